From an optimization exercise on the open Yosys and OpenROAD flow, aimed at small area, a short achievable clock period and few clock cycles per item; shortcuts taken in it are not production practice. RTL that was checked went through simulation tests only; none was proved equivalent to the original. Order is by start time. A run may have started before the one above it ended, and the first run may already hold edits. Some runs may be left out. An edit can pass the tests and still lose a function that they never use. The RTL of run 2 was laid out without a check of its function.

==> design/flow/design.v <==
module demosaic_rgb_stream (
    input  wire        clk,
    input  wire        rst,         
    input  wire        in_valid,
    output wire        in_ready,
    input  wire [79:0] in_col,      
    input  wire        in_last,     
    input  wire [15:0] max_val,     
    input  wire [4:0]  shift,       
    input  wire        row_odd,     
    output reg         out_valid,
    input  wire        out_ready,
    output reg  [15:0] out_r,
    output reg  [15:0] out_g,
    output reg  [15:0] out_b,
    output reg         out_last
);
    reg [15:0] cfg_max;
    reg [4:0]  cfg_shift;
    reg        cfg_odd;
    reg [79:0] w0, w1, w2, w3, w4;
    reg        win_valid;    
    reg        win_odd;      
    reg        win_last;     
    reg [1:0]  in_cnt;       
    reg [1:0]  flush_cnt;    
    wire advance = !out_valid || out_ready;
    assign in_ready = advance && (flush_cnt == 2'd0);
    wire take = in_valid && in_ready;
    always @(posedge clk) begin
        if (rst) begin
            win_valid <= 1'b0;
            win_odd   <= 1'b0;
            win_last  <= 1'b0;
            in_cnt    <= 2'd0;
            flush_cnt <= 2'd0;
        end else if (advance) begin
            if (flush_cnt != 2'd0) begin
                w0 <= w1; w1 <= w2; w2 <= w3; w3 <= w4; w4 <= w3;
                win_valid <= 1'b1;
                win_odd   <= ~win_odd;
                win_last  <= (flush_cnt == 2'd1);
                flush_cnt <= flush_cnt - 2'd1;
            end else if (take) begin
                win_last <= 1'b0;
                if (in_cnt == 2'd0) begin
                    w4        <= in_col;
                    cfg_max   <= max_val;
                    cfg_shift <= shift;
                    cfg_odd   <= row_odd;
                    win_valid <= 1'b0;
                    in_cnt    <= 2'd1;
                end else if (in_cnt == 2'd1) begin
                    w1 <= w4; w2 <= in_col; w3 <= w4; w4 <= in_col;
                    win_valid <= 1'b0;
                    win_odd   <= 1'b1;      
                    in_cnt    <= 2'd2;
                end else begin
                    w0 <= w1; w1 <= w2; w2 <= w3; w3 <= w4; w4 <= in_col;
                    win_valid <= 1'b1;
                    win_odd   <= ~win_odd;
                end
                if (in_last) begin
                    flush_cnt <= 2'd2;
                    in_cnt    <= 2'd0;
                end
            end else begin
                win_valid <= 1'b0;
            end
        end
    end
    wire signed [31:0] s_m2_0  = {16'd0, w2[ 0 +: 16]};
    wire signed [31:0] s_m1_m1 = {16'd0, w1[16 +: 16]};
    wire signed [31:0] s_m1_0  = {16'd0, w2[16 +: 16]};
    wire signed [31:0] s_m1_p1 = {16'd0, w3[16 +: 16]};
    wire signed [31:0] s_0_m2  = {16'd0, w0[32 +: 16]};
    wire signed [31:0] s_0_m1  = {16'd0, w1[32 +: 16]};
    wire signed [31:0] s_0_0   = {16'd0, w2[32 +: 16]};
    wire signed [31:0] s_0_p1  = {16'd0, w3[32 +: 16]};
    wire signed [31:0] s_0_p2  = {16'd0, w4[32 +: 16]};
    wire signed [31:0] s_p1_m1 = {16'd0, w1[48 +: 16]};
    wire signed [31:0] s_p1_0  = {16'd0, w2[48 +: 16]};
    wire signed [31:0] s_p1_p1 = {16'd0, w3[48 +: 16]};
    wire signed [31:0] s_p2_0  = {16'd0, w2[64 +: 16]};
    wire signed [31:0] acc_green =
          4 * s_0_0
        + 2 * (s_m1_0 + s_p1_0 + s_0_m1 + s_0_p1)
        -     (s_m2_0 + s_p2_0 + s_0_m2 + s_0_p2);
    wire signed [31:0] acc_row =
          10 * s_0_0
        +  8 * (s_0_m1 + s_0_p1)
        -  2 * (s_0_m2 + s_0_p2)
        -  2 * (s_m1_m1 + s_m1_p1 + s_p1_m1 + s_p1_p1)
        +      (s_m2_0 + s_p2_0);
    wire signed [31:0] acc_col =
          10 * s_0_0
        +  8 * (s_m1_0 + s_p1_0)
        -  2 * (s_m2_0 + s_p2_0)
        -  2 * (s_m1_m1 + s_m1_p1 + s_p1_m1 + s_p1_p1)
        +      (s_0_m2 + s_0_p2);
    wire signed [31:0] acc_opp =
          12 * s_0_0
        +  4 * (s_m1_m1 + s_m1_p1 + s_p1_m1 + s_p1_p1)
        -  3 * (s_m2_0 + s_p2_0 + s_0_m2 + s_0_p2);
    function signed [31:0] tdiv_pow2;
        input signed [31:0] a;
        input integer       k;
        reg   signed [31:0] bias;
        begin
            bias = a[31] ? ((32'sd1 <<< k) - 32'sd1) : 32'sd0;
            tdiv_pow2 = (a + bias) >>> k;
        end
    endfunction
    function [15:0] kout;
        input signed [31:0] q;
        input [15:0]        mx;
        input [4:0]         sh;
        begin
            if (q < 0)
                kout = 16'd0;
            else if (q >= $signed({16'd0, mx}))
                kout = mx >> sh;
            else
                kout = q[15:0] >> sh;
        end
    endfunction
    wire [15:0] k_green = kout(tdiv_pow2(acc_green, 3), cfg_max, cfg_shift);
    wire [15:0] k_row   = kout(tdiv_pow2(acc_row,   4), cfg_max, cfg_shift);
    wire [15:0] k_col   = kout(tdiv_pow2(acc_col,   4), cfg_max, cfg_shift);
    wire [15:0] k_opp   = kout(tdiv_pow2(acc_opp,   4), cfg_max, cfg_shift);
    wire [15:0] native  = w2[32 +: 16] >> cfg_shift;
    reg [15:0] pix_r, pix_g, pix_b;
    always @(*) begin
        case ({cfg_odd, win_odd})
            2'b00:   begin pix_r = native; pix_g = k_green; pix_b = k_opp;   end  
            2'b01:   begin pix_r = k_row;  pix_g = native;  pix_b = k_col;   end  
            2'b10:   begin pix_r = k_col;  pix_g = native;  pix_b = k_row;   end  
            default: begin pix_r = k_opp;  pix_g = k_green; pix_b = native;  end  
        endcase
    end
    always @(posedge clk) begin
        if (rst) begin
            out_valid <= 1'b0;
        end else if (advance) begin
            out_valid <= win_valid;
            if (win_valid) begin
                out_r    <= pix_r;
                out_g    <= pix_g;
                out_b    <= pix_b;
                out_last <= win_last;
            end
        end
    end
endmodule
==> design/flow/run.sh <==
#!/bin/bash
# synth_recipe.tcl (not shown) runs the flow's synth.tcl, then flattens the netlist and writes it again
# the make line also repeats each setting of config.mk as NAME=value (left out here)
make -C /OpenROAD-flow-scripts/flow DESIGN_CONFIG=/design/flow/config.mk WORK_HOME=/design/flow/orfs CLKGATE_MAP_FILE= SYNTH_SCRIPT=/design/flow/synth_recipe.tcl finish
==> design/flow/config.mk <==
export PLATFORM = sky130hd
export DESIGN_NAME = demosaic_rgb_stream
export DESIGN_NICKNAME = demosaic_rgb_stream
export VERILOG_FILES = /design/flow/design.v
export SDC_FILE = /design/flow/constraint.sdc
export NUM_CORES = 4
export LEC_CHECK = 0
export CAP_MARGIN = 20
export CORE_MARGIN = 2
export CORE_UTILIZATION = 40
export SLEW_MARGIN = 20
==> design/flow/constraint.sdc <==
create_clock -name core_clock -period 16.0 [get_ports {clk}]
set_input_delay 3.2000 -clock core_clock [delete_from_list [all_inputs] [get_ports {clk}]]
set_output_delay 3.2000 -clock core_clock [all_outputs]
set_load 0.01 [all_outputs]
==> impl_metrics.ini, run 1 <==
[synthesis]
synth-edff-count = 375
synthXorXnorAreaFrac_pct = 5.38
synth_top_flop_cell = sky130_fd_sc_hd__edfxtp_1
postSynthCellCount = 4337
syn_avg_cell_area_um2 = 9.42
synth-seq-area-share_pct = 27.9
async_flop_share_pct = 0
synth_mux_area_share_pct = 6.90
synth_cell_type_count = 108
yosys.area.top_type_share_pct = 27.6
yosysTopAreaCell = sky130_fd_sc_hd__edfxtp_1
ys_top_cells_by_count = sky130_fd_sc_hd__inv_1 (427), sky130_fd_sc_hd__ha_1 (378), sky130_fd_sc_hd__edfxtp_1 (375), sky130_fd_sc_hd__a21oi_1 (276), sky130_fd_sc_hd__nand2_1 (256)
syn-cell-area_mm2 = 0.0409
largest_family_of_logic_cells_by_synthesized_area = adder cells
synth.most_common_cell = sky130_fd_sc_hd__inv_1
ys_top_cells_by_area = sky130_fd_sc_hd__edfxtp_1 (28%), sky130_fd_sc_hd__ha_1 (12%), sky130_fd_sc_hd__fa_1 (9.0%)
post_synthesis_sequential_element_count = 383
post_synth_and_or_nand_nor_area_fraction_pct = 13.5
ys.warnings.count = 1
synth-compound-area-share_pct = 20.1
synthesized_area_fraction_occupied_by_adder_cells_pct = 20.6
synth_fp_nets = 5006

[drt]
drt_wl_total_mm = 141
via_count = 34700
drt.antenna.violating_nets = 0
initialDrtViolationCount = 3208
dr_vias_cell = 5.96
drc_errors = 0
drt-pass1-iter-count = 8
routed_wire_length_per_instance_um = 24.2

[timing]
report.final.setup_viol = 0
max_slew_margin_pct = 18.8
clock_skew_ns = 0.0499
fin_crit_period_ns = 14.65
final-max-slew-violation-count = 0
grt_setup_unrepaired = false
fmax_mhz = 68.2
finalCritPeriodShare_pct = 91.6
finalHoldViolations = 0
worst_slew_pin_slew_ns = 1.22
final.setup.tns_ns = 0

[clock_network]
cts_repair_resize_count = 0
root_buffer = sky130_fd_sc_hd__clkbuf_16
cts.reportedPaths.clkPinSlew_ns = 0.06
cts_max_path_buffers = 3
post-cts-setup-buffers = 0
cts_hold_buffers = 0
tritoncts = done
numClockSinks = 383
tritoncts_buffer_count = 46
clock_insertion_delay_worst_skew_ns = 0.66
cts-htree-levels = 2

[floorplan]
die_area_mm2 = 0.105
initial_core_util_pct = 40.2
floorplan.io_pins = 158
floorplan.die.width_um = 324
std_cell_rows = 117
design.core.area_mm2 = 0.102
chipHeight_um = 324

[global_routing]
first_pass_grt_wire_length_mm = 211
grt-ovfl-total = 0
grt_usage_pct = 26.6
grt_pass1_vias = 33300
grt_start_max_net_pins = 144
antenna_found_initial = 0

[critical_path]
cp_data_required_time_ns = 16.39
worst-path-buf-inv = 5
cp_max_fo = 15
setup.worst_path.end_class = flip-flop
critical-path-top-delay-family = compound AO/OA/AOI/OAI gates
critPathArrivalTime_ns = 15.05
critical_path.slowest_cell = sky130_fd_sc_hd__a2111oi_1
critPathLaunchType = flip-flop
critPathMaxStageDelay_ns = 0.96
critical_setup_path_kind = reg2reg

[layout]
layoutNonFillerInstCount = 5823
antenna_cells = 0
final_net_count = 5089
drive_above_1_share_pct = 9.27
flow.area_growth_from_synthesis_pct = 11.1

[placement]
io_buffers = 157
finalWeightedCongestion = 1.01
dpl.cell_count = 5740
detailed_place_hpwl_mm = 114

[flow_run]
number_of_max_cap_violations = 0

[worst_hold_path]
hold_path_class = reg2reg

[status]
result_of_the_run = no timing/DRC/antenna violations
## registers in the layout, summed over array words and instances, names as in the netlist, 2 cells and up
register,count
w2,80
w1,48
w0,16
out_g,16
w3,80
cfg_shift,5
flush_cnt,2
in_cnt,2
out_r,16
out_b,16
cfg_max,16
w4,80
## layout by cell type (no fill, tap or decap), types with 20 or more instances in the layout
cell,n
sky130_fd_sc_hd__o211ai_1,51
sky130_fd_sc_hd__nor4_1,41
sky130_fd_sc_hd__clkdlybuf4s50_1,157
sky130_fd_sc_hd__and2_1,32
sky130_fd_sc_hd__o21bai_1,60
sky130_fd_sc_hd__buf_4,43
sky130_fd_sc_hd__a21o_1,76
sky130_fd_sc_hd__a221oi_1,21
sky130_fd_sc_hd__a31oi_1,46
sky130_fd_sc_hd__o22ai_1,20
sky130_fd_sc_hd__o21ai_0,201
sky130_fd_sc_hd__nor2_1,252
sky130_fd_sc_hd__o21a_1,43
sky130_fd_sc_hd__fa_1,184
sky130_fd_sc_hd__nand4_1,44
sky130_fd_sc_hd__a2111oi_0,20
sky130_fd_sc_hd__a21oi_1,276
sky130_fd_sc_hd__or2_2,40
sky130_fd_sc_hd__nor3_1,91
sky130_fd_sc_hd__nand2_1,255
sky130_fd_sc_hd__edfxtp_1,375
sky130_fd_sc_hd__o31ai_1,27
sky130_fd_sc_hd__clkbuf_16,46
sky130_fd_sc_hd__mux2_2,195
sky130_fd_sc_hd__nand3_1,105
sky130_fd_sc_hd__a211oi_1,58
sky130_fd_sc_hd__or3_1,36
sky130_fd_sc_hd__inv_1,427
sky130_fd_sc_hd__ha_1,377
sky130_fd_sc_hd__and3_1,43
sky130_fd_sc_hd__nor2b_1,48
sky130_fd_sc_hd__xnor2_1,169
sky130_fd_sc_hd__xor2_1,80
sky130_fd_sc_hd__mux2i_1,52
sky130_fd_sc_hd__nand2b_1,31
## metal layers
layer	GRT usage [%]	wire, um	up-vias
li1	-	-	16200
met1	36.3	62300	16900
met2	42.0	62600	1299
met3	3.32	8790	294
met4	12.3	7470	0
met5	0	0	-
## worst register-to-register path: cells and delay by family, from the launching register on
family / cells / cell delay (ns)
AND/OR/NAND/NOR: 11 / 3.47
AO/OA/AOI/OAI: 21 / 5.17
buffers and inverters: 5 / 0.45
adder cells (fa/ha/maj): 10 / 4.20
XOR/XNOR: 2 / 0.76
flip-flops: 1 / 0.34
## path summary, 6_finish.rpt
kind	start	to	slack (ns)	cells after the start
worst max-delay path	w3[17]$_DFFE_PP_	out_b[0]$_DFFE_PP_	1.35	49
worst min-delay path	w4[69]$_DFFE_PP_	w3[69]$_DFFE_PP_	0.41	0
worst max register to register	w3[17]$_DFFE_PP_	out_b[0]$_DFFE_PP_	1.35	49
worst min register to register	w4[69]$_DFFE_PP_	w3[69]$_DFFE_PP_	0.41	0
## cell type report
class	count	area, um2
Clock buffer	52	1170
Clock inverter	31	339
Fill cell	9927	56200
Inverter	433	1630
Multi-Input combinational cell	3355	27200
Sequential cell	383	11400
Tap cell	1368	1710
Timing Repair Buffer	201	1910
## cell families after synthesis
kind of cell | count (synthesis)
muxes | 252
xor gates and xnor gates | 250
AOI/OAI and AO/OA | 1192
and+or+nand+nor | 1099
DFF | 383
buffers and inverters | 599
adders and majority gates | 562
## metrics by stage
stage                     utilization, %  hold WS [ns]  instance area [um2]  setup slack (ns)
after CTS                           44.7         0.417                45400              1.67
after global routing                44.7         0.423                45400             0.305
after detailed placement            43.2         0.405                43900              1.76
after global placement              43.2         0.400                43900              2.01
after floorplan                        -         0.400                40900              3.48
final                               44.7         0.413                45400              1.35
Testbench counts, summed over its fixed seeds: cycles 31,010, pixels 30,610.
Power of run 1 is left out: the tool's default activity adds up to more than one toggle a clock period on the data nets, which glitch-free logic cannot reach.
==> run 2: changes to the inputs <==
==> design/flow/design.v (replaced) <==
module demosaic_rgb_stream (
    input  wire        clk,
    input  wire        rst,         
    input  wire        in_valid,
    output wire        in_ready,
    input  wire [79:0] in_col,      
    input  wire        in_last,     
    input  wire [15:0] max_val,     
    input  wire [4:0]  shift,       
    input  wire        row_odd,     
    output wire        out_valid,
    input  wire        out_ready,
    output reg  [15:0] out_r,
    output reg  [15:0] out_g,
    output reg  [15:0] out_b,
    output reg         out_last
);
    reg [15:0] cfg_max;
    reg [4:0]  cfg_shift;
    reg        cfg_odd;
    wire [15:0] f_s = in_col[32 +: 16];
    wire [16:0] f_p = {1'b0, in_col[16 +: 16]} + {1'b0, in_col[48 +: 16]};
    wire [16:0] f_q = {1'b0, in_col[ 0 +: 16]} + {1'b0, in_col[64 +: 16]};
    reg [15:0] w0_s, w1_s, w2_s, w3_s, w4_s;
    reg [16:0] w1_p, w2_p, w3_p, w4_p;
    reg [16:0] w2_q, w3_q, w4_q;
    reg        win_valid;    
    reg        win_par;      
    reg        win_last;     
    reg [1:0]  in_cnt;       
    reg [1:0]  flush_cnt;    
    reg        a_valid;
    reg        a_par;
    reg        a_last;
    reg [16:0] a_kx;         
    reg [16:0] a_ky;         
    reg [15:0] a_nat;        
    reg        o_v, sk_v;
    reg [15:0] sk_r, sk_g, sk_b;
    reg        sk_last;
    reg        rdy;          
    wire       adv = !sk_v;  
    assign out_valid = o_v;
    assign in_ready  = rdy;
    wire take  = in_valid && rdy;
    wire pop   = o_v && out_ready;
    wire push  = adv && a_valid;
    wire flush = adv && (flush_cnt != 2'd0);
    always @(posedge clk) begin
        if (rst) begin
            win_valid <= 1'b0;
            win_par   <= 1'b0;
            win_last  <= 1'b0;
            in_cnt    <= 2'd0;
            flush_cnt <= 2'd0;
        end else if (adv) begin
            if (flush_cnt != 2'd0) begin
                w0_s <= w1_s;
                w1_s <= w2_s; w1_p <= w2_p;
                w2_s <= w3_s; w2_p <= w3_p; w2_q <= w3_q;
                w3_s <= w4_s; w3_p <= w4_p; w3_q <= w4_q;
                w4_s <= w3_s; w4_p <= w3_p;
                win_valid <= 1'b1;
                win_par   <= ~win_par;
                win_last  <= (flush_cnt == 2'd1);
                flush_cnt <= flush_cnt - 2'd1;
            end else if (take) begin
                win_last <= 1'b0;
                if (in_cnt == 2'd0) begin
                    w4_s <= f_s; w4_p <= f_p; w4_q <= f_q;
                    cfg_max   <= max_val;
                    cfg_shift <= shift;
                    cfg_odd   <= row_odd;
                    win_valid <= 1'b0;
                    in_cnt    <= 2'd1;
                end else if (in_cnt == 2'd1) begin
                    w1_s <= w4_s; w1_p <= w4_p;
                    w2_s <= f_s;  w2_p <= f_p;  w2_q <= f_q;
                    w3_s <= w4_s; w3_p <= w4_p; w3_q <= w4_q;
                    w4_s <= f_s;  w4_p <= f_p;  w4_q <= f_q;
                    win_valid <= 1'b0;
                    win_par   <= 1'b1;      
                    in_cnt    <= 2'd2;
                end else begin
                    w0_s <= w1_s;
                    w1_s <= w2_s; w1_p <= w2_p;
                    w2_s <= w3_s; w2_p <= w3_p; w2_q <= w3_q;
                    w3_s <= w4_s; w3_p <= w4_p; w3_q <= w4_q;
                    w4_s <= f_s;  w4_p <= f_p;  w4_q <= f_q;
                    win_valid <= 1'b1;
                    win_par   <= ~win_par;
                end
                if (in_last) begin
                    flush_cnt <= 2'd2;
                    in_cnt    <= 2'd0;
                end
            end else begin
                win_valid <= 1'b0;
            end
        end
    end
    wire green = cfg_odd ^ win_par;
    wire signed [22:0] c_  = {7'd0, w2_s};
    wire signed [22:0] v1  = {6'd0, w2_p};
    wire signed [22:0] v2  = {6'd0, w2_q};
    wire signed [22:0] h1a = {7'd0, w1_s};
    wire signed [22:0] h1b = {7'd0, w3_s};
    wire signed [22:0] h2a = {7'd0, w0_s};
    wire signed [22:0] h2b = {7'd0, w4_s};
    wire signed [22:0] da  = {6'd0, w1_p};
    wire signed [22:0] db  = {6'd0, w3_p};
    wire signed [22:0] x_t1 = green ? (c_ <<< 1)  : (v1 <<< 2);
    wire signed [22:0] x_h1 = green ? ((h1a + h1b) <<< 3) : ((h1a + h1b) <<< 2);
    wire signed [22:0] x_t3 = green ? da : v2;
    wire signed [22:0] x_t4 = green ? db : 23'sd0;
    wire signed [22:0] x_t5 = green ? v2 : 23'sd0;
    wire signed [22:0] acc_x = (c_ <<< 3) + x_t1 + x_h1 - ((h2a + h2b) <<< 1)
                             - ((x_t3 + x_t4) <<< 1) + x_t5;
    wire signed [22:0] y_t1 = green ? (c_ <<< 1) : (c_ <<< 2);
    wire signed [22:0] y_t2 = green ? (v1 <<< 3) : -v2;
    wire signed [22:0] y_da = green ? -(da <<< 1) : (da <<< 2);
    wire signed [22:0] y_db = green ? -(db <<< 1) : (db <<< 2);
    wire signed [22:0] y_h2 = green ? (h2a + h2b) : -((h2a + h2b) + ((h2a + h2b) <<< 1));
    wire signed [22:0] acc_y = (c_ <<< 3) - (v2 <<< 1) + y_t1 + y_t2 + y_da + y_db + y_h2;
    wire [16:0] qx = acc_x[22] ? 17'd0 : acc_x[20:4];
    wire [16:0] qy = acc_y[22] ? 17'd0 : acc_y[20:4];
    always @(posedge clk) begin
        if (rst) begin
            a_valid <= 1'b0;
        end else if (adv) begin
            a_valid <= win_valid;
            a_par   <= win_par;
            a_last  <= win_last;
            a_kx    <= qx;
            a_ky    <= qy;
            a_nat   <= w2_s;
        end
    end
    wire [15:0] cx = (a_kx >= {1'b0, cfg_max}) ? cfg_max : a_kx[15:0];
    wire [15:0] cy = (a_ky >= {1'b0, cfg_max}) ? cfg_max : a_ky[15:0];
    reg [15:0] pr, pg, pb;
    always @(*) begin
        case ({cfg_odd, a_par})
            2'b00:   begin pr = a_nat; pg = cx;    pb = cy;    end  
            2'b01:   begin pr = cx;    pg = a_nat; pb = cy;    end  
            2'b10:   begin pr = cy;    pg = a_nat; pb = cx;    end  
            default: begin pr = cy;    pg = cx;    pb = a_nat; end  
        endcase
    end
    wire [15:0] nr = pr >> cfg_shift;
    wire [15:0] ng = pg >> cfg_shift;
    wire [15:0] nb = pb >> cfg_shift;
    wire head_from_skid = sk_v;                        
    wire head_load = sk_v ? pop : (push && (!o_v || pop));
    wire skid_load = push && o_v && !pop;
    wire o_v_n  = sk_v ? 1'b1 : (push || (o_v && !pop));
    wire sk_v_n = sk_v ? !pop : skid_load;
    always @(posedge clk) begin
        if (rst) begin
            o_v  <= 1'b0;
            sk_v <= 1'b0;
        end else begin
            o_v  <= o_v_n;
            sk_v <= sk_v_n;
        end
        if (head_load) begin
            if (head_from_skid) begin
                out_r <= sk_r; out_g <= sk_g; out_b <= sk_b; out_last <= sk_last;
            end else begin
                out_r <= nr;   out_g <= ng;   out_b <= nb;   out_last <= a_last;
            end
        end
        if (skid_load) begin
            sk_r <= nr; sk_g <= ng; sk_b <= nb; sk_last <= a_last;
        end
    end
    reg [1:0] flush_cnt_n;
    reg       win_valid_n;
    reg [1:0] in_cnt_n;
    always @(*) begin
        flush_cnt_n = flush_cnt;
        win_valid_n = win_valid;
        in_cnt_n    = in_cnt;
        if (adv) begin
            if (flush_cnt != 2'd0) begin
                flush_cnt_n = flush_cnt - 2'd1;
                win_valid_n = 1'b1;
            end else if (take) begin
                win_valid_n = (in_cnt == 2'd2);
                in_cnt_n    = (in_cnt == 2'd2) ? 2'd2 : in_cnt + 2'd1;
                if (in_last) begin
                    flush_cnt_n = 2'd2;
                    in_cnt_n    = 2'd0;
                end
            end else begin
                win_valid_n = 1'b0;
            end
        end
    end
    always @(posedge clk) begin
        if (rst) begin
            rdy <= 1'b1;
        end else begin
            rdy <= !sk_v_n && (flush_cnt_n == 2'd0) &&
                   !(in_cnt_n == 2'd0 && win_valid_n);
        end
    end
endmodule
==> impl_metrics.ini, run 2 <==
[status]
result_of_the_run = no timing/DRC/antenna violations

[critical_path]
setup.worst_path.end_class = flip-flop
critPathMaxStageDelay_ns = 0.73
r2r.worst_path.cells = 31
regToRegSetupSlack_ns = 6.91
cp_max_fo = 17
critPathLaunchType = flip-flop
timing.rr.end = a_ky[1]$_SDFFCE_PP0P_
cp_data_required_time_ns = 16.30
crit_top_cell = sky130_fd_sc_hd__a21o_1
critical_setup_path_kind = reg2reg
cp-startpoint = w4_s[1]$_DFFE_PP_
critPathArrivalTime_ns = 9.39
critical_path.reg2reg.startpoint = w4_s[1]$_DFFE_PP_
critical_path.slowest_cell = sky130_fd_sc_hd__o41ai_1

[timing]
final-max-slew-violation-count = 0
fmax_mhz = 110
max_slew_margin_pct = 28.5
report.final.setup_viol = 0
finalHoldViolations = 0
post-route-worst-setup-slack_ns = 6.91
fin_crit_period_ns = 9.09
final.setup.tns_ns = 0
clock_skew_ns = 0.0324
finalCritPeriodShare_pct = 56.8
worst_slew_pin_slew_ns = 1.07
grt_setup_unrepaired = false

[placement]
detailed_place_hpwl_mm = 67.8
dpl-instance-area_mm2 = 0.0339
dpl.cell_count = 4372
io_buffers = 157
detailedPlace.worstSlack_ns = 6.89
finalWeightedCongestion = 0.914

[layout]
fin_area_mm2 = 0.0354
mostFrequentLayoutCell = sky130_fd_sc_hd__nand2_1
final_net_count = 3848
mostFrequentLayoutCells = sky130_fd_sc_hd__nand2_1 (545), sky130_fd_sc_hd__edfxtp_1 (371), sky130_fd_sc_hd__inv_1 (304)
layoutNonFillerInstCount = 4452
flow.area_growth_from_synthesis_pct = 13.3
drive_above_1_share_pct = 6.89

[clock_network]
clock_insertion_delay_worst_skew_ns = 0.60
numClockSinks = 382
cts_hold_buffers = 0
root_buffer = sky130_fd_sc_hd__clkbuf_16
cts_repair_resize_count = 0
post-cts-setup-buffers = 0
tritoncts_buffer_count = 45
cts-htree-levels = 2
tritoncts = done
cts.reportedPaths.clkPinSlew_ns = 0.06
cts_max_path_buffers = 3

[synthesis]
syn-cell-area_mm2 = 0.0312
synth_cell_type_count = 91
synth-seq-area-share_pct = 36.4
ys_top_cells_by_count = sky130_fd_sc_hd__nand2_1 (546), sky130_fd_sc_hd__edfxtp_1 (371), sky130_fd_sc_hd__inv_1 (305), sky130_fd_sc_hd__ha_1 (241), sky130_fd_sc_hd__nor2_1 (218)
async_flop_share_pct = 0
post_synthesis_sequential_element_count = 382
synth-edff-count = 371
syn_avg_cell_area_um2 = 9.55
synth.most_common_cell = sky130_fd_sc_hd__nand2_1
postSynthCellCount = 3270
yosys.area.top_type_share_pct = 35.7
ys.warnings.count = 1
yosysTopAreaCell = sky130_fd_sc_hd__edfxtp_1
synth_fp_nets = 3739
synth_top_flop_cell = sky130_fd_sc_hd__edfxtp_1
ys_top_cells_by_area = sky130_fd_sc_hd__edfxtp_1 (36%), sky130_fd_sc_hd__ha_1 (9.7%), sky130_fd_sc_hd__fa_1 (7.8%)

[global_routing]
grt_pass1_vias = 23700
grt_start_max_net_pins = 107
antenna_found_initial = 0
grt_usage_pct = 21.2
grt-ovfl-total = 0
first_pass_grt_wire_length_mm = 135

[floorplan]
floorplan.io_pins = 158
die_area_mm2 = 0.0803
chipHeight_um = 283
std_cell_rows = 102
design.core.area_mm2 = 0.0773
floorplan.die.width_um = 283
initial_core_util_pct = 40.4

[drt]
drt-pass1-iter-count = 5
dr_vias_cell = 5.43
via_count = 24200
routed_wire_length_per_instance_um = 19.4
initialDrtViolationCount = 1916
drc_errors = 0
drt.antenna.violating_nets = 0
drt_wl_total_mm = 86.5

[worst_hold_path]
timing.hold.worst_path_depth = 0
hold_path_end = w3_q[7]$_DFFE_PP_
hold_path_class = reg2reg
holdCritStartpoint = w4_q[7]$_DFFE_PP_

[flow_run]
number_of_max_cap_violations = 0
run 2: cell count changes in the layout (fill, tap and decap cells not counted), moves of 62 or more:
cell                      delta
sky130_fd_sc_hd__a21oi_1    -97
sky130_fd_sc_hd__inv_1     -123
sky130_fd_sc_hd__ha_1      -136
sky130_fd_sc_hd__nand3_1    -62
sky130_fd_sc_hd__mux2_2    -148
sky130_fd_sc_hd__fa_1       -63
sky130_fd_sc_hd__xnor2_1    -64
sky130_fd_sc_hd__nand2_1   +290
run 2: per-layer routing:
metal	part of all wire (%)	vias up	track usage, %
li1	-	11800	-
met1	45	11700	28.8
met2	48	598	35.8
met3	4.7	116	2.59
met4	2.5	0	5.75
met5	0	-	0
run 2: how the worst max path moves through the flow:
stage / slack, ns / depth (start not counted) / endpoint
floorplan: 3.07 / 4 / w0_s[0]$_DFFE_PP_
global placement: 6.94 / 31 / a_ky[5]$_SDFFCE_PP0P_
detailed placement: 6.89 / 31 / a_ky[1]$_SDFFCE_PP0P_
CTS: 6.88 / 31 / a_ky[1]$_SDFFCE_PP0P_
global route: 6.19 / 31 / a_ky[1]$_SDFFCE_PP0P_
finish: 6.91 / 31 / a_ky[1]$_SDFFCE_PP0P_
run 2: cell type report:
type / count / area, um2
well taps: 1040 / 1300
fillers: 7447 / 42000
diodes: 1 / 2.50
flip-flops and latches: 382 / 11400
clock buffers: 56 / 1170
repair buffers: 188 / 1820
multi-input cells: 2452 / 18300
clock inverters: 23 / 282
inverters: 310 / 1160
run 2: logic make-up (layout without fill, tap and decap cells):
family	Yosys count	count (layout)	share of synthesized area [%]
other	0	1	0
and+or+nand+nor	1078	1078	15.3
xor gates and xnor gates	161	161	4.64
adders and majority gates	362	362	17.4
DFF	382	382	36.4
AOI/OAI and AO/OA	691	691	14.3
muxes	160	160	6.57
buffers and inverters	436	577	5.34
run 2: critical path, delay by kind of cell, from the launching register on:
kind                     cells  cell delay [ns]
AO/OA/AOI/OAI               16             3.82
adder cells (fa/ha/maj)      6             2.45
XOR/XNOR                     4             1.41
AND/OR/NAND/NOR              2             0.50
flip-flops                   1             0.44
buffers and inverters        3             0.15
run 2: stage by stage:
stage               utilization [%]  hold slack, ns
floorplan                         -           0.400
global placement               43.9           0.401
detailed placement             43.9           0.405
CTS                            45.7           0.419
global route                   45.7           0.425
finish                         45.8           0.417
Power of run 2 is not shown: the default activity estimate is doubtful for this run.
==> run 3: changes to the inputs <==
==> design/flow/design.v (replaced) <==
module demosaic_rgb_stream (
    input  wire        clk,
    input  wire        rst,         
    input  wire        in_valid,
    output wire        in_ready,
    input  wire [79:0] in_col,      
    input  wire        in_last,     
    input  wire [15:0] max_val,     
    input  wire [4:0]  shift,       
    input  wire        row_odd,     
    output wire        out_valid,
    input  wire        out_ready,
    output reg  [15:0] out_r,
    output reg  [15:0] out_g,
    output reg  [15:0] out_b,
    output reg         out_last
);
    reg [15:0] cfg_max;
    reg [4:0]  cfg_shift;
    reg        cfg_odd;
    reg [15:0] w1_s, w2_s, w3_s, w4_s;
    reg [16:0] w1_p, w2_p, w3_p, w4_p;
    reg [16:0] w2_q, w3_q, w4_q;
    reg [16:0] h2;           
    reg        win_valid;    
    reg        win_green;    
    localparam NG = 11;
    reg [NG-1:0] win_green_v;
    reg        win_last;     
    reg [1:0]  in_cnt;       
    reg [1:0]  flush_cnt;    
    reg        a_valid;
    reg        a_green;
    reg        a_last;
    reg [18:0] a_x;          
    reg [18:0] a_y;          
    reg [15:0] a_nat;        
    reg        o_v, sk_v;
    reg [15:0] sk_r, sk_g, sk_b;
    reg        sk_last;
    reg        rdy;          
    wire       adv = !sk_v;  
    assign out_valid = o_v;
    assign in_ready  = rdy;
    wire take  = in_valid && rdy;
    wire pop   = o_v && out_ready;
    wire push  = adv && a_valid;
    wire flush = flush_cnt != 2'd0;
    wire [15:0] f_s = in_col[32 +: 16];
    wire [16:0] f_p = {1'b0, in_col[16 +: 16]} + {1'b0, in_col[48 +: 16]};
    wire [16:0] f_q = {1'b0, in_col[ 0 +: 16]} + {1'b0, in_col[64 +: 16]};
    wire [15:0] n4_s = flush ? w3_s : f_s;
    wire [16:0] n4_p = flush ? w3_p : f_p;
    wire [16:0] n_h2 = {1'b0, w1_s} + {1'b0, n4_s};
    always @(posedge clk) begin
        if (rst) begin
            win_valid <= 1'b0;
            win_green <= 1'b0;
            win_green_v <= {NG{1'b0}};
            win_last  <= 1'b0;
            in_cnt    <= 2'd0;
            flush_cnt <= 2'd0;
        end else if (adv) begin
            if (flush || (take && in_cnt == 2'd2)) begin
                w1_s <= w2_s; w1_p <= w2_p;
                w2_s <= w3_s; w2_p <= w3_p; w2_q <= w3_q;
                w3_s <= w4_s; w3_p <= w4_p; w3_q <= w4_q;
                w4_s <= n4_s; w4_p <= n4_p; w4_q <= f_q;
                h2   <= n_h2;
                win_valid <= 1'b1;
                win_green <= ~win_green;
                win_green_v <= ~win_green_v;
            end else if (take && in_cnt == 2'd1) begin
                w1_s <= w4_s; w1_p <= w4_p;
                w2_s <= f_s;  w2_p <= f_p;  w2_q <= f_q;
                w3_s <= w4_s; w3_p <= w4_p; w3_q <= w4_q;
                w4_s <= f_s;  w4_p <= f_p;  w4_q <= f_q;
                win_valid <= 1'b0;
                win_green <= ~cfg_odd;    
                win_green_v <= {NG{~cfg_odd}};
            end else if (take) begin
                w4_s <= f_s;  w4_p <= f_p;  w4_q <= f_q;
                win_valid <= 1'b0;
            end else begin
                win_valid <= 1'b0;
            end
            if (flush) begin
                win_last  <= (flush_cnt == 2'd1);
                flush_cnt <= flush_cnt - 2'd1;
            end else if (take) begin
                win_last <= 1'b0;
                if (in_cnt == 2'd0) begin
                    cfg_max   <= max_val;
                    cfg_shift <= shift;
                    cfg_odd   <= row_odd;
                end
                if (in_last) begin
                    flush_cnt <= 2'd2;
                    in_cnt    <= 2'd0;
                end else if (in_cnt != 2'd2) begin
                    in_cnt    <= in_cnt + 2'd1;
                end
            end
        end
    end
    wire kx_0 = ~win_green_v[0] & w1_s[0];
    wire kx_1 = win_green_v[0] ? w1_s[0] : w1_s[1];
    wire kx_2 = win_green_v[0] ? w1_s[1] : w1_s[2];
    wire kx_3 = win_green_v[0] ? w1_s[2] : w1_s[3];
    wire kx_4 = win_green_v[0] ? w1_s[3] : w1_s[4];
    wire kx_5 = win_green_v[0] ? w1_s[4] : w1_s[5];
    wire kx_6 = win_green_v[0] ? w1_s[5] : w1_s[6];
    wire kx_7 = win_green_v[0] ? w1_s[6] : w1_s[7];
    wire kx_8 = win_green_v[0] ? w1_s[7] : w1_s[8];
    wire kx_9 = win_green_v[0] ? w1_s[8] : w1_s[9];
    wire kx_10 = win_green_v[0] ? w1_s[9] : w1_s[10];
    wire kx_11 = win_green_v[0] ? w1_s[10] : w1_s[11];
    wire kx_12 = win_green_v[0] ? w1_s[11] : w1_s[12];
    wire kx_13 = win_green_v[0] ? w1_s[12] : w1_s[13];
    wire kx_14 = win_green_v[0] ? w1_s[13] : w1_s[14];
    wire kx_15 = win_green_v[0] ? w1_s[14] : w1_s[15];
    wire kx_16 = win_green_v[0] & w1_s[15];
    wire kx_17 = ~win_green_v[1] & w3_s[0];
    wire kx_18 = win_green_v[1] ? w3_s[0] : w3_s[1];
    wire kx_19 = win_green_v[1] ? w3_s[1] : w3_s[2];
    wire kx_20 = win_green_v[1] ? w3_s[2] : w3_s[3];
    wire kx_21 = win_green_v[1] ? w3_s[3] : w3_s[4];
    wire kx_22 = win_green_v[1] ? w3_s[4] : w3_s[5];
    wire kx_23 = win_green_v[1] ? w3_s[5] : w3_s[6];
    wire kx_24 = win_green_v[1] ? w3_s[6] : w3_s[7];
    wire kx_25 = win_green_v[1] ? w3_s[7] : w3_s[8];
    wire kx_26 = win_green_v[1] ? w3_s[8] : w3_s[9];
    wire kx_27 = win_green_v[1] ? w3_s[9] : w3_s[10];
    wire kx_28 = win_green_v[1] ? w3_s[10] : w3_s[11];
    wire kx_29 = win_green_v[1] ? w3_s[11] : w3_s[12];
    wire kx_30 = win_green_v[1] ? w3_s[12] : w3_s[13];
    wire kx_31 = win_green_v[1] ? w3_s[13] : w3_s[14];
    wire kx_32 = win_green_v[1] ? w3_s[14] : w3_s[15];
    wire kx_33 = win_green_v[1] & w3_s[15];
    wire kx_34 = win_green_v[2] & w2_s[0];
    wire kx_35 = win_green_v[2] ? w2_s[1] : w2_p[0];
    wire kx_36 = win_green_v[2] ? w2_s[2] : w2_p[1];
    wire kx_37 = win_green_v[2] ? w2_s[3] : w2_p[2];
    wire kx_38 = win_green_v[2] ? w2_s[4] : w2_p[3];
    wire kx_39 = win_green_v[2] ? w2_s[5] : w2_p[4];
    wire kx_40 = win_green_v[2] ? w2_s[6] : w2_p[5];
    wire kx_41 = win_green_v[2] ? w2_s[7] : w2_p[6];
    wire kx_42 = win_green_v[2] ? w2_s[8] : w2_p[7];
    wire kx_43 = win_green_v[2] ? w2_s[9] : w2_p[8];
    wire kx_44 = win_green_v[2] ? w2_s[10] : w2_p[9];
    wire kx_45 = win_green_v[2] ? w2_s[11] : w2_p[10];
    wire kx_46 = win_green_v[2] ? w2_s[12] : w2_p[11];
    wire kx_47 = win_green_v[2] ? w2_s[13] : w2_p[12];
    wire kx_48 = win_green_v[2] ? w2_s[14] : w2_p[13];
    wire kx_49 = win_green_v[2] ? w2_s[15] : w2_p[14];
    wire kx_50 = ~win_green_v[2] & w2_p[15];
    wire kx_51 = ~win_green_v[2] & w2_p[16];
    wire kx_52 = win_green_v[3] ? w1_p[0] : w2_q[0];
    wire kx_53 = win_green_v[3] ? w1_p[1] : w2_q[1];
    wire kx_54 = win_green_v[3] ? w1_p[2] : w2_q[2];
    wire kx_55 = win_green_v[3] ? w1_p[3] : w2_q[3];
    wire kx_56 = win_green_v[3] ? w1_p[4] : w2_q[4];
    wire kx_57 = win_green_v[3] ? w1_p[5] : w2_q[5];
    wire kx_58 = win_green_v[3] ? w1_p[6] : w2_q[6];
    wire kx_59 = win_green_v[3] ? w1_p[7] : w2_q[7];
    wire kx_60 = win_green_v[3] ? w1_p[8] : w2_q[8];
    wire kx_61 = win_green_v[3] ? w1_p[9] : w2_q[9];
    wire kx_62 = win_green_v[3] ? w1_p[10] : w2_q[10];
    wire kx_63 = win_green_v[3] ? w1_p[11] : w2_q[11];
    wire kx_64 = win_green_v[3] ? w1_p[12] : w2_q[12];
    wire kx_65 = win_green_v[3] ? w1_p[13] : w2_q[13];
    wire kx_66 = win_green_v[3] ? w1_p[14] : w2_q[14];
    wire kx_67 = win_green_v[3] ? w1_p[15] : w2_q[15];
    wire kx_68 = win_green_v[3] ? w1_p[16] : w2_q[16];
    wire kx_69 = win_green_v[4] & ~w3_p[0];
    wire kx_70 = win_green_v[4] & ~w3_p[1];
    wire kx_71 = win_green_v[4] & ~w3_p[2];
    wire kx_72 = win_green_v[4] & ~w3_p[3];
    wire kx_73 = win_green_v[4] & ~w3_p[4];
    wire kx_74 = win_green_v[4] & ~w3_p[5];
    wire kx_75 = win_green_v[4] & ~w3_p[6];
    wire kx_76 = win_green_v[4] & ~w3_p[7];
    wire kx_77 = win_green_v[4] & ~w3_p[8];
    wire kx_78 = win_green_v[4] & ~w3_p[9];
    wire kx_79 = win_green_v[4] & ~w3_p[10];
    wire kx_80 = win_green_v[4] & ~w3_p[11];
    wire kx_81 = win_green_v[4] & ~w3_p[12];
    wire kx_82 = win_green_v[4] & ~w3_p[13];
    wire kx_83 = win_green_v[4] & ~w3_p[14];
    wire kx_84 = win_green_v[4] & ~w3_p[15];
    wire kx_85 = win_green_v[4] & ~w3_p[16];
    wire kx_86 = win_green_v[5] & w2_q[0];
    wire kx_87 = win_green_v[5] & w2_q[1];
    wire kx_88 = win_green_v[5] & w2_q[2];
    wire kx_89 = win_green_v[5] & w2_q[3];
    wire kx_90 = win_green_v[5] & w2_q[4];
    wire kx_91 = win_green_v[5] & w2_q[5];
    wire kx_92 = win_green_v[5] & w2_q[6];
    wire kx_93 = win_green_v[5] & w2_q[7];
    wire kx_94 = win_green_v[5] & w2_q[8];
    wire kx_95 = win_green_v[5] & w2_q[9];
    wire kx_96 = win_green_v[5] & w2_q[10];
    wire kx_97 = win_green_v[5] & w2_q[11];
    wire kx_98 = win_green_v[5] & w2_q[12];
    wire kx_99 = win_green_v[5] & w2_q[13];
    wire kx_100 = win_green_v[5] & w2_q[14];
    wire kx_101 = win_green_v[5] & w2_q[15];
    wire kx_102 = win_green_v[5] & w2_q[16];
    wire kx_103 = kx_0 ^ kx_17 ^ kx_35;
    wire kx_104 = (kx_0 & kx_17) | (kx_35 & (kx_0 | kx_17));
    wire kx_105 = w2_s[0] ^ kx_1 ^ kx_18;
    wire kx_106 = (w2_s[0] & kx_1) | (kx_18 & (w2_s[0] | kx_1));
    wire kx_107 = h2[2] ^ kx_54;
    wire kx_108 = h2[2] | kx_54;
    wire kx_109 = w2_s[1] ^ kx_2 ^ kx_19;
    wire kx_110 = (w2_s[1] & kx_2) | (kx_19 & (w2_s[1] | kx_2));
    wire kx_111 = kx_37 ^ kx_72 ^ kx_90;
    wire kx_112 = (kx_37 & kx_72) | (kx_90 & (kx_37 | kx_72));
    wire kx_113 = w2_s[2] ^ kx_3 ^ kx_20;
    wire kx_114 = (w2_s[2] & kx_3) | (kx_20 & (w2_s[2] | kx_3));
    wire kx_115 = kx_38 ^ kx_73 ^ kx_91;
    wire kx_116 = (kx_38 & kx_73) | (kx_91 & (kx_38 | kx_73));
    wire kx_117 = w2_s[3] ^ kx_4 ^ kx_21;
    wire kx_118 = (w2_s[3] & kx_4) | (kx_21 & (w2_s[3] | kx_4));
    wire kx_119 = kx_39 ^ kx_74 ^ kx_92;
    wire kx_120 = (kx_39 & kx_74) | (kx_92 & (kx_39 | kx_74));
    wire kx_121 = w2_s[4] ^ kx_5 ^ kx_22;
    wire kx_122 = (w2_s[4] & kx_5) | (kx_22 & (w2_s[4] | kx_5));
    wire kx_123 = kx_40 ^ kx_75 ^ kx_93;
    wire kx_124 = (kx_40 & kx_75) | (kx_93 & (kx_40 | kx_75));
    wire kx_125 = w2_s[5] ^ kx_6 ^ kx_23;
    wire kx_126 = (w2_s[5] & kx_6) | (kx_23 & (w2_s[5] | kx_6));
    wire kx_127 = kx_41 ^ kx_76 ^ kx_94;
    wire kx_128 = (kx_41 & kx_76) | (kx_94 & (kx_41 | kx_76));
    wire kx_129 = w2_s[6] ^ kx_7 ^ kx_24;
    wire kx_130 = (w2_s[6] & kx_7) | (kx_24 & (w2_s[6] | kx_7));
    wire kx_131 = kx_42 ^ kx_77 ^ kx_95;
    wire kx_132 = (kx_42 & kx_77) | (kx_95 & (kx_42 | kx_77));
    wire kx_133 = w2_s[7] ^ kx_8 ^ kx_25;
    wire kx_134 = (w2_s[7] & kx_8) | (kx_25 & (w2_s[7] | kx_8));
    wire kx_135 = kx_43 ^ kx_78 ^ kx_96;
    wire kx_136 = (kx_43 & kx_78) | (kx_96 & (kx_43 | kx_78));
    wire kx_137 = w2_s[8] ^ kx_9 ^ kx_26;
    wire kx_138 = (w2_s[8] & kx_9) | (kx_26 & (w2_s[8] | kx_9));
    wire kx_139 = kx_44 ^ kx_79 ^ kx_97;
    wire kx_140 = (kx_44 & kx_79) | (kx_97 & (kx_44 | kx_79));
    wire kx_141 = w2_s[9] ^ kx_10 ^ kx_27;
    wire kx_142 = (w2_s[9] & kx_10) | (kx_27 & (w2_s[9] | kx_10));
    wire kx_143 = kx_45 ^ kx_80 ^ kx_98;
    wire kx_144 = (kx_45 & kx_80) | (kx_98 & (kx_45 | kx_80));
    wire kx_145 = w2_s[10] ^ kx_11 ^ kx_28;
    wire kx_146 = (w2_s[10] & kx_11) | (kx_28 & (w2_s[10] | kx_11));
    wire kx_147 = kx_46 ^ kx_81 ^ kx_99;
    wire kx_148 = (kx_46 & kx_81) | (kx_99 & (kx_46 | kx_81));
    wire kx_149 = w2_s[11] ^ kx_12 ^ kx_29;
    wire kx_150 = (w2_s[11] & kx_12) | (kx_29 & (w2_s[11] | kx_12));
    wire kx_151 = kx_47 ^ kx_82 ^ kx_100;
    wire kx_152 = (kx_47 & kx_82) | (kx_100 & (kx_47 | kx_82));
    wire kx_153 = w2_s[12] ^ kx_13 ^ kx_30;
    wire kx_154 = (w2_s[12] & kx_13) | (kx_30 & (w2_s[12] | kx_13));
    wire kx_155 = kx_48 ^ kx_83 ^ kx_101;
    wire kx_156 = (kx_48 & kx_83) | (kx_101 & (kx_48 | kx_83));
    wire kx_157 = w2_s[13] ^ kx_14 ^ kx_31;
    wire kx_158 = (w2_s[13] & kx_14) | (kx_31 & (w2_s[13] | kx_14));
    wire kx_159 = kx_49 ^ kx_84 ^ kx_102;
    wire kx_160 = (kx_49 & kx_84) | (kx_102 & (kx_49 | kx_84));
    wire kx_161 = w2_s[14] ^ kx_15 ^ kx_32;
    wire kx_162 = (w2_s[14] & kx_15) | (kx_32 & (w2_s[14] | kx_15));
    wire kx_163 = h2[16] ^ kx_68;
    wire kx_164 = h2[16] | kx_68;
    wire kx_165 = w2_s[15] ^ kx_16;
    wire kx_166 = w2_s[15] & kx_16;
    wire kx_167 = kx_34 ^ kx_69 ^ kx_87;
    wire kx_168 = (kx_34 & kx_69) | (kx_87 & (kx_34 | kx_69));
    wire kx_169 = kx_103 ^ kx_70 ^ kx_88;
    wire kx_170 = (kx_103 & kx_70) | (kx_88 & (kx_103 | kx_70));
    wire kx_171 = h2[1] ^ kx_53;
    wire kx_172 = h2[1] | kx_53;
    wire kx_173 = kx_104 ^ kx_105 ^ kx_107;
    wire kx_174 = (kx_104 & kx_105) | (kx_107 & (kx_104 | kx_105));
    wire kx_175 = kx_36 ^ kx_71 ^ kx_89;
    wire kx_176 = (kx_36 & kx_71) | (kx_89 & (kx_36 | kx_71));
    wire kx_177 = kx_108 ^ h2[3] ^ kx_55;
    wire kx_178 = (kx_108 & h2[3]) | (kx_55 & (kx_108 | h2[3]));
    wire kx_179 = kx_106 ^ kx_109 ^ kx_111;
    wire kx_180 = (kx_106 & kx_109) | (kx_111 & (kx_106 | kx_109));
    wire kx_181 = kx_110 ^ kx_112 ^ kx_113;
    wire kx_182 = (kx_110 & kx_112) | (kx_113 & (kx_110 | kx_112));
    wire kx_183 = ~kx_115 ^ h2[4] ^ kx_56;
    wire kx_184 = (~kx_115 & h2[4]) | (kx_56 & (~kx_115 | h2[4]));
    wire kx_185 = kx_114 ^ kx_116 ^ kx_117;
    wire kx_186 = (kx_114 & kx_116) | (kx_117 & (kx_114 | kx_116));
    wire kx_187 = ~kx_119 ^ h2[5] ^ kx_57;
    wire kx_188 = (~kx_119 & h2[5]) | (kx_57 & (~kx_119 | h2[5]));
    wire kx_189 = kx_118 ^ kx_120 ^ kx_121;
    wire kx_190 = (kx_118 & kx_120) | (kx_121 & (kx_118 | kx_120));
    wire kx_191 = ~kx_123 ^ h2[6] ^ kx_58;
    wire kx_192 = (~kx_123 & h2[6]) | (kx_58 & (~kx_123 | h2[6]));
    wire kx_193 = kx_122 ^ kx_124 ^ kx_125;
    wire kx_194 = (kx_122 & kx_124) | (kx_125 & (kx_122 | kx_124));
    wire kx_195 = ~kx_127 ^ h2[7] ^ kx_59;
    wire kx_196 = (~kx_127 & h2[7]) | (kx_59 & (~kx_127 | h2[7]));
    wire kx_197 = kx_126 ^ kx_128 ^ kx_129;
    wire kx_198 = (kx_126 & kx_128) | (kx_129 & (kx_126 | kx_128));
    wire kx_199 = ~kx_131 ^ h2[8] ^ kx_60;
    wire kx_200 = (~kx_131 & h2[8]) | (kx_60 & (~kx_131 | h2[8]));
    wire kx_201 = kx_130 ^ kx_132 ^ kx_133;
    wire kx_202 = (kx_130 & kx_132) | (kx_133 & (kx_130 | kx_132));
    wire kx_203 = ~kx_135 ^ h2[9] ^ kx_61;
    wire kx_204 = (~kx_135 & h2[9]) | (kx_61 & (~kx_135 | h2[9]));
    wire kx_205 = kx_134 ^ kx_136 ^ kx_137;
    wire kx_206 = (kx_134 & kx_136) | (kx_137 & (kx_134 | kx_136));
    wire kx_207 = ~kx_139 ^ h2[10] ^ kx_62;
    wire kx_208 = (~kx_139 & h2[10]) | (kx_62 & (~kx_139 | h2[10]));
    wire kx_209 = kx_138 ^ kx_140 ^ kx_141;
    wire kx_210 = (kx_138 & kx_140) | (kx_141 & (kx_138 | kx_140));
    wire kx_211 = ~kx_143 ^ h2[11] ^ kx_63;
    wire kx_212 = (~kx_143 & h2[11]) | (kx_63 & (~kx_143 | h2[11]));
    wire kx_213 = kx_142 ^ kx_144 ^ kx_145;
    wire kx_214 = (kx_142 & kx_144) | (kx_145 & (kx_142 | kx_144));
    wire kx_215 = ~kx_147 ^ h2[12] ^ kx_64;
    wire kx_216 = (~kx_147 & h2[12]) | (kx_64 & (~kx_147 | h2[12]));
    wire kx_217 = kx_146 ^ kx_148 ^ kx_149;
    wire kx_218 = (kx_146 & kx_148) | (kx_149 & (kx_146 | kx_148));
    wire kx_219 = ~kx_151 ^ h2[13] ^ kx_65;
    wire kx_220 = (~kx_151 & h2[13]) | (kx_65 & (~kx_151 | h2[13]));
    wire kx_221 = kx_150 ^ kx_152 ^ kx_153;
    wire kx_222 = (kx_150 & kx_152) | (kx_153 & (kx_150 | kx_152));
    wire kx_223 = ~kx_155 ^ h2[14] ^ kx_66;
    wire kx_224 = (~kx_155 & h2[14]) | (kx_66 & (~kx_155 | h2[14]));
    wire kx_225 = kx_154 ^ kx_156 ^ kx_157;
    wire kx_226 = (kx_154 & kx_156) | (kx_157 & (kx_154 | kx_156));
    wire kx_227 = ~kx_159 ^ h2[15] ^ kx_67;
    wire kx_228 = (~kx_159 & h2[15]) | (kx_67 & (~kx_159 | h2[15]));
    wire kx_229 = kx_158 ^ kx_160 ^ kx_161;
    wire kx_230 = (kx_158 & kx_160) | (kx_161 & (kx_158 | kx_160));
    wire kx_231 = kx_163 ^ kx_50 ^ kx_85;
    wire kx_232 = (kx_163 & kx_50) | (kx_85 & (kx_163 | kx_50));
    wire kx_233 = kx_162 ^ kx_165 ^ kx_33;
    wire kx_234 = (kx_162 & kx_165) | (kx_33 & (kx_162 | kx_165));
    wire kx_235 = ~kx_164 ^ kx_51 ^ win_green;
    wire kx_236 = (~kx_164 & kx_51) | (win_green & (~kx_164 | kx_51));
    wire kx_237 = h2[0] ^ kx_52;
    wire kx_238 = h2[0] | kx_52;
    wire kx_239 = kx_168 ^ kx_169 ^ kx_171;
    wire kx_240 = (kx_168 & kx_169) | (kx_171 & (kx_168 | kx_169));
    wire kx_241 = kx_170 ^ kx_173 ^ kx_175;
    wire kx_242 = (kx_170 & kx_173) | (kx_175 & (kx_170 | kx_173));
    wire kx_243 = kx_174 ^ kx_176 ^ kx_179;
    wire kx_244 = (kx_174 & kx_176) | (kx_179 & (kx_174 | kx_176));
    wire kx_245 = ~kx_178 ^ kx_180 ^ kx_181;
    wire kx_246 = (~kx_178 & kx_180) | (kx_181 & (~kx_178 | kx_180));
    wire kx_247 = kx_182 ^ ~kx_184 ^ kx_185;
    wire kx_248 = (kx_182 & ~kx_184) | (kx_185 & (kx_182 | ~kx_184));
    wire kx_249 = kx_186 ^ ~kx_188 ^ kx_189;
    wire kx_250 = (kx_186 & ~kx_188) | (kx_189 & (kx_186 | ~kx_188));
    wire kx_251 = kx_190 ^ ~kx_192 ^ kx_193;
    wire kx_252 = (kx_190 & ~kx_192) | (kx_193 & (kx_190 | ~kx_192));
    wire kx_253 = kx_194 ^ ~kx_196 ^ kx_197;
    wire kx_254 = (kx_194 & ~kx_196) | (kx_197 & (kx_194 | ~kx_196));
    wire kx_255 = kx_198 ^ ~kx_200 ^ kx_201;
    wire kx_256 = (kx_198 & ~kx_200) | (kx_201 & (kx_198 | ~kx_200));
    wire kx_257 = kx_202 ^ ~kx_204 ^ kx_205;
    wire kx_258 = (kx_202 & ~kx_204) | (kx_205 & (kx_202 | ~kx_204));
    wire kx_259 = kx_206 ^ ~kx_208 ^ kx_209;
    wire kx_260 = (kx_206 & ~kx_208) | (kx_209 & (kx_206 | ~kx_208));
    wire kx_261 = kx_210 ^ ~kx_212 ^ kx_213;
    wire kx_262 = (kx_210 & ~kx_212) | (kx_213 & (kx_210 | ~kx_212));
    wire kx_263 = kx_214 ^ ~kx_216 ^ kx_217;
    wire kx_264 = (kx_214 & ~kx_216) | (kx_217 & (kx_214 | ~kx_216));
    wire kx_265 = kx_218 ^ ~kx_220 ^ kx_221;
    wire kx_266 = (kx_218 & ~kx_220) | (kx_221 & (kx_218 | ~kx_220));
    wire kx_267 = kx_222 ^ ~kx_224 ^ kx_225;
    wire kx_268 = (kx_222 & ~kx_224) | (kx_225 & (kx_222 | ~kx_224));
    wire kx_269 = kx_226 ^ kx_229 ^ kx_231;
    wire kx_270 = (kx_226 & kx_229) | (kx_231 & (kx_226 | kx_229));
    wire kx_271 = kx_230 ^ kx_232 ^ kx_233;
    wire kx_272 = (kx_230 & kx_232) | (kx_233 & (kx_230 | kx_232));
    wire kx_273 = kx_234 ^ kx_236 ^ kx_166;
    wire kx_274 = (kx_234 & kx_236) | (kx_166 & (kx_234 | kx_236));
    wire kx_275 = kx_237 ^ kx_167;
    wire kx_276 = kx_237 & kx_167;
    wire kx_277 = ~kx_238 ^ kx_239 ^ 1'b1;
    wire kx_278 = (~kx_238 & kx_239) | (1'b1 & (~kx_238 | kx_239));
    wire kx_279 = kx_240 ^ kx_241 ^ ~kx_172;
    wire kx_280 = (kx_240 & kx_241) | (~kx_172 & (kx_240 | kx_241));
    wire kx_281 = kx_242 ^ kx_243 ^ ~kx_177;
    wire kx_282 = (kx_242 & kx_243) | (~kx_177 & (kx_242 | kx_243));
    wire kx_283 = kx_244 ^ kx_245 ^ ~kx_183;
    wire kx_284 = (kx_244 & kx_245) | (~kx_183 & (kx_244 | kx_245));
    wire kx_285 = kx_246 ^ kx_247 ^ ~kx_187;
    wire kx_286 = (kx_246 & kx_247) | (~kx_187 & (kx_246 | kx_247));
    wire kx_287 = kx_248 ^ kx_249 ^ ~kx_191;
    wire kx_288 = (kx_248 & kx_249) | (~kx_191 & (kx_248 | kx_249));
    wire kx_289 = kx_250 ^ kx_251 ^ ~kx_195;
    wire kx_290 = (kx_250 & kx_251) | (~kx_195 & (kx_250 | kx_251));
    wire kx_291 = kx_252 ^ kx_253 ^ ~kx_199;
    wire kx_292 = (kx_252 & kx_253) | (~kx_199 & (kx_252 | kx_253));
    wire kx_293 = kx_254 ^ kx_255 ^ ~kx_203;
    wire kx_294 = (kx_254 & kx_255) | (~kx_203 & (kx_254 | kx_255));
    wire kx_295 = kx_256 ^ kx_257 ^ ~kx_207;
    wire kx_296 = (kx_256 & kx_257) | (~kx_207 & (kx_256 | kx_257));
    wire kx_297 = kx_258 ^ kx_259 ^ ~kx_211;
    wire kx_298 = (kx_258 & kx_259) | (~kx_211 & (kx_258 | kx_259));
    wire kx_299 = kx_260 ^ kx_261 ^ ~kx_215;
    wire kx_300 = (kx_260 & kx_261) | (~kx_215 & (kx_260 | kx_261));
    wire kx_301 = kx_262 ^ kx_263 ^ ~kx_219;
    wire kx_302 = (kx_262 & kx_263) | (~kx_219 & (kx_262 | kx_263));
    wire kx_303 = kx_264 ^ kx_265 ^ ~kx_223;
    wire kx_304 = (kx_264 & kx_265) | (~kx_223 & (kx_264 | kx_265));
    wire kx_305 = kx_266 ^ kx_267 ^ ~kx_227;
    wire kx_306 = (kx_266 & kx_267) | (~kx_227 & (kx_266 | kx_267));
    wire kx_307 = kx_268 ^ kx_269 ^ ~kx_228;
    wire kx_308 = (kx_268 & kx_269) | (~kx_228 & (kx_268 | kx_269));
    wire kx_309 = kx_270 ^ kx_271 ^ kx_235;
    wire kx_310 = (kx_270 & kx_271) | (kx_235 & (kx_270 | kx_271));
    wire kx_311 = kx_272 ^ kx_273 ^ ~win_green;
    wire kx_312 = (kx_272 & kx_273) | (~win_green & (kx_272 | kx_273));
    wire kx_313 = kx_274 ^ 1'b1;
    wire kx_314 = kx_274 & 1'b1;
    wire [21:0] x_ra = {kx_314, kx_312, kx_310, kx_308, kx_306, kx_304, kx_302, kx_300, kx_298, kx_296, kx_294, kx_292, kx_290, kx_288, kx_286, kx_284, kx_282, kx_280, kx_278, kx_276, kx_275, kx_86};
    wire [21:0] x_rb = {1'b1, kx_313, kx_311, kx_309, kx_307, kx_305, kx_303, kx_301, kx_299, kx_297, kx_295, kx_293, kx_291, kx_289, kx_287, kx_285, kx_283, kx_281, kx_279, kx_277, win_green, 1'b0};
    wire ky_0 = win_green_v[6] & w2_s[0];
    wire ky_1 = win_green_v[6] ? w2_s[1] : w2_s[0];
    wire ky_2 = win_green_v[6] ? w2_s[2] : w2_s[1];
    wire ky_3 = win_green_v[6] ? w2_s[3] : w2_s[2];
    wire ky_4 = win_green_v[6] ? w2_s[4] : w2_s[3];
    wire ky_5 = win_green_v[6] ? w2_s[5] : w2_s[4];
    wire ky_6 = win_green_v[6] ? w2_s[6] : w2_s[5];
    wire ky_7 = win_green_v[6] ? w2_s[7] : w2_s[6];
    wire ky_8 = win_green_v[6] ? w2_s[8] : w2_s[7];
    wire ky_9 = win_green_v[6] ? w2_s[9] : w2_s[8];
    wire ky_10 = win_green_v[6] ? w2_s[10] : w2_s[9];
    wire ky_11 = win_green_v[6] ? w2_s[11] : w2_s[10];
    wire ky_12 = win_green_v[6] ? w2_s[12] : w2_s[11];
    wire ky_13 = win_green_v[6] ? w2_s[13] : w2_s[12];
    wire ky_14 = win_green_v[6] ? w2_s[14] : w2_s[13];
    wire ky_15 = win_green_v[6] ? w2_s[15] : w2_s[14];
    wire ky_16 = ~win_green_v[6] & w2_s[15];
    wire ky_17 = ~win_green_v[7] & ~w2_q[0];
    wire ky_18 = ~win_green_v[7] & ~w2_q[1];
    wire ky_19 = ~win_green_v[7] & ~w2_q[2];
    wire ky_20 = win_green_v[7] ? w2_p[0] : ~w2_q[3];
    wire ky_21 = win_green_v[7] ? w2_p[1] : ~w2_q[4];
    wire ky_22 = win_green_v[7] ? w2_p[2] : ~w2_q[5];
    wire ky_23 = win_green_v[7] ? w2_p[3] : ~w2_q[6];
    wire ky_24 = win_green_v[7] ? w2_p[4] : ~w2_q[7];
    wire ky_25 = win_green_v[7] ? w2_p[5] : ~w2_q[8];
    wire ky_26 = win_green_v[7] ? w2_p[6] : ~w2_q[9];
    wire ky_27 = win_green_v[7] ? w2_p[7] : ~w2_q[10];
    wire ky_28 = win_green_v[7] ? w2_p[8] : ~w2_q[11];
    wire ky_29 = win_green_v[7] ? w2_p[9] : ~w2_q[12];
    wire ky_30 = win_green_v[7] ? w2_p[10] : ~w2_q[13];
    wire ky_31 = win_green_v[7] ? w2_p[11] : ~w2_q[14];
    wire ky_32 = win_green_v[7] ? w2_p[12] : ~w2_q[15];
    wire ky_33 = win_green_v[7] ? w2_p[13] : ~w2_q[16];
    wire ky_34 = win_green_v[7] & w2_p[14];
    wire ky_35 = win_green_v[7] & w2_p[15];
    wire ky_36 = win_green_v[7] & w2_p[16];
    wire ky_37 = win_green_v[8] & ~w1_p[0];
    wire ky_38 = win_green_v[8] ? ~w1_p[1] : w1_p[0];
    wire ky_39 = win_green_v[8] ? ~w1_p[2] : w1_p[1];
    wire ky_40 = win_green_v[8] ? ~w1_p[3] : w1_p[2];
    wire ky_41 = win_green_v[8] ? ~w1_p[4] : w1_p[3];
    wire ky_42 = win_green_v[8] ? ~w1_p[5] : w1_p[4];
    wire ky_43 = win_green_v[8] ? ~w1_p[6] : w1_p[5];
    wire ky_44 = win_green_v[8] ? ~w1_p[7] : w1_p[6];
    wire ky_45 = win_green_v[8] ? ~w1_p[8] : w1_p[7];
    wire ky_46 = win_green_v[8] ? ~w1_p[9] : w1_p[8];
    wire ky_47 = win_green_v[8] ? ~w1_p[10] : w1_p[9];
    wire ky_48 = win_green_v[8] ? ~w1_p[11] : w1_p[10];
    wire ky_49 = win_green_v[8] ? ~w1_p[12] : w1_p[11];
    wire ky_50 = win_green_v[8] ? ~w1_p[13] : w1_p[12];
    wire ky_51 = win_green_v[8] ? ~w1_p[14] : w1_p[13];
    wire ky_52 = win_green_v[8] ? ~w1_p[15] : w1_p[14];
    wire ky_53 = win_green_v[8] ? ~w1_p[16] : w1_p[15];
    wire ky_54 = ~win_green_v[8] & w1_p[16];
    wire ky_55 = win_green_v[9] & ~w3_p[0];
    wire ky_56 = win_green_v[9] ? ~w3_p[1] : w3_p[0];
    wire ky_57 = win_green_v[9] ? ~w3_p[2] : w3_p[1];
    wire ky_58 = win_green_v[9] ? ~w3_p[3] : w3_p[2];
    wire ky_59 = win_green_v[9] ? ~w3_p[4] : w3_p[3];
    wire ky_60 = win_green_v[9] ? ~w3_p[5] : w3_p[4];
    wire ky_61 = win_green_v[9] ? ~w3_p[6] : w3_p[5];
    wire ky_62 = win_green_v[9] ? ~w3_p[7] : w3_p[6];
    wire ky_63 = win_green_v[9] ? ~w3_p[8] : w3_p[7];
    wire ky_64 = win_green_v[9] ? ~w3_p[9] : w3_p[8];
    wire ky_65 = win_green_v[9] ? ~w3_p[10] : w3_p[9];
    wire ky_66 = win_green_v[9] ? ~w3_p[11] : w3_p[10];
    wire ky_67 = win_green_v[9] ? ~w3_p[12] : w3_p[11];
    wire ky_68 = win_green_v[9] ? ~w3_p[13] : w3_p[12];
    wire ky_69 = win_green_v[9] ? ~w3_p[14] : w3_p[13];
    wire ky_70 = win_green_v[9] ? ~w3_p[15] : w3_p[14];
    wire ky_71 = win_green_v[9] ? ~w3_p[16] : w3_p[15];
    wire ky_72 = ~win_green_v[9] & w3_p[16];
    wire ky_73 = ~win_green_v[10] & ~h2[0];
    wire ky_74 = ~win_green_v[10] & ~h2[1];
    wire ky_75 = ~win_green_v[10] & ~h2[2];
    wire ky_76 = ~win_green_v[10] & ~h2[3];
    wire ky_77 = ~win_green_v[10] & ~h2[4];
    wire ky_78 = ~win_green_v[10] & ~h2[5];
    wire ky_79 = ~win_green_v[10] & ~h2[6];
    wire ky_80 = ~win_green_v[10] & ~h2[7];
    wire ky_81 = ~win_green_v[10] & ~h2[8];
    wire ky_82 = ~win_green_v[10] & ~h2[9];
    wire ky_83 = ~win_green_v[10] & ~h2[10];
    wire ky_84 = ~win_green_v[10] & ~h2[11];
    wire ky_85 = ~win_green_v[10] & ~h2[12];
    wire ky_86 = ~win_green_v[10] & ~h2[13];
    wire ky_87 = ~win_green_v[10] & ~h2[14];
    wire ky_88 = ~win_green_v[10] & ~h2[15];
    wire ky_89 = ~win_green_v[10] & ~h2[16];
    wire ky_90 = ky_0 ^ ky_18;
    wire ky_91 = ky_0 & ky_18;
    wire ky_92 = ky_1 ^ ky_19 ^ ky_38;
    wire ky_93 = (ky_1 & ky_19) | (ky_38 & (ky_1 | ky_19));
    wire ky_94 = ky_56 ^ h2[2];
    wire ky_95 = ky_56 & h2[2];
    wire ky_96 = w2_s[0] ^ ky_2 ^ ky_20;
    wire ky_97 = (w2_s[0] & ky_2) | (ky_20 & (w2_s[0] | ky_2));
    wire ky_98 = ky_39 ^ ky_57 ^ h2[3];
    wire ky_99 = (ky_39 & ky_57) | (h2[3] & (ky_39 | ky_57));
    wire ky_100 = w2_s[1] ^ ky_3 ^ ky_21;
    wire ky_101 = (w2_s[1] & ky_3) | (ky_21 & (w2_s[1] | ky_3));
    wire ky_102 = ky_40 ^ ky_58 ^ h2[4];
    wire ky_103 = (ky_40 & ky_58) | (h2[4] & (ky_40 | ky_58));
    wire ky_104 = w2_s[2] ^ ky_4 ^ ky_22;
    wire ky_105 = (w2_s[2] & ky_4) | (ky_22 & (w2_s[2] | ky_4));
    wire ky_106 = ky_41 ^ ky_59 ^ h2[5];
    wire ky_107 = (ky_41 & ky_59) | (h2[5] & (ky_41 | ky_59));
    wire ky_108 = w2_s[3] ^ ky_5 ^ ky_23;
    wire ky_109 = (w2_s[3] & ky_5) | (ky_23 & (w2_s[3] | ky_5));
    wire ky_110 = ky_42 ^ ky_60 ^ h2[6];
    wire ky_111 = (ky_42 & ky_60) | (h2[6] & (ky_42 | ky_60));
    wire ky_112 = w2_s[4] ^ ky_6 ^ ky_24;
    wire ky_113 = (w2_s[4] & ky_6) | (ky_24 & (w2_s[4] | ky_6));
    wire ky_114 = ky_43 ^ ky_61 ^ h2[7];
    wire ky_115 = (ky_43 & ky_61) | (h2[7] & (ky_43 | ky_61));
    wire ky_116 = w2_s[5] ^ ky_7 ^ ky_25;
    wire ky_117 = (w2_s[5] & ky_7) | (ky_25 & (w2_s[5] | ky_7));
    wire ky_118 = ky_44 ^ ky_62 ^ h2[8];
    wire ky_119 = (ky_44 & ky_62) | (h2[8] & (ky_44 | ky_62));
    wire ky_120 = w2_s[6] ^ ky_8 ^ ky_26;
    wire ky_121 = (w2_s[6] & ky_8) | (ky_26 & (w2_s[6] | ky_8));
    wire ky_122 = ky_45 ^ ky_63 ^ h2[9];
    wire ky_123 = (ky_45 & ky_63) | (h2[9] & (ky_45 | ky_63));
    wire ky_124 = w2_s[7] ^ ky_9 ^ ky_27;
    wire ky_125 = (w2_s[7] & ky_9) | (ky_27 & (w2_s[7] | ky_9));
    wire ky_126 = ky_46 ^ ky_64 ^ h2[10];
    wire ky_127 = (ky_46 & ky_64) | (h2[10] & (ky_46 | ky_64));
    wire ky_128 = w2_s[8] ^ ky_10 ^ ky_28;
    wire ky_129 = (w2_s[8] & ky_10) | (ky_28 & (w2_s[8] | ky_10));
    wire ky_130 = ky_47 ^ ky_65 ^ h2[11];
    wire ky_131 = (ky_47 & ky_65) | (h2[11] & (ky_47 | ky_65));
    wire ky_132 = w2_s[9] ^ ky_11 ^ ky_29;
    wire ky_133 = (w2_s[9] & ky_11) | (ky_29 & (w2_s[9] | ky_11));
    wire ky_134 = ky_48 ^ ky_66 ^ h2[12];
    wire ky_135 = (ky_48 & ky_66) | (h2[12] & (ky_48 | ky_66));
    wire ky_136 = w2_s[10] ^ ky_12 ^ ky_30;
    wire ky_137 = (w2_s[10] & ky_12) | (ky_30 & (w2_s[10] | ky_12));
    wire ky_138 = ky_49 ^ ky_67 ^ h2[13];
    wire ky_139 = (ky_49 & ky_67) | (h2[13] & (ky_49 | ky_67));
    wire ky_140 = w2_s[11] ^ ky_13 ^ ky_31;
    wire ky_141 = (w2_s[11] & ky_13) | (ky_31 & (w2_s[11] | ky_13));
    wire ky_142 = ky_50 ^ ky_68 ^ h2[14];
    wire ky_143 = (ky_50 & ky_68) | (h2[14] & (ky_50 | ky_68));
    wire ky_144 = w2_s[12] ^ ky_14 ^ ky_32;
    wire ky_145 = (w2_s[12] & ky_14) | (ky_32 & (w2_s[12] | ky_14));
    wire ky_146 = ky_51 ^ ky_69 ^ h2[15];
    wire ky_147 = (ky_51 & ky_69) | (h2[15] & (ky_51 | ky_69));
    wire ky_148 = w2_s[13] ^ ky_15 ^ ky_33;
    wire ky_149 = (w2_s[13] & ky_15) | (ky_33 & (w2_s[13] | ky_15));
    wire ky_150 = ky_52 ^ ky_70 ^ h2[16];
    wire ky_151 = (ky_52 & ky_70) | (h2[16] & (ky_52 | ky_70));
    wire ky_152 = w2_s[14] ^ ky_16 ^ ky_34;
    wire ky_153 = (w2_s[14] & ky_16) | (ky_34 & (w2_s[14] | ky_16));
    wire ky_154 = ky_53 ^ ky_71 ^ ky_88;
    wire ky_155 = (ky_53 & ky_71) | (ky_88 & (ky_53 | ky_71));
    wire ky_156 = w2_s[15] ^ ky_35 ^ ky_54;
    wire ky_157 = (w2_s[15] & ky_35) | (ky_54 & (w2_s[15] | ky_35));
    wire ky_158 = ky_90 ^ ky_37 ^ ky_55;
    wire ky_159 = (ky_90 & ky_37) | (ky_55 & (ky_90 | ky_37));
    wire ky_160 = ky_91 ^ ky_92 ^ ky_94;
    wire ky_161 = (ky_91 & ky_92) | (ky_94 & (ky_91 | ky_92));
    wire ky_162 = ky_73 ^ 1'b1;
    wire ky_163 = ky_73 & 1'b1;
    wire ky_164 = ky_93 ^ ky_95 ^ ky_96;
    wire ky_165 = (ky_93 & ky_95) | (ky_96 & (ky_93 | ky_95));
    wire ky_166 = ky_98 ^ ~w2_q[2] ^ ky_74;
    wire ky_167 = (ky_98 & ~w2_q[2]) | (ky_74 & (ky_98 | ~w2_q[2]));
    wire ky_168 = ky_97 ^ ky_99 ^ ky_100;
    wire ky_169 = (ky_97 & ky_99) | (ky_100 & (ky_97 | ky_99));
    wire ky_170 = ky_102 ^ ~w2_q[3] ^ ky_75;
    wire ky_171 = (ky_102 & ~w2_q[3]) | (ky_75 & (ky_102 | ~w2_q[3]));
    wire ky_172 = ky_101 ^ ky_103 ^ ky_104;
    wire ky_173 = (ky_101 & ky_103) | (ky_104 & (ky_101 | ky_103));
    wire ky_174 = ky_106 ^ ~w2_q[4] ^ ky_76;
    wire ky_175 = (ky_106 & ~w2_q[4]) | (ky_76 & (ky_106 | ~w2_q[4]));
    wire ky_176 = ky_105 ^ ky_107 ^ ky_108;
    wire ky_177 = (ky_105 & ky_107) | (ky_108 & (ky_105 | ky_107));
    wire ky_178 = ky_110 ^ ~w2_q[5] ^ ky_77;
    wire ky_179 = (ky_110 & ~w2_q[5]) | (ky_77 & (ky_110 | ~w2_q[5]));
    wire ky_180 = ky_109 ^ ky_111 ^ ky_112;
    wire ky_181 = (ky_109 & ky_111) | (ky_112 & (ky_109 | ky_111));
    wire ky_182 = ky_114 ^ ~w2_q[6] ^ ky_78;
    wire ky_183 = (ky_114 & ~w2_q[6]) | (ky_78 & (ky_114 | ~w2_q[6]));
    wire ky_184 = ky_113 ^ ky_115 ^ ky_116;
    wire ky_185 = (ky_113 & ky_115) | (ky_116 & (ky_113 | ky_115));
    wire ky_186 = ky_118 ^ ~w2_q[7] ^ ky_79;
    wire ky_187 = (ky_118 & ~w2_q[7]) | (ky_79 & (ky_118 | ~w2_q[7]));
    wire ky_188 = ky_117 ^ ky_119 ^ ky_120;
    wire ky_189 = (ky_117 & ky_119) | (ky_120 & (ky_117 | ky_119));
    wire ky_190 = ky_122 ^ ~w2_q[8] ^ ky_80;
    wire ky_191 = (ky_122 & ~w2_q[8]) | (ky_80 & (ky_122 | ~w2_q[8]));
    wire ky_192 = ky_121 ^ ky_123 ^ ky_124;
    wire ky_193 = (ky_121 & ky_123) | (ky_124 & (ky_121 | ky_123));
    wire ky_194 = ky_126 ^ ~w2_q[9] ^ ky_81;
    wire ky_195 = (ky_126 & ~w2_q[9]) | (ky_81 & (ky_126 | ~w2_q[9]));
    wire ky_196 = ky_125 ^ ky_127 ^ ky_128;
    wire ky_197 = (ky_125 & ky_127) | (ky_128 & (ky_125 | ky_127));
    wire ky_198 = ky_130 ^ ~w2_q[10] ^ ky_82;
    wire ky_199 = (ky_130 & ~w2_q[10]) | (ky_82 & (ky_130 | ~w2_q[10]));
    wire ky_200 = ky_129 ^ ky_131 ^ ky_132;
    wire ky_201 = (ky_129 & ky_131) | (ky_132 & (ky_129 | ky_131));
    wire ky_202 = ky_134 ^ ~w2_q[11] ^ ky_83;
    wire ky_203 = (ky_134 & ~w2_q[11]) | (ky_83 & (ky_134 | ~w2_q[11]));
    wire ky_204 = ky_133 ^ ky_135 ^ ky_136;
    wire ky_205 = (ky_133 & ky_135) | (ky_136 & (ky_133 | ky_135));
    wire ky_206 = ky_138 ^ ~w2_q[12] ^ ky_84;
    wire ky_207 = (ky_138 & ~w2_q[12]) | (ky_84 & (ky_138 | ~w2_q[12]));
    wire ky_208 = ky_137 ^ ky_139 ^ ky_140;
    wire ky_209 = (ky_137 & ky_139) | (ky_140 & (ky_137 | ky_139));
    wire ky_210 = ky_142 ^ ~w2_q[13] ^ ky_85;
    wire ky_211 = (ky_142 & ~w2_q[13]) | (ky_85 & (ky_142 | ~w2_q[13]));
    wire ky_212 = ky_141 ^ ky_143 ^ ky_144;
    wire ky_213 = (ky_141 & ky_143) | (ky_144 & (ky_141 | ky_143));
    wire ky_214 = ky_146 ^ ~w2_q[14] ^ ky_86;
    wire ky_215 = (ky_146 & ~w2_q[14]) | (ky_86 & (ky_146 | ~w2_q[14]));
    wire ky_216 = ky_145 ^ ky_147 ^ ky_148;
    wire ky_217 = (ky_145 & ky_147) | (ky_148 & (ky_145 | ky_147));
    wire ky_218 = ky_150 ^ ~w2_q[15] ^ ky_87;
    wire ky_219 = (ky_150 & ~w2_q[15]) | (ky_87 & (ky_150 | ~w2_q[15]));
    wire ky_220 = ky_149 ^ ky_151 ^ ky_152;
    wire ky_221 = (ky_149 & ky_151) | (ky_152 & (ky_149 | ky_151));
    wire ky_222 = ~ky_154 ^ w2_q[16] ^ win_green;
    wire ky_223 = (~ky_154 & w2_q[16]) | (win_green & (~ky_154 | w2_q[16]));
    wire ky_224 = ky_153 ^ ky_155 ^ ky_156;
    wire ky_225 = (ky_153 & ky_155) | (ky_156 & (ky_153 | ky_155));
    wire ky_226 = ky_72 ^ ky_89 ^ win_green;
    wire ky_227 = (ky_72 & ky_89) | (win_green & (ky_72 | ky_89));
    wire ky_228 = ky_158 ^ h2[1];
    wire ky_229 = ky_158 & h2[1];
    wire ky_230 = ky_159 ^ ky_160 ^ ky_162;
    wire ky_231 = (ky_159 & ky_160) | (ky_162 & (ky_159 | ky_160));
    wire ky_232 = ky_161 ^ ky_163 ^ ky_164;
    wire ky_233 = (ky_161 & ky_163) | (ky_164 & (ky_161 | ky_163));
    wire ky_234 = ky_165 ^ ky_167 ^ ky_168;
    wire ky_235 = (ky_165 & ky_167) | (ky_168 & (ky_165 | ky_167));
    wire ky_236 = ky_169 ^ ky_171 ^ ky_172;
    wire ky_237 = (ky_169 & ky_171) | (ky_172 & (ky_169 | ky_171));
    wire ky_238 = ky_173 ^ ky_175 ^ ky_176;
    wire ky_239 = (ky_173 & ky_175) | (ky_176 & (ky_173 | ky_175));
    wire ky_240 = ky_177 ^ ky_179 ^ ky_180;
    wire ky_241 = (ky_177 & ky_179) | (ky_180 & (ky_177 | ky_179));
    wire ky_242 = ky_181 ^ ky_183 ^ ky_184;
    wire ky_243 = (ky_181 & ky_183) | (ky_184 & (ky_181 | ky_183));
    wire ky_244 = ky_185 ^ ky_187 ^ ky_188;
    wire ky_245 = (ky_185 & ky_187) | (ky_188 & (ky_185 | ky_187));
    wire ky_246 = ky_189 ^ ky_191 ^ ky_192;
    wire ky_247 = (ky_189 & ky_191) | (ky_192 & (ky_189 | ky_191));
    wire ky_248 = ky_193 ^ ky_195 ^ ky_196;
    wire ky_249 = (ky_193 & ky_195) | (ky_196 & (ky_193 | ky_195));
    wire ky_250 = ky_197 ^ ky_199 ^ ky_200;
    wire ky_251 = (ky_197 & ky_199) | (ky_200 & (ky_197 | ky_199));
    wire ky_252 = ky_201 ^ ky_203 ^ ky_204;
    wire ky_253 = (ky_201 & ky_203) | (ky_204 & (ky_201 | ky_203));
    wire ky_254 = ky_205 ^ ky_207 ^ ky_208;
    wire ky_255 = (ky_205 & ky_207) | (ky_208 & (ky_205 | ky_207));
    wire ky_256 = ky_209 ^ ky_211 ^ ky_212;
    wire ky_257 = (ky_209 & ky_211) | (ky_212 & (ky_209 | ky_211));
    wire ky_258 = ky_213 ^ ky_215 ^ ky_216;
    wire ky_259 = (ky_213 & ky_215) | (ky_216 & (ky_213 | ky_215));
    wire ky_260 = ky_217 ^ ky_219 ^ ky_220;
    wire ky_261 = (ky_217 & ky_219) | (ky_220 & (ky_217 | ky_219));
    wire ky_262 = ky_221 ^ ky_224 ^ ky_226;
    wire ky_263 = (ky_221 & ky_224) | (ky_226 & (ky_221 | ky_224));
    wire ky_264 = ky_225 ^ ky_227 ^ ky_157;
    wire ky_265 = (ky_225 & ky_227) | (ky_157 & (ky_225 | ky_227));
    wire ky_266 = ky_17 ^ h2[0];
    wire ky_267 = ky_17 & h2[0];
    wire ky_268 = ky_228 ^ ~w2_q[0] ^ 1'b1;
    wire ky_269 = (ky_228 & ~w2_q[0]) | (1'b1 & (ky_228 | ~w2_q[0]));
    wire ky_270 = ky_229 ^ ky_230 ^ ~w2_q[1];
    wire ky_271 = (ky_229 & ky_230) | (~w2_q[1] & (ky_229 | ky_230));
    wire ky_272 = ky_231 ^ ky_232 ^ ky_166;
    wire ky_273 = (ky_231 & ky_232) | (ky_166 & (ky_231 | ky_232));
    wire ky_274 = ky_233 ^ ky_234 ^ ky_170;
    wire ky_275 = (ky_233 & ky_234) | (ky_170 & (ky_233 | ky_234));
    wire ky_276 = ky_235 ^ ky_236 ^ ky_174;
    wire ky_277 = (ky_235 & ky_236) | (ky_174 & (ky_235 | ky_236));
    wire ky_278 = ky_237 ^ ky_238 ^ ky_178;
    wire ky_279 = (ky_237 & ky_238) | (ky_178 & (ky_237 | ky_238));
    wire ky_280 = ky_239 ^ ky_240 ^ ky_182;
    wire ky_281 = (ky_239 & ky_240) | (ky_182 & (ky_239 | ky_240));
    wire ky_282 = ky_241 ^ ky_242 ^ ky_186;
    wire ky_283 = (ky_241 & ky_242) | (ky_186 & (ky_241 | ky_242));
    wire ky_284 = ky_243 ^ ky_244 ^ ky_190;
    wire ky_285 = (ky_243 & ky_244) | (ky_190 & (ky_243 | ky_244));
    wire ky_286 = ky_245 ^ ky_246 ^ ky_194;
    wire ky_287 = (ky_245 & ky_246) | (ky_194 & (ky_245 | ky_246));
    wire ky_288 = ky_247 ^ ky_248 ^ ky_198;
    wire ky_289 = (ky_247 & ky_248) | (ky_198 & (ky_247 | ky_248));
    wire ky_290 = ky_249 ^ ky_250 ^ ky_202;
    wire ky_291 = (ky_249 & ky_250) | (ky_202 & (ky_249 | ky_250));
    wire ky_292 = ky_251 ^ ky_252 ^ ky_206;
    wire ky_293 = (ky_251 & ky_252) | (ky_206 & (ky_251 | ky_252));
    wire ky_294 = ky_253 ^ ky_254 ^ ky_210;
    wire ky_295 = (ky_253 & ky_254) | (ky_210 & (ky_253 | ky_254));
    wire ky_296 = ky_255 ^ ky_256 ^ ky_214;
    wire ky_297 = (ky_255 & ky_256) | (ky_214 & (ky_255 | ky_256));
    wire ky_298 = ky_257 ^ ky_258 ^ ky_218;
    wire ky_299 = (ky_257 & ky_258) | (ky_218 & (ky_257 | ky_258));
    wire ky_300 = ky_259 ^ ky_260 ^ ~ky_222;
    wire ky_301 = (ky_259 & ky_260) | (~ky_222 & (ky_259 | ky_260));
    wire ky_302 = ky_261 ^ ky_262 ^ ~ky_223;
    wire ky_303 = (ky_261 & ky_262) | (~ky_223 & (ky_261 | ky_262));
    wire ky_304 = ky_263 ^ ky_264 ^ ky_36;
    wire ky_305 = (ky_263 & ky_264) | (ky_36 & (ky_263 | ky_264));
    wire ky_306 = ky_265 ^ 1'b1;
    wire ky_307 = ky_265 & 1'b1;
    wire [21:0] y_ra = {ky_307, ky_305, ky_303, ky_301, ky_299, ky_297, ky_295, ky_293, ky_291, ky_289, ky_287, ky_285, ky_283, ky_281, ky_279, ky_277, ky_275, ky_273, ky_271, ky_269, ky_267, ky_266};
    wire [21:0] y_rb = {1'b1, ky_306, ky_304, ky_302, ky_300, ky_298, ky_296, ky_294, ky_292, ky_290, ky_288, ky_286, ky_284, ky_282, ky_280, ky_278, ky_276, ky_274, ky_272, ky_270, ky_268, ~win_green};
    wire [12:0] lo_x = {1'b0, x_ra[11:0]} + {1'b0, x_rb[11:0]};
    wire [12:0] lo_y = {1'b0, y_ra[11:0]} + {1'b0, y_rb[11:0]};
    wire [9:0]  hi_x = x_ra[21:12] + x_rb[21:12];
    wire [9:0]  hi_y = y_ra[21:12] + y_rb[21:12];
    always @(posedge clk) begin
        if (rst) begin
            a_valid <= 1'b0;
        end else if (adv) begin
            a_valid <= win_valid;
            a_green <= win_green;
            a_last  <= win_last;
            a_x     <= {hi_x, lo_x[12:4]};
            a_y     <= {hi_y, lo_y[12:4]};
            a_nat   <= w2_s;
        end
    end
    wire [17:0] sx = {a_x[18:9] + {9'd0, a_x[8]}, a_x[7:0]};
    wire [17:0] sy = {a_y[18:9] + {9'd0, a_y[8]}, a_y[7:0]};
    wire [15:0] cx = sx[17] ? 16'd0 :
                     (sx[16:0] >= {1'b0, cfg_max}) ? cfg_max : sx[15:0];
    wire [15:0] cy = sy[17] ? 16'd0 :
                     (sy[16:0] >= {1'b0, cfg_max}) ? cfg_max : sy[15:0];
    reg [15:0] pr, pg, pb;
    always @(*) begin
        case ({cfg_odd, a_green})
            2'b00:   begin pr = a_nat; pg = cx;    pb = cy;    end  
            2'b01:   begin pr = cx;    pg = a_nat; pb = cy;    end  
            2'b11:   begin pr = cy;    pg = a_nat; pb = cx;    end  
            default: begin pr = cy;    pg = cx;    pb = a_nat; end  
        endcase
    end
    wire [15:0] nr = pr >> cfg_shift;
    wire [15:0] ng = pg >> cfg_shift;
    wire [15:0] nb = pb >> cfg_shift;
    wire head_load = sk_v ? pop : (push && (!o_v || pop));
    wire skid_load = !sk_v && push && o_v && !pop;
    wire o_v_n     = sk_v || push || (o_v && !pop);
    wire sk_v_n    = sk_v ? !pop : skid_load;
    always @(posedge clk) begin
        if (rst) begin
            o_v  <= 1'b0;
            sk_v <= 1'b0;
        end else begin
            o_v  <= o_v_n;
            sk_v <= sk_v_n;
        end
        if (head_load) begin
            if (sk_v) begin
                out_r <= sk_r; out_g <= sk_g; out_b <= sk_b; out_last <= sk_last;
            end else begin
                out_r <= nr;   out_g <= ng;   out_b <= nb;   out_last <= a_last;
            end
        end
        if (skid_load) begin
            sk_r <= nr; sk_g <= ng; sk_b <= nb; sk_last <= a_last;
        end
    end
    reg [1:0] flush_cnt_n;
    reg       win_valid_n;
    reg [1:0] in_cnt_n;
    always @(*) begin
        flush_cnt_n = flush_cnt;
        win_valid_n = win_valid;
        in_cnt_n    = in_cnt;
        if (adv) begin
            if (flush) begin
                flush_cnt_n = flush_cnt - 2'd1;
                win_valid_n = 1'b1;
            end else if (take) begin
                win_valid_n = (in_cnt == 2'd2);
                in_cnt_n    = (in_cnt == 2'd2) ? 2'd2 : in_cnt + 2'd1;
                if (in_last) begin
                    flush_cnt_n = 2'd2;
                    in_cnt_n    = 2'd0;
                end
            end else begin
                win_valid_n = 1'b0;
            end
        end
    end
    always @(posedge clk) begin
        if (rst)
            rdy <= 1'b1;
        else
            rdy <= !sk_v_n && (flush_cnt_n == 2'd0) &&
                   !(in_cnt_n == 2'd0 && win_valid_n);
    end
endmodule
--- a/design/flow/config.mk
+++ b/design/flow/config.mk
@@ -6,6 +6,7 @@
 export NUM_CORES = 4
 export LEC_CHECK = 0
+export ABC_AREA = 1
 export CAP_MARGIN = 20
 export CORE_MARGIN = 2
-export CORE_UTILIZATION = 40
+export CORE_UTILIZATION = 55
 export SLEW_MARGIN = 20
==> impl_metrics.ini, run 3 <==
[global_routing]
first_pass_grt_wire_length_mm = 122
global_route.usage.met3_pct = 3.66
grt_busiest_layer = met2
grt_pass1_vias = 22100
grtUsageMet1_pct = 39.8
grt_start_max_net_pins = 111
grt-ovfl-total = 0
global_route.usage.met2_pct = 48.2
grt_usage_pct = 29.2
antenna_found_initial = 0

[clock_network]
tritoncts_buffer_count = 44
tritoncts = done
cts_max_path_buffers = 3
post-cts-setup-buffers = 0
cts.reportedPaths.clkPinSlew_ns = 0.05
cts-htree-levels = 2
root_buffer = sky130_fd_sc_hd__clkbuf_16
cts_repair_resize_count = 0
numClockSinks = 398
clock_insertion_delay_worst_skew_ns = 0.58
cts_hold_buffers = 0

[synthesis]
ys_top_cells_by_area = sky130_fd_sc_hd__edfxtp_1 (39%), sky130_fd_sc_hd__fa_1 (14%), sky130_fd_sc_hd__nand2_1 (12%)
postSynthCellCount = 3259
yosys.area.top_type_share_pct = 39.0
synth_fp_nets = 3710
post_synthesis_sequential_element_count = 398
yosysTopAreaCell = sky130_fd_sc_hd__edfxtp_1
synth-edff-count = 376
syn-cell-area_mm2 = 0.0289
async_flop_share_pct = 0
synth_cell_type_count = 51
syn_avg_cell_area_um2 = 8.88
synth-seq-area-share_pct = 40.5
ys_top_cells_by_count = sky130_fd_sc_hd__nand2_1 (947), sky130_fd_sc_hd__inv_1 (499), sky130_fd_sc_hd__edfxtp_1 (376), sky130_fd_sc_hd__nand3_1 (251), sky130_fd_sc_hd__o21ai_0 (229)
ys.warnings.count = 1
synth.most_common_cell = sky130_fd_sc_hd__nand2_1
synth_top_flop_cell = sky130_fd_sc_hd__edfxtp_1

[critical_path]
cp_max_fo = 57
setup.worst_path.end_class = flip-flop
critPathArrivalTime_ns = 6.64
cp_data_required_time_ns = 16.20
critPathLaunchType = primary input
critical_setup_path_kind = in2reg

[timing]
hold_ws_ns = 0.416
clock_skew_ns = 0.0209
fin_crit_period_ns = 6.44
finalHoldViolations = 0
max_slew_margin_pct = 26.2
worst_slew_pin_slew_ns = 1.11
finalCritPeriodShare_pct = 40.3
grt_setup_unrepaired = false
fmax_mhz = 155
post-route-worst-setup-slack_ns = 9.56
final-max-slew-violation-count = 0
report.final.setup_viol = 0
final.setup.tns_ns = 0

[layout]
final.fill_count = 4525
final_net_count = 3813
mostFrequentLayoutCells = sky130_fd_sc_hd__nand2_1 (947), sky130_fd_sc_hd__inv_1 (498), sky130_fd_sc_hd__edfxtp_1 (376)
mostFrequentLayoutCell = sky130_fd_sc_hd__nand2_1
layoutNonFillerInstCount = 4082
reg.largest.list = a_x: 19 flops, a_y: 19 flops
flow.area_growth_from_synthesis_pct = 12.2
drive_above_1_share_pct = 4.95
antenna_cells = 0

[placement]
dpl.cell_count = 4004
detailedPlace.worstSlack_ns = 8.99
finalWeightedCongestion = 0.951
detailed_place_hpwl_mm = 61.4
io_buffers = 157

[drt]
drt_wl_total_mm = 78.5
drt-pass1-iter-count = 6
via_count = 22600
routed_wire_length_per_instance_um = 19.2
drt.antenna.violating_nets = 0
dr_vias_cell = 5.54
initialDrtViolationCount = 2024
drc_errors = 0

[status]
result_of_the_run = no timing/DRC/antenna violations

[floorplan]
initial_core_util_pct = 55.4
floorplan.io_pins = 158
design.core.area_mm2 = 0.0522
std_cell_rows = 84
floorplan.die.width_um = 233
chipHeight_um = 233
die_area_mm2 = 0.0545

[flow_run]
number_of_max_cap_violations = 0

[worst_hold_path]
hold_path_class = reg2reg
## run 3: cell count changes after synthesis, sizes merged, moves of 32 or more
cell   change
inv      +194
mux2      -47
nor2     -120
nor3      -71
ha       -102
fa        +84
nand2    +413
o31ai     -32
a21oi     -84
mux2i     -78
nand3    +224
xnor2     -89
o21ai     +76
## run 3: path summary, 6_finish.rpt
check	startpoint	end	slack (ns)	cells after the start
max	rst	w3_p[7]$_DFFE_PP_	9.56	6
min	w4_q[16]$_DFFE_PP_	w3_q[16]$_DFFE_PP_	0.42	0
max reg2reg	win_green_v[4]$_SDFFE_PP0P_	a_x[8]$_DFFE_PP_	10.28	18
min reg2reg	w4_q[16]$_DFFE_PP_	w3_q[16]$_DFFE_PP_	0.42	0
## run 3: cells by family (layout without fill, tap and decap cells)
kind of cell	Yosys count	in the layout	synth area share, %
compound gates	412	412	7.87
xor+xnor	82	82	2.51
fa+ha+maj	344	344	20.2
buf+inv	631	766	8.37
flops	398	398	40.5
mux	5	5	0.173
simple gates	1387	1387	20.3
## run 3: layout make-up
type | instances | area, um2 | share of cell area (%)
Inverter | 504 | 1890 | 5.83
Clock inverter | 24 | 176 | 0.543
Sequential cell | 398 | 11700 | 36.1
Multi-Input combinational cell | 2230 | 14800 | 45.7
Timing Repair Buffer | 184 | 1780 | 5.48
Tap cell | 688 | 861 | 2.65
Clock buffer | 54 | 1180 | 3.64
## run 3: per-stage QoR
stage / instance area [um2] / util, %
2_1_floorplan: 28900 / -
3_3_place_gp: 31100 / 59.5
3_5_place_dp: 31100 / 59.6
4_1_cts: 32500 / 62.2
5_1_grt: 32500 / 62.2
6_report: 32500 / 62.2
## run 3: critical path, cell delays in order
cell	delay [ns]
sky130_fd_sc_hd__clkdlybuf4s50_1	0.89
sky130_fd_sc_hd__nor2_4	0.27
sky130_fd_sc_hd__inv_1	0.12
sky130_fd_sc_hd__nor2_4	0.65
sky130_fd_sc_hd__buf_4	0.73
sky130_fd_sc_hd__buf_4	0.66
## run 3: per-layer routing
metal / vias up / wire length (um)
li1: 10800 / -
met1: 11000 / 33500
met2: 764 / 37400
met3: 131 / 4870
met4: 0 / 2700
met5: - / 0
Testbench counts for the RTL of run 3, summed over its fixed seeds: cycles 31,202, pixels 30,610.
Power of run 3 is not shown: the default activity estimate is doubtful for this run.
==> run 4: changes to the inputs <==
==> design/flow/flow/run.sh (new file) <==
#!/bin/bash
# Standard layout, with timing repair aiming below the clock period.
set -e
cp standard.sh standard_sh.txt
cp config.mk config_mk.txt
export SETUP_SLACK_MARGIN=11
bash standard.sh > standard.log 2>&1
==> design/flow/standard.sh (new file) <==
#!/bin/bash
# synth_recipe.tcl (not shown) runs the flow's synth.tcl, then flattens the netlist and writes it again
# the make line also repeats each setting of config.mk as NAME=value (left out here)
make -C /OpenROAD-flow-scripts/flow DESIGN_CONFIG=/design/flow/config.mk WORK_HOME=/design/flow/orfs CLKGATE_MAP_FILE= SYNTH_SCRIPT=/design/flow/synth_recipe.tcl "${@:-finish}"
removed: design/flow/run.sh
==> impl_metrics.ini, run 4 <==
[status]
result_of_the_run = no timing/DRC/antenna violations

[synthesis]
ys.warnings.count = 1
postSynthCellCount = 3259
synth-seq-area-share_pct = 40.5
yosysTopAreaCell = sky130_fd_sc_hd__edfxtp_1
synth_cell_type_count = 51
synth_top_flop_cell = sky130_fd_sc_hd__edfxtp_1
synth-edff-count = 376
yosys.area.top_type_share_pct = 39.0
ys_top_cells_by_count = sky130_fd_sc_hd__nand2_1 (947), sky130_fd_sc_hd__inv_1 (499), sky130_fd_sc_hd__edfxtp_1 (376), sky130_fd_sc_hd__nand3_1 (251), sky130_fd_sc_hd__o21ai_0 (229)
ys_top_cells_by_area = sky130_fd_sc_hd__edfxtp_1 (39%), sky130_fd_sc_hd__fa_1 (14%), sky130_fd_sc_hd__nand2_1 (12%)
syn_avg_cell_area_um2 = 8.88
syn-cell-area_mm2 = 0.0289
async_flop_share_pct = 0
synth.most_common_cell = sky130_fd_sc_hd__nand2_1
post_synthesis_sequential_element_count = 398
synth_fp_nets = 3710

[drt]
drt.antenna.violating_nets = 0
dr_vias_cell = 5.58
drc_errors = 0
via_count = 23500
routed_wire_length_per_instance_um = 20.2
initialDrtViolationCount = 2032
drt-pass1-iter-count = 6
drt_wl_total_mm = 85.2

[timing]
fin_crit_period_ns = 5.07
finalHoldViolations = 0
grt_setup_unrepaired = true
final-max-slew-violation-count = 0
max_slew_margin_pct = 30.7
clock_skew_ns = 0.0368
worst_slew_pin_slew_ns = 1.04
report.final.setup_viol = 0
finalCritPeriodShare_pct = 31.7
post-route-worst-setup-slack_ns = 10.93
hold_ws_ns = 0.420
final.setup.tns_ns = 0
fmax_mhz = 197

[critical_path]
r2r.worst_path.cells = 23
worst-path-buf-inv = 3
cp_data_required_time_ns = 16.33
cp_cell_sequence = clkdlybuf4s50_1, ha_1, a21oi_1, o21ai_2, a21oi_2, o21bai_2, buf_6, nand2_2, inv_2, a21boi_4, o21ai_2, xor2_1, nand2_1, nand2_1
critPathLaunchType = primary input
critical-path-top-delay-family = compound AO/OA/AOI/OAI gates
timing.rr.end = a_x[7]$_DFFE_PP_
critical_path.reg2reg.startpoint = win_green_v[2]$_SDFFE_PP0P_
critPathArrivalTime_ns = 5.40
critical_setup_path_kind = in2reg
worstSetupPathDepth = 14
setup.worst_path.end_class = flip-flop
regToRegSetupSlack_ns = 10.98
critical_path.slowest_cell = sky130_fd_sc_hd__clkdlybuf4s50_1
critPathMaxStageDelay_ns = 0.42
cp_max_fo = 4

[worst_hold_path]
hold_path_class = reg2reg
timing.hold.worst_path_depth = 0
hold_path_end = w3_q[16]$_DFFE_PP_
holdCritStartpoint = w4_q[16]$_DFFE_PP_

[flow_run]
number_of_max_cap_violations = 0

[layout]
postLayoutCoreUtil_pct = 66.3
final_net_count = 3936
reg.largest.list = a_x: 19 flops, a_y: 19 flops
mostFrequentLayoutCells = sky130_fd_sc_hd__nand2_1 (926), sky130_fd_sc_hd__inv_1 (467), sky130_fd_sc_hd__edfxtp_1 (376)
mostFrequentLayoutCell = sky130_fd_sc_hd__nand2_1
flow.area_growth_from_synthesis_pct = 19.7
final.fill_count = 4246
drive_above_1_share_pct = 13.8

[clock_network]
numClockSinks = 398
cts-htree-levels = 2
tritoncts_buffer_count = 45
clock_insertion_delay_worst_skew_ns = 0.60
root_buffer = sky130_fd_sc_hd__clkbuf_16
cts_max_path_buffers = 3
cts.reportedPaths.clkPinSlew_ns = 0.06
tritoncts = done

[global_routing]
grt-ovfl-total = 0
first_pass_grt_wire_length_mm = 130
grt_usage_pct = 31.3
grt_start_max_net_pins = 102
antenna_found_initial = 0
grt_pass1_vias = 23000

[placement]
io_buffers = 157
detailedPlace.worstSlack_ns = 9.00
detailed_place_hpwl_mm = 61.4
finalWeightedCongestion = 0.937

[floorplan]
floorplan.die.width_um = 233
chipHeight_um = 233
std_cell_rows = 84
floorplan.io_pins = 158
design.core.area_mm2 = 0.0522
initial_core_util_pct = 55.4
die_area_mm2 = 0.0545
-- run 4: changes by cell type in the layout (fill, tap and decap cells not counted), moves of 21 or more --
cell / delta
sky130_fd_sc_hd__nand2_1: -21
sky130_fd_sc_hd__inv_1: -31
sky130_fd_sc_hd__clkdlybuf4s50_1: -29
sky130_fd_sc_hd__ha_4: +25
sky130_fd_sc_hd__a21oi_2: +26
sky130_fd_sc_hd__a21oi_1: -31
sky130_fd_sc_hd__o21ai_0: -36
sky130_fd_sc_hd__buf_4: +94
sky130_fd_sc_hd__ha_1: -27
sky130_fd_sc_hd__inv_2: +25
-- run 4: timing repair --
item | CTS | global route
setup endpoints to repair | 266 | 75
pin swaps | 84 | 101
hold buffers | 0 | 0
resized for setup | 188 | 123
setup buffers | 67 | 45
gates cloned | 9 | 0
-- run 4: worst max path at each step --
stage / startpoint / end / slack [ns]
2_1_floorplan: rst / w1_p[0]$_DFFE_PP_ / 9.34
3_3_place_gp: in_valid / w3_p[16]$_DFFE_PP_ / 9.07
3_5_place_dp: in_valid / w1_s[15]$_DFFE_PP_ / 9.00
4_1_cts: in_col[36] / h2[15]$_DFFE_PP_ / 10.87
5_1_grt: win_green_v[2]$_SDFFE_PP0P_ / a_x[8]$_DFFE_PP_ / 10.81
6_report: in_col[7] / w2_q[14]$_DFFE_PP_ / 10.93
-- run 4: layout make-up --
cell class / count / area, um2 / area share [%]
Timing Repair inverter: 1 / 7.51 / 0.0217
Clock buffer: 60 / 1240 / 3.59
Tap cell: 688 / 861 / 2.49
Sequential cell: 398 / 11800 / 34.0
Timing Repair Buffer: 303 / 2970 / 8.56
Clock inverter: 23 / 161 / 0.466
Multi-Input combinational cell: 2232 / 15700 / 45.4
Inverter: 504 / 1920 / 5.54
Antenna cell: 1 / 2.50 / 0.00723
-- run 4: layer usage --
metal,track usage [%],share of wire [%],vias up
li1,-,-,11000
met1,41.5,41,11400
met2,52.8,48,916
met3,3.32,6.2,173
met4,12.4,4.3,0
met5,0,0,-
-- run 4: kinds of logic after synthesis --
family / count (synthesis) / share of synthesized area [%]
AOI/OAI and AO/OA: 412 / 7.87
xor gates and xnor gates: 82 / 2.51
adders and majority gates: 344 / 20.2
buffers and inverters: 631 / 8.37
DFF: 398 / 40.5
muxes: 5 / 0.173
and+or+nand+nor: 1387 / 20.3
-- run 4: stage by stage --
step,std cells,instance area (um2)
5_1_grt,4209,34600
6_report,4210,34600
4_1_cts,4164,33900
3_5_place_dp,4005,31300
3_3_place_gp,4004,31300
2_1_floorplan,3259,29200
-- run 4: worst register-to-register path, delay by kind of cell, from the launching register on --
kind,cells,cell delay [ns]
XOR/XNOR,1,0.15
AND/OR/NAND/NOR,1,0.09
adder cells (fa/ha/maj),5,1.99
flip-flops,1,0.35
AO/OA/AOI/OAI,9,1.48
buffers and inverters,7,0.69
Power of run 4 is not shown: the default activity estimate is doubtful for this run.
==> run 5: changes to the inputs <==
==> design/flow/flow/run.sh (replaced) <==
#!/bin/bash
set -euo pipefail
export SETUP_SLACK_MARGIN=11
bash standard.sh > standard.log 2>&1
==> impl_metrics.ini, run 5 <==
[status]
result_of_the_run = no timing/DRC/antenna violations

[synthesis]
yosysTopAreaCell = sky130_fd_sc_hd__edfxtp_1
yosys.area.top_type_share_pct = 39.0
synth_top_flop_cell = sky130_fd_sc_hd__edfxtp_1
synth.most_common_cell = sky130_fd_sc_hd__nand2_1
synth_fp_nets = 3710
async_flop_share_pct = 0
syn-cell-area_mm2 = 0.0289
postSynthCellCount = 3259
synth_cell_type_count = 51
synth-seq-area-share_pct = 40.5
ys_top_cells_by_area = sky130_fd_sc_hd__edfxtp_1 (39%), sky130_fd_sc_hd__fa_1 (14%), sky130_fd_sc_hd__nand2_1 (12%)
ys_top_cells_by_count = sky130_fd_sc_hd__nand2_1 (947), sky130_fd_sc_hd__inv_1 (499), sky130_fd_sc_hd__edfxtp_1 (376), sky130_fd_sc_hd__nand3_1 (251), sky130_fd_sc_hd__o21ai_0 (229)
post_synthesis_sequential_element_count = 398
ys.warnings.count = 1
syn_avg_cell_area_um2 = 8.88
synth-edff-count = 376

[timing]
hold_ws_ns = 0.420
final.setup.tns_ns = 0
max_slew_margin_pct = 30.7
final-max-slew-violation-count = 0
finalCritPeriodShare_pct = 31.7
fmax_mhz = 197
grt_setup_unrepaired = true
finalHoldViolations = 0
report.final.setup_viol = 0
worst_slew_pin_slew_ns = 1.04
fin_crit_period_ns = 5.07
clock_skew_ns = 0.0368

[critical_path]
critPathMaxStageDelay_ns = 0.42
critPathArrivalTime_ns = 5.40
regToRegSetupSlack_ns = 10.98
timing.rr.end = a_x[7]$_DFFE_PP_
cp_cell_sequence = clkdlybuf4s50_1, ha_1, a21oi_1, o21ai_2, a21oi_2, o21bai_2, buf_6, nand2_2, inv_2, a21boi_4, o21ai_2, xor2_1, nand2_1, nand2_1
worst-path-buf-inv = 3
cp_data_required_time_ns = 16.33
critical_path.slowest_cell = sky130_fd_sc_hd__clkdlybuf4s50_1
critical_path.reg2reg.startpoint = win_green_v[2]$_SDFFE_PP0P_
setup.worst_path.end_class = flip-flop
critical_setup_path_kind = in2reg
critPathLaunchType = primary input
r2r.worst_path.cells = 23
critical-path-top-delay-family = compound AO/OA/AOI/OAI gates
cp_max_fo = 4

[floorplan]
floorplan.io_pins = 158
floorplan.die.width_um = 233
initial_core_util_pct = 55.4
chipHeight_um = 233
design.core.area_mm2 = 0.0522
die_area_mm2 = 0.0545
std_cell_rows = 84

[clock_network]
cts_max_path_buffers = 3
root_buffer = sky130_fd_sc_hd__clkbuf_16
numClockSinks = 398
tritoncts = done
tritoncts_buffer_count = 45
clock_insertion_delay_worst_skew_ns = 0.60
cts.reportedPaths.clkPinSlew_ns = 0.06
cts-htree-levels = 2
cts_hold_buffers = 0

[layout]
flow.area_growth_from_synthesis_pct = 19.7
mostFrequentLayoutCell = sky130_fd_sc_hd__nand2_1
mostFrequentLayoutCells = sky130_fd_sc_hd__nand2_1 (926), sky130_fd_sc_hd__inv_1 (467), sky130_fd_sc_hd__edfxtp_1 (376)
drive_above_1_share_pct = 13.8
reg.largest.list = a_x: 19 flops, a_y: 19 flops
final_net_count = 3936

[drt]
drc_errors = 0
initialDrtViolationCount = 2032
drt_wl_total_mm = 85.2
met1_wire_length_mm = 35.0
via_count = 23500
drt-pass1-iter-count = 6
drt.antenna.violating_nets = 0
dr_vias_cell = 5.58
met2RoutedLength_mm = 41.2
wl_met3_mm = 5.29
routed_wire_length_per_instance_um = 20.2
routed.top_layer = met4

[placement]
io_buffers = 157
detailed_place_hpwl_mm = 61.4
finalWeightedCongestion = 0.937

[worst_hold_path]
timing.hold.worst_path_depth = 0
hold_path_class = reg2reg
holdCritStartpoint = w4_q[16]$_DFFE_PP_
hold_path_end = w3_q[16]$_DFFE_PP_

[global_routing]
first_pass_grt_wire_length_mm = 130
grt_start_max_net_pins = 102
grt_pass1_vias = 23000
antenna_found_initial = 0
grt-ovfl-total = 0
grt_usage_pct = 31.3

[flow_run]
number_of_max_cap_violations = 0
run 5: repair_timing:
item / 4_1_cts / 5_1_grt
endpoints found under the setup margin: 266 / 75
cloned: 9 / 0
pin swaps: 84 / 101
setup buffers: 67 / 45
gates resized for setup: 188 / 123
run 5: worst register-to-register path, cell delays in order, from the launching register on:
cell	delay (ns)
sky130_fd_sc_hd__dfxtp_4	0.35
sky130_fd_sc_hd__buf_12	0.13
sky130_fd_sc_hd__clkinvlp_4	0.20
sky130_fd_sc_hd__buf_6	0.18
sky130_fd_sc_hd__o21ai_4	0.13
sky130_fd_sc_hd__fa_2	0.21
sky130_fd_sc_hd__inv_2	0.04
sky130_fd_sc_hd__fa_1	0.50
sky130_fd_sc_hd__inv_2	0.04
sky130_fd_sc_hd__fa_1	0.56
sky130_fd_sc_hd__inv_2	0.05
sky130_fd_sc_hd__fa_1	0.51
sky130_fd_sc_hd__inv_2	0.05
sky130_fd_sc_hd__ha_4	0.21
sky130_fd_sc_hd__a21oi_2	0.13
sky130_fd_sc_hd__nand2_1	0.09
sky130_fd_sc_hd__a21o_1	0.18
sky130_fd_sc_hd__a21o_1	0.17
sky130_fd_sc_hd__a21o_1	0.17
sky130_fd_sc_hd__a21o_1	0.17
sky130_fd_sc_hd__a21o_1	0.17
sky130_fd_sc_hd__a21o_1	0.18
sky130_fd_sc_hd__a21o_1	0.18
sky130_fd_sc_hd__xor2_1	0.15
run 5: how the worst max path moves through the flow:
| stage | from | endpoint | slack (ns) | cells past startpoint |
|---|---|---|---|---|
| after floorplan | rst | w1_p[0]$_DFFE_PP_ | 9.34 | 3 |
| final | in_col[7] | w2_q[14]$_DFFE_PP_ | 10.93 | 14 |
| after global routing | win_green_v[2]$_SDFFE_PP0P_ | a_x[8]$_DFFE_PP_ | 10.81 | 23 |
| after global placement | in_valid | w3_p[16]$_DFFE_PP_ | 9.07 | 10 |
| after detailed placement | in_valid | w1_s[15]$_DFFE_PP_ | 9.00 | 10 |
| after CTS | in_col[36] | h2[15]$_DFFE_PP_ | 10.87 | 14 |
run 5: final cells by class:
cell class	count	area, um2
Sequential cell	398	11800
Timing Repair inverter	1	7.51
Clock buffer	60	1240
Inverter	504	1920
Fill cell	4246	17600
Tap cell	688	861
Antenna cell	1	2.50
Multi-Input combinational cell	2232	15700
Clock inverter	23	161
Timing Repair Buffer	303	2970
run 5: routing by layer:
metal	up-vias	global-route usage, %
met2	916	52.8
met5	-	0
li1	11000	-
met3	173	3.32
met1	11400	41.5
met4	0	12.4
run 5: cell families (layout without fill, tap and decap cells):
group,after synthesis,in the layout,synth area share [%]
other,0,1,0
XOR/XNOR,82,82,2.51
flip-flops,398,398,40.5
multiplexers,5,5,0.173
adder cells (fa/ha/maj),344,344,20.2
AND/OR/NAND/NOR,1387,1388,20.3
buffers and inverters,631,891,8.37
AO/OA/AOI/OAI,412,413,7.87
run 5: through the flow:
step	cell area, um2	instances	setup WS (ns)	util (%)
final	34600	4210	10.93	66.3
after global routing	34600	4209	10.81	66.3
after CTS	33900	4164	10.87	64.9
after detailed placement	31300	4005	9.00	59.9
after global placement	31300	4004	9.07	59.9
after floorplan	29200	3259	9.34	-
Power of run 5 is not shown: the default activity estimate is doubtful for this run.
==> run 6: changes to the inputs <==
==> design/flow/flow/run.sh (replaced) <==
#!/bin/bash
set -euo pipefail
export SETUP_SLACK_MARGIN=11
export BUFFER_PORTS_ARGS="-buffer_cell sky130_fd_sc_hd__buf_1"
bash standard.sh > standard.log 2>&1
==> impl_metrics.ini, run 6 <==
[status]
result_of_the_run = no timing/DRC/antenna violations

[global_routing]
grt-ovfl-total = 0
antenna_found_initial = 0
grt_start_max_net_pins = 106
grt_usage_pct = 30.3
first_pass_grt_wire_length_mm = 125
grt_pass1_vias = 22300

[timing]
worst_slew_pin_slew_ns = 1.04
max_slew_margin_pct = 30.1
final-max-slew-violation-count = 0
final.setup.tns_ns = 0
post-route-worst-setup-slack_ns = 11.02
finalHoldViolations = 0
fin_crit_period_ns = 4.98
clock_skew_ns = 0.0229
fmax_mhz = 201
grt_setup_unrepaired = true
finalCritPeriodShare_pct = 31.2
report.final.setup_viol = 0

[floorplan]
floorplan.die.width_um = 233
initial_core_util_pct = 55.4
die_area_mm2 = 0.0545
design.core.area_mm2 = 0.0522
chipHeight_um = 233
std_cell_rows = 84
floorplan.io_pins = 158

[drt]
drt_wl_total_mm = 84.1
via_count = 23100
dr_vias_cell = 5.52
initialDrtViolationCount = 2148
routed_wire_length_per_instance_um = 20.1
drt-pass1-iter-count = 6
drc_errors = 0
drt.antenna.violating_nets = 0

[synthesis]
post_synthesis_sequential_element_count = 398
synth-edff-count = 376
yosys.area.top_type_share_pct = 39.0
ys_top_cells_by_count = sky130_fd_sc_hd__nand2_1 (947), sky130_fd_sc_hd__inv_1 (499), sky130_fd_sc_hd__edfxtp_1 (376), sky130_fd_sc_hd__nand3_1 (251), sky130_fd_sc_hd__o21ai_0 (229)
syn-cell-area_mm2 = 0.0289
async_flop_share_pct = 0
synth.most_common_cell = sky130_fd_sc_hd__nand2_1
postSynthCellCount = 3259
ys.warnings.count = 1
yosysTopAreaCell = sky130_fd_sc_hd__edfxtp_1
synth_fp_nets = 3710
ys_top_cells_by_area = sky130_fd_sc_hd__edfxtp_1 (39%), sky130_fd_sc_hd__fa_1 (14%), sky130_fd_sc_hd__nand2_1 (12%)
synth_top_flop_cell = sky130_fd_sc_hd__edfxtp_1
syn_avg_cell_area_um2 = 8.88
synth-seq-area-share_pct = 40.5
synth_cell_type_count = 51

[worst_hold_path]
hold_path_end = w3_q[11]$_DFFE_PP_
timing.hold.worst_path_depth = 0
holdCritStartpoint = w4_q[11]$_DFFE_PP_
hold_path_class = reg2reg

[layout]
final.fill_count = 4351
reg.largest.list = a_x: 19 flops, a_y: 19 flops
mostFrequentLayoutCells = sky130_fd_sc_hd__nand2_1 (926), sky130_fd_sc_hd__inv_1 (473), sky130_fd_sc_hd__edfxtp_1 (376)
drive_above_1_share_pct = 12.4
mostFrequentLayoutCell = sky130_fd_sc_hd__nand2_1
final_net_count = 3917
fin_area_mm2 = 0.0334
flow.area_growth_from_synthesis_pct = 15.5
postLayoutCoreUtil_pct = 64.0

[critical_path]
cp_max_fo = 2
critical_path.reg2reg.startpoint = win_green_v[4]$_SDFFE_PP0P_
critPathLaunchType = primary input
cp_data_required_time_ns = 16.44
worst-path-buf-inv = 3
critPathArrivalTime_ns = 5.42
critPathMaxStageDelay_ns = 0.38
critical_path.slowest_cell = sky130_fd_sc_hd__fa_2
timing.rr.end = a_x[8]$_DFFE_PP_
cp-startpoint = in_col[0]
setup.worst_path.end_class = flip-flop
cp_cell_sequence = buf_8, ha_4, inv_2, fa_2, o21ai_4, a31oi_4, o21ai_4, a21oi_2, o21bai_2, nand2_1, inv_2, a21boi_4, o21ai_2, nand2_1, a21oi_2, nand2_1, nand2_1
regToRegSetupSlack_ns = 11.02
critical_setup_path_kind = in2reg
crit_top_cell = sky130_fd_sc_hd__nand2_1
r2r.worst_path.cells = 19
critical-path-top-delay-family = compound AO/OA/AOI/OAI gates

[placement]
detailedPlace.worstSlack_ns = 9.37
finalWeightedCongestion = 0.933
detailed_place_hpwl_mm = 61.4
io_buffers = 157
dpl-instance-area_mm2 = 0.0303

[flow_run]
number_of_max_cap_violations = 0

[clock_network]
cts.reportedPaths.clkPinSlew_ns = 0.06
tritoncts = done
tritoncts_buffer_count = 44
cts-htree-levels = 2
numClockSinks = 398
root_buffer = sky130_fd_sc_hd__clkbuf_16
cts_max_path_buffers = 3
cts_hold_buffers = 0
clock_insertion_delay_worst_skew_ns = 0.58
[run 6: cell counts after synthesis]
No cell type changed its count.
[run 6: cell type report]
cell class                 instances  area, um2  share of cell area, %
clock inverter                    24        258                  0.771
sequential                       398      11800                   35.2
timing repair buffer             284       1830                   5.47
tap                              688        861                   2.58
clock buffer                      57       1220                   3.66
antenna                            1       2.50                0.00749
multi-input combinational       2232      15600                   46.6
timing repair inverter             2       15.0                 0.0449
inverter                         504       1920                   5.73
[run 6: worst max-delay path by stage]
stage / cells after the start / endpoint / slack (ns)
detailed placement: 10 / w1_p[16]$_DFFE_PP_ / 9.37
CTS: 23 / a_x[7]$_DFFE_PP_ / 10.89
floorplan: 3 / w1_p[0]$_DFFE_PP_ / 9.34
global placement: 10 / w2_s[15]$_DFFE_PP_ / 9.38
finish: 17 / w2_q[16]$_DFFE_PP_ / 11.02
global route: 17 / w2_q[16]$_DFFE_PP_ / 10.85
[run 6: stage by stage]
step | cells | hold slack (ns)
after floorplan | 3259 | 0.400
after global placement | 4009 | 0.400
after detailed placement | 4009 | 0.405
after CTS | 4142 | 0.420
after global routing | 4189 | 0.427
final | 4190 | 0.420
[run 6: metal layers]
metal	routed length [um]	vias to the layer above	share of wire, %	track usage [%]
li1	-	11000	-	-
met4	3590	0	4.3	12.3
met1	34700	11100	41	40.6
met5	0	-	0	0
met3	5220	159	6.2	3.14
met2	40600	876	48	50.6
[run 6: kinds of logic after synthesis]
family,after synthesis,share of synthesized area (%)
AND/OR/NAND/NOR,1387,20.3
adder cells (fa/ha/maj),344,20.2
multiplexers,5,0.173
XOR/XNOR,82,2.51
AO/OA/AOI/OAI,412,7.87
flip-flops,398,40.5
buffers and inverters,631,8.37
[run 6: what timing repair did]
action,4_1_cts,5_1_grt
endpoints found under the setup margin,183,132
setup buffers,48,42
gates cloned,4,5
resized for setup,111,112
pin swaps,59,98
Power of run 6 is not shown: the default activity estimate is doubtful for this run.
==> run 7: changes to the inputs <==
--- a/design/flow/design.v
+++ b/design/flow/design.v
@@ -23,10 +23,12 @@
     reg [16:0] w2_q, w3_q, w4_q;
     reg [16:0] h2;           
+    reg        r3, r4;       
+    reg        f3, f4;       
     reg        win_valid;    
     reg        win_green;    
-    localparam NG = 11;
+    localparam NG = 6;
     reg [NG-1:0] win_green_v;
     reg        win_last;     
-    reg [1:0]  in_cnt;       
+    reg        row_start;    
     reg [1:0]  flush_cnt;    
     reg        a_valid;
@@ -35,5 +37,5 @@
     reg [18:0] a_x;          
     reg [18:0] a_y;          
-    reg [15:0] a_nat;        
+    reg        a_w1;         
     reg        o_v, sk_v;
     reg [15:0] sk_r, sk_g, sk_b;
@@ -50,55 +52,60 @@
     wire [16:0] f_p = {1'b0, in_col[16 +: 16]} + {1'b0, in_col[48 +: 16]};
     wire [16:0] f_q = {1'b0, in_col[ 0 +: 16]} + {1'b0, in_col[64 +: 16]};
+    wire shift_w = adv && (flush || take);
     wire [15:0] n4_s = flush ? w3_s : f_s;
     wire [16:0] n4_p = flush ? w3_p : f_p;
-    wire [16:0] n_h2 = {1'b0, w1_s} + {1'b0, n4_s};
+    wire [15:0] n0_s = f3 ? w3_s : w1_s;
+    wire [16:0] n_h2 = {1'b0, n0_s} + {1'b0, n4_s};
+    always @(posedge clk) begin
+        if (shift_w) begin
+            if (f3) begin
+                w1_s <= w4_s; w1_p <= w4_p;    
+            end else begin
+                w1_s <= w2_s; w1_p <= w2_p;
+            end
+            w2_s <= w3_s; w2_p <= w3_p; w2_q <= w3_q;
+            w3_s <= w4_s; w3_p <= w4_p; w3_q <= w4_q;
+            w4_s <= n4_s; w4_p <= n4_p; w4_q <= f_q;
+            h2   <= n_h2;
+        end
+        if (adv && take && row_start) begin
+            cfg_max   <= max_val;
+            cfg_shift <= shift;
+            cfg_odd   <= row_odd;
+        end
+    end
     always @(posedge clk) begin
         if (rst) begin
+            r3 <= 1'b0; r4 <= 1'b0; f3 <= 1'b0; f4 <= 1'b0;
             win_valid <= 1'b0;
             win_green <= 1'b0;
             win_green_v <= {NG{1'b0}};
             win_last  <= 1'b0;
-            in_cnt    <= 2'd0;
+            row_start <= 1'b1;
             flush_cnt <= 2'd0;
         end else if (adv) begin
-            if (flush || (take && in_cnt == 2'd2)) begin
-                w1_s <= w2_s; w1_p <= w2_p;
-                w2_s <= w3_s; w2_p <= w3_p; w2_q <= w3_q;
-                w3_s <= w4_s; w3_p <= w4_p; w3_q <= w4_q;
-                w4_s <= n4_s; w4_p <= n4_p; w4_q <= f_q;
-                h2   <= n_h2;
-                win_valid <= 1'b1;
-                win_green <= ~win_green;
-                win_green_v <= ~win_green_v;
-            end else if (take && in_cnt == 2'd1) begin
-                w1_s <= w4_s; w1_p <= w4_p;
-                w2_s <= f_s;  w2_p <= f_p;  w2_q <= f_q;
-                w3_s <= w4_s; w3_p <= w4_p; w3_q <= w4_q;
-                w4_s <= f_s;  w4_p <= f_p;  w4_q <= f_q;
-                win_valid <= 1'b0;
-                win_green <= ~cfg_odd;    
-                win_green_v <= {NG{~cfg_odd}};
-            end else if (take) begin
-                w4_s <= f_s;  w4_p <= f_p;  w4_q <= f_q;
-                win_valid <= 1'b0;
+            if (shift_w) begin
+                r4 <= !flush;
+                r3 <= r4;
+                f4 <= !flush && row_start;
+                f3 <= f4;
+                win_valid <= r3;               
+                win_last  <= flush && (flush_cnt == 2'd1);
+                if (f3) begin
+                    win_green   <= cfg_odd;    
+                    win_green_v <= {NG{cfg_odd}};
+                end else begin
+                    win_green   <= ~win_green;
+                    win_green_v <= ~win_green_v;
+                end
             end else begin
                 win_valid <= 1'b0;
             end
             if (flush) begin
-                win_last  <= (flush_cnt == 2'd1);
                 flush_cnt <= flush_cnt - 2'd1;
             end else if (take) begin
-                win_last <= 1'b0;
-                if (in_cnt == 2'd0) begin
-                    cfg_max   <= max_val;
-                    cfg_shift <= shift;
-                    cfg_odd   <= row_odd;
-                end
-                if (in_last) begin
+                row_start <= in_last;
+                if (in_last)
                     flush_cnt <= 2'd2;
-                    in_cnt    <= 2'd0;
-                end else if (in_cnt != 2'd2) begin
-                    in_cnt    <= in_cnt + 2'd1;
-                end
             end
         end
@@ -421,94 +428,94 @@
     wire [21:0] x_ra = {kx_314, kx_312, kx_310, kx_308, kx_306, kx_304, kx_302, kx_300, kx_298, kx_296, kx_294, kx_292, kx_290, kx_288, kx_286, kx_284, kx_282, kx_280, kx_278, kx_276, kx_275, kx_86};
     wire [21:0] x_rb = {1'b1, kx_313, kx_311, kx_309, kx_307, kx_305, kx_303, kx_301, kx_299, kx_297, kx_295, kx_293, kx_291, kx_289, kx_287, kx_285, kx_283, kx_281, kx_279, kx_277, win_green, 1'b0};
-    wire ky_0 = win_green_v[6] & w2_s[0];
-    wire ky_1 = win_green_v[6] ? w2_s[1] : w2_s[0];
-    wire ky_2 = win_green_v[6] ? w2_s[2] : w2_s[1];
-    wire ky_3 = win_green_v[6] ? w2_s[3] : w2_s[2];
-    wire ky_4 = win_green_v[6] ? w2_s[4] : w2_s[3];
-    wire ky_5 = win_green_v[6] ? w2_s[5] : w2_s[4];
-    wire ky_6 = win_green_v[6] ? w2_s[6] : w2_s[5];
-    wire ky_7 = win_green_v[6] ? w2_s[7] : w2_s[6];
-    wire ky_8 = win_green_v[6] ? w2_s[8] : w2_s[7];
-    wire ky_9 = win_green_v[6] ? w2_s[9] : w2_s[8];
-    wire ky_10 = win_green_v[6] ? w2_s[10] : w2_s[9];
-    wire ky_11 = win_green_v[6] ? w2_s[11] : w2_s[10];
-    wire ky_12 = win_green_v[6] ? w2_s[12] : w2_s[11];
-    wire ky_13 = win_green_v[6] ? w2_s[13] : w2_s[12];
-    wire ky_14 = win_green_v[6] ? w2_s[14] : w2_s[13];
-    wire ky_15 = win_green_v[6] ? w2_s[15] : w2_s[14];
-    wire ky_16 = ~win_green_v[6] & w2_s[15];
-    wire ky_17 = ~win_green_v[7] & ~w2_q[0];
-    wire ky_18 = ~win_green_v[7] & ~w2_q[1];
-    wire ky_19 = ~win_green_v[7] & ~w2_q[2];
-    wire ky_20 = win_green_v[7] ? w2_p[0] : ~w2_q[3];
-    wire ky_21 = win_green_v[7] ? w2_p[1] : ~w2_q[4];
-    wire ky_22 = win_green_v[7] ? w2_p[2] : ~w2_q[5];
-    wire ky_23 = win_green_v[7] ? w2_p[3] : ~w2_q[6];
-    wire ky_24 = win_green_v[7] ? w2_p[4] : ~w2_q[7];
-    wire ky_25 = win_green_v[7] ? w2_p[5] : ~w2_q[8];
-    wire ky_26 = win_green_v[7] ? w2_p[6] : ~w2_q[9];
-    wire ky_27 = win_green_v[7] ? w2_p[7] : ~w2_q[10];
-    wire ky_28 = win_green_v[7] ? w2_p[8] : ~w2_q[11];
-    wire ky_29 = win_green_v[7] ? w2_p[9] : ~w2_q[12];
-    wire ky_30 = win_green_v[7] ? w2_p[10] : ~w2_q[13];
-    wire ky_31 = win_green_v[7] ? w2_p[11] : ~w2_q[14];
-    wire ky_32 = win_green_v[7] ? w2_p[12] : ~w2_q[15];
-    wire ky_33 = win_green_v[7] ? w2_p[13] : ~w2_q[16];
-    wire ky_34 = win_green_v[7] & w2_p[14];
-    wire ky_35 = win_green_v[7] & w2_p[15];
-    wire ky_36 = win_green_v[7] & w2_p[16];
-    wire ky_37 = win_green_v[8] & ~w1_p[0];
-    wire ky_38 = win_green_v[8] ? ~w1_p[1] : w1_p[0];
-    wire ky_39 = win_green_v[8] ? ~w1_p[2] : w1_p[1];
-    wire ky_40 = win_green_v[8] ? ~w1_p[3] : w1_p[2];
-    wire ky_41 = win_green_v[8] ? ~w1_p[4] : w1_p[3];
-    wire ky_42 = win_green_v[8] ? ~w1_p[5] : w1_p[4];
-    wire ky_43 = win_green_v[8] ? ~w1_p[6] : w1_p[5];
-    wire ky_44 = win_green_v[8] ? ~w1_p[7] : w1_p[6];
-    wire ky_45 = win_green_v[8] ? ~w1_p[8] : w1_p[7];
-    wire ky_46 = win_green_v[8] ? ~w1_p[9] : w1_p[8];
-    wire ky_47 = win_green_v[8] ? ~w1_p[10] : w1_p[9];
-    wire ky_48 = win_green_v[8] ? ~w1_p[11] : w1_p[10];
-    wire ky_49 = win_green_v[8] ? ~w1_p[12] : w1_p[11];
-    wire ky_50 = win_green_v[8] ? ~w1_p[13] : w1_p[12];
-    wire ky_51 = win_green_v[8] ? ~w1_p[14] : w1_p[13];
-    wire ky_52 = win_green_v[8] ? ~w1_p[15] : w1_p[14];
-    wire ky_53 = win_green_v[8] ? ~w1_p[16] : w1_p[15];
-    wire ky_54 = ~win_green_v[8] & w1_p[16];
-    wire ky_55 = win_green_v[9] & ~w3_p[0];
-    wire ky_56 = win_green_v[9] ? ~w3_p[1] : w3_p[0];
-    wire ky_57 = win_green_v[9] ? ~w3_p[2] : w3_p[1];
-    wire ky_58 = win_green_v[9] ? ~w3_p[3] : w3_p[2];
-    wire ky_59 = win_green_v[9] ? ~w3_p[4] : w3_p[3];
-    wire ky_60 = win_green_v[9] ? ~w3_p[5] : w3_p[4];
-    wire ky_61 = win_green_v[9] ? ~w3_p[6] : w3_p[5];
-    wire ky_62 = win_green_v[9] ? ~w3_p[7] : w3_p[6];
-    wire ky_63 = win_green_v[9] ? ~w3_p[8] : w3_p[7];
-    wire ky_64 = win_green_v[9] ? ~w3_p[9] : w3_p[8];
-    wire ky_65 = win_green_v[9] ? ~w3_p[10] : w3_p[9];
-    wire ky_66 = win_green_v[9] ? ~w3_p[11] : w3_p[10];
-    wire ky_67 = win_green_v[9] ? ~w3_p[12] : w3_p[11];
-    wire ky_68 = win_green_v[9] ? ~w3_p[13] : w3_p[12];
-    wire ky_69 = win_green_v[9] ? ~w3_p[14] : w3_p[13];
-    wire ky_70 = win_green_v[9] ? ~w3_p[15] : w3_p[14];
-    wire ky_71 = win_green_v[9] ? ~w3_p[16] : w3_p[15];
-    wire ky_72 = ~win_green_v[9] & w3_p[16];
-    wire ky_73 = ~win_green_v[10] & ~h2[0];
-    wire ky_74 = ~win_green_v[10] & ~h2[1];
-    wire ky_75 = ~win_green_v[10] & ~h2[2];
-    wire ky_76 = ~win_green_v[10] & ~h2[3];
-    wire ky_77 = ~win_green_v[10] & ~h2[4];
-    wire ky_78 = ~win_green_v[10] & ~h2[5];
-    wire ky_79 = ~win_green_v[10] & ~h2[6];
-    wire ky_80 = ~win_green_v[10] & ~h2[7];
-    wire ky_81 = ~win_green_v[10] & ~h2[8];
-    wire ky_82 = ~win_green_v[10] & ~h2[9];
-    wire ky_83 = ~win_green_v[10] & ~h2[10];
-    wire ky_84 = ~win_green_v[10] & ~h2[11];
-    wire ky_85 = ~win_green_v[10] & ~h2[12];
-    wire ky_86 = ~win_green_v[10] & ~h2[13];
-    wire ky_87 = ~win_green_v[10] & ~h2[14];
-    wire ky_88 = ~win_green_v[10] & ~h2[15];
-    wire ky_89 = ~win_green_v[10] & ~h2[16];
+    wire ky_0 = win_green_v[0] & w2_s[0];
+    wire ky_1 = win_green_v[0] ? w2_s[1] : w2_s[0];
+    wire ky_2 = win_green_v[0] ? w2_s[2] : w2_s[1];
+    wire ky_3 = win_green_v[0] ? w2_s[3] : w2_s[2];
+    wire ky_4 = win_green_v[0] ? w2_s[4] : w2_s[3];
+    wire ky_5 = win_green_v[0] ? w2_s[5] : w2_s[4];
+    wire ky_6 = win_green_v[0] ? w2_s[6] : w2_s[5];
+    wire ky_7 = win_green_v[0] ? w2_s[7] : w2_s[6];
+    wire ky_8 = win_green_v[0] ? w2_s[8] : w2_s[7];
+    wire ky_9 = win_green_v[0] ? w2_s[9] : w2_s[8];
+    wire ky_10 = win_green_v[0] ? w2_s[10] : w2_s[9];
+    wire ky_11 = win_green_v[0] ? w2_s[11] : w2_s[10];
+    wire ky_12 = win_green_v[0] ? w2_s[12] : w2_s[11];
+    wire ky_13 = win_green_v[0] ? w2_s[13] : w2_s[12];
+    wire ky_14 = win_green_v[0] ? w2_s[14] : w2_s[13];
+    wire ky_15 = win_green_v[0] ? w2_s[15] : w2_s[14];
+    wire ky_16 = ~win_green_v[0] & w2_s[15];
+    wire ky_17 = ~win_green_v[1] & ~w2_q[0];
+    wire ky_18 = ~win_green_v[1] & ~w2_q[1];
+    wire ky_19 = ~win_green_v[1] & ~w2_q[2];
+    wire ky_20 = win_green_v[1] ? w2_p[0] : ~w2_q[3];
+    wire ky_21 = win_green_v[1] ? w2_p[1] : ~w2_q[4];
+    wire ky_22 = win_green_v[1] ? w2_p[2] : ~w2_q[5];
+    wire ky_23 = win_green_v[1] ? w2_p[3] : ~w2_q[6];
+    wire ky_24 = win_green_v[1] ? w2_p[4] : ~w2_q[7];
+    wire ky_25 = win_green_v[1] ? w2_p[5] : ~w2_q[8];
+    wire ky_26 = win_green_v[1] ? w2_p[6] : ~w2_q[9];
+    wire ky_27 = win_green_v[1] ? w2_p[7] : ~w2_q[10];
+    wire ky_28 = win_green_v[1] ? w2_p[8] : ~w2_q[11];
+    wire ky_29 = win_green_v[1] ? w2_p[9] : ~w2_q[12];
+    wire ky_30 = win_green_v[1] ? w2_p[10] : ~w2_q[13];
+    wire ky_31 = win_green_v[1] ? w2_p[11] : ~w2_q[14];
+    wire ky_32 = win_green_v[1] ? w2_p[12] : ~w2_q[15];
+    wire ky_33 = win_green_v[1] ? w2_p[13] : ~w2_q[16];
+    wire ky_34 = win_green_v[1] & w2_p[14];
+    wire ky_35 = win_green_v[1] & w2_p[15];
+    wire ky_36 = win_green_v[1] & w2_p[16];
+    wire ky_37 = win_green_v[2] & ~w1_p[0];
+    wire ky_38 = win_green_v[2] ? ~w1_p[1] : w1_p[0];
+    wire ky_39 = win_green_v[2] ? ~w1_p[2] : w1_p[1];
+    wire ky_40 = win_green_v[2] ? ~w1_p[3] : w1_p[2];
+    wire ky_41 = win_green_v[2] ? ~w1_p[4] : w1_p[3];
+    wire ky_42 = win_green_v[2] ? ~w1_p[5] : w1_p[4];
+    wire ky_43 = win_green_v[2] ? ~w1_p[6] : w1_p[5];
+    wire ky_44 = win_green_v[2] ? ~w1_p[7] : w1_p[6];
+    wire ky_45 = win_green_v[2] ? ~w1_p[8] : w1_p[7];
+    wire ky_46 = win_green_v[2] ? ~w1_p[9] : w1_p[8];
+    wire ky_47 = win_green_v[2] ? ~w1_p[10] : w1_p[9];
+    wire ky_48 = win_green_v[2] ? ~w1_p[11] : w1_p[10];
+    wire ky_49 = win_green_v[2] ? ~w1_p[12] : w1_p[11];
+    wire ky_50 = win_green_v[2] ? ~w1_p[13] : w1_p[12];
+    wire ky_51 = win_green_v[2] ? ~w1_p[14] : w1_p[13];
+    wire ky_52 = win_green_v[2] ? ~w1_p[15] : w1_p[14];
+    wire ky_53 = win_green_v[2] ? ~w1_p[16] : w1_p[15];
+    wire ky_54 = ~win_green_v[2] & w1_p[16];
+    wire ky_55 = win_green_v[3] & ~w3_p[0];
+    wire ky_56 = win_green_v[3] ? ~w3_p[1] : w3_p[0];
+    wire ky_57 = win_green_v[3] ? ~w3_p[2] : w3_p[1];
+    wire ky_58 = win_green_v[3] ? ~w3_p[3] : w3_p[2];
+    wire ky_59 = win_green_v[3] ? ~w3_p[4] : w3_p[3];
+    wire ky_60 = win_green_v[3] ? ~w3_p[5] : w3_p[4];
+    wire ky_61 = win_green_v[3] ? ~w3_p[6] : w3_p[5];
+    wire ky_62 = win_green_v[3] ? ~w3_p[7] : w3_p[6];
+    wire ky_63 = win_green_v[3] ? ~w3_p[8] : w3_p[7];
+    wire ky_64 = win_green_v[3] ? ~w3_p[9] : w3_p[8];
+    wire ky_65 = win_green_v[3] ? ~w3_p[10] : w3_p[9];
+    wire ky_66 = win_green_v[3] ? ~w3_p[11] : w3_p[10];
+    wire ky_67 = win_green_v[3] ? ~w3_p[12] : w3_p[11];
+    wire ky_68 = win_green_v[3] ? ~w3_p[13] : w3_p[12];
+    wire ky_69 = win_green_v[3] ? ~w3_p[14] : w3_p[13];
+    wire ky_70 = win_green_v[3] ? ~w3_p[15] : w3_p[14];
+    wire ky_71 = win_green_v[3] ? ~w3_p[16] : w3_p[15];
+    wire ky_72 = ~win_green_v[3] & w3_p[16];
+    wire ky_73 = ~win_green_v[4] & ~h2[0];
+    wire ky_74 = ~win_green_v[4] & ~h2[1];
+    wire ky_75 = ~win_green_v[4] & ~h2[2];
+    wire ky_76 = ~win_green_v[4] & ~h2[3];
+    wire ky_77 = ~win_green_v[4] & ~h2[4];
+    wire ky_78 = ~win_green_v[4] & ~h2[5];
+    wire ky_79 = ~win_green_v[4] & ~h2[6];
+    wire ky_80 = ~win_green_v[4] & ~h2[7];
+    wire ky_81 = ~win_green_v[4] & ~h2[8];
+    wire ky_82 = ~win_green_v[4] & ~h2[9];
+    wire ky_83 = ~win_green_v[4] & ~h2[10];
+    wire ky_84 = ~win_green_v[4] & ~h2[11];
+    wire ky_85 = ~win_green_v[4] & ~h2[12];
+    wire ky_86 = ~win_green_v[4] & ~h2[13];
+    wire ky_87 = ~win_green_v[4] & ~h2[14];
+    wire ky_88 = ~win_green_v[4] & ~h2[15];
+    wire ky_89 = ~win_green_v[4] & ~h2[16];
     wire ky_90 = ky_0 ^ ky_18;
     wire ky_91 = ky_0 & ky_18;
@@ -744,5 +751,5 @@
             a_x     <= {hi_x, lo_x[12:4]};
             a_y     <= {hi_y, lo_y[12:4]};
-            a_nat   <= w2_s;
+            a_w1    <= shift_w;
         end
     end
@@ -753,4 +760,5 @@
     wire [15:0] cy = sy[17] ? 16'd0 :
                      (sy[16:0] >= {1'b0, cfg_max}) ? cfg_max : sy[15:0];
+    wire [15:0] a_nat = a_w1 ? w1_s : w2_s;
     reg [15:0] pr, pg, pb;
     always @(*) begin
@@ -790,22 +798,17 @@
     reg [1:0] flush_cnt_n;
     reg       win_valid_n;
-    reg [1:0] in_cnt_n;
+    reg       row_start_n;
     always @(*) begin
         flush_cnt_n = flush_cnt;
         win_valid_n = win_valid;
-        in_cnt_n    = in_cnt;
+        row_start_n = row_start;
         if (adv) begin
+            win_valid_n = shift_w && r3;
             if (flush) begin
                 flush_cnt_n = flush_cnt - 2'd1;
-                win_valid_n = 1'b1;
             end else if (take) begin
-                win_valid_n = (in_cnt == 2'd2);
-                in_cnt_n    = (in_cnt == 2'd2) ? 2'd2 : in_cnt + 2'd1;
-                if (in_last) begin
+                row_start_n = in_last;
+                if (in_last)
                     flush_cnt_n = 2'd2;
-                    in_cnt_n    = 2'd0;
-                end
-            end else begin
-                win_valid_n = 1'b0;
             end
         end
@@ -816,5 +819,5 @@
         else
             rdy <= !sk_v_n && (flush_cnt_n == 2'd0) &&
-                   !(in_cnt_n == 2'd0 && win_valid_n);
+                   !(row_start_n && win_valid_n);
     end
 endmodule
==> impl_metrics.ini, run 7 <==
[status]
result_of_the_run = no timing/DRC/antenna violations

[layout]
antenna_cells = 0
drive_above_1_share_pct = 10.1
mostFrequentLayoutCells = sky130_fd_sc_hd__nand2_1 (768), sky130_fd_sc_hd__inv_1 (461), sky130_fd_sc_hd__edfxtp_1 (361)
reg.largest.list = a_x: 19 flops, a_y: 19 flops
flow.area_growth_from_synthesis_pct = 14.3
final_net_count = 3757
mostFrequentLayoutCell = sky130_fd_sc_hd__nand2_1
fin_area_mm2 = 0.0319

[drt]
routed_wire_length_per_instance_um = 21.1
drt.antenna.violating_nets = 0
via_count = 22500
drt_wl_total_mm = 84.5
initialDrtViolationCount = 1919
drc_errors = 0
dr_vias_cell = 5.61
drt-pass1-iter-count = 6

[clock_network]
cts-htree-levels = 2
tritoncts = done
root_buffer = sky130_fd_sc_hd__clkbuf_16
cts.reportedPaths.clkPinSlew_ns = 0.06
numClockSinks = 381
cts_max_path_buffers = 3
tritoncts_buffer_count = 43
cts_hold_buffers = 0
clock_insertion_delay_worst_skew_ns = 0.59

[synthesis]
synth_fp_nets = 3582
postSynthCellCount = 3134
largest_family_of_logic_cells_by_synthesized_area = adder cells
ys.warnings.count = 1
synth.most_common_cell = sky130_fd_sc_hd__nand2_1
synth-seq-area-share_pct = 40.3
synth_top_flop_cell = sky130_fd_sc_hd__edfxtp_1
synthXorXnorAreaFrac_pct = 2.39
synth_mux_area_share_pct = 0.144
yosysTopAreaCell = sky130_fd_sc_hd__edfxtp_1
post_synthesis_sequential_element_count = 381
yosys.area.top_type_share_pct = 38.9
syn-cell-area_mm2 = 0.0279
synth-compound-area-share_pct = 7.73
async_flop_share_pct = 0
synth-edff-count = 361
syn_avg_cell_area_um2 = 8.90
post_synth_and_or_nand_nor_area_fraction_pct = 20.4
synthesized_area_fraction_occupied_by_adder_cells_pct = 20.8
synth_cell_type_count = 44
ys_top_cells_by_area = sky130_fd_sc_hd__edfxtp_1 (39%), sky130_fd_sc_hd__fa_1 (15%), sky130_fd_sc_hd__nand2_1 (10%)
ys_top_cells_by_count = sky130_fd_sc_hd__nand2_1 (777), sky130_fd_sc_hd__inv_1 (477), sky130_fd_sc_hd__edfxtp_1 (361), sky130_fd_sc_hd__nand3_1 (313), sky130_fd_sc_hd__o21ai_0 (225)

[global_routing]
grt_pass1_vias = 22500
first_pass_grt_wire_length_mm = 129
grt_start_max_net_pins = 133
antenna_found_initial = 0
grt_usage_pct = 32.2
grt-ovfl-total = 0

[placement]
dpl-instance-area_mm2 = 0.0292
detailed_place_hpwl_mm = 62.7
finalWeightedCongestion = 0.965
io_buffers = 157
detailedPlace.worstSlack_ns = 10.11

[worst_hold_path]
hold_path_class = reg2reg
holdCritStartpoint = w3_q[2]$_DFFE_PP_

[timing]
fin_crit_period_ns = 5.05
finalCritPeriodShare_pct = 31.5
post-route-worst-setup-slack_ns = 10.95
worst_slew_pin_slew_ns = 1.20
final.setup.tns_ns = 0
max_slew_margin_pct = 18.9
fmax_mhz = 198
report.final.setup_viol = 0
clock_skew_ns = 0.0273
grt_setup_unrepaired = true
finalHoldViolations = 0
final-max-slew-violation-count = 0

[critical_path]
critical_path.slowest_cell = sky130_fd_sc_hd__fa_2
critPathArrivalTime_ns = 5.38
crit_top_cell = sky130_fd_sc_hd__a21oi_2
cp-startpoint = in_col[32]
cp_cell_sequence = buf_8, nand2_4, o21ai_4, ha_4, fa_2, nand3_2, nand2_2, a21oi_2, o21bai_1, a21o_1, a21oi_2, o21ai_2, a21oi_2, o21bai_1, nand3_1, nand2_2, xor2_2
setup.worst_path.end_class = flip-flop
cp_max_fo = 2
worst-path-buf-inv = 1
critical_setup_path_kind = in2reg
critical_path.reg2reg.startpoint = win_green_v[1]$_SDFFE_PP0P_
critPathMaxStageDelay_ns = 0.35
cp_data_required_time_ns = 16.33
critical-path-top-delay-family = compound AO/OA/AOI/OAI gates
critPathLaunchType = primary input
regToRegSetupSlack_ns = 11.02

[floorplan]
design.core.area_mm2 = 0.0501
std_cell_rows = 82
initial_core_util_pct = 55.7
chipHeight_um = 229
die_area_mm2 = 0.0525
floorplan.io_pins = 158
floorplan.die.width_um = 229

[flow_run]
number_of_max_cap_violations = 0
[run 7: cell count changes in the layout (fill, tap and decap cells not counted), moves of 9 or more]
cell                       change
sky130_fd_sc_hd__or2_2        +12
sky130_fd_sc_hd__nand3_2      -17
sky130_fd_sc_hd__inv_1        -12
sky130_fd_sc_hd__a221oi_1     -12
sky130_fd_sc_hd__buf_4        -38
sky130_fd_sc_hd__nand2_1     -158
sky130_fd_sc_hd__nand2_2      -19
sky130_fd_sc_hd__buf_1        +10
sky130_fd_sc_hd__a21oi_1      +35
sky130_fd_sc_hd__nor2_1       +37
sky130_fd_sc_hd__nand3_1      +69
sky130_fd_sc_hd__edfxtp_1     -15
sky130_fd_sc_hd__o211ai_1      -9
[run 7: final timing paths]
path,cells after the start,to
worst max-delay path,17,h2[14]$_DFFE_PP_
worst min-delay path,0,w2_q[2]$_DFFE_PP_
worst max register to register,24,a_y[18]$_DFFE_PP_
worst min register to register,0,w2_q[2]$_DFFE_PP_
[run 7: logic make-up (layout without fill, tap and decap cells)]
kind of cell | Yosys count | count (layout)
AO/OA/AOI/OAI | 406 | 406
XOR/XNOR | 76 | 76
adder cells (fa/ha/maj) | 341 | 341
multiplexers | 4 | 4
AND/OR/NAND/NOR | 1322 | 1322
buffers and inverters | 604 | 813
flip-flops | 381 | 381
[run 7: layer usage]
layer  wire length [um]  global-route usage (%)  up-vias
met3               6600                    6.19      182
met4               4730                    15.5        0
li1                   -                       -    10600
met5                  0                       0        -
met2              40700                    53.7      986
met1              32500                    40.6    10800
[run 7: repair_timing]
action | in CTS | in global routing
resized for setup | 47 | 100
pin swaps | 27 | 89
gates cloned | 9 | 1
setup buffers | 27 | 38
endpoints found under the setup margin | 113 | 111
hold endpoints to repair | 0 | 0
[run 7: layout make-up]
| type | instances | area, um2 |
|---|---|---|
| clock inverter | 30 | 268 |
| multi-input combinational | 2149 | 14900 |
| timing repair inverter | 2 | 12.5 |
| fill | 4232 | 18200 |
| timing repair buffer | 252 | 1640 |
| tap | 672 | 841 |
| sequential | 381 | 11300 |
| clock buffer | 49 | 1100 |
| inverter | 480 | 1830 |
[run 7: worst register-to-register path, stage by stage, from the launching register on]
cell	delay, ns
sky130_fd_sc_hd__dfxtp_4	0.41
sky130_fd_sc_hd__buf_12	0.16
sky130_fd_sc_hd__clkinvlp_4	0.18
sky130_fd_sc_hd__buf_12	0.18
sky130_fd_sc_hd__buf_6	0.12
sky130_fd_sc_hd__nand2_1	0.07
sky130_fd_sc_hd__o21ai_1	0.10
sky130_fd_sc_hd__fa_1	0.51
sky130_fd_sc_hd__inv_1	0.05
sky130_fd_sc_hd__fa_1	0.44
sky130_fd_sc_hd__fa_1	0.48
sky130_fd_sc_hd__inv_1	0.05
sky130_fd_sc_hd__fa_1	0.55
sky130_fd_sc_hd__inv_1	0.07
sky130_fd_sc_hd__ha_1	0.28
sky130_fd_sc_hd__nand3_1	0.10
sky130_fd_sc_hd__nand2_1	0.09
sky130_fd_sc_hd__a21oi_2	0.12
sky130_fd_sc_hd__inv_1	0.08
sky130_fd_sc_hd__a21oi_4	0.20
sky130_fd_sc_hd__o31ai_4	0.08
sky130_fd_sc_hd__a21oi_1	0.15
sky130_fd_sc_hd__nor2_1	0.05
sky130_fd_sc_hd__nor2_1	0.12
sky130_fd_sc_hd__xnor2_1	0.08
[run 7: metrics by stage]
stage	cells	util (%)	hold WS, ns
after floorplan	3134	-	0.400
after global placement	3860	58.3	0.400
after detailed placement	3860	58.3	0.405
after CTS	3975	62.3	0.414
after global routing	4015	63.7	0.424
final	4015	63.7	0.412
Testbench counts for the RTL of run 7, summed over its fixed seeds: cycles 31,202, pixels 30,610.
Power of run 7 is left out: the tool's default activity adds up to more than one toggle a clock period on the data nets, which glitch-free logic cannot reach.
## Run 8: large edit since run 7, in outline
design/flow/design.v: 823 -> 927 lines; modules unchanged: 0
  demosaic_rgb_stream: edited, 823 -> 927 lines, shown in part
==> module demosaic_rgb_stream, changes in run 8, first 42 of 1287 lines <==
@@ -20,7 +20,7 @@
     reg        cfg_odd;
     reg [15:0] w1_s, w2_s, w3_s, w4_s;
-    reg [16:0] w1_p, w2_p, w3_p, w4_p;
-    reg [16:0] w2_q, w3_q, w4_q;
-    reg [16:0] h2;           
+    reg [17:0] w1_p, w2_p, w3_p, w4_p;
+    reg [17:0] w2_q, w3_q, w4_q;
+    reg [17:0] h2;           
     reg        r3, r4;       
     reg        f3, f4;       
@@ -35,6 +35,6 @@
     reg        a_green;
     reg        a_last;
-    reg [18:0] a_x;          
-    reg [18:0] a_y;          
+    reg [19:0] a_x;          
+    reg [19:0] a_y;          
     reg        a_w1;         
     reg        o_v, sk_v;
@@ -50,11 +50,14 @@
     wire flush = flush_cnt != 2'd0;
     wire [15:0] f_s = in_col[32 +: 16];
-    wire [16:0] f_p = {1'b0, in_col[16 +: 16]} + {1'b0, in_col[48 +: 16]};
-    wire [16:0] f_q = {1'b0, in_col[ 0 +: 16]} + {1'b0, in_col[64 +: 16]};
+    wire [17:0] f_p = {{1'b0, in_col[24 +: 8]} + {1'b0, in_col[56 +: 8]},
+                       {1'b0, in_col[16 +: 8]} + {1'b0, in_col[48 +: 8]}};
+    wire [17:0] f_q = {{1'b0, in_col[ 8 +: 8]} + {1'b0, in_col[72 +: 8]},
+                       {1'b0, in_col[ 0 +: 8]} + {1'b0, in_col[64 +: 8]}};
     wire shift_w = adv && (flush || take);
     wire [15:0] n4_s = flush ? w3_s : f_s;
-    wire [16:0] n4_p = flush ? w3_p : f_p;
+    wire [17:0] n4_p = flush ? w3_p : f_p;
     wire [15:0] n0_s = f3 ? w3_s : w1_s;
-    wire [16:0] n_h2 = {1'b0, n0_s} + {1'b0, n4_s};
+    wire [17:0] n_h2 = {{1'b0, n0_s[15:8]} + {1'b0, n4_s[15:8]},
+                        {1'b0, n0_s[7:0]} + {1'b0, n4_s[7:0]}};
     always @(posedge clk) begin
         if (shift_w) begin
@@ -155,277 +158,321 @@
     wire kx_42 = win_green_v[2] ? w2_s[8] : w2_p[7];
     wire kx_43 = win_green_v[2] ? w2_s[9] : w2_p[8];
==> design/flow/flow/run.sh (replaced) <==
#!/bin/bash
set -euo pipefail
export SETUP_SLACK_MARGIN=11.5
export BUFFER_PORTS_ARGS="-buffer_cell sky130_fd_sc_hd__buf_1"
bash standard.sh > standard.log 2>&1
==> impl_metrics.ini, run 8 <==
[synthesis]
ys_top_cells_by_area = sky130_fd_sc_hd__edfxtp_1 (39%), sky130_fd_sc_hd__fa_1 (16%), sky130_fd_sc_hd__nand2_1 (11%)
synth_top_flop_cell = sky130_fd_sc_hd__edfxtp_1
post_synthesis_sequential_element_count = 391
synth_cell_type_count = 47
syn_avg_cell_area_um2 = 9.05
yosys.area.top_type_share_pct = 38.6
synth.most_common_cell = sky130_fd_sc_hd__nand2_1
postSynthCellCount = 3188
ys.warnings.count = 1
synth-seq-area-share_pct = 40.0
synth-edff-count = 371
yosysTopAreaCell = sky130_fd_sc_hd__edfxtp_1
async_flop_share_pct = 0
syn-cell-area_mm2 = 0.0288
synth_fp_nets = 3686
ys_top_cells_by_count = sky130_fd_sc_hd__nand2_1 (813), sky130_fd_sc_hd__inv_1 (527), sky130_fd_sc_hd__edfxtp_1 (371), sky130_fd_sc_hd__nand3_1 (241), sky130_fd_sc_hd__o21ai_0 (229)

[timing]
final.setup.tns_ns = 0
grt_setup_unrepaired = true
clock_skew_ns = 0.0336
post-route-worst-setup-slack_ns = 11.33
finalHoldViolations = 0
worst_slew_pin_slew_ns = 1.18
hold_ws_ns = 0.418
fmax_mhz = 214
final-max-slew-violation-count = 0
report.final.setup_viol = 0
finalCritPeriodShare_pct = 29.2
max_slew_margin_pct = 20.8
fin_crit_period_ns = 4.67

[layout]
final_net_count = 3899
flow.area_growth_from_synthesis_pct = 18.1
antenna_cells = 0
mostFrequentLayoutCells = sky130_fd_sc_hd__nand2_1 (763), sky130_fd_sc_hd__inv_1 (495), sky130_fd_sc_hd__edfxtp_1 (371)
postLayoutCoreUtil_pct = 66.0
drive_above_1_share_pct = 16.1
mostFrequentLayoutCell = sky130_fd_sc_hd__nand2_1
reg.largest.list = a_x: 20 flops, a_y: 20 flops
final.fill_count = 4146

[clock_network]
cts-htree-levels = 2
tritoncts_buffer_count = 43
tritoncts = done
clock_insertion_delay_worst_skew_ns = 0.59
cts_max_path_buffers = 3
cts.reportedPaths.clkPinSlew_ns = 0.06
numClockSinks = 391
root_buffer = sky130_fd_sc_hd__clkbuf_16

[global_routing]
grt_pass1_vias = 22500
grt-ovfl-total = 0
first_pass_grt_wire_length_mm = 126
antenna_found_initial = 1
grt_usage_pct = 30.7
grt_start_max_net_pins = 88

[drt]
via_count = 23200
initialDrtViolationCount = 2287
drt.antenna.violating_nets = 0
drt_wl_total_mm = 84.0
routed_wire_length_per_instance_um = 20.4
drc_errors = 0
drt-pass1-iter-count = 7
dr_vias_cell = 5.63

[floorplan]
floorplan.die.width_um = 233
design.core.area_mm2 = 0.0516
floorplan.io_pins = 158
die_area_mm2 = 0.0543
initial_core_util_pct = 55.9
chipHeight_um = 233
std_cell_rows = 83

[critical_path]
setup.worst_path.end_class = flip-flop
cp_data_required_time_ns = 16.33
r2r.worst_path.cells = 18
critPathLaunchType = flip-flop
regToRegSetupSlack_ns = 11.33
critical_path.reg2reg.startpoint = w2_q[8]$_DFFE_PP_
critPathArrivalTime_ns = 5.00
timing.rr.end = a_y[11]$_DFFE_PP_
cp_max_fo = 2
critical_setup_path_kind = reg2reg

[flow_run]
number_of_max_cap_violations = 0

[worst_hold_path]
hold_path_class = reg2reg
holdCritStartpoint = w4_q[2]$_DFFE_PP_
timing.hold.worst_path_depth = 0
hold_path_end = w3_q[2]$_DFFE_PP_

[placement]
finalWeightedCongestion = 0.932
detailedPlace.worstSlack_ns = 10.31
detailed_place_hpwl_mm = 60.3
io_buffers = 157

[status]
result_of_the_run = no timing/DRC/antenna violations
[run 8: cell types whose count changed after synthesis, sizes merged, moves of 13 or more]
cell   previous run  this run
nand4            32        57
nand2           783       818
fa              205       226
a21oi           129        88
o21ai           233       246
nand3           320       244
ha              136       165
inv             479       528
a21o             14         1
[run 8: cell type report]
type	instances	area (um2)	area share [%]
multi-input combinational	2142	16200	47.6
sequential	391	11600	33.9
inverter	532	2060	6.06
timing repair buffer	289	2040	5.98
clock buffer	48	1120	3.28
tap	680	851	2.50
clock inverter	29	206	0.606
timing repair inverter	2	16.3	0.0477
[run 8: kinds of logic (layout without fill, tap and decap cells)]
family	Yosys count	in the layout	share of synthesized area, %
mux	8	8	0.278
compound gates	380	380	7.14
fa+ha+maj	391	391	22.8
buf+inv	658	900	8.69
simple gates	1286	1289	18.8
flops	391	391	40.0
xor+xnor	74	74	2.25
[run 8: timing repair]
item,4_1_cts,5_1_grt
setup endpoints to repair,215,212
setup buffers,41,53
pin swaps,43,153
resized for setup,139,207
gates cloned,12,3
hold buffers,0,0
[run 8: worst max path at each step]
stage | startpoint | endpoint | slack (ns) | cells after the start
after detailed placement | in_valid | w2_p[17]$_DFFE_PP_ | 10.31 | 4
after global routing | win_green_v[1]$_SDFFE_PP0P_ | a_y[11]$_DFFE_PP_ | 11.19 | 20
after global placement | in_valid | w3_p[17]$_DFFE_PP_ | 10.33 | 4
after CTS | win_green_v[1]$_SDFFE_PP0P_ | a_y[11]$_DFFE_PP_ | 11.32 | 20
final | w2_q[8]$_DFFE_PP_ | a_y[11]$_DFFE_PP_ | 11.33 | 18
after floorplan | out_ready | sk_b[0]$_DFFE_PP_ | 11.11 | 3
[run 8: stage by stage]
step | instance area, um2 | std cells
global route | 34100 | 4113
finish | 34100 | 4113
floorplan | 29500 | 3188
global placement | 30400 | 3926
CTS | 32800 | 4056
detailed placement | 30400 | 3926
[run 8: critical path, cell delays in order, from the launching register on]
cell                       delay, ns
sky130_fd_sc_hd__edfxtp_1       0.53
sky130_fd_sc_hd__nand2_4        0.12
sky130_fd_sc_hd__o21ai_2        0.06
sky130_fd_sc_hd__fa_1           0.53
sky130_fd_sc_hd__inv_1          0.05
sky130_fd_sc_hd__fa_1           0.45
sky130_fd_sc_hd__fa_1           0.51
sky130_fd_sc_hd__inv_1          0.05
sky130_fd_sc_hd__fa_1           0.49
sky130_fd_sc_hd__inv_2          0.04
sky130_fd_sc_hd__fa_1           0.48
sky130_fd_sc_hd__ha_2           0.19
sky130_fd_sc_hd__inv_2          0.04
sky130_fd_sc_hd__fa_2           0.37
sky130_fd_sc_hd__o21ai_2        0.15
sky130_fd_sc_hd__a21oi_1        0.08
sky130_fd_sc_hd__nor2_1         0.10
sky130_fd_sc_hd__nor2_1         0.06
sky130_fd_sc_hd__xor2_1         0.14
[run 8: metal layers]
| layer | part of all wire [%] | up-vias | global-route usage (%) |
|---|---|---|---|
| met1 | 42 | 11200 | 42.2 |
| met4 | 4.2 | 0 | 11.8 |
| met5 | 0 | - | 0 |
| met3 | 7.1 | 169 | 3.91 |
| li1 | - | 10800 | - |
| met2 | 47 | 984 | 50.0 |
Testbench counts for the RTL of run 8, summed over its fixed seeds: cycles 31,202, pixels 30,610.
Power of run 8 is not shown: the default activity estimate is doubtful for this run.
==> run 9: changes to the inputs <==
==> design/flow/design.v (replaced) <==
module demosaic_rgb_stream (
    input  wire        clk,
    input  wire        rst,         
    input  wire        in_valid,
    output wire        in_ready,
    input  wire [79:0] in_col,      
    input  wire        in_last,     
    input  wire [15:0] max_val,     
    input  wire [4:0]  shift,       
    input  wire        row_odd,     
    output wire        out_valid,
    input  wire        out_ready,
    output reg  [15:0] out_r,
    output reg  [15:0] out_g,
    output reg  [15:0] out_b,
    output reg         out_last
);
    reg [15:0] cfg_max;
    reg [4:0]  cfg_shift;
    reg        cfg_odd;
    reg [15:0] w1_s, w2_s, w3_s, w4_s;
    reg [16:0] w1_p, w2_p, w3_p;
    reg [16:0] w2_q, w3_q;
    reg [17:0] w4_p, w4_q;
    reg [17:0] h2;           
    reg        r3, r4;       
    reg        f3, f4;       
    reg        win_valid;    
    reg        win_green;    
    localparam NG = 6;
    reg [NG-1:0] win_green_v;
    reg        win_last;     
    reg        row_start;    
    reg [1:0]  flush_cnt;    
    reg        a_valid;
    reg        a_green;
    reg        a_last;
    reg [19:0] a_x;          
    reg [19:0] a_y;          
    reg        a_w1;         
    reg        o_v, sk_v;
    reg [15:0] sk_r, sk_g, sk_b;
    reg        sk_last;
    reg        rdy;          
    wire       adv = !sk_v;  
    assign out_valid = o_v;
    assign in_ready  = rdy;
    wire take  = in_valid && rdy;
    wire pop   = o_v && out_ready;
    wire push  = adv && a_valid;
    wire flush = flush_cnt != 2'd0;
    wire [15:0] f_s = in_col[32 +: 16];
    function [17:0] add8x2;
        input [15:0] a, b;
        begin
            add8x2 = {{1'b0, a[15:8]} + {1'b0, b[15:8]}, {1'b0, a[7:0]} + {1'b0, b[7:0]}};
        end
    endfunction
    function [16:0] join8x2;
        input [17:0] v;
        begin
            join8x2 = {v[17:9] + {8'd0, v[8]}, v[7:0]};
        end
    endfunction
    wire [17:0] f_p = add8x2(in_col[16 +: 16], in_col[48 +: 16]);
    wire [17:0] f_q = add8x2(in_col[ 0 +: 16], in_col[64 +: 16]);
    wire [16:0] w4_pf = join8x2(w4_p);
    wire [16:0] w4_qf = join8x2(w4_q);
    wire shift_w = adv && (flush || take);
    wire [15:0] n4_s = flush ? w3_s : f_s;
    wire [17:0] n4_p = flush ? {w3_p[16:8], 1'b0, w3_p[7:0]} : f_p;
    wire [15:0] n0_s = f3 ? w3_s : w1_s;
    wire [17:0] n_h2 = add8x2(n0_s, n4_s);
    always @(posedge clk) begin
        if (shift_w) begin
            if (f3) begin
                w1_s <= w4_s; w1_p <= w4_pf;   
            end else begin
                w1_s <= w2_s; w1_p <= w2_p;
            end
            w2_s <= w3_s; w2_p <= w3_p; w2_q <= w3_q;
            w3_s <= w4_s; w3_p <= w4_pf; w3_q <= w4_qf;
            w4_s <= n4_s; w4_p <= n4_p; w4_q <= f_q;
            h2   <= n_h2;
        end
        if (adv && take && row_start) begin
            cfg_max   <= max_val;
            cfg_shift <= shift;
            cfg_odd   <= row_odd;
        end
    end
    always @(posedge clk) begin
        if (rst) begin
            r3 <= 1'b0; r4 <= 1'b0; f3 <= 1'b0; f4 <= 1'b0;
            win_valid <= 1'b0;
            win_green <= 1'b0;
            win_green_v <= {NG{1'b0}};
            win_last  <= 1'b0;
            row_start <= 1'b1;
            flush_cnt <= 2'd0;
        end else if (adv) begin
            if (shift_w) begin
                r4 <= !flush;
                r3 <= r4;
                f4 <= !flush && row_start;
                f3 <= f4;
                win_valid <= r3;               
                win_last  <= flush && (flush_cnt == 2'd1);
                if (f3) begin
                    win_green   <= cfg_odd;    
                    win_green_v <= {NG{cfg_odd}};
                end else begin
                    win_green   <= ~win_green;
                    win_green_v <= ~win_green_v;
                end
            end else begin
                win_valid <= 1'b0;
            end
            if (flush) begin
                flush_cnt <= flush_cnt - 2'd1;
            end else if (take) begin
                row_start <= in_last;
                if (in_last)
                    flush_cnt <= 2'd2;
            end
        end
    end
    wire kx_0 = ~win_green_v[0] & w1_s[0];
    wire kx_1 = win_green_v[0] ? w1_s[0] : w1_s[1];
    wire kx_2 = win_green_v[0] ? w1_s[1] : w1_s[2];
    wire kx_3 = win_green_v[0] ? w1_s[2] : w1_s[3];
    wire kx_4 = win_green_v[0] ? w1_s[3] : w1_s[4];
    wire kx_5 = win_green_v[0] ? w1_s[4] : w1_s[5];
    wire kx_6 = win_green_v[0] ? w1_s[5] : w1_s[6];
    wire kx_7 = win_green_v[0] ? w1_s[6] : w1_s[7];
    wire kx_8 = win_green_v[0] ? w1_s[7] : w1_s[8];
    wire kx_9 = win_green_v[0] ? w1_s[8] : w1_s[9];
    wire kx_10 = win_green_v[0] ? w1_s[9] : w1_s[10];
    wire kx_11 = win_green_v[0] ? w1_s[10] : w1_s[11];
    wire kx_12 = win_green_v[0] ? w1_s[11] : w1_s[12];
    wire kx_13 = win_green_v[0] ? w1_s[12] : w1_s[13];
    wire kx_14 = win_green_v[0] ? w1_s[13] : w1_s[14];
    wire kx_15 = win_green_v[0] ? w1_s[14] : w1_s[15];
    wire kx_16 = win_green_v[0] & w1_s[15];
    wire kx_17 = ~win_green_v[1] & w3_s[0];
    wire kx_18 = win_green_v[1] ? w3_s[0] : w3_s[1];
    wire kx_19 = win_green_v[1] ? w3_s[1] : w3_s[2];
    wire kx_20 = win_green_v[1] ? w3_s[2] : w3_s[3];
    wire kx_21 = win_green_v[1] ? w3_s[3] : w3_s[4];
    wire kx_22 = win_green_v[1] ? w3_s[4] : w3_s[5];
    wire kx_23 = win_green_v[1] ? w3_s[5] : w3_s[6];
    wire kx_24 = win_green_v[1] ? w3_s[6] : w3_s[7];
    wire kx_25 = win_green_v[1] ? w3_s[7] : w3_s[8];
    wire kx_26 = win_green_v[1] ? w3_s[8] : w3_s[9];
    wire kx_27 = win_green_v[1] ? w3_s[9] : w3_s[10];
    wire kx_28 = win_green_v[1] ? w3_s[10] : w3_s[11];
    wire kx_29 = win_green_v[1] ? w3_s[11] : w3_s[12];
    wire kx_30 = win_green_v[1] ? w3_s[12] : w3_s[13];
    wire kx_31 = win_green_v[1] ? w3_s[13] : w3_s[14];
    wire kx_32 = win_green_v[1] ? w3_s[14] : w3_s[15];
    wire kx_33 = win_green_v[1] & w3_s[15];
    wire kx_34 = win_green_v[2] & w2_s[0];
    wire kx_35 = win_green_v[2] ? w2_s[1] : w2_p[0];
    wire kx_36 = win_green_v[2] ? w2_s[2] : w2_p[1];
    wire kx_37 = win_green_v[2] ? w2_s[3] : w2_p[2];
    wire kx_38 = win_green_v[2] ? w2_s[4] : w2_p[3];
    wire kx_39 = win_green_v[2] ? w2_s[5] : w2_p[4];
    wire kx_40 = win_green_v[2] ? w2_s[6] : w2_p[5];
    wire kx_41 = win_green_v[2] ? w2_s[7] : w2_p[6];
    wire kx_42 = win_green_v[2] ? w2_s[8] : w2_p[7];
    wire kx_43 = win_green_v[2] ? w2_s[9] : w2_p[8];
    wire kx_44 = win_green_v[2] ? w2_s[10] : w2_p[9];
    wire kx_45 = win_green_v[2] ? w2_s[11] : w2_p[10];
    wire kx_46 = win_green_v[2] ? w2_s[12] : w2_p[11];
    wire kx_47 = win_green_v[2] ? w2_s[13] : w2_p[12];
    wire kx_48 = win_green_v[2] ? w2_s[14] : w2_p[13];
    wire kx_49 = win_green_v[2] ? w2_s[15] : w2_p[14];
    wire kx_50 = ~win_green_v[2] & w2_p[15];
    wire kx_51 = ~win_green_v[2] & w2_p[16];
    wire kx_52 = win_green_v[3] ? w1_p[0] : w2_q[0];
    wire kx_53 = win_green_v[3] ? w1_p[1] : w2_q[1];
    wire kx_54 = win_green_v[3] ? w1_p[2] : w2_q[2];
    wire kx_55 = win_green_v[3] ? w1_p[3] : w2_q[3];
    wire kx_56 = win_green_v[3] ? w1_p[4] : w2_q[4];
    wire kx_57 = win_green_v[3] ? w1_p[5] : w2_q[5];
    wire kx_58 = win_green_v[3] ? w1_p[6] : w2_q[6];
    wire kx_59 = win_green_v[3] ? w1_p[7] : w2_q[7];
    wire kx_60 = win_green_v[3] ? w1_p[8] : w2_q[8];
    wire kx_61 = win_green_v[3] ? w1_p[9] : w2_q[9];
    wire kx_62 = win_green_v[3] ? w1_p[10] : w2_q[10];
    wire kx_63 = win_green_v[3] ? w1_p[11] : w2_q[11];
    wire kx_64 = win_green_v[3] ? w1_p[12] : w2_q[12];
    wire kx_65 = win_green_v[3] ? w1_p[13] : w2_q[13];
    wire kx_66 = win_green_v[3] ? w1_p[14] : w2_q[14];
    wire kx_67 = win_green_v[3] ? w1_p[15] : w2_q[15];
    wire kx_68 = win_green_v[3] ? w1_p[16] : w2_q[16];
    wire kx_69 = win_green_v[4] & ~w3_p[0];
    wire kx_70 = win_green_v[4] & ~w3_p[1];
    wire kx_71 = win_green_v[4] & ~w3_p[2];
    wire kx_72 = win_green_v[4] & ~w3_p[3];
    wire kx_73 = win_green_v[4] & ~w3_p[4];
    wire kx_74 = win_green_v[4] & ~w3_p[5];
    wire kx_75 = win_green_v[4] & ~w3_p[6];
    wire kx_76 = win_green_v[4] & ~w3_p[7];
    wire kx_77 = win_green_v[4] & ~w3_p[8];
    wire kx_78 = win_green_v[4] & ~w3_p[9];
    wire kx_79 = win_green_v[4] & ~w3_p[10];
    wire kx_80 = win_green_v[4] & ~w3_p[11];
    wire kx_81 = win_green_v[4] & ~w3_p[12];
    wire kx_82 = win_green_v[4] & ~w3_p[13];
    wire kx_83 = win_green_v[4] & ~w3_p[14];
    wire kx_84 = win_green_v[4] & ~w3_p[15];
    wire kx_85 = win_green_v[4] & ~w3_p[16];
    wire kx_86 = win_green_v[5] & w2_q[0];
    wire kx_87 = win_green_v[5] & w2_q[1];
    wire kx_88 = win_green_v[5] & w2_q[2];
    wire kx_89 = win_green_v[5] & w2_q[3];
    wire kx_90 = win_green_v[5] & w2_q[4];
    wire kx_91 = win_green_v[5] & w2_q[5];
    wire kx_92 = win_green_v[5] & w2_q[6];
    wire kx_93 = win_green_v[5] & w2_q[7];
    wire kx_94 = win_green_v[5] & w2_q[8];
    wire kx_95 = win_green_v[5] & w2_q[9];
    wire kx_96 = win_green_v[5] & w2_q[10];
    wire kx_97 = win_green_v[5] & w2_q[11];
    wire kx_98 = win_green_v[5] & w2_q[12];
    wire kx_99 = win_green_v[5] & w2_q[13];
    wire kx_100 = win_green_v[5] & w2_q[14];
    wire kx_101 = win_green_v[5] & w2_q[15];
    wire kx_102 = win_green_v[5] & w2_q[16];
    wire kx_103 = h2[8] ^ h2[9];
    wire kx_104 = h2[8] | h2[9];
    wire kx_105 = h2[10] ^ kx_61;
    wire kx_106 = h2[10] | kx_61;
    wire kx_107 = h2[11] ^ kx_62;
    wire kx_108 = h2[11] | kx_62;
    wire kx_109 = h2[12] ^ kx_63;
    wire kx_110 = h2[12] | kx_63;
    wire kx_111 = h2[13] ^ kx_64;
    wire kx_112 = h2[13] | kx_64;
    wire kx_113 = h2[14] ^ kx_65;
    wire kx_114 = h2[14] | kx_65;
    wire kx_115 = h2[15] ^ kx_66;
    wire kx_116 = h2[15] | kx_66;
    wire kx_117 = h2[16] ^ kx_67;
    wire kx_118 = h2[16] | kx_67;
    wire kx_119 = kx_0 ^ kx_17 ^ kx_35;
    wire kx_120 = (kx_0 & kx_17) | (kx_35 & (kx_0 | kx_17));
    wire kx_121 = w2_s[0] ^ kx_1 ^ kx_18;
    wire kx_122 = (w2_s[0] & kx_1) | (kx_18 & (w2_s[0] | kx_1));
    wire kx_123 = h2[2] ^ kx_54;
    wire kx_124 = h2[2] | kx_54;
    wire kx_125 = w2_s[1] ^ kx_2 ^ kx_19;
    wire kx_126 = (w2_s[1] & kx_2) | (kx_19 & (w2_s[1] | kx_2));
    wire kx_127 = kx_37 ^ kx_72 ^ kx_90;
    wire kx_128 = (kx_37 & kx_72) | (kx_90 & (kx_37 | kx_72));
    wire kx_129 = w2_s[2] ^ kx_3 ^ kx_20;
    wire kx_130 = (w2_s[2] & kx_3) | (kx_20 & (w2_s[2] | kx_3));
    wire kx_131 = kx_38 ^ kx_73 ^ kx_91;
    wire kx_132 = (kx_38 & kx_73) | (kx_91 & (kx_38 | kx_73));
    wire kx_133 = w2_s[3] ^ kx_4 ^ kx_21;
    wire kx_134 = (w2_s[3] & kx_4) | (kx_21 & (w2_s[3] | kx_4));
    wire kx_135 = kx_39 ^ kx_74 ^ kx_92;
    wire kx_136 = (kx_39 & kx_74) | (kx_92 & (kx_39 | kx_74));
    wire kx_137 = w2_s[4] ^ kx_5 ^ kx_22;
    wire kx_138 = (w2_s[4] & kx_5) | (kx_22 & (w2_s[4] | kx_5));
    wire kx_139 = kx_40 ^ kx_75 ^ kx_93;
    wire kx_140 = (kx_40 & kx_75) | (kx_93 & (kx_40 | kx_75));
    wire kx_141 = w2_s[5] ^ kx_6 ^ kx_23;
    wire kx_142 = (w2_s[5] & kx_6) | (kx_23 & (w2_s[5] | kx_6));
    wire kx_143 = kx_41 ^ kx_76 ^ kx_94;
    wire kx_144 = (kx_41 & kx_76) | (kx_94 & (kx_41 | kx_76));
    wire kx_145 = kx_103 ^ w2_s[6] ^ kx_7;
    wire kx_146 = (kx_103 & w2_s[6]) | (kx_7 & (kx_103 | w2_s[6]));
    wire kx_147 = kx_24 ^ kx_42 ^ kx_77;
    wire kx_148 = (kx_24 & kx_42) | (kx_77 & (kx_24 | kx_42));
    wire kx_149 = kx_95 ^ 1'b1;
    wire kx_150 = kx_95 & 1'b1;
    wire kx_151 = kx_105 ^ w2_s[7] ^ kx_8;
    wire kx_152 = (kx_105 & w2_s[7]) | (kx_8 & (kx_105 | w2_s[7]));
    wire kx_153 = kx_25 ^ kx_43 ^ kx_78;
    wire kx_154 = (kx_25 & kx_43) | (kx_78 & (kx_25 | kx_43));
    wire kx_155 = ~kx_104 ^ kx_96 ^ 1'b1;
    wire kx_156 = (~kx_104 & kx_96) | (1'b1 & (~kx_104 | kx_96));
    wire kx_157 = kx_107 ^ w2_s[8] ^ kx_9;
    wire kx_158 = (kx_107 & w2_s[8]) | (kx_9 & (kx_107 | w2_s[8]));
    wire kx_159 = kx_26 ^ kx_44 ^ kx_79;
    wire kx_160 = (kx_26 & kx_44) | (kx_79 & (kx_26 | kx_44));
    wire kx_161 = ~kx_106 ^ kx_97 ^ 1'b1;
    wire kx_162 = (~kx_106 & kx_97) | (1'b1 & (~kx_106 | kx_97));
    wire kx_163 = kx_109 ^ w2_s[9] ^ kx_10;
    wire kx_164 = (kx_109 & w2_s[9]) | (kx_10 & (kx_109 | w2_s[9]));
    wire kx_165 = kx_27 ^ kx_45 ^ kx_80;
    wire kx_166 = (kx_27 & kx_45) | (kx_80 & (kx_27 | kx_45));
    wire kx_167 = ~kx_108 ^ kx_98 ^ 1'b1;
    wire kx_168 = (~kx_108 & kx_98) | (1'b1 & (~kx_108 | kx_98));
    wire kx_169 = kx_111 ^ w2_s[10] ^ kx_11;
    wire kx_170 = (kx_111 & w2_s[10]) | (kx_11 & (kx_111 | w2_s[10]));
    wire kx_171 = kx_28 ^ kx_46 ^ kx_81;
    wire kx_172 = (kx_28 & kx_46) | (kx_81 & (kx_28 | kx_46));
    wire kx_173 = ~kx_110 ^ kx_99 ^ 1'b1;
    wire kx_174 = (~kx_110 & kx_99) | (1'b1 & (~kx_110 | kx_99));
    wire kx_175 = kx_113 ^ w2_s[11] ^ kx_12;
    wire kx_176 = (kx_113 & w2_s[11]) | (kx_12 & (kx_113 | w2_s[11]));
    wire kx_177 = kx_29 ^ kx_47 ^ kx_82;
    wire kx_178 = (kx_29 & kx_47) | (kx_82 & (kx_29 | kx_47));
    wire kx_179 = ~kx_112 ^ kx_100 ^ 1'b1;
    wire kx_180 = (~kx_112 & kx_100) | (1'b1 & (~kx_112 | kx_100));
    wire kx_181 = kx_115 ^ w2_s[12] ^ kx_13;
    wire kx_182 = (kx_115 & w2_s[12]) | (kx_13 & (kx_115 | w2_s[12]));
    wire kx_183 = kx_30 ^ kx_48 ^ kx_83;
    wire kx_184 = (kx_30 & kx_48) | (kx_83 & (kx_30 | kx_48));
    wire kx_185 = ~kx_114 ^ kx_101 ^ 1'b1;
    wire kx_186 = (~kx_114 & kx_101) | (1'b1 & (~kx_114 | kx_101));
    wire kx_187 = kx_117 ^ w2_s[13] ^ kx_14;
    wire kx_188 = (kx_117 & w2_s[13]) | (kx_14 & (kx_117 | w2_s[13]));
    wire kx_189 = kx_31 ^ kx_49 ^ kx_84;
    wire kx_190 = (kx_31 & kx_49) | (kx_84 & (kx_31 | kx_49));
    wire kx_191 = ~kx_116 ^ kx_102 ^ 1'b1;
    wire kx_192 = (~kx_116 & kx_102) | (1'b1 & (~kx_116 | kx_102));
    wire kx_193 = kx_118 ^ h2[17] ^ kx_68;
    wire kx_194 = (kx_118 & h2[17]) | (kx_68 & (kx_118 | h2[17]));
    wire kx_195 = w2_s[14] ^ kx_15 ^ kx_32;
    wire kx_196 = (w2_s[14] & kx_15) | (kx_32 & (w2_s[14] | kx_15));
    wire kx_197 = kx_50 ^ kx_85 ^ 1'b1;
    wire kx_198 = (kx_50 & kx_85) | (1'b1 & (kx_50 | kx_85));
    wire kx_199 = w2_s[15] ^ kx_16 ^ kx_33;
    wire kx_200 = (w2_s[15] & kx_16) | (kx_33 & (w2_s[15] | kx_16));
    wire kx_201 = kx_34 ^ kx_69 ^ kx_87;
    wire kx_202 = (kx_34 & kx_69) | (kx_87 & (kx_34 | kx_69));
    wire kx_203 = kx_119 ^ kx_70 ^ kx_88;
    wire kx_204 = (kx_119 & kx_70) | (kx_88 & (kx_119 | kx_70));
    wire kx_205 = h2[1] ^ kx_53;
    wire kx_206 = h2[1] | kx_53;
    wire kx_207 = kx_120 ^ kx_121 ^ kx_123;
    wire kx_208 = (kx_120 & kx_121) | (kx_123 & (kx_120 | kx_121));
    wire kx_209 = kx_36 ^ kx_71 ^ kx_89;
    wire kx_210 = (kx_36 & kx_71) | (kx_89 & (kx_36 | kx_71));
    wire kx_211 = kx_124 ^ h2[3] ^ kx_55;
    wire kx_212 = (kx_124 & h2[3]) | (kx_55 & (kx_124 | h2[3]));
    wire kx_213 = kx_122 ^ kx_125 ^ kx_127;
    wire kx_214 = (kx_122 & kx_125) | (kx_127 & (kx_122 | kx_125));
    wire kx_215 = kx_126 ^ kx_128 ^ kx_129;
    wire kx_216 = (kx_126 & kx_128) | (kx_129 & (kx_126 | kx_128));
    wire kx_217 = ~kx_131 ^ h2[4] ^ kx_56;
    wire kx_218 = (~kx_131 & h2[4]) | (kx_56 & (~kx_131 | h2[4]));
    wire kx_219 = kx_130 ^ kx_132 ^ kx_133;
    wire kx_220 = (kx_130 & kx_132) | (kx_133 & (kx_130 | kx_132));
    wire kx_221 = ~kx_135 ^ h2[5] ^ kx_57;
    wire kx_222 = (~kx_135 & h2[5]) | (kx_57 & (~kx_135 | h2[5]));
    wire kx_223 = kx_134 ^ kx_136 ^ kx_137;
    wire kx_224 = (kx_134 & kx_136) | (kx_137 & (kx_134 | kx_136));
    wire kx_225 = ~kx_139 ^ h2[6] ^ kx_58;
    wire kx_226 = (~kx_139 & h2[6]) | (kx_58 & (~kx_139 | h2[6]));
    wire kx_227 = kx_138 ^ kx_140 ^ kx_141;
    wire kx_228 = (kx_138 & kx_140) | (kx_141 & (kx_138 | kx_140));
    wire kx_229 = ~kx_143 ^ h2[7] ^ kx_59;
    wire kx_230 = (~kx_143 & h2[7]) | (kx_59 & (~kx_143 | h2[7]));
    wire kx_231 = kx_142 ^ kx_144 ^ kx_145;
    wire kx_232 = (kx_142 & kx_144) | (kx_145 & (kx_142 | kx_144));
    wire kx_233 = kx_147 ^ kx_149 ^ ~kx_60;
    wire kx_234 = (kx_147 & kx_149) | (~kx_60 & (kx_147 | kx_149));
    wire kx_235 = kx_146 ^ kx_148 ^ kx_150;
    wire kx_236 = (kx_146 & kx_148) | (kx_150 & (kx_146 | kx_148));
    wire kx_237 = kx_151 ^ kx_153 ^ kx_155;
    wire kx_238 = (kx_151 & kx_153) | (kx_155 & (kx_151 | kx_153));
    wire kx_239 = kx_152 ^ kx_154 ^ kx_156;
    wire kx_240 = (kx_152 & kx_154) | (kx_156 & (kx_152 | kx_154));
    wire kx_241 = kx_157 ^ kx_159 ^ kx_161;
    wire kx_242 = (kx_157 & kx_159) | (kx_161 & (kx_157 | kx_159));
    wire kx_243 = kx_158 ^ kx_160 ^ kx_162;
    wire kx_244 = (kx_158 & kx_160) | (kx_162 & (kx_158 | kx_160));
    wire kx_245 = kx_163 ^ kx_165 ^ kx_167;
    wire kx_246 = (kx_163 & kx_165) | (kx_167 & (kx_163 | kx_165));
    wire kx_247 = kx_164 ^ kx_166 ^ kx_168;
    wire kx_248 = (kx_164 & kx_166) | (kx_168 & (kx_164 | kx_166));
    wire kx_249 = kx_169 ^ kx_171 ^ kx_173;
    wire kx_250 = (kx_169 & kx_171) | (kx_173 & (kx_169 | kx_171));
    wire kx_251 = kx_170 ^ kx_172 ^ kx_174;
    wire kx_252 = (kx_170 & kx_172) | (kx_174 & (kx_170 | kx_172));
    wire kx_253 = kx_175 ^ kx_177 ^ kx_179;
    wire kx_254 = (kx_175 & kx_177) | (kx_179 & (kx_175 | kx_177));
    wire kx_255 = kx_176 ^ kx_178 ^ kx_180;
    wire kx_256 = (kx_176 & kx_178) | (kx_180 & (kx_176 | kx_178));
    wire kx_257 = kx_181 ^ kx_183 ^ kx_185;
    wire kx_258 = (kx_181 & kx_183) | (kx_185 & (kx_181 | kx_183));
    wire kx_259 = kx_182 ^ kx_184 ^ kx_186;
    wire kx_260 = (kx_182 & kx_184) | (kx_186 & (kx_182 | kx_184));
    wire kx_261 = kx_187 ^ kx_189 ^ kx_191;
    wire kx_262 = (kx_187 & kx_189) | (kx_191 & (kx_187 | kx_189));
    wire kx_263 = kx_188 ^ kx_190 ^ kx_192;
    wire kx_264 = (kx_188 & kx_190) | (kx_192 & (kx_188 | kx_190));
    wire kx_265 = ~kx_193 ^ kx_195 ^ kx_197;
    wire kx_266 = (~kx_193 & kx_195) | (kx_197 & (~kx_193 | kx_195));
    wire kx_267 = kx_196 ^ kx_198 ^ kx_199;
    wire kx_268 = (kx_196 & kx_198) | (kx_199 & (kx_196 | kx_198));
    wire kx_269 = kx_194 ^ ~kx_51 ^ win_green;
    wire kx_270 = (kx_194 & ~kx_51) | (win_green & (kx_194 | ~kx_51));
    wire kx_271 = h2[0] ^ kx_52;
    wire kx_272 = h2[0] | kx_52;
    wire kx_273 = kx_202 ^ kx_203 ^ kx_205;
    wire kx_274 = (kx_202 & kx_203) | (kx_205 & (kx_202 | kx_203));
    wire kx_275 = kx_204 ^ kx_207 ^ kx_209;
    wire kx_276 = (kx_204 & kx_207) | (kx_209 & (kx_204 | kx_207));
    wire kx_277 = kx_208 ^ kx_210 ^ kx_213;
    wire kx_278 = (kx_208 & kx_210) | (kx_213 & (kx_208 | kx_210));
    wire kx_279 = ~kx_212 ^ kx_214 ^ kx_215;
    wire kx_280 = (~kx_212 & kx_214) | (kx_215 & (~kx_212 | kx_214));
    wire kx_281 = kx_216 ^ ~kx_218 ^ kx_219;
    wire kx_282 = (kx_216 & ~kx_218) | (kx_219 & (kx_216 | ~kx_218));
    wire kx_283 = kx_220 ^ ~kx_222 ^ kx_223;
    wire kx_284 = (kx_220 & ~kx_222) | (kx_223 & (kx_220 | ~kx_222));
    wire kx_285 = kx_224 ^ ~kx_226 ^ kx_227;
    wire kx_286 = (kx_224 & ~kx_226) | (kx_227 & (kx_224 | ~kx_226));
    wire kx_287 = kx_228 ^ kx_231 ^ kx_233;
    wire kx_288 = (kx_228 & kx_231) | (kx_233 & (kx_228 | kx_231));
    wire kx_289 = kx_232 ^ kx_234 ^ kx_235;
    wire kx_290 = (kx_232 & kx_234) | (kx_235 & (kx_232 | kx_234));
    wire kx_291 = kx_236 ^ kx_238 ^ kx_239;
    wire kx_292 = (kx_236 & kx_238) | (kx_239 & (kx_236 | kx_238));
    wire kx_293 = kx_240 ^ kx_242 ^ kx_243;
    wire kx_294 = (kx_240 & kx_242) | (kx_243 & (kx_240 | kx_242));
    wire kx_295 = kx_244 ^ kx_246 ^ kx_247;
    wire kx_296 = (kx_244 & kx_246) | (kx_247 & (kx_244 | kx_246));
    wire kx_297 = kx_248 ^ kx_250 ^ kx_251;
    wire kx_298 = (kx_248 & kx_250) | (kx_251 & (kx_248 | kx_250));
    wire kx_299 = kx_252 ^ kx_254 ^ kx_255;
    wire kx_300 = (kx_252 & kx_254) | (kx_255 & (kx_252 | kx_254));
    wire kx_301 = kx_256 ^ kx_258 ^ kx_259;
    wire kx_302 = (kx_256 & kx_258) | (kx_259 & (kx_256 | kx_258));
    wire kx_303 = kx_260 ^ kx_262 ^ kx_263;
    wire kx_304 = (kx_260 & kx_262) | (kx_263 & (kx_260 | kx_262));
    wire kx_305 = kx_264 ^ kx_266 ^ kx_267;
    wire kx_306 = (kx_264 & kx_266) | (kx_267 & (kx_264 | kx_266));
    wire kx_307 = kx_268 ^ kx_200;
    wire kx_308 = kx_268 & kx_200;
    wire kx_309 = kx_271 ^ kx_201;
    wire kx_310 = kx_271 & kx_201;
    wire kx_311 = ~kx_272 ^ kx_273 ^ 1'b1;
    wire kx_312 = (~kx_272 & kx_273) | (1'b1 & (~kx_272 | kx_273));
    wire kx_313 = kx_274 ^ kx_275 ^ ~kx_206;
    wire kx_314 = (kx_274 & kx_275) | (~kx_206 & (kx_274 | kx_275));
    wire kx_315 = kx_276 ^ kx_277 ^ ~kx_211;
    wire kx_316 = (kx_276 & kx_277) | (~kx_211 & (kx_276 | kx_277));
    wire kx_317 = kx_278 ^ kx_279 ^ ~kx_217;
    wire kx_318 = (kx_278 & kx_279) | (~kx_217 & (kx_278 | kx_279));
    wire kx_319 = kx_280 ^ kx_281 ^ ~kx_221;
    wire kx_320 = (kx_280 & kx_281) | (~kx_221 & (kx_280 | kx_281));
    wire kx_321 = kx_282 ^ kx_283 ^ ~kx_225;
    wire kx_322 = (kx_282 & kx_283) | (~kx_225 & (kx_282 | kx_283));
    wire kx_323 = kx_284 ^ kx_285 ^ ~kx_229;
    wire kx_324 = (kx_284 & kx_285) | (~kx_229 & (kx_284 | kx_285));
    wire kx_325 = kx_286 ^ kx_287 ^ ~kx_230;
    wire kx_326 = (kx_286 & kx_287) | (~kx_230 & (kx_286 | kx_287));
    wire kx_327 = kx_288 ^ kx_289 ^ kx_237;
    wire kx_328 = (kx_288 & kx_289) | (kx_237 & (kx_288 | kx_289));
    wire kx_329 = kx_290 ^ kx_291 ^ kx_241;
    wire kx_330 = (kx_290 & kx_291) | (kx_241 & (kx_290 | kx_291));
    wire kx_331 = kx_292 ^ kx_293 ^ kx_245;
    wire kx_332 = (kx_292 & kx_293) | (kx_245 & (kx_292 | kx_293));
    wire kx_333 = kx_294 ^ kx_295 ^ kx_249;
    wire kx_334 = (kx_294 & kx_295) | (kx_249 & (kx_294 | kx_295));
    wire kx_335 = kx_296 ^ kx_297 ^ kx_253;
    wire kx_336 = (kx_296 & kx_297) | (kx_253 & (kx_296 | kx_297));
    wire kx_337 = kx_298 ^ kx_299 ^ kx_257;
    wire kx_338 = (kx_298 & kx_299) | (kx_257 & (kx_298 | kx_299));
    wire kx_339 = kx_300 ^ kx_301 ^ kx_261;
    wire kx_340 = (kx_300 & kx_301) | (kx_261 & (kx_300 | kx_301));
    wire kx_341 = kx_302 ^ kx_303 ^ kx_265;
    wire kx_342 = (kx_302 & kx_303) | (kx_265 & (kx_302 | kx_303));
    wire kx_343 = kx_304 ^ kx_305 ^ ~kx_269;
    wire kx_344 = (kx_304 & kx_305) | (~kx_269 & (kx_304 | kx_305));
    wire kx_345 = kx_306 ^ kx_307 ^ ~kx_270;
    wire kx_346 = (kx_306 & kx_307) | (~kx_270 & (kx_306 | kx_307));
    wire kx_347 = kx_308 ^ 1'b1;
    wire kx_348 = kx_308 & 1'b1;
    wire [21:0] x_ra = {kx_348, kx_346, kx_344, kx_342, kx_340, kx_338, kx_336, kx_334, kx_332, kx_330, kx_328, kx_326, kx_324, kx_322, kx_320, kx_318, kx_316, kx_314, kx_312, kx_310, kx_309, kx_86};
    wire [21:0] x_rb = {1'b1, kx_347, kx_345, kx_343, kx_341, kx_339, kx_337, kx_335, kx_333, kx_331, kx_329, kx_327, kx_325, kx_323, kx_321, kx_319, kx_317, kx_315, kx_313, kx_311, win_green, 1'b0};
    wire ky_0 = win_green_v[0] & w2_s[0];
    wire ky_1 = win_green_v[0] ? w2_s[1] : w2_s[0];
    wire ky_2 = win_green_v[0] ? w2_s[2] : w2_s[1];
    wire ky_3 = win_green_v[0] ? w2_s[3] : w2_s[2];
    wire ky_4 = win_green_v[0] ? w2_s[4] : w2_s[3];
    wire ky_5 = win_green_v[0] ? w2_s[5] : w2_s[4];
    wire ky_6 = win_green_v[0] ? w2_s[6] : w2_s[5];
    wire ky_7 = win_green_v[0] ? w2_s[7] : w2_s[6];
    wire ky_8 = win_green_v[0] ? w2_s[8] : w2_s[7];
    wire ky_9 = win_green_v[0] ? w2_s[9] : w2_s[8];
    wire ky_10 = win_green_v[0] ? w2_s[10] : w2_s[9];
    wire ky_11 = win_green_v[0] ? w2_s[11] : w2_s[10];
    wire ky_12 = win_green_v[0] ? w2_s[12] : w2_s[11];
    wire ky_13 = win_green_v[0] ? w2_s[13] : w2_s[12];
    wire ky_14 = win_green_v[0] ? w2_s[14] : w2_s[13];
    wire ky_15 = win_green_v[0] ? w2_s[15] : w2_s[14];
    wire ky_16 = ~win_green_v[0] & w2_s[15];
    wire ky_17 = ~win_green_v[1] & ~w2_q[0];
    wire ky_18 = ~win_green_v[1] & ~w2_q[1];
    wire ky_19 = ~win_green_v[1] & ~w2_q[2];
    wire ky_20 = win_green_v[1] ? w2_p[0] : ~w2_q[3];
    wire ky_21 = win_green_v[1] ? w2_p[1] : ~w2_q[4];
    wire ky_22 = win_green_v[1] ? w2_p[2] : ~w2_q[5];
    wire ky_23 = win_green_v[1] ? w2_p[3] : ~w2_q[6];
    wire ky_24 = win_green_v[1] ? w2_p[4] : ~w2_q[7];
    wire ky_25 = win_green_v[1] ? w2_p[5] : ~w2_q[8];
    wire ky_26 = win_green_v[1] ? w2_p[6] : ~w2_q[9];
    wire ky_27 = win_green_v[1] ? w2_p[7] : ~w2_q[10];
    wire ky_28 = win_green_v[1] ? w2_p[8] : ~w2_q[11];
    wire ky_29 = win_green_v[1] ? w2_p[9] : ~w2_q[12];
    wire ky_30 = win_green_v[1] ? w2_p[10] : ~w2_q[13];
    wire ky_31 = win_green_v[1] ? w2_p[11] : ~w2_q[14];
    wire ky_32 = win_green_v[1] ? w2_p[12] : ~w2_q[15];
    wire ky_33 = win_green_v[1] ? w2_p[13] : ~w2_q[16];
    wire ky_34 = win_green_v[1] & w2_p[14];
    wire ky_35 = win_green_v[1] & w2_p[15];
    wire ky_36 = win_green_v[1] & w2_p[16];
    wire ky_37 = win_green_v[2] & ~w1_p[0];
    wire ky_38 = win_green_v[2] ? ~w1_p[1] : w1_p[0];
    wire ky_39 = win_green_v[2] ? ~w1_p[2] : w1_p[1];
    wire ky_40 = win_green_v[2] ? ~w1_p[3] : w1_p[2];
    wire ky_41 = win_green_v[2] ? ~w1_p[4] : w1_p[3];
    wire ky_42 = win_green_v[2] ? ~w1_p[5] : w1_p[4];
    wire ky_43 = win_green_v[2] ? ~w1_p[6] : w1_p[5];
    wire ky_44 = win_green_v[2] ? ~w1_p[7] : w1_p[6];
    wire ky_45 = win_green_v[2] ? ~w1_p[8] : w1_p[7];
    wire ky_46 = win_green_v[2] ? ~w1_p[9] : w1_p[8];
    wire ky_47 = win_green_v[2] ? ~w1_p[10] : w1_p[9];
    wire ky_48 = win_green_v[2] ? ~w1_p[11] : w1_p[10];
    wire ky_49 = win_green_v[2] ? ~w1_p[12] : w1_p[11];
    wire ky_50 = win_green_v[2] ? ~w1_p[13] : w1_p[12];
    wire ky_51 = win_green_v[2] ? ~w1_p[14] : w1_p[13];
    wire ky_52 = win_green_v[2] ? ~w1_p[15] : w1_p[14];
    wire ky_53 = win_green_v[2] ? ~w1_p[16] : w1_p[15];
    wire ky_54 = ~win_green_v[2] & w1_p[16];
    wire ky_55 = win_green_v[3] & ~w3_p[0];
    wire ky_56 = win_green_v[3] ? ~w3_p[1] : w3_p[0];
    wire ky_57 = win_green_v[3] ? ~w3_p[2] : w3_p[1];
    wire ky_58 = win_green_v[3] ? ~w3_p[3] : w3_p[2];
    wire ky_59 = win_green_v[3] ? ~w3_p[4] : w3_p[3];
    wire ky_60 = win_green_v[3] ? ~w3_p[5] : w3_p[4];
    wire ky_61 = win_green_v[3] ? ~w3_p[6] : w3_p[5];
    wire ky_62 = win_green_v[3] ? ~w3_p[7] : w3_p[6];
    wire ky_63 = win_green_v[3] ? ~w3_p[8] : w3_p[7];
    wire ky_64 = win_green_v[3] ? ~w3_p[9] : w3_p[8];
    wire ky_65 = win_green_v[3] ? ~w3_p[10] : w3_p[9];
    wire ky_66 = win_green_v[3] ? ~w3_p[11] : w3_p[10];
    wire ky_67 = win_green_v[3] ? ~w3_p[12] : w3_p[11];
    wire ky_68 = win_green_v[3] ? ~w3_p[13] : w3_p[12];
    wire ky_69 = win_green_v[3] ? ~w3_p[14] : w3_p[13];
    wire ky_70 = win_green_v[3] ? ~w3_p[15] : w3_p[14];
    wire ky_71 = win_green_v[3] ? ~w3_p[16] : w3_p[15];
    wire ky_72 = ~win_green_v[3] & w3_p[16];
    wire ky_73 = ~win_green_v[4] & ~h2[0];
    wire ky_74 = ~win_green_v[4] & ~h2[1];
    wire ky_75 = ~win_green_v[4] & ~h2[2];
    wire ky_76 = ~win_green_v[4] & ~h2[3];
    wire ky_77 = ~win_green_v[4] & ~h2[4];
    wire ky_78 = ~win_green_v[4] & ~h2[5];
    wire ky_79 = ~win_green_v[4] & ~h2[6];
    wire ky_80 = ~win_green_v[4] & ~h2[7];
    wire ky_81 = ~win_green_v[4] & ~h2[8];
    wire ky_82 = ~win_green_v[4] & ~h2[9];
    wire ky_83 = ~win_green_v[4] & ~h2[10];
    wire ky_84 = ~win_green_v[4] & ~h2[11];
    wire ky_85 = ~win_green_v[4] & ~h2[12];
    wire ky_86 = ~win_green_v[4] & ~h2[13];
    wire ky_87 = ~win_green_v[4] & ~h2[14];
    wire ky_88 = ~win_green_v[4] & ~h2[15];
    wire ky_89 = ~win_green_v[4] & ~h2[16];
    wire ky_90 = ~win_green_v[4] & ~h2[17];
    wire ky_91 = w2_q[9] ^ win_green;
    wire ky_92 = w2_q[9] | win_green;
    wire ky_93 = w2_q[10] ^ win_green;
    wire ky_94 = w2_q[10] | win_green;
    wire ky_95 = w2_q[11] ^ win_green;
    wire ky_96 = w2_q[11] | win_green;
    wire ky_97 = w2_q[12] ^ win_green;
    wire ky_98 = w2_q[12] | win_green;
    wire ky_99 = w2_q[13] ^ win_green;
    wire ky_100 = w2_q[13] | win_green;
    wire ky_101 = w2_q[14] ^ win_green;
    wire ky_102 = w2_q[14] | win_green;
    wire ky_103 = w2_q[15] ^ win_green;
    wire ky_104 = w2_q[15] | win_green;
    wire ky_105 = ky_0 ^ ky_18;
    wire ky_106 = ky_0 & ky_18;
    wire ky_107 = ky_1 ^ ky_19 ^ ky_38;
    wire ky_108 = (ky_1 & ky_19) | (ky_38 & (ky_1 | ky_19));
    wire ky_109 = ky_56 ^ h2[2];
    wire ky_110 = ky_56 & h2[2];
    wire ky_111 = w2_s[0] ^ ky_2 ^ ky_20;
    wire ky_112 = (w2_s[0] & ky_2) | (ky_20 & (w2_s[0] | ky_2));
    wire ky_113 = ky_39 ^ ky_57 ^ h2[3];
    wire ky_114 = (ky_39 & ky_57) | (h2[3] & (ky_39 | ky_57));
    wire ky_115 = w2_s[1] ^ ky_3 ^ ky_21;
    wire ky_116 = (w2_s[1] & ky_3) | (ky_21 & (w2_s[1] | ky_3));
    wire ky_117 = ky_40 ^ ky_58 ^ h2[4];
    wire ky_118 = (ky_40 & ky_58) | (h2[4] & (ky_40 | ky_58));
    wire ky_119 = w2_s[2] ^ ky_4 ^ ky_22;
    wire ky_120 = (w2_s[2] & ky_4) | (ky_22 & (w2_s[2] | ky_4));
    wire ky_121 = ky_41 ^ ky_59 ^ h2[5];
    wire ky_122 = (ky_41 & ky_59) | (h2[5] & (ky_41 | ky_59));
    wire ky_123 = w2_s[3] ^ ky_5 ^ ky_23;
    wire ky_124 = (w2_s[3] & ky_5) | (ky_23 & (w2_s[3] | ky_5));
    wire ky_125 = ky_42 ^ ky_60 ^ h2[6];
    wire ky_126 = (ky_42 & ky_60) | (h2[6] & (ky_42 | ky_60));
    wire ky_127 = w2_s[4] ^ ky_6 ^ ky_24;
    wire ky_128 = (w2_s[4] & ky_6) | (ky_24 & (w2_s[4] | ky_6));
    wire ky_129 = ky_43 ^ ky_61 ^ h2[7];
    wire ky_130 = (ky_43 & ky_61) | (h2[7] & (ky_43 | ky_61));
    wire ky_131 = w2_s[5] ^ ky_7 ^ ky_25;
    wire ky_132 = (w2_s[5] & ky_7) | (ky_25 & (w2_s[5] | ky_7));
    wire ky_133 = ky_44 ^ ky_62 ^ h2[8];
    wire ky_134 = (ky_44 & ky_62) | (h2[8] & (ky_44 | ky_62));
    wire ky_135 = h2[9] ^ ky_79;
    wire ky_136 = h2[9] & ky_79;
    wire ky_137 = w2_s[6] ^ ky_8 ^ ky_26;
    wire ky_138 = (w2_s[6] & ky_8) | (ky_26 & (w2_s[6] | ky_8));
    wire ky_139 = ky_45 ^ ky_63 ^ h2[10];
    wire ky_140 = (ky_45 & ky_63) | (h2[10] & (ky_45 | ky_63));
    wire ky_141 = ~w2_q[8] ^ ky_80;
    wire ky_142 = ~w2_q[8] & ky_80;
    wire ky_143 = ky_91 ^ w2_s[7] ^ ky_9;
    wire ky_144 = (ky_91 & w2_s[7]) | (ky_9 & (ky_91 | w2_s[7]));
    wire ky_145 = ky_27 ^ ky_46 ^ ky_64;
    wire ky_146 = (ky_27 & ky_46) | (ky_64 & (ky_27 | ky_46));
    wire ky_147 = h2[11] ^ ky_81 ^ ky_82;
    wire ky_148 = (h2[11] & ky_81) | (ky_82 & (h2[11] | ky_81));
    wire ky_149 = ky_93 ^ w2_s[8] ^ ky_10;
    wire ky_150 = (ky_93 & w2_s[8]) | (ky_10 & (ky_93 | w2_s[8]));
    wire ky_151 = ky_28 ^ ky_47 ^ ky_65;
    wire ky_152 = (ky_28 & ky_47) | (ky_65 & (ky_28 | ky_47));
    wire ky_153 = ~ky_92 ^ h2[12] ^ ky_83;
    wire ky_154 = (~ky_92 & h2[12]) | (ky_83 & (~ky_92 | h2[12]));
    wire ky_155 = ky_95 ^ w2_s[9] ^ ky_11;
    wire ky_156 = (ky_95 & w2_s[9]) | (ky_11 & (ky_95 | w2_s[9]));
    wire ky_157 = ky_29 ^ ky_48 ^ ky_66;
    wire ky_158 = (ky_29 & ky_48) | (ky_66 & (ky_29 | ky_48));
    wire ky_159 = ~ky_94 ^ h2[13] ^ ky_84;
    wire ky_160 = (~ky_94 & h2[13]) | (ky_84 & (~ky_94 | h2[13]));
    wire ky_161 = ky_97 ^ w2_s[10] ^ ky_12;
    wire ky_162 = (ky_97 & w2_s[10]) | (ky_12 & (ky_97 | w2_s[10]));
    wire ky_163 = ky_30 ^ ky_49 ^ ky_67;
    wire ky_164 = (ky_30 & ky_49) | (ky_67 & (ky_30 | ky_49));
    wire ky_165 = ~ky_96 ^ h2[14] ^ ky_85;
    wire ky_166 = (~ky_96 & h2[14]) | (ky_85 & (~ky_96 | h2[14]));
    wire ky_167 = ky_99 ^ w2_s[11] ^ ky_13;
    wire ky_168 = (ky_99 & w2_s[11]) | (ky_13 & (ky_99 | w2_s[11]));
    wire ky_169 = ky_31 ^ ky_50 ^ ky_68;
    wire ky_170 = (ky_31 & ky_50) | (ky_68 & (ky_31 | ky_50));
    wire ky_171 = ~ky_98 ^ h2[15] ^ ky_86;
    wire ky_172 = (~ky_98 & h2[15]) | (ky_86 & (~ky_98 | h2[15]));
    wire ky_173 = ky_101 ^ w2_s[12] ^ ky_14;
    wire ky_174 = (ky_101 & w2_s[12]) | (ky_14 & (ky_101 | w2_s[12]));
    wire ky_175 = ky_32 ^ ky_51 ^ ky_69;
    wire ky_176 = (ky_32 & ky_51) | (ky_69 & (ky_32 | ky_51));
    wire ky_177 = ~ky_100 ^ h2[16] ^ ky_87;
    wire ky_178 = (~ky_100 & h2[16]) | (ky_87 & (~ky_100 | h2[16]));
    wire ky_179 = ky_103 ^ w2_s[13] ^ ky_15;
    wire ky_180 = (ky_103 & w2_s[13]) | (ky_15 & (ky_103 | w2_s[13]));
    wire ky_181 = ky_33 ^ ky_52 ^ ky_70;
    wire ky_182 = (ky_33 & ky_52) | (ky_70 & (ky_33 | ky_52));
    wire ky_183 = ~ky_102 ^ h2[17] ^ ky_88;
    wire ky_184 = (~ky_102 & h2[17]) | (ky_88 & (~ky_102 | h2[17]));
    wire ky_185 = w2_s[14] ^ ky_16 ^ ky_34;
    wire ky_186 = (w2_s[14] & ky_16) | (ky_34 & (w2_s[14] | ky_16));
    wire ky_187 = ky_53 ^ ky_71 ^ ky_89;
    wire ky_188 = (ky_53 & ky_71) | (ky_89 & (ky_53 | ky_71));
    wire ky_189 = ky_104 ^ w2_q[16];
    wire ky_190 = ky_104 | w2_q[16];
    wire ky_191 = w2_s[15] ^ ky_35 ^ ky_54;
    wire ky_192 = (w2_s[15] & ky_35) | (ky_54 & (w2_s[15] | ky_35));
    wire ky_193 = ky_72 ^ ky_90;
    wire ky_194 = ky_72 & ky_90;
    wire ky_195 = ky_105 ^ ky_37 ^ ky_55;
    wire ky_196 = (ky_105 & ky_37) | (ky_55 & (ky_105 | ky_37));
    wire ky_197 = ky_106 ^ ky_107 ^ ky_109;
    wire ky_198 = (ky_106 & ky_107) | (ky_109 & (ky_106 | ky_107));
    wire ky_199 = ky_73 ^ 1'b1;
    wire ky_200 = ky_73 & 1'b1;
    wire ky_201 = ky_108 ^ ky_110 ^ ky_111;
    wire ky_202 = (ky_108 & ky_110) | (ky_111 & (ky_108 | ky_110));
    wire ky_203 = ky_113 ^ ~w2_q[2] ^ ky_74;
    wire ky_204 = (ky_113 & ~w2_q[2]) | (ky_74 & (ky_113 | ~w2_q[2]));
    wire ky_205 = ky_112 ^ ky_114 ^ ky_115;
    wire ky_206 = (ky_112 & ky_114) | (ky_115 & (ky_112 | ky_114));
    wire ky_207 = ky_117 ^ ~w2_q[3] ^ ky_75;
    wire ky_208 = (ky_117 & ~w2_q[3]) | (ky_75 & (ky_117 | ~w2_q[3]));
    wire ky_209 = ky_116 ^ ky_118 ^ ky_119;
    wire ky_210 = (ky_116 & ky_118) | (ky_119 & (ky_116 | ky_118));
    wire ky_211 = ky_121 ^ ~w2_q[4] ^ ky_76;
    wire ky_212 = (ky_121 & ~w2_q[4]) | (ky_76 & (ky_121 | ~w2_q[4]));
    wire ky_213 = ky_120 ^ ky_122 ^ ky_123;
    wire ky_214 = (ky_120 & ky_122) | (ky_123 & (ky_120 | ky_122));
    wire ky_215 = ky_125 ^ ~w2_q[5] ^ ky_77;
    wire ky_216 = (ky_125 & ~w2_q[5]) | (ky_77 & (ky_125 | ~w2_q[5]));
    wire ky_217 = ky_124 ^ ky_126 ^ ky_127;
    wire ky_218 = (ky_124 & ky_126) | (ky_127 & (ky_124 | ky_126));
    wire ky_219 = ky_129 ^ ~w2_q[6] ^ ky_78;
    wire ky_220 = (ky_129 & ~w2_q[6]) | (ky_78 & (ky_129 | ~w2_q[6]));
    wire ky_221 = ky_128 ^ ky_130 ^ ky_131;
    wire ky_222 = (ky_128 & ky_130) | (ky_131 & (ky_128 | ky_130));
    wire ky_223 = ky_133 ^ ky_135 ^ ~w2_q[7];
    wire ky_224 = (ky_133 & ky_135) | (~w2_q[7] & (ky_133 | ky_135));
    wire ky_225 = ky_132 ^ ky_134 ^ ky_136;
    wire ky_226 = (ky_132 & ky_134) | (ky_136 & (ky_132 | ky_134));
    wire ky_227 = ky_137 ^ ky_139 ^ ky_141;
    wire ky_228 = (ky_137 & ky_139) | (ky_141 & (ky_137 | ky_139));
    wire ky_229 = ky_138 ^ ky_140 ^ ky_142;
    wire ky_230 = (ky_138 & ky_140) | (ky_142 & (ky_138 | ky_140));
    wire ky_231 = ky_143 ^ ky_145 ^ ky_147;
    wire ky_232 = (ky_143 & ky_145) | (ky_147 & (ky_143 | ky_145));
    wire ky_233 = ky_144 ^ ky_146 ^ ky_148;
    wire ky_234 = (ky_144 & ky_146) | (ky_148 & (ky_144 | ky_146));
    wire ky_235 = ky_149 ^ ky_151 ^ ky_153;
    wire ky_236 = (ky_149 & ky_151) | (ky_153 & (ky_149 | ky_151));
    wire ky_237 = ky_150 ^ ky_152 ^ ky_154;
    wire ky_238 = (ky_150 & ky_152) | (ky_154 & (ky_150 | ky_152));
    wire ky_239 = ky_155 ^ ky_157 ^ ky_159;
    wire ky_240 = (ky_155 & ky_157) | (ky_159 & (ky_155 | ky_157));
    wire ky_241 = ky_156 ^ ky_158 ^ ky_160;
    wire ky_242 = (ky_156 & ky_158) | (ky_160 & (ky_156 | ky_158));
    wire ky_243 = ky_161 ^ ky_163 ^ ky_165;
    wire ky_244 = (ky_161 & ky_163) | (ky_165 & (ky_161 | ky_163));
    wire ky_245 = ky_162 ^ ky_164 ^ ky_166;
    wire ky_246 = (ky_162 & ky_164) | (ky_166 & (ky_162 | ky_164));
    wire ky_247 = ky_167 ^ ky_169 ^ ky_171;
    wire ky_248 = (ky_167 & ky_169) | (ky_171 & (ky_167 | ky_169));
    wire ky_249 = ky_168 ^ ky_170 ^ ky_172;
    wire ky_250 = (ky_168 & ky_170) | (ky_172 & (ky_168 | ky_170));
    wire ky_251 = ky_173 ^ ky_175 ^ ky_177;
    wire ky_252 = (ky_173 & ky_175) | (ky_177 & (ky_173 | ky_175));
    wire ky_253 = ky_174 ^ ky_176 ^ ky_178;
    wire ky_254 = (ky_174 & ky_176) | (ky_178 & (ky_174 | ky_176));
    wire ky_255 = ky_179 ^ ky_181 ^ ky_183;
    wire ky_256 = (ky_179 & ky_181) | (ky_183 & (ky_179 | ky_181));
    wire ky_257 = ky_180 ^ ky_182 ^ ky_184;
    wire ky_258 = (ky_180 & ky_182) | (ky_184 & (ky_180 | ky_182));
    wire ky_259 = ky_185 ^ ky_187 ^ ky_189;
    wire ky_260 = (ky_185 & ky_187) | (ky_189 & (ky_185 | ky_187));
    wire ky_261 = ky_186 ^ ky_188 ^ ky_191;
    wire ky_262 = (ky_186 & ky_188) | (ky_191 & (ky_186 | ky_188));
    wire ky_263 = ~ky_190 ^ ky_193 ^ win_green;
    wire ky_264 = (~ky_190 & ky_193) | (win_green & (~ky_190 | ky_193));
    wire ky_265 = ky_192 ^ ky_194;
    wire ky_266 = ky_192 & ky_194;
    wire ky_267 = ky_195 ^ h2[1];
    wire ky_268 = ky_195 & h2[1];
    wire ky_269 = ky_196 ^ ky_197 ^ ky_199;
    wire ky_270 = (ky_196 & ky_197) | (ky_199 & (ky_196 | ky_197));
    wire ky_271 = ky_198 ^ ky_200 ^ ky_201;
    wire ky_272 = (ky_198 & ky_200) | (ky_201 & (ky_198 | ky_200));
    wire ky_273 = ky_202 ^ ky_204 ^ ky_205;
    wire ky_274 = (ky_202 & ky_204) | (ky_205 & (ky_202 | ky_204));
    wire ky_275 = ky_206 ^ ky_208 ^ ky_209;
    wire ky_276 = (ky_206 & ky_208) | (ky_209 & (ky_206 | ky_208));
    wire ky_277 = ky_210 ^ ky_212 ^ ky_213;
    wire ky_278 = (ky_210 & ky_212) | (ky_213 & (ky_210 | ky_212));
    wire ky_279 = ky_214 ^ ky_216 ^ ky_217;
    wire ky_280 = (ky_214 & ky_216) | (ky_217 & (ky_214 | ky_216));
    wire ky_281 = ky_218 ^ ky_220 ^ ky_221;
    wire ky_282 = (ky_218 & ky_220) | (ky_221 & (ky_218 | ky_220));
    wire ky_283 = ky_222 ^ ky_224 ^ ky_225;
    wire ky_284 = (ky_222 & ky_224) | (ky_225 & (ky_222 | ky_224));
    wire ky_285 = ky_226 ^ ky_228 ^ ky_229;
    wire ky_286 = (ky_226 & ky_228) | (ky_229 & (ky_226 | ky_228));
    wire ky_287 = ky_230 ^ ky_232 ^ ky_233;
    wire ky_288 = (ky_230 & ky_232) | (ky_233 & (ky_230 | ky_232));
    wire ky_289 = ky_234 ^ ky_236 ^ ky_237;
    wire ky_290 = (ky_234 & ky_236) | (ky_237 & (ky_234 | ky_236));
    wire ky_291 = ky_238 ^ ky_240 ^ ky_241;
    wire ky_292 = (ky_238 & ky_240) | (ky_241 & (ky_238 | ky_240));
    wire ky_293 = ky_242 ^ ky_244 ^ ky_245;
    wire ky_294 = (ky_242 & ky_244) | (ky_245 & (ky_242 | ky_244));
    wire ky_295 = ky_246 ^ ky_248 ^ ky_249;
    wire ky_296 = (ky_246 & ky_248) | (ky_249 & (ky_246 | ky_248));
    wire ky_297 = ky_250 ^ ky_252 ^ ky_253;
    wire ky_298 = (ky_250 & ky_252) | (ky_253 & (ky_250 | ky_252));
    wire ky_299 = ky_254 ^ ky_256 ^ ky_257;
    wire ky_300 = (ky_254 & ky_256) | (ky_257 & (ky_254 | ky_256));
    wire ky_301 = ky_258 ^ ky_260 ^ ky_261;
    wire ky_302 = (ky_258 & ky_260) | (ky_261 & (ky_258 | ky_260));
    wire ky_303 = ky_262 ^ ky_264 ^ ky_265;
    wire ky_304 = (ky_262 & ky_264) | (ky_265 & (ky_262 | ky_264));
    wire ky_305 = ky_17 ^ h2[0];
    wire ky_306 = ky_17 & h2[0];
    wire ky_307 = ky_267 ^ ~w2_q[0] ^ 1'b1;
    wire ky_308 = (ky_267 & ~w2_q[0]) | (1'b1 & (ky_267 | ~w2_q[0]));
    wire ky_309 = ky_268 ^ ky_269 ^ ~w2_q[1];
    wire ky_310 = (ky_268 & ky_269) | (~w2_q[1] & (ky_268 | ky_269));
    wire ky_311 = ky_270 ^ ky_271 ^ ky_203;
    wire ky_312 = (ky_270 & ky_271) | (ky_203 & (ky_270 | ky_271));
    wire ky_313 = ky_272 ^ ky_273 ^ ky_207;
    wire ky_314 = (ky_272 & ky_273) | (ky_207 & (ky_272 | ky_273));
    wire ky_315 = ky_274 ^ ky_275 ^ ky_211;
    wire ky_316 = (ky_274 & ky_275) | (ky_211 & (ky_274 | ky_275));
    wire ky_317 = ky_276 ^ ky_277 ^ ky_215;
    wire ky_318 = (ky_276 & ky_277) | (ky_215 & (ky_276 | ky_277));
    wire ky_319 = ky_278 ^ ky_279 ^ ky_219;
    wire ky_320 = (ky_278 & ky_279) | (ky_219 & (ky_278 | ky_279));
    wire ky_321 = ky_280 ^ ky_281 ^ ky_223;
    wire ky_322 = (ky_280 & ky_281) | (ky_223 & (ky_280 | ky_281));
    wire ky_323 = ky_282 ^ ky_283 ^ ky_227;
    wire ky_324 = (ky_282 & ky_283) | (ky_227 & (ky_282 | ky_283));
    wire ky_325 = ky_284 ^ ky_285 ^ ky_231;
    wire ky_326 = (ky_284 & ky_285) | (ky_231 & (ky_284 | ky_285));
    wire ky_327 = ky_286 ^ ky_287 ^ ky_235;
    wire ky_328 = (ky_286 & ky_287) | (ky_235 & (ky_286 | ky_287));
    wire ky_329 = ky_288 ^ ky_289 ^ ky_239;
    wire ky_330 = (ky_288 & ky_289) | (ky_239 & (ky_288 | ky_289));
    wire ky_331 = ky_290 ^ ky_291 ^ ky_243;
    wire ky_332 = (ky_290 & ky_291) | (ky_243 & (ky_290 | ky_291));
    wire ky_333 = ky_292 ^ ky_293 ^ ky_247;
    wire ky_334 = (ky_292 & ky_293) | (ky_247 & (ky_292 | ky_293));
    wire ky_335 = ky_294 ^ ky_295 ^ ky_251;
    wire ky_336 = (ky_294 & ky_295) | (ky_251 & (ky_294 | ky_295));
    wire ky_337 = ky_296 ^ ky_297 ^ ky_255;
    wire ky_338 = (ky_296 & ky_297) | (ky_255 & (ky_296 | ky_297));
    wire ky_339 = ky_298 ^ ky_299 ^ ky_259;
    wire ky_340 = (ky_298 & ky_299) | (ky_259 & (ky_298 | ky_299));
    wire ky_341 = ky_300 ^ ky_301 ^ ky_263;
    wire ky_342 = (ky_300 & ky_301) | (ky_263 & (ky_300 | ky_301));
    wire ky_343 = ky_302 ^ ky_303 ^ ky_36;
    wire ky_344 = (ky_302 & ky_303) | (ky_36 & (ky_302 | ky_303));
    wire ky_345 = ky_304 ^ ky_266 ^ 1'b1;
    wire ky_346 = (ky_304 & ky_266) | (1'b1 & (ky_304 | ky_266));
    wire [21:0] y_ra = {ky_346, ky_344, ky_342, ky_340, ky_338, ky_336, ky_334, ky_332, ky_330, ky_328, ky_326, ky_324, ky_322, ky_320, ky_318, ky_316, ky_314, ky_312, ky_310, ky_308, ky_306, ky_305};
    wire [21:0] y_rb = {1'b1, ky_345, ky_343, ky_341, ky_339, ky_337, ky_335, ky_333, ky_331, ky_329, ky_327, ky_325, ky_323, ky_321, ky_319, ky_317, ky_315, ky_313, ky_311, ky_309, ky_307, ~win_green};
    wire [8:0] g1_x = {1'b0, x_ra[7:0]}  + {1'b0, x_rb[7:0]};
    wire [7:0] g2_x = {1'b0, x_ra[14:8]} + {1'b0, x_rb[14:8]};
    wire [6:0] g3_x = x_ra[21:15] + x_rb[21:15];
    wire [8:0] g1_y = {1'b0, y_ra[7:0]}  + {1'b0, y_rb[7:0]};
    wire [7:0] g2_y = {1'b0, y_ra[14:8]} + {1'b0, y_rb[14:8]};
    wire [6:0] g3_y = y_ra[21:15] + y_rb[21:15];
    always @(posedge clk) begin
        if (rst) begin
            a_valid <= 1'b0;
        end else if (adv) begin
            a_valid <= win_valid;
            a_green <= win_green;
            a_last  <= win_last;
            a_x     <= {g3_x, g2_x, g1_x[8:4]};
            a_y     <= {g3_y, g2_y, g1_y[8:4]};
            a_w1    <= shift_w;
        end
    end
    wire [7:0]  ux = {1'b0, a_x[11:5]} + {7'd0, a_x[4]};
    wire [6:0]  vx = a_x[19:13] + {6'd0, a_x[12] | ux[7]};
    wire [17:0] sx = {vx, ux[6:0], a_x[3:0]};
    wire [7:0]  uy = {1'b0, a_y[11:5]} + {7'd0, a_y[4]};
    wire [6:0]  vy = a_y[19:13] + {6'd0, a_y[12] | uy[7]};
    wire [17:0] sy = {vy, uy[6:0], a_y[3:0]};
    wire [15:0] cx = sx[17] ? 16'd0 :
                     (sx[16:0] >= {1'b0, cfg_max}) ? cfg_max : sx[15:0];
    wire [15:0] cy = sy[17] ? 16'd0 :
                     (sy[16:0] >= {1'b0, cfg_max}) ? cfg_max : sy[15:0];
    wire [15:0] a_nat = a_w1 ? w1_s : w2_s;
    reg [15:0] pr, pg, pb;
    always @(*) begin
        case ({cfg_odd, a_green})
            2'b00:   begin pr = a_nat; pg = cx;    pb = cy;    end  
            2'b01:   begin pr = cx;    pg = a_nat; pb = cy;    end  
            2'b11:   begin pr = cy;    pg = a_nat; pb = cx;    end  
            default: begin pr = cy;    pg = cx;    pb = a_nat; end  
        endcase
    end
    wire [15:0] nr = pr >> cfg_shift;
    wire [15:0] ng = pg >> cfg_shift;
    wire [15:0] nb = pb >> cfg_shift;
    wire head_load = sk_v ? pop : (push && (!o_v || pop));
    wire skid_load = !sk_v && push && o_v && !pop;
    wire o_v_n     = sk_v || push || (o_v && !pop);
    wire sk_v_n    = sk_v ? !pop : skid_load;
    always @(posedge clk) begin
        if (rst) begin
            o_v  <= 1'b0;
            sk_v <= 1'b0;
        end else begin
            o_v  <= o_v_n;
            sk_v <= sk_v_n;
        end
        if (head_load) begin
            if (sk_v) begin
                out_r <= sk_r; out_g <= sk_g; out_b <= sk_b; out_last <= sk_last;
            end else begin
                out_r <= nr;   out_g <= ng;   out_b <= nb;   out_last <= a_last;
            end
        end
        if (skid_load) begin
            sk_r <= nr; sk_g <= ng; sk_b <= nb; sk_last <= a_last;
        end
    end
    reg [1:0] flush_cnt_n;
    reg       win_valid_n;
    reg       row_start_n;
    always @(*) begin
        flush_cnt_n = flush_cnt;
        win_valid_n = win_valid;
        row_start_n = row_start;
        if (adv) begin
            win_valid_n = shift_w && r3;
            if (flush) begin
                flush_cnt_n = flush_cnt - 2'd1;
            end else if (take) begin
                row_start_n = in_last;
                if (in_last)
                    flush_cnt_n = 2'd2;
            end
        end
    end
    always @(posedge clk) begin
        if (rst)
            rdy <= 1'b1;
        else
            rdy <= !sk_v_n && (flush_cnt_n == 2'd0) &&
                   !(row_start_n && win_valid_n);
    end
endmodule
==> impl_metrics.ini, run 9 <==
[drt]
routed_wire_length_per_instance_um = 20.6
drt-pass1-iter-count = 5
drt_wl_total_mm = 84.7
initialDrtViolationCount = 1971
dr_vias_cell = 5.65
drc_errors = 0
via_count = 23300
drt.antenna.violating_nets = 0

[timing]
grt_setup_unrepaired = true
finalHoldViolations = 0
final.setup.tns_ns = 0
report.final.setup_viol = 0
fmax_mhz = 217
finalCritPeriodShare_pct = 28.8
max_slew_margin_pct = 8.67
worst_slew_pin_slew_ns = 1.37
final-max-slew-violation-count = 0
clock_skew_ns = 0.0290
fin_crit_period_ns = 4.61

[floorplan]
floorplan.die.width_um = 233
design.core.area_mm2 = 0.0515
std_cell_rows = 83
initial_core_util_pct = 55.9
floorplan.io_pins = 158
chipHeight_um = 233
die_area_mm2 = 0.0542

[synthesis]
postSynthCellCount = 3200
ys_top_cells_by_count = sky130_fd_sc_hd__nand2_1 (804), sky130_fd_sc_hd__inv_1 (525), sky130_fd_sc_hd__edfxtp_1 (366), sky130_fd_sc_hd__nand3_1 (241), sky130_fd_sc_hd__o21ai_0 (239)
synth_fp_nets = 3696
synthXorXnorAreaFrac_pct = 2.68
largest_family_of_logic_cells_by_synthesized_area = adder cells
synth-compound-area-share_pct = 7.31
synth_cell_type_count = 52
synthesized_area_fraction_occupied_by_adder_cells_pct = 22.6
yosys.area.top_type_share_pct = 38.2
synth-seq-area-share_pct = 39.6
async_flop_share_pct = 0
ys_top_cells_by_area = sky130_fd_sc_hd__edfxtp_1 (38%), sky130_fd_sc_hd__fa_1 (15%), sky130_fd_sc_hd__nand2_1 (10%)
post_synth_and_or_nand_nor_area_fraction_pct = 19.1
synth.most_common_cell = sky130_fd_sc_hd__nand2_1
syn_avg_cell_area_um2 = 9.00
ys.warnings.count = 1
yosysTopAreaCell = sky130_fd_sc_hd__edfxtp_1
synth-edff-count = 366
syn-cell-area_mm2 = 0.0288
post_synthesis_sequential_element_count = 386
synth_top_flop_cell = sky130_fd_sc_hd__edfxtp_1
synth_mux_area_share_pct = 0.143

[status]
result_of_the_run = no timing/DRC/antenna violations

[clock_network]
cts_max_path_buffers = 3
cts.reportedPaths.clkPinSlew_ns = 0.06
cts_hold_buffers = 0
cts-htree-levels = 2
root_buffer = sky130_fd_sc_hd__clkbuf_16
tritoncts_buffer_count = 43
tritoncts = done
numClockSinks = 386
clock_insertion_delay_worst_skew_ns = 0.59

[critical_path]
cp_max_fo = 7
critical_setup_path_kind = reg2reg
critical_path.slowest_cell = sky130_fd_sc_hd__fa_1
cp_cell_sequence = buf_12, clkinvlp_4, buf_12, nand2_1, o21ai_2, ha_1, inv_1, fa_2, fa_1, fa_1, inv_1, fa_1, ha_1, inv_1, fa_2, o21ai_2, nand2_1, a21oi_1, nor2_1, xor2_1
critPathArrivalTime_ns = 4.93
setup.worst_path.end_class = flip-flop
cp_data_required_time_ns = 16.33
critPathMaxStageDelay_ns = 0.50
critPathLaunchType = flip-flop

[layout]
flow.area_growth_from_synthesis_pct = 22.9
final_net_count = 3908
mostFrequentLayoutCells = sky130_fd_sc_hd__nand2_1 (629), sky130_fd_sc_hd__inv_1 (496), sky130_fd_sc_hd__edfxtp_1 (366)
mostFrequentLayoutCell = sky130_fd_sc_hd__nand2_1
drive_above_1_share_pct = 22.4
antenna_cells = 0
reg.largest.list = a_x: 20 flops, a_y: 20 flops

[global_routing]
grt_usage_pct = 31.0
antenna_found_initial = 0
grt_pass1_vias = 23000
first_pass_grt_wire_length_mm = 128
grt-ovfl-total = 0
grt_start_max_net_pins = 83

[flow_run]
number_of_max_cap_violations = 0

[worst_hold_path]
hold_path_class = reg2reg

[placement]
detailed_place_hpwl_mm = 60.8
io_buffers = 157
finalWeightedCongestion = 0.971
## run 9: cell count changes in the layout (fill, tap and decap cells not counted), moves of 16 or more
| cell | delta |
|---|---|
| sky130_fd_sc_hd__nand3_2 | +76 |
| sky130_fd_sc_hd__nand2_1 | -134 |
| sky130_fd_sc_hd__nand3_4 | +31 |
| sky130_fd_sc_hd__nand3_1 | -101 |
| sky130_fd_sc_hd__nor2_1 | -22 |
| sky130_fd_sc_hd__o21ai_2 | -17 |
| sky130_fd_sc_hd__o21ai_0 | +30 |
| sky130_fd_sc_hd__nand2_2 | +100 |
| sky130_fd_sc_hd__nand2_4 | +29 |
| sky130_fd_sc_hd__o21ai_1 | -17 |
| sky130_fd_sc_hd__buf_6 | +16 |
## run 9: worst max-delay path: cells and delay by family, from the launching register on
family          cells  cell delay [ns]
xor+xnor            1             0.14
simple gates        3             0.21
buf+inv             6             0.67
compound gates      3             0.36
fa+ha+maj           7             2.60
flops               1             0.35
## run 9: repair_timing
item                       CTS  global route
pin swaps                   61           283
cloned                      17             1
setup endpoints to repair  218           206
setup buffers               41            43
resized for setup          188           504
## run 9: final timing paths
check	startpoint	to	slack (ns)	depth (start not counted)
setup / recovery	win_green_v[3]$_SDFFE_PP0P_	a_x[19]$_DFFE_PP_	11.39	20
hold / removal	w4_q[1]$_DFFE_PP_	w3_q[1]$_DFFE_PP_	0.42	0
setup reg to reg	win_green_v[3]$_SDFFE_PP0P_	a_x[19]$_DFFE_PP_	11.39	20
hold reg to reg	w4_q[1]$_DFFE_PP_	w3_q[1]$_DFFE_PP_	0.42	0
## run 9: cells by family after synthesis
kind of cell,Yosys count
AO/OA/AOI/OAI,391
AND/OR/NAND/NOR,1288
buffers and inverters,654
flip-flops,386
multiplexers,4
XOR/XNOR,88
adder cells (fa/ha/maj),389
## run 9: routing by layer
layer / global-route usage (%) / vias up / routed length, um
li1: - / 10900 / -
met1: 41.6 / 11500 / 35200
met2: 51.9 / 816 / 40800
met3: 4.55 / 168 / 5420
met4: 10.4 / 0 / 3330
met5: 0 / - / 0
## run 9: through the flow
step / cell area, um2 / std cells / worst slack [ns] / hold slack (ns) / util (%)
floorplan: 29200 / 3200 / 11.08 / 0.400 / -
global placement: 30400 / 3945 / 10.39 / 0.402 / 58.9
detailed placement: 30400 / 3945 / 10.37 / 0.405 / 59.0
CTS: 33100 / 4077 / 11.44 / 0.418 / 64.2
global route: 35400 / 4121 / 11.22 / 0.429 / 68.7
finish: 35400 / 4121 / 11.39 / 0.416 / 68.7
## run 9: layout make-up
class / instances / area, um2
multi-input combinational: 2167 / 17700
timing repair inverter: 1 / 7.51
tap: 680 / 851
clock inverter: 25 / 195
fill: 4125 / 16100
clock buffer: 49 / 1100
inverter: 531 / 2060
sequential: 386 / 11400
timing repair buffer: 282 / 2010
Testbench counts for the RTL of run 9, summed over its fixed seeds: cycles 31,202, pixels 30,610.
Power of run 9 is not shown: the default activity estimate is doubtful for this run.
==> run 10: changes to the inputs <==
==> design/flow/design.v (replaced) <==
module demosaic_rgb_stream (
    input  wire        clk,
    input  wire        rst,         
    input  wire        in_valid,
    output wire        in_ready,
    input  wire [79:0] in_col,      
    input  wire        in_last,     
    input  wire [15:0] max_val,     
    input  wire [4:0]  shift,       
    input  wire        row_odd,     
    output wire        out_valid,
    input  wire        out_ready,
    output reg  [15:0] out_r,
    output reg  [15:0] out_g,
    output reg  [15:0] out_b,
    output reg         out_last
);
    reg [15:0] cfg_max;
    reg [4:0]  cfg_shift;
    reg        cfg_odd;
    reg [15:0] w1_s, w2_s, w3_s, w4_s;
    reg [16:0] w1_p, w2_p, w3_p;
    reg [16:0] w2_q, w3_q;
    reg [17:0] w4_p, w4_q;
    reg [17:0] h2;           
    reg        r3, r4;       
    reg        f3, f4;       
    reg        win_valid;    
    reg        win_green;    
    localparam NG = 6;
    reg [NG-1:0] win_green_v;
    reg        win_last;     
    reg        row_start;    
    reg [1:0]  flush_cnt;    
    reg        a_valid;
    reg        a_green;
    reg        a_last;
    reg [19:0] a_x;          
    reg [19:0] a_y;          
    reg        a_w1;         
    reg        o_v, sk_v;
    reg [15:0] sk_r, sk_g, sk_b;
    reg        sk_last;
    reg        rdy;          
    wire       adv = !sk_v;  
    assign out_valid = o_v;
    assign in_ready  = rdy;
    wire take  = in_valid && rdy;
    wire pop   = o_v && out_ready;
    wire push  = adv && a_valid;
    wire flush = flush_cnt != 2'd0;
    wire [15:0] f_s = in_col[32 +: 16];
    function [17:0] add8x2;
        input [15:0] a, b;
        begin
            add8x2 = {{1'b0, a[15:8]} + {1'b0, b[15:8]}, {1'b0, a[7:0]} + {1'b0, b[7:0]}};
        end
    endfunction
    function [16:0] join8x2;
        input [17:0] v;
        begin
            join8x2 = {v[17:9] + {8'd0, v[8]}, v[7:0]};
        end
    endfunction
    wire [17:0] f_p = add8x2(in_col[16 +: 16], in_col[48 +: 16]);
    wire [17:0] f_q = add8x2(in_col[ 0 +: 16], in_col[64 +: 16]);
    wire [16:0] w4_pf = join8x2(w4_p);
    wire [16:0] w4_qf = join8x2(w4_q);
    wire shift_w = adv && (flush || take);
    wire [15:0] n4_s = flush ? w3_s : f_s;
    wire [17:0] n4_p = flush ? {w3_p[16:8], 1'b0, w3_p[7:0]} : f_p;
    wire [15:0] n0_s = f3 ? w3_s : w1_s;
    wire [17:0] n_h2 = add8x2(n0_s, n4_s);
    always @(posedge clk) begin
        if (shift_w) begin
            if (f3) begin
                w1_s <= w4_s; w1_p <= w4_pf;   
            end else begin
                w1_s <= w2_s; w1_p <= w2_p;
            end
            w2_s <= w3_s; w2_p <= w3_p; w2_q <= w3_q;
            w3_s <= w4_s; w3_p <= w4_pf; w3_q <= w4_qf;
            w4_s <= n4_s; w4_p <= n4_p; w4_q <= f_q;
            h2   <= n_h2;
        end
        if (adv && take && row_start) begin
            cfg_max   <= max_val;
            cfg_shift <= shift;
            cfg_odd   <= row_odd;
        end
    end
    always @(posedge clk) begin
        if (rst) begin
            r3 <= 1'b0; r4 <= 1'b0; f3 <= 1'b0; f4 <= 1'b0;
            win_valid <= 1'b0;
            win_green <= 1'b0;
            win_green_v <= {NG{1'b0}};
            win_last  <= 1'b0;
            row_start <= 1'b1;
            flush_cnt <= 2'd0;
        end else if (adv) begin
            if (shift_w) begin
                r4 <= !flush;
                r3 <= r4;
                f4 <= !flush && row_start;
                f3 <= f4;
                win_valid <= r3;               
                win_last  <= flush && (flush_cnt == 2'd1);
                if (f3) begin
                    win_green   <= cfg_odd;    
                    win_green_v <= {NG{cfg_odd}};
                end else begin
                    win_green   <= ~win_green;
                    win_green_v <= ~win_green_v;
                end
            end else begin
                win_valid <= 1'b0;
            end
            if (flush) begin
                flush_cnt <= flush_cnt - 2'd1;
            end else if (take) begin
                row_start <= in_last;
                if (in_last)
                    flush_cnt <= 2'd2;
            end
        end
    end
    wire kx_0 = ~win_green_v[0] & w1_s[0];
    wire kx_1 = win_green_v[0] ? w1_s[0] : w1_s[1];
    wire kx_2 = win_green_v[0] ? w1_s[1] : w1_s[2];
    wire kx_3 = win_green_v[0] ? w1_s[2] : w1_s[3];
    wire kx_4 = win_green_v[0] ? w1_s[3] : w1_s[4];
    wire kx_5 = win_green_v[0] ? w1_s[4] : w1_s[5];
    wire kx_6 = win_green_v[0] ? w1_s[5] : w1_s[6];
    wire kx_7 = win_green_v[0] ? w1_s[6] : w1_s[7];
    wire kx_8 = win_green_v[0] ? w1_s[7] : w1_s[8];
    wire kx_9 = win_green_v[0] ? w1_s[8] : w1_s[9];
    wire kx_10 = win_green_v[0] ? w1_s[9] : w1_s[10];
    wire kx_11 = win_green_v[0] ? w1_s[10] : w1_s[11];
    wire kx_12 = win_green_v[0] ? w1_s[11] : w1_s[12];
    wire kx_13 = win_green_v[0] ? w1_s[12] : w1_s[13];
    wire kx_14 = win_green_v[0] ? w1_s[13] : w1_s[14];
    wire kx_15 = win_green_v[0] ? w1_s[14] : w1_s[15];
    wire kx_16 = win_green_v[0] & w1_s[15];
    wire kx_17 = ~win_green_v[1] & w3_s[0];
    wire kx_18 = win_green_v[1] ? w3_s[0] : w3_s[1];
    wire kx_19 = win_green_v[1] ? w3_s[1] : w3_s[2];
    wire kx_20 = win_green_v[1] ? w3_s[2] : w3_s[3];
    wire kx_21 = win_green_v[1] ? w3_s[3] : w3_s[4];
    wire kx_22 = win_green_v[1] ? w3_s[4] : w3_s[5];
    wire kx_23 = win_green_v[1] ? w3_s[5] : w3_s[6];
    wire kx_24 = win_green_v[1] ? w3_s[6] : w3_s[7];
    wire kx_25 = win_green_v[1] ? w3_s[7] : w3_s[8];
    wire kx_26 = win_green_v[1] ? w3_s[8] : w3_s[9];
    wire kx_27 = win_green_v[1] ? w3_s[9] : w3_s[10];
    wire kx_28 = win_green_v[1] ? w3_s[10] : w3_s[11];
    wire kx_29 = win_green_v[1] ? w3_s[11] : w3_s[12];
    wire kx_30 = win_green_v[1] ? w3_s[12] : w3_s[13];
    wire kx_31 = win_green_v[1] ? w3_s[13] : w3_s[14];
    wire kx_32 = win_green_v[1] ? w3_s[14] : w3_s[15];
    wire kx_33 = win_green_v[1] & w3_s[15];
    wire kx_34 = win_green_v[2] & w2_s[0];
    wire kx_35 = win_green_v[2] ? w2_s[1] : w2_p[0];
    wire kx_36 = win_green_v[2] ? w2_s[2] : w2_p[1];
    wire kx_37 = win_green_v[2] ? w2_s[3] : w2_p[2];
    wire kx_38 = win_green_v[2] ? w2_s[4] : w2_p[3];
    wire kx_39 = win_green_v[2] ? w2_s[5] : w2_p[4];
    wire kx_40 = win_green_v[2] ? w2_s[6] : w2_p[5];
    wire kx_41 = win_green_v[2] ? w2_s[7] : w2_p[6];
    wire kx_42 = win_green_v[2] ? w2_s[8] : w2_p[7];
    wire kx_43 = win_green_v[2] ? w2_s[9] : w2_p[8];
    wire kx_44 = win_green_v[2] ? w2_s[10] : w2_p[9];
    wire kx_45 = win_green_v[2] ? w2_s[11] : w2_p[10];
    wire kx_46 = win_green_v[2] ? w2_s[12] : w2_p[11];
    wire kx_47 = win_green_v[2] ? w2_s[13] : w2_p[12];
    wire kx_48 = win_green_v[2] ? w2_s[14] : w2_p[13];
    wire kx_49 = win_green_v[2] ? w2_s[15] : w2_p[14];
    wire kx_50 = ~win_green_v[2] & w2_p[15];
    wire kx_51 = ~win_green_v[2] & w2_p[16];
    wire kx_52 = win_green_v[3] ? w1_p[0] : w2_q[0];
    wire kx_53 = win_green_v[3] ? w1_p[1] : w2_q[1];
    wire kx_54 = win_green_v[3] ? w1_p[2] : w2_q[2];
    wire kx_55 = win_green_v[3] ? w1_p[3] : w2_q[3];
    wire kx_56 = win_green_v[3] ? w1_p[4] : w2_q[4];
    wire kx_57 = win_green_v[3] ? w1_p[5] : w2_q[5];
    wire kx_58 = win_green_v[3] ? w1_p[6] : w2_q[6];
    wire kx_59 = win_green_v[3] ? w1_p[7] : w2_q[7];
    wire kx_60 = win_green_v[3] ? w1_p[8] : w2_q[8];
    wire kx_61 = win_green_v[3] ? w1_p[9] : w2_q[9];
    wire kx_62 = win_green_v[3] ? w1_p[10] : w2_q[10];
    wire kx_63 = win_green_v[3] ? w1_p[11] : w2_q[11];
    wire kx_64 = win_green_v[3] ? w1_p[12] : w2_q[12];
    wire kx_65 = win_green_v[3] ? w1_p[13] : w2_q[13];
    wire kx_66 = win_green_v[3] ? w1_p[14] : w2_q[14];
    wire kx_67 = win_green_v[3] ? w1_p[15] : w2_q[15];
    wire kx_68 = win_green_v[3] ? w1_p[16] : w2_q[16];
    wire kx_69 = win_green_v[4] & ~w3_p[0];
    wire kx_70 = win_green_v[4] & ~w3_p[1];
    wire kx_71 = win_green_v[4] & ~w3_p[2];
    wire kx_72 = win_green_v[4] & ~w3_p[3];
    wire kx_73 = win_green_v[4] & ~w3_p[4];
    wire kx_74 = win_green_v[4] & ~w3_p[5];
    wire kx_75 = win_green_v[4] & ~w3_p[6];
    wire kx_76 = win_green_v[4] & ~w3_p[7];
    wire kx_77 = win_green_v[4] & ~w3_p[8];
    wire kx_78 = win_green_v[4] & ~w3_p[9];
    wire kx_79 = win_green_v[4] & ~w3_p[10];
    wire kx_80 = win_green_v[4] & ~w3_p[11];
    wire kx_81 = win_green_v[4] & ~w3_p[12];
    wire kx_82 = win_green_v[4] & ~w3_p[13];
    wire kx_83 = win_green_v[4] & ~w3_p[14];
    wire kx_84 = win_green_v[4] & ~w3_p[15];
    wire kx_85 = win_green_v[4] & ~w3_p[16];
    wire kx_86 = win_green_v[5] & w2_q[0];
    wire kx_87 = win_green_v[5] & w2_q[1];
    wire kx_88 = win_green_v[5] & w2_q[2];
    wire kx_89 = win_green_v[5] & w2_q[3];
    wire kx_90 = win_green_v[5] & w2_q[4];
    wire kx_91 = win_green_v[5] & w2_q[5];
    wire kx_92 = win_green_v[5] & w2_q[6];
    wire kx_93 = win_green_v[5] & w2_q[7];
    wire kx_94 = win_green_v[5] & w2_q[8];
    wire kx_95 = win_green_v[5] & w2_q[9];
    wire kx_96 = win_green_v[5] & w2_q[10];
    wire kx_97 = win_green_v[5] & w2_q[11];
    wire kx_98 = win_green_v[5] & w2_q[12];
    wire kx_99 = win_green_v[5] & w2_q[13];
    wire kx_100 = win_green_v[5] & w2_q[14];
    wire kx_101 = win_green_v[5] & w2_q[15];
    wire kx_102 = win_green_v[5] & w2_q[16];
    wire kx_103 = kx_0 ^ kx_17 ^ kx_35;
    wire kx_104 = (kx_0 & kx_17) | (kx_35 & (kx_0 | kx_17));
    wire kx_105 = w2_s[0] ^ kx_1 ^ kx_18;
    wire kx_106 = (w2_s[0] & kx_1) | (kx_18 & (w2_s[0] | kx_1));
    wire kx_107 = h2[2] ^ kx_54;
    wire kx_108 = h2[2] | kx_54;
    wire kx_109 = w2_s[1] ^ kx_2 ^ kx_19;
    wire kx_110 = (w2_s[1] & kx_2) | (kx_19 & (w2_s[1] | kx_2));
    wire kx_111 = kx_37 ^ kx_72 ^ kx_90;
    wire kx_112 = (kx_37 & kx_72) | (kx_90 & (kx_37 | kx_72));
    wire kx_113 = w2_s[2] ^ kx_3 ^ kx_20;
    wire kx_114 = (w2_s[2] & kx_3) | (kx_20 & (w2_s[2] | kx_3));
    wire kx_115 = kx_38 ^ kx_73 ^ kx_91;
    wire kx_116 = (kx_38 & kx_73) | (kx_91 & (kx_38 | kx_73));
    wire kx_117 = w2_s[3] ^ kx_4 ^ kx_21;
    wire kx_118 = (w2_s[3] & kx_4) | (kx_21 & (w2_s[3] | kx_4));
    wire kx_119 = kx_39 ^ kx_74 ^ kx_92;
    wire kx_120 = (kx_39 & kx_74) | (kx_92 & (kx_39 | kx_74));
    wire kx_121 = w2_s[4] ^ kx_5 ^ kx_22;
    wire kx_122 = (w2_s[4] & kx_5) | (kx_22 & (w2_s[4] | kx_5));
    wire kx_123 = kx_40 ^ kx_75 ^ kx_93;
    wire kx_124 = (kx_40 & kx_75) | (kx_93 & (kx_40 | kx_75));
    wire kx_125 = w2_s[5] ^ kx_6 ^ kx_23;
    wire kx_126 = (w2_s[5] & kx_6) | (kx_23 & (w2_s[5] | kx_6));
    wire kx_127 = kx_41 ^ kx_76 ^ kx_94;
    wire kx_128 = (kx_41 & kx_76) | (kx_94 & (kx_41 | kx_76));
    wire kx_129 = h2[8] ^ h2[9] ^ kx_60;
    wire kx_130 = (h2[8] & h2[9]) | (kx_60 & (h2[8] | h2[9]));
    wire kx_131 = w2_s[6] ^ kx_7 ^ kx_24;
    wire kx_132 = (w2_s[6] & kx_7) | (kx_24 & (w2_s[6] | kx_7));
    wire kx_133 = kx_42 ^ kx_77;
    wire kx_134 = kx_42 & kx_77;
    wire kx_135 = w2_s[7] ^ kx_8 ^ kx_25;
    wire kx_136 = (w2_s[7] & kx_8) | (kx_25 & (w2_s[7] | kx_8));
    wire kx_137 = kx_43 ^ kx_78 ^ kx_96;
    wire kx_138 = (kx_43 & kx_78) | (kx_96 & (kx_43 | kx_78));
    wire kx_139 = h2[10] ^ kx_61 ^ ~1'b1;
    wire kx_140 = (h2[10] & kx_61) | (~1'b1 & (h2[10] | kx_61));
    wire kx_141 = w2_s[8] ^ kx_9 ^ kx_26;
    wire kx_142 = (w2_s[8] & kx_9) | (kx_26 & (w2_s[8] | kx_9));
    wire kx_143 = kx_44 ^ kx_79 ^ kx_97;
    wire kx_144 = (kx_44 & kx_79) | (kx_97 & (kx_44 | kx_79));
    wire kx_145 = h2[11] ^ kx_62 ^ ~1'b1;
    wire kx_146 = (h2[11] & kx_62) | (~1'b1 & (h2[11] | kx_62));
    wire kx_147 = w2_s[9] ^ kx_10 ^ kx_27;
    wire kx_148 = (w2_s[9] & kx_10) | (kx_27 & (w2_s[9] | kx_10));
    wire kx_149 = kx_45 ^ kx_80 ^ kx_98;
    wire kx_150 = (kx_45 & kx_80) | (kx_98 & (kx_45 | kx_80));
    wire kx_151 = h2[12] ^ kx_63 ^ ~1'b1;
    wire kx_152 = (h2[12] & kx_63) | (~1'b1 & (h2[12] | kx_63));
    wire kx_153 = w2_s[10] ^ kx_11 ^ kx_28;
    wire kx_154 = (w2_s[10] & kx_11) | (kx_28 & (w2_s[10] | kx_11));
    wire kx_155 = kx_46 ^ kx_81 ^ kx_99;
    wire kx_156 = (kx_46 & kx_81) | (kx_99 & (kx_46 | kx_81));
    wire kx_157 = h2[13] ^ kx_64 ^ ~1'b1;
    wire kx_158 = (h2[13] & kx_64) | (~1'b1 & (h2[13] | kx_64));
    wire kx_159 = w2_s[11] ^ kx_12 ^ kx_29;
    wire kx_160 = (w2_s[11] & kx_12) | (kx_29 & (w2_s[11] | kx_12));
    wire kx_161 = kx_47 ^ kx_82 ^ kx_100;
    wire kx_162 = (kx_47 & kx_82) | (kx_100 & (kx_47 | kx_82));
    wire kx_163 = h2[14] ^ kx_65 ^ ~1'b1;
    wire kx_164 = (h2[14] & kx_65) | (~1'b1 & (h2[14] | kx_65));
    wire kx_165 = w2_s[12] ^ kx_13 ^ kx_30;
    wire kx_166 = (w2_s[12] & kx_13) | (kx_30 & (w2_s[12] | kx_13));
    wire kx_167 = kx_48 ^ kx_83 ^ kx_101;
    wire kx_168 = (kx_48 & kx_83) | (kx_101 & (kx_48 | kx_83));
    wire kx_169 = h2[15] ^ kx_66 ^ ~1'b1;
    wire kx_170 = (h2[15] & kx_66) | (~1'b1 & (h2[15] | kx_66));
    wire kx_171 = w2_s[13] ^ kx_14 ^ kx_31;
    wire kx_172 = (w2_s[13] & kx_14) | (kx_31 & (w2_s[13] | kx_14));
    wire kx_173 = kx_49 ^ kx_84 ^ kx_102;
    wire kx_174 = (kx_49 & kx_84) | (kx_102 & (kx_49 | kx_84));
    wire kx_175 = h2[16] ^ kx_67 ^ ~1'b1;
    wire kx_176 = (h2[16] & kx_67) | (~1'b1 & (h2[16] | kx_67));
    wire kx_177 = w2_s[14] ^ kx_15 ^ kx_32;
    wire kx_178 = (w2_s[14] & kx_15) | (kx_32 & (w2_s[14] | kx_15));
    wire kx_179 = kx_50 ^ kx_85 ^ 1'b1;
    wire kx_180 = (kx_50 & kx_85) | (1'b1 & (kx_50 | kx_85));
    wire kx_181 = h2[17] ^ kx_68;
    wire kx_182 = h2[17] | kx_68;
    wire kx_183 = w2_s[15] ^ kx_16 ^ kx_33;
    wire kx_184 = (w2_s[15] & kx_16) | (kx_33 & (w2_s[15] | kx_16));
    wire kx_185 = kx_34 ^ kx_69 ^ kx_87;
    wire kx_186 = (kx_34 & kx_69) | (kx_87 & (kx_34 | kx_69));
    wire kx_187 = kx_103 ^ kx_70 ^ kx_88;
    wire kx_188 = (kx_103 & kx_70) | (kx_88 & (kx_103 | kx_70));
    wire kx_189 = h2[1] ^ kx_53;
    wire kx_190 = h2[1] | kx_53;
    wire kx_191 = kx_104 ^ kx_105 ^ kx_107;
    wire kx_192 = (kx_104 & kx_105) | (kx_107 & (kx_104 | kx_105));
    wire kx_193 = kx_36 ^ kx_71 ^ kx_89;
    wire kx_194 = (kx_36 & kx_71) | (kx_89 & (kx_36 | kx_71));
    wire kx_195 = kx_108 ^ h2[3] ^ kx_55;
    wire kx_196 = (kx_108 & h2[3]) | (kx_55 & (kx_108 | h2[3]));
    wire kx_197 = kx_106 ^ kx_109 ^ kx_111;
    wire kx_198 = (kx_106 & kx_109) | (kx_111 & (kx_106 | kx_109));
    wire kx_199 = kx_110 ^ kx_112 ^ kx_113;
    wire kx_200 = (kx_110 & kx_112) | (kx_113 & (kx_110 | kx_112));
    wire kx_201 = ~kx_115 ^ h2[4] ^ kx_56;
    wire kx_202 = (~kx_115 & h2[4]) | (kx_56 & (~kx_115 | h2[4]));
    wire kx_203 = kx_114 ^ kx_116 ^ kx_117;
    wire kx_204 = (kx_114 & kx_116) | (kx_117 & (kx_114 | kx_116));
    wire kx_205 = ~kx_119 ^ h2[5] ^ kx_57;
    wire kx_206 = (~kx_119 & h2[5]) | (kx_57 & (~kx_119 | h2[5]));
    wire kx_207 = kx_118 ^ kx_120 ^ kx_121;
    wire kx_208 = (kx_118 & kx_120) | (kx_121 & (kx_118 | kx_120));
    wire kx_209 = ~kx_123 ^ h2[6] ^ kx_58;
    wire kx_210 = (~kx_123 & h2[6]) | (kx_58 & (~kx_123 | h2[6]));
    wire kx_211 = kx_122 ^ kx_124 ^ kx_125;
    wire kx_212 = (kx_122 & kx_124) | (kx_125 & (kx_122 | kx_124));
    wire kx_213 = ~kx_127 ^ h2[7] ^ kx_59;
    wire kx_214 = (~kx_127 & h2[7]) | (kx_59 & (~kx_127 | h2[7]));
    wire kx_215 = kx_126 ^ kx_128 ^ kx_131;
    wire kx_216 = (kx_126 & kx_128) | (kx_131 & (kx_126 | kx_128));
    wire kx_217 = kx_133 ^ kx_95 ^ 1'b1;
    wire kx_218 = (kx_133 & kx_95) | (1'b1 & (kx_133 | kx_95));
    wire kx_219 = kx_132 ^ kx_134 ^ kx_135;
    wire kx_220 = (kx_132 & kx_134) | (kx_135 & (kx_132 | kx_134));
    wire kx_221 = kx_130 ^ ~kx_137 ^ kx_139;
    wire kx_222 = (kx_130 & ~kx_137) | (kx_139 & (kx_130 | ~kx_137));
    wire kx_223 = kx_136 ^ kx_138 ^ kx_141;
    wire kx_224 = (kx_136 & kx_138) | (kx_141 & (kx_136 | kx_138));
    wire kx_225 = kx_140 ^ ~kx_143 ^ kx_145;
    wire kx_226 = (kx_140 & ~kx_143) | (kx_145 & (kx_140 | ~kx_143));
    wire kx_227 = kx_142 ^ kx_144 ^ kx_147;
    wire kx_228 = (kx_142 & kx_144) | (kx_147 & (kx_142 | kx_144));
    wire kx_229 = kx_146 ^ ~kx_149 ^ kx_151;
    wire kx_230 = (kx_146 & ~kx_149) | (kx_151 & (kx_146 | ~kx_149));
    wire kx_231 = kx_148 ^ kx_150 ^ kx_153;
    wire kx_232 = (kx_148 & kx_150) | (kx_153 & (kx_148 | kx_150));
    wire kx_233 = kx_152 ^ ~kx_155 ^ kx_157;
    wire kx_234 = (kx_152 & ~kx_155) | (kx_157 & (kx_152 | ~kx_155));
    wire kx_235 = kx_154 ^ kx_156 ^ kx_159;
    wire kx_236 = (kx_154 & kx_156) | (kx_159 & (kx_154 | kx_156));
    wire kx_237 = kx_158 ^ ~kx_161 ^ kx_163;
    wire kx_238 = (kx_158 & ~kx_161) | (kx_163 & (kx_158 | ~kx_161));
    wire kx_239 = kx_160 ^ kx_162 ^ kx_165;
    wire kx_240 = (kx_160 & kx_162) | (kx_165 & (kx_160 | kx_162));
    wire kx_241 = kx_164 ^ ~kx_167 ^ kx_169;
    wire kx_242 = (kx_164 & ~kx_167) | (kx_169 & (kx_164 | ~kx_167));
    wire kx_243 = kx_166 ^ kx_168 ^ kx_171;
    wire kx_244 = (kx_166 & kx_168) | (kx_171 & (kx_166 | kx_168));
    wire kx_245 = kx_170 ^ ~kx_173 ^ kx_175;
    wire kx_246 = (kx_170 & ~kx_173) | (kx_175 & (kx_170 | ~kx_173));
    wire kx_247 = kx_172 ^ kx_174 ^ kx_177;
    wire kx_248 = (kx_172 & kx_174) | (kx_177 & (kx_172 | kx_174));
    wire kx_249 = ~kx_176 ^ kx_179 ^ kx_181;
    wire kx_250 = (~kx_176 & kx_179) | (kx_181 & (~kx_176 | kx_179));
    wire kx_251 = kx_178 ^ kx_180 ^ kx_183;
    wire kx_252 = (kx_178 & kx_180) | (kx_183 & (kx_178 | kx_180));
    wire kx_253 = kx_182 ^ ~kx_51 ^ win_green;
    wire kx_254 = (kx_182 & ~kx_51) | (win_green & (kx_182 | ~kx_51));
    wire kx_255 = h2[0] ^ kx_52;
    wire kx_256 = h2[0] | kx_52;
    wire kx_257 = kx_186 ^ kx_187 ^ kx_189;
    wire kx_258 = (kx_186 & kx_187) | (kx_189 & (kx_186 | kx_187));
    wire kx_259 = kx_188 ^ kx_191 ^ kx_193;
    wire kx_260 = (kx_188 & kx_191) | (kx_193 & (kx_188 | kx_191));
    wire kx_261 = kx_192 ^ kx_194 ^ kx_197;
    wire kx_262 = (kx_192 & kx_194) | (kx_197 & (kx_192 | kx_194));
    wire kx_263 = ~kx_196 ^ kx_198 ^ kx_199;
    wire kx_264 = (~kx_196 & kx_198) | (kx_199 & (~kx_196 | kx_198));
    wire kx_265 = kx_200 ^ ~kx_202 ^ kx_203;
    wire kx_266 = (kx_200 & ~kx_202) | (kx_203 & (kx_200 | ~kx_202));
    wire kx_267 = kx_204 ^ ~kx_206 ^ kx_207;
    wire kx_268 = (kx_204 & ~kx_206) | (kx_207 & (kx_204 | ~kx_206));
    wire kx_269 = kx_208 ^ ~kx_210 ^ kx_211;
    wire kx_270 = (kx_208 & ~kx_210) | (kx_211 & (kx_208 | ~kx_210));
    wire kx_271 = kx_212 ^ kx_215 ^ kx_217;
    wire kx_272 = (kx_212 & kx_215) | (kx_217 & (kx_212 | kx_215));
    wire kx_273 = kx_216 ^ kx_218 ^ kx_219;
    wire kx_274 = (kx_216 & kx_218) | (kx_219 & (kx_216 | kx_218));
    wire kx_275 = kx_220 ^ ~kx_222 ^ kx_223;
    wire kx_276 = (kx_220 & ~kx_222) | (kx_223 & (kx_220 | ~kx_222));
    wire kx_277 = kx_224 ^ ~kx_226 ^ kx_227;
    wire kx_278 = (kx_224 & ~kx_226) | (kx_227 & (kx_224 | ~kx_226));
    wire kx_279 = kx_228 ^ ~kx_230 ^ kx_231;
    wire kx_280 = (kx_228 & ~kx_230) | (kx_231 & (kx_228 | ~kx_230));
    wire kx_281 = kx_232 ^ ~kx_234 ^ kx_235;
    wire kx_282 = (kx_232 & ~kx_234) | (kx_235 & (kx_232 | ~kx_234));
    wire kx_283 = kx_236 ^ ~kx_238 ^ kx_239;
    wire kx_284 = (kx_236 & ~kx_238) | (kx_239 & (kx_236 | ~kx_238));
    wire kx_285 = kx_240 ^ ~kx_242 ^ kx_243;
    wire kx_286 = (kx_240 & ~kx_242) | (kx_243 & (kx_240 | ~kx_242));
    wire kx_287 = kx_244 ^ kx_247 ^ kx_249;
    wire kx_288 = (kx_244 & kx_247) | (kx_249 & (kx_244 | kx_247));
    wire kx_289 = kx_248 ^ kx_250 ^ kx_251;
    wire kx_290 = (kx_248 & kx_250) | (kx_251 & (kx_248 | kx_250));
    wire kx_291 = kx_252 ^ kx_184;
    wire kx_292 = kx_252 & kx_184;
    wire kx_293 = kx_255 ^ kx_185;
    wire kx_294 = kx_255 & kx_185;
    wire kx_295 = ~kx_256 ^ kx_257 ^ 1'b1;
    wire kx_296 = (~kx_256 & kx_257) | (1'b1 & (~kx_256 | kx_257));
    wire kx_297 = kx_258 ^ kx_259 ^ ~kx_190;
    wire kx_298 = (kx_258 & kx_259) | (~kx_190 & (kx_258 | kx_259));
    wire kx_299 = kx_260 ^ kx_261 ^ ~kx_195;
    wire kx_300 = (kx_260 & kx_261) | (~kx_195 & (kx_260 | kx_261));
    wire kx_301 = kx_262 ^ kx_263 ^ ~kx_201;
    wire kx_302 = (kx_262 & kx_263) | (~kx_201 & (kx_262 | kx_263));
    wire kx_303 = kx_264 ^ kx_265 ^ ~kx_205;
    wire kx_304 = (kx_264 & kx_265) | (~kx_205 & (kx_264 | kx_265));
    wire kx_305 = kx_266 ^ kx_267 ^ ~kx_209;
    wire kx_306 = (kx_266 & kx_267) | (~kx_209 & (kx_266 | kx_267));
    wire kx_307 = kx_268 ^ kx_269 ^ ~kx_213;
    wire kx_308 = (kx_268 & kx_269) | (~kx_213 & (kx_268 | kx_269));
    wire kx_309 = kx_270 ^ kx_271 ^ ~kx_214;
    wire kx_310 = (kx_270 & kx_271) | (~kx_214 & (kx_270 | kx_271));
    wire kx_311 = kx_272 ^ kx_273 ^ ~kx_221;
    wire kx_312 = (kx_272 & kx_273) | (~kx_221 & (kx_272 | kx_273));
    wire kx_313 = kx_274 ^ kx_275 ^ ~kx_225;
    wire kx_314 = (kx_274 & kx_275) | (~kx_225 & (kx_274 | kx_275));
    wire kx_315 = kx_276 ^ kx_277 ^ ~kx_229;
    wire kx_316 = (kx_276 & kx_277) | (~kx_229 & (kx_276 | kx_277));
    wire kx_317 = kx_278 ^ kx_279 ^ ~kx_233;
    wire kx_318 = (kx_278 & kx_279) | (~kx_233 & (kx_278 | kx_279));
    wire kx_319 = kx_280 ^ kx_281 ^ ~kx_237;
    wire kx_320 = (kx_280 & kx_281) | (~kx_237 & (kx_280 | kx_281));
    wire kx_321 = kx_282 ^ kx_283 ^ ~kx_241;
    wire kx_322 = (kx_282 & kx_283) | (~kx_241 & (kx_282 | kx_283));
    wire kx_323 = kx_284 ^ kx_285 ^ ~kx_245;
    wire kx_324 = (kx_284 & kx_285) | (~kx_245 & (kx_284 | kx_285));
    wire kx_325 = kx_286 ^ kx_287 ^ ~kx_246;
    wire kx_326 = (kx_286 & kx_287) | (~kx_246 & (kx_286 | kx_287));
    wire kx_327 = kx_288 ^ kx_289 ^ ~kx_253;
    wire kx_328 = (kx_288 & kx_289) | (~kx_253 & (kx_288 | kx_289));
    wire kx_329 = kx_290 ^ kx_291 ^ ~kx_254;
    wire kx_330 = (kx_290 & kx_291) | (~kx_254 & (kx_290 | kx_291));
    wire kx_331 = kx_292 ^ 1'b1;
    wire kx_332 = kx_292 & 1'b1;
    wire [21:0] x_ra = {kx_332, kx_330, kx_328, kx_326, kx_324, kx_322, kx_320, kx_318, kx_316, kx_314, kx_312, kx_310, kx_308, kx_306, kx_304, kx_302, kx_300, kx_298, kx_296, kx_294, kx_293, kx_86};
    wire [21:0] x_rb = {1'b1, kx_331, kx_329, kx_327, kx_325, kx_323, kx_321, kx_319, kx_317, kx_315, kx_313, kx_311, kx_309, kx_307, kx_305, kx_303, kx_301, kx_299, kx_297, kx_295, win_green, 1'b0};
    wire x_rc = ~kx_129;
    localparam X_RC_COL = 9;
    wire ky_0 = win_green_v[0] & w2_s[0];
    wire ky_1 = win_green_v[0] ? w2_s[1] : w2_s[0];
    wire ky_2 = win_green_v[0] ? w2_s[2] : w2_s[1];
    wire ky_3 = win_green_v[0] ? w2_s[3] : w2_s[2];
    wire ky_4 = win_green_v[0] ? w2_s[4] : w2_s[3];
    wire ky_5 = win_green_v[0] ? w2_s[5] : w2_s[4];
    wire ky_6 = win_green_v[0] ? w2_s[6] : w2_s[5];
    wire ky_7 = win_green_v[0] ? w2_s[7] : w2_s[6];
    wire ky_8 = win_green_v[0] ? w2_s[8] : w2_s[7];
    wire ky_9 = win_green_v[0] ? w2_s[9] : w2_s[8];
    wire ky_10 = win_green_v[0] ? w2_s[10] : w2_s[9];
    wire ky_11 = win_green_v[0] ? w2_s[11] : w2_s[10];
    wire ky_12 = win_green_v[0] ? w2_s[12] : w2_s[11];
    wire ky_13 = win_green_v[0] ? w2_s[13] : w2_s[12];
    wire ky_14 = win_green_v[0] ? w2_s[14] : w2_s[13];
    wire ky_15 = win_green_v[0] ? w2_s[15] : w2_s[14];
    wire ky_16 = ~win_green_v[0] & w2_s[15];
    wire ky_17 = ~win_green_v[1] & ~w2_q[0];
    wire ky_18 = ~win_green_v[1] & ~w2_q[1];
    wire ky_19 = ~win_green_v[1] & ~w2_q[2];
    wire ky_20 = win_green_v[1] ? w2_p[0] : ~w2_q[3];
    wire ky_21 = win_green_v[1] ? w2_p[1] : ~w2_q[4];
    wire ky_22 = win_green_v[1] ? w2_p[2] : ~w2_q[5];
    wire ky_23 = win_green_v[1] ? w2_p[3] : ~w2_q[6];
    wire ky_24 = win_green_v[1] ? w2_p[4] : ~w2_q[7];
    wire ky_25 = win_green_v[1] ? w2_p[5] : ~w2_q[8];
    wire ky_26 = win_green_v[1] ? w2_p[6] : ~w2_q[9];
    wire ky_27 = win_green_v[1] ? w2_p[7] : ~w2_q[10];
    wire ky_28 = win_green_v[1] ? w2_p[8] : ~w2_q[11];
    wire ky_29 = win_green_v[1] ? w2_p[9] : ~w2_q[12];
    wire ky_30 = win_green_v[1] ? w2_p[10] : ~w2_q[13];
    wire ky_31 = win_green_v[1] ? w2_p[11] : ~w2_q[14];
    wire ky_32 = win_green_v[1] ? w2_p[12] : ~w2_q[15];
    wire ky_33 = win_green_v[1] ? w2_p[13] : ~w2_q[16];
    wire ky_34 = win_green_v[1] & w2_p[14];
    wire ky_35 = win_green_v[1] & w2_p[15];
    wire ky_36 = win_green_v[1] & w2_p[16];
    wire ky_37 = win_green_v[2] & ~w1_p[0];
    wire ky_38 = win_green_v[2] ? ~w1_p[1] : w1_p[0];
    wire ky_39 = win_green_v[2] ? ~w1_p[2] : w1_p[1];
    wire ky_40 = win_green_v[2] ? ~w1_p[3] : w1_p[2];
    wire ky_41 = win_green_v[2] ? ~w1_p[4] : w1_p[3];
    wire ky_42 = win_green_v[2] ? ~w1_p[5] : w1_p[4];
    wire ky_43 = win_green_v[2] ? ~w1_p[6] : w1_p[5];
    wire ky_44 = win_green_v[2] ? ~w1_p[7] : w1_p[6];
    wire ky_45 = win_green_v[2] ? ~w1_p[8] : w1_p[7];
    wire ky_46 = win_green_v[2] ? ~w1_p[9] : w1_p[8];
    wire ky_47 = win_green_v[2] ? ~w1_p[10] : w1_p[9];
    wire ky_48 = win_green_v[2] ? ~w1_p[11] : w1_p[10];
    wire ky_49 = win_green_v[2] ? ~w1_p[12] : w1_p[11];
    wire ky_50 = win_green_v[2] ? ~w1_p[13] : w1_p[12];
    wire ky_51 = win_green_v[2] ? ~w1_p[14] : w1_p[13];
    wire ky_52 = win_green_v[2] ? ~w1_p[15] : w1_p[14];
    wire ky_53 = win_green_v[2] ? ~w1_p[16] : w1_p[15];
    wire ky_54 = ~win_green_v[2] & w1_p[16];
    wire ky_55 = win_green_v[3] & ~w3_p[0];
    wire ky_56 = win_green_v[3] ? ~w3_p[1] : w3_p[0];
    wire ky_57 = win_green_v[3] ? ~w3_p[2] : w3_p[1];
    wire ky_58 = win_green_v[3] ? ~w3_p[3] : w3_p[2];
    wire ky_59 = win_green_v[3] ? ~w3_p[4] : w3_p[3];
    wire ky_60 = win_green_v[3] ? ~w3_p[5] : w3_p[4];
    wire ky_61 = win_green_v[3] ? ~w3_p[6] : w3_p[5];
    wire ky_62 = win_green_v[3] ? ~w3_p[7] : w3_p[6];
    wire ky_63 = win_green_v[3] ? ~w3_p[8] : w3_p[7];
    wire ky_64 = win_green_v[3] ? ~w3_p[9] : w3_p[8];
    wire ky_65 = win_green_v[3] ? ~w3_p[10] : w3_p[9];
    wire ky_66 = win_green_v[3] ? ~w3_p[11] : w3_p[10];
    wire ky_67 = win_green_v[3] ? ~w3_p[12] : w3_p[11];
    wire ky_68 = win_green_v[3] ? ~w3_p[13] : w3_p[12];
    wire ky_69 = win_green_v[3] ? ~w3_p[14] : w3_p[13];
    wire ky_70 = win_green_v[3] ? ~w3_p[15] : w3_p[14];
    wire ky_71 = win_green_v[3] ? ~w3_p[16] : w3_p[15];
    wire ky_72 = ~win_green_v[3] & w3_p[16];
    wire ky_73 = ~win_green_v[4] & ~h2[0];
    wire ky_74 = ~win_green_v[4] & ~h2[1];
    wire ky_75 = ~win_green_v[4] & ~h2[2];
    wire ky_76 = ~win_green_v[4] & ~h2[3];
    wire ky_77 = ~win_green_v[4] & ~h2[4];
    wire ky_78 = ~win_green_v[4] & ~h2[5];
    wire ky_79 = ~win_green_v[4] & ~h2[6];
    wire ky_80 = ~win_green_v[4] & ~h2[7];
    wire ky_81 = ~win_green_v[4] & ~h2[8];
    wire ky_82 = ~win_green_v[4] & ~h2[9];
    wire ky_83 = ~win_green_v[4] & ~h2[10];
    wire ky_84 = ~win_green_v[4] & ~h2[11];
    wire ky_85 = ~win_green_v[4] & ~h2[12];
    wire ky_86 = ~win_green_v[4] & ~h2[13];
    wire ky_87 = ~win_green_v[4] & ~h2[14];
    wire ky_88 = ~win_green_v[4] & ~h2[15];
    wire ky_89 = ~win_green_v[4] & ~h2[16];
    wire ky_90 = ~win_green_v[4] & ~h2[17];
    wire ky_91 = ky_0 ^ ky_18;
    wire ky_92 = ky_0 & ky_18;
    wire ky_93 = ky_1 ^ ky_19 ^ ky_38;
    wire ky_94 = (ky_1 & ky_19) | (ky_38 & (ky_1 | ky_19));
    wire ky_95 = ky_56 ^ h2[2];
    wire ky_96 = ky_56 & h2[2];
    wire ky_97 = w2_s[0] ^ ky_2 ^ ky_20;
    wire ky_98 = (w2_s[0] & ky_2) | (ky_20 & (w2_s[0] | ky_2));
    wire ky_99 = ky_39 ^ ky_57 ^ h2[3];
    wire ky_100 = (ky_39 & ky_57) | (h2[3] & (ky_39 | ky_57));
    wire ky_101 = w2_s[1] ^ ky_3 ^ ky_21;
    wire ky_102 = (w2_s[1] & ky_3) | (ky_21 & (w2_s[1] | ky_3));
    wire ky_103 = ky_40 ^ ky_58 ^ h2[4];
    wire ky_104 = (ky_40 & ky_58) | (h2[4] & (ky_40 | ky_58));
    wire ky_105 = w2_s[2] ^ ky_4 ^ ky_22;
    wire ky_106 = (w2_s[2] & ky_4) | (ky_22 & (w2_s[2] | ky_4));
    wire ky_107 = ky_41 ^ ky_59 ^ h2[5];
    wire ky_108 = (ky_41 & ky_59) | (h2[5] & (ky_41 | ky_59));
    wire ky_109 = w2_s[3] ^ ky_5 ^ ky_23;
    wire ky_110 = (w2_s[3] & ky_5) | (ky_23 & (w2_s[3] | ky_5));
    wire ky_111 = ky_42 ^ ky_60 ^ h2[6];
    wire ky_112 = (ky_42 & ky_60) | (h2[6] & (ky_42 | ky_60));
    wire ky_113 = w2_s[4] ^ ky_6 ^ ky_24;
    wire ky_114 = (w2_s[4] & ky_6) | (ky_24 & (w2_s[4] | ky_6));
    wire ky_115 = ky_43 ^ ky_61 ^ h2[7];
    wire ky_116 = (ky_43 & ky_61) | (h2[7] & (ky_43 | ky_61));
    wire ky_117 = w2_s[5] ^ ky_7 ^ ky_25;
    wire ky_118 = (w2_s[5] & ky_7) | (ky_25 & (w2_s[5] | ky_7));
    wire ky_119 = ky_44 ^ ky_62 ^ h2[8];
    wire ky_120 = (ky_44 & ky_62) | (h2[8] & (ky_44 | ky_62));
    wire ky_121 = h2[9] ^ ky_79;
    wire ky_122 = h2[9] & ky_79;
    wire ky_123 = w2_s[6] ^ ky_8 ^ ky_26;
    wire ky_124 = (w2_s[6] & ky_8) | (ky_26 & (w2_s[6] | ky_8));
    wire ky_125 = ky_45 ^ ky_63 ^ h2[10];
    wire ky_126 = (ky_45 & ky_63) | (h2[10] & (ky_45 | ky_63));
    wire ky_127 = ~w2_q[8] ^ ky_80;
    wire ky_128 = ~w2_q[8] & ky_80;
    wire ky_129 = w2_s[7] ^ ky_9 ^ ky_27;
    wire ky_130 = (w2_s[7] & ky_9) | (ky_27 & (w2_s[7] | ky_9));
    wire ky_131 = ky_46 ^ ky_64 ^ h2[11];
    wire ky_132 = (ky_46 & ky_64) | (h2[11] & (ky_46 | ky_64));
    wire ky_133 = ~w2_q[9] ^ ky_81 ^ ky_82;
    wire ky_134 = (~w2_q[9] & ky_81) | (ky_82 & (~w2_q[9] | ky_81));
    wire ky_135 = w2_s[8] ^ ky_10 ^ ky_28;
    wire ky_136 = (w2_s[8] & ky_10) | (ky_28 & (w2_s[8] | ky_10));
    wire ky_137 = ky_47 ^ ky_65 ^ h2[12];
    wire ky_138 = (ky_47 & ky_65) | (h2[12] & (ky_47 | ky_65));
    wire ky_139 = w2_q[10] ^ ~ky_83 ^ win_green;
    wire ky_140 = (w2_q[10] & ~ky_83) | (win_green & (w2_q[10] | ~ky_83));
    wire ky_141 = w2_s[9] ^ ky_11 ^ ky_29;
    wire ky_142 = (w2_s[9] & ky_11) | (ky_29 & (w2_s[9] | ky_11));
    wire ky_143 = ky_48 ^ ky_66 ^ h2[13];
    wire ky_144 = (ky_48 & ky_66) | (h2[13] & (ky_48 | ky_66));
    wire ky_145 = w2_q[11] ^ ~ky_84 ^ win_green;
    wire ky_146 = (w2_q[11] & ~ky_84) | (win_green & (w2_q[11] | ~ky_84));
    wire ky_147 = w2_s[10] ^ ky_12 ^ ky_30;
    wire ky_148 = (w2_s[10] & ky_12) | (ky_30 & (w2_s[10] | ky_12));
    wire ky_149 = ky_49 ^ ky_67 ^ h2[14];
    wire ky_150 = (ky_49 & ky_67) | (h2[14] & (ky_49 | ky_67));
    wire ky_151 = w2_q[12] ^ ~ky_85 ^ win_green;
    wire ky_152 = (w2_q[12] & ~ky_85) | (win_green & (w2_q[12] | ~ky_85));
    wire ky_153 = w2_s[11] ^ ky_13 ^ ky_31;
    wire ky_154 = (w2_s[11] & ky_13) | (ky_31 & (w2_s[11] | ky_13));
    wire ky_155 = ky_50 ^ ky_68 ^ h2[15];
    wire ky_156 = (ky_50 & ky_68) | (h2[15] & (ky_50 | ky_68));
    wire ky_157 = w2_q[13] ^ ~ky_86 ^ win_green;
    wire ky_158 = (w2_q[13] & ~ky_86) | (win_green & (w2_q[13] | ~ky_86));
    wire ky_159 = w2_s[12] ^ ky_14 ^ ky_32;
    wire ky_160 = (w2_s[12] & ky_14) | (ky_32 & (w2_s[12] | ky_14));
    wire ky_161 = ky_51 ^ ky_69 ^ h2[16];
    wire ky_162 = (ky_51 & ky_69) | (h2[16] & (ky_51 | ky_69));
    wire ky_163 = w2_q[14] ^ ~ky_87 ^ win_green;
    wire ky_164 = (w2_q[14] & ~ky_87) | (win_green & (w2_q[14] | ~ky_87));
    wire ky_165 = w2_s[13] ^ ky_15 ^ ky_33;
    wire ky_166 = (w2_s[13] & ky_15) | (ky_33 & (w2_s[13] | ky_15));
    wire ky_167 = ky_52 ^ ky_70 ^ h2[17];
    wire ky_168 = (ky_52 & ky_70) | (h2[17] & (ky_52 | ky_70));
    wire ky_169 = w2_q[15] ^ ~ky_88 ^ win_green;
    wire ky_170 = (w2_q[15] & ~ky_88) | (win_green & (w2_q[15] | ~ky_88));
    wire ky_171 = w2_s[14] ^ ky_16 ^ ky_34;
    wire ky_172 = (w2_s[14] & ky_16) | (ky_34 & (w2_s[14] | ky_16));
    wire ky_173 = ky_53 ^ ky_71 ^ ky_89;
    wire ky_174 = (ky_53 & ky_71) | (ky_89 & (ky_53 | ky_71));
    wire ky_175 = w2_s[15] ^ ky_35 ^ ky_54;
    wire ky_176 = (w2_s[15] & ky_35) | (ky_54 & (w2_s[15] | ky_35));
    wire ky_177 = ky_91 ^ ky_37 ^ ky_55;
    wire ky_178 = (ky_91 & ky_37) | (ky_55 & (ky_91 | ky_37));
    wire ky_179 = ky_92 ^ ky_93 ^ ky_95;
    wire ky_180 = (ky_92 & ky_93) | (ky_95 & (ky_92 | ky_93));
    wire ky_181 = ky_73 ^ 1'b1;
    wire ky_182 = ky_73 & 1'b1;
    wire ky_183 = ky_94 ^ ky_96 ^ ky_97;
    wire ky_184 = (ky_94 & ky_96) | (ky_97 & (ky_94 | ky_96));
    wire ky_185 = ky_99 ^ ~w2_q[2] ^ ky_74;
    wire ky_186 = (ky_99 & ~w2_q[2]) | (ky_74 & (ky_99 | ~w2_q[2]));
    wire ky_187 = ky_98 ^ ky_100 ^ ky_101;
    wire ky_188 = (ky_98 & ky_100) | (ky_101 & (ky_98 | ky_100));
    wire ky_189 = ky_103 ^ ~w2_q[3] ^ ky_75;
    wire ky_190 = (ky_103 & ~w2_q[3]) | (ky_75 & (ky_103 | ~w2_q[3]));
    wire ky_191 = ky_102 ^ ky_104 ^ ky_105;
    wire ky_192 = (ky_102 & ky_104) | (ky_105 & (ky_102 | ky_104));
    wire ky_193 = ky_107 ^ ~w2_q[4] ^ ky_76;
    wire ky_194 = (ky_107 & ~w2_q[4]) | (ky_76 & (ky_107 | ~w2_q[4]));
    wire ky_195 = ky_106 ^ ky_108 ^ ky_109;
    wire ky_196 = (ky_106 & ky_108) | (ky_109 & (ky_106 | ky_108));
    wire ky_197 = ky_111 ^ ~w2_q[5] ^ ky_77;
    wire ky_198 = (ky_111 & ~w2_q[5]) | (ky_77 & (ky_111 | ~w2_q[5]));
    wire ky_199 = ky_110 ^ ky_112 ^ ky_113;
    wire ky_200 = (ky_110 & ky_112) | (ky_113 & (ky_110 | ky_112));
    wire ky_201 = ky_115 ^ ~w2_q[6] ^ ky_78;
    wire ky_202 = (ky_115 & ~w2_q[6]) | (ky_78 & (ky_115 | ~w2_q[6]));
    wire ky_203 = ky_114 ^ ky_116 ^ ky_117;
    wire ky_204 = (ky_114 & ky_116) | (ky_117 & (ky_114 | ky_116));
    wire ky_205 = ky_119 ^ ky_121 ^ ~w2_q[7];
    wire ky_206 = (ky_119 & ky_121) | (~w2_q[7] & (ky_119 | ky_121));
    wire ky_207 = ky_118 ^ ky_120 ^ ky_122;
    wire ky_208 = (ky_118 & ky_120) | (ky_122 & (ky_118 | ky_120));
    wire ky_209 = ky_123 ^ ky_125 ^ ky_127;
    wire ky_210 = (ky_123 & ky_125) | (ky_127 & (ky_123 | ky_125));
    wire ky_211 = ky_124 ^ ky_126 ^ ky_128;
    wire ky_212 = (ky_124 & ky_126) | (ky_128 & (ky_124 | ky_126));
    wire ky_213 = ky_129 ^ ky_131 ^ ky_133;
    wire ky_214 = (ky_129 & ky_131) | (ky_133 & (ky_129 | ky_131));
    wire ky_215 = ky_130 ^ ky_132 ^ ky_134;
    wire ky_216 = (ky_130 & ky_132) | (ky_134 & (ky_130 | ky_132));
    wire ky_217 = ky_135 ^ ky_137 ^ ~ky_139;
    wire ky_218 = (ky_135 & ky_137) | (~ky_139 & (ky_135 | ky_137));
    wire ky_219 = ky_136 ^ ky_138 ^ ky_141;
    wire ky_220 = (ky_136 & ky_138) | (ky_141 & (ky_136 | ky_138));
    wire ky_221 = ky_140 ^ ~ky_143 ^ ky_145;
    wire ky_222 = (ky_140 & ~ky_143) | (ky_145 & (ky_140 | ~ky_143));
    wire ky_223 = ky_142 ^ ky_144 ^ ky_147;
    wire ky_224 = (ky_142 & ky_144) | (ky_147 & (ky_142 | ky_144));
    wire ky_225 = ky_146 ^ ~ky_149 ^ ky_151;
    wire ky_226 = (ky_146 & ~ky_149) | (ky_151 & (ky_146 | ~ky_149));
    wire ky_227 = ky_148 ^ ky_150 ^ ky_153;
    wire ky_228 = (ky_148 & ky_150) | (ky_153 & (ky_148 | ky_150));
    wire ky_229 = ky_152 ^ ~ky_155 ^ ky_157;
    wire ky_230 = (ky_152 & ~ky_155) | (ky_157 & (ky_152 | ~ky_155));
    wire ky_231 = ky_154 ^ ky_156 ^ ky_159;
    wire ky_232 = (ky_154 & ky_156) | (ky_159 & (ky_154 | ky_156));
    wire ky_233 = ky_158 ^ ~ky_161 ^ ky_163;
    wire ky_234 = (ky_158 & ~ky_161) | (ky_163 & (ky_158 | ~ky_161));
    wire ky_235 = ky_160 ^ ky_162 ^ ky_165;
    wire ky_236 = (ky_160 & ky_162) | (ky_165 & (ky_160 | ky_162));
    wire ky_237 = ky_164 ^ ~ky_167 ^ ky_169;
    wire ky_238 = (ky_164 & ~ky_167) | (ky_169 & (ky_164 | ~ky_167));
    wire ky_239 = ky_166 ^ ky_168 ^ ky_171;
    wire ky_240 = (ky_166 & ky_168) | (ky_171 & (ky_166 | ky_168));
    wire ky_241 = ky_170 ^ ~ky_173 ^ w2_q[16];
    wire ky_242 = (ky_170 & ~ky_173) | (w2_q[16] & (ky_170 | ~ky_173));
    wire ky_243 = ky_172 ^ ky_174 ^ ky_175;
    wire ky_244 = (ky_172 & ky_174) | (ky_175 & (ky_172 | ky_174));
    wire ky_245 = ky_72 ^ ky_90 ^ win_green;
    wire ky_246 = (ky_72 & ky_90) | (win_green & (ky_72 | ky_90));
    wire ky_247 = ky_177 ^ h2[1];
    wire ky_248 = ky_177 & h2[1];
    wire ky_249 = ky_178 ^ ky_179 ^ ky_181;
    wire ky_250 = (ky_178 & ky_179) | (ky_181 & (ky_178 | ky_179));
    wire ky_251 = ky_180 ^ ky_182 ^ ky_183;
    wire ky_252 = (ky_180 & ky_182) | (ky_183 & (ky_180 | ky_182));
    wire ky_253 = ky_184 ^ ky_186 ^ ky_187;
    wire ky_254 = (ky_184 & ky_186) | (ky_187 & (ky_184 | ky_186));
    wire ky_255 = ky_188 ^ ky_190 ^ ky_191;
    wire ky_256 = (ky_188 & ky_190) | (ky_191 & (ky_188 | ky_190));
    wire ky_257 = ky_192 ^ ky_194 ^ ky_195;
    wire ky_258 = (ky_192 & ky_194) | (ky_195 & (ky_192 | ky_194));
    wire ky_259 = ky_196 ^ ky_198 ^ ky_199;
    wire ky_260 = (ky_196 & ky_198) | (ky_199 & (ky_196 | ky_198));
    wire ky_261 = ky_200 ^ ky_202 ^ ky_203;
    wire ky_262 = (ky_200 & ky_202) | (ky_203 & (ky_200 | ky_202));
    wire ky_263 = ky_204 ^ ky_206 ^ ky_207;
    wire ky_264 = (ky_204 & ky_206) | (ky_207 & (ky_204 | ky_206));
    wire ky_265 = ky_208 ^ ky_210 ^ ky_211;
    wire ky_266 = (ky_208 & ky_210) | (ky_211 & (ky_208 | ky_210));
    wire ky_267 = ky_212 ^ ky_214 ^ ky_215;
    wire ky_268 = (ky_212 & ky_214) | (ky_215 & (ky_212 | ky_214));
    wire ky_269 = ky_216 ^ ky_218 ^ ky_219;
    wire ky_270 = (ky_216 & ky_218) | (ky_219 & (ky_216 | ky_218));
    wire ky_271 = ky_220 ^ ~ky_222 ^ ky_223;
    wire ky_272 = (ky_220 & ~ky_222) | (ky_223 & (ky_220 | ~ky_222));
    wire ky_273 = ky_224 ^ ~ky_226 ^ ky_227;
    wire ky_274 = (ky_224 & ~ky_226) | (ky_227 & (ky_224 | ~ky_226));
    wire ky_275 = ky_228 ^ ~ky_230 ^ ky_231;
    wire ky_276 = (ky_228 & ~ky_230) | (ky_231 & (ky_228 | ~ky_230));
    wire ky_277 = ky_232 ^ ~ky_234 ^ ky_235;
    wire ky_278 = (ky_232 & ~ky_234) | (ky_235 & (ky_232 | ~ky_234));
    wire ky_279 = ky_236 ^ ~ky_238 ^ ky_239;
    wire ky_280 = (ky_236 & ~ky_238) | (ky_239 & (ky_236 | ~ky_238));
    wire ky_281 = ky_240 ^ ky_243 ^ ky_245;
    wire ky_282 = (ky_240 & ky_243) | (ky_245 & (ky_240 | ky_243));
    wire ky_283 = ky_244 ^ ky_246 ^ ky_176;
    wire ky_284 = (ky_244 & ky_246) | (ky_176 & (ky_244 | ky_246));
    wire ky_285 = ky_17 ^ h2[0];
    wire ky_286 = ky_17 & h2[0];
    wire ky_287 = ky_247 ^ ~w2_q[0] ^ 1'b1;
    wire ky_288 = (ky_247 & ~w2_q[0]) | (1'b1 & (ky_247 | ~w2_q[0]));
    wire ky_289 = ky_248 ^ ky_249 ^ ~w2_q[1];
    wire ky_290 = (ky_248 & ky_249) | (~w2_q[1] & (ky_248 | ky_249));
    wire ky_291 = ky_250 ^ ky_251 ^ ky_185;
    wire ky_292 = (ky_250 & ky_251) | (ky_185 & (ky_250 | ky_251));
    wire ky_293 = ky_252 ^ ky_253 ^ ky_189;
    wire ky_294 = (ky_252 & ky_253) | (ky_189 & (ky_252 | ky_253));
    wire ky_295 = ky_254 ^ ky_255 ^ ky_193;
    wire ky_296 = (ky_254 & ky_255) | (ky_193 & (ky_254 | ky_255));
    wire ky_297 = ky_256 ^ ky_257 ^ ky_197;
    wire ky_298 = (ky_256 & ky_257) | (ky_197 & (ky_256 | ky_257));
    wire ky_299 = ky_258 ^ ky_259 ^ ky_201;
    wire ky_300 = (ky_258 & ky_259) | (ky_201 & (ky_258 | ky_259));
    wire ky_301 = ky_260 ^ ky_261 ^ ky_205;
    wire ky_302 = (ky_260 & ky_261) | (ky_205 & (ky_260 | ky_261));
    wire ky_303 = ky_262 ^ ky_263 ^ ky_209;
    wire ky_304 = (ky_262 & ky_263) | (ky_209 & (ky_262 | ky_263));
    wire ky_305 = ky_264 ^ ky_265 ^ ky_213;
    wire ky_306 = (ky_264 & ky_265) | (ky_213 & (ky_264 | ky_265));
    wire ky_307 = ky_266 ^ ky_267 ^ ky_217;
    wire ky_308 = (ky_266 & ky_267) | (ky_217 & (ky_266 | ky_267));
    wire ky_309 = ky_268 ^ ky_269 ^ ~ky_221;
    wire ky_310 = (ky_268 & ky_269) | (~ky_221 & (ky_268 | ky_269));
    wire ky_311 = ky_270 ^ ky_271 ^ ~ky_225;
    wire ky_312 = (ky_270 & ky_271) | (~ky_225 & (ky_270 | ky_271));
    wire ky_313 = ky_272 ^ ky_273 ^ ~ky_229;
    wire ky_314 = (ky_272 & ky_273) | (~ky_229 & (ky_272 | ky_273));
    wire ky_315 = ky_274 ^ ky_275 ^ ~ky_233;
    wire ky_316 = (ky_274 & ky_275) | (~ky_233 & (ky_274 | ky_275));
    wire ky_317 = ky_276 ^ ky_277 ^ ~ky_237;
    wire ky_318 = (ky_276 & ky_277) | (~ky_237 & (ky_276 | ky_277));
    wire ky_319 = ky_278 ^ ky_279 ^ ~ky_241;
    wire ky_320 = (ky_278 & ky_279) | (~ky_241 & (ky_278 | ky_279));
    wire ky_321 = ky_280 ^ ky_281 ^ ~ky_242;
    wire ky_322 = (ky_280 & ky_281) | (~ky_242 & (ky_280 | ky_281));
    wire ky_323 = ky_282 ^ ky_283 ^ ky_36;
    wire ky_324 = (ky_282 & ky_283) | (ky_36 & (ky_282 | ky_283));
    wire ky_325 = ky_284 ^ 1'b1;
    wire ky_326 = ky_284 & 1'b1;
    wire [21:0] y_ra = {ky_326, ky_324, ky_322, ky_320, ky_318, ky_316, ky_314, ky_312, ky_310, ky_308, ky_306, ky_304, ky_302, ky_300, ky_298, ky_296, ky_294, ky_292, ky_290, ky_288, ky_286, ky_285};
    wire [21:0] y_rb = {1'b1, ky_325, ky_323, ky_321, ky_319, ky_317, ky_315, ky_313, ky_311, ky_309, ky_307, ky_305, ky_303, ky_301, ky_299, ky_297, ky_295, ky_293, ky_291, ky_289, ky_287, ~win_green};
    wire y_rc = ~win_green;
    localparam Y_RC_COL = 10;
    wire [9:0]  g1_x = {1'b0, x_ra[8:0]}   + {1'b0, x_rb[8:0]};
    wire [6:0]  g2_x = {1'b0, x_ra[14:9]}  + {1'b0, x_rb[14:9]}  + {6'd0, x_rc};
    wire [6:0]  g3_x = x_ra[21:15] + x_rb[21:15];
    wire [10:0] g1_y = {1'b0, y_ra[9:0]}   + {1'b0, y_rb[9:0]};
    wire [5:0]  g2_y = {1'b0, y_ra[14:10]} + {1'b0, y_rb[14:10]} + {5'd0, y_rc};
    wire [6:0]  g3_y = y_ra[21:15] + y_rb[21:15];
    always @(posedge clk) begin
        if (rst) begin
            a_valid <= 1'b0;
        end else if (adv) begin
            a_valid <= win_valid;
            a_green <= win_green;
            a_last  <= win_last;
            a_x     <= {g3_x, g2_x, g1_x[9:4]};
            a_y     <= {g3_y, g2_y, g1_y[10:4]};
            a_w1    <= shift_w;
        end
    end
    wire [6:0]  ux = {1'b0, a_x[11:6]} + {6'd0, a_x[5]};
    wire [6:0]  vx = a_x[19:13] + {6'd0, a_x[12] | ux[6]};
    wire [17:0] sx = {vx, ux[5:0], a_x[4:0]};
    wire [5:0]  uy = {1'b0, a_y[11:7]} + {5'd0, a_y[6]};
    wire [6:0]  vy = a_y[19:13] + {6'd0, a_y[12] | uy[5]};
    wire [17:0] sy = {vy, uy[4:0], a_y[5:0]};
    wire [15:0] cx = sx[17] ? 16'd0 :
                     (sx[16:0] >= {1'b0, cfg_max}) ? cfg_max : sx[15:0];
    wire [15:0] cy = sy[17] ? 16'd0 :
                     (sy[16:0] >= {1'b0, cfg_max}) ? cfg_max : sy[15:0];
    wire [15:0] a_nat = a_w1 ? w1_s : w2_s;
    reg [15:0] pr, pg, pb;
    always @(*) begin
        case ({cfg_odd, a_green})
            2'b00:   begin pr = a_nat; pg = cx;    pb = cy;    end  
            2'b01:   begin pr = cx;    pg = a_nat; pb = cy;    end  
            2'b11:   begin pr = cy;    pg = a_nat; pb = cx;    end  
            default: begin pr = cy;    pg = cx;    pb = a_nat; end  
        endcase
    end
    wire [15:0] nr = pr >> cfg_shift;
    wire [15:0] ng = pg >> cfg_shift;
    wire [15:0] nb = pb >> cfg_shift;
    wire head_load = sk_v ? pop : (push && (!o_v || pop));
    wire skid_load = !sk_v && push && o_v && !pop;
    wire o_v_n     = sk_v || push || (o_v && !pop);
    wire sk_v_n    = sk_v ? !pop : skid_load;
    always @(posedge clk) begin
        if (rst) begin
            o_v  <= 1'b0;
            sk_v <= 1'b0;
        end else begin
            o_v  <= o_v_n;
            sk_v <= sk_v_n;
        end
        if (head_load) begin
            if (sk_v) begin
                out_r <= sk_r; out_g <= sk_g; out_b <= sk_b; out_last <= sk_last;
            end else begin
                out_r <= nr;   out_g <= ng;   out_b <= nb;   out_last <= a_last;
            end
        end
        if (skid_load) begin
            sk_r <= nr; sk_g <= ng; sk_b <= nb; sk_last <= a_last;
        end
    end
    reg [1:0] flush_cnt_n;
    reg       win_valid_n;
    reg       row_start_n;
    always @(*) begin
        flush_cnt_n = flush_cnt;
        win_valid_n = win_valid;
        row_start_n = row_start;
        if (adv) begin
            win_valid_n = shift_w && r3;
            if (flush) begin
                flush_cnt_n = flush_cnt - 2'd1;
            end else if (take) begin
                row_start_n = in_last;
                if (in_last)
                    flush_cnt_n = 2'd2;
            end
        end
    end
    always @(posedge clk) begin
        if (rst)
            rdy <= 1'b1;
        else
            rdy <= !sk_v_n && (flush_cnt_n == 2'd0) &&
                   !(row_start_n && win_valid_n);
    end
endmodule
==> design/flow/flow/run.sh (replaced) <==
#!/bin/bash
set -euo pipefail
export BUFFER_PORTS_ARGS="-buffer_cell sky130_fd_sc_hd__buf_1"
SETUP_SLACK_MARGIN=11.5 bash standard.sh cts > standard_cts.log 2>&1
bash standard.sh finish > standard_finish.log 2>&1
--- a/design/flow/config.mk
+++ b/design/flow/config.mk
@@ -9,4 +9,4 @@
 export CAP_MARGIN = 20
 export CORE_MARGIN = 2
-export CORE_UTILIZATION = 55
+export CORE_UTILIZATION = 65
 export SLEW_MARGIN = 20
==> impl_metrics.ini, run 10 <==
[worst_hold_path]
holdCritStartpoint = w4_q[2]$_DFFE_PP_
hold_path_end = w3_q[2]$_DFFE_PP_
timing.hold.worst_path_depth = 0
hold_path_class = reg2reg

[critical_path]
regToRegSetupSlack_ns = 11.35
critical_path.reg2reg.startpoint = win_green_v[1]$_SDFFE_PP0P_
timing.rr.end = a_x[5]$_DFFE_PP_
cp_data_required_time_ns = 16.32
critical_setup_path_kind = reg2reg
critPathLaunchType = flip-flop
r2r.worst_path.cells = 24
setup.worst_path.end_class = flip-flop
cp-startpoint = win_green_v[1]$_SDFFE_PP0P_
critPathArrivalTime_ns = 4.97
cp_max_fo = 5

[floorplan]
std_cell_rows = 76
die_area_mm2 = 0.0456
floorplan.io_pins = 158
initial_core_util_pct = 66.1
design.core.area_mm2 = 0.0432
chipHeight_um = 213
floorplan.die.width_um = 213

[timing]
worst_slew_pin_slew_ns = 1.15
clock_skew_ns = 0.0328
fin_crit_period_ns = 4.65
report.final.setup_viol = 0
max_slew_margin_pct = 22.8
finalHoldViolations = 0
final.setup.tns_ns = 0
post-route-worst-setup-slack_ns = 11.35
finalCritPeriodShare_pct = 29.1
fmax_mhz = 215
final-max-slew-violation-count = 0
grt_setup_unrepaired = false

[clock_network]
clock_insertion_delay_worst_skew_ns = 0.60
cts_max_path_buffers = 3
cts_hold_buffers = 0
numClockSinks = 386
tritoncts_buffer_count = 42
cts-htree-levels = 2
cts.reportedPaths.clkPinSlew_ns = 0.06
root_buffer = sky130_fd_sc_hd__clkbuf_16
tritoncts = done

[drt]
initialDrtViolationCount = 2683
dr_vias_cell = 5.85
via_count = 22900
drt_wl_total_mm = 79.9
drc_errors = 0
drt-pass1-iter-count = 7
routed_wire_length_per_instance_um = 20.4
drt.antenna.violating_nets = 0

[status]
result_of_the_run = no timing/DRC/antenna violations

[synthesis]
synth_top_flop_cell = sky130_fd_sc_hd__edfxtp_1
synth-edff-count = 366
async_flop_share_pct = 0
synth_fp_nets = 3617
synth.most_common_cell = sky130_fd_sc_hd__nand2_1
synthXorXnorAreaFrac_pct = 2.61
yosysTopAreaCell = sky130_fd_sc_hd__edfxtp_1
post_synthesis_sequential_element_count = 386
post_synth_and_or_nand_nor_area_fraction_pct = 19.5
syn_avg_cell_area_um2 = 9.09
synth-seq-area-share_pct = 39.9
ys_top_cells_by_area = sky130_fd_sc_hd__edfxtp_1 (39%), sky130_fd_sc_hd__fa_1 (15%), sky130_fd_sc_hd__nand2_1 (9.8%)
synth_cell_type_count = 53
largest_family_of_logic_cells_by_synthesized_area = adder cells
yosys.area.top_type_share_pct = 38.5
ys.warnings.count = 1
synth_mux_area_share_pct = 0.0702
synth-compound-area-share_pct = 7.20
postSynthCellCount = 3139
synthesized_area_fraction_occupied_by_adder_cells_pct = 22.0
syn-cell-area_mm2 = 0.0285
ys_top_cells_by_count = sky130_fd_sc_hd__nand2_1 (742), sky130_fd_sc_hd__inv_1 (520), sky130_fd_sc_hd__edfxtp_1 (366), sky130_fd_sc_hd__nand3_1 (237), sky130_fd_sc_hd__o21ai_0 (228)

[layout]
mostFrequentLayoutCells = sky130_fd_sc_hd__nand2_1 (724), sky130_fd_sc_hd__inv_1 (507), sky130_fd_sc_hd__edfxtp_1 (366)
drive_above_1_share_pct = 9.69
layoutNonFillerInstCount = 3918
reg.largest.list = a_x: 20 flops, a_y: 20 flops
flow.area_growth_from_synthesis_pct = 13.2
antenna_cells = 0
final_net_count = 3781
mostFrequentLayoutCell = sky130_fd_sc_hd__nand2_1

[placement]
detailedPlace.worstSlack_ns = 10.44
finalWeightedCongestion = 0.999
detailed_place_hpwl_mm = 56.6
dpl.cell_count = 3781
io_buffers = 157

[global_routing]
grt_usage_pct = 36.2
first_pass_grt_wire_length_mm = 125
grt_start_max_net_pins = 105
antenna_found_initial = 0
grt_pass1_vias = 23400
grt-ovfl-total = 0

[flow_run]
number_of_max_cap_violations = 0
[run 10: cell types whose count changed in the layout (fill, tap and decap cells not counted), sizes merged, moves of 3 or more]
cell,previous run,this run
a21o,2,5
nand4,64,88
clkinv,23,14
ha,171,153
nand2,813,753
buf,272,232
a21oi,95,84
clkbuf,52,56
inv,524,521
o21ai,247,240
nor2,133,145
xor2,65,68
xnor2,23,17
[run 10: final cells by class]
cell class                 count  area (um2)
timing repair buffer         241        1560
sequential                   386       11400
fill                        3014       10900
clock buffer                  56        1140
timing repair inverter         1        5.00
tap                          585         732
clock inverter                18         191
inverter                     526        2010
multi-input combinational   2105       15200
[run 10: cell families after synthesis]
group                    Yosys count
XOR/XNOR                          85
adder cells (fa/ha/maj)          371
multiplexers                       2
flip-flops                       386
AO/OA/AOI/OAI                    376
buffers and inverters            650
AND/OR/NAND/NOR                 1269
[run 10: metal layers]
layer | vias to the layer above | global-route usage [%] | routed length (um)
met4 | 0 | 24.1 | 5790
met5 | - | 0 | 0
li1 | 10600 | - | -
met1 | 10900 | 45.4 | 30300
met3 | 281 | 7.32 | 7050
met2 | 1186 | 57.2 | 36800
[run 10: repair_timing]
| action | in CTS | in global routing |
|---|---|---|
| setup buffers | 50 | 0 |
| endpoints found under the setup margin | 233 | 0 |
| gates resized for setup | 82 | 0 |
[run 10: worst max path at each step]
| stage | to | cells after the start |
|---|---|---|
| final | a_x[5]$_DFFE_PP_ | 24 |
| after floorplan | h2[0]$_DFFE_PP_ | 4 |
| after global routing | out_b[5]$_DFFE_PP_ | 32 |
| after CTS | a_y[6]$_DFFE_PP_ | 23 |
| after global placement | a_y[5]$_DFFE_PP_ | 22 |
| after detailed placement | a_y[5]$_DFFE_PP_ | 22 |
[run 10: metrics by stage]
step / hold WS, ns / utilization, % / area, um2
after global routing: 0.427 / 74.8 / 32300
after floorplan: 0.400 / - / 29000
final: 0.417 / 74.8 / 32300
after detailed placement: 0.405 / 69.4 / 29900
after CTS: 0.419 / 74.7 / 32300
after global placement: 0.402 / 69.4 / 29900
[run 10: critical path, cell delays in order, from the launching register on]
cell                         delay, ns
sky130_fd_sc_hd__dfxtp_4          0.41
sky130_fd_sc_hd__buf_12           0.14
sky130_fd_sc_hd__clkinvlp_4       0.09
sky130_fd_sc_hd__buf_6            0.14
sky130_fd_sc_hd__buf_6            0.12
sky130_fd_sc_hd__nand2_2          0.06
sky130_fd_sc_hd__fa_1             0.46
sky130_fd_sc_hd__fa_1             0.52
sky130_fd_sc_hd__inv_1            0.05
sky130_fd_sc_hd__fa_1             0.48
sky130_fd_sc_hd__inv_1            0.04
sky130_fd_sc_hd__ha_1             0.26
sky130_fd_sc_hd__inv_1            0.04
sky130_fd_sc_hd__ha_1             0.28
sky130_fd_sc_hd__a31o_2           0.24
sky130_fd_sc_hd__a21oi_2          0.17
sky130_fd_sc_hd__nor2_1           0.08
sky130_fd_sc_hd__nor2_1           0.13
sky130_fd_sc_hd__nor2_1           0.08
sky130_fd_sc_hd__nor2_1           0.10
sky130_fd_sc_hd__nor2_1           0.07
sky130_fd_sc_hd__nor2_1           0.10
sky130_fd_sc_hd__nor2_1           0.08
sky130_fd_sc_hd__nor2_2           0.15
sky130_fd_sc_hd__o21bai_1         0.11
Testbench counts for the RTL of run 10, summed over its fixed seeds: cycles 31,202, pixels 30,610.
Power of run 10 is left out: the tool's default activity adds up to more than one toggle a clock period on the data nets, which glitch-free logic cannot reach.
==> run 11: changes to the inputs <==
--- a/design/flow/design.v
+++ b/design/flow/design.v
@@ -28,5 +28,5 @@
     reg        win_valid;    
     reg        win_green;    
-    localparam NG = 6;
+    localparam NG = 3;
     reg [NG-1:0] win_green_v;
     reg        win_last;     
@@ -67,5 +67,5 @@
     wire [16:0] w4_pf = join8x2(w4_p);
     wire [16:0] w4_qf = join8x2(w4_q);
-    wire shift_w = adv && (flush || take);
+    wire shift_w = take || (adv && flush);    
     wire [15:0] n4_s = flush ? w3_s : f_s;
     wire [17:0] n4_p = flush ? {w3_p[16:8], 1'b0, w3_p[7:0]} : f_p;
@@ -178,55 +178,55 @@
     wire kx_50 = ~win_green_v[2] & w2_p[15];
     wire kx_51 = ~win_green_v[2] & w2_p[16];
-    wire kx_52 = win_green_v[3] ? w1_p[0] : w2_q[0];
-    wire kx_53 = win_green_v[3] ? w1_p[1] : w2_q[1];
-    wire kx_54 = win_green_v[3] ? w1_p[2] : w2_q[2];
-    wire kx_55 = win_green_v[3] ? w1_p[3] : w2_q[3];
-    wire kx_56 = win_green_v[3] ? w1_p[4] : w2_q[4];
-    wire kx_57 = win_green_v[3] ? w1_p[5] : w2_q[5];
-    wire kx_58 = win_green_v[3] ? w1_p[6] : w2_q[6];
-    wire kx_59 = win_green_v[3] ? w1_p[7] : w2_q[7];
-    wire kx_60 = win_green_v[3] ? w1_p[8] : w2_q[8];
-    wire kx_61 = win_green_v[3] ? w1_p[9] : w2_q[9];
-    wire kx_62 = win_green_v[3] ? w1_p[10] : w2_q[10];
-    wire kx_63 = win_green_v[3] ? w1_p[11] : w2_q[11];
-    wire kx_64 = win_green_v[3] ? w1_p[12] : w2_q[12];
-    wire kx_65 = win_green_v[3] ? w1_p[13] : w2_q[13];
-    wire kx_66 = win_green_v[3] ? w1_p[14] : w2_q[14];
-    wire kx_67 = win_green_v[3] ? w1_p[15] : w2_q[15];
-    wire kx_68 = win_green_v[3] ? w1_p[16] : w2_q[16];
-    wire kx_69 = win_green_v[4] & ~w3_p[0];
-    wire kx_70 = win_green_v[4] & ~w3_p[1];
-    wire kx_71 = win_green_v[4] & ~w3_p[2];
-    wire kx_72 = win_green_v[4] & ~w3_p[3];
-    wire kx_73 = win_green_v[4] & ~w3_p[4];
-    wire kx_74 = win_green_v[4] & ~w3_p[5];
-    wire kx_75 = win_green_v[4] & ~w3_p[6];
-    wire kx_76 = win_green_v[4] & ~w3_p[7];
-    wire kx_77 = win_green_v[4] & ~w3_p[8];
-    wire kx_78 = win_green_v[4] & ~w3_p[9];
-    wire kx_79 = win_green_v[4] & ~w3_p[10];
-    wire kx_80 = win_green_v[4] & ~w3_p[11];
-    wire kx_81 = win_green_v[4] & ~w3_p[12];
-    wire kx_82 = win_green_v[4] & ~w3_p[13];
-    wire kx_83 = win_green_v[4] & ~w3_p[14];
-    wire kx_84 = win_green_v[4] & ~w3_p[15];
-    wire kx_85 = win_green_v[4] & ~w3_p[16];
-    wire kx_86 = win_green_v[5] & w2_q[0];
-    wire kx_87 = win_green_v[5] & w2_q[1];
-    wire kx_88 = win_green_v[5] & w2_q[2];
-    wire kx_89 = win_green_v[5] & w2_q[3];
-    wire kx_90 = win_green_v[5] & w2_q[4];
-    wire kx_91 = win_green_v[5] & w2_q[5];
-    wire kx_92 = win_green_v[5] & w2_q[6];
-    wire kx_93 = win_green_v[5] & w2_q[7];
-    wire kx_94 = win_green_v[5] & w2_q[8];
-    wire kx_95 = win_green_v[5] & w2_q[9];
-    wire kx_96 = win_green_v[5] & w2_q[10];
-    wire kx_97 = win_green_v[5] & w2_q[11];
-    wire kx_98 = win_green_v[5] & w2_q[12];
-    wire kx_99 = win_green_v[5] & w2_q[13];
-    wire kx_100 = win_green_v[5] & w2_q[14];
-    wire kx_101 = win_green_v[5] & w2_q[15];
-    wire kx_102 = win_green_v[5] & w2_q[16];
+    wire kx_52 = win_green_v[0] ? w1_p[0] : w2_q[0];
+    wire kx_53 = win_green_v[0] ? w1_p[1] : w2_q[1];
+    wire kx_54 = win_green_v[0] ? w1_p[2] : w2_q[2];
+    wire kx_55 = win_green_v[0] ? w1_p[3] : w2_q[3];
+    wire kx_56 = win_green_v[0] ? w1_p[4] : w2_q[4];
+    wire kx_57 = win_green_v[0] ? w1_p[5] : w2_q[5];
+    wire kx_58 = win_green_v[0] ? w1_p[6] : w2_q[6];
+    wire kx_59 = win_green_v[0] ? w1_p[7] : w2_q[7];
+    wire kx_60 = win_green_v[0] ? w1_p[8] : w2_q[8];
+    wire kx_61 = win_green_v[0] ? w1_p[9] : w2_q[9];
+    wire kx_62 = win_green_v[0] ? w1_p[10] : w2_q[10];
+    wire kx_63 = win_green_v[0] ? w1_p[11] : w2_q[11];
+    wire kx_64 = win_green_v[0] ? w1_p[12] : w2_q[12];
+    wire kx_65 = win_green_v[0] ? w1_p[13] : w2_q[13];
+    wire kx_66 = win_green_v[0] ? w1_p[14] : w2_q[14];
+    wire kx_67 = win_green_v[0] ? w1_p[15] : w2_q[15];
+    wire kx_68 = win_green_v[0] ? w1_p[16] : w2_q[16];
+    wire kx_69 = win_green_v[1] & ~w3_p[0];
+    wire kx_70 = win_green_v[1] & ~w3_p[1];
+    wire kx_71 = win_green_v[1] & ~w3_p[2];
+    wire kx_72 = win_green_v[1] & ~w3_p[3];
+    wire kx_73 = win_green_v[1] & ~w3_p[4];
+    wire kx_74 = win_green_v[1] & ~w3_p[5];
+    wire kx_75 = win_green_v[1] & ~w3_p[6];
+    wire kx_76 = win_green_v[1] & ~w3_p[7];
+    wire kx_77 = win_green_v[1] & ~w3_p[8];
+    wire kx_78 = win_green_v[1] & ~w3_p[9];
+    wire kx_79 = win_green_v[1] & ~w3_p[10];
+    wire kx_80 = win_green_v[1] & ~w3_p[11];
+    wire kx_81 = win_green_v[1] & ~w3_p[12];
+    wire kx_82 = win_green_v[1] & ~w3_p[13];
+    wire kx_83 = win_green_v[1] & ~w3_p[14];
+    wire kx_84 = win_green_v[1] & ~w3_p[15];
+    wire kx_85 = win_green_v[1] & ~w3_p[16];
+    wire kx_86 = win_green_v[2] & w2_q[0];
+    wire kx_87 = win_green_v[2] & w2_q[1];
+    wire kx_88 = win_green_v[2] & w2_q[2];
+    wire kx_89 = win_green_v[2] & w2_q[3];
+    wire kx_90 = win_green_v[2] & w2_q[4];
+    wire kx_91 = win_green_v[2] & w2_q[5];
+    wire kx_92 = win_green_v[2] & w2_q[6];
+    wire kx_93 = win_green_v[2] & w2_q[7];
+    wire kx_94 = win_green_v[2] & w2_q[8];
+    wire kx_95 = win_green_v[2] & w2_q[9];
+    wire kx_96 = win_green_v[2] & w2_q[10];
+    wire kx_97 = win_green_v[2] & w2_q[11];
+    wire kx_98 = win_green_v[2] & w2_q[12];
+    wire kx_99 = win_green_v[2] & w2_q[13];
+    wire kx_100 = win_green_v[2] & w2_q[14];
+    wire kx_101 = win_green_v[2] & w2_q[15];
+    wire kx_102 = win_green_v[2] & w2_q[16];
     wire kx_103 = kx_0 ^ kx_17 ^ kx_35;
     wire kx_104 = (kx_0 & kx_17) | (kx_35 & (kx_0 | kx_17));
@@ -518,40 +518,40 @@
     wire ky_53 = win_green_v[2] ? ~w1_p[16] : w1_p[15];
     wire ky_54 = ~win_green_v[2] & w1_p[16];
-    wire ky_55 = win_green_v[3] & ~w3_p[0];
-    wire ky_56 = win_green_v[3] ? ~w3_p[1] : w3_p[0];
-    wire ky_57 = win_green_v[3] ? ~w3_p[2] : w3_p[1];
-    wire ky_58 = win_green_v[3] ? ~w3_p[3] : w3_p[2];
-    wire ky_59 = win_green_v[3] ? ~w3_p[4] : w3_p[3];
-    wire ky_60 = win_green_v[3] ? ~w3_p[5] : w3_p[4];
-    wire ky_61 = win_green_v[3] ? ~w3_p[6] : w3_p[5];
-    wire ky_62 = win_green_v[3] ? ~w3_p[7] : w3_p[6];
-    wire ky_63 = win_green_v[3] ? ~w3_p[8] : w3_p[7];
-    wire ky_64 = win_green_v[3] ? ~w3_p[9] : w3_p[8];
-    wire ky_65 = win_green_v[3] ? ~w3_p[10] : w3_p[9];
-    wire ky_66 = win_green_v[3] ? ~w3_p[11] : w3_p[10];
-    wire ky_67 = win_green_v[3] ? ~w3_p[12] : w3_p[11];
-    wire ky_68 = win_green_v[3] ? ~w3_p[13] : w3_p[12];
-    wire ky_69 = win_green_v[3] ? ~w3_p[14] : w3_p[13];
-    wire ky_70 = win_green_v[3] ? ~w3_p[15] : w3_p[14];
-    wire ky_71 = win_green_v[3] ? ~w3_p[16] : w3_p[15];
-    wire ky_72 = ~win_green_v[3] & w3_p[16];
-    wire ky_73 = ~win_green_v[4] & ~h2[0];
-    wire ky_74 = ~win_green_v[4] & ~h2[1];
-    wire ky_75 = ~win_green_v[4] & ~h2[2];
-    wire ky_76 = ~win_green_v[4] & ~h2[3];
-    wire ky_77 = ~win_green_v[4] & ~h2[4];
-    wire ky_78 = ~win_green_v[4] & ~h2[5];
-    wire ky_79 = ~win_green_v[4] & ~h2[6];
-    wire ky_80 = ~win_green_v[4] & ~h2[7];
-    wire ky_81 = ~win_green_v[4] & ~h2[8];
-    wire ky_82 = ~win_green_v[4] & ~h2[9];
-    wire ky_83 = ~win_green_v[4] & ~h2[10];
-    wire ky_84 = ~win_green_v[4] & ~h2[11];
-    wire ky_85 = ~win_green_v[4] & ~h2[12];
-    wire ky_86 = ~win_green_v[4] & ~h2[13];
-    wire ky_87 = ~win_green_v[4] & ~h2[14];
-    wire ky_88 = ~win_green_v[4] & ~h2[15];
-    wire ky_89 = ~win_green_v[4] & ~h2[16];
-    wire ky_90 = ~win_green_v[4] & ~h2[17];
+    wire ky_55 = win_green_v[0] & ~w3_p[0];
+    wire ky_56 = win_green_v[0] ? ~w3_p[1] : w3_p[0];
+    wire ky_57 = win_green_v[0] ? ~w3_p[2] : w3_p[1];
+    wire ky_58 = win_green_v[0] ? ~w3_p[3] : w3_p[2];
+    wire ky_59 = win_green_v[0] ? ~w3_p[4] : w3_p[3];
+    wire ky_60 = win_green_v[0] ? ~w3_p[5] : w3_p[4];
+    wire ky_61 = win_green_v[0] ? ~w3_p[6] : w3_p[5];
+    wire ky_62 = win_green_v[0] ? ~w3_p[7] : w3_p[6];
+    wire ky_63 = win_green_v[0] ? ~w3_p[8] : w3_p[7];
+    wire ky_64 = win_green_v[0] ? ~w3_p[9] : w3_p[8];
+    wire ky_65 = win_green_v[0] ? ~w3_p[10] : w3_p[9];
+    wire ky_66 = win_green_v[0] ? ~w3_p[11] : w3_p[10];
+    wire ky_67 = win_green_v[0] ? ~w3_p[12] : w3_p[11];
+    wire ky_68 = win_green_v[0] ? ~w3_p[13] : w3_p[12];
+    wire ky_69 = win_green_v[0] ? ~w3_p[14] : w3_p[13];
+    wire ky_70 = win_green_v[0] ? ~w3_p[15] : w3_p[14];
+    wire ky_71 = win_green_v[0] ? ~w3_p[16] : w3_p[15];
+    wire ky_72 = ~win_green_v[0] & w3_p[16];
+    wire ky_73 = ~win_green_v[1] & ~h2[0];
+    wire ky_74 = ~win_green_v[1] & ~h2[1];
+    wire ky_75 = ~win_green_v[1] & ~h2[2];
+    wire ky_76 = ~win_green_v[1] & ~h2[3];
+    wire ky_77 = ~win_green_v[1] & ~h2[4];
+    wire ky_78 = ~win_green_v[1] & ~h2[5];
+    wire ky_79 = ~win_green_v[1] & ~h2[6];
+    wire ky_80 = ~win_green_v[1] & ~h2[7];
+    wire ky_81 = ~win_green_v[1] & ~h2[8];
+    wire ky_82 = ~win_green_v[1] & ~h2[9];
+    wire ky_83 = ~win_green_v[1] & ~h2[10];
+    wire ky_84 = ~win_green_v[1] & ~h2[11];
+    wire ky_85 = ~win_green_v[1] & ~h2[12];
+    wire ky_86 = ~win_green_v[1] & ~h2[13];
+    wire ky_87 = ~win_green_v[1] & ~h2[14];
+    wire ky_88 = ~win_green_v[1] & ~h2[15];
+    wire ky_89 = ~win_green_v[1] & ~h2[16];
+    wire ky_90 = ~win_green_v[1] & ~h2[17];
     wire ky_91 = ky_0 ^ ky_18;
     wire ky_92 = ky_0 & ky_18;
==> impl_metrics.ini, run 11 <==
[global_routing]
antenna_found_initial = 0
global_route.usage.met3_pct = 7.37
grt_pass1_vias = 22700
global_route.usage.met2_pct = 57.3
grt-ovfl-total = 0
grt_usage_pct = 35.3
grt_busiest_layer = met2
grt_start_max_net_pins = 185
first_pass_grt_wire_length_mm = 122
grtUsageMet1_pct = 44.4

[drt]
drt.antenna.violating_nets = 0
drt-pass1-iter-count = 8
initialDrtViolationCount = 2521
via_count = 22700
drc_errors = 0
dr_vias_cell = 5.82
drt_wl_total_mm = 78.2
routed_wire_length_per_instance_um = 20.1

[floorplan]
std_cell_rows = 76
initial_core_util_pct = 65.9
die_area_mm2 = 0.0454
floorplan.io_pins = 158
design.core.area_mm2 = 0.0431
chipHeight_um = 213
floorplan.die.width_um = 213

[synthesis]
synth_top_flop_cell = sky130_fd_sc_hd__edfxtp_1
largest_family_of_logic_cells_by_synthesized_area = adder cells
yosys.area.top_type_share_pct = 38.7
postSynthCellCount = 3139
post_synthesis_sequential_element_count = 383
yosysTopAreaCell = sky130_fd_sc_hd__edfxtp_1
syn_avg_cell_area_um2 = 9.05
synthesized_area_fraction_occupied_by_adder_cells_pct = 22.1
post_synth_and_or_nand_nor_area_fraction_pct = 19.5
syn-cell-area_mm2 = 0.0284
synth-seq-area-share_pct = 39.9
synth.most_common_cell = sky130_fd_sc_hd__nand2_1
ys_top_cells_by_count = sky130_fd_sc_hd__nand2_1 (787), sky130_fd_sc_hd__inv_1 (512), sky130_fd_sc_hd__edfxtp_1 (366), sky130_fd_sc_hd__nand3_1 (231), sky130_fd_sc_hd__o21ai_0 (229)
synth_fp_nets = 3617
ys.warnings.count = 1
synthXorXnorAreaFrac_pct = 2.68
ys_top_cells_by_area = sky130_fd_sc_hd__edfxtp_1 (39%), sky130_fd_sc_hd__fa_1 (15%), sky130_fd_sc_hd__nand2_1 (10%)
synth_cell_type_count = 50
async_flop_share_pct = 0
synth-compound-area-share_pct = 7.04
synth_mux_area_share_pct = 0.0705
synth-edff-count = 366

[layout]
mostFrequentLayoutCell = sky130_fd_sc_hd__nand2_1
mostFrequentLayoutCells = sky130_fd_sc_hd__nand2_1 (765), sky130_fd_sc_hd__inv_1 (505), sky130_fd_sc_hd__edfxtp_1 (366)
drive_above_1_share_pct = 8.96
regArea_mm2 = 0.0113
multi_input_comb_area_mm2 = 0.0152
flow.area_growth_from_synthesis_pct = 12.5
final.fill_count = 3141
reg.largest.list = a_x: 20 flops, a_y: 20 flops
postLayoutCoreUtil_pct = 74.1
final_net_count = 3763
layoutNonFillerInstCount = 3898
antenna_cells = 0

[clock_network]
cts-htree-levels = 2
cts_hold_buffers = 0
tritoncts = done
numClockSinks = 383
clock_insertion_delay_worst_skew_ns = 0.57
cts_max_path_buffers = 3
tritoncts_buffer_count = 40
cts.reportedPaths.clkPinSlew_ns = 0.06
root_buffer = sky130_fd_sc_hd__clkbuf_16

[flow_run]
number_of_max_cap_violations = 0

[critical_path]
crit_end = out_r[5]$_DFFE_PP_
cp-startpoint = a_y[6]$_DFFE_PP_
regToRegSetupSlack_ns = 11.43
cp_max_fo = 17
critPathLaunchType = flip-flop
r2r.worst_path.cells = 26
critPathArrivalTime_ns = 4.99
timing.rr.end = out_r[5]$_DFFE_PP_
cp_data_required_time_ns = 16.42
critical_setup_path_kind = reg2reg
critical_path.reg2reg.startpoint = a_y[6]$_DFFE_PP_
setup.worst_path.end_class = flip-flop

[timing]
final-max-slew-violation-count = 0
grt_setup_unrepaired = false
fin_crit_period_ns = 4.57
hold_ws_ns = 0.414
max_slew_margin_pct = 15.5
report.final.setup_viol = 0
clock_skew_ns = 0.0249
worst_slew_pin_slew_ns = 1.25
finalHoldViolations = 0
fmax_mhz = 219
final.setup.tns_ns = 0
finalCritPeriodShare_pct = 28.6

[placement]
io_buffers = 157
finalWeightedCongestion = 0.978
detailed_place_hpwl_mm = 56.5
dpl.cell_count = 3781

[worst_hold_path]
holdCritStartpoint = w3_q[8]$_DFFE_PN_
hold_path_class = reg2reg

[status]
result_of_the_run = no timing/DRC/antenna violations
[run 11: cell count changes in the layout (fill, tap and decap cells not counted), moves of 5 or more]
cell and delta:
sky130_fd_sc_hd__inv_2 -6, sky130_fd_sc_hd__nand2_1 +41, sky130_fd_sc_hd__clkbuf_1 -5, sky130_fd_sc_hd__clkinv_2 +5
sky130_fd_sc_hd__nand3_2 +6, sky130_fd_sc_hd__nor2_1 -16, sky130_fd_sc_hd__nand3_1 -19, sky130_fd_sc_hd__buf_4 -8
[run 11: worst min-delay path by stage]
stage,endpoint,depth (start not counted)
after detailed placement,w2_q[8]$_DFFE_PN_,0
final,w2_q[8]$_DFFE_PN_,0
after CTS,w2_q[8]$_DFFE_PN_,0
after global placement,w3_q[6]$_DFFE_PN_,0
after floorplan,w2_q[0]$_DFFE_PN_,0
after global routing,w3_q[4]$_DFFE_PN_,0
[run 11: repair_timing]
item                                    in CTS  in global routing
endpoints found under the setup margin     134                  0
setup buffers                               37                  0
gates resized for setup                     79                  0
[run 11: final cells by class]
| type | count | area share, % |
|---|---|---|
| inverters | 519 | 6.22 |
| clock buffers | 49 | 3.40 |
| well taps | 585 | 2.29 |
| flip-flops and latches | 383 | 35.5 |
| multi-input cells | 2112 | 47.5 |
| repair buffers | 228 | 4.28 |
| repair inverters | 1 | 0.0235 |
| clock inverters | 21 | 0.772 |
[run 11: worst max-delay path, stage by stage (launching register included)]
cell and delay (ns):
sky130_fd_sc_hd__edfxtp_1 0.45, sky130_fd_sc_hd__ha_1 0.25, sky130_fd_sc_hd__nand3_1 0.12, sky130_fd_sc_hd__nor2_1 0.05, sky130_fd_sc_hd__a21o_1 0.16, sky130_fd_sc_hd__ha_1 0.19, sky130_fd_sc_hd__ha_1 0.36, sky130_fd_sc_hd__ha_1 0.32
sky130_fd_sc_hd__nand2_1 0.07, sky130_fd_sc_hd__inv_1 0.04, sky130_fd_sc_hd__nand2_1 0.07, sky130_fd_sc_hd__nor2_1 0.06, sky130_fd_sc_hd__a21oi_1 0.12, sky130_fd_sc_hd__nand2_1 0.06, sky130_fd_sc_hd__nand2_1 0.06, sky130_fd_sc_hd__nand2_1 0.06
sky130_fd_sc_hd__nand2_2 0.27, sky130_fd_sc_hd__nand2_2 0.28, sky130_fd_sc_hd__nand2_1 0.12, sky130_fd_sc_hd__nand3_1 0.17, sky130_fd_sc_hd__nand2_1 0.17, sky130_fd_sc_hd__nand4_1 0.21, sky130_fd_sc_hd__nand2_1 0.20, sky130_fd_sc_hd__nand3_2 0.13
sky130_fd_sc_hd__a21oi_2 0.22, sky130_fd_sc_hd__nand3_1 0.09, sky130_fd_sc_hd__nand2_1 0.10
[run 11: layer usage]
metal	wire [um]	part of all wire [%]
met5	0	0
met4	4810	6.2
met3	7400	9.5
met2	36500	47
met1	29500	38
[run 11: metrics by stage]
stage	instance area, um2	setup WS, ns
2_1_floorplan	28800	10.03
3_3_place_gp	29800	10.58
3_5_place_dp	29800	10.50
4_1_cts	31900	11.47
5_1_grt	31900	11.08
6_report	31900	11.43
[run 11: cell families (layout without fill, tap and decap cells)]
| logic type | count (synthesis) | after routing |
|---|---|---|
| xor gates and xnor gates | 87 | 87 |
| and+or+nand+nor | 1280 | 1281 |
| adders and majority gates | 371 | 371 |
| AOI/OAI and AO/OA | 371 | 371 |
| DFF | 383 | 383 |
| muxes | 2 | 2 |
| buffers and inverters | 645 | 818 |
Testbench counts for the RTL of run 11, summed over its fixed seeds: cycles 31,202, pixels 30,610.
Power of run 11 is left out for the same reason.
==> run 12: changes to the inputs <==
--- a/design/flow/design.v
+++ b/design/flow/design.v
@@ -43,8 +43,10 @@
     reg        sk_last;
     reg        rdy;          
+    reg        rdy_n;        
     wire       adv = !sk_v;  
     assign out_valid = o_v;
     assign in_ready  = rdy;
     wire take  = in_valid && rdy;
+    wire take2 = in_valid && !rdy_n;        
     wire pop   = o_v && out_ready;
     wire push  = adv && a_valid;
@@ -67,5 +69,6 @@
     wire [16:0] w4_pf = join8x2(w4_p);
     wire [16:0] w4_qf = join8x2(w4_q);
-    wire shift_w = take || (adv && flush);    
+    wire shift_w  = take  || (adv && flush);   
+    wire shift_w2 = take2 || (adv && flush);   
     wire [15:0] n4_s = flush ? w3_s : f_s;
     wire [17:0] n4_p = flush ? {w3_p[16:8], 1'b0, w3_p[7:0]} : f_p;
@@ -73,5 +76,5 @@
     wire [17:0] n_h2 = add8x2(n0_s, n4_s);
     always @(posedge clk) begin
-        if (shift_w) begin
+        if (shift_w2) begin
             if (f3) begin
                 w1_s <= w4_s; w1_p <= w4_pf;   
@@ -81,4 +84,6 @@
             w2_s <= w3_s; w2_p <= w3_p; w2_q <= w3_q;
             w3_s <= w4_s; w3_p <= w4_pf; w3_q <= w4_qf;
+        end
+        if (shift_w) begin
             w4_s <= n4_s; w4_p <= n4_p; w4_q <= f_q;
             h2   <= n_h2;
@@ -877,9 +882,13 @@
     end
     always @(posedge clk) begin
-        if (rst)
-            rdy <= 1'b1;
-        else
-            rdy <= !sk_v_n && (flush_cnt_n == 2'd0) &&
-                   !(row_start_n && win_valid_n);
+        if (rst) begin
+            rdy   <= 1'b1;
+            rdy_n <= 1'b0;
+        end else begin
+            rdy   <= !sk_v_n && (flush_cnt_n == 2'd0) &&
+                     !(row_start_n && win_valid_n);
+            rdy_n <= sk_v_n || (flush_cnt_n != 2'd0) ||
+                     (row_start_n && win_valid_n);
+        end
     end
 endmodule
==> impl_metrics.ini, run 12 <==
[status]
result_of_the_run = no timing/DRC/antenna violations

[critical_path]
cp_data_required_time_ns = 16.34
critical_setup_path_kind = reg2reg
setup.worst_path.end_class = flip-flop
critPathArrivalTime_ns = 4.99
critPathLaunchType = flip-flop
cp_max_fo = 16

[synthesis]
yosys.area.top_type_share_pct = 38.8
yosysTopAreaCell = sky130_fd_sc_hd__edfxtp_1
synth-edff-count = 366
synth_cell_type_count = 51
syn_avg_cell_area_um2 = 9.06
synth.most_common_cell = sky130_fd_sc_hd__nand2_1
ys_top_cells_by_area = sky130_fd_sc_hd__edfxtp_1 (39%), sky130_fd_sc_hd__fa_1 (15%), sky130_fd_sc_hd__nand2_1 (10%)
ys_top_cells_by_count = sky130_fd_sc_hd__nand2_1 (760), sky130_fd_sc_hd__inv_1 (508), sky130_fd_sc_hd__edfxtp_1 (366), sky130_fd_sc_hd__o21ai_0 (236), sky130_fd_sc_hd__nand3_1 (235)
synth-seq-area-share_pct = 40.1
async_flop_share_pct = 0
ys.warnings.count = 1
synth_fp_nets = 3604
synth_top_flop_cell = sky130_fd_sc_hd__edfxtp_1
syn-cell-area_mm2 = 0.0283
post_synthesis_sequential_element_count = 384
postSynthCellCount = 3126

[timing]
worst_slew_pin_slew_ns = 1.16
final-max-slew-violation-count = 0
grt_setup_unrepaired = false
clock_skew_ns = 0.0337
fin_crit_period_ns = 4.66
report.final.setup_viol = 0
final.setup.tns_ns = 0
hold_ws_ns = 0.415
finalCritPeriodShare_pct = 29.1
fmax_mhz = 215
max_slew_margin_pct = 22.0
finalHoldViolations = 0

[clock_network]
cts-htree-levels = 2
numClockSinks = 384
clock_insertion_delay_worst_skew_ns = 0.58
root_buffer = sky130_fd_sc_hd__clkbuf_16
cts_max_path_buffers = 3
tritoncts = done
cts_hold_buffers = 0
cts.reportedPaths.clkPinSlew_ns = 0.07
tritoncts_buffer_count = 41

[layout]
mostFrequentLayoutCells = sky130_fd_sc_hd__nand2_1 (746), sky130_fd_sc_hd__inv_1 (495), sky130_fd_sc_hd__edfxtp_1 (366)
postLayoutCoreUtil_pct = 74.1
flow.area_growth_from_synthesis_pct = 12.7
final_net_count = 3758
drive_above_1_share_pct = 8.54
antenna_cells = 0
final.fill_count = 3038
reg.largest.list = a_x: 20 flops, a_y: 20 flops
mostFrequentLayoutCell = sky130_fd_sc_hd__nand2_1

[floorplan]
chipHeight_um = 213
initial_core_util_pct = 65.7
floorplan.io_pins = 158
floorplan.die.width_um = 213
die_area_mm2 = 0.0452
design.core.area_mm2 = 0.0431
std_cell_rows = 76

[placement]
finalWeightedCongestion = 0.973
detailed_place_hpwl_mm = 58.0
io_buffers = 157

[drt]
initialDrtViolationCount = 2491
drc_errors = 0
dr_vias_cell = 5.93
via_count = 23100
routed_wire_length_per_instance_um = 20.9
drt_wl_total_mm = 81.3
drt.antenna.violating_nets = 0
drt-pass1-iter-count = 5

[global_routing]
antenna_found_initial = 0
grt_busiest_layer = met2
global_route.usage.met3_pct = 6.63
first_pass_grt_wire_length_mm = 126
grt_start_max_net_pins = 85
global_route.usage.met2_pct = 59.6
grt-ovfl-total = 0
grtUsageMet1_pct = 46.7
grt_pass1_vias = 23300
grt_usage_pct = 36.8

[flow_run]
number_of_max_cap_violations = 0

[worst_hold_path]
hold_path_class = reg2reg
## run 12: cell types whose count changed after synthesis, moves of 6 or more
cell	before	now
sky130_fd_sc_hd__a21oi_1	87	80
sky130_fd_sc_hd__buf_1	16	22
sky130_fd_sc_hd__clkbuf_1	93	85
sky130_fd_sc_hd__nand2_1	787	760
sky130_fd_sc_hd__nor2_1	113	137
sky130_fd_sc_hd__o21ai_0	229	236
## run 12: final cells by class
type	count	area (um2)	area share (%)
clock buffers	61	1120	3.51
clock inverters	14	211	0.663
inverters	517	1980	6.20
multi-input cells	2106	15100	47.4
flip-flops and latches	384	11400	35.6
well taps	585	732	2.29
repair buffers	229	1360	4.26
repair inverters	1	7.51	0.0235
## run 12: what timing repair did
item | 4_1_cts | 5_1_grt
setup buffers | 40 | 0
endpoints found under the setup margin | 202 | 0
resized for setup | 79 | 0
## run 12: stage by stage
stage,worst slack [ns],std cells,cell area [um2]
2_1_floorplan,10.20,3126,28800
3_3_place_gp,10.46,3770,29800
3_5_place_dp,10.44,3770,29800
4_1_cts,11.49,3896,31900
5_1_grt,11.07,3897,31900
6_report,11.34,3897,31900
## run 12: worst paths after layout
| path | from | to | slack (ns) | cells after the start |
|---|---|---|---|---|
| setup / recovery | win_green_v[1]$_SDFFE_PP0P_ | a_y[6]$_DFFE_PP_ | 11.34 | 20 |
| hold / removal | w4_q[7]$_DFFE_PN_ | w3_q[7]$_DFFE_PP_ | 0.41 | 0 |
| setup reg to reg | win_green_v[1]$_SDFFE_PP0P_ | a_y[6]$_DFFE_PP_ | 11.34 | 20 |
| hold reg to reg | w4_q[7]$_DFFE_PN_ | w3_q[7]$_DFFE_PP_ | 0.41 | 0 |
## run 12: routing by layer
layer,wire length (um),share of wire (%),vias to the layer above
li1,-,-,10500
met1,30600,38,11000
met2,38100,47,1268
met3,7280,9.0,309
met4,5280,6.5,0
met5,0,0,-
## run 12: cells by family (layout without fill, tap and decap cells)
family,count (synthesis),count (layout),share of synthesized area [%]
AND/OR/NAND/NOR,1269,1273,19.3
XOR/XNOR,85,85,2.63
adder cells (fa/ha/maj),371,371,22.2
AO/OA/AOI/OAI,375,375,7.15
buffers and inverters,640,822,8.60
multiplexers,2,2,0.0707
flip-flops,384,384,40.1
## run 12: critical path: stages, from the launching register on
cell and delay (ns):
sky130_fd_sc_hd__dfxtp_4 0.42, sky130_fd_sc_hd__inv_2 0.08, sky130_fd_sc_hd__buf_12 0.16, sky130_fd_sc_hd__nand2_1 0.07
sky130_fd_sc_hd__o21ai_1 0.08, sky130_fd_sc_hd__fa_1 0.53, sky130_fd_sc_hd__fa_1 0.45, sky130_fd_sc_hd__fa_1 0.51
sky130_fd_sc_hd__inv_1 0.06, sky130_fd_sc_hd__fa_1 0.47, sky130_fd_sc_hd__ha_1 0.30, sky130_fd_sc_hd__a21oi_2 0.18
sky130_fd_sc_hd__inv_1 0.07, sky130_fd_sc_hd__a21oi_2 0.17, sky130_fd_sc_hd__o21bai_1 0.13, sky130_fd_sc_hd__a21oi_2 0.19
sky130_fd_sc_hd__inv_1 0.07, sky130_fd_sc_hd__a21oi_2 0.17, sky130_fd_sc_hd__inv_1 0.07, sky130_fd_sc_hd__a21oi_2 0.15
sky130_fd_sc_hd__o21bai_1 0.08
Testbench counts for the RTL of run 12, summed over its fixed seeds: cycles 31,202, pixels 30,610.
Power of run 12 is left out for the same reason.
==> run 13: changes to the inputs <==
--- a/design/flow/design.v
+++ b/design/flow/design.v
@@ -36,6 +36,6 @@
     reg        a_green;
     reg        a_last;
-    reg [19:0] a_x;          
-    reg [19:0] a_y;          
+    reg [20:0] a_x;          
+    reg [20:0] a_y;          
     reg        a_w1;         
     reg        o_v, sk_v;
@@ -43,10 +43,8 @@
     reg        sk_last;
     reg        rdy;          
-    reg        rdy_n;        
     wire       adv = !sk_v;  
     assign out_valid = o_v;
     assign in_ready  = rdy;
     wire take  = in_valid && rdy;
-    wire take2 = in_valid && !rdy_n;        
     wire pop   = o_v && out_ready;
     wire push  = adv && a_valid;
@@ -69,6 +67,5 @@
     wire [16:0] w4_pf = join8x2(w4_p);
     wire [16:0] w4_qf = join8x2(w4_q);
-    wire shift_w  = take  || (adv && flush);   
-    wire shift_w2 = take2 || (adv && flush);   
+    wire shift_w = take || (adv && flush);    
     wire [15:0] n4_s = flush ? w3_s : f_s;
     wire [17:0] n4_p = flush ? {w3_p[16:8], 1'b0, w3_p[7:0]} : f_p;
@@ -76,5 +73,5 @@
     wire [17:0] n_h2 = add8x2(n0_s, n4_s);
     always @(posedge clk) begin
-        if (shift_w2) begin
+        if (shift_w) begin
             if (f3) begin
                 w1_s <= w4_s; w1_p <= w4_pf;   
@@ -84,6 +81,4 @@
             w2_s <= w3_s; w2_p <= w3_p; w2_q <= w3_q;
             w3_s <= w4_s; w3_p <= w4_pf; w3_q <= w4_qf;
-        end
-        if (shift_w) begin
             w4_s <= n4_s; w4_p <= n4_p; w4_q <= f_q;
             h2   <= n_h2;
@@ -799,8 +794,10 @@
     wire y_rc = ~win_green;
     localparam Y_RC_COL = 10;
-    wire [9:0]  g1_x = {1'b0, x_ra[8:0]}   + {1'b0, x_rb[8:0]};
+    wire [5:0]  g0_x = {1'b0, x_ra[4:0]}   + {1'b0, x_rb[4:0]};
+    wire [4:0]  g1_x = {1'b0, x_ra[8:5]}   + {1'b0, x_rb[8:5]};
     wire [6:0]  g2_x = {1'b0, x_ra[14:9]}  + {1'b0, x_rb[14:9]}  + {6'd0, x_rc};
     wire [6:0]  g3_x = x_ra[21:15] + x_rb[21:15];
-    wire [10:0] g1_y = {1'b0, y_ra[9:0]}   + {1'b0, y_rb[9:0]};
+    wire [5:0]  g0_y = {1'b0, y_ra[4:0]}   + {1'b0, y_rb[4:0]};
+    wire [5:0]  g1_y = {1'b0, y_ra[9:5]}   + {1'b0, y_rb[9:5]};
     wire [5:0]  g2_y = {1'b0, y_ra[14:10]} + {1'b0, y_rb[14:10]} + {5'd0, y_rc};
     wire [6:0]  g3_y = y_ra[21:15] + y_rb[21:15];
@@ -812,15 +809,17 @@
             a_green <= win_green;
             a_last  <= win_last;
-            a_x     <= {g3_x, g2_x, g1_x[9:4]};
-            a_y     <= {g3_y, g2_y, g1_y[10:4]};
+            a_x     <= {g3_x, g2_x, g1_x, g0_x[5:4]};
+            a_y     <= {g3_y, g2_y, g1_y, g0_y[5:4]};
             a_w1    <= shift_w;
         end
     end
-    wire [6:0]  ux = {1'b0, a_x[11:6]} + {6'd0, a_x[5]};
-    wire [6:0]  vx = a_x[19:13] + {6'd0, a_x[12] | ux[6]};
-    wire [17:0] sx = {vx, ux[5:0], a_x[4:0]};
-    wire [5:0]  uy = {1'b0, a_y[11:7]} + {5'd0, a_y[6]};
-    wire [6:0]  vy = a_y[19:13] + {6'd0, a_y[12] | uy[5]};
-    wire [17:0] sy = {vy, uy[4:0], a_y[5:0]};
+    wire        kx9  = a_x[6]  | (&a_x[5:2]  & a_x[1]);
+    wire        kx15 = a_x[13] | (&a_x[12:7] & kx9);
+    wire [17:0] sx = {a_x[20:14] + {6'd0, kx15}, a_x[12:7] + {5'd0, kx9},
+                      a_x[5:2] + {3'd0, a_x[1]}, a_x[0]};
+    wire        ky10 = a_y[7]  | (&a_y[6:2]  & a_y[1]);
+    wire        ky15 = a_y[13] | (&a_y[12:8] & ky10);
+    wire [17:0] sy = {a_y[20:14] + {6'd0, ky15}, a_y[12:8] + {4'd0, ky10},
+                      a_y[6:2] + {4'd0, a_y[1]}, a_y[0]};
     wire [15:0] cx = sx[17] ? 16'd0 :
                      (sx[16:0] >= {1'b0, cfg_max}) ? cfg_max : sx[15:0];
@@ -882,13 +881,9 @@
     end
     always @(posedge clk) begin
-        if (rst) begin
-            rdy   <= 1'b1;
-            rdy_n <= 1'b0;
-        end else begin
-            rdy   <= !sk_v_n && (flush_cnt_n == 2'd0) &&
-                     !(row_start_n && win_valid_n);
-            rdy_n <= sk_v_n || (flush_cnt_n != 2'd0) ||
-                     (row_start_n && win_valid_n);
-        end
+        if (rst)
+            rdy <= 1'b1;
+        else
+            rdy <= !sk_v_n && (flush_cnt_n == 2'd0) &&
+                   !(row_start_n && win_valid_n);
     end
 endmodule
==> impl_metrics.ini, run 13 <==
[drt]
dr_vias_cell = 5.85
via_count = 22600
drc_errors = 0
drt_wl_total_mm = 77.9
initialDrtViolationCount = 2158
routed_wire_length_per_instance_um = 20.1
drt-pass1-iter-count = 6
drt.antenna.violating_nets = 0

[critical_path]
critical_path.reg2reg.startpoint = a_y[4]$_DFFE_PP_
cp_data_required_time_ns = 16.30
worst-path-buf-inv = 2
critPathMaxStageDelay_ns = 0.41
timing.rr.end = out_b[12]$_DFFE_PP_
critical_setup_path_kind = reg2reg
critPathArrivalTime_ns = 4.92
crit_top_cell = sky130_fd_sc_hd__nand2_1
critical_path.slowest_cell = sky130_fd_sc_hd__edfxtp_1
setup.worst_path.end_class = flip-flop
cp_max_fo = 16
critPathLaunchType = flip-flop
critical-path-top-delay-family = simple AND/OR/NAND/NOR gates
r2r.worst_path.cells = 24
regToRegSetupSlack_ns = 11.38
cp_cell_sequence = nand4_1, inv_1, a31oi_2, o31ai_2, ha_1, ha_1, nand3_1, xor2_1, inv_1, ha_1, nand4_1, nor4_1, nand2_1, nand3_4, nand2_1, nand3_1, nand2_1, nand3_1, nand3_1, and2_1, nand2_1, nor2_1, nand2_1, nand2_1

[clock_network]
numClockSinks = 385
tritoncts = done
cts_max_path_buffers = 3
tritoncts_buffer_count = 42
root_buffer = sky130_fd_sc_hd__clkbuf_16
cts-htree-levels = 2
cts.reportedPaths.clkPinSlew_ns = 0.06
clock_insertion_delay_worst_skew_ns = 0.57

[synthesis]
post_synthesis_sequential_element_count = 385
syn-cell-area_mm2 = 0.0285
synth_top_flop_cell = sky130_fd_sc_hd__edfxtp_1
ys_top_cells_by_area = sky130_fd_sc_hd__edfxtp_1 (39%), sky130_fd_sc_hd__fa_1 (15%), sky130_fd_sc_hd__nand2_1 (9.6%)
async_flop_share_pct = 0
synth_cell_type_count = 51
ys_top_cells_by_count = sky130_fd_sc_hd__nand2_1 (729), sky130_fd_sc_hd__inv_1 (485), sky130_fd_sc_hd__edfxtp_1 (368), sky130_fd_sc_hd__nand3_1 (293), sky130_fd_sc_hd__o21ai_0 (253)
synth.most_common_cell = sky130_fd_sc_hd__nand2_1
yosysTopAreaCell = sky130_fd_sc_hd__edfxtp_1
synth_fp_nets = 3618
yosys.area.top_type_share_pct = 38.7
syn_avg_cell_area_um2 = 9.11
ys.warnings.count = 1
postSynthCellCount = 3134
synth-seq-area-share_pct = 39.9
synth-edff-count = 368

[timing]
worst_slew_pin_slew_ns = 1.14
hold_ws_ns = 0.416
fmax_mhz = 217
post-route-worst-setup-slack_ns = 11.38
finalCritPeriodShare_pct = 28.9
final-max-slew-violation-count = 0
fin_crit_period_ns = 4.62
final.setup.tns_ns = 0
max_slew_margin_pct = 23.1
grt_setup_unrepaired = false
finalHoldViolations = 0
report.final.setup_viol = 0
clock_skew_ns = 0.0216

[placement]
detailed_place_hpwl_mm = 56.6
detailedPlace.worstSlack_ns = 10.58
io_buffers = 157
finalWeightedCongestion = 0.970

[layout]
flow.area_growth_from_synthesis_pct = 10.7
antenna_cells = 0
reg.largest.list = a_x: 21 flops, a_y: 21 flops
mostFrequentLayoutCell = sky130_fd_sc_hd__nand2_1
final_net_count = 3738
mostFrequentLayoutCells = sky130_fd_sc_hd__nand2_1 (719), sky130_fd_sc_hd__inv_1 (479), sky130_fd_sc_hd__edfxtp_1 (368)
drive_above_1_share_pct = 7.19
postLayoutCoreUtil_pct = 73.2

[global_routing]
grt_start_max_net_pins = 92
grt-ovfl-total = 0
antenna_found_initial = 0
first_pass_grt_wire_length_mm = 122
grt_usage_pct = 35.1
grt_pass1_vias = 22900

[worst_hold_path]
hold_path_end = w2_q[7]$_DFFE_PN_
hold_path_class = reg2reg
timing.hold.worst_path_depth = 0
holdCritStartpoint = w3_q[7]$_DFFE_PN_

[floorplan]
die_area_mm2 = 0.0456
floorplan.io_pins = 158
design.core.area_mm2 = 0.0432
std_cell_rows = 76
floorplan.die.width_um = 214
chipHeight_um = 214
initial_core_util_pct = 66.1

[status]
result_of_the_run = no timing/DRC/antenna violations

[flow_run]
number_of_max_cap_violations = 0
run 13: worst max-delay path by stage:
| stage | startpoint | end | slack, ns | depth (start not counted) |
|---|---|---|---|---|
| after floorplan | in_valid | a_w1$_DFFE_PP_ | 10.39 | 2 |
| after global placement | in_valid | w3_s[14]$_DFFE_PN_ | 10.61 | 5 |
| after detailed placement | in_valid | w3_s[14]$_DFFE_PN_ | 10.58 | 5 |
| after CTS | win_green_v[0]$_SDFFE_PP0P_ | a_y[20]$_DFFE_PP_ | 11.44 | 19 |
| after global routing | a_x[4]$_DFFE_PP_ | out_g[8]$_DFFE_PP_ | 10.92 | 30 |
| final | a_y[4]$_DFFE_PP_ | out_b[12]$_DFFE_PP_ | 11.38 | 24 |
run 13: area by class of cell:
type / count / area, um2
inverters: 489 / 1840
repair buffers: 199 / 1130
fillers: 3134 / 11600
multi-input cells: 2136 / 15100
repair inverters: 1 / 7.51
well taps: 585 / 732
flip-flops and latches: 385 / 11400
clock buffers: 48 / 1070
clock inverters: 25 / 269
run 13: through the flow:
stage,instances,cell area (um2)
after global placement,3781,29800
after CTS,3868,31600
after detailed placement,3781,29800
after global routing,3868,31600
final,3868,31600
after floorplan,3134,28800
run 13: worst register-to-register path: cells and delay by family, from the launching register on:
family,cells,cell delay [ns]
AND/OR/NAND/NOR,16,2.32
adder cells (fa/ha/maj),3,0.89
flip-flops,1,0.41
AO/OA/AOI/OAI,2,0.40
XOR/XNOR,1,0.20
buffers and inverters,2,0.14
run 13: logic make-up (layout without fill, tap and decap cells):
| group | count (synthesis) | after routing | share of synthesized area (%) |
|---|---|---|---|
| flip-flops | 385 | 385 | 39.9 |
| AO/OA/AOI/OAI | 403 | 403 | 7.44 |
| AND/OR/NAND/NOR | 1260 | 1260 | 18.8 |
| XOR/XNOR | 89 | 89 | 2.73 |
| multiplexers | 7 | 7 | 0.267 |
| buffers and inverters | 613 | 762 | 8.58 |
| adder cells (fa/ha/maj) | 377 | 377 | 22.3 |
run 13: what timing repair did:
| action | 4_1_cts | 5_1_grt |
|---|---|---|
| hold buffers | 0 | 0 |
| endpoints found under the hold margin | 0 | 0 |
| endpoints found under the setup margin | 292 | 0 |
| gates resized for setup | 61 | 0 |
| setup buffers | 7 | 0 |
run 13: metal layers:
metal | global-route usage, % | share of wire (%) | vias to the layer above
met5 | 0 | 0 | -
met4 | 16.9 | 4.9 | 0
met3 | 6.99 | 9.1 | 229
met2 | 59.4 | 49 | 1124
met1 | 43.4 | 37 | 10800
li1 | - | - | 10400
Testbench counts for the RTL of run 13, summed over its fixed seeds: cycles 31,202, pixels 30,610.
Power of run 13 is left out for the same reason.
==> run 14: changes to the inputs <==
==> design/flow/design.v (replaced) <==
module demosaic_rgb_stream (
    input  wire        clk,
    input  wire        rst,         
    input  wire        in_valid,
    output wire        in_ready,
    input  wire [79:0] in_col,      
    input  wire        in_last,     
    input  wire [15:0] max_val,     
    input  wire [4:0]  shift,       
    input  wire        row_odd,     
    output wire        out_valid,
    input  wire        out_ready,
    output reg  [15:0] out_r,
    output reg  [15:0] out_g,
    output reg  [15:0] out_b,
    output reg         out_last
);
    reg [15:0] cfg_max;
    reg [4:0]  cfg_shift;
    reg        cfg_odd;
    reg [15:0] w1_s, w2_s, w3_s, w4_s;
    reg [16:0] w2_p, w3_p;
    reg [17:0] dsum;         
    reg [16:0] w2_q, w3_q;
    reg [17:0] w4_p, w4_q;
    reg [17:0] h2;           
    reg        r3, r4;       
    reg        f3, f4;       
    reg        win_valid;    
    reg        win_green;    
    localparam NG = 3;
    reg [NG-1:0] win_green_v;
    reg        win_last;     
    reg        row_start;    
    reg [1:0]  flush_cnt;    
    reg        a_valid;
    reg        a_green;
    reg        a_last;
    reg [20:0] a_x;          
    reg [20:0] a_y;          
    reg        a_w1;         
    reg        o_v, sk_v;
    reg [15:0] sk_r, sk_g, sk_b;
    reg        sk_last;
    reg        rdy;          
    wire       adv = !sk_v;  
    assign out_valid = o_v;
    assign in_ready  = rdy;
    wire take  = in_valid && rdy;
    wire pop   = o_v && out_ready;
    wire push  = adv && a_valid;
    wire flush = flush_cnt != 2'd0;
    wire [15:0] f_s = in_col[32 +: 16];
    function [17:0] add8x2;
        input [15:0] a, b;
        begin
            add8x2 = {{1'b0, a[15:8]} + {1'b0, b[15:8]}, {1'b0, a[7:0]} + {1'b0, b[7:0]}};
        end
    endfunction
    function [16:0] join8x2;
        input [17:0] v;
        begin
            join8x2 = {v[17:9] + {8'd0, v[8]}, v[7:0]};
        end
    endfunction
    wire [17:0] f_p = add8x2(in_col[16 +: 16], in_col[48 +: 16]);
    wire [17:0] f_q = add8x2(in_col[ 0 +: 16], in_col[64 +: 16]);
    wire [16:0] w4_pf = join8x2(w4_p);
    wire [16:0] w4_qf = join8x2(w4_q);
    wire shift_w = take || (adv && flush);    
    wire [15:0] n4_s = flush ? w3_s : f_s;
    wire [17:0] n4_p = flush ? {w3_p[16:8], 1'b0, w3_p[7:0]} : f_p;
    wire [15:0] n0_s = f3 ? w3_s : w1_s;
    wire [17:0] n_h2 = add8x2(n0_s, n4_s);
    always @(posedge clk) begin
        if (shift_w) begin
            if (f3) begin
                w1_s <= w4_s;                  
            end else begin
                w1_s <= w2_s;
            end
            w2_s <= w3_s; w2_p <= w3_p; w2_q <= w3_q;
            w3_s <= w4_s; w3_p <= w4_pf; w3_q <= w4_qf;
            w4_s <= n4_s; w4_p <= n4_p; w4_q <= f_q;
            h2   <= n_h2;
            dsum <= {1'b0, f3 ? w4_pf : w2_p} + {1'b0, w4_pf};
        end
        if (adv && take && row_start) begin
            cfg_max   <= max_val;
            cfg_shift <= shift;
            cfg_odd   <= row_odd;
        end
    end
    always @(posedge clk) begin
        if (rst) begin
            r3 <= 1'b0; r4 <= 1'b0; f3 <= 1'b0; f4 <= 1'b0;
            win_valid <= 1'b0;
            win_green <= 1'b0;
            win_green_v <= {NG{1'b0}};
            win_last  <= 1'b0;
            row_start <= 1'b1;
            flush_cnt <= 2'd0;
        end else if (adv) begin
            if (shift_w) begin
                r4 <= !flush;
                r3 <= r4;
                f4 <= !flush && row_start;
                f3 <= f4;
                win_valid <= r3;               
                win_last  <= flush && (flush_cnt == 2'd1);
                if (f3) begin
                    win_green   <= cfg_odd;    
                    win_green_v <= {NG{cfg_odd}};
                end else begin
                    win_green   <= ~win_green;
                    win_green_v <= ~win_green_v;
                end
            end else begin
                win_valid <= 1'b0;
            end
            if (flush) begin
                flush_cnt <= flush_cnt - 2'd1;
            end else if (take) begin
                row_start <= in_last;
                if (in_last)
                    flush_cnt <= 2'd2;
            end
        end
    end
    wire kx_0 = ~win_green_v[0] & w1_s[0];
    wire kx_1 = win_green_v[0] ? w1_s[0] : w1_s[1];
    wire kx_2 = win_green_v[0] ? w1_s[1] : w1_s[2];
    wire kx_3 = win_green_v[0] ? w1_s[2] : w1_s[3];
    wire kx_4 = win_green_v[0] ? w1_s[3] : w1_s[4];
    wire kx_5 = win_green_v[0] ? w1_s[4] : w1_s[5];
    wire kx_6 = win_green_v[0] ? w1_s[5] : w1_s[6];
    wire kx_7 = win_green_v[0] ? w1_s[6] : w1_s[7];
    wire kx_8 = win_green_v[0] ? w1_s[7] : w1_s[8];
    wire kx_9 = win_green_v[0] ? w1_s[8] : w1_s[9];
    wire kx_10 = win_green_v[0] ? w1_s[9] : w1_s[10];
    wire kx_11 = win_green_v[0] ? w1_s[10] : w1_s[11];
    wire kx_12 = win_green_v[0] ? w1_s[11] : w1_s[12];
    wire kx_13 = win_green_v[0] ? w1_s[12] : w1_s[13];
    wire kx_14 = win_green_v[0] ? w1_s[13] : w1_s[14];
    wire kx_15 = win_green_v[0] ? w1_s[14] : w1_s[15];
    wire kx_16 = win_green_v[0] & w1_s[15];
    wire kx_17 = ~win_green_v[1] & w3_s[0];
    wire kx_18 = win_green_v[1] ? w3_s[0] : w3_s[1];
    wire kx_19 = win_green_v[1] ? w3_s[1] : w3_s[2];
    wire kx_20 = win_green_v[1] ? w3_s[2] : w3_s[3];
    wire kx_21 = win_green_v[1] ? w3_s[3] : w3_s[4];
    wire kx_22 = win_green_v[1] ? w3_s[4] : w3_s[5];
    wire kx_23 = win_green_v[1] ? w3_s[5] : w3_s[6];
    wire kx_24 = win_green_v[1] ? w3_s[6] : w3_s[7];
    wire kx_25 = win_green_v[1] ? w3_s[7] : w3_s[8];
    wire kx_26 = win_green_v[1] ? w3_s[8] : w3_s[9];
    wire kx_27 = win_green_v[1] ? w3_s[9] : w3_s[10];
    wire kx_28 = win_green_v[1] ? w3_s[10] : w3_s[11];
    wire kx_29 = win_green_v[1] ? w3_s[11] : w3_s[12];
    wire kx_30 = win_green_v[1] ? w3_s[12] : w3_s[13];
    wire kx_31 = win_green_v[1] ? w3_s[13] : w3_s[14];
    wire kx_32 = win_green_v[1] ? w3_s[14] : w3_s[15];
    wire kx_33 = win_green_v[1] & w3_s[15];
    wire kx_34 = win_green_v[2] & w2_s[0];
    wire kx_35 = win_green_v[2] ? w2_s[1] : w2_p[0];
    wire kx_36 = win_green_v[2] ? w2_s[2] : w2_p[1];
    wire kx_37 = win_green_v[2] ? w2_s[3] : w2_p[2];
    wire kx_38 = win_green_v[2] ? w2_s[4] : w2_p[3];
    wire kx_39 = win_green_v[2] ? w2_s[5] : w2_p[4];
    wire kx_40 = win_green_v[2] ? w2_s[6] : w2_p[5];
    wire kx_41 = win_green_v[2] ? w2_s[7] : w2_p[6];
    wire kx_42 = win_green_v[2] ? w2_s[8] : w2_p[7];
    wire kx_43 = win_green_v[2] ? w2_s[9] : w2_p[8];
    wire kx_44 = win_green_v[2] ? w2_s[10] : w2_p[9];
    wire kx_45 = win_green_v[2] ? w2_s[11] : w2_p[10];
    wire kx_46 = win_green_v[2] ? w2_s[12] : w2_p[11];
    wire kx_47 = win_green_v[2] ? w2_s[13] : w2_p[12];
    wire kx_48 = win_green_v[2] ? w2_s[14] : w2_p[13];
    wire kx_49 = win_green_v[2] ? w2_s[15] : w2_p[14];
    wire kx_50 = ~win_green_v[2] & w2_p[15];
    wire kx_51 = ~win_green_v[2] & w2_p[16];
    wire kx_52 = win_green_v[0] ? dsum[0] : w2_q[0];
    wire kx_53 = win_green_v[0] ? dsum[1] : w2_q[1];
    wire kx_54 = win_green_v[0] ? dsum[2] : w2_q[2];
    wire kx_55 = win_green_v[0] ? dsum[3] : w2_q[3];
    wire kx_56 = win_green_v[0] ? dsum[4] : w2_q[4];
    wire kx_57 = win_green_v[0] ? dsum[5] : w2_q[5];
    wire kx_58 = win_green_v[0] ? dsum[6] : w2_q[6];
    wire kx_59 = win_green_v[0] ? dsum[7] : w2_q[7];
    wire kx_60 = win_green_v[0] ? dsum[8] : w2_q[8];
    wire kx_61 = win_green_v[0] ? dsum[9] : w2_q[9];
    wire kx_62 = win_green_v[0] ? dsum[10] : w2_q[10];
    wire kx_63 = win_green_v[0] ? dsum[11] : w2_q[11];
    wire kx_64 = win_green_v[0] ? dsum[12] : w2_q[12];
    wire kx_65 = win_green_v[0] ? dsum[13] : w2_q[13];
    wire kx_66 = win_green_v[0] ? dsum[14] : w2_q[14];
    wire kx_67 = win_green_v[0] ? dsum[15] : w2_q[15];
    wire kx_68 = win_green_v[0] ? dsum[16] : w2_q[16];
    wire kx_69 = win_green_v[0] & ~dsum[17];
    wire kx_70 = win_green_v[1] & w2_q[0];
    wire kx_71 = win_green_v[1] & w2_q[1];
    wire kx_72 = win_green_v[1] & w2_q[2];
    wire kx_73 = win_green_v[1] & w2_q[3];
    wire kx_74 = win_green_v[1] & w2_q[4];
    wire kx_75 = win_green_v[1] & w2_q[5];
    wire kx_76 = win_green_v[1] & w2_q[6];
    wire kx_77 = win_green_v[1] & w2_q[7];
    wire kx_78 = win_green_v[1] & w2_q[8];
    wire kx_79 = win_green_v[1] & w2_q[9];
    wire kx_80 = win_green_v[1] & w2_q[10];
    wire kx_81 = win_green_v[1] & w2_q[11];
    wire kx_82 = win_green_v[1] & w2_q[12];
    wire kx_83 = win_green_v[1] & w2_q[13];
    wire kx_84 = win_green_v[1] & w2_q[14];
    wire kx_85 = win_green_v[1] & w2_q[15];
    wire kx_86 = win_green_v[1] & w2_q[16];
    wire kx_87 = h2[1] ^ kx_53;
    wire kx_88 = h2[1] | kx_53;
    wire kx_89 = w2_s[0] ^ kx_1 ^ kx_18;
    wire kx_90 = (w2_s[0] & kx_1) | (kx_18 & (w2_s[0] | kx_1));
    wire kx_91 = w2_s[1] ^ kx_2 ^ kx_19;
    wire kx_92 = (w2_s[1] & kx_2) | (kx_19 & (w2_s[1] | kx_2));
    wire kx_93 = w2_s[2] ^ kx_3 ^ kx_20;
    wire kx_94 = (w2_s[2] & kx_3) | (kx_20 & (w2_s[2] | kx_3));
    wire kx_95 = w2_s[3] ^ kx_4 ^ kx_21;
    wire kx_96 = (w2_s[3] & kx_4) | (kx_21 & (w2_s[3] | kx_4));
    wire kx_97 = w2_s[4] ^ kx_5 ^ kx_22;
    wire kx_98 = (w2_s[4] & kx_5) | (kx_22 & (w2_s[4] | kx_5));
    wire kx_99 = w2_s[5] ^ kx_6 ^ kx_23;
    wire kx_100 = (w2_s[5] & kx_6) | (kx_23 & (w2_s[5] | kx_6));
    wire kx_101 = h2[8] ^ h2[9] ^ kx_60;
    wire kx_102 = (h2[8] & h2[9]) | (kx_60 & (h2[8] | h2[9]));
    wire kx_103 = w2_s[6] ^ kx_7 ^ kx_24;
    wire kx_104 = (w2_s[6] & kx_7) | (kx_24 & (w2_s[6] | kx_7));
    wire kx_105 = w2_s[7] ^ kx_8 ^ kx_25;
    wire kx_106 = (w2_s[7] & kx_8) | (kx_25 & (w2_s[7] | kx_8));
    wire kx_107 = kx_43 ^ kx_80 ^ 1'b1;
    wire kx_108 = (kx_43 & kx_80) | (1'b1 & (kx_43 | kx_80));
    wire kx_109 = w2_s[8] ^ kx_9 ^ kx_26;
    wire kx_110 = (w2_s[8] & kx_9) | (kx_26 & (w2_s[8] | kx_9));
    wire kx_111 = kx_44 ^ kx_81 ^ 1'b1;
    wire kx_112 = (kx_44 & kx_81) | (1'b1 & (kx_44 | kx_81));
    wire kx_113 = w2_s[9] ^ kx_10 ^ kx_27;
    wire kx_114 = (w2_s[9] & kx_10) | (kx_27 & (w2_s[9] | kx_10));
    wire kx_115 = kx_45 ^ kx_82 ^ 1'b1;
    wire kx_116 = (kx_45 & kx_82) | (1'b1 & (kx_45 | kx_82));
    wire kx_117 = w2_s[10] ^ kx_11 ^ kx_28;
    wire kx_118 = (w2_s[10] & kx_11) | (kx_28 & (w2_s[10] | kx_11));
    wire kx_119 = kx_46 ^ kx_83 ^ 1'b1;
    wire kx_120 = (kx_46 & kx_83) | (1'b1 & (kx_46 | kx_83));
    wire kx_121 = w2_s[11] ^ kx_12 ^ kx_29;
    wire kx_122 = (w2_s[11] & kx_12) | (kx_29 & (w2_s[11] | kx_12));
    wire kx_123 = kx_47 ^ kx_84 ^ 1'b1;
    wire kx_124 = (kx_47 & kx_84) | (1'b1 & (kx_47 | kx_84));
    wire kx_125 = w2_s[12] ^ kx_13 ^ kx_30;
    wire kx_126 = (w2_s[12] & kx_13) | (kx_30 & (w2_s[12] | kx_13));
    wire kx_127 = kx_48 ^ kx_85 ^ 1'b1;
    wire kx_128 = (kx_48 & kx_85) | (1'b1 & (kx_48 | kx_85));
    wire kx_129 = w2_s[13] ^ kx_14 ^ kx_31;
    wire kx_130 = (w2_s[13] & kx_14) | (kx_31 & (w2_s[13] | kx_14));
    wire kx_131 = kx_49 ^ kx_86 ^ 1'b1;
    wire kx_132 = (kx_49 & kx_86) | (1'b1 & (kx_49 | kx_86));
    wire kx_133 = w2_s[14] ^ kx_15 ^ kx_32;
    wire kx_134 = (w2_s[14] & kx_15) | (kx_32 & (w2_s[14] | kx_15));
    wire kx_135 = h2[17] ^ kx_68;
    wire kx_136 = h2[17] | kx_68;
    wire kx_137 = w2_s[15] ^ kx_16 ^ kx_33;
    wire kx_138 = (w2_s[15] & kx_16) | (kx_33 & (w2_s[15] | kx_16));
    wire kx_139 = kx_87 ^ kx_0 ^ kx_17;
    wire kx_140 = (kx_87 & kx_0) | (kx_17 & (kx_87 | kx_0));
    wire kx_141 = kx_88 ^ h2[2] ^ kx_54;
    wire kx_142 = (kx_88 & h2[2]) | (kx_54 & (kx_88 | h2[2]));
    wire kx_143 = kx_89 ^ kx_36;
    wire kx_144 = kx_89 & kx_36;
    wire kx_145 = kx_90 ^ kx_91 ^ kx_37;
    wire kx_146 = (kx_90 & kx_91) | (kx_37 & (kx_90 | kx_91));
    wire kx_147 = h2[3] ^ kx_55 ^ ~kx_74;
    wire kx_148 = (h2[3] & kx_55) | (~kx_74 & (h2[3] | kx_55));
    wire kx_149 = kx_92 ^ kx_93 ^ kx_38;
    wire kx_150 = (kx_92 & kx_93) | (kx_38 & (kx_92 | kx_93));
    wire kx_151 = h2[4] ^ kx_56 ^ ~kx_75;
    wire kx_152 = (h2[4] & kx_56) | (~kx_75 & (h2[4] | kx_56));
    wire kx_153 = kx_94 ^ kx_95 ^ kx_39;
    wire kx_154 = (kx_94 & kx_95) | (kx_39 & (kx_94 | kx_95));
    wire kx_155 = h2[5] ^ kx_57 ^ ~kx_76;
    wire kx_156 = (h2[5] & kx_57) | (~kx_76 & (h2[5] | kx_57));
    wire kx_157 = kx_96 ^ kx_97 ^ kx_40;
    wire kx_158 = (kx_96 & kx_97) | (kx_40 & (kx_96 | kx_97));
    wire kx_159 = h2[6] ^ kx_58 ^ ~kx_77;
    wire kx_160 = (h2[6] & kx_58) | (~kx_77 & (h2[6] | kx_58));
    wire kx_161 = kx_98 ^ kx_99 ^ kx_41;
    wire kx_162 = (kx_98 & kx_99) | (kx_41 & (kx_98 | kx_99));
    wire kx_163 = h2[7] ^ kx_59 ^ ~kx_78;
    wire kx_164 = (h2[7] & kx_59) | (~kx_78 & (h2[7] | kx_59));
    wire kx_165 = kx_100 ^ kx_103 ^ kx_42;
    wire kx_166 = (kx_100 & kx_103) | (kx_42 & (kx_100 | kx_103));
    wire kx_167 = ~kx_101 ^ kx_79 ^ 1'b1;
    wire kx_168 = (~kx_101 & kx_79) | (1'b1 & (~kx_101 | kx_79));
    wire kx_169 = kx_102 ^ h2[10] ^ kx_61;
    wire kx_170 = (kx_102 & h2[10]) | (kx_61 & (kx_102 | h2[10]));
    wire kx_171 = kx_104 ^ kx_105 ^ kx_107;
    wire kx_172 = (kx_104 & kx_105) | (kx_107 & (kx_104 | kx_105));
    wire kx_173 = kx_106 ^ kx_108 ^ kx_109;
    wire kx_174 = (kx_106 & kx_108) | (kx_109 & (kx_106 | kx_108));
    wire kx_175 = ~kx_111 ^ h2[11] ^ kx_62;
    wire kx_176 = (~kx_111 & h2[11]) | (kx_62 & (~kx_111 | h2[11]));
    wire kx_177 = kx_110 ^ kx_112 ^ kx_113;
    wire kx_178 = (kx_110 & kx_112) | (kx_113 & (kx_110 | kx_112));
    wire kx_179 = ~kx_115 ^ h2[12] ^ kx_63;
    wire kx_180 = (~kx_115 & h2[12]) | (kx_63 & (~kx_115 | h2[12]));
    wire kx_181 = kx_114 ^ kx_116 ^ kx_117;
    wire kx_182 = (kx_114 & kx_116) | (kx_117 & (kx_114 | kx_116));
    wire kx_183 = ~kx_119 ^ h2[13] ^ kx_64;
    wire kx_184 = (~kx_119 & h2[13]) | (kx_64 & (~kx_119 | h2[13]));
    wire kx_185 = kx_118 ^ kx_120 ^ kx_121;
    wire kx_186 = (kx_118 & kx_120) | (kx_121 & (kx_118 | kx_120));
    wire kx_187 = ~kx_123 ^ h2[14] ^ kx_65;
    wire kx_188 = (~kx_123 & h2[14]) | (kx_65 & (~kx_123 | h2[14]));
    wire kx_189 = kx_122 ^ kx_124 ^ kx_125;
    wire kx_190 = (kx_122 & kx_124) | (kx_125 & (kx_122 | kx_124));
    wire kx_191 = ~kx_127 ^ h2[15] ^ kx_66;
    wire kx_192 = (~kx_127 & h2[15]) | (kx_66 & (~kx_127 | h2[15]));
    wire kx_193 = kx_126 ^ kx_128 ^ kx_129;
    wire kx_194 = (kx_126 & kx_128) | (kx_129 & (kx_126 | kx_128));
    wire kx_195 = ~kx_131 ^ h2[16] ^ kx_67;
    wire kx_196 = (~kx_131 & h2[16]) | (kx_67 & (~kx_131 | h2[16]));
    wire kx_197 = kx_130 ^ kx_132 ^ kx_133;
    wire kx_198 = (kx_130 & kx_132) | (kx_133 & (kx_130 | kx_132));
    wire kx_199 = kx_135 ^ kx_50 ^ 1'b1;
    wire kx_200 = (kx_135 & kx_50) | (1'b1 & (kx_135 | kx_50));
    wire kx_201 = kx_134 ^ kx_137 ^ kx_51;
    wire kx_202 = (kx_134 & kx_137) | (kx_51 & (kx_134 | kx_137));
    wire kx_203 = kx_136 ^ ~kx_69 ^ win_green;
    wire kx_204 = (kx_136 & ~kx_69) | (win_green & (kx_136 | ~kx_69));
    wire kx_205 = h2[0] ^ kx_52;
    wire kx_206 = h2[0] | kx_52;
    wire kx_207 = kx_139 ^ kx_35 ^ kx_72;
    wire kx_208 = (kx_139 & kx_35) | (kx_72 & (kx_139 | kx_35));
    wire kx_209 = kx_140 ^ kx_143 ^ kx_73;
    wire kx_210 = (kx_140 & kx_143) | (kx_73 & (kx_140 | kx_143));
    wire kx_211 = ~kx_142 ^ kx_144 ^ kx_145;
    wire kx_212 = (~kx_142 & kx_144) | (kx_145 & (~kx_142 | kx_144));
    wire kx_213 = kx_146 ^ ~kx_148 ^ kx_149;
    wire kx_214 = (kx_146 & ~kx_148) | (kx_149 & (kx_146 | ~kx_148));
    wire kx_215 = kx_150 ^ ~kx_152 ^ kx_153;
    wire kx_216 = (kx_150 & ~kx_152) | (kx_153 & (kx_150 | ~kx_152));
    wire kx_217 = kx_154 ^ ~kx_156 ^ kx_157;
    wire kx_218 = (kx_154 & ~kx_156) | (kx_157 & (kx_154 | ~kx_156));
    wire kx_219 = kx_158 ^ ~kx_160 ^ kx_161;
    wire kx_220 = (kx_158 & ~kx_160) | (kx_161 & (kx_158 | ~kx_160));
    wire kx_221 = kx_162 ^ kx_165 ^ kx_167;
    wire kx_222 = (kx_162 & kx_165) | (kx_167 & (kx_162 | kx_165));
    wire kx_223 = kx_166 ^ kx_168 ^ kx_171;
    wire kx_224 = (kx_166 & kx_168) | (kx_171 & (kx_166 | kx_168));
    wire kx_225 = ~kx_170 ^ kx_172 ^ kx_173;
    wire kx_226 = (~kx_170 & kx_172) | (kx_173 & (~kx_170 | kx_172));
    wire kx_227 = kx_174 ^ ~kx_176 ^ kx_177;
    wire kx_228 = (kx_174 & ~kx_176) | (kx_177 & (kx_174 | ~kx_176));
    wire kx_229 = kx_178 ^ ~kx_180 ^ kx_181;
    wire kx_230 = (kx_178 & ~kx_180) | (kx_181 & (kx_178 | ~kx_180));
    wire kx_231 = kx_182 ^ ~kx_184 ^ kx_185;
    wire kx_232 = (kx_182 & ~kx_184) | (kx_185 & (kx_182 | ~kx_184));
    wire kx_233 = kx_186 ^ ~kx_188 ^ kx_189;
    wire kx_234 = (kx_186 & ~kx_188) | (kx_189 & (kx_186 | ~kx_188));
    wire kx_235 = kx_190 ^ ~kx_192 ^ kx_193;
    wire kx_236 = (kx_190 & ~kx_192) | (kx_193 & (kx_190 | ~kx_192));
    wire kx_237 = kx_194 ^ kx_197 ^ kx_199;
    wire kx_238 = (kx_194 & kx_197) | (kx_199 & (kx_194 | kx_197));
    wire kx_239 = kx_198 ^ kx_200 ^ kx_201;
    wire kx_240 = (kx_198 & kx_200) | (kx_201 & (kx_198 | kx_200));
    wire kx_241 = kx_202 ^ kx_138;
    wire kx_242 = kx_202 & kx_138;
    wire kx_243 = kx_205 ^ kx_34;
    wire kx_244 = kx_205 & kx_34;
    wire kx_245 = ~kx_206 ^ kx_207 ^ 1'b1;
    wire kx_246 = (~kx_206 & kx_207) | (1'b1 & (~kx_206 | kx_207));
    wire kx_247 = kx_208 ^ kx_209 ^ ~kx_141;
    wire kx_248 = (kx_208 & kx_209) | (~kx_141 & (kx_208 | kx_209));
    wire kx_249 = kx_210 ^ kx_211 ^ ~kx_147;
    wire kx_250 = (kx_210 & kx_211) | (~kx_147 & (kx_210 | kx_211));
    wire kx_251 = kx_212 ^ kx_213 ^ ~kx_151;
    wire kx_252 = (kx_212 & kx_213) | (~kx_151 & (kx_212 | kx_213));
    wire kx_253 = kx_214 ^ kx_215 ^ ~kx_155;
    wire kx_254 = (kx_214 & kx_215) | (~kx_155 & (kx_214 | kx_215));
    wire kx_255 = kx_216 ^ kx_217 ^ ~kx_159;
    wire kx_256 = (kx_216 & kx_217) | (~kx_159 & (kx_216 | kx_217));
    wire kx_257 = kx_218 ^ kx_219 ^ ~kx_163;
    wire kx_258 = (kx_218 & kx_219) | (~kx_163 & (kx_218 | kx_219));
    wire kx_259 = kx_220 ^ kx_221 ^ ~kx_164;
    wire kx_260 = (kx_220 & kx_221) | (~kx_164 & (kx_220 | kx_221));
    wire kx_261 = kx_222 ^ kx_223 ^ ~kx_169;
    wire kx_262 = (kx_222 & kx_223) | (~kx_169 & (kx_222 | kx_223));
    wire kx_263 = kx_224 ^ kx_225 ^ ~kx_175;
    wire kx_264 = (kx_224 & kx_225) | (~kx_175 & (kx_224 | kx_225));
    wire kx_265 = kx_226 ^ kx_227 ^ ~kx_179;
    wire kx_266 = (kx_226 & kx_227) | (~kx_179 & (kx_226 | kx_227));
    wire kx_267 = kx_228 ^ kx_229 ^ ~kx_183;
    wire kx_268 = (kx_228 & kx_229) | (~kx_183 & (kx_228 | kx_229));
    wire kx_269 = kx_230 ^ kx_231 ^ ~kx_187;
    wire kx_270 = (kx_230 & kx_231) | (~kx_187 & (kx_230 | kx_231));
    wire kx_271 = kx_232 ^ kx_233 ^ ~kx_191;
    wire kx_272 = (kx_232 & kx_233) | (~kx_191 & (kx_232 | kx_233));
    wire kx_273 = kx_234 ^ kx_235 ^ ~kx_195;
    wire kx_274 = (kx_234 & kx_235) | (~kx_195 & (kx_234 | kx_235));
    wire kx_275 = kx_236 ^ kx_237 ^ ~kx_196;
    wire kx_276 = (kx_236 & kx_237) | (~kx_196 & (kx_236 | kx_237));
    wire kx_277 = kx_238 ^ kx_239 ^ ~kx_203;
    wire kx_278 = (kx_238 & kx_239) | (~kx_203 & (kx_238 | kx_239));
    wire kx_279 = kx_240 ^ kx_241 ^ ~kx_204;
    wire kx_280 = (kx_240 & kx_241) | (~kx_204 & (kx_240 | kx_241));
    wire kx_281 = kx_242 ^ 1'b1;
    wire kx_282 = kx_242 & 1'b1;
    wire [21:0] x_ra = {kx_282, kx_280, kx_278, kx_276, kx_274, kx_272, kx_270, kx_268, kx_266, kx_264, kx_262, kx_260, kx_258, kx_256, kx_254, kx_252, kx_250, kx_248, kx_246, kx_244, kx_243, kx_70};
    wire [21:0] x_rb = {1'b1, kx_281, kx_279, kx_277, kx_275, kx_273, kx_271, kx_269, kx_267, kx_265, kx_263, kx_261, kx_259, kx_257, kx_255, kx_253, kx_251, kx_249, kx_247, kx_245, kx_71, 1'b0};
    wire x_rc = 1'b0;
    localparam X_RC_COL = 8;
    wire ky_0 = win_green_v[2] & w2_s[0];
    wire ky_1 = win_green_v[2] ? w2_s[1] : w2_s[0];
    wire ky_2 = win_green_v[2] ? w2_s[2] : w2_s[1];
    wire ky_3 = win_green_v[2] ? w2_s[3] : w2_s[2];
    wire ky_4 = win_green_v[2] ? w2_s[4] : w2_s[3];
    wire ky_5 = win_green_v[2] ? w2_s[5] : w2_s[4];
    wire ky_6 = win_green_v[2] ? w2_s[6] : w2_s[5];
    wire ky_7 = win_green_v[2] ? w2_s[7] : w2_s[6];
    wire ky_8 = win_green_v[2] ? w2_s[8] : w2_s[7];
    wire ky_9 = win_green_v[2] ? w2_s[9] : w2_s[8];
    wire ky_10 = win_green_v[2] ? w2_s[10] : w2_s[9];
    wire ky_11 = win_green_v[2] ? w2_s[11] : w2_s[10];
    wire ky_12 = win_green_v[2] ? w2_s[12] : w2_s[11];
    wire ky_13 = win_green_v[2] ? w2_s[13] : w2_s[12];
    wire ky_14 = win_green_v[2] ? w2_s[14] : w2_s[13];
    wire ky_15 = win_green_v[2] ? w2_s[15] : w2_s[14];
    wire ky_16 = ~win_green_v[2] & w2_s[15];
    wire ky_17 = ~win_green_v[0] & ~w2_q[0];
    wire ky_18 = ~win_green_v[0] & ~w2_q[1];
    wire ky_19 = ~win_green_v[0] & ~w2_q[2];
    wire ky_20 = win_green_v[0] ? w2_p[0] : ~w2_q[3];
    wire ky_21 = win_green_v[0] ? w2_p[1] : ~w2_q[4];
    wire ky_22 = win_green_v[0] ? w2_p[2] : ~w2_q[5];
    wire ky_23 = win_green_v[0] ? w2_p[3] : ~w2_q[6];
    wire ky_24 = win_green_v[0] ? w2_p[4] : ~w2_q[7];
    wire ky_25 = win_green_v[0] ? w2_p[5] : ~w2_q[8];
    wire ky_26 = win_green_v[0] ? w2_p[6] : ~w2_q[9];
    wire ky_27 = win_green_v[0] ? w2_p[7] : ~w2_q[10];
    wire ky_28 = win_green_v[0] ? w2_p[8] : ~w2_q[11];
    wire ky_29 = win_green_v[0] ? w2_p[9] : ~w2_q[12];
    wire ky_30 = win_green_v[0] ? w2_p[10] : ~w2_q[13];
    wire ky_31 = win_green_v[0] ? w2_p[11] : ~w2_q[14];
    wire ky_32 = win_green_v[0] ? w2_p[12] : ~w2_q[15];
    wire ky_33 = win_green_v[0] ? w2_p[13] : ~w2_q[16];
    wire ky_34 = win_green_v[0] & w2_p[14];
    wire ky_35 = win_green_v[0] & w2_p[15];
    wire ky_36 = win_green_v[0] & w2_p[16];
    wire ky_37 = win_green_v[1] & ~dsum[0];
    wire ky_38 = win_green_v[1] ? ~dsum[1] : dsum[0];
    wire ky_39 = win_green_v[1] ? ~dsum[2] : dsum[1];
    wire ky_40 = win_green_v[1] ? ~dsum[3] : dsum[2];
    wire ky_41 = win_green_v[1] ? ~dsum[4] : dsum[3];
    wire ky_42 = win_green_v[1] ? ~dsum[5] : dsum[4];
    wire ky_43 = win_green_v[1] ? ~dsum[6] : dsum[5];
    wire ky_44 = win_green_v[1] ? ~dsum[7] : dsum[6];
    wire ky_45 = win_green_v[1] ? ~dsum[8] : dsum[7];
    wire ky_46 = win_green_v[1] ? ~dsum[9] : dsum[8];
    wire ky_47 = win_green_v[1] ? ~dsum[10] : dsum[9];
    wire ky_48 = win_green_v[1] ? ~dsum[11] : dsum[10];
    wire ky_49 = win_green_v[1] ? ~dsum[12] : dsum[11];
    wire ky_50 = win_green_v[1] ? ~dsum[13] : dsum[12];
    wire ky_51 = win_green_v[1] ? ~dsum[14] : dsum[13];
    wire ky_52 = win_green_v[1] ? ~dsum[15] : dsum[14];
    wire ky_53 = win_green_v[1] ? ~dsum[16] : dsum[15];
    wire ky_54 = win_green_v[1] ? ~dsum[17] : dsum[16];
    wire ky_55 = ~win_green_v[1] & dsum[17];
    wire ky_56 = ~win_green_v[2] & ~h2[0];
    wire ky_57 = ~win_green_v[2] & ~h2[1];
    wire ky_58 = ~win_green_v[2] & ~h2[2];
    wire ky_59 = ~win_green_v[2] & ~h2[3];
    wire ky_60 = ~win_green_v[2] & ~h2[4];
    wire ky_61 = ~win_green_v[2] & ~h2[5];
    wire ky_62 = ~win_green_v[2] & ~h2[6];
    wire ky_63 = ~win_green_v[2] & ~h2[7];
    wire ky_64 = ~win_green_v[2] & ~h2[8];
    wire ky_65 = ~win_green_v[2] & ~h2[9];
    wire ky_66 = ~win_green_v[2] & ~h2[10];
    wire ky_67 = ~win_green_v[2] & ~h2[11];
    wire ky_68 = ~win_green_v[2] & ~h2[12];
    wire ky_69 = ~win_green_v[2] & ~h2[13];
    wire ky_70 = ~win_green_v[2] & ~h2[14];
    wire ky_71 = ~win_green_v[2] & ~h2[15];
    wire ky_72 = ~win_green_v[2] & ~h2[16];
    wire ky_73 = ~win_green_v[2] & ~h2[17];
    wire ky_74 = ky_1 ^ ky_19;
    wire ky_75 = ky_1 & ky_19;
    wire ky_76 = w2_s[0] ^ ky_2 ^ ky_20;
    wire ky_77 = (w2_s[0] & ky_2) | (ky_20 & (w2_s[0] | ky_2));
    wire ky_78 = w2_s[1] ^ ky_3 ^ ky_21;
    wire ky_79 = (w2_s[1] & ky_3) | (ky_21 & (w2_s[1] | ky_3));
    wire ky_80 = w2_s[2] ^ ky_4 ^ ky_22;
    wire ky_81 = (w2_s[2] & ky_4) | (ky_22 & (w2_s[2] | ky_4));
    wire ky_82 = w2_s[3] ^ ky_5 ^ ky_23;
    wire ky_83 = (w2_s[3] & ky_5) | (ky_23 & (w2_s[3] | ky_5));
    wire ky_84 = w2_s[4] ^ ky_6 ^ ky_24;
    wire ky_85 = (w2_s[4] & ky_6) | (ky_24 & (w2_s[4] | ky_6));
    wire ky_86 = w2_s[5] ^ ky_7 ^ ky_25;
    wire ky_87 = (w2_s[5] & ky_7) | (ky_25 & (w2_s[5] | ky_7));
    wire ky_88 = ky_44 ^ h2[8];
    wire ky_89 = ky_44 & h2[8];
    wire ky_90 = w2_s[6] ^ ky_8 ^ ky_26;
    wire ky_91 = (w2_s[6] & ky_8) | (ky_26 & (w2_s[6] | ky_8));
    wire ky_92 = ky_45 ^ h2[10];
    wire ky_93 = ky_45 & h2[10];
    wire ky_94 = w2_s[7] ^ ky_9 ^ ky_27;
    wire ky_95 = (w2_s[7] & ky_9) | (ky_27 & (w2_s[7] | ky_9));
    wire ky_96 = ky_46 ^ h2[11] ^ ky_64;
    wire ky_97 = (ky_46 & h2[11]) | (ky_64 & (ky_46 | h2[11]));
    wire ky_98 = w2_q[9] ^ win_green;
    wire ky_99 = w2_q[9] | win_green;
    wire ky_100 = w2_s[8] ^ ky_10 ^ ky_28;
    wire ky_101 = (w2_s[8] & ky_10) | (ky_28 & (w2_s[8] | ky_10));
    wire ky_102 = ky_47 ^ h2[12] ^ ky_66;
    wire ky_103 = (ky_47 & h2[12]) | (ky_66 & (ky_47 | h2[12]));
    wire ky_104 = w2_q[10] ^ win_green;
    wire ky_105 = w2_q[10] | win_green;
    wire ky_106 = w2_s[9] ^ ky_11 ^ ky_29;
    wire ky_107 = (w2_s[9] & ky_11) | (ky_29 & (w2_s[9] | ky_11));
    wire ky_108 = ky_48 ^ h2[13] ^ ky_67;
    wire ky_109 = (ky_48 & h2[13]) | (ky_67 & (ky_48 | h2[13]));
    wire ky_110 = w2_q[11] ^ win_green;
    wire ky_111 = w2_q[11] | win_green;
    wire ky_112 = w2_s[10] ^ ky_12 ^ ky_30;
    wire ky_113 = (w2_s[10] & ky_12) | (ky_30 & (w2_s[10] | ky_12));
    wire ky_114 = ky_49 ^ h2[14] ^ ky_68;
    wire ky_115 = (ky_49 & h2[14]) | (ky_68 & (ky_49 | h2[14]));
    wire ky_116 = w2_q[12] ^ win_green;
    wire ky_117 = w2_q[12] | win_green;
    wire ky_118 = w2_s[11] ^ ky_13 ^ ky_31;
    wire ky_119 = (w2_s[11] & ky_13) | (ky_31 & (w2_s[11] | ky_13));
    wire ky_120 = ky_50 ^ h2[15] ^ ky_69;
    wire ky_121 = (ky_50 & h2[15]) | (ky_69 & (ky_50 | h2[15]));
    wire ky_122 = w2_q[13] ^ win_green;
    wire ky_123 = w2_q[13] | win_green;
    wire ky_124 = w2_s[12] ^ ky_14 ^ ky_32;
    wire ky_125 = (w2_s[12] & ky_14) | (ky_32 & (w2_s[12] | ky_14));
    wire ky_126 = ky_51 ^ h2[16] ^ ky_70;
    wire ky_127 = (ky_51 & h2[16]) | (ky_70 & (ky_51 | h2[16]));
    wire ky_128 = w2_q[14] ^ win_green;
    wire ky_129 = w2_q[14] | win_green;
    wire ky_130 = w2_s[13] ^ ky_15 ^ ky_33;
    wire ky_131 = (w2_s[13] & ky_15) | (ky_33 & (w2_s[13] | ky_15));
    wire ky_132 = ky_52 ^ h2[17] ^ ky_71;
    wire ky_133 = (ky_52 & h2[17]) | (ky_71 & (ky_52 | h2[17]));
    wire ky_134 = w2_q[15] ^ win_green;
    wire ky_135 = w2_q[15] | win_green;
    wire ky_136 = w2_s[14] ^ ky_16 ^ ky_34;
    wire ky_137 = (w2_s[14] & ky_16) | (ky_34 & (w2_s[14] | ky_16));
    wire ky_138 = ky_53 ^ ky_72;
    wire ky_139 = ky_53 & ky_72;
    wire ky_140 = w2_s[15] ^ ky_35;
    wire ky_141 = w2_s[15] & ky_35;
    wire ky_142 = ky_0 ^ ky_18 ^ ky_37;
    wire ky_143 = (ky_0 & ky_18) | (ky_37 & (ky_0 | ky_18));
    wire ky_144 = ky_74 ^ ky_38 ^ h2[2];
    wire ky_145 = (ky_74 & ky_38) | (h2[2] & (ky_74 | ky_38));
    wire ky_146 = ky_56 ^ 1'b1;
    wire ky_147 = ky_56 & 1'b1;
    wire ky_148 = ky_75 ^ ky_76 ^ ky_39;
    wire ky_149 = (ky_75 & ky_76) | (ky_39 & (ky_75 | ky_76));
    wire ky_150 = ~w2_q[2] ^ h2[3] ^ ky_57;
    wire ky_151 = (~w2_q[2] & h2[3]) | (ky_57 & (~w2_q[2] | h2[3]));
    wire ky_152 = ky_77 ^ ky_78 ^ ky_40;
    wire ky_153 = (ky_77 & ky_78) | (ky_40 & (ky_77 | ky_78));
    wire ky_154 = ~w2_q[3] ^ h2[4] ^ ky_58;
    wire ky_155 = (~w2_q[3] & h2[4]) | (ky_58 & (~w2_q[3] | h2[4]));
    wire ky_156 = ky_79 ^ ky_80 ^ ky_41;
    wire ky_157 = (ky_79 & ky_80) | (ky_41 & (ky_79 | ky_80));
    wire ky_158 = ~w2_q[4] ^ h2[5] ^ ky_59;
    wire ky_159 = (~w2_q[4] & h2[5]) | (ky_59 & (~w2_q[4] | h2[5]));
    wire ky_160 = ky_81 ^ ky_82 ^ ky_42;
    wire ky_161 = (ky_81 & ky_82) | (ky_42 & (ky_81 | ky_82));
    wire ky_162 = ~w2_q[5] ^ h2[6] ^ ky_60;
    wire ky_163 = (~w2_q[5] & h2[6]) | (ky_60 & (~w2_q[5] | h2[6]));
    wire ky_164 = ky_83 ^ ky_84 ^ ky_43;
    wire ky_165 = (ky_83 & ky_84) | (ky_43 & (ky_83 | ky_84));
    wire ky_166 = ~w2_q[6] ^ h2[7] ^ ky_61;
    wire ky_167 = (~w2_q[6] & h2[7]) | (ky_61 & (~w2_q[6] | h2[7]));
    wire ky_168 = ky_85 ^ ky_86 ^ ky_88;
    wire ky_169 = (ky_85 & ky_86) | (ky_88 & (ky_85 | ky_86));
    wire ky_170 = ~w2_q[7] ^ h2[9] ^ ky_62;
    wire ky_171 = (~w2_q[7] & h2[9]) | (ky_62 & (~w2_q[7] | h2[9]));
    wire ky_172 = ky_87 ^ ky_89 ^ ky_90;
    wire ky_173 = (ky_87 & ky_89) | (ky_90 & (ky_87 | ky_89));
    wire ky_174 = ky_92 ^ ~w2_q[8] ^ ky_63;
    wire ky_175 = (ky_92 & ~w2_q[8]) | (ky_63 & (ky_92 | ~w2_q[8]));
    wire ky_176 = ky_91 ^ ky_93 ^ ky_94;
    wire ky_177 = (ky_91 & ky_93) | (ky_94 & (ky_91 | ky_93));
    wire ky_178 = ky_96 ^ ky_98 ^ ky_65;
    wire ky_179 = (ky_96 & ky_98) | (ky_65 & (ky_96 | ky_98));
    wire ky_180 = ky_95 ^ ky_97 ^ ky_100;
    wire ky_181 = (ky_95 & ky_97) | (ky_100 & (ky_95 | ky_97));
    wire ky_182 = ~ky_99 ^ ky_102 ^ ky_104;
    wire ky_183 = (~ky_99 & ky_102) | (ky_104 & (~ky_99 | ky_102));
    wire ky_184 = ky_101 ^ ky_103 ^ ky_106;
    wire ky_185 = (ky_101 & ky_103) | (ky_106 & (ky_101 | ky_103));
    wire ky_186 = ~ky_105 ^ ky_108 ^ ky_110;
    wire ky_187 = (~ky_105 & ky_108) | (ky_110 & (~ky_105 | ky_108));
    wire ky_188 = ky_107 ^ ky_109 ^ ky_112;
    wire ky_189 = (ky_107 & ky_109) | (ky_112 & (ky_107 | ky_109));
    wire ky_190 = ~ky_111 ^ ky_114 ^ ky_116;
    wire ky_191 = (~ky_111 & ky_114) | (ky_116 & (~ky_111 | ky_114));
    wire ky_192 = ky_113 ^ ky_115 ^ ky_118;
    wire ky_193 = (ky_113 & ky_115) | (ky_118 & (ky_113 | ky_115));
    wire ky_194 = ~ky_117 ^ ky_120 ^ ky_122;
    wire ky_195 = (~ky_117 & ky_120) | (ky_122 & (~ky_117 | ky_120));
    wire ky_196 = ky_119 ^ ky_121 ^ ky_124;
    wire ky_197 = (ky_119 & ky_121) | (ky_124 & (ky_119 | ky_121));
    wire ky_198 = ~ky_123 ^ ky_126 ^ ky_128;
    wire ky_199 = (~ky_123 & ky_126) | (ky_128 & (~ky_123 | ky_126));
    wire ky_200 = ky_125 ^ ky_127 ^ ky_130;
    wire ky_201 = (ky_125 & ky_127) | (ky_130 & (ky_125 | ky_127));
    wire ky_202 = ~ky_129 ^ ky_132 ^ ky_134;
    wire ky_203 = (~ky_129 & ky_132) | (ky_134 & (~ky_129 | ky_132));
    wire ky_204 = ky_131 ^ ky_133 ^ ky_136;
    wire ky_205 = (ky_131 & ky_133) | (ky_136 & (ky_131 | ky_133));
    wire ky_206 = ky_135 ^ ~ky_138 ^ w2_q[16];
    wire ky_207 = (ky_135 & ~ky_138) | (w2_q[16] & (ky_135 | ~ky_138));
    wire ky_208 = ky_137 ^ ky_139 ^ ky_140;
    wire ky_209 = (ky_137 & ky_139) | (ky_140 & (ky_137 | ky_139));
    wire ky_210 = ky_54 ^ ky_73 ^ win_green;
    wire ky_211 = (ky_54 & ky_73) | (win_green & (ky_54 | ky_73));
    wire ky_212 = ky_141 ^ ky_36;
    wire ky_213 = ky_141 & ky_36;
    wire ky_214 = w2_q[0] ^ win_green;
    wire ky_215 = w2_q[0] | win_green;
    wire ky_216 = ky_143 ^ ky_144 ^ ky_146;
    wire ky_217 = (ky_143 & ky_144) | (ky_146 & (ky_143 | ky_144));
    wire ky_218 = ky_145 ^ ky_147 ^ ky_148;
    wire ky_219 = (ky_145 & ky_147) | (ky_148 & (ky_145 | ky_147));
    wire ky_220 = ky_149 ^ ky_151 ^ ky_152;
    wire ky_221 = (ky_149 & ky_151) | (ky_152 & (ky_149 | ky_151));
    wire ky_222 = ky_153 ^ ky_155 ^ ky_156;
    wire ky_223 = (ky_153 & ky_155) | (ky_156 & (ky_153 | ky_155));
    wire ky_224 = ky_157 ^ ky_159 ^ ky_160;
    wire ky_225 = (ky_157 & ky_159) | (ky_160 & (ky_157 | ky_159));
    wire ky_226 = ky_161 ^ ky_163 ^ ky_164;
    wire ky_227 = (ky_161 & ky_163) | (ky_164 & (ky_161 | ky_163));
    wire ky_228 = ky_165 ^ ky_167 ^ ky_168;
    wire ky_229 = (ky_165 & ky_167) | (ky_168 & (ky_165 | ky_167));
    wire ky_230 = ky_169 ^ ky_171 ^ ky_172;
    wire ky_231 = (ky_169 & ky_171) | (ky_172 & (ky_169 | ky_171));
    wire ky_232 = ky_173 ^ ky_175 ^ ky_176;
    wire ky_233 = (ky_173 & ky_175) | (ky_176 & (ky_173 | ky_175));
    wire ky_234 = ky_177 ^ ky_179 ^ ky_180;
    wire ky_235 = (ky_177 & ky_179) | (ky_180 & (ky_177 | ky_179));
    wire ky_236 = ky_181 ^ ky_183 ^ ky_184;
    wire ky_237 = (ky_181 & ky_183) | (ky_184 & (ky_181 | ky_183));
    wire ky_238 = ky_185 ^ ky_187 ^ ky_188;
    wire ky_239 = (ky_185 & ky_187) | (ky_188 & (ky_185 | ky_187));
    wire ky_240 = ky_189 ^ ky_191 ^ ky_192;
    wire ky_241 = (ky_189 & ky_191) | (ky_192 & (ky_189 | ky_191));
    wire ky_242 = ky_193 ^ ky_195 ^ ky_196;
    wire ky_243 = (ky_193 & ky_195) | (ky_196 & (ky_193 | ky_195));
    wire ky_244 = ky_197 ^ ky_199 ^ ky_200;
    wire ky_245 = (ky_197 & ky_199) | (ky_200 & (ky_197 | ky_199));
    wire ky_246 = ky_201 ^ ky_203 ^ ky_204;
    wire ky_247 = (ky_201 & ky_203) | (ky_204 & (ky_201 | ky_203));
    wire ky_248 = ky_205 ^ ky_208 ^ ky_210;
    wire ky_249 = (ky_205 & ky_208) | (ky_210 & (ky_205 | ky_208));
    wire ky_250 = ky_209 ^ ky_211 ^ ky_212;
    wire ky_251 = (ky_209 & ky_211) | (ky_212 & (ky_209 | ky_211));
    wire ky_252 = ky_17 ^ h2[0];
    wire ky_253 = ky_17 & h2[0];
    wire ky_254 = ky_214 ^ ky_142 ^ h2[1];
    wire ky_255 = (ky_214 & ky_142) | (h2[1] & (ky_214 | ky_142));
    wire ky_256 = ky_215 ^ ~ky_216 ^ w2_q[1];
    wire ky_257 = (ky_215 & ~ky_216) | (w2_q[1] & (ky_215 | ~ky_216));
    wire ky_258 = ky_217 ^ ky_218 ^ ky_150;
    wire ky_259 = (ky_217 & ky_218) | (ky_150 & (ky_217 | ky_218));
    wire ky_260 = ky_219 ^ ky_220 ^ ky_154;
    wire ky_261 = (ky_219 & ky_220) | (ky_154 & (ky_219 | ky_220));
    wire ky_262 = ky_221 ^ ky_222 ^ ky_158;
    wire ky_263 = (ky_221 & ky_222) | (ky_158 & (ky_221 | ky_222));
    wire ky_264 = ky_223 ^ ky_224 ^ ky_162;
    wire ky_265 = (ky_223 & ky_224) | (ky_162 & (ky_223 | ky_224));
    wire ky_266 = ky_225 ^ ky_226 ^ ky_166;
    wire ky_267 = (ky_225 & ky_226) | (ky_166 & (ky_225 | ky_226));
    wire ky_268 = ky_227 ^ ky_228 ^ ky_170;
    wire ky_269 = (ky_227 & ky_228) | (ky_170 & (ky_227 | ky_228));
    wire ky_270 = ky_229 ^ ky_230 ^ ky_174;
    wire ky_271 = (ky_229 & ky_230) | (ky_174 & (ky_229 | ky_230));
    wire ky_272 = ky_231 ^ ky_232 ^ ky_178;
    wire ky_273 = (ky_231 & ky_232) | (ky_178 & (ky_231 | ky_232));
    wire ky_274 = ky_233 ^ ky_234 ^ ky_182;
    wire ky_275 = (ky_233 & ky_234) | (ky_182 & (ky_233 | ky_234));
    wire ky_276 = ky_235 ^ ky_236 ^ ky_186;
    wire ky_277 = (ky_235 & ky_236) | (ky_186 & (ky_235 | ky_236));
    wire ky_278 = ky_237 ^ ky_238 ^ ky_190;
    wire ky_279 = (ky_237 & ky_238) | (ky_190 & (ky_237 | ky_238));
    wire ky_280 = ky_239 ^ ky_240 ^ ky_194;
    wire ky_281 = (ky_239 & ky_240) | (ky_194 & (ky_239 | ky_240));
    wire ky_282 = ky_241 ^ ky_242 ^ ky_198;
    wire ky_283 = (ky_241 & ky_242) | (ky_198 & (ky_241 | ky_242));
    wire ky_284 = ky_243 ^ ky_244 ^ ky_202;
    wire ky_285 = (ky_243 & ky_244) | (ky_202 & (ky_243 | ky_244));
    wire ky_286 = ky_245 ^ ky_246 ^ ~ky_206;
    wire ky_287 = (ky_245 & ky_246) | (~ky_206 & (ky_245 | ky_246));
    wire ky_288 = ky_247 ^ ky_248 ^ ~ky_207;
    wire ky_289 = (ky_247 & ky_248) | (~ky_207 & (ky_247 | ky_248));
    wire ky_290 = ky_249 ^ ky_250 ^ ky_55;
    wire ky_291 = (ky_249 & ky_250) | (ky_55 & (ky_249 | ky_250));
    wire ky_292 = ky_251 ^ ky_213 ^ 1'b1;
    wire ky_293 = (ky_251 & ky_213) | (1'b1 & (ky_251 | ky_213));
    wire [21:0] y_ra = {ky_293, ky_291, ky_289, ky_287, ky_285, ky_283, ky_281, ky_279, ky_277, ky_275, ky_273, ky_271, ky_269, ky_267, ky_265, ky_263, ky_261, ky_259, ~ky_257, ky_255, ky_253, ky_252};
    wire [21:0] y_rb = {1'b1, ky_292, ky_290, ky_288, ky_286, ky_284, ky_282, ky_280, ky_278, ky_276, ky_274, ky_272, ky_270, ky_268, ky_266, ky_264, ky_262, ky_260, ky_258, ~ky_256, ky_254, ~win_green};
    wire y_rc = 1'b0;
    localparam Y_RC_COL = 8;
    wire [5:0]  g0_x = {1'b0, x_ra[4:0]}   + {1'b0, x_rb[4:0]};
    wire [4:0]  g1_x = {1'b0, x_ra[8:5]}   + {1'b0, x_rb[8:5]};
    wire [6:0]  g2_x = {1'b0, x_ra[14:9]}  + {1'b0, x_rb[14:9]}  + {6'd0, x_rc};
    wire [6:0]  g3_x = x_ra[21:15] + x_rb[21:15];
    wire [5:0]  g0_y = {1'b0, y_ra[4:0]}   + {1'b0, y_rb[4:0]};
    wire [5:0]  g1_y = {1'b0, y_ra[9:5]}   + {1'b0, y_rb[9:5]};
    wire [5:0]  g2_y = {1'b0, y_ra[14:10]} + {1'b0, y_rb[14:10]} + {5'd0, y_rc};
    wire [6:0]  g3_y = y_ra[21:15] + y_rb[21:15];
    always @(posedge clk) begin
        if (rst) begin
            a_valid <= 1'b0;
        end else if (adv) begin
            a_valid <= win_valid;
            a_green <= win_green;
            a_last  <= win_last;
            a_x     <= {g3_x, g2_x, g1_x, g0_x[5:4]};
            a_y     <= {g3_y, g2_y, g1_y, g0_y[5:4]};
            a_w1    <= shift_w;
        end
    end
    wire        kx9  = a_x[6]  | (&a_x[5:2]  & a_x[1]);
    wire        kx15 = a_x[13] | (&a_x[12:7] & kx9);
    wire [17:0] sx = {a_x[20:14] + {6'd0, kx15}, a_x[12:7] + {5'd0, kx9},
                      a_x[5:2] + {3'd0, a_x[1]}, a_x[0]};
    wire        ky10 = a_y[7]  | (&a_y[6:2]  & a_y[1]);
    wire        ky15 = a_y[13] | (&a_y[12:8] & ky10);
    wire [17:0] sy = {a_y[20:14] + {6'd0, ky15}, a_y[12:8] + {4'd0, ky10},
                      a_y[6:2] + {4'd0, a_y[1]}, a_y[0]};
    wire [15:0] cx = sx[17] ? 16'd0 :
                     (sx[16:0] >= {1'b0, cfg_max}) ? cfg_max : sx[15:0];
    wire [15:0] cy = sy[17] ? 16'd0 :
                     (sy[16:0] >= {1'b0, cfg_max}) ? cfg_max : sy[15:0];
    wire [15:0] a_nat = a_w1 ? w1_s : w2_s;
    reg [15:0] pr, pg, pb;
    always @(*) begin
        case ({cfg_odd, a_green})
            2'b00:   begin pr = a_nat; pg = cx;    pb = cy;    end  
            2'b01:   begin pr = cx;    pg = a_nat; pb = cy;    end  
            2'b11:   begin pr = cy;    pg = a_nat; pb = cx;    end  
            default: begin pr = cy;    pg = cx;    pb = a_nat; end  
        endcase
    end
    wire [15:0] nr = pr >> cfg_shift;
    wire [15:0] ng = pg >> cfg_shift;
    wire [15:0] nb = pb >> cfg_shift;
    wire head_load = sk_v ? pop : (push && (!o_v || pop));
    wire skid_load = !sk_v && push && o_v && !pop;
    wire o_v_n     = sk_v || push || (o_v && !pop);
    wire sk_v_n    = sk_v ? !pop : skid_load;
    always @(posedge clk) begin
        if (rst) begin
            o_v  <= 1'b0;
            sk_v <= 1'b0;
        end else begin
            o_v  <= o_v_n;
            sk_v <= sk_v_n;
        end
        if (head_load) begin
            if (sk_v) begin
                out_r <= sk_r; out_g <= sk_g; out_b <= sk_b; out_last <= sk_last;
            end else begin
                out_r <= nr;   out_g <= ng;   out_b <= nb;   out_last <= a_last;
            end
        end
        if (skid_load) begin
            sk_r <= nr; sk_g <= ng; sk_b <= nb; sk_last <= a_last;
        end
    end
    reg [1:0] flush_cnt_n;
    reg       win_valid_n;
    reg       row_start_n;
    always @(*) begin
        flush_cnt_n = flush_cnt;
        win_valid_n = win_valid;
        row_start_n = row_start;
        if (adv) begin
            win_valid_n = shift_w && r3;
            if (flush) begin
                flush_cnt_n = flush_cnt - 2'd1;
            end else if (take) begin
                row_start_n = in_last;
                if (in_last)
                    flush_cnt_n = 2'd2;
            end
        end
    end
    always @(posedge clk) begin
        if (rst)
            rdy <= 1'b1;
        else
            rdy <= !sk_v_n && (flush_cnt_n == 2'd0) &&
                   !(row_start_n && win_valid_n);
    end
endmodule
==> impl_metrics.ini, run 14 <==
[drt]
initialDrtViolationCount = 2058
drt-pass1-iter-count = 6
via_count = 22400
dr_vias_cell = 5.79
drt_wl_total_mm = 74.0
routed_wire_length_per_instance_um = 19.1
drt.antenna.violating_nets = 0
drc_errors = 0

[synthesis]
synth.most_common_cell = sky130_fd_sc_hd__nand2_1
post_synthesis_sequential_element_count = 386
ys_top_cells_by_area = sky130_fd_sc_hd__edfxtp_1 (39%), sky130_fd_sc_hd__fa_1 (13%), sky130_fd_sc_hd__nand2_1 (8.7%)
synth_fp_nets = 3614
syn_avg_cell_area_um2 = 9.06
syn-cell-area_mm2 = 0.0284
ys_top_cells_by_count = sky130_fd_sc_hd__nand2_1 (656), sky130_fd_sc_hd__inv_1 (507), sky130_fd_sc_hd__edfxtp_1 (369), sky130_fd_sc_hd__nand3_1 (300), sky130_fd_sc_hd__fa_1 (187)
yosys.area.top_type_share_pct = 39.0
synth-edff-count = 369
ys.warnings.count = 1
yosysTopAreaCell = sky130_fd_sc_hd__edfxtp_1
async_flop_share_pct = 0
postSynthCellCount = 3136
synth-seq-area-share_pct = 40.2
synth_cell_type_count = 53
synth_top_flop_cell = sky130_fd_sc_hd__edfxtp_1

[floorplan]
std_cell_rows = 76
floorplan.die.width_um = 213
die_area_mm2 = 0.0454
initial_core_util_pct = 66.0
floorplan.io_pins = 158
chipHeight_um = 213
design.core.area_mm2 = 0.0431

[worst_hold_path]
hold_path_class = reg2reg

[placement]
finalWeightedCongestion = 0.937
detailed_place_hpwl_mm = 55.3
detailedPlace.worstSlack_ns = 9.73
io_buffers = 157

[layout]
antenna_cells = 0
mostFrequentLayoutCells = sky130_fd_sc_hd__nand2_1 (647), sky130_fd_sc_hd__inv_1 (502), sky130_fd_sc_hd__edfxtp_1 (369)
drive_above_1_share_pct = 7.24
final_net_count = 3736
flow.area_growth_from_synthesis_pct = 10.6
final.fill_count = 3149
mostFrequentLayoutCell = sky130_fd_sc_hd__nand2_1
reg.largest.list = a_x: 21 flops, a_y: 21 flops

[critical_path]
cp_data_required_time_ns = 16.44
setup.worst_path.end_class = flip-flop
critPathArrivalTime_ns = 5.08
critical_setup_path_kind = reg2reg
crit_top_cell = sky130_fd_sc_hd__nand2_1
cp_max_fo = 17
critical-path-top-delay-family = simple AND/OR/NAND/NOR gates
critPathLaunchType = flip-flop
critPathMaxStageDelay_ns = 0.45
critical_path.slowest_cell = sky130_fd_sc_hd__edfxtp_1
worst-path-buf-inv = 3

[timing]
worst_slew_pin_slew_ns = 0.990
clock_skew_ns = 0.0373
final.setup.tns_ns = 0
finalHoldViolations = 0
post-route-worst-setup-slack_ns = 11.36
grt_setup_unrepaired = false
finalCritPeriodShare_pct = 29.0
fin_crit_period_ns = 4.64
fmax_mhz = 215
final-max-slew-violation-count = 0
max_slew_margin_pct = 33.3
report.final.setup_viol = 0

[clock_network]
numClockSinks = 386
tritoncts = done
cts.reportedPaths.clkPinSlew_ns = 0.06
clock_insertion_delay_worst_skew_ns = 0.59
root_buffer = sky130_fd_sc_hd__clkbuf_16
cts-htree-levels = 2
cts_max_path_buffers = 3
tritoncts_buffer_count = 40

[global_routing]
antenna_found_initial = 0
global_route.usage.met2_pct = 56.3
grt_usage_pct = 33.6
grt-ovfl-total = 0
grtUsageMet1_pct = 43.3
global_route.usage.met3_pct = 4.91
grt_start_max_net_pins = 82
grt_busiest_layer = met2
first_pass_grt_wire_length_mm = 118
grt_pass1_vias = 22900

[flow_run]
number_of_max_cap_violations = 0

[status]
result_of_the_run = no timing/DRC/antenna violations
## run 14: cell type report
| type | count | area (um2) | share of cell area (%) |
|---|---|---|---|
| Sequential cell | 386 | 11400 | 36.4 |
| Inverter | 510 | 1930 | 6.15 |
| Timing Repair inverter | 2 | 15.0 | 0.0478 |
| Multi-Input combinational cell | 2123 | 15000 | 47.9 |
| Tap cell | 585 | 732 | 2.33 |
| Clock inverter | 24 | 209 | 0.665 |
| Clock buffer | 46 | 1020 | 3.26 |
| Timing Repair Buffer | 195 | 1050 | 3.33 |
## run 14: worst reg2reg max path, delay by kind of cell, from the launching register on
| family | cells | cell delay, ns |
|---|---|---|
| flops | 1 | 0.45 |
| xor+xnor | 1 | 0.22 |
| buf+inv | 3 | 0.20 |
| fa+ha+maj | 3 | 0.71 |
| simple gates | 17 | 2.06 |
| compound gates | 4 | 0.87 |
## run 14: final timing paths
kind	startpoint	end	slack [ns]	depth (start not counted)
hold / removal	w3_q[7]$_DFFE_PN_	w2_q[7]$_DFFE_PN_	0.41	0
hold reg to reg	w3_q[7]$_DFFE_PN_	w2_q[7]$_DFFE_PN_	0.41	0
setup / recovery	a_y[4]$_DFFE_PP_	out_b[0]$_DFFE_PP_	11.36	28
setup reg to reg	a_y[4]$_DFFE_PP_	out_b[0]$_DFFE_PP_	11.36	28
## run 14: per-layer routing
layer	vias up	share of wire, %
li1	10500	-
met1	10700	40
met2	983	48
met3	210	7.5
met4	0	4.8
met5	-	0
## run 14: repair_timing
| item | 4_1_cts | 5_1_grt |
|---|---|---|
| resized for setup | 55 | 0 |
| endpoints found under the setup margin | 249 | 0 |
| setup buffers | 10 | 0 |
| hold buffers | 0 | 0 |
## run 14: cell families (layout without fill, tap and decap cells)
kind of cell	after synthesis	after routing	share of synthesized area (%)
and+or+nand+nor	1250	1251	19.3
buffers and inverters	628	777	8.46
AOI/OAI and AO/OA	402	402	7.72
DFF	386	386	40.2
adders and majority gates	371	371	21.3
xor gates and xnor gates	99	99	3.05
## run 14: metrics by stage
stage          utilization [%]  area [um2]  hold slack, ns  instances
2_1_floorplan                -       28700           0.400       3136
3_3_place_gp              69.1       29800           0.401       3785
3_5_place_dp              69.2       29800           0.405       3786
4_1_cts                   73.0       31400           0.401       3871
5_1_grt                   73.0       31400           0.422       3871
6_report                  73.0       31400           0.412       3871
Testbench counts for the RTL of run 14, summed over its fixed seeds: cycles 31,202, pixels 30,610.
Power of run 14 is not shown: the default activity estimate is doubtful for this run.

[static timing again, ports no longer ideal]
Ports are ideal in the flow. The routed layouts listed here were re-timed in OpenROAD. Step 1: set_driving_cell puts a clkbuf_16 on clk and a buf_2 on each other input, an assumption about the parent block. Step 2 adds t to the input delays and takes it off the output delays; t is the mean of the earliest and latest rising clock arrival at the registers after step 1. Input paths then give back, and output paths get back, about the clock's delay inside the block. Three values: ideal, step 1, step 2; two values: the first two.
run | t, ns | setup slack, ns | worst slew at a driven data input, ns | cell pins on the clock port's net
run 1 | 0.710 | 1.346 / 1.346 / 1.346 | 0.07 | 1
run 2 | 0.653 | 6.909 / 6.909 / 6.909 | 0.07 | 1
run 3 | 0.637 | 9.559 / 9.601 / 8.964 | 0.05 | 1
run 4 | 0.647 | 10.928 / 10.962 / 10.314 | 0.05 | 1
run 5 | 0.647 | 10.928 / 10.962 / 10.314 | 0.05 | 1
run 6 | 0.637 | 11.015 / 11.015 / 10.378 | 0.06 | 1
run 7 | 0.637 | 10.953 / 10.975 / 10.337 | 0.05 | 1
run 8 | 0.635 | 11.326 / 11.326 / 10.881 | 0.04 | 1
run 9 | 0.635 | 11.394 / 11.394 / 10.933 | 0.08 | 1
run 10 | 0.645 | 11.348 / 11.348 / 10.867 | 0.05 | 1
run 11 | 0.621 | 11.429 / 11.429 / 10.887 | 0.04 | 1
run 12 | 0.629 | 11.341 / 11.341 / 10.827 | 0.05 | 1
run 13 | 0.617 | 11.382 / 11.382 / 10.826 | 0.06 | 1
run 14 | 0.627 | 11.359 / 11.359 / 10.842 | 0.05 | 1
After both steps setup and hold are still met in every run listed. For run 6, which loses most, drivers alone change the setup slack by 0.000 ns; drivers and shift together by -0.637 ns.
